Source: an optimization exercise on an open RTL-to-GDS flow (aim: small area, a short achievable clock period and few clock cycles per item). Production flows keep margins and buffers that such runs may drop.
At most, simulation tests tie the RTL to the original design; equivalence was not proved.
Order is by start time. A run may have started before the one above it ended, and the first run may already hold edits.
The series may have gaps, and a smaller design here may also do less where the tests do not look.
Function not checked in runs 2 to 9, 11, 13, 16, 17, 19, 21, 25 and 30: the RTL went through the layout flow alone.
Power is estimated from default activity; no workload was simulated.

==> design.v <==
module s16_decoder (
    input  wire        clk,
    input  wire        rst,         
    input  wire        in_valid,
    output wire        in_ready,
    input  wire [31:0] in_word,
    input  wire        in_first,    
    input  wire [15:0] in_len,      
    output reg         out_valid,
    input  wire        out_ready,
    output reg  [27:0] out_value,
    output reg         out_last
);
    function automatic integer slot_w(input integer s, input integer j);
        begin
            case (s)
                0:  slot_w = (j < 28) ? 1 : 0;
                1:  slot_w = (j < 7) ? 2 : (j < 21) ? 1 : 0;
                2:  slot_w = (j < 7) ? 1 : (j < 14) ? 2 : (j < 21) ? 1 : 0;
                3:  slot_w = (j < 14) ? 1 : (j < 21) ? 2 : 0;
                4:  slot_w = (j < 14) ? 2 : 0;
                5:  slot_w = (j < 1) ? 4 : (j < 9) ? 3 : 0;
                6:  slot_w = (j < 1) ? 3 : (j < 5) ? 4 : (j < 8) ? 3 : 0;
                7:  slot_w = (j < 7) ? 4 : 0;
                8:  slot_w = (j < 4) ? 5 : (j < 6) ? 4 : 0;
                9:  slot_w = (j < 2) ? 4 : (j < 6) ? 5 : 0;
                10: slot_w = (j < 3) ? 6 : (j < 5) ? 5 : 0;
                11: slot_w = (j < 2) ? 5 : (j < 5) ? 6 : 0;
                12: slot_w = (j < 4) ? 7 : 0;
                13: slot_w = (j < 1) ? 10 : (j < 3) ? 9 : 0;
                14: slot_w = (j < 2) ? 14 : 0;
                default: slot_w = (j < 1) ? 28 : 0;
            endcase
        end
    endfunction
    function automatic integer slot_cnt(input integer s);
        integer k;
        begin
            slot_cnt = 0;
            for (k = 0; k < 28; k = k + 1)
                if (slot_w(s, k) != 0)
                    slot_cnt = slot_cnt + 1;
        end
    endfunction
    reg        busy;        
    reg [3:0]  sel;         
    reg [27:0] data;        
    reg [4:0]  slot;        
    reg [15:0] remain;      
    wire [16*28*5-1:0] widths;
    wire [16*5-1:0]    lastslot;
    genvar gs, gj;
    generate
        for (gs = 0; gs < 16; gs = gs + 1) begin : g_sel
            localparam integer C = slot_cnt(gs);
            assign lastslot[gs*5 +: 5] = C[4:0] - 5'd1;
            for (gj = 0; gj < 28; gj = gj + 1) begin : g_slot
                localparam integer W = slot_w(gs, gj);
                assign widths[(gs*28+gj)*5 +: 5] = W[4:0];
            end
        end
    endgenerate
    wire [4:0]  width     = widths[(sel*28 + slot)*5 +: 5];
    wire [27:0] mask      = ~(28'hfffffff << width);
    wire [27:0] value     = data & mask;
    wire        word_done = (slot == lastslot[sel*5 +: 5]) || (remain == 16'd1);
    wire out_free = !out_valid || out_ready;
    wire send     = busy && out_free;
    assign in_ready = !busy;
    wire accept = in_valid && in_ready;
    always @(posedge clk) begin
        if (rst) begin
            busy      <= 1'b0;
            remain    <= 16'd0;
            out_valid <= 1'b0;
        end else begin
            if (out_valid && out_ready)
                out_valid <= 1'b0;
            if (send) begin
                out_valid <= 1'b1;
                out_value <= value;
                out_last  <= (remain == 16'd1);
                remain    <= remain - 16'd1;
                data      <= data >> width;
                slot      <= slot + 5'd1;
                if (word_done)
                    busy <= 1'b0;
            end else if (accept) begin
                busy   <= 1'b1;
                sel    <= in_word[31:28];
                data   <= in_word[27:0];
                slot   <= 5'd0;
                if (in_first)
                    remain <= in_len;
            end
        end
    end
endmodule
==> run.sh <==
#!/bin/bash
# synth_recipe.tcl (not shown) runs the flow's synth.tcl, then flattens the netlist and writes it again
# the make line also repeats each setting of config.mk as NAME=value (left out here)
make -C /OpenROAD-flow-scripts/flow DESIGN_CONFIG=/design/flow/config.mk WORK_HOME=/design/flow/orfs CLKGATE_MAP_FILE= SYNTH_SCRIPT=/design/flow/synth_recipe.tcl finish
==> config.mk <==
export PLATFORM = sky130hd
export DESIGN_NAME = s16_decoder
export DESIGN_NICKNAME = s16_decoder
export VERILOG_FILES = /design/flow/design.v
export SDC_FILE = /design/flow/constraint.sdc
export NUM_CORES = 4
export LEC_CHECK = 0
export CAP_MARGIN = 20
export CORE_MARGIN = 2
export CORE_UTILIZATION = 40
export SLEW_MARGIN = 20
==> constraint.sdc <==
create_clock -name core_clock -period 8.0 [get_ports {clk}]
set_input_delay 1.6000 -clock core_clock [delete_from_list [all_inputs] [get_ports {clk}]]
set_output_delay 1.6000 -clock core_clock [all_outputs]
set_load 0.01 [all_outputs]
==> out/metrics.csv, run 1 <==
metric;value;unit
status;finished clean;
drt_iter0_markers;697;
synth_area;6800;µm²
cp_top_family;compound AO/OA/AOI/OAI gates;
die_x;134;µm
core;16600;µm²
finClkSkew;10.9;ps
cp-startpoint;sel[1]$_DFFE_PP_;
cts-htree-levels;3;
crit_slowest_cell;o32a_1;
syn_nets;841;
routed_via_density;6.33;
fillers;1558;
diodes;0;
worstMarginPinSlew;977;ps
cts_tree;built;
start_util;41.0;%
wl;22.2;mm
r2r-start;sel[1]$_DFFE_PP_;
critPathRequiredTime;8100;ps
critPathLaunchType;flip-flop;
multi_input_area;4140;µm²
tns;0;ps
path_clk_slew;70;ps
dpl.hpwl;15.8;mm
die-area;18100;µm²
final_nets;893;
fmax;158;MHz
port_buffers;83;
r2r_slack;1660;ps
clk_latency;360;ps
power.density;244;nW/µm²
postSynthCellCount;764;
grt_max_degree;46;
num_vias;6587;
synth_edf_count;66;
leakagePower;2.89;nW
antenna_found_initial;2;
final_common_cell;clkdlybuf4s50_1;
worstSetupEndpointType;flip-flop;
hold_viol;0;
cp_max_fo;22;
synth_cell_types;84;
rsz0062_at_grt;no;
drv_slew;0;
peakVddDrop;0.127;mV
post_cts_buffers;0;
reg2regPathDepth;16;
cap_viol_max_count;0;
arrival;6450;ps
die_height;134;µm
mostFrequentLayoutCells;clkdlybuf4s50_1, edfxtp_1, nor2_1;
r2r_end;data[0]$_DFFE_PP_;
fp-row-count;47;
final-seq-area;2340;µm²
hp-class;flip-flop to flip-flop;
cp.depth;16;
totalPowerFinal;1.97;mW
ys_seq_area_share;34.4;%
cp_cell_sequence;inv_1, fa_1, inv_1, ha_1, ha_1, a211oi_2, or2_1, nand2_2, a22o_1, a221oi_1, o32a_1, buf_4, mux2_2, a22oi_1, nor3_1, or3_1;
grt_pass1_vias;6310;
synth-seq-cells;84;
gp_congestion;0.926;
cts-root-buf;clkbuf_16;
area_growth;18.5;%
slew_headroom;34.8;%
worstSetupEndpoint;data[0]$_DFFE_PP_;
cts_resized;0;
yosysWarnings;1;
finalCriticalPeriod;6340;ps
grt_overflow;0;
cts_buffer_depth;2;
critical_path_buf_inv_count;3;
grt_pass1_wl;35.0;mm
grt_usage;24.7;%
async_reset_ff_share;0;%
period_share;79.3;%
cts_num_sinks;84;
ios;84;
slowest_delay;860;ps
drive_gt1_share;7.19;%
setup_violations;0;
wl_per_cell;21.4;µm
crit_type;flip-flop to flip-flop;
ctsHoldBuffers;0;
cts_buffers;9;
antenna_left;0;
first_pass_iters;6;
drc;0;
synth_area_per_cell;8.90;µm²
synth_ff_type;edfxtp_1;
synth_stat cells (all sizes together) (6+ instances only):
| cell | n | share of area [%] |
|---|---|---|
| a211o | 8 | 1.0 |
| o21ai | 47 | 3.5 |
| nand2 | 50 | 2.8 |
| nand2b | 12 | 1.1 |
| edfxtp | 66 | 29 |
| nand3 | 39 | 2.9 |
| ha | 19 | 3.5 |
| a22o | 6 | 0.77 |
| o211ai | 31 | 3.4 |
| a32oi | 24 | 3.1 |
| a21oi | 33 | 2.4 |
| a31oi | 7 | 0.64 |
| nor2 | 66 | 3.7 |
| or3 | 7 | 0.64 |
| buf | 28 | 2.5 |
| and3 | 9 | 0.90 |
| o22ai | 16 | 1.5 |
| and2 | 39 | 3.6 |
| dfxtp | 18 | 5.3 |
| a221o | 6 | 0.88 |
| mux2i | 28 | 4.2 |
| a211oi | 10 | 1.3 |
| a22oi | 7 | 0.77 |
| inv | 19 | 1.0 |
| clkbuf | 29 | 1.6 |
| o31ai | 6 | 0.74 |
| nor3 | 29 | 2.1 |
| xnor2 | 12 | 1.8 |
how the worst min path moves through the flow:
stage	start	endpoint	cells past startpoint	slack [ps]
6_report	remain[6]$_SDFFE_PP0P_	remain[6]$_SDFFE_PP0P_	2	500
5_1_grt	remain[14]$_SDFFE_PP0P_	remain[14]$_SDFFE_PP0P_	2	530
4_1_cts	remain[14]$_SDFFE_PP0P_	remain[14]$_SDFFE_PP0P_	2	500
3_5_place_dp	remain[6]$_SDFFE_PP0P_	remain[6]$_SDFFE_PP0P_	2	480
3_3_place_gp	remain[6]$_SDFFE_PP0P_	remain[6]$_SDFFE_PP0P_	2	470
2_1_floorplan	remain[6]$_SDFFE_PP0P_	remain[6]$_SDFFE_PP0P_	2	450
worst min-delay path: cells and delay by family (launching register included):
| kind | cells | cell delay (ps) |
|---|---|---|
| flops | 1 | 310 |
| compound gates | 2 | 140 |
cell type report:
cell class	count	area share (%)
inverters	19	0.884
multi-input cells	604	51.3
repair buffers	98	11.7
flip-flops and latches	84	29.0
clock inverters	5	0.528
well taps	220	3.41
clock buffers	11	3.13
layer usage:
layer  global-route usage [%]  vias to the layer above  routed length, µm
li1                         -                     3059                  -
met1                     33.6                     3108               9610
met2                     38.1                      362              10100
met3                     5.48                       54               1850
met4                     9.82                        4                681
met5                        0                        -                 21
flip-flops by register name, summed over array words and instances, names as in the netlist:
| signal | cells |
|---|---|
| out_last | 1 |
| out_valid | 1 |
| sel | 4 |
| busy | 1 |
| out_value | 28 |
| data | 28 |
| remain | 16 |
| slot | 5 |
kinds of logic after synthesis:
group	Yosys count	share of synthesized area [%]
adder cells (fa/ha/maj)	24	4.97
XOR/XNOR	17	2.63
AND/OR/NAND/NOR	274	20.2
flip-flops	84	34.4
AO/OA/AOI/OAI	257	27.6
multiplexers	32	5.06
buffers and inverters	76	5.17
metrics by stage:
step	instance area [µm²]	utilization [%]	hold slack [ps]	cells	worst slack [ps]
3_5_place_dp	7770	46.8	485	1025	1630
2_1_floorplan	6800	-	451	764	3330
5_1_grt	8060	48.6	528	1041	1340
6_report	8060	48.6	495	1041	1660
3_3_place_gp	7770	46.8	468	1025	1850
4_1_cts	8060	48.6	496	1041	1630
power breakdown:
| part | switching, mW | internal (mW) |
|---|---|---|
| clock network | 0.190 | 0.232 |
| logic | 0.640 | 0.350 |
| registers | 0.0361 | 0.522 |
Testbench counts, summed over its fixed seeds: cycles 46,631, items 33,203.
==> inputs of run 2 (changes only) <==
==> design.v (replaced) <==
module s16_decoder (
    input  wire        clk,
    input  wire        rst,         
    input  wire        in_valid,
    output wire        in_ready,
    input  wire [31:0] in_word,
    input  wire        in_first,    
    input  wire [15:0] in_len,      
    output reg         out_valid,
    input  wire        out_ready,
    output wire [27:0] out_value,
    output wire        out_last
);
    function automatic integer slot_w(input integer s, input integer j);
        begin
            case (s)
                0:  slot_w = (j < 28) ? 1 : 0;
                1:  slot_w = (j < 7) ? 2 : (j < 21) ? 1 : 0;
                2:  slot_w = (j < 7) ? 1 : (j < 14) ? 2 : (j < 21) ? 1 : 0;
                3:  slot_w = (j < 14) ? 1 : (j < 21) ? 2 : 0;
                4:  slot_w = (j < 14) ? 2 : 0;
                5:  slot_w = (j < 1) ? 4 : (j < 9) ? 3 : 0;
                6:  slot_w = (j < 1) ? 3 : (j < 5) ? 4 : (j < 8) ? 3 : 0;
                7:  slot_w = (j < 7) ? 4 : 0;
                8:  slot_w = (j < 4) ? 5 : (j < 6) ? 4 : 0;
                9:  slot_w = (j < 2) ? 4 : (j < 6) ? 5 : 0;
                10: slot_w = (j < 3) ? 6 : (j < 5) ? 5 : 0;
                11: slot_w = (j < 2) ? 5 : (j < 5) ? 6 : 0;
                12: slot_w = (j < 4) ? 7 : 0;
                13: slot_w = (j < 1) ? 10 : (j < 3) ? 9 : 0;
                14: slot_w = (j < 2) ? 14 : 0;
                default: slot_w = (j < 1) ? 28 : 0;
            endcase
        end
    endfunction
    reg [27:0] data;      
    reg [3:0]  sel;       
    reg [4:0]  slot;      
    reg [15:0] remain;    
    reg [4:0] width;
    reg       lastslot;
    integer s, j;
    always @* begin
        width    = 5'd0;
        lastslot = 1'b0;
        for (s = 0; s < 16; s = s + 1)
            for (j = 0; j < 28; j = j + 1)
                if (sel == s && slot == j) begin
                    width    = slot_w(s, j);
                    lastslot = (slot_w(s, j + 1) == 0);
                end
    end
    wire list_end  = (remain == 16'd1);
    wire word_done = lastslot || list_end;
    assign out_value = data & ~(28'hfffffff << width);
    assign out_last  = list_end;
    wire take = out_valid && out_ready;
    assign in_ready = !out_valid || (out_ready && word_done);
    wire accept = in_valid && in_ready;
    always @(posedge clk) begin
        if (rst) begin
            out_valid <= 1'b0;
            remain    <= 16'd0;
        end else begin
            if (take)
                remain <= remain - 16'd1;
            if (accept) begin
                out_valid <= 1'b1;
                data      <= in_word[27:0];
                sel       <= in_word[31:28];
                slot      <= 5'd0;
                if (in_first)
                    remain <= in_len;
            end else if (take) begin
                if (word_done)
                    out_valid <= 1'b0;
                data <= data >> width;
                slot <= slot + 5'd1;
            end
        end
    end
endmodule
==> run 2 against run 1 <==
  * Still clean
  * Clock power shrank 43%
  * Wire length grew 6.7%
  * Non-clock buffer count grew 2
  * First-iteration DRC count grew 24%
  * Hold slack gained 82 ps
  * Die area shrank 8.4%
  * Sequential power shrank 32%
==> out/metrics.csv, run 2 <==
metric;value;unit;change
slew_headroom;38.6;%;+3.8 points
post_cts_buffers;0;;unchanged
die_height;129;µm;-4.3%
cp_max_fo;32;;+45%
die-area;16500;µm²;-8.4%
cts_buffer_depth;2;;unchanged
finalCriticalPeriod;6950;ps;+606 ps
cp_cell_sequence;buf_4, clkinv_1, ha_1, inv_1, o311a_1, o2111ai_1, or3_1, a311o_1, or2_1, a21oi_2, nor3_1, nor2b_1, clkdlybuf4s50_1;;
synth_common_cells;nor2_1, mux2i_1, nand2_1;;
reg.largest.list;data: 28 flops, remain: 16 flops, slot: 5 flops;;
seqPwrFrac;36.5;%;+8.2 points
post-synth-top-count-cell;nor2_1;;
fp-row-count;45;;-4.3%
final_nets;874;;-2.1%
placed_cells;994;;-3.0%
internal_power;0.630;mW;-43%
hp-class;flip-flop to flip-flop;;
crit_type;flip-flop to output port;;
grt_max_degree;36;;-22%
cts-htree-levels;2;;-1
yosysWarnings;1;;unchanged
grt_overflow;0;;unchanged
grt_usage;28.7;%;+4.0 points
wl_per_cell;23.6;µm;+11%
fmax;144;MHz;-8.7%
critPathLaunchType;flip-flop;;
fillers;1513;;-2.9%
arrival;5350;ps;-1100 ps
setup_violations;0;;unchanged
ctsHoldBuffers;0;;unchanged
worstMarginPinSlew;918;ps;-58.4 ps
start_util;40.9;%;-0.15 points
cap_viol_max_count;0;;unchanged
diodes;0;;unchanged
cts_buffers;5;;-4
core;15200;µm²;-8.3%
cts_resized;0;;unchanged
slowest_delay;620;ps;-240 ps
pwr-share-clk;23.1;%;+1.7 points
synth_ff_type;edfxtp_1;;
totalPowerFinal;1.04;mW;-47%
switching_share;39.5;%;-4.5 points
post-route-util;47.7;%;-0.92 points
cts_num_sinks;54;;-36%
largest_reg_flops;28;;
status;finished clean;;
power_frac_comb;40.4;%;-9.9 points
mostFrequentLayoutCells;clkdlybuf4s50_1, nor2_1, mux2i_1;;
num_vias;6650;;+0.96%
fin_hold_ws;577;ps;+82.0 ps
antenna_found_initial;0;;-2
gp_congestion;1.03;;+11%
grt_pass1_vias;6324;;+0.22%
p_sw;0.411;mW;-53%
critPathRequiredTime;6400;ps;-1700 ps
cts_tree;built;;
die_x;129;µm;-4.3%
area_growth;16.7;%;
power.density;144;nW/µm²;-41%
worstSetupEndpointType;output port;;
yosys-top-cells-area;edfxtp_1, mux2i_1, dfxtp_1;;
syn_nets;824;;-2.0%
finClkSkew;14.4;ps;+3.58 ps
synth_area_per_cell;8.13;µm²;-8.7%
antenna_left;0;;unchanged
drc;0;;unchanged
crit_slowest_cell;a311o_1;;
rsz0062_at_grt;no;;
drv_slew;0;;unchanged
synth-seq-cells;54;;-36%
port_buffers;83;;unchanged
final_common_cell;clkdlybuf4s50_1;;
period_share;86.9;%;+7.6 points
cts-root-buf;clkbuf_16;;
hold_viol;0;;unchanged
synth_cell_types;97;;+15%
wl;23.7;mm;+6.7%
synth_edf_count;37;;-44%
ys_seq_area_share;23.4;%;-11 points
grt_pass1_wl;36.8;mm;+5.0%
largest-register;data;;
final-seq-area;1450;µm²;-38%
ios;84;;unchanged
dpl.hpwl;17.8;mm;+13%
first_pass_iters;6;;unchanged
stdcell_count;1003;;-3.7%
multi_input_area;4370;µm²;+5.7%
clk_latency;320;ps;-40 ps
drt_iter0_markers;866;;+24%
peakVddDrop;0.0910;mV;-28%
leakagePower;2.58;nW;-11%
tns;0;ps;unchanged
postSynthCellCount;764;;unchanged
drive_gt1_share;8.71;%;+1.5 points
async_reset_ff_share;0;%;unchanged
path_clk_slew;80;ps;about the same
yosysTopAreaCellShare;17.9;%;-11 points
yosys.area.top_type;edfxtp_1;;
synth_area;6210;µm²;-8.7%
routed_via_density;6.63;;+4.8%
==> run 2: cell types whose count changed after synthesis, sizes merged, moves of 12 or more <==
cell	change
mux2	+12
nand3	-25
nor2b	+13
ha	-12
nand2	+14
edfxtp	-29
o21ai	-13
a211oi	+12
mux2i	+37
o211ai	-23
a32oi	-22
and2	-15
==> run 2: path summary, 6_finish.rpt <==
kind | endpoint | slack, ps | start | cells past startpoint
hold / removal | remain[1]$_SDFF_PP0_ | 580 | remain[1]$_SDFF_PP0_ | 2
hold reg to reg | remain[1]$_SDFF_PP0_ | 580 | remain[1]$_SDFF_PP0_ | 2
setup reg to reg | data[20]$_DFFE_PP_ | 2300 | slot[4]$_SDFFCE_PP0P_ | 14
setup / recovery | out_value[0] | 1050 | slot[4]$_SDFFCE_PP0P_ | 13
==> run 2: kinds of logic after synthesis <==
| kind of cell | share of synthesized area, % |
|---|---|
| and+or+nand+nor | 26.3 |
| AOI/OAI and AO/OA | 26.1 |
| muxes | 13.7 |
| buffers and inverters | 6.60 |
| DFF | 23.4 |
| xor gates and xnor gates | 2.54 |
| adders and majority gates | 1.41 |
==> run 2: critical path, delay by kind of cell, from the launching register on <==
family,cells,cell delay (ps)
AO/OA/AOI/OAI,4,1650
adder cells (fa/ha/maj),1,400
buffers and inverters,4,1440
flip-flops,1,330
AND/OR/NAND/NOR,4,1190
==> run 2: metal layers <==
layer  share of wire [%]  global-route usage, %
met5                   0                      0
met4                 2.4                   8.50
met3                 8.2                   4.70
met2                  44                   43.8
met1                  45                   41.7
==> run 2: area by class of cell <==
class	instances	area share, %
Inverter	20	1.04
Sequential cell	54	20.0
Clock inverter	3	0.397
Tap cell	188	3.24
Multi-Input combinational cell	633	60.3
Timing Repair Buffer	100	13.3
Clock buffer	5	1.73
==> run 2: power groups by stage <==
stage               clock, mW  combinational [mW]  sequential, mW
CTS                     0.246               0.409           0.380
global placement            0               0.409           0.385
finish                  0.240               0.420           0.380
global route            0.257               0.452           0.384
detailed placement          0               0.406           0.386
floorplan                   0               0.295           0.363
==> run 2: stage by stage <==
step	area, µm²	setup slack [ps]
6_report	7250	1050
5_1_grt	7250	797
4_1_cts	7240	1170
3_5_place_dp	7080	1530
3_3_place_gp	7080	1580
2_1_floorplan	6210	2600
==> inputs of run 3 (changes only) <==
==> design.v (replaced) <==
module s16_decoder (
    input  wire        clk,
    input  wire        rst,         
    input  wire        in_valid,
    output wire        in_ready,
    input  wire [31:0] in_word,
    input  wire        in_first,    
    input  wire [15:0] in_len,      
    output reg         out_valid,
    input  wire        out_ready,
    output reg  [27:0] out_value,
    output reg         out_last
);
    function automatic integer slot_w(input integer s, input integer j);
        begin
            case (s)
                0:  slot_w = (j < 28) ? 1 : 0;
                1:  slot_w = (j < 7) ? 2 : (j < 21) ? 1 : 0;
                2:  slot_w = (j < 7) ? 1 : (j < 14) ? 2 : (j < 21) ? 1 : 0;
                3:  slot_w = (j < 14) ? 1 : (j < 21) ? 2 : 0;
                4:  slot_w = (j < 14) ? 2 : 0;
                5:  slot_w = (j < 1) ? 4 : (j < 9) ? 3 : 0;
                6:  slot_w = (j < 1) ? 3 : (j < 5) ? 4 : (j < 8) ? 3 : 0;
                7:  slot_w = (j < 7) ? 4 : 0;
                8:  slot_w = (j < 4) ? 5 : (j < 6) ? 4 : 0;
                9:  slot_w = (j < 2) ? 4 : (j < 6) ? 5 : 0;
                10: slot_w = (j < 3) ? 6 : (j < 5) ? 5 : 0;
                11: slot_w = (j < 2) ? 5 : (j < 5) ? 6 : 0;
                12: slot_w = (j < 4) ? 7 : 0;
                13: slot_w = (j < 1) ? 10 : (j < 3) ? 9 : 0;
                14: slot_w = (j < 2) ? 14 : 0;
                default: slot_w = (j < 1) ? 28 : 0;
            endcase
        end
    endfunction
    reg        busy;      
    reg [27:0] data;      
    reg [3:0]  wp;        
    reg [3:0]  sel;       
    reg [4:0]  slot;      
    reg [15:0] rc;        
    reg        fresh;
    reg [4:0] wb, wa;
    reg       lb, la;
    integer s, j;
    always @* begin
        wb = 5'd0;
        lb = 1'b0;
        for (s = 0; s < 16; s = s + 1)
            for (j = 0; j < 28; j = j + 1)
                if (sel == s && slot == j) begin
                    wb = slot_w(s, j);
                    lb = (slot_w(s, j + 1) == 0);
                end
        wa = 5'd0;
        la = 1'b0;
        for (s = 0; s < 16; s = s + 1)
            if (in_word[31:28] == s) begin
                wa = slot_w(s, 0);
                la = (slot_w(s, 1) == 0);
            end
    end
    wire out_free = !out_valid || out_ready;
    assign in_ready = !busy;
    wire accept = in_valid && !busy;
    wire go     = out_free && (busy || in_valid);
    wire load   = accept && in_first;
    wire [27:0] t  = data >> wp;
    wire [27:0] va = in_word[27:0] & ~(28'hfffffff << wa);
    wire [27:0] vb = t & ~(28'hfffffff << wb);
    wire rc_one   = fresh ? (rc == 16'd1) : (rc == 16'd2);
    wire list_end = load ? (in_len == 16'd1) : rc_one;
    wire word_end = list_end || (busy ? lb : la);
    always @(posedge clk) begin
        if (rst) begin
            busy      <= 1'b0;
            out_valid <= 1'b0;
        end else begin
            if (out_ready)
                out_valid <= 1'b0;
            if (go) begin
                out_valid <= 1'b1;
                out_value <= busy ? vb : va;
                out_last  <= list_end;
                busy      <= !word_end;
            end else if (accept) begin
                busy      <= 1'b1;
            end
        end
        if (!busy) begin
            data <= in_word[27:0];
            sel  <= in_word[31:28];
            wp   <= go ? wa[3:0] : 4'd0;
            slot <= go ? 5'd1 : 5'd0;
        end else if (go) begin
            data <= t;
            wp   <= wb[3:0];
            slot <= slot + 5'd1;
        end
        if (load)
            rc <= in_len;
        else if (go && !fresh)
            rc <= rc - 16'd1;
        if (go)
            fresh <= 1'b0;
        else if (load)
            fresh <= 1'b1;
    end
endmodule
==> run 3 against run 2 <==
  * Total power grew 63%
  * Critical path depth shrank 5
  * Worst setup slack gained 3100 ps
  * Critical endpoint is now out_value[0]$_DFFE_PP_
  * Largest power group is now registers
==> out/metrics.csv, run 3 <==
metric;value;unit;change
status;finished clean;;
final_nets;889;;+1.7%
first_pass_iters;5;;-1
cts_num_sinks;89;;+65%
yosys-top-cells-area;edfxtp_1, nand2_1, mux4_2;;
clk_latency;350;ps;+30 ps
multi_input_area;3960;µm²;-9.5%
final-seq-area;2640;µm²;+82%
final_common_cell;nand2_1;;
dpl.hpwl;16.5;mm;-7.3%
cts_buffers;9;;+4
cts_resized;0;;unchanged
ios;84;;unchanged
ctsHoldBuffers;0;;unchanged
slew_headroom;40.0;%;+1.4 points
mostFrequentLayoutCells;nand2_1, edfxtp_1, clkdlybuf4s50_1;;
peakVddDrop;0.134;mV;+47%
cap_viol_max_count;0;;unchanged
critPathRequiredTime;8100;ps;+1700 ps
die_x;136;µm;+5.7%
drive_gt1_share;9.24;%;+0.53 points
num_vias;6669;;+0.29%
drv_slew;0;;unchanged
finClkSkew;11.3;ps;-3.10 ps
fmax;257;MHz;+78%
arrival;4000;ps;-1350 ps
reg.largest.list;data: 28 flops, out_value: 28 flops, rc: 16 flops;;
drt_iter0_markers;800;;-7.6%
fillers;1625;;+7.4%
fin_hold_ws;523;ps;-54.1 ps
setup_violations;0;;unchanged
syn_nets;840;;+1.9%
ys_seq_area_share;38.0;%;+15 points
die_height;136;µm;+5.7%
grt_max_degree;51;;+42%
synth_cell_types;87;;-10%
grt_pass1_wl;34.8;mm;-5.3%
yosysWarnings;1;;unchanged
finalCriticalPeriod;3900;ps;-3050 ps
area_growth;17.8;%;
yosys.area.top_type;edfxtp_1;;
synth_area;6960;µm²;+12%
start_util;40.5;%;-0.35 points
grt_pass1_vias;6254;;-1.1%
totalPowerFinal;1.69;mW;+63%
grt_overflow;0;;unchanged
final_area;8200;µm²;+13%
cts_tree;built;;
diodes;0;;unchanged
period_share;48.7;%;-38 points
antenna_left;0;;unchanged
dpl-instance-area;7900;µm²;+11%
port_buffers;83;;unchanged
synth_common_cells;nand2_1, edfxtp_1, nor2_1;;
post-synth-top-count-cell;nand2_1;;
path_clk_slew;70;ps;about the same
worst_slack;4100;ps;+3050 ps
hold_viol;0;;unchanged
hp-class;flip-flop to flip-flop;;
cp_cell_sequence;nor2b_1, a32oi_2, and3_1, and4_1, o311ai_2, o21ai_1, a211o_1, a21o_1;;
gp_congestion;1.02;;-0.79%
core;17200;µm²;+13%
leakagePower;2.90;nW;+12%
slowest_delay;930;ps;+310 ps
synth_edf_count;86;;+130%
tns;0;ps;unchanged
cp_max_fo;25;;-22%
drc;0;;unchanged
crit_type;flip-flop to flip-flop;;
power.density;207;nW/µm²;+44%
fp-row-count;48;;+6.7%
yosysTopAreaCellShare;37.1;%;+19 points
async_reset_ff_share;0;%;unchanged
worstSetupEndpointType;flip-flop;;
cts-htree-levels;3;;+1
critPathLaunchType;flip-flop;;
crit_slowest_cell;edfxtp_1;;
synth_area_per_cell;8.94;µm²;+9.9%
post_cts_buffers;0;;unchanged
rsz0062_at_grt;no;;
antenna_found_initial;0;;unchanged
cts_buffer_depth;2;;unchanged
worstMarginPinSlew;899;ps;-19.9 ps
grt_usage;24.3;%;-4.4 points
wl_per_cell;21.2;µm;-11%
wl;22.4;mm;-5.6%
cts-root-buf;clkbuf_16;;
die-area;18500;µm²;+12%
routed_via_density;6.30;;-4.9%
postSynthCellCount;779;;+2.0%
dpl_worst_slack;3790;ps;+2260 ps
synth-seq-cells;89;;+65%
synth_ff_type;edfxtp_1;;
-- run 3: cells by family (layout without fill, tap and decap cells) --
kind of cell    Yosys count  in the layout  share of synthesized area (%)
simple gates            313            313                           22.4
compound gates          233            233                           23.0
flops                    89             89                           38.0
buf+inv                  84            138                           5.32
mux                      38             38                           8.09
xor+xnor                 14             14                           1.76
fa+ha+maj                 8              8                           1.44
-- run 3: routing by layer --
layer / track usage (%) / vias up / share of wire, %
met4: 7.35 / 0 / 2.2
li1: - / 3067 / -
met2: 39.7 / 378 / 48
met1: 33.3 / 3179 / 42
met5: 0 / - / 0
met3: 3.99 / 45 / 7.3
-- run 3: area by class of cell --
class / count / share of cell area, %
multi-input combinational: 606 / 48.2
sequential: 89 / 32.2
timing repair buffer: 94 / 11.1
tap: 225 / 3.43
clock buffer: 10 / 2.79
inverter: 28 / 1.28
clock inverter: 6 / 0.900
-- run 3: through the flow --
stage,cells,utilization (%)
after floorplan,779,-
after global placement,1042,46.0
after detailed placement,1042,46.0
after CTS,1058,47.7
after global routing,1058,47.7
final,1058,47.7
-- run 3: where the power goes --
group	leakage, nW	switching (mW)	total [mW]	internal, mW
Clock	0.142	0.192	0.439	0.247
Combinational	1.85	0.361	0.605	0.244
Sequential	0.908	0.0613	0.650	0.588
-- run 3: worst paths after layout --
kind                               from                     end  slack, ps  cells after the start
setup / recovery  slot[3]$_SDFFCE_PN0P_  out_value[0]$_DFFE_PP_       4100                      8
hold / removal       fresh$_SDFFE_PP0P_      fresh$_SDFFE_PP0P_        520                      2
setup reg to reg  slot[3]$_SDFFCE_PN0P_  out_value[0]$_DFFE_PP_       4100                      8
hold reg to reg      fresh$_SDFFE_PP0P_      fresh$_SDFFE_PP0P_        520                      2
-- run 3: worst max-delay path, delay by kind of cell, from the launching register on --
| kind | cells | cell delay [ps] |
|---|---|---|
| compound gates | 5 | 1530 |
| flops | 1 | 930 |
| simple gates | 3 | 1200 |
==> inputs of run 4 (changes only) <==
==> design.v (replaced) <==
module s16_decoder (
    input  wire        clk,
    input  wire        rst,         
    input  wire        in_valid,
    output wire        in_ready,
    input  wire [31:0] in_word,
    input  wire        in_first,    
    input  wire [15:0] in_len,      
    output reg         out_valid,
    input  wire        out_ready,
    output wire [27:0] out_value,
    output wire        out_last
);
    function automatic integer slot_w(input integer s, input integer j);
        begin
            case (s)
                0:  slot_w = (j < 28) ? 1 : 0;
                1:  slot_w = (j < 7) ? 2 : (j < 21) ? 1 : 0;
                2:  slot_w = (j < 7) ? 1 : (j < 14) ? 2 : (j < 21) ? 1 : 0;
                3:  slot_w = (j < 14) ? 1 : (j < 21) ? 2 : 0;
                4:  slot_w = (j < 14) ? 2 : 0;
                5:  slot_w = (j < 1) ? 4 : (j < 9) ? 3 : 0;
                6:  slot_w = (j < 1) ? 3 : (j < 5) ? 4 : (j < 8) ? 3 : 0;
                7:  slot_w = (j < 7) ? 4 : 0;
                8:  slot_w = (j < 4) ? 5 : (j < 6) ? 4 : 0;
                9:  slot_w = (j < 2) ? 4 : (j < 6) ? 5 : 0;
                10: slot_w = (j < 3) ? 6 : (j < 5) ? 5 : 0;
                11: slot_w = (j < 2) ? 5 : (j < 5) ? 6 : 0;
                12: slot_w = (j < 4) ? 7 : 0;
                13: slot_w = (j < 1) ? 10 : (j < 3) ? 9 : 0;
                14: slot_w = (j < 2) ? 14 : 0;
                default: slot_w = (j < 1) ? 28 : 0;
            endcase
        end
    endfunction
    reg [27:0] data;      
    reg [3:0]  sel;       
    reg [4:0]  slot;      
    reg [15:0] remain;    
    function automatic [4:0] slot_cnt(input [3:0] s);
        case (s)
            0: slot_cnt = 28;  1: slot_cnt = 21;  2: slot_cnt = 21;  3: slot_cnt = 21;
            4: slot_cnt = 14;  5: slot_cnt = 9;   6: slot_cnt = 8;   7: slot_cnt = 7;
            8: slot_cnt = 6;   9: slot_cnt = 6;   10: slot_cnt = 5;  11: slot_cnt = 5;
            12: slot_cnt = 4;  13: slot_cnt = 3;  14: slot_cnt = 2;  default: slot_cnt = 1;
        endcase
    endfunction
    wire [4:0] width    = slot_w(sel, slot);
    wire       lastslot = (slot == slot_cnt(sel) - 5'd1);
    wire list_end  = (remain == 16'd1);
    wire word_done = lastslot || list_end;
    assign out_value = data & ~(28'hfffffff << width);
    assign out_last  = list_end;
    wire take = out_valid && out_ready;
    assign in_ready = !out_valid || (out_ready && word_done);
    wire accept = in_valid && in_ready;
    always @(posedge clk) begin
        if (rst) begin
            out_valid <= 1'b0;
            remain    <= 16'd0;
        end else begin
            if (take)
                remain <= remain - 16'd1;
            if (accept) begin
                out_valid <= 1'b1;
                data      <= in_word[27:0];
                sel       <= in_word[31:28];
                slot      <= 5'd0;
                if (in_first)
                    remain <= in_len;
            end else if (take) begin
                if (word_done)
                    out_valid <= 1'b0;
                data <= data >> width;
                slot <= slot + 5'd1;
            end
        end
    end
endmodule
--- a/config.mk
+++ b/config.mk
@@ -5,7 +5,9 @@
 export SDC_FILE = /design/flow/constraint.sdc
 export NUM_CORES = 4
 export LEC_CHECK = 0
+export ABC_CLOCK_PERIOD_IN_PS = 3500
 export CAP_MARGIN = 20
 export CORE_MARGIN = 2
 export CORE_UTILIZATION = 40
+export SETUP_SLACK_MARGIN = 4.5
 export SLEW_MARGIN = 20
==> run 4 against run 3 <==
  * Final area shrank 10%
  * Clock skew down 2.6 ps
  * Total power shrank 33%
  * Global-route usage is 1.3 points higher
  * Fmax is 7.3% lower
  * Sequential cell count decreased by 30
  * Synthesized cell count is 30% lower
  * Die area down 28%
  * Sequential power down 41%
  * Worst setup slack got worse by 310 ps
  * Critical path depth grew 1
  * Sequential share of layout area shrank 11 points
  * Critical path type is now flip-flop to output port
  * Largest power group unchanged
==> out/metrics.csv, run 4 <==
metric;value;unit;change
status;finished clean;;
die_x;115;µm;-15%
grt_overflow;0;;unchanged
ys_seq_area_share;31.2;%;-6.8 points
gp_congestion;0.937;;-8.5%
num_vias;5227;;-22%
arrival;2600;ps;-1400 ps
fin_hold_ws;501;ps;-21.9 ps
final_common_cell;buf_4;;
hold_viol;0;;unchanged
yosys.area.top_type;edfxtp_1;;
finClkSkew;8.71;ps;-2.64 ps
post-synth-top-count-cell;nand2_1;;
synth_comb_area_leader;simple AND/OR/NAND/NOR gates;;
drv_slew;0;;unchanged
path_clk_slew;50;ps;-20 ps
drive_gt1_share;36.8;%;+28 points
clk_latency;330;ps;-20 ps
synth_area;4970;µm²;-29%
yosysWarnings;1;;unchanged
synth_xor_area_share;4.58;%;+2.8 points
syn_nets;605;;-28%
synth-seq-cells;59;;-34%
finalCriticalPeriod;4200;ps;+307 ps
antenna_found_initial;0;;unchanged
synthAdderAreaFrac;1.46;%;+0.022 points
stdcell_count;883;;-17%
postSynthCellCount;547;;-30%
largest_reg_flops;28;;
fp-row-count;40;;-17%
mostFrequentLayoutCells;buf_4, clkdlybuf4s50_1, nor2_1, buf_6, nand2_1;;
final_area;7370;µm²;-10%
multi_input_area;3520;µm²;-11%
antenna_left;0;;unchanged
die-area;13300;µm²;-28%
fillers;1006;;-38%
wl_per_cell;19.6;µm;-7.2%
grt_pass1_vias;5119;;-18%
slew_headroom;47.1;%;+7.1 points
drc;0;;unchanged
post-route-util;61.1;%;+13 points
hp-class;flip-flop to flip-flop;;
final_nets;769;;-13%
synth_common_cells;nand2_1, nor2_1, edfxtp_1;;
port_buffers;83;;unchanged
period_share;52.6;%;+3.8 points
final-seq-area;1560;µm²;-41%
synth_edf_count;37;;-57%
ios;84;;unchanged
worstSetupEndpointType;output port;;
wl_met1;7.17;mm;-24%
yosys-top-cells-area;edfxtp_1, dfxtp_1, mux2i_1;;
dpl.hpwl;10.7;mm;-35%
cap_viol_max_count;0;;unchanged
cts_num_sinks;59;;-34%
synth_compound_area_share;23.9;%;+0.85 points
fmax;238;MHz;-7.3%
area_growth;48.2;%;
ctsHoldBuffers;0;;unchanged
grt_pass1_wl;26.6;mm;-24%
cts-htree-levels;3;;unchanged
synth_area_per_cell;9.09;µm²;+1.7%
critPathLaunchType;flip-flop;;
wl;17.3;mm;-23%
cp_max_fo;5;;-80%
critPathRequiredTime;6400;ps;-1700 ps
cp-startpoint;slot[4]$_SDFFCE_PP0P_;;
core;12100;µm²;-30%
grt_max_degree;40;;-22%
cts-root-buf;clkbuf_16;;
async_reset_ff_share;0;%;unchanged
cts_buffer_depth;2;;unchanged
drt_iter0_markers;426;;-47%
wl_met3;1.21;mm;-26%
synthMuxAreaShare;8.56;%;+0.47 points
synth_ff_type;edfxtp_1;;
hp-start;remain[6]$_SDFF_PP0_;;
routed_via_density;5.92;;-6.1%
wl_met2;8.39;mm;-22%
r2r-start;slot[0]$_SDFFCE_PP0P_;;
power.density;153;nW/µm²;-26%
yosys.area_share.simple;23.9;%;+1.5 points
reg.largest.list;data: 28 flops, remain: 16 flops;;
start_util;41.2;%;+0.69 points
die_height;115;µm;-15%
synth_cell_types;81;;-6.9%
dpl_worst_slack;2590;ps;-1200 ps
worst_slack;3800;ps;-307 ps
leakagePower;2.93;nW;+0.96%
grt_usage;25.6;%;+1.3 points
largest-register;data;;
worstMarginPinSlew;789;ps;-110 ps
dpl-instance-area;5840;µm²;-26%
crit_type;flip-flop to output port;;
cts_buffers;9;;unchanged
totalPowerFinal;1.13;mW;-33%
setup_violations;0;;unchanged
cts_tree;built;;
rsz0062_at_grt;yes;;
routed.top_layer;met4;;
r2r_slack;4520;ps;+420 ps
diodes;0;;unchanged
tns;0;ps;unchanged
first_pass_iters;5;;unchanged
peakVddDrop;0.110;mV;-17%
yosysTopAreaCellShare;22.4;%;-15 points
placed_cells;762;;-27%
[run 4: kinds of logic (layout without fill, tap and decap cells)]
kind of cell             Yosys count  in the layout
adder cells (fa/ha/maj)            6              6
multiplexers                      40             40
XOR/XNOR                          26             26
flip-flops                        59             59
AND/OR/NAND/NOR                  214            216
AO/OA/AOI/OAI                    151            151
buffers and inverters             51            217
[run 4: worst max-delay path, stage by stage, from the launching register on]
cell      delay (ps)
edfxtp_1         490
or4b_4           570
a21oi_4          140
a22oi_1           80
o2111a_2         300
or2_4            290
nand2_8           90
nor3_4            50
nor2b_1          110
buf_2            140
[run 4: area by class of cell]
cell class                 count  share of cell area [%]
timing repair buffer         191                    23.8
sequential                    59                    21.1
multi-input combinational    439                    47.7
tap                          168                    2.85
clock inverter                 5                   0.493
inverter                      11                   0.560
clock buffer                  10                    3.40
[run 4: layer usage]
metal | vias up | GRT usage, %
met5 | - | 0
li1 | 2408 | -
met4 | 0 | 11.0
met2 | 257 | 43.5
met1 | 2518 | 32.8
met3 | 44 | 3.35
[run 4: power by group]
part	leakage, nW	switching, mW	total (mW)	internal, mW
Clock	0.140	0.152	0.379	0.227
Sequential	0.531	0.0248	0.383	0.358
Combinational	2.26	0.189	0.366	0.177
Total	2.93	0.366	1.13	0.763
[run 4: timing repair]
action | in CTS | in global routing
endpoints found under the setup margin | 104 | 93
pin swaps | 32 | 25
cloned | 3 | 0
setup buffers | 82 | 21
resized for setup | 197 | 56
[run 4: path summary, 6_finish.rpt]
check                                            end  depth (start not counted)
worst min register to register  remain[6]$_SDFF_PP0_                          2
worst max register to register     data[2]$_DFFE_PP_                         13
worst min-delay path            remain[6]$_SDFF_PP0_                          2
worst max-delay path                    out_value[1]                          9
==> inputs of run 5 (changes only) <==
--- a/design.v
+++ b/design.v
@@ -8,8 +8,8 @@
     input  wire [15:0] in_len,      
     output reg         out_valid,
     input  wire        out_ready,
-    output wire [27:0] out_value,
-    output wire        out_last
+    output reg  [27:0] out_value,
+    output reg         out_last
 );
     function automatic integer slot_w(input integer s, input integer j);
         begin
@@ -33,10 +33,13 @@
             endcase
         end
     endfunction
+    reg        busy;      
     reg [27:0] data;      
+    reg [3:0]  wp;        
     reg [3:0]  sel;       
     reg [4:0]  slot;      
-    reg [15:0] remain;    
+    reg [15:0] rc;        
+    reg        fresh;
     function automatic [4:0] slot_cnt(input [3:0] s);
         case (s)
             0: slot_cnt = 28;  1: slot_cnt = 21;  2: slot_cnt = 21;  3: slot_cnt = 21;
@@ -45,35 +48,54 @@
             12: slot_cnt = 4;  13: slot_cnt = 3;  14: slot_cnt = 2;  default: slot_cnt = 1;
         endcase
     endfunction
-    wire [4:0] width    = slot_w(sel, slot);
-    wire       lastslot = (slot == slot_cnt(sel) - 5'd1);
-    wire list_end  = (remain == 16'd1);
-    wire word_done = lastslot || list_end;
-    assign out_value = data & ~(28'hfffffff << width);
-    assign out_last  = list_end;
-    wire take = out_valid && out_ready;
-    assign in_ready = !out_valid || (out_ready && word_done);
-    wire accept = in_valid && in_ready;
+    wire [4:0] wb = slot_w(sel, slot);
+    wire       lb = (slot == slot_cnt(sel) - 5'd1);
+    wire [4:0] wa = slot_w(in_word[31:28], 0);
+    wire       la = (in_word[31:28] == 4'd15);
+    wire out_free = !out_valid || out_ready;
+    assign in_ready = !busy;
+    wire accept = in_valid && !busy;
+    wire go     = out_free && (busy || in_valid);
+    wire load   = accept && in_first;
+    wire [27:0] t  = data >> wp;
+    wire [27:0] va = in_word[27:0] & ~(28'hfffffff << wa);
+    wire [27:0] vb = t & ~(28'hfffffff << wb);
+    wire rc_one   = fresh ? (rc == 16'd1) : (rc == 16'd2);
+    wire list_end = load ? (in_len == 16'd1) : rc_one;
+    wire word_end = list_end || (busy ? lb : la);
     always @(posedge clk) begin
         if (rst) begin
+            busy      <= 1'b0;
             out_valid <= 1'b0;
-            remain    <= 16'd0;
         end else begin
-            if (take)
-                remain <= remain - 16'd1;
-            if (accept) begin
+            if (out_ready)
+                out_valid <= 1'b0;
+            if (go) begin
                 out_valid <= 1'b1;
-                data      <= in_word[27:0];
-                sel       <= in_word[31:28];
-                slot      <= 5'd0;
-                if (in_first)
-                    remain <= in_len;
-            end else if (take) begin
-                if (word_done)
-                    out_valid <= 1'b0;
-                data <= data >> width;
-                slot <= slot + 5'd1;
+                out_value <= busy ? vb : va;
+                out_last  <= list_end;
+                busy      <= !word_end;
+            end else if (accept) begin
+                busy      <= 1'b1;
             end
         end
+        if (!busy) begin
+            data <= in_word[27:0];
+            sel  <= in_word[31:28];
+            wp   <= go ? wa[3:0] : 4'd0;
+            slot <= go ? 5'd1 : 5'd0;
+        end else if (go) begin
+            data <= t;
+            wp   <= wb[3:0];
+            slot <= slot + 5'd1;
+        end
+        if (load)
+            rc <= in_len;
+        else if (go && !fresh)
+            rc <= rc - 16'd1;
+        if (go)
+            fresh <= 1'b0;
+        else if (load)
+            fresh <= 1'b1;
     end
 endmodule
--- a/config.mk
+++ b/config.mk
@@ -5,9 +5,9 @@
 export SDC_FILE = /design/flow/constraint.sdc
 export NUM_CORES = 4
 export LEC_CHECK = 0
-export ABC_CLOCK_PERIOD_IN_PS = 3500
+export ABC_CLOCK_PERIOD_IN_PS = 3000
 export CAP_MARGIN = 20
 export CORE_MARGIN = 2
 export CORE_UTILIZATION = 40
-export SETUP_SLACK_MARGIN = 4.5
+export SETUP_SLACK_MARGIN = 5
 export SLEW_MARGIN = 20
==> run 5 against run 4 <==
  * Synthesized cell count is 19% higher
  * Non-clock buffer count decreased by 94
  * Total power up 56%
  * Critical path depth shrank 3
  * Wire length rose by 8.7%
  * Critical endpoint is now out_value[11]$_DFFE_PP_
  * Sequential cell count is 35 higher
  * Combinational power rose by 61%
  * Still clean
  * Die area up 30%
  * Clock skew grew 2.0 ps
  * Final area rose by 7.5%
  * Clock-buffer cell count stayed put
==> out/metrics.csv, run 5 <==
metric;value;unit;change
synth_edf_count;86;;+130%
power.density;222;nW/µm²;+45%
cp_max_fo;16;;+11
wl_per_cell;20.1;µm;+2.5%
core;15900;µm²;+32%
grt_max_degree;48;;+20%
hp-class;flip-flop to flip-flop;;
hold_viol;0;;unchanged
peakVddDrop;0.113;mV;+2.2%
clk_latency;350;ps;+20 ps
syn_nets;714;;+18%
yosysTopAreaCellShare;39.5;%;+17 points
fmax;341;MHz;+44%
slew_headroom;49.4;%;+2.3 points
reg.largest.list;data: 28 flops, out_value: 28 flops, rc: 16 flops;;
r2r_end;out_value[9]$_DFFE_PP_;;
r2r-start;slot[0]$_DFFE_PP_;;
totalPowerFinal;1.76;mW;+56%
synth_area;6540;µm²;+31%
area_growth;21.2;%;
synth_area_per_cell;10.1;µm²;+11%
cts-htree-levels;3;;unchanged
setup_violations;0;;unchanged
dpl_worst_slack;4050;ps;+1460 ps
postSynthCellCount;649;;+19%
drt_iter0_markers;646;;+52%
ctsHoldBuffers;0;;unchanged
worstSetupEndpointType;flip-flop;;
r2r_slack;5100;ps;+580 ps
synth_cell_types;77;;-4.9%
dpl.hpwl;13.4;mm;+26%
period_share;36.6;%;-16 points
hp-start;fresh$_SDFFE_PP0P_;;
critPathLaunchType;primary input;;
status;finished clean;;
grt_pass1_wl;29.1;mm;+9.3%
whs_path_depth;2;;unchanged
gp_congestion;0.903;;-3.6%
antenna_left;0;;unchanged
post-route-util;49.7;%;-11 points
routed_via_density;5.98;;+1.0%
cts-root-buf;clkbuf_16;;
yosysWarnings;1;;unchanged
ys_seq_area_share;42.0;%;+11 points
mostFrequentLayoutCells;edfxtp_1, clkdlybuf4s50_1, nand2_1;;
die-area;17400;µm²;+30%
placed_cells;913;;+20%
antenna_found_initial;0;;unchanged
yosys-top-cells-area;edfxtp_1, mux4_2, nand2_1;;
finalCriticalPeriod;2930;ps;-1280 ps
path_clk_slew;70;ps;+20 ps
first_pass_iters;6;;+1
tns;0;ps;unchanged
holdPathEnd;fresh$_SDFFE_PP0P_;;
port_buffers;83;;unchanged
finClkSkew;10.7;ps;+1.97 ps
drv_slew;0;;unchanged
die_x;132;µm;+14%
cts_buffer_depth;2;;unchanged
post-synth-top-count-cell;edfxtp_1;;
cts_tree;built;;
grt_overflow;0;;unchanged
critPathRequiredTime;8080;ps;+1680 ps
grt_pass1_vias;5259;;+2.7%
die_height;132;µm;+14%
yosys.area.top_type;edfxtp_1;;
grt_usage;21.3;%;-4.3 points
cap_viol_max_count;0;;unchanged
drive_gt1_share;12.6;%;-24 points
async_reset_ff_share;0;%;unchanged
diodes;0;;unchanged
reg2regPathDepth;6;;-7
final_common_cell;edfxtp_1;;
synth_common_cells;edfxtp_1, nand2_1, nor2_1;;
synth_ff_type;edfxtp_1;;
cts_num_sinks;94;;+59%
synth-seq-cells;94;;+59%
worstMarginPinSlew;759;ps;-30.0 ps
wl;18.8;mm;+8.7%
arrival;3010;ps;+410 ps
cts_buffers;9;;unchanged
fp-row-count;46;;+15%
start_util;41.0;%;-0.22 points
ios;84;;unchanged
crit_type;primary input to flip-flop;;
drc;0;;unchanged
leakagePower;2.78;nW;-5.3%
worst_slack;5070;ps;+1280 ps
num_vias;5596;;+7.1%
rsz0062_at_grt;yes;;
final_nets;780;;+1.4%
stdcell_count;936;;+6.0%
-- run 5: changes by cell type in the layout (fill, tap and decap cells not counted), moves of 14 or more --
cell	previous run	this run
buf_4	78	15
edfxtp_1	37	86
buf_6	44	0
nand2_1	43	74
clkdlybuf4s50_1	51	79
mux4_2	1	25
a21oi_1	8	30
o21ai_0	15	36
nor2_1	44	60
and2_4	14	0
-- run 5: layout make-up --
| type | count | area, µm² |
|---|---|---|
| flip-flops and latches | 94 | 2740 |
| inverters | 21 | 78.8 |
| well taps | 216 | 270 |
| clock buffers | 10 | 229 |
| fillers | 1495 | 8020 |
| multi-input cells | 492 | 3590 |
| repair buffers | 97 | 925 |
| clock inverters | 6 | 85.1 |
-- run 5: cell families after synthesis --
logic type,count (synthesis),synth area share [%]
flops,94,42.0
mux,57,13.7
xor+xnor,23,3.08
buf+inv,64,4.48
compound gates,160,16.2
simple gates,239,18.3
fa+ha+maj,12,2.30
-- run 5: worst max-delay path, cell delays in order --
cell             delay [ps]
clkdlybuf4s15_2         320
a21oi_1                 330
a31oi_1                 110
and2_1                  240
nor2_1                  270
o22ai_1                 140
-- run 5: metal layers --
layer	vias up	global-route usage [%]	part of all wire, %
met2	231	35.6	49
met3	26	4.50	6.1
met5	-	0	0
met1	2730	28.2	43
met4	0	6.10	1.7
li1	2609	-	-
-- run 5: power by group --
part           total (mW)  internal [mW]  switching, mW
registers           0.703          0.625         0.0778
logic               0.588          0.274          0.314
clock network       0.465          0.274          0.191
total                1.76           1.17          0.583
-- run 5: metrics by stage --
step	hold WS [ps]	cell area (µm²)
floorplan	483	6550
global placement	513	7490
CTS	524	7830
global route	543	7920
finish	524	7920
detailed placement	514	7490
-- run 5: how the worst max path moves through the flow --
stage | endpoint | slack (ps) | cells after the start | from
floorplan | data[0]$_DFFE_PP_ | 4910 | 2 | out_ready
global placement | busy$_SDFFE_PP0P_ | 4120 | 6 | in_valid
detailed placement | busy$_SDFFE_PP0P_ | 4050 | 6 | in_valid
CTS | busy$_SDFFE_PP0P_ | 4950 | 7 | in_valid
global route | out_value[2]$_DFFE_PP_ | 4970 | 7 | in_word[30]
finish | out_value[11]$_DFFE_PP_ | 5070 | 6 | in_word[30]
-- run 5: timing repair --
action / 4_1_cts / 5_1_grt
pin swaps: 2 / 4
gates cloned: 0 / 1
setup buffers: 0 / 6
resized for setup: 21 / 14
setup endpoints to repair: 44 / 18
==> inputs of run 6 (changes only) <==
--- a/design.v
+++ b/design.v
@@ -40,16 +40,8 @@
     reg [4:0]  slot;      
     reg [15:0] rc;        
     reg        fresh;
-    function automatic [4:0] slot_cnt(input [3:0] s);
-        case (s)
-            0: slot_cnt = 28;  1: slot_cnt = 21;  2: slot_cnt = 21;  3: slot_cnt = 21;
-            4: slot_cnt = 14;  5: slot_cnt = 9;   6: slot_cnt = 8;   7: slot_cnt = 7;
-            8: slot_cnt = 6;   9: slot_cnt = 6;   10: slot_cnt = 5;  11: slot_cnt = 5;
-            12: slot_cnt = 4;  13: slot_cnt = 3;  14: slot_cnt = 2;  default: slot_cnt = 1;
-        endcase
-    endfunction
     wire [4:0] wb = slot_w(sel, slot);
-    wire       lb = (slot == slot_cnt(sel) - 5'd1);
+    wire       lb = (slot_w(sel, slot + 5'd1) == 0);
     wire [4:0] wa = slot_w(in_word[31:28], 0);
     wire       la = (in_word[31:28] == 4'd15);
     wire out_free = !out_valid || out_ready;
--- a/config.mk
+++ b/config.mk
@@ -5,7 +5,6 @@
 export SDC_FILE = /design/flow/constraint.sdc
 export NUM_CORES = 4
 export LEC_CHECK = 0
-export ABC_CLOCK_PERIOD_IN_PS = 3000
 export CAP_MARGIN = 20
 export CORE_MARGIN = 2
 export CORE_UTILIZATION = 40
==> run 6 against run 5 <==
  * Fmax is 2.3% lower
  * Sequential cell count is 5 lower
  * Final area is 1.6% higher
  * Synthesized cell count is 6.8% higher
  * Non-clock buffer count is 2 higher
  * Largest power group unchanged
  * Highest routed layer unchanged
==> out/metrics.csv, run 6 <==
metric;value;unit;change
p_sw;0.635;mW;+8.9%
seqPwrFrac;39.7;%;-0.3 points
r2r-start;sel[2]$_DFFE_PN_;;
wl_per_cell;20.7;µm;+2.9%
synth_comb_area_leader;compound AO/OA/AOI/OAI gates;;
diodes;0;;unchanged
port_buffers;83;;unchanged
cts_buffer_depth;2;;unchanged
fp-row-count;47;;+2.2%
start_util;40.5;%;-0.50 points
worstSetupEndpointType;flip-flop;;
crit_slowest_cell;a32oi_2;;
wl;20.1;mm;+6.9%
clk_latency;360;ps;about the same
cts_buffers;9;;unchanged
synth_area;6670;µm²;+2.0%
cts-htree-levels;3;;unchanged
synth_cell_types;69;;-10%
critPathRequiredTime;8090;ps;about the same
reg.largest.list;data: 28 flops, out_value: 28 flops, rc: 16 flops;;
worstMarginPinSlew;935;ps;+176 ps
antenna_found_initial;0;;unchanged
internal_power;1.12;mW;-4.9%
grt_overflow;0;;unchanged
synthMuxAreaShare;13.7;%;about the same
synth_xor_area_share;1.97;%;-1.1 points
antenna_left;0;;unchanged
die_height;133;µm;+0.98%
area_growth;20.6;%;
cp_max_fo;9;;-7
die-area;17700;µm²;+2.0%
dpl.hpwl;14.1;mm;+4.9%
cts_num_sinks;89;;-5.3%
arrival;3090;ps;+80 ps
cap_viol_max_count;0;;unchanged
mostFrequentLayoutCells;edfxtp_1, clkdlybuf4s50_1, nand2_1;;
cp-startpoint;in_word[28];;
synthAdderAreaFrac;1.88;%;-0.42 points
ys_seq_area_share;39.6;%;-2.3 points
yosysTopAreaCellShare;38.7;%;-0.79 points
post-route-util;48.8;%;-0.83 points
syn_nets;756;;+5.9%
cts_tree;built;;
rsz0062_at_grt;no;;
synth_area_per_cell;9.62;µm²;-4.4%
gp_congestion;0.918;;+1.7%
synth_compound_area_share;19.5;%;+3.3 points
yosys.area_share.simple;18.2;%;-0.10 points
synth_edf_count;86;;unchanged
fillers;1537;;+2.8%
status;finished clean;;
critPathLaunchType;primary input;;
finClkSkew;9.78;ps;-0.897 ps
hold_viol;0;;unchanged
grt_usage;22.8;%;+1.4 points
final_common_cell;edfxtp_1;;
grt_pass1_wl;31.9;mm;+9.3%
period_share;37.5;%;+0.85 points
yosys-top-cells-area;edfxtp_1, mux4_2, o21ai_0;;
path_clk_slew;70;ps;about the same
final_nets;811;;+4.0%
slew_headroom;37.7;%;-12 points
first_pass_iters;6;;unchanged
drive_gt1_share;13.7;%;+1.0 points
ios;84;;unchanged
synth-seq-cells;89;;-5.3%
synth_ff_type;edfxtp_1;;
switching_share;36.3;%;+3.1 points
cp_cell_sequence;clkbuf_4, inv_1, ha_2, nand3_1, a32oi_2, nand2_1, o211ai_1, and2_1, a22oi_1;;
yosys.area.top_type;edfxtp_1;;
pwr-share-clk;23.6;%;-2.9 points
drt_iter0_markers;570;;-12%
grt_pass1_vias;5699;;+8.4%
num_vias;6024;;+7.6%
async_reset_ff_share;0;%;unchanged
drc;0;;unchanged
tns;0;ps;unchanged
finalCriticalPeriod;3000;ps;+68.0 ps
hp-class;flip-flop to flip-flop;;
routed_via_density;6.19;;+3.6%
yosysWarnings;1;;unchanged
grt_max_degree;47;;-2.1%
hp-start;fresh$_SDFFE_PP0P_;;
die_x;133;µm;+0.98%
fmax;334;MHz;-2.3%
power_frac_comb;36.8;%;+3.3 points
cts-root-buf;clkbuf_16;;
power.density;218;nW/µm²;-1.8%
synth_common_cells;edfxtp_1, nand2_1, nor2_1, o21ai_0, a21oi_1;;
crit_type;primary input to flip-flop;;
post-synth-top-count-cell;edfxtp_1;;
peakVddDrop;0.105;mV;-6.8%
leakagePower;2.81;nW;+1.4%
postSynthCellCount;693;;+6.8%
drv_slew;0;;unchanged
core;16500;µm²;+3.3%
setup_violations;0;;unchanged
slowest_delay;280;ps;-50 ps
## run 6: cell types whose count changed after synthesis, moves of 6 or more
cell	previous run	this run
o21ai_0	37	56
nand2_1	75	65
buf_2	9	18
clkbuf_1	23	32
inv_1	19	27
mux2i_1	24	18
nand3_1	16	22
## run 6: what timing repair did
action,in CTS,in global routing
setup buffers,3,5
cloned,1,0
pin swaps,3,1
setup endpoints to repair,83,37
resized for setup,24,12
hold buffers,0,0
## run 6: metrics by stage
step	instance area (µm²)	setup slack [ps]	hold slack (ps)	total power [mW]	std cells
finish	8040	5000	479	1.75	973
detailed placement	7600	4060	473	1.32	948
global route	8040	4960	504	1.84	973
CTS	7960	5000	482	1.73	968
global placement	7600	4180	465	1.31	948
floorplan	6680	4910	454	1.13	693
## run 6: final timing paths
kind                                          endpoint  depth (start not counted)  slack [ps]
worst min-delay path                fresh$_SDFFE_PP0P_                          2         480
worst max register to register  out_value[9]$_DFFE_PP_                          6        5210
worst max-delay path            out_value[4]$_DFFE_PP_                          9        5000
worst min register to register      fresh$_SDFFE_PP0P_                          2         480
## run 6: cell families after synthesis
group,count (synthesis)
buffers and inverters,84
xor gates and xnor gates,15
adders and majority gates,10
DFF,89
and+or+nand+nor,239
muxes,57
AOI/OAI and AO/OA,199
## run 6: worst max-delay path, delay by kind of cell
| kind | cells | cell delay (ps) |
|---|---|---|
| AO/OA/AOI/OAI | 3 | 550 |
| adder cells (fa/ha/maj) | 1 | 210 |
| AND/OR/NAND/NOR | 3 | 430 |
| buffers and inverters | 2 | 290 |
## run 6: power by group through the flow
stage | sequential (mW) | clock (mW) | combinational (mW)
floorplan | 0.660 | 0 | 0.466
global placement | 0.702 | 0 | 0.606
detailed placement | 0.706 | 0 | 0.611
CTS | 0.696 | 0.417 | 0.621
global route | 0.704 | 0.433 | 0.702
finish | 0.695 | 0.413 | 0.643
## run 6: final cells by class
cell class                 instances  area, µm²  share of cell area (%)
clock buffer                       9        225                    2.80
clock inverter                     7       55.1                   0.685
inverter                          28        105                    1.31
multi-input combinational        521       3780                    47.0
sequential                        89       2640                    32.9
tap                              220        275                    3.42
timing repair buffer              99        960                    11.9
## run 6: layer usage
layer | track usage (%) | share of wire, % | vias to the layer above
met2 | 37.2 | 49 | 272
met4 | 7.03 | 2.7 | 0
li1 | - | - | 2761
met3 | 4.00 | 5.8 | 41
met1 | 31.1 | 42 | 2950
met5 | 0 | 0 | -
==> inputs of run 7 (changes only) <==
==> design.v (replaced) <==
module s16_decoder (
    input  wire        clk,
    input  wire        rst,         
    input  wire        in_valid,
    output wire        in_ready,
    input  wire [31:0] in_word,
    input  wire        in_first,    
    input  wire [15:0] in_len,      
    output reg         out_valid,
    input  wire        out_ready,
    output wire [27:0] out_value,
    output wire        out_last
);
    function automatic [4:0] width_from_end(input [3:0] s, input [4:0] l);
        begin
            case (s)
                0:  width_from_end = (l < 28) ? 1 : 0;
                1:  width_from_end = (l < 14) ? 1 : (l < 21) ? 2 : 0;
                2:  width_from_end = (l < 7) ? 1 : (l < 14) ? 2 : (l < 21) ? 1 : 0;
                3:  width_from_end = (l < 7) ? 2 : (l < 21) ? 1 : 0;
                4:  width_from_end = (l < 14) ? 2 : 0;
                5:  width_from_end = (l < 8) ? 3 : (l < 9) ? 4 : 0;
                6:  width_from_end = (l < 3) ? 3 : (l < 7) ? 4 : (l < 8) ? 3 : 0;
                7:  width_from_end = (l < 7) ? 4 : 0;
                8:  width_from_end = (l < 2) ? 4 : (l < 6) ? 5 : 0;
                9:  width_from_end = (l < 4) ? 5 : (l < 6) ? 4 : 0;
                10: width_from_end = (l < 2) ? 5 : (l < 5) ? 6 : 0;
                11: width_from_end = (l < 3) ? 6 : (l < 5) ? 5 : 0;
                12: width_from_end = (l < 4) ? 7 : 0;
                13: width_from_end = (l < 2) ? 9 : (l < 3) ? 10 : 0;
                14: width_from_end = (l < 2) ? 14 : 0;
                default: width_from_end = (l < 1) ? 28 : 0;
            endcase
        end
    endfunction
    function automatic [4:0] slots_less_one(input [3:0] s);
        begin
            case (s)
                0:  slots_less_one = 27;
                1, 2, 3: slots_less_one = 20;
                4:  slots_less_one = 13;
                5:  slots_less_one = 8;
                6:  slots_less_one = 7;
                7:  slots_less_one = 6;
                8, 9: slots_less_one = 5;
                10, 11: slots_less_one = 4;
                12: slots_less_one = 3;
                13: slots_less_one = 2;
                14: slots_less_one = 1;
                default: slots_less_one = 0;
            endcase
        end
    endfunction
    reg [27:0] data;      
    reg [3:0]  sel;       
    reg [4:0]  left;      
    reg [15:0] remain;    
    wire [4:0] width     = width_from_end(sel, left);
    wire       list_end  = (remain == 16'd1);
    wire       word_done = (left == 5'd0) || list_end;
    assign out_value = data & ~(28'hfffffff << width);
    assign out_last  = list_end;
    wire take = out_valid && out_ready;
    assign in_ready = !out_valid || (out_ready && word_done);
    wire accept = in_valid && in_ready;
    always @(posedge clk) begin
        if (rst) begin
            out_valid <= 1'b0;
        end else if (accept) begin
            out_valid <= 1'b1;
        end else if (take && word_done) begin
            out_valid <= 1'b0;
        end
        if (accept) begin
            data <= in_word[27:0];
            sel  <= in_word[31:28];
            left <= slots_less_one(in_word[31:28]);
        end else if (take) begin
            data <= data >> width[3:0];
            left <= left - 5'd1;
        end
        if (accept && in_first)
            remain <= in_len;
        else if (take)
            remain <= remain - 16'd1;
    end
endmodule
--- a/config.mk
+++ b/config.mk
@@ -8,5 +8,5 @@
 export CAP_MARGIN = 20
 export CORE_MARGIN = 2
 export CORE_UTILIZATION = 40
-export SETUP_SLACK_MARGIN = 5
+export SETUP_SLACK_MARGIN = 4.5
 export SLEW_MARGIN = 20
==> run 7 against run 6 <==
  * Die area is 28% lower
  * Hold slack improved by 72 ps
  * Utilization is 16 points higher
  * Still clean on timing, DRC and antenna
  * Non-clock buffer count is 118 higher
  * Clock power is 36% lower
  * Sequential share of layout area fell by 11 points
  * Register-to-register slack lost 670 ps
  * Clock-buffer cell count shrank 4
  * Highest routed layer unchanged
  * Combinational power is 9.0% lower
==> out/metrics.csv, run 7 <==
metric;value;unit;change
totalPowerFinal;1.27;mW;-28%
clk_latency;310;ps;-50 ps
cts_tree;built;;
worstMarginPinSlew;687;ps;-248 ps
wl_per_cell;20.8;µm;+0.67%
setup_violations;0;;unchanged
drt_iter0_markers;518;;-9.1%
die_x;113;µm;-15%
fmax;236;MHz;-29%
power.density;171;nW/µm²;-22%
synth_common_cells;nand2_1, edfxtp_1, nor2_1;;
drc;0;;unchanged
die_height;113;µm;-15%
mostFrequentLayoutCells;buf_4, nand2_1, edfxtp_1;;
synth_cell_types;71;;+2.9%
critPathLaunchType;flip-flop;;
grt_max_degree;34;;-28%
synth_area;4760;µm²;-29%
grt_pass1_wl;28.7;mm;-10%
first_pass_iters;16;;+10
largest_reg_flops;28;;
grtUsageMet2;43.6;%;+6.4 points
routed_via_density;6.09;;-1.7%
worst_slack;3770;ps;-1240 ps
synth_ff_type;edfxtp_1;;
cts-htree-levels;2;;-1
grt_use_met1;38.9;%;+7.8 points
wl;18.2;mm;-9.9%
arrival;2630;ps;-460 ps
gp_congestion;0.950;;+3.5%
r2r_slack;4540;ps;-670 ps
drv_slew;0;;unchanged
largest-register;data;;
path_clk_slew;70;ps;about the same
rsz0062_at_grt;yes;;
status;finished clean;;
top_usage_layer;met2;;
postSynthCellCount;547;;-21%
finalCriticalPeriod;4230;ps;+1240 ps
core;11500;µm²;-30%
cap_viol_max_count;0;;unchanged
worstSetupEndpointType;output port;;
crit_type;flip-flop to output port;;
hp-start;out_valid$_SDFFE_PP0P_;;
slew_headroom;53.0;%;+15 points
yosysTopAreaCellShare;33.4;%;-5.3 points
start_util;41.4;%;+0.87 points
cts_num_sinks;54;;-39%
dpl_worst_slack;2300;ps;-1760 ps
reg2regPathDepth;12;;+6
dpl-instance-area;5670;µm²;-25%
finClkSkew;9.18;ps;-0.596 ps
area_growth;55.9;%;
die-area;12800;µm²;-28%
final_nets;783;;-3.5%
yosysWarnings;1;;unchanged
final_area;7430;µm²;-7.7%
peakVddDrop;0.129;mV;+23%
met3_usage;7.98;%;+4.0 points
synth_area_per_cell;8.71;µm²;-9.5%
post-synth-top-count-cell;nand2_1;;
stdcell_count;871;;-10%
num_vias;5301;;-12%
antenna_found_initial;0;;unchanged
whs_path_depth;2;;unchanged
yosys.area.top_type;edfxtp_1;;
port_buffers;83;;unchanged
synth-seq-cells;54;;-39%
placed_cells;735;;-22%
cts_buffer_depth;2;;unchanged
final_common_cell;buf_4;;
antenna_left;0;;unchanged
synth_edf_count;53;;-38%
dpl.hpwl;10.7;mm;-24%
grt_pass1_vias;5220;;-8.4%
r2r_end;data[2]$_DFFE_PP_;;
fp-row-count;39;;-17%
async_reset_ff_share;0;%;unchanged
yosys-top-cells-area;edfxtp_1, mux2i_1, nand2_1;;
diodes;0;;unchanged
hold_viol;0;;unchanged
post-route-util;64.5;%;+16 points
holdPathEnd;out_valid$_SDFFE_PP0P_;;
leakagePower;3.15;nW;+12%
multi_input_area;3310;µm²;-12%
hp-class;flip-flop to flip-flop;;
cp_max_fo;7;;-2
grt_overflow;0;;unchanged
period_share;52.9;%;+15 points
ios;84;;unchanged
fillers;937;;-39%
fin_hold_ws;551;ps;+71.6 ps
ys_seq_area_share;33.8;%;-5.8 points
critPathRequiredTime;6400;ps;-1690 ps
r2r-start;left[2]$_DFFE_PP_;;
drive_gt1_share;35.6;%;+22 points
grt_usage;28.4;%;+5.6 points
syn_nets;603;;-20%
cts_buffers;5;;-4
tns;0;ps;unchanged
cts-root-buf;clkbuf_16;;
reg.largest.list;data: 28 flops, remain: 16 flops, left: 5 flops;;
final-seq-area;1610;µm²;-39%
==> run 7: cell types whose count changed after synthesis, sizes merged, moves of 16 or more <==
| cell | change |
|---|---|
| a22oi | +17 |
| and2 | +16 |
| edfxtp | -33 |
| mux2i | +28 |
| mux4 | -26 |
| o21ai | -36 |
==> run 7: kinds of logic after synthesis <==
kind of cell | synth area share [%]
AND/OR/NAND/NOR | 21.0
AO/OA/AOI/OAI | 23.4
multiplexers | 10.9
buffers and inverters | 6.38
XOR/XNOR | 3.68
adder cells (fa/ha/maj) | 0.788
flip-flops | 33.8
==> run 7: critical path, stage by stage, from the launching register on <==
cell and delay [ps]:
edfxtp_1 540, or3_4 440, a311oi_4 270, a221oi_4 130
buf_4 160, nand4_1 80, buf_4 140, nor2_4 50
buf_4 120, buf_6 110, nor3_4 120, buf_2 150
==> run 7: worst max-delay path by stage <==
| stage | start | end | slack [ps] |
|---|---|---|---|
| finish | sel[0]$_DFFE_PP_ | out_value[9] | 3770 |
| global route | left[4]$_DFFE_PP_ | out_value[9] | 3680 |
| CTS | left[1]$_DFFE_PP_ | out_value[10] | 3810 |
| detailed placement | left[2]$_DFFE_PP_ | out_value[0] | 2300 |
| global placement | left[2]$_DFFE_PP_ | out_value[0] | 2510 |
| floorplan | left[3]$_DFFE_PP_ | out_value[2] | 4270 |
==> run 7: area by class of cell <==
cell class                      count  share of cell area, %
Timing Repair Buffer              217                   28.3
Multi-Input combinational cell    436                   44.6
Sequential cell                    54                   21.7
Inverter                           13                  0.657
Clock inverter                      3                  0.640
Clock buffer                        5                   1.68
Tap cell                          143                   2.41
==> run 7: power by group <==
| part | internal, mW | switching, mW |
|---|---|---|
| clock network | 0.150 | 0.114 |
| logic | 0.286 | 0.299 |
| registers | 0.366 | 0.0530 |
==> run 7: layer usage <==
layer  routed length [µm]  part of all wire, %
met5                    0                    0
met4                  644                  3.5
met3                 1870                   10
met2                 8080                   44
met1                 7560                   42
==> run 7: timing repair <==
item                                    4_1_cts  5_1_grt
gates cloned                                  5        1
hold buffers                                  0        0
resized for setup                           205       65
endpoints found under the setup margin       91       46
setup buffers                               103       19
pin swaps                                    33       11
==> inputs of run 8 (changes only) <==
--- a/design.v
+++ b/design.v
@@ -55,7 +55,7 @@
     reg [3:0]  sel;       
     reg [4:0]  left;      
     reg [15:0] remain;    
-    wire [4:0] width     = width_from_end(sel, left);
+    reg [4:0]  width;     
     wire       list_end  = (remain == 16'd1);
     wire       word_done = (left == 5'd0) || list_end;
     assign out_value = data & ~(28'hfffffff << width);
@@ -74,10 +74,12 @@
         if (accept) begin
             data <= in_word[27:0];
             sel  <= in_word[31:28];
-            left <= slots_less_one(in_word[31:28]);
+            left  <= slots_less_one(in_word[31:28]);
+            width <= width_from_end(in_word[31:28], slots_less_one(in_word[31:28]));
         end else if (take) begin
-            data <= data >> width[3:0];
-            left <= left - 5'd1;
+            data  <= data >> width[3:0];
+            left  <= left - 5'd1;
+            width <= width_from_end(sel, left - 5'd1);
         end
         if (accept && in_first)
             remain <= in_len;
--- a/config.mk
+++ b/config.mk
@@ -8,5 +8,5 @@
 export CAP_MARGIN = 20
 export CORE_MARGIN = 2
 export CORE_UTILIZATION = 40
-export SETUP_SLACK_MARGIN = 4.5
+export SETUP_SLACK_MARGIN = 4.4
 export SLEW_MARGIN = 20
==> run 8 against run 7 <==
  * Clock-buffer cell count increased by 4
  * Hold slack improved by 120 ps
  * Clock power increased by 62%
  * Clock skew decreased by 2.3 ps
  * Largest cell class unchanged
  * Final area decreased by 9.4%
  * Sequential cell count increased by 5
  * Non-clock buffer count decreased by 98
  * Sequential share of layout area increased by 4.5 points
  * Total power increased by 7.0%
  * Die area increased by 5.7%
  * Largest power group unchanged
  * Still clean
  * Combinational power decreased by 16%
==> out/metrics.csv, run 8 <==
metric;value;unit;change
die_x;116;µm;+2.8%
dpl.hpwl;10.5;mm;-2.4%
grt_max_degree;46;;+35%
hp-class;flip-flop to flip-flop;;
critPathLaunchType;flip-flop;;
crit_slowest_cell;or4_4;;
placed_cells;831;;+13%
yosysTopAreaCellShare;34.5;%;+1.1 points
fillers;1156;;+23%
reg.largest.list;data: 28 flops, remain: 16 flops;;
die_height;116;µm;+2.8%
synth_comb_area_leader;compound AO/OA/AOI/OAI gates;;
slowest_delay;570;ps;+30 ps
async_reset_ff_share;0;%;unchanged
synth_area_per_cell;8.11;µm²;-6.9%
tns;0;ps;unchanged
synth_edf_count;58;;+9.4%
drv_slew;0;;unchanged
final_common_cell;nor2_1;;
cp-startpoint;remain[10]$_DFFE_PP_;;
yosys-top-cells-area;edfxtp_1, nor2_1, mux2i_1;;
cts_num_sinks;59;;+9.3%
synth_cell_types;66;;-7.0%
largest_reg_flops;28;;unchanged
final_area;6730;µm²;-9.4%
rsz0062_at_grt;yes;;
cts_buffer_depth;2;;unchanged
hp-start;remain[0]$_DFFE_PP_;;
core;12500;µm²;+8.2%
cp_cell_sequence;or4_4, nor4_4, buf_4, a31oi_4, o21ai_2, buf_2;;
status;finished clean;;
postSynthCellCount;622;;+14%
synth_compound_area_share;22.9;%;-0.51 points
critPathRequiredTime;6400;ps;about the same
worstMarginPinSlew;792;ps;+105 ps
period_share;45.4;%;-7.5 points
synth_common_cells;nor2_1, nand2_1, a21oi_1;;
hold_viol;0;;unchanged
setup_violations;0;;unchanged
synth_xor_area_share;3.47;%;-0.21 points
synth_ff_type;edfxtp_1;;
grt_usage;23.6;%;-4.8 points
die-area;13500;µm²;+5.7%
crit_type;flip-flop to output port;;
drc;0;;unchanged
wl;16.0;mm;-12%
internal_power;0.893;mW;+11%
finalCriticalPeriod;3630;ps;-601 ps
totalPowerFinal;1.36;mW;+7.0%
r2r_slack;4800;ps;+260 ps
cp_max_fo;2;;-5
fin_hold_ws;667;ps;+116 ps
peakVddDrop;0.120;mV;-6.9%
gp_congestion;0.856;;-10%
drive_gt1_share;13.5;%;-22 points
cts-root-buf;clkbuf_16;;
worstSetupEndpointType;output port;;
r2r-start;remain[10]$_DFFE_PP_;;
ios;84;;unchanged
drt_iter0_markers;327;;-37%
grt_pass1_vias;4870;;-6.7%
ys_seq_area_share;34.9;%;+1.1 points
syn_nets;678;;+12%
seqPwrFrac;32.2;%;-0.9 points
finClkSkew;6.85;ps;-2.33 ps
cts-htree-levels;3;;+1
port_buffers;83;;unchanged
leakagePower;2.54;nW;-19%
arrival;2030;ps;-600 ps
yosysWarnings;1;;unchanged
power_frac_comb;36.3;%;-9.9 points
slew_headroom;47.1;%;-5.9 points
start_util;40.5;%;-0.89 points
final_nets;756;;-3.4%
first_pass_iters;5;;-11
synthMuxAreaShare;10.3;%;-0.58 points
post-synth-top-count-cell;nor2_1;;
grt_pass1_wl;24.8;mm;-14%
reg2regPathDepth;10;;-2
r2r_end;remain[13]$_DFFE_PP_;;
pwr-share-clk;31.5;%;+11 points
grt_overflow;0;;unchanged
antenna_found_initial;1;;+1
synth_area;5040;µm²;+5.9%
antenna_left;0;;unchanged
largest-register;data;;
synthAdderAreaFrac;0.744;%;-0.044 points
dpl-instance-area;5910;µm²;+4.2%
routed_via_density;5.76;;-5.3%
yosys.area_share.simple;21.6;%;+0.67 points
area_growth;33.3;%;
fmax;275;MHz;+17%
yosys.area.top_type;edfxtp_1;;
worstSetupEndpoint;in_ready;;
cap_viol_max_count;0;;unchanged
wl_per_cell;18.2;µm;-13%
cts_tree;built;;
p_sw;0.464;mW;-0.32%
synth-seq-cells;59;;+9.3%
power.density;202;nW/µm²;+18%
cts_buffers;9;;+4
path_clk_slew;60;ps;about the same
clk_latency;330;ps;+20 ps
fp-row-count;41;;+5.1%
mostFrequentLayoutCells;nor2_1, nand2_1, clkdlybuf4s50_1;;
stdcell_count;878;;+0.80%
num_vias;5061;;-4.5%
switching_share;34.2;%;-2.5 points
==> run 8: layout make-up <==
cell class              instances  area (µm²)  share of cell area, %
diodes                          1        2.50                 0.0372
repair buffers                119        1250                   18.6
well taps                     172         215                   3.20
flip-flops and latches         59        1760                   26.2
multi-input cells             494        3100                   46.0
clock inverters                 7         100                   1.49
inverters                      17        73.8                   1.10
clock buffers                   9         225                   3.35
==> run 8: power by group through the flow <==
stage | Sequential, mW | Clock, mW | Combinational [mW]
5_1_grt | 0.441 | 0.448 | 0.540
3_3_place_gp | 0.445 | 0 | 0.420
2_1_floorplan | 0.419 | 0 | 0.310
3_5_place_dp | 0.446 | 0 | 0.425
6_report | 0.437 | 0.427 | 0.493
4_1_cts | 0.436 | 0.435 | 0.466
==> run 8: kinds of logic after synthesis <==
group                      Yosys count
AOI/OAI and AO/OA                  185
adders and majority gates            3
xor gates and xnor gates            20
muxes                               46
buffers and inverters               69
DFF                                 59
and+or+nand+nor                    240
==> run 8: through the flow <==
stage,util [%],setup WS (ps)
floorplan,-,4490
CTS,52.6,4260
finish,53.9,4370
global placement,47.4,2950
global route,53.9,4270
detailed placement,47.4,2860
==> run 8: critical path, delay by kind of cell (launching register included) <==
kind / cells / cell delay (ps)
compound gates: 2 / 220
buf+inv: 2 / 330
flops: 1 / 400
simple gates: 2 / 750
==> run 8: routing by layer <==
layer / track usage [%] / share of wire [%]
met1: 29.8 / 41
met2: 40.3 / 50
met3: 3.11 / 7.0
met4: 10.3 / 2.5
met5: 0 / 0
==> run 8: how the worst min path moves through the flow <==
stage,to,cells past startpoint
2_1_floorplan,out_valid$_SDFFE_PP0P_,2
3_3_place_gp,out_valid$_SDFFE_PP0P_,2
3_5_place_dp,out_valid$_SDFFE_PP0P_,2
4_1_cts,remain[0]$_DFFE_PP_,1
5_1_grt,remain[0]$_DFFE_PP_,1
6_report,remain[0]$_DFFE_PP_,1
==> run 8: what timing repair did <==
item	CTS	global route
pin swaps	6	4
resized for setup	44	13
setup endpoints to repair	86	31
hold buffers	0	0
setup buffers	16	9
cloned	2	3
==> inputs of run 9 (changes only) <==
==> flow/run.sh (new file) <==
#!/bin/bash
# The standard layout (standard.sh: the standard flow's own synthesis and ORFS flow),
# with the port buffers made from the smallest buffer cell instead of the
# cell buffer_ports picks by itself; timing repair resizes them as needed.
set -euo pipefail
bash standard.sh "BUFFER_PORTS_ARGS=-buffer_cell sky130_fd_sc_hd__buf_1" finish > standard.log 2>&1
==> standard.sh (new file) <==
#!/bin/bash
# synth_recipe.tcl (not shown) runs the flow's synth.tcl, then flattens the netlist and writes it again
# the make line also repeats each setting of config.mk as NAME=value (left out here)
make -C /OpenROAD-flow-scripts/flow DESIGN_CONFIG=/design/flow/config.mk WORK_HOME=/design/flow/orfs CLKGATE_MAP_FILE= SYNTH_SCRIPT=/design/flow/synth_recipe.tcl "${@:-finish}"
removed: run.sh
==> run 9 against run 8 <==
  * Critical path depth rose by 1
  * Final cell count fell by 2.3%
  * Utilization is 7.0 points lower
  * Combinational power fell by 16%
  * Non-clock buffer count down 19
  * Register-to-register slack got worse by 150 ps
  * Critical path type unchanged
  * Still clean on timing, DRC and antenna
  * Worst setup slack got worse by 43 ps
  * Sequential cell count stayed put
  * Hold slack worse by 84 ps
  * First-iteration DRC count rose by 8.6%
==> out/metrics.csv, run 9 <==
metric;value;unit;change
routed_via_density;5.69;;-1.2%
synth_area_per_cell;8.11;µm²;unchanged
r2r-start;left[0]$_DFFE_PP_;;
cts_num_sinks;59;;unchanged
postSynthCellCount;622;;unchanged
internal_power;0.827;mW;-7.4%
cp_max_fo;5;;+3
period_share;45.9;%;+0.53 points
critPathLaunchType;flip-flop;;
antenna_found_initial;0;;-1
tns;0;ps;unchanged
area_growth;16.0;%;
cts_tree;built;;
largest-register;data;;
fp-row-count;41;;unchanged
ctsHoldBuffers;0;;unchanged
p_sw;0.451;mW;-2.9%
pwr-share-clk;33.3;%;+1.8 points
yosys-top-cells-area;edfxtp_1, nor2_1, mux2i_1;;
power_frac_comb;32.5;%;-3.8 points
largest_reg_flops;28;;unchanged
grt_usage;22.4;%;-1.1 points
drt_iter0_markers;355;;+8.6%
multi_input_area;3040;µm²;-1.9%
fillers;1251;;+8.2%
worstMarginPinSlew;766;ps;-25.7 ps
port_buffers;83;;unchanged
final_nets;737;;-2.5%
setup_violations;0;;unchanged
first_pass_iters;5;;unchanged
whs_path_depth;2;;+1
synth-seq-cells;59;;unchanged
yosysWarnings;1;;unchanged
num_vias;4885;;-3.5%
worstSetupEndpointType;output port;;
yosys.area.top_type;edfxtp_1;;
core;12500;µm²;unchanged
finalCriticalPeriod;3680;ps;+42.7 ps
ys_seq_area_share;34.9;%;unchanged
diodes;0;;-1
synth_cell_types;66;;unchanged
slew_headroom;48.9;%;+1.7 points
hold_viol;0;;unchanged
die_x;116;µm;unchanged
finClkSkew;6.98;ps;+0.123 ps
path_clk_slew;50;ps;about the same
grt_pass1_wl;23.4;mm;-5.3%
antenna_left;0;;unchanged
arrival;2080;ps;+50 ps
placed_cells;830;;-0.12%
drv_slew;0;;unchanged
clk_latency;340;ps;about the same
dpl.hpwl;10.4;mm;-0.60%
drive_gt1_share;9.33;%;-4.1 points
totalPowerFinal;1.28;mW;-5.8%
synth_common_cells;nor2_1, nand2_1, a21oi_1;;
fmax;272;MHz;-1.2%
die_height;116;µm;unchanged
hp-start;out_valid$_SDFFE_PP0P_;;
synth_ff_type;edfxtp_1;;
wl;15.1;mm;-5.6%
fin_hold_ws;583;ps;-84.4 ps
rsz0062_at_grt;yes;;
hp-class;flip-flop to flip-flop;;
grt_max_degree;53;;+15%
peakVddDrop;0.0959;mV;-20%
reg.largest.list;data: 28 flops, remain: 16 flops;;
cts_buffers;9;;unchanged
async_reset_ff_share;0;%;unchanged
die-area;13500;µm²;unchanged
stdcell_count;858;;-2.3%
drc;0;;unchanged
seqPwrFrac;34.2;%;+2.0 points
power.density;218;nW/µm²;+8.2%
synth_area;5040;µm²;unchanged
wl_per_cell;17.5;µm;-3.4%
grt_pass1_vias;4532;;-6.9%
switching_share;35.3;%;+1.1 points
yosysTopAreaCellShare;34.5;%;unchanged
syn_nets;678;;unchanged
crit_type;flip-flop to output port;;
r2r_end;remain[11]$_DFFE_PP_;;
mostFrequentLayoutCells;nor2_1, buf_1, nand2_1;;
cts_buffer_depth;2;;unchanged
ios;84;;unchanged
cts-htree-levels;3;;unchanged
post-synth-top-count-cell;nor2_1;;
start_util;40.5;%;unchanged
final-seq-area;1760;µm²;unchanged
cap_viol_max_count;0;;unchanged
r2r_slack;4650;ps;-150 ps
reg2regPathDepth;10;;unchanged
grt_overflow;0;;unchanged
leakagePower;2.11;nW;-17%
synth_edf_count;58;;unchanged
cts-root-buf;clkbuf_16;;
final_common_cell;nor2_1;;
critPathRequiredTime;6400;ps;about the same
holdPathEnd;out_valid$_SDFFE_PP0P_;;
status;finished clean;;
gp_congestion;0.908;;+6.1%
[run 9: cell counts after synthesis]
No cell type changed its count.
[run 9: logic make-up (layout without fill, tap and decap cells)]
family | count (synthesis) | count (layout) | synth area share [%]
simple gates | 240 | 240 | 21.6
compound gates | 185 | 185 | 22.9
buf+inv | 69 | 133 | 5.98
flops | 59 | 59 | 34.9
mux | 46 | 46 | 10.3
xor+xnor | 20 | 20 | 3.47
fa+ha+maj | 3 | 3 | 0.744
[run 9: layout make-up]
type / count / area share (%)
Clock buffer: 9 / 3.85
Clock inverter: 7 / 1.58
Inverter: 17 / 1.20
Multi-Input combinational cell: 494 / 51.9
Sequential cell: 59 / 30.1
Tap cell: 172 / 3.68
Timing Repair Buffer: 100 / 7.72
[run 9: metrics by stage]
step / utilization (%) / instance area, µm² / setup WS [ps]
CTS: 46.5 / 5800 / 4330
finish: 47.0 / 5850 / 4320
floorplan: - / 5050 / 4490
global placement: 43.2 / 5380 / 3310
global route: 47.0 / 5850 / 4250
detailed placement: 43.2 / 5380 / 3100
[run 9: how the worst max path moves through the flow]
| stage | startpoint | slack [ps] | endpoint |
|---|---|---|---|
| floorplan | left[0]$_DFFE_PP_ | 4490 | in_ready |
| global placement | left[0]$_DFFE_PP_ | 3310 | remain[10]$_DFFE_PP_ |
| finish | left[0]$_DFFE_PP_ | 4320 | in_ready |
| detailed placement | left[0]$_DFFE_PP_ | 3100 | remain[9]$_DFFE_PP_ |
| CTS | out_ready | 4330 | in_ready |
| global route | left[0]$_DFFE_PP_ | 4250 | in_ready |
[run 9: what timing repair did]
item,in CTS,in global routing
pin swaps,1,0
cloned,0,0
setup buffers,7,5
setup endpoints to repair,71,27
resized for setup,13,5
[run 9: power groups by stage]
stage | sequential [mW] | combinational (mW) | clock [mW]
after global routing | 0.441 | 0.461 | 0.441
final | 0.437 | 0.416 | 0.425
after detailed placement | 0.451 | 0.383 | 0
after global placement | 0.449 | 0.380 | 0
after CTS | 0.437 | 0.405 | 0.430
after floorplan | 0.419 | 0.310 | 0
[run 9: per-layer routing]
layer	share of wire [%]	global-route usage (%)	vias to the layer above
li1	-	-	2379
met1	43	28.9	2289
met2	48	38.0	192
met3	6.7	4.31	25
met4	1.7	7.14	0
met5	0	0	-
[run 9: critical path, cell delays in order (launching register included)]
cell and delay (ps):
edfxtp_1 400, inv_1 130, ha_4 140, or3b_2 490, nor2_4 160, a31oi_1 70
o21ai_2 190, buf_2 160
==> inputs of run 10 (changes only) <==
==> design.v (replaced) <==
module s16_decoder (
    input  wire        clk,
    input  wire        rst,         
    input  wire        in_valid,
    output wire        in_ready,
    input  wire [31:0] in_word,
    input  wire        in_first,    
    input  wire [15:0] in_len,      
    output reg         out_valid,
    input  wire        out_ready,
    output wire [27:0] out_value,
    output wire        out_last
);
    function automatic [3:0] next_width(input [3:0] s, input [4:0] l);
        begin
            case (s)
                0:  next_width = 1;
                1:  next_width = (l < 15) ? 1 : 2;
                2:  next_width = (l < 8) ? 1 : (l < 15) ? 2 : 1;
                3:  next_width = (l < 8) ? 2 : 1;
                4:  next_width = 2;
                5:  next_width = 3;
                6:  next_width = (l < 4) ? 3 : 4;
                7:  next_width = 4;
                8:  next_width = (l < 3) ? 4 : 5;
                9:  next_width = (l < 5) ? 5 : 4;
                10: next_width = (l < 3) ? 5 : 6;
                11: next_width = (l < 4) ? 6 : 5;
                12: next_width = 7;
                13: next_width = 9;
                default: next_width = 14;
            endcase
        end
    endfunction
    function automatic [4:0] first_width(input [3:0] s);
        begin
            case (s)
                0, 2, 3: first_width = 1;
                1, 4:    first_width = 2;
                6:       first_width = 3;
                5, 7, 9: first_width = 4;
                8, 11:   first_width = 5;
                10:      first_width = 6;
                12:      first_width = 7;
                13:      first_width = 10;
                14:      first_width = 14;
                default: first_width = 28;
            endcase
        end
    endfunction
    function automatic [4:0] slots_less_one(input [3:0] s);
        begin
            case (s)
                0:  slots_less_one = 27;
                1, 2, 3: slots_less_one = 20;
                4:  slots_less_one = 13;
                5:  slots_less_one = 8;
                6:  slots_less_one = 7;
                7:  slots_less_one = 6;
                8, 9: slots_less_one = 5;
                10, 11: slots_less_one = 4;
                12: slots_less_one = 3;
                13: slots_less_one = 2;
                14: slots_less_one = 1;
                default: slots_less_one = 0;
            endcase
        end
    endfunction
    reg [27:0] data;      
    reg [3:0]  sel;       
    reg [4:0]  left;      
    reg [4:0]  width;     
    reg [15:0] remain;    
    reg        list_end;   
    reg        word_done;  
    assign out_value = data & ~(28'hfffffff << width);
    assign out_last  = list_end;
    wire take = out_valid && out_ready;
    assign in_ready = !out_valid || (out_ready && word_done);
    wire accept = in_valid && in_ready;
    always @(posedge clk) begin
        if (rst) begin
            out_valid <= 1'b0;
        end else if (accept) begin
            out_valid <= 1'b1;
        end else if (take && word_done) begin
            out_valid <= 1'b0;
        end
        if (accept) begin
            data  <= in_word[27:0];
            sel   <= in_word[31:28];
            left  <= slots_less_one(in_word[31:28]);
            width <= first_width(in_word[31:28]);
        end else if (take) begin
            data  <= data >> width[3:0];
            left  <= left - 5'd1;
            width <= {1'b0, next_width(sel, left)};
        end
        if (accept && in_first)
            remain <= in_len;
        else if (take)
            remain <= remain - 16'd1;
        if (accept) begin
            list_end  <= in_first ? (in_len == 16'd1) : take ? (remain == 16'd2) : (remain == 16'd1);
            word_done <= in_first ? (in_len == 16'd1) : take ? (remain == 16'd2) : (remain == 16'd1);
            if (in_word[31:28] == 4'd15)
                word_done <= 1'b1;
        end else if (take) begin
            list_end  <= (remain == 16'd2);
            word_done <= (remain == 16'd2) || (left == 5'd1);
        end
    end
endmodule
--- a/config.mk
+++ b/config.mk
@@ -8,5 +8,5 @@
 export CAP_MARGIN = 20
 export CORE_MARGIN = 2
 export CORE_UTILIZATION = 40
-export SETUP_SLACK_MARGIN = 4.4
+export SETUP_SLACK_MARGIN = 4.6
 export SLEW_MARGIN = 20
==> run 10 against run 9 <==
  * Critical path depth down 4
  * Sequential cell count grew 2
  * Global-route usage about the same
  * Sequential share of layout area up 0.20 points
  * Clock-buffer cell count rose by 1
  * Utilization up 0.89 points
  * Still clean on timing, DRC and antenna
  * Area after synthesis increased by 1.5%
  * Highest routed layer unchanged
  * Non-clock buffer count rose by 11
  * Sequential power rose by 7.6%
==> out/metrics.csv, run 10 <==
metric;value;unit;change
arrival;2010;ps;-70 ps
synth-seq-cells;61;;+3.4%
grtUsageMet2;34.8;%;-3.2 points
slowest_delay;200;ps;-290 ps
postSynthCellCount;533;;-14%
setup_violations;0;;unchanged
grt_pass1_wl;23.3;mm;-0.65%
cts_buffers;9;;unchanged
die_height;117;µm;+0.71%
drv_slew;0;;unchanged
slew_headroom;37.8;%;-11 points
num_vias;4770;;-2.4%
antenna_left;0;;unchanged
async_reset_ff_share;0;%;unchanged
final_common_cell;buf_1;;
yosys.area.top_type;edfxtp_1;;
antenna_found_initial;0;;unchanged
path_clk_slew;50;ps;about the same
diodes;0;;unchanged
largest-register;data;;
synth_area;5120;µm²;+1.5%
fin_hold_ws;687;ps;+105 ps
cp_cell_sequence;buf_6, a21bo_4, buf_6;;
fmax;277;MHz;+1.9%
placed_cells;746;;-10%
synth_edf_count;60;;+3.4%
syn_nets;596;;-12%
yosysTopAreaCellShare;35.2;%;+0.67 points
critical_path_buf_inv_count;2;;unchanged
leakagePower;2.12;nW;about the same
peakVddDrop;0.0919;mV;-4.2%
cts_num_sinks;61;;+3.4%
largest_reg_flops;28;;unchanged
finalCriticalPeriod;3610;ps;-67.1 ps
ys_seq_area_share;35.6;%;+0.66 points
synth_ff_type;edfxtp_1;;
worst_slack;4390;ps;+67.1 ps
drive_gt1_share;15.5;%;+6.2 points
dpl_worst_slack;4320;ps;+1220 ps
hold_viol;0;;unchanged
mostFrequentLayoutCells;buf_1, edfxtp_1, nor2_1;;
start_util;40.7;%;+0.27 points
core;12600;µm²;+0.82%
fp-row-count;41;;unchanged
worstSetupEndpointType;output port;;
grt_usage;22.4;%;-0.042 points
critPathLaunchType;primary input;;
clk_latency;340;ps;about the same
post-route-util;47.9;%;+0.89 points
reg.largest.list;data: 28 flops, remain: 16 flops;;
synth_area_per_cell;9.61;µm²;+18%
crit_slowest_cell;a21bo_4;;
wl;15.7;mm;+4.2%
status;finished clean;;
final_area;6010;µm²;+2.7%
stdcell_count;784;;-8.6%
grt_max_degree;51;;-3.8%
grt_pass1_vias;4352;;-4.0%
drc;0;;unchanged
die-area;13700;µm²;+1.4%
r2r-start;width[0]$_DFFE_PP_;;
cts-root-buf;clkbuf_16;;
finClkSkew;6.09;ps;-0.885 ps
hp-start;remain[0]$_DFFE_PP_;;
final_nets;670;;-9.1%
ios;84;;unchanged
worstMarginPinSlew;925;ps;+159 ps
rsz0062_at_grt;yes;;
first_pass_iters;5;;unchanged
final-seq-area;1820;µm²;+3.4%
critPathRequiredTime;6400;ps;about the same
dpl.hpwl;10.4;mm;+0.32%
totalPowerFinal;1.20;mW;-5.7%
cap_viol_max_count;0;;unchanged
path_common_cell;buf_6;;
wl_per_cell;20.0;µm;+14%
synth_cell_types;68;;+3.0%
cp_max_fo;2;;-3
dpl-instance-area;5490;µm²;+1.9%
drt_iter0_markers;421;;+19%
power.density;200;nW/µm²;-8.2%
gp_congestion;0.883;;-2.8%
fillers;1236;;-1.2%
hp-class;flip-flop to flip-flop;;
cp_top_family;buffers and inverters;;
synth_common_cells;edfxtp_1, nor2_1, nand2_1;;
yosys-top-cells-area;edfxtp_1, mux4_2, nor2_1;;
post-synth-top-count-cell;edfxtp_1;;
period_share;45.1;%;-0.84 points
tns;0;ps;unchanged
grt_use_met1;30.3;%;+1.4 points
cts_buffer_depth;2;;unchanged
grt_overflow;0;;unchanged
met3_usage;4.69;%;+0.38 points
cts-htree-levels;3;;unchanged
routed_via_density;6.08;;+6.9%
cts_tree;built;;
cp-startpoint;out_ready;;
crit_type;primary input to output port;;
yosysWarnings;1;;unchanged
area_growth;17.5;%;
die_x;117;µm;+0.71%
port_buffers;83;;unchanged
top_usage_layer;met2;;
multi_input_area;3060;µm²;+0.66%
## run 10: cell types whose count changed in the layout (fill, tap and decap cells not counted), sizes merged, moves of 6 or more
cell / delta
nand2: -29
xnor2: -6
buf: +10
a21oi: -32
nor2: -34
mux2i: -11
ha: +7
mux4: +22
a31oi: +6
o21ai: -24
nand3: +11
## run 10: final cells by class
type,instances,area share (%)
Tap cell,172,3.58
Sequential cell,61,30.3
Multi-Input combinational cell,409,50.8
Inverter,15,1.04
Clock buffer,10,3.81
Timing Repair Buffer,111,9.94
Clock inverter,6,0.499
## run 10: worst paths after layout
| path | slack (ps) | cells after the start | to |
|---|---|---|---|
| setup / recovery | 4390 | 3 | in_ready |
| hold / removal | 690 | 1 | remain[0]$_DFFE_PP_ |
| setup reg to reg | 5610 | 5 | data[0]$_DFFE_PP_ |
| hold reg to reg | 690 | 1 | remain[0]$_DFFE_PP_ |
## run 10: cells by family (layout without fill, tap and decap cells)
group,Yosys count,after routing,synth area share [%]
adders and majority gates,10,10,2.44
muxes,56,56,17.5
AOI/OAI and AO/OA,129,129,17.5
DFF,61,61,35.6
buffers and inverters,63,142,5.25
and+or+nand+nor,199,199,19.2
xor gates and xnor gates,15,15,2.57
## run 10: where the power goes
group	leakage [nW]	internal [mW]	switching (mW)
Sequential	0.590	0.406	0.0639
Combinational	1.40	0.183	0.207
Clock	0.127	0.205	0.140
Total	2.12	0.794	0.411
## run 10: what timing repair did
action                                  in CTS  in global routing
endpoints found under the setup margin      16                 37
setup buffers                                2                 16
gates resized for setup                     12                 12
hold buffers                                 0                  0
pin swaps                                    1                  2
cloned                                       0                  3
## run 10: worst reg2reg max path: stages, from the launching register on
cell,delay (ps)
edfxtp_1,350
buf_4,270
inv_1,730
mux2_2,450
o22ai_1,230
a21oi_1,100
## run 10: layer usage
metal	part of all wire, %	vias up
met1	42	2255
met5	0	-
met4	2.2	0
met3	9.6	33
met2	46	287
li1	-	2195
Testbench counts for the RTL of run 10, summed over its fixed seeds: cycles 33,211, items 33,203.
==> inputs of run 11 (changes only) <==
==> design.v: back to that of run 5 <==
==> flow/run.sh (replaced) <==
#!/bin/bash
set -euo pipefail
bash standard.sh "BUFFER_PORTS_ARGS=-buffer_cell sky130_fd_sc_hd__buf_1" "SETUP_SLACK_MARGIN=5.5" finish > standard.log 2>&1
--- a/config.mk
+++ b/config.mk
@@ -7,6 +7,7 @@
 export LEC_CHECK = 0
 export CAP_MARGIN = 20
 export CORE_MARGIN = 2
-export CORE_UTILIZATION = 40
-export SETUP_SLACK_MARGIN = 4.6
+export CORE_UTILIZATION = 65
+export CTS_BUF_LIST = sky130_fd_sc_hd__clkbuf_8
+export CTS_CLUSTER_SIZE = 30
 export SLEW_MARGIN = 20
==> run 11 against run 10 <==
  * Combinational power is about 70% higher
  * Utilization is 35 points higher
  * Clock skew is 0.58 ps higher
  * Critical endpoint is now out_value[4]$_DFFE_PP_
  * Clock-buffer cell count shrank 1
  * Wire length is 21% higher
  * Register-to-register slack worse by 160 ps
  * Sequential power grew 47%
  * Via count up 27%
  * Largest cell class unchanged
  * Sequential cell count increased by 33
  * Hold slack worse by 140 ps
  * Non-clock buffer count grew 35
  * Highest routed layer unchanged
  * First-iteration DRC count is 41% higher
==> out/metrics.csv, run 11 <==
metric;value;unit;change
synth_area_per_cell;10.1;µm²;+4.8%
async_reset_ff_share;0;%;unchanged
finalCriticalPeriod;2670;ps;-936 ps
synth_ff_type;edfxtp_1;;
yosys-top-cells-area;edfxtp_1, mux4_2, nand2_1;;
rsz0062_at_grt;yes;;
cts_buffers;9;;unchanged
cts_num_sinks;94;;+54%
grt_max_degree;38;;-25%
period_share;33.4;%;-12 points
cts-htree-levels;3;;unchanged
synth_edf_count;86;;+43%
post-synth-top-count-cell;edfxtp_1;;
wl;18.9;mm;+21%
worst_slack;5330;ps;+936 ps
power.density;212;nW/µm²;+6.0%
num_vias;6045;;+27%
start_util;66.9;%;+26 points
fmax;374;MHz;+35%
status;finished clean;;
grt_usage;33.7;%;+11 points
final-seq-area;2750;µm²;+51%
hold_viol;0;;unchanged
die_x;104;µm;-11%
yosysTopAreaCellShare;39.5;%;+4.3 points
ys_seq_area_share;42.0;%;+6.4 points
grt_overflow;0;;unchanged
drv_slew;0;;unchanged
synth_common_cells;edfxtp_1, nand2_1, nor2_1;;
setup_violations;0;;unchanged
finClkSkew;6.67;ps;+0.576 ps
antenna_left;0;;unchanged
gp_congestion;0.910;;+3.1%
path_clk_slew;100;ps;+50 ps
final_common_cell;edfxtp_1;;
crit_type;primary input to flip-flop;;
routed_via_density;6.70;;+10%
slowest_delay;190;ps;about the same
drc;0;;unchanged
tns;0;ps;unchanged
cts_tree;built;;
leakagePower;2.95;nW;+40%
placed_cells;827;;+11%
antenna_found_initial;0;;unchanged
yosysWarnings;1;;unchanged
arrival;2790;ps;+780 ps
hp-class;flip-flop to flip-flop;;
yosys.area.top_type;edfxtp_1;;
die-area;10900;µm²;-21%
multi_input_area;3920;µm²;+28%
diodes;0;;unchanged
first_pass_iters;5;;unchanged
clk_latency;370;ps;+30 ps
stdcell_count;902;;+15%
drive_gt1_share;27.3;%;+12 points
worstSetupEndpointType;flip-flop;;
critPathLaunchType;primary input;;
cp_max_fo;10;;+8
synth-seq-cells;94;;+54%
cp_cell_sequence;buf_12, inv_2, ha_1, nand2b_4, a21oi_2, a31o_4, o21ai_2, o211ai_1, o31ai_1;;
critPathRequiredTime;8120;ps;+1720 ps
drt_iter0_markers;593;;+41%
area_growth;23.6;%;
dpl_worst_slack;4240;ps;-83.1 ps
ios;84;;unchanged
syn_nets;714;;+20%
slew_headroom;47.8;%;+10 points
cap_viol_max_count;0;;unchanged
dpl.hpwl;11.8;mm;+13%
synth_area;6540;µm²;+28%
crit_slowest_cell;ha_1;;
final_nets;829;;+24%
core;9770;µm²;-22%
worstMarginPinSlew;776;ps;-149 ps
die_height;104;µm;-11%
cts_buffer_depth;2;;unchanged
mostFrequentLayoutCells;edfxtp_1, nand2_1, buf_4;;
wl_per_cell;21.0;µm;+4.9%
r2r_slack;5450;ps;-160 ps
reg.largest.list;data: 28 flops, out_value: 28 flops, rc: 16 flops;;
grt_pass1_vias;5506;;+27%
peakVddDrop;0.146;mV;+59%
fp-row-count;36;;-12%
port_buffers;83;;unchanged
grt_pass1_wl;28.8;mm;+24%
fillers;618;;-50%
synth_cell_types;77;;+13%
postSynthCellCount;649;;+22%
cts-root-buf;clkbuf_8;;
==> run 11: cell count changes in the layout (fill, tap and decap cells not counted), moves of 6 or more <==
| cell | previous run | this run |
|---|---|---|
| a31oi_1 | 14 | 4 |
| buf_1 | 81 | 55 |
| buf_4 | 22 | 58 |
| clkbuf_16 | 11 | 0 |
| clkbuf_2 | 0 | 22 |
| clkbuf_8 | 1 | 9 |
| edfxtp_1 | 60 | 86 |
| nand2_1 | 51 | 73 |
| o21ai_0 | 17 | 30 |
| o21ai_2 | 0 | 6 |
| o22ai_1 | 5 | 14 |
| xnor2_1 | 6 | 15 |
==> run 11: where the power goes <==
group | total [mW] | switching, mW | internal, mW
clock network | 0.360 | 0.182 | 0.178
registers | 0.692 | 0.0669 | 0.625
logic | 0.664 | 0.363 | 0.301
==> run 11: logic make-up after synthesis <==
family          synth area share [%]
compound gates                  16.2
xor+xnor                        3.08
fa+ha+maj                       2.30
buf+inv                         4.48
flops                           42.0
mux                             13.7
simple gates                    18.3
==> run 11: routing by layer <==
layer / GRT usage, % / wire length [µm] / vias to the layer above / share of wire, %
li1: - / - / 2720 / -
met1: 43.6 / 6980 / 2839 / 37
met2: 57.0 / 9490 / 421 / 50
met3: 6.52 / 1850 / 65 / 9.8
met4: 11.8 / 598 / 0 / 3.2
met5: 0 / 0 / - / 0
==> run 11: layout make-up <==
class / count / share of cell area [%]
clock buffer: 9 / 1.53
multi-input combinational: 492 / 48.5
inverter: 21 / 1.19
tap: 133 / 2.06
timing repair buffer: 146 / 11.5
clock inverter: 7 / 1.19
sequential: 94 / 34.0
==> run 11: through the flow <==
stage                     hold WS [ps]  power, mW  utilization, %  cell area, µm²
after floorplan                    483       1.12               -            6760
after CTS                          533       1.65            78.5            7670
after global routing               570       1.79            82.7            8080
after detailed placement           509       1.25            71.9            7030
after global placement             500       1.24            71.9            7030
final                              543       1.72            82.7            8080
==> run 11: worst max-delay path, delay by kind of cell <==
kind	cells	cell delay, ps
AO/OA/AOI/OAI	5	680
adder cells (fa/ha/maj)	1	190
buffers and inverters	2	180
AND/OR/NAND/NOR	1	140
==> run 11: final timing paths <==
kind / cells past startpoint / from / to
max: 9 / in_word[28] / out_value[4]$_DFFE_PP_
min: 2 / fresh$_SDFFE_PP0P_ / fresh$_SDFFE_PP0P_
max reg2reg: 7 / slot[0]$_DFFE_PP_ / out_value[4]$_DFFE_PP_
min reg2reg: 2 / fresh$_SDFFE_PP0P_ / fresh$_SDFFE_PP0P_
==> run 11: timing repair <==
action | 4_1_cts | 5_1_grt
setup endpoints to repair | 110 | 58
cloned | 2 | 0
hold buffers | 0 | 0
setup buffers | 24 | 33
gates resized for setup | 50 | 48
pin swaps | 13 | 15
==> inputs of run 12 (changes only) <==
==> design.v: back to that of run 10 <==
==> flow/run.sh (replaced) <==
#!/bin/bash
# The standard layout (standard.sh: the standard flow's own synthesis and ORFS flow),
# with the port buffers made from the smallest buffer cell instead of the
# cell buffer_ports picks by itself; timing repair resizes them as needed.
set -euo pipefail
bash standard.sh "BUFFER_PORTS_ARGS=-buffer_cell sky130_fd_sc_hd__buf_1" finish > standard.log 2>&1
--- a/config.mk
+++ b/config.mk
@@ -10,4 +10,5 @@
 export CORE_UTILIZATION = 65
 export CTS_BUF_LIST = sky130_fd_sc_hd__clkbuf_8
 export CTS_CLUSTER_SIZE = 30
+export SETUP_SLACK_MARGIN = 4.6
 export SLEW_MARGIN = 20
==> run 12 against run 11 <==
  * Total power decreased by 33%
  * Largest cell class unchanged
  * Critical path depth decreased by 6
  * Clock power decreased by 15%
  * Sequential cell count decreased by 33
==> out/metrics.csv, run 12 <==
metric;value;unit;change
synth_area;5120;µm²;-22%
synth_ff_type;edfxtp_1;;
slew_headroom;40.8;%;-7.0 points
yosysTopAreaCellShare;35.2;%;-4.3 points
die-area;8600;µm²;-21%
fin_hold_ws;675;ps;+133 ps
fmax;277;MHz;-26%
worstMarginPinSlew;887;ps;+111 ps
largest_reg_flops;28;;
antenna_left;0;;unchanged
grt_pass1_vias;4513;;-18%
start_util;66.6;%;-0.26 points
mostFrequentLayoutCells;buf_1, edfxtp_1, nor2_1;;
worstSetupEndpointType;output port;;
finClkSkew;8.79;ps;+2.12 ps
leakagePower;2.03;nW;-31%
ys_seq_area_share;35.6;%;-6.4 points
fp-row-count;32;;-11%
dpl.hpwl;9.45;mm;-20%
clk_latency;350;ps;-20 ps
arrival;2010;ps;-780 ps
cp_max_fo;2;;-8
finalCriticalPeriod;3610;ps;+942 ps
area_growth;12.6;%;
grt_max_degree;50;;+32%
critPathLaunchType;primary input;;
period_share;45.2;%;+12 points
largest-register;data;;
whs_path_depth;1;;-1
path_common_cell;buf_6;;
cts_buffer_depth;2;;unchanged
antenna_found_initial;0;;unchanged
cts_tree;built;;
hold_viol;0;;unchanged
gp_congestion;1.09;;+19%
ios;84;;unchanged
syn_nets;596;;-17%
worst_slack;4390;ps;-942 ps
die_height;92.8;µm;-11%
grt_pass1_wl;22.1;mm;-23%
final_nets;656;;-21%
hp-class;flip-flop to flip-flop;;
die_x;92.8;µm;-11%
wl_per_cell;20.3;µm;-3.4%
post-route-util;75.0;%;-7.7 points
stdcell_count;700;;-22%
num_vias;4771;;-21%
drt_iter0_markers;440;;-26%
wl;14.2;mm;-25%
critPathRequiredTime;6400;ps;-1720 ps
async_reset_ff_share;0;%;unchanged
synth-seq-cells;61;;-35%
synth_common_cells;edfxtp_1, nor2_1, nand2_1;;
routed_via_density;6.82;;+1.7%
yosys.area.top_type;edfxtp_1;;
cp_cell_sequence;buf_6, a21bo_4, buf_6;;
post-synth-top-count-cell;edfxtp_1;;
hp-start;remain[0]$_DFFE_PP_;;
synth_cell_types;68;;-12%
drv_slew;0;;unchanged
final_common_cell;buf_1;;
rsz0062_at_grt;yes;;
tns;0;ps;unchanged
cts_buffers;9;;unchanged
dpl_worst_slack;4320;ps;+78.0 ps
power.density;199;nW/µm²;-6.3%
r2r-start;width[0]$_DFFE_PP_;;
cap_viol_max_count;0;;unchanged
synth_edf_count;60;;-30%
status;finished clean;;
placed_cells;677;;-18%
reg2regPathDepth;5;;-2
cts-root-buf;clkbuf_8;;
grt_overflow;0;;unchanged
cts_num_sinks;61;;-35%
crit_slowest_cell;a21bo_4;;
path_clk_slew;70;ps;-30 ps
reg.largest.list;data: 28 flops, remain: 16 flops;;
yosys-top-cells-area;edfxtp_1, mux4_2, nor2_1;;
diodes;0;;unchanged
cts-htree-levels;3;;unchanged
peakVddDrop;0.107;mV;-27%
synth_area_per_cell;9.61;µm²;-4.6%
port_buffers;83;;unchanged
core;7690;µm²;-21%
grt_usage;33.1;%;-0.68 points
drive_gt1_share;13.9;%;-13 points
slowest_delay;200;ps;about the same
first_pass_iters;7;;+2
setup_violations;0;;unchanged
yosysWarnings;1;;unchanged
postSynthCellCount;533;;-18%
crit_type;primary input to output port;;
cp-startpoint;out_ready;;
drc;0;;unchanged
fillers;582;;-5.8%
==> run 12: changes by cell type after synthesis, sizes merged, moves of 5 or more <==
cell	before	now
o21ai	39	18
edfxtp	86	60
o221a	0	5
nor2b	13	7
o22ai	16	5
clkbuf	23	30
dfxtp	8	1
a31oi	7	14
xnor2	15	6
nand2	75	52
==> run 12: area by class of cell <==
class                           instances  area [µm²]  area share, %
Inverter                               15        58.8           1.02
Clock buffer                            9         124           2.15
Tap cell                              102         128           2.21
Timing Repair Buffer                   97         482           8.36
Clock inverter                          7        90.1           1.56
Sequential cell                        61        1820           31.6
Multi-Input combinational cell        409        3060           53.1
==> run 12: cells by family (layout without fill, tap and decap cells) <==
family                     after synthesis  count (layout)  synth area share (%)
AOI/OAI and AO/OA                      129             129                  17.5
xor gates and xnor gates                15              15                  2.57
adders and majority gates               10              10                  2.44
buffers and inverters                   63             128                  5.25
DFF                                     61              61                  35.6
muxes                                   56              56                  17.5
and+or+nand+nor                        199             199                  19.2
==> run 12: worst max-delay path, delay by kind of cell <==
kind                   cells  cell delay, ps
buffers and inverters      2             210
AO/OA/AOI/OAI              1             200
==> run 12: final timing paths <==
path	end	slack [ps]
max reg2reg	data[1]$_DFFE_PP_	5650
min	remain[0]$_DFFE_PP_	680
min reg2reg	remain[0]$_DFFE_PP_	680
max	in_ready	4390
==> run 12: power breakdown <==
part	switching, mW	internal, mW
sequential	0.0646	0.405
combinational	0.198	0.173
clock	0.132	0.174
==> run 12: per-layer routing <==
layer  part of all wire, %  GRT usage, %
met2                    47          51.6
met5                     0             0
met1                    39          44.7
met4                   4.1          16.5
met3                    10          5.94
==> run 12: per-stage QoR <==
step / total power [mW] / instance area, µm²
after floorplan: 0.722 / 5140
after detailed placement: 0.819 / 5410
after global placement: 0.812 / 5410
final: 1.15 / 5760
after CTS: 1.13 / 5680
after global routing: 1.19 / 5760
==> run 12: repair_timing <==
item	CTS	global route
endpoints found under the setup margin	19	32
pin swaps	1	1
cloned	0	1
gates resized for setup	10	14
setup buffers	3	3
hold buffers	0	0
Testbench counts for the RTL of run 12, summed over its fixed seeds: cycles 33,211, items 33,203.
==> inputs of run 13 (changes only) <==
==> design.v (replaced) <==
module s16_decoder (
    input  wire        clk,
    input  wire        rst,         
    input  wire        in_valid,
    output wire        in_ready,
    input  wire [31:0] in_word,
    input  wire        in_first,    
    input  wire [15:0] in_len,      
    output reg         out_valid,
    input  wire        out_ready,
    output reg  [27:0] out_value,
    output reg         out_last
);
    function automatic [4:0] width_from_end(input [3:0] s, input [4:0] l);
        begin
            case (s)
                0:  width_from_end = 1;
                1:  width_from_end = (l < 14) ? 1 : 2;
                2:  width_from_end = (l < 7) ? 1 : (l < 14) ? 2 : 1;
                3:  width_from_end = (l < 7) ? 2 : 1;
                4:  width_from_end = 2;
                5:  width_from_end = (l < 8) ? 3 : 4;
                6:  width_from_end = (l < 3) ? 3 : (l < 7) ? 4 : 3;
                7:  width_from_end = 4;
                8:  width_from_end = (l < 2) ? 4 : 5;
                9:  width_from_end = (l < 4) ? 5 : 4;
                10: width_from_end = (l < 2) ? 5 : 6;
                11: width_from_end = (l < 3) ? 6 : 5;
                12: width_from_end = 7;
                13: width_from_end = (l < 2) ? 9 : 10;
                14: width_from_end = 14;
                default: width_from_end = 28;
            endcase
        end
    endfunction
    function automatic [4:0] first_width(input [3:0] s);
        begin
            case (s)
                0, 2, 3: first_width = 1;
                1, 4:    first_width = 2;
                6:       first_width = 3;
                5, 7, 9: first_width = 4;
                8, 11:   first_width = 5;
                10:      first_width = 6;
                12:      first_width = 7;
                13:      first_width = 10;
                14:      first_width = 14;
                default: first_width = 28;
            endcase
        end
    endfunction
    function automatic [4:0] slots_less_one(input [3:0] s);
        begin
            case (s)
                0:  slots_less_one = 27;
                1, 2, 3: slots_less_one = 20;
                4:  slots_less_one = 13;
                5:  slots_less_one = 8;
                6:  slots_less_one = 7;
                7:  slots_less_one = 6;
                8, 9: slots_less_one = 5;
                10, 11: slots_less_one = 4;
                12: slots_less_one = 3;
                13: slots_less_one = 2;
                14: slots_less_one = 1;
                default: slots_less_one = 0;
            endcase
        end
    endfunction
    reg        busy;      
    reg [27:0] data;      
    reg [3:0]  wp;        
    reg [3:0]  sel;       
    reg [4:0]  left;      
    reg [15:0] rc;        
    reg        fresh;
    wire [3:0] in_sel = in_word[31:28];
    wire [4:0] wb = width_from_end(sel, left);    
    wire [4:0] wa = first_width(in_sel);
    wire out_free = !out_valid || out_ready;
    assign in_ready = !busy;
    wire accept = in_valid && !busy;
    wire go     = out_free && (busy || in_valid);
    wire load   = accept && in_first;
    wire [27:0] sh1 = wp[0] ? {data[27],    data[27:1]} : data;
    wire [27:0] sh2 = wp[1] ? {sh1[27:26],  sh1[27:2]}  : sh1;
    wire [27:0] sh4 = wp[2] ? {sh2[27:24],  sh2[27:4]}  : sh2;
    wire [27:0] t   = wp[3] ? {sh4[27:18],  sh4[25:8]}  : sh4;
    wire [27:0] va = in_word[27:0] & ~(28'hfffffff << wa);
    wire [27:0] vb = t & ~(28'hfffffff << wb);
    wire rc_one   = fresh ? (rc == 16'd1) : (rc == 16'd2);
    wire list_end = load ? (in_len == 16'd1) : rc_one;
    wire word_end = list_end || (busy ? (left == 5'd0) : (in_sel == 4'd15));
    always @(posedge clk) begin
        if (rst) begin
            busy      <= 1'b0;
            out_valid <= 1'b0;
        end else begin
            if (out_ready)
                out_valid <= 1'b0;
            if (go) begin
                out_valid <= 1'b1;
                busy      <= !word_end;
            end else if (accept) begin
                busy      <= 1'b1;
            end
        end
        if (go) begin
            out_value <= busy ? vb : va;
            out_last  <= list_end;
        end
        if (!busy) begin
            data <= in_word[27:0];
            sel  <= in_sel;
            wp   <= go ? wa[3:0] : 4'd0;
            left <= go ? slots_less_one(in_sel) - 5'd1 : slots_less_one(in_sel);
        end else if (go) begin
            data <= t;
            wp   <= wb[3:0];
            left <= left - 5'd1;
        end
        if (load)
            rc <= in_len;
        else if (go && !fresh)
            rc <= rc - 16'd1;
        if (go)
            fresh <= 1'b0;
        else if (load)
            fresh <= 1'b1;
    end
endmodule
==> flow/run.sh (replaced) <==
#!/bin/bash
set -euo pipefail
bash standard.sh \
  "BUFFER_PORTS_ARGS=-buffer_cell sky130_fd_sc_hd__buf_1" \
  "SETUP_SLACK_MARGIN=${MARGIN:-5.5}" \
  "CTS_ARGS=-sink_clustering_enable -repair_clock_nets -buf_list sky130_fd_sc_hd__clkbuf_8 -sink_clustering_size 30 -dont_use_dummy_load" \
  finish > standard.log 2>&1
--- a/config.mk
+++ b/config.mk
@@ -8,7 +8,4 @@
 export CAP_MARGIN = 20
 export CORE_MARGIN = 2
 export CORE_UTILIZATION = 65
-export CTS_BUF_LIST = sky130_fd_sc_hd__clkbuf_8
-export CTS_CLUSTER_SIZE = 30
-export SETUP_SLACK_MARGIN = 4.6
 export SLEW_MARGIN = 20
==> run 13 against run 12 <==
  * Clock power is 17% lower
  * Global-route usage rose by 1.2 points
  * Final area rose by 32%
  * Fmax up 26%
  * Final cell count grew 21%
  * Combinational power is 63% higher
  * Synthesized cell count rose by 15%
  * Wire length is 38% higher
  * Still clean on timing, DRC and antenna
  * Sequential power up 45%
  * Register-to-register slack worse by 180 ps
  * Non-clock buffer count rose by 50
  * Critical endpoint is now left[4]$_DFFE_PP_
==> out/metrics.csv, run 13 <==
metric;value;unit;change
worstMarginPinSlew;933;ps;+45.8 ps
die-area;10200;µm²;+18%
arrival;2940;ps;+930 ps
mostFrequentLayoutCells;edfxtp_1, nand2_1, buf_1;;
synthMuxAreaShare;13.8;%;-3.7 points
setup_violations;0;;unchanged
rsz0062_at_grt;yes;;
synth_area_per_cell;9.91;µm²;+3.2%
r2r_slack;5470;ps;-180 ps
finalCriticalPeriod;2870;ps;-745 ps
final_nets;800;;+22%
wl_per_cell;23.2;µm;+14%
synth_compound_area_share;16.9;%;-0.62 points
r2r_end;out_value[14]$_DFFE_PP_;;
syn_nets;677;;+14%
status;finished clean;;
grt_usage;34.2;%;+1.2 points
synthAdderAreaFrac;2.06;%;-0.39 points
area_growth;25.3;%;
synth_xor_area_share;2.45;%;-0.12 points
async_reset_ff_share;0;%;unchanged
yosysTopAreaCellShare;42.4;%;+7.2 points
critPathRequiredTime;8070;ps;+1670 ps
drive_gt1_share;27.9;%;+14 points
yosys.area_share.simple;16.6;%;-2.6 points
fp-row-count;35;;+9.4%
gp_congestion;0.965;;-11%
finClkSkew;35.0;ps;+26.2 ps
synth_ff_type;edfxtp_1;;
reg.largest.list;data: 28 flops, out_value: 28 flops, rc: 16 flops;;
tns;0;ps;unchanged
grt_pass1_wl;26.6;mm;+21%
cts_buffers;9;;unchanged
cts_buffer_depth;2;;unchanged
grt_use_met1;48.2;%;+3.5 points
leakagePower;2.93;nW;+44%
drt_iter0_markers;590;;+34%
hp-start;fresh$_SDFFE_PP0P_;;
power.density;202;nW/µm²;+1.6%
path_clk_slew;80;ps;about the same
critPathLaunchType;primary input;;
slew_headroom;37.6;%;-3.2 points
hp-class;flip-flop to flip-flop;;
peakVddDrop;0.133;mV;+25%
clk_latency;360;ps;about the same
core;9150;µm²;+19%
fmax;349;MHz;+26%
grt_pass1_vias;4970;;+10%
num_vias;5823;;+22%
cts_num_sinks;89;;+46%
grtUsageMet2;55.1;%;+3.4 points
ios;84;;unchanged
synth_edf_count;86;;+43%
cp_max_fo;4;;+2
die_x;101;µm;+8.6%
drc;0;;unchanged
r2r-start;sel[0]$_DFFE_PN_;;
dpl_worst_slack;4220;ps;-105 ps
hold_viol;0;;unchanged
yosys.area.top_type;edfxtp_1;;
cts_tree;built;;
dpl.hpwl;11.3;mm;+20%
top_usage_layer;met2;;
holdPathEnd;fresh$_SDFFE_PP0P_;;
die_height;101;µm;+8.6%
period_share;35.9;%;-9.3 points
grt_max_degree;68;;+36%
wl;19.6;mm;+38%
start_util;66.5;%;-0.094 points
fin_hold_ws;537;ps;-139 ps
post-synth-top-count-cell;edfxtp_1;;
fillers;532;;-8.6%
routed_via_density;6.88;;+0.99%
cts-root-buf;clkbuf_8;;
synth-seq-cells;89;;+46%
cts-htree-levels;3;;unchanged
synth_cell_types;69;;+1.5%
grt_overflow;0;;unchanged
diodes;0;;unchanged
worst_slack;5130;ps;+745 ps
reg2regPathDepth;7;;+2
postSynthCellCount;614;;+15%
met3_usage;4.72;%;-1.2 points
synth_area;6090;µm²;+19%
port_buffers;83;;unchanged
final_common_cell;edfxtp_1;;
drv_slew;0;;unchanged
antenna_left;0;;unchanged
crit_type;primary input to flip-flop;;
antenna_found_initial;0;;unchanged
yosys-top-cells-area;edfxtp_1, mux2i_1, nand2_1;;
ys_seq_area_share;43.4;%;+7.8 points
first_pass_iters;6;;-1
whs_path_depth;2;;+1
yosysWarnings;1;;unchanged
synth_common_cells;edfxtp_1, nand2_1, nor2_1;;
synth_comb_area_leader;compound AO/OA/AOI/OAI gates;;
cap_viol_max_count;0;;unchanged
worstSetupEndpointType;flip-flop;;
run 13: cell types whose count changed in the layout (fill, tap and decap cells not counted), sizes merged, moves of 6 or more:
cell / change
o21ai: +18
buf: +31
a21oi: +17
edfxtp: +26
a211oi: +8
mux2i: +27
a31oi: -11
mux4: -17
clkinvlp: +6
clkbuf: +19
nand2b: -6
nand2: +15
run 13: worst max-delay path, stage by stage:
cell,delay (ps)
buf_12,110
clkinv_8,50
ha_4,160
inv_4,40
buf_6,120
mux2i_4,200
o21ai_4,100
ha_4,170
nand3_2,90
a21oi_2,50
nor3_1,160
a21oi_1,70
run 13: power breakdown:
group          total [mW]  internal [mW]  switching (mW)  leakage (nW)
Combinational       0.605          0.259           0.346          1.94
Sequential          0.682          0.604          0.0778         0.917
Clock               0.254          0.101           0.153        0.0647
Total                1.54          0.965           0.577          2.93
run 13: how the worst max path moves through the flow:
stage,depth (start not counted),endpoint,startpoint
after floorplan,8,out_value[2]$_DFFE_PP_,in_word[29]
after global placement,7,out_value[2]$_DFFE_PP_,in_word[30]
after detailed placement,9,left[4]$_DFFE_PP_,in_word[31]
after CTS,8,out_value[4]$_DFFE_PP_,in_word[29]
after global routing,12,left[4]$_DFFE_PP_,in_word[29]
final,12,left[4]$_DFFE_PP_,in_word[29]
run 13: timing repair:
action                                  CTS  global route
endpoints found under the setup margin  120           114
hold buffers                              0             0
cloned                                    3             3
setup buffers                            29            33
resized for setup                        57            75
pin swaps                                18            27
run 13: kinds of logic after synthesis:
group,after synthesis
and+or+nand+nor,206
AOI/OAI and AO/OA,155
DFF,89
muxes,71
buffers and inverters,66
xor gates and xnor gates,17
adders and majority gates,10
run 13: cell type report:
type	instances	area [µm²]	share of cell area (%)
Timing Repair inverter	4	26.3	0.344
Inverter	25	144	1.89
Sequential cell	89	2650	34.7
Multi-Input combinational cell	461	3570	46.8
Tap cell	111	139	1.82
Timing Repair Buffer	147	981	12.9
Clock buffer	9	124	1.62
run 13: routing by layer:
metal | wire (µm) | up-vias
met3 | 1800 | 92
met4 | 887 | 0
met2 | 9740 | 431
met5 | 0 | -
met1 | 7150 | 2748
li1 | - | 2552
run 13: through the flow:
step           area [µm²]  power (mW)  utilization (%)  instances
2_1_floorplan        6360        1.06                -        614
3_3_place_gp         6530        1.16             71.4        769
3_5_place_dp         6530        1.18             71.4        769
4_1_cts              7080        1.45             77.3        810
5_1_grt              7630        1.60             83.3        846
6_report             7630        1.54             83.3        846
==> inputs of run 14 (changes only) <==
==> design.v (replaced) <==
module s16_decoder (
    input  wire        clk,
    input  wire        rst,         
    input  wire        in_valid,
    output wire        in_ready,
    input  wire [31:0] in_word,
    input  wire        in_first,    
    input  wire [15:0] in_len,      
    output reg         out_valid,
    input  wire        out_ready,
    output wire [27:0] out_value,
    output wire        out_last
);
    function automatic [3:0] next_width(input [3:0] s, input [4:0] l);
        begin
            case (s)
                0:  next_width = 1;
                1:  next_width = (l < 15) ? 1 : 2;
                2:  next_width = (l < 8) ? 1 : (l < 15) ? 2 : 1;
                3:  next_width = (l < 8) ? 2 : 1;
                4:  next_width = 2;
                5:  next_width = 3;
                6:  next_width = (l < 4) ? 3 : 4;
                7:  next_width = 4;
                8:  next_width = (l < 3) ? 4 : 5;
                9:  next_width = (l < 5) ? 5 : 4;
                10: next_width = (l < 3) ? 5 : 6;
                11: next_width = (l < 4) ? 6 : 5;
                12: next_width = 7;
                13: next_width = 9;
                default: next_width = 14;
            endcase
        end
    endfunction
    function automatic [4:0] first_width(input [3:0] s);
        begin
            case (s)
                0, 2, 3: first_width = 1;
                1, 4:    first_width = 2;
                6:       first_width = 3;
                5, 7, 9: first_width = 4;
                8, 11:   first_width = 5;
                10:      first_width = 6;
                12:      first_width = 7;
                13:      first_width = 10;
                14:      first_width = 14;
                default: first_width = 28;
            endcase
        end
    endfunction
    function automatic [4:0] slots_less_one(input [3:0] s);
        begin
            case (s)
                0:  slots_less_one = 27;
                1, 2, 3: slots_less_one = 20;
                4:  slots_less_one = 13;
                5:  slots_less_one = 8;
                6:  slots_less_one = 7;
                7:  slots_less_one = 6;
                8, 9: slots_less_one = 5;
                10, 11: slots_less_one = 4;
                12: slots_less_one = 3;
                13: slots_less_one = 2;
                14: slots_less_one = 1;
                default: slots_less_one = 0;
            endcase
        end
    endfunction
    reg [27:0] data;      
    reg [3:0]  sel;       
    reg [4:0]  left;      
    reg [4:0]  width;     
    reg [15:0] remain;    
    reg        list_end;   
    reg        word_done;  
    assign out_value = data & ~(28'hfffffff << width);
    assign out_last  = list_end;
    wire [27:0] sh1 = width[0] ? {data[27],    data[27:1]} : data;
    wire [27:0] sh2 = width[1] ? {sh1[27:26],  sh1[27:2]}  : sh1;
    wire [27:0] sh4 = width[2] ? {sh2[27:24],  sh2[27:4]}  : sh2;
    wire [27:0] shifted = width[3] ? {sh4[27:18], sh4[25:8]} : sh4;
    wire take = out_valid && out_ready;
    assign in_ready = !out_valid || (out_ready && word_done);
    wire accept = in_valid && in_ready;
    always @(posedge clk) begin
        if (rst) begin
            out_valid <= 1'b0;
        end else if (accept) begin
            out_valid <= 1'b1;
        end else if (take && word_done) begin
            out_valid <= 1'b0;
        end
        if (accept) begin
            data  <= in_word[27:0];
            sel   <= in_word[31:28];
            left  <= slots_less_one(in_word[31:28]);
            width <= first_width(in_word[31:28]);
        end else if (take) begin
            data  <= shifted;
            left  <= left - 5'd1;
            width <= {1'b0, next_width(sel, left)};
        end
        if (accept && in_first)
            remain <= in_len;
        else if (take)
            remain <= remain - 16'd1;
        if (accept) begin
            list_end  <= in_first ? (in_len == 16'd1) : take ? (remain == 16'd2) : (remain == 16'd1);
            word_done <= in_first ? (in_len == 16'd1) : take ? (remain == 16'd2) : (remain == 16'd1);
            if (in_word[31:28] == 4'd15)
                word_done <= 1'b1;
        end else if (take) begin
            list_end  <= (remain == 16'd2);
            word_done <= (remain == 16'd2) || (left == 5'd1);
        end
    end
endmodule
==> flow/run.sh (replaced) <==
#!/bin/bash
set -euo pipefail
bash standard.sh \
  "BUFFER_PORTS_ARGS=-buffer_cell sky130_fd_sc_hd__buf_1" \
  "SETUP_SLACK_MARGIN=${MARGIN:-4.6}" \
  "CTS_ARGS=-sink_clustering_enable -repair_clock_nets -buf_list sky130_fd_sc_hd__clkbuf_8 -sink_clustering_size 30 -dont_use_dummy_load" \
  finish > standard.log 2>&1
--- a/config.mk
+++ b/config.mk
@@ -7,5 +7,5 @@
 export LEC_CHECK = 0
 export CAP_MARGIN = 20
 export CORE_MARGIN = 2
-export CORE_UTILIZATION = 65
+export CORE_UTILIZATION = 70
 export SLEW_MARGIN = 20
==> run 14 against run 13 <==
  * Final cell count is 20% lower
  * Clock skew is 3.5 ps lower
  * Die area fell by 25%
  * Via count fell by 24%
  * First-iteration DRC count down 36%
  * Clock-buffer cell count unchanged
  * Synthesized cell count decreased by 14%
  * Critical endpoint is now in_ready
  * Highest routed layer unchanged
  * Critical path depth fell by 9
==> out/metrics.csv, run 14 <==
metric;value;unit;change
worstSetupEndpointType;output port;;
power.density;189;nW/µm²;-6.5%
cts_tree;built;;
grt_max_degree;52;;-24%
internal_power;0.658;mW;-32%
worst_slack;4390;ps;-739 ps
grt_usage;33.5;%;-0.68 points
fp-row-count;30;;-14%
stdcell_count;674;;-20%
die_x;87.1;µm;-14%
cts-htree-levels;3;;unchanged
final_common_cell;buf_1;;
hold_viol;0;;unchanged
hp-class;flip-flop to flip-flop;;
postSynthCellCount;529;;-14%
post-synth-top-count-cell;nor2_1;;
synth_edf_count;60;;-30%
cap_viol_max_count;0;;unchanged
async_reset_ff_share;0;%;unchanged
routed_via_density;6.56;;-4.7%
pwr-share-clk;20.7;%;+4.2 points
totalPowerFinal;1.01;mW;-34%
p_sw;0.357;mW;-38%
slew_headroom;61.8;%;+24 points
reg.largest.list;data: 28 flops, remain: 16 flops;;
mostFrequentLayoutCells;buf_1, nor2_1, edfxtp_1;;
synth_cell_types;62;;-10%
fillers;458;;-14%
placed_cells;657;;-15%
crit_type;primary input to output port;;
synth-seq-cells;61;;-31%
peakVddDrop;0.131;mV;-1.5%
clk_latency;340;ps;-20 ps
leakagePower;1.93;nW;-34%
num_vias;4421;;-24%
start_util;71.9;%;+5.4 points
dpl.hpwl;8.67;mm;-23%
antenna_found_initial;0;;unchanged
synth_ff_type;edfxtp_1;;
power_frac_comb;34.8;%;-4.5 points
syn_nets;592;;-13%
yosysTopAreaCellShare;37.3;%;-5.1 points
period_share;45.1;%;+9.2 points
wl_per_cell;18.7;µm;-19%
wl;12.6;mm;-36%
drv_slew;0;;unchanged
gp_congestion;0.916;;-5.1%
first_pass_iters;5;;-1
finalCriticalPeriod;3610;ps;+739 ps
die-area;7580;µm²;-25%
synth_area_per_cell;9.13;µm²;-7.9%
critPathRequiredTime;6400;ps;-1670 ps
diodes;0;;unchanged
grt_pass1_vias;3991;;-20%
multi_input_area;2810;µm²;-21%
ys_seq_area_share;37.7;%;-5.7 points
ios;84;;unchanged
synth_area;4830;µm²;-21%
port_buffers;83;;unchanged
antenna_left;0;;unchanged
final_nets;659;;-18%
yosys-top-cells-area;edfxtp_1, mux2i_1, nor2_1;;
drive_gt1_share;10.8;%;-17 points
fin_hold_ws;685;ps;+149 ps
dpl_worst_slack;2800;ps;-1420 ps
grt_pass1_wl;19.6;mm;-26%
cts_num_sinks;61;;-31%
drc;0;;unchanged
dpl-instance-area;5110;µm²;-22%
worstMarginPinSlew;572;ps;-361 ps
cts_buffer_depth;2;;unchanged
arrival;2010;ps;-930 ps
largest-register;data;;
seqPwrFrac;44.5;%;+0.3 points
tns;0;ps;unchanged
cts-root-buf;clkbuf_8;;
setup_violations;0;;unchanged
final-seq-area;1820;µm²;-31%
core;6720;µm²;-27%
switching_share;35.2;%;-2.2 points
area_growth;11.2;%;
status;finished clean;;
fmax;277;MHz;-20%
cts_buffers;9;;unchanged
die_height;87.1;µm;-14%
yosys.area.top_type;edfxtp_1;;
yosysWarnings;1;;unchanged
drt_iter0_markers;380;;-36%
cp_max_fo;2;;-2
rsz0062_at_grt;yes;;
synth_common_cells;nor2_1, edfxtp_1, a21oi_1;;
final_area;5370;µm²;-30%
finClkSkew;31.5;ps;-3.50 ps
path_clk_slew;70;ps;about the same
critPathLaunchType;primary input;;
post-route-util;80.0;%;-3.4 points
largest_reg_flops;28;;
grt_overflow;0;;unchanged
-- run 14: timing repair --
action | 4_1_cts | 5_1_grt
hold buffers | 0 | 0
gates cloned | 1 | 0
gates resized for setup | 11 | 14
setup buffers | 5 | 2
pin swaps | 1 | 2
endpoints found under the setup margin | 54 | 42
-- run 14: kinds of logic after synthesis --
logic type | Yosys count | share of synthesized area (%)
flip-flops | 61 | 37.7
buffers and inverters | 52 | 4.66
AO/OA/AOI/OAI | 146 | 19.2
XOR/XNOR | 17 | 3.08
AND/OR/NAND/NOR | 191 | 19.0
multiplexers | 52 | 13.7
adder cells (fa/ha/maj) | 10 | 2.59
-- run 14: final cells by class --
type	count	area share, %
repair inverters	1	0.140
well taps	80	1.86
flip-flops and latches	61	33.9
inverters	11	0.838
clock buffers	9	2.31
repair buffers	96	8.66
multi-input cells	416	52.3
-- run 14: power groups by stage --
| stage | clock, mW | sequential (mW) | combinational (mW) |
|---|---|---|---|
| after floorplan | 0 | 0.434 | 0.265 |
| after global placement | 0 | 0.454 | 0.325 |
| after detailed placement | 0 | 0.456 | 0.332 |
| after CTS | 0.210 | 0.449 | 0.341 |
| after global routing | 0.220 | 0.456 | 0.385 |
| final | 0.210 | 0.452 | 0.353 |
-- run 14: path summary, 6_finish.rpt --
| path | from | to | slack, ps | cells after the start |
|---|---|---|---|---|
| worst min register to register | remain[10]$_DFFE_PP_ | remain[10]$_DFFE_PP_ | 690 | 2 |
| worst min-delay path | remain[10]$_DFFE_PP_ | remain[10]$_DFFE_PP_ | 690 | 2 |
| worst max register to register | word_done$_DFFE_PP_ | data[15]$_DFFE_PP_ | 5640 | 9 |
| worst max-delay path | out_ready | in_ready | 4390 | 3 |
-- run 14: worst max-delay path, stage by stage --
cell	delay, ps
buf_6	90
a21bo_4	200
buf_6	110
-- run 14: layer usage --
metal  share of wire [%]  wire length (µm)  track usage, %  vias up
li1                    -                 -               -     2093
met1                  39              4970            43.7     2056
met2                  50              6300            57.1      241
met3                 8.3              1050            5.59       31
met4                 2.5               313            10.7        0
met5                   0                 0               0        -
Testbench counts for the RTL of run 14, summed over its fixed seeds: cycles 33,211, items 33,203.
==> inputs of run 15 (changes only) <==
==> flow/run.sh (replaced) <==
#!/bin/bash
set -euo pipefail
bash standard.sh \
  "BUFFER_PORTS_ARGS=-buffer_cell sky130_fd_sc_hd__buf_1" \
  "SETUP_SLACK_MARGIN=4.6" \
  "CTS_ARGS=-sink_clustering_enable -repair_clock_nets -buf_list sky130_fd_sc_hd__clkbuf_8 -sink_clustering_size 30 -dont_use_dummy_load" \
  finish > standard.log 2>&1
--- a/config.mk
+++ b/config.mk
@@ -5,6 +5,7 @@
 export SDC_FILE = /design/flow/constraint.sdc
 export NUM_CORES = 4
 export LEC_CHECK = 0
+export ABC_AREA = 1
 export CAP_MARGIN = 20
 export CORE_MARGIN = 2
 export CORE_UTILIZATION = 70
==> run 15 against run 14 <==
  * Largest power group unchanged
  * Final area is 3.9% higher
  * Critical path type unchanged
  * Combinational power rose by 24%
  * Utilization is 1.8 points higher
  * Highest routed layer unchanged
  * Clock power increased by 2%
  * Final cell count rose by 35%
  * Worst setup slack gained 37 ps
==> out/metrics.csv, run 15 <==
metric;value;unit;change
status;finished clean;;
core;6830;µm²;+1.7%
gp_congestion;1.00;;+9.2%
setup_violations;0;;unchanged
synth_edf_count;60;;unchanged
diodes;0;;unchanged
die_height;88.2;µm;+1.3%
cts_buffers;9;;unchanged
slew_headroom;63.9;%;+2.2 points
largest-register;data;;
grt_pass1_vias;4991;;+25%
worstSetupEndpoint;in_ready;;
crit_type;primary input to output port;;
ios;84;;unchanged
worst_slack;4430;ps;+37.4 ps
final-seq-area;1820;µm²;unchanged
fp-row-count;30;;unchanged
multi_input_area;2730;µm²;-2.9%
fmax;280;MHz;+1.0%
post-synth-top-count-cell;nand2_1;;
fillers;511;;+12%
final_common_cell;nand2_1;;
final_area;5580;µm²;+3.9%
rsz0062_at_grt;yes;;
die-area;7790;µm²;+2.7%
stdcell_count;912;;+35%
synth-seq-cells;61;;unchanged
drv_slew;0;;unchanged
async_reset_ff_share;0;%;unchanged
hold_viol;0;;unchanged
dpl.hpwl;9.87;mm;+14%
worstMarginPinSlew;539;ps;-33.2 ps
power.density;198;nW/µm²;+4.8%
grt_pass1_wl;23.3;mm;+19%
yosysWarnings;1;;unchanged
hp-class;flip-flop to flip-flop;;
finalCriticalPeriod;3570;ps;-37.4 ps
drive_gt1_share;7.11;%;-3.7 points
period_share;44.6;%;-0.47 points
cts_num_sinks;61;;unchanged
wl;15.0;mm;+19%
num_vias;5618;;+27%
port_buffers;83;;unchanged
synth_common_cells;nand2_1, nand3_1, nor2_1;;
cts_tree;built;;
cts_buffer_depth;2;;unchanged
peakVddDrop;0.118;mV;-9.9%
first_pass_iters;12;;+7
ctsHoldBuffers;0;;unchanged
clk_latency;350;ps;about the same
start_util;72.7;%;+0.83 points
yosys.area.top_type;edfxtp_1;;
tns;0;ps;unchanged
yosysTopAreaCellShare;36.3;%;-1.0 points
worstSetupEndpointType;output port;;
leakagePower;2.47;nW;+28%
largest_reg_flops;28;;unchanged
syn_nets;798;;+35%
reg.largest.list;data: 28 flops, remain: 16 flops;;
cp-startpoint;out_ready;;
r2r_slack;5590;ps;-50 ps
synth_area_per_cell;6.76;µm²;-26%
totalPowerFinal;1.11;mW;+8.9%
final_nets;881;;+34%
grt_usage;39.3;%;+5.8 points
drc;0;;unchanged
cap_viol_max_count;0;;unchanged
ys_seq_area_share;36.7;%;-1.0 points
area_growth;12.4;%;
drt_iter0_markers;689;;+81%
grt_max_degree;35;;-33%
dpl_worst_slack;4010;ps;+1210 ps
critPathLaunchType;primary input;;
postSynthCellCount;735;;+39%
r2r-start;word_done$_DFFE_PP_;;
r2r_end;width[1]$_DFFE_PP_;;
mostFrequentLayoutCells;nand2_1, nand3_1, nor2_1;;
cts-root-buf;clkbuf_8;;
synth_ff_type;edfxtp_1;;
synth_cell_types;40;;-35%
cp_max_fo;3;;+1
critPathRequiredTime;6400;ps;about the same
path_clk_slew;60;ps;about the same
die_x;88.2;µm;+1.3%
routed_via_density;6.16;;-6.1%
finClkSkew;21.0;ps;-10.5 ps
dpl-instance-area;5220;µm²;+2.1%
yosys-top-cells-area;edfxtp_1, nand2_1, nand3_1;;
antenna_left;0;;unchanged
reg2regPathDepth;9;;unchanged
antenna_found_initial;0;;unchanged
cts-htree-levels;3;;unchanged
placed_cells;886;;+35%
post-route-util;81.7;%;+1.8 points
wl_per_cell;16.5;µm;-12%
synth_area;4970;µm²;+2.8%
arrival;1970;ps;-40 ps
grt_overflow;0;;unchanged
fin_hold_ws;639;ps;-46.0 ps
run 15: changes by cell type after synthesis, moves of 12 or more:
| cell | before | now |
|---|---|---|
| mux2i_1 | 29 | 0 |
| clkbuf_1 | 21 | 3 |
| nor2_1 | 76 | 105 |
| o21ai_1 | 0 | 15 |
| mux2_2 | 13 | 0 |
| inv_1 | 10 | 53 |
| nand3_1 | 8 | 117 |
| nor2b_1 | 13 | 0 |
| nand2_1 | 47 | 228 |
| a21oi_1 | 53 | 19 |
| o21ai_0 | 20 | 32 |
run 15: power by group:
group / internal (mW) / total (mW) / switching, mW
sequential: 0.414 / 0.453 / 0.0387
clock: 0.100 / 0.215 / 0.115
combinational: 0.143 / 0.438 / 0.294
run 15: worst min path at each step:
stage                                   endpoint  slack, ps                   start  depth (start not counted)
final                     out_valid$_SDFFE_PP0P_        640  out_valid$_SDFFE_PP0P_                          3
after global routing      out_valid$_SDFFE_PP0P_        660  out_valid$_SDFFE_PP0P_                          3
after CTS                 out_valid$_SDFFE_PP0P_        630  out_valid$_SDFFE_PP0P_                          3
after detailed placement  out_valid$_SDFFE_PP0P_        520  out_valid$_SDFFE_PP0P_                          2
after global placement    out_valid$_SDFFE_PP0P_        500  out_valid$_SDFFE_PP0P_                          2
after floorplan           out_valid$_SDFFE_PP0P_        560     word_done$_DFFE_PP_                          3
run 15: critical path, stage by stage:
cell      delay (ps)
clkbuf_2          90
nand2_1           60
nand2_2           90
buf_6            130
run 15: final cells by class:
class | instances | share of cell area, %
multi-input cells | 582 | 48.8
flip-flops and latches | 61 | 32.6
repair buffers | 102 | 9.35
inverters | 60 | 4.57
clock buffers | 9 | 2.22
well taps | 96 | 2.15
repair inverters | 2 | 0.247
run 15: cell families (layout without fill, tap and decap cells):
kind of cell             after synthesis  count (layout)  share of synthesized area [%]
flip-flops                            61              61                           36.7
AO/OA/AOI/OAI                         90              90                           10.1
XOR/XNOR                               9               9                           1.59
buffers and inverters                 92             173                           8.97
adder cells (fa/ha/maj)               10              10                           2.52
AND/OR/NAND/NOR                      473             473                           40.2
run 15: layer usage:
layer	global-route usage, %	up-vias	part of all wire, %
li1	-	2601	-
met1	49.0	2488	36
met2	63.6	424	46
met3	9.05	105	12
met4	21.2	0	6.1
met5	0	-	0
run 15: timing repair:
action                     4_1_cts  5_1_grt
pin swaps                        1        1
setup buffers                    8        5
gates cloned                     2        2
setup endpoints to repair       59       62
resized for setup               14       13
==> inputs of run 16 (changes only) <==
--- a/design.v
+++ b/design.v
@@ -73,7 +73,21 @@
     reg [15:0] remain;    
     reg        list_end;   
     reg        word_done;  
-    assign out_value = data & ~(28'hfffffff << width);
+    wire ge3  = width[4] | width[3] | width[2];
+    wire ge9  = width[4] | width[3];
+    wire [27:0] mask;
+    assign mask[0]     = 1'b1;
+    assign mask[1]     = ge3 | width[1];
+    assign mask[2]     = ge3 | (width[1] & width[0]);
+    assign mask[3]     = ge3;
+    assign mask[4]     = ge9 | (width[2] & (width[1] | width[0]));
+    assign mask[5]     = ge9 | (width[2] & width[1]);
+    assign mask[6]     = ge9 | (width[2] & width[1] & width[0]);
+    assign mask[8:7]   = {2{ge9}};
+    assign mask[9]     = width[4] | (width[3] & width[1]);
+    assign mask[13:10] = {4{width[4] | (width[3] & width[2])}};
+    assign mask[27:14] = {14{width[4]}};
+    assign out_value = data & mask;
     assign out_last  = list_end;
     wire [27:0] sh1 = width[0] ? {data[27],    data[27:1]} : data;
     wire [27:0] sh2 = width[1] ? {sh1[27:26],  sh1[27:2]}  : sh1;
--- a/config.mk
+++ b/config.mk
@@ -5,7 +5,6 @@
 export SDC_FILE = /design/flow/constraint.sdc
 export NUM_CORES = 4
 export LEC_CHECK = 0
-export ABC_AREA = 1
 export CAP_MARGIN = 20
 export CORE_MARGIN = 2
 export CORE_UTILIZATION = 70
==> run 16 against run 15 <==
  * Sequential cell count did not move
  * Register-to-register slack got worse by 340 ps
  * Clock skew rose by 3.2 ps
  * Still clean on timing, DRC and antenna
  * Utilization fell by 1.6 points
  * Combinational power fell by 22%
  * Global-route usage fell by 7.5 points
  * Fmax fell by 1.1%
  * Sequential power rose by 1%
  * Worst setup slack got worse by 41 ps
  * Via count fell by 24%
  * Wire length fell by 21%
==> out/metrics.csv, run 16 <==
metric;value;unit;change
worst_slack;4390;ps;-40.9 ps
clk_latency;350;ps;about the same
peakVddDrop;0.136;mV;+15%
die_x;88.0;µm;-0.32%
final_nets;636;;-28%
area_growth;10.3;%;
async_reset_ff_share;0;%;unchanged
wl_per_cell;17.8;µm;+7.7%
synth_compound_area_share;15.8;%;+5.8 points
die_height;88.0;µm;-0.32%
largest-register;data;;
cts-htree-levels;3;;unchanged
drc;0;;unchanged
wl;11.8;mm;-21%
drt_iter0_markers;339;;-51%
ios;84;;unchanged
routed_via_density;6.38;;+3.5%
setup_violations;0;;unchanged
dpl.hpwl;8.06;mm;-18%
finClkSkew;24.2;ps;+3.21 ps
reg2regPathDepth;5;;-4
fin_hold_ws;688;ps;+49.1 ps
syn_nets;576;;-28%
yosys.area.top_type;edfxtp_1;;
slew_headroom;40.6;%;-23 points
period_share;45.1;%;+0.51 points
antenna_left;0;;unchanged
r2r_end;data[14]$_DFFE_PP_;;
placed_cells;655;;-26%
yosysTopAreaCellShare;36.5;%;+0.24 points
cts_buffer_depth;2;;unchanged
r2r-start;width[0]$_DFFE_PP_;;
synth_cell_types;57;;+43%
critPathRequiredTime;6400;ps;about the same
die-area;7740;µm²;-0.63%
synth_comb_area_leader;multiplexers;;
dpl_worst_slack;3220;ps;-790 ps
yosys.area_share.simple;16.7;%;-24 points
grt_pass1_vias;3949;;-21%
worstSetupEndpoint;in_ready;;
cts_num_sinks;61;;unchanged
finalCriticalPeriod;3610;ps;+40.9 ps
fmax;277;MHz;-1.1%
port_buffers;83;;unchanged
hold_viol;0;;unchanged
final_common_cell;buf_1;;
synth_edf_count;60;;unchanged
power.density;186;nW/µm²;-6.0%
stdcell_count;667;;-27%
cts-root-buf;clkbuf_8;;
path_clk_slew;80;ps;+20 ps
largest_reg_flops;28;;unchanged
crit_type;primary input to output port;;
reg.largest.list;data: 28 flops, remain: 16 flops;;
cts_tree;built;;
yosysWarnings;1;;unchanged
worstMarginPinSlew;885;ps;+346 ps
cp-startpoint;out_ready;;
cp_max_fo;2;;-1
yosys-top-cells-area;edfxtp_1, mux4_2, mux2i_1;;
drive_gt1_share;12.4;%;+5.3 points
synth_common_cells;edfxtp_1, nor2_1, nand2_1;;
ys_seq_area_share;36.9;%;+0.24 points
tns;0;ps;unchanged
synth_ff_type;edfxtp_1;;
gp_congestion;0.843;;-16%
r2r_slack;5250;ps;-340 ps
critPathLaunchType;primary input;;
start_util;72.6;%;-0.077 points
cts_buffers;9;;unchanged
grt_max_degree;49;;+40%
fp-row-count;30;;unchanged
hp-class;flip-flop to flip-flop;;
arrival;2010;ps;+40 ps
cap_viol_max_count;0;;unchanged
synth_xor_area_share;3.19;%;+1.6 points
drv_slew;0;;unchanged
status;finished clean;;
leakagePower;1.89;nW;-23%
core;6790;µm²;-0.55%
postSynthCellCount;513;;-30%
antenna_found_initial;0;;unchanged
rsz0062_at_grt;yes;;
grt_pass1_wl;18.9;mm;-19%
synth_area_per_cell;9.62;µm²;+42%
synthAdderAreaFrac;2.54;%;+0.017 points
num_vias;4253;;-24%
post-route-util;80.1;%;-1.6 points
grt_overflow;0;;unchanged
synth-seq-cells;61;;unchanged
grt_usage;31.8;%;-7.5 points
synthMuxAreaShare;20.4;%;+20 points
worstSetupEndpointType;output port;;
post-synth-top-count-cell;edfxtp_1;;
synth_area;4930;µm²;-0.65%
mostFrequentLayoutCells;buf_1, edfxtp_1, nor2_1;;
diodes;0;;unchanged
first_pass_iters;5;;-7
run 16: changes by cell type after synthesis, sizes merged, moves of 11 or more:
cell / change
nand2: -184
nand3: -110
nor2: -61
inv: -48
mux2i: +32
a21oi: +26
clkbuf: +26
mux2: +21
mux4: +20
and2: +16
buf: -15
nor2b: +11
o21ai: -11
run 16: kinds of logic (layout without fill, tap and decap cells):
kind of cell | count (synthesis) | count (layout)
xor+xnor | 18 | 18
mux | 73 | 73
buf+inv | 54 | 112
simple gates | 171 | 171
compound gates | 126 | 126
flops | 61 | 61
fa+ha+maj | 10 | 10
run 16: layout make-up:
| type | instances | area [µm²] |
|---|---|---|
| multi-input cells | 398 | 2930 |
| repair buffers | 92 | 400 |
| inverters | 11 | 46.3 |
| flip-flops and latches | 61 | 1820 |
| well taps | 96 | 120 |
| fillers | 459 | 1350 |
| clock buffers | 9 | 124 |
run 16: through the flow:
| stage | instance area, µm² | total power [mW] |
|---|---|---|
| floorplan | 4940 | 0.707 |
| finish | 5440 | 1.01 |
| global placement | 5250 | 0.783 |
| global route | 5440 | 1.06 |
| CTS | 5430 | 1.00 |
| detailed placement | 5250 | 0.796 |
run 16: worst min path at each step:
stage	startpoint	end	depth (start not counted)
2_1_floorplan	word_done$_DFFE_PP_	out_valid$_SDFFE_PP0P_	2
3_3_place_gp	word_done$_DFFE_PP_	out_valid$_SDFFE_PP0P_	2
3_5_place_dp	word_done$_DFFE_PP_	out_valid$_SDFFE_PP0P_	2
4_1_cts	remain[0]$_DFFE_PP_	remain[0]$_DFFE_PP_	1
5_1_grt	remain[12]$_DFFE_PP_	remain[12]$_DFFE_PP_	2
6_report	remain[15]$_DFFE_PP_	remain[15]$_DFFE_PP_	2
run 16: critical path, cell delays in order:
cell and delay [ps]:
buf_6 90, a21bo_4 200, buf_6 110
run 16: where the power goes:
part	switching, mW	internal (mW)	leakage [nW]	total [mW]
clock network	0.113	0.100	0.0647	0.213
logic	0.182	0.160	1.24	0.341
registers	0.0525	0.406	0.587	0.458
run 16: layer usage:
metal | routed length, µm | vias to the layer above | GRT usage (%) | share of wire (%)
met5 | 0 | - | 0 | 0
met4 | 297 | 0 | 13.8 | 2.5
met3 | 885 | 31 | 4.81 | 7.5
met2 | 5930 | 196 | 52.5 | 50
met1 | 4730 | 2000 | 41.8 | 40
li1 | - | 2026 | - | -
run 16: repair_timing:
action / 4_1_cts / 5_1_grt
pin swaps: 1 / 1
resized for setup: 10 / 2
setup buffers: 2 / 1
hold buffers: 0 / 0
endpoints found under the setup margin: 35 / 2
==> inputs of run 17 (changes only) <==
==> design.v (replaced) <==
module s16_decoder (
    input  wire        clk,
    input  wire        rst,         
    input  wire        in_valid,
    output wire        in_ready,
    input  wire [31:0] in_word,
    input  wire        in_first,    
    input  wire [15:0] in_len,      
    output reg         out_valid,
    input  wire        out_ready,
    output reg  [27:0] out_value,
    output reg         out_last
);
    function automatic [4:0] width_from_end(input [3:0] s, input [4:0] l);
        begin
            case (s)
                0:  width_from_end = 1;
                1:  width_from_end = (l < 14) ? 1 : 2;
                2:  width_from_end = (l < 7) ? 1 : (l < 14) ? 2 : 1;
                3:  width_from_end = (l < 7) ? 2 : 1;
                4:  width_from_end = 2;
                5:  width_from_end = (l < 8) ? 3 : 4;
                6:  width_from_end = (l < 3) ? 3 : (l < 7) ? 4 : 3;
                7:  width_from_end = 4;
                8:  width_from_end = (l < 2) ? 4 : 5;
                9:  width_from_end = (l < 4) ? 5 : 4;
                10: width_from_end = (l < 2) ? 5 : 6;
                11: width_from_end = (l < 3) ? 6 : 5;
                12: width_from_end = 7;
                13: width_from_end = (l < 2) ? 9 : 10;
                14: width_from_end = 14;
                default: width_from_end = 28;
            endcase
        end
    endfunction
    function automatic [4:0] first_width(input [3:0] s);
        begin
            case (s)
                0, 2, 3: first_width = 1;
                1, 4:    first_width = 2;
                6:       first_width = 3;
                5, 7, 9: first_width = 4;
                8, 11:   first_width = 5;
                10:      first_width = 6;
                12:      first_width = 7;
                13:      first_width = 10;
                14:      first_width = 14;
                default: first_width = 28;
            endcase
        end
    endfunction
    function automatic [4:0] slots_less_one(input [3:0] s);
        begin
            case (s)
                0:  slots_less_one = 27;
                1, 2, 3: slots_less_one = 20;
                4:  slots_less_one = 13;
                5:  slots_less_one = 8;
                6:  slots_less_one = 7;
                7:  slots_less_one = 6;
                8, 9: slots_less_one = 5;
                10, 11: slots_less_one = 4;
                12: slots_less_one = 3;
                13: slots_less_one = 2;
                14: slots_less_one = 1;
                default: slots_less_one = 0;
            endcase
        end
    endfunction
    function automatic [4:0] slots_less_two(input [3:0] s);
        begin
            case (s)
                0:  slots_less_two = 26;
                1, 2, 3: slots_less_two = 19;
                4:  slots_less_two = 12;
                5:  slots_less_two = 7;
                6:  slots_less_two = 6;
                7:  slots_less_two = 5;
                8, 9: slots_less_two = 4;
                10, 11: slots_less_two = 3;
                12: slots_less_two = 2;
                13: slots_less_two = 1;
                default: slots_less_two = 0;
            endcase
        end
    endfunction
    reg        busy;      
    reg [27:0] data;      
    reg [3:0]  wp;        
    reg [3:0]  sel;       
    reg [4:0]  left;      
    reg [15:0] rc;        
    reg        fresh;
    wire [3:0] in_sel = in_word[31:28];
    wire [4:0] wb = width_from_end(sel, left);    
    wire [4:0] wa = first_width(in_sel);
    wire out_free = !out_valid || out_ready;
    assign in_ready = !busy;
    wire accept = in_valid && !busy;
    wire go     = out_free && (busy || in_valid);
    wire load   = accept && in_first;
    wire [27:0] sh1 = wp[0] ? {data[27],    data[27:1]} : data;
    wire [27:0] sh2 = wp[1] ? {sh1[27:26],  sh1[27:2]}  : sh1;
    wire [27:0] sh4 = wp[2] ? {sh2[27:24],  sh2[27:4]}  : sh2;
    wire [27:0] t   = wp[3] ? {sh4[27:18],  sh4[25:8]}  : sh4;
    wire [27:0] src = busy ? t  : in_word[27:0];
    wire [4:0]  wn  = busy ? wb : wa;
    wire [27:0] v   = src & ~(28'hfffffff << wn);
    wire rc_one   = fresh ? (rc == 16'd1) : (rc == 16'd2);
    wire list_end = load ? (in_len == 16'd1) : rc_one;
    wire word_end = list_end || (busy ? (left == 5'd0) : (in_sel == 4'd15));
    always @(posedge clk) begin
        if (rst) begin
            busy      <= 1'b0;
            out_valid <= 1'b0;
        end else begin
            if (out_ready)
                out_valid <= 1'b0;
            if (go) begin
                out_valid <= 1'b1;
                busy      <= !word_end;
            end else if (accept) begin
                busy      <= 1'b1;
            end
        end
        if (go) begin
            out_value <= v;
            out_last  <= list_end;
        end
        if (!busy || go)
            data <= src;
        if (!busy) begin
            sel  <= in_sel;
            wp   <= go ? wa[3:0] : 4'd0;
            left <= go ? slots_less_two(in_sel) : slots_less_one(in_sel);
        end else if (go) begin
            wp   <= wb[3:0];
            left <= left - 5'd1;
        end
        if (load)
            rc <= in_len;
        else if (go && !fresh)
            rc <= rc - 16'd1;
        if (go)
            fresh <= 1'b0;
        else if (load)
            fresh <= 1'b1;
    end
endmodule
==> flow/run.sh (replaced) <==
#!/bin/bash
set -euo pipefail
bash standard.sh \
  "BUFFER_PORTS_ARGS=-buffer_cell sky130_fd_sc_hd__buf_1" \
  "SETUP_SLACK_MARGIN=5.35" \
  "CTS_ARGS=-sink_clustering_enable -repair_clock_nets -buf_list sky130_fd_sc_hd__clkbuf_8 -sink_clustering_size 30 -dont_use_dummy_load" \
  finish > standard.log 2>&1
--- a/config.mk
+++ b/config.mk
@@ -7,5 +7,5 @@
 export LEC_CHECK = 0
 export CAP_MARGIN = 20
 export CORE_MARGIN = 2
-export CORE_UTILIZATION = 70
+export CORE_UTILIZATION = 65
 export SLEW_MARGIN = 20
==> run 17 against run 16 <==
  * Utilization is 0.41 points lower
  * First-iteration DRC count is 4.4% higher
  * Register-to-register slack hardly changed
  * Worst setup slack better by 640 ps
  * Final area grew 28%
  * Clock power is 15% higher
  * Fmax up 21%
==> out/metrics.csv, run 17 <==
metric;value;unit;change
p_sw;0.514;mW;+48%
synth_cell_types;66;;+16%
cts_buffers;9;;unchanged
pwr-share-clk;16.8;%;-4.3 points
setup_violations;0;;unchanged
final_nets;736;;+16%
cp_max_fo;5;;+3
start_util;67.1;%;-5.5 points
area_growth;18.7;%;
internal_power;0.941;mW;+41%
finalCriticalPeriod;2970;ps;-637 ps
reg2regPathDepth;8;;+3
switching_share;35.3;%;+1.0 points
crit_type;primary input to flip-flop;;
first_pass_iters;5;;unchanged
die_height;98.9;µm;+12%
yosys-top-cells-area;edfxtp_1, mux2i_1, a21oi_1;;
mostFrequentLayoutCells;edfxtp_1, buf_1, mux2i_1;;
synth_area_per_cell;10.2;µm²;+5.9%
post-synth-top-count-cell;edfxtp_1;;
cts_num_sinks;89;;+46%
final_common_cell;edfxtp_1;;
synth_edf_count;86;;+43%
synth_ff_type;edfxtp_1;;
cap_viol_max_count;0;;unchanged
power.density;209;nW/µm²;+12%
gp_congestion;0.868;;+2.9%
grt_overflow;0;;unchanged
hp-class;flip-flop to flip-flop;;
ctsHoldBuffers;0;;unchanged
port_buffers;83;;unchanged
cts-htree-levels;3;;unchanged
synth-seq-cells;89;;+46%
grt_pass1_wl;23.4;mm;+24%
clk_latency;370;ps;+20 ps
diodes;0;;unchanged
synth_area;5860;µm²;+19%
critPathRequiredTime;8190;ps;+1790 ps
yosysTopAreaCellShare;44.1;%;+7.6 points
wl;15.0;mm;+27%
dpl_worst_slack;4230;ps;+1020 ps
die-area;9780;µm²;+26%
period_share;37.2;%;-8.0 points
grt_use_met1;38.5;%;-3.3 points
top_usage_layer;met2;;
worst_slack;5030;ps;+637 ps
status;finished clean;;
yosysWarnings;1;;unchanged
critPathLaunchType;primary input;;
cts_buffer_depth;2;;unchanged
grt_usage;30.3;%;-1.4 points
r2r_slack;5260;ps;about the same
antenna_found_initial;0;;unchanged
seqPwrFrac;46.1;%;+0.9 points
worstMarginPinSlew;1020;ps;+134 ps
met3_usage;3.12;%;-1.7 points
worstSetupEndpointType;flip-flop;;
wl_per_cell;19.3;µm;+8.5%
grt_pass1_vias;4765;;+21%
hold_viol;0;;unchanged
drt_iter0_markers;354;;+4.4%
r2r_end;out_value[8]$_DFFE_PP_;;
drive_gt1_share;19.2;%;+6.8 points
tns;0;ps;unchanged
grtUsageMet2;53.1;%;+0.57 points
drc;0;;unchanged
drv_slew;0;;unchanged
grt_max_degree;69;;+41%
power_frac_comb;37.0;%;+3.3 points
fmax;336;MHz;+21%
peakVddDrop;0.122;mV;-10%
dpl.hpwl;9.95;mm;+23%
die_x;98.9;µm;+12%
rsz0062_at_grt;yes;;
num_vias;4881;;+15%
async_reset_ff_share;0;%;unchanged
core;8720;µm²;+28%
routed_via_density;6.26;;-1.9%
path_clk_slew;100;ps;+20 ps
reg.largest.list;data: 28 flops, out_value: 28 flops, rc: 16 flops;;
cts_tree;built;;
antenna_left;0;;unchanged
cp-startpoint;in_word[29];;
arrival;3160;ps;+1150 ps
cts-root-buf;clkbuf_8;;
synth_common_cells;edfxtp_1, mux2i_1, nor2_1;;
worstSetupEndpoint;out_value[26]$_DFFE_PP_;;
postSynthCellCount;575;;+12%
fp-row-count;34;;+13%
r2r-start;left[3]$_DFFE_PP_;;
ios;84;;unchanged
yosys.area.top_type;edfxtp_1;;
leakagePower;2.56;nW;+35%
syn_nets;637;;+11%
ys_seq_area_share;45.1;%;+8.2 points
slew_headroom;32.0;%;-8.6 points
finClkSkew;36.2;ps;+12.0 ps
-- run 17: worst min path at each step --
| stage | start | to | slack (ps) | cells after the start |
|---|---|---|---|---|
| final | fresh$_SDFFE_PP0P_ | fresh$_SDFFE_PP0P_ | 530 | 2 |
| after global routing | fresh$_SDFFE_PP0P_ | fresh$_SDFFE_PP0P_ | 560 | 2 |
| after CTS | fresh$_SDFFE_PP0P_ | fresh$_SDFFE_PP0P_ | 540 | 2 |
| after detailed placement | fresh$_SDFFE_PP0P_ | fresh$_SDFFE_PP0P_ | 520 | 2 |
| after global placement | fresh$_SDFFE_PP0P_ | fresh$_SDFFE_PP0P_ | 500 | 2 |
| after floorplan | fresh$_SDFFE_PP0P_ | fresh$_SDFFE_PP0P_ | 490 | 2 |
-- run 17: cell type report --
type	instances	area (µm²)
Clock buffer	9	124
Fill cell	586	1770
Inverter	32	156
Multi-Input combinational cell	418	3180
Sequential cell	89	2640
Tap cell	108	135
Timing Repair Buffer	123	706
Timing Repair inverter	1	8.76
-- run 17: stage by stage --
stage	power [mW]	instances	utilization (%)	hold WS [ps]	area, µm²
finish	1.45	780	79.7	529	6950
global route	1.53	780	79.7	556	6950
CTS	1.42	766	76.7	540	6690
detailed placement	1.15	734	71.7	524	6250
global placement	1.14	734	71.7	505	6250
floorplan	1.03	575	-	486	5970
-- run 17: metal layers --
metal,up-vias,wire [µm]
met3,31,688
met4,0,407
li1,2318,-
met1,2364,6070
met2,168,7860
met5,-,0
-- run 17: power by group through the flow --
stage / Clock (mW) / Combinational, mW / Sequential (mW)
after floorplan: 0 / 0.372 / 0.655
after global placement: 0 / 0.458 / 0.677
after detailed placement: 0 / 0.469 / 0.680
after CTS: 0.246 / 0.503 / 0.670
after global routing: 0.261 / 0.584 / 0.682
final: 0.245 / 0.538 / 0.671
-- run 17: cells by family after synthesis --
| family | count (synthesis) | synth area share (%) |
|---|---|---|
| AND/OR/NAND/NOR | 181 | 15.8 |
| AO/OA/AOI/OAI | 131 | 14.9 |
| flip-flops | 89 | 45.1 |
| multiplexers | 81 | 15.0 |
| buffers and inverters | 68 | 4.91 |
| XOR/XNOR | 16 | 2.39 |
| adder cells (fa/ha/maj) | 9 | 1.92 |
-- run 17: what timing repair did --
action | CTS | global route
setup buffers | 22 | 14
gates cloned | 1 | 0
setup endpoints to repair | 34 | 49
gates resized for setup | 36 | 36
pin swaps | 12 | 17
-- run 17: critical path, stage by stage --
cell       delay, ps
buf_12           100
inv_12            30
ha_4             170
nor2_1           200
a211oi_2          80
a21oi_2          120
nand2_2          100
o21ai_2          200
nand3_4          160
a2111oi_4        380
==> inputs of run 18 (changes only) <==
==> design.v: back to that of run 14 <==
==> flow/run.sh (replaced) <==
#!/bin/bash
set -euo pipefail
bash standard.sh \
  "BUFFER_PORTS_ARGS=-buffer_cell sky130_fd_sc_hd__buf_1" \
  "SETUP_SLACK_MARGIN=4.6" \
  "CTS_ARGS=-sink_clustering_enable -repair_clock_nets -buf_list sky130_fd_sc_hd__clkbuf_8 -sink_clustering_size 30 -dont_use_dummy_load" \
  finish > standard.log 2>&1
--- a/config.mk
+++ b/config.mk
@@ -7,5 +7,5 @@
 export LEC_CHECK = 0
 export CAP_MARGIN = 20
 export CORE_MARGIN = 2
-export CORE_UTILIZATION = 65
+export CORE_UTILIZATION = 70
 export SLEW_MARGIN = 20
==> run 18 against run 17 <==
  * Utilization up 0.26 points
  * Non-clock buffer count down 27
  * Clock skew down 4.7 ps
  * Sequential power down 33%
  * Largest power group unchanged
  * Final cell count down 14%
  * Total power down 30%
  * Sequential share of layout area down 4.1 points
  * Global-route usage up 3.2 points
==> out/metrics.csv, run 18 <==
metric;value;unit;change
totalPowerFinal;1.01;mW;-30%
first_pass_iters;5;;unchanged
final_common_cell;buf_1;;
grtUsageMet2;57.1;%;+4.0 points
rsz0062_at_grt;yes;;
grt_overflow;0;;unchanged
synth_edf_count;60;;-30%
synth_cell_types;62;;-6.1%
cts-htree-levels;3;;unchanged
worstMarginPinSlew;572;ps;-447 ps
postSynthCellCount;529;;-8.0%
synth-seq-cells;61;;-31%
arrival;2010;ps;-1150 ps
grt_usage;33.5;%;+3.2 points
synth_common_cells;nor2_1, edfxtp_1, a21oi_1;;
slew_headroom;61.8;%;+30 points
cp_max_fo;2;;-3
yosys.area.top_type;edfxtp_1;;
stdcell_count;674;;-14%
crit_type;primary input to output port;;
fin_hold_ws;685;ps;+156 ps
drive_gt1_share;10.8;%;-8.4 points
critPathRequiredTime;6400;ps;-1790 ps
status;finished clean;;
wl;12.6;mm;-16%
area_growth;11.2;%;
cts-root-buf;clkbuf_8;;
final_nets;659;;-10%
finalCriticalPeriod;3610;ps;+634 ps
peakVddDrop;0.131;mV;+7.2%
die_height;87.1;µm;-12%
drt_iter0_markers;380;;+7.3%
yosysWarnings;1;;unchanged
core;6720;µm²;-23%
largest_reg_flops;28;;
reg.largest.list;data: 28 flops, remain: 16 flops;;
cts_num_sinks;61;;-31%
die-area;7580;µm²;-23%
power.density;189;nW/µm²;-9.7%
synth_ff_type;edfxtp_1;;
final_area;5370;µm²;-23%
worstSetupEndpointType;output port;;
gp_congestion;0.916;;+5.5%
cts_buffers;9;;unchanged
drv_slew;0;;unchanged
path_common_cell;buf_6;;
leakagePower;1.93;nW;-25%
top_usage_layer;met2;;
wl_per_cell;18.7;µm;-2.8%
critPathLaunchType;primary input;;
fp-row-count;30;;-12%
synth_area_per_cell;9.13;µm²;-10%
tns;0;ps;unchanged
port_buffers;83;;unchanged
finClkSkew;31.5;ps;-4.70 ps
num_vias;4421;;-9.4%
dpl.hpwl;8.67;mm;-13%
mostFrequentLayoutCells;buf_1, nor2_1, edfxtp_1;;
hold_viol;0;;unchanged
crit_slowest_cell;a21bo_4;;
synth_area;4830;µm²;-18%
cts_tree;built;;
antenna_found_initial;0;;unchanged
cts_buffer_depth;2;;unchanged
ios;84;;unchanged
slowest_delay;200;ps;-180 ps
ys_seq_area_share;37.7;%;-7.4 points
drc;0;;unchanged
period_share;45.1;%;+7.9 points
grt_pass1_wl;19.6;mm;-16%
met3_usage;5.59;%;+2.5 points
cp-startpoint;out_ready;;
routed_via_density;6.56;;+4.8%
r2r-start;word_done$_DFFE_PP_;;
critical_path_buf_inv_count;2;;unchanged
yosysTopAreaCellShare;37.3;%;-6.8 points
cp_cell_sequence;buf_6, a21bo_4, buf_6;;
ctsHoldBuffers;0;;unchanged
hp-class;flip-flop to flip-flop;;
antenna_left;0;;unchanged
diodes;0;;unchanged
hp-start;remain[10]$_DFFE_PP_;;
grt_max_degree;52;;-25%
die_x;87.1;µm;-12%
async_reset_ff_share;0;%;unchanged
cap_viol_max_count;0;;unchanged
cp_top_family;buffers and inverters;;
syn_nets;592;;-7.1%
path_clk_slew;70;ps;-30 ps
clk_latency;340;ps;-30 ps
placed_cells;657;;-10%
grt_pass1_vias;3991;;-16%
grt_use_met1;43.7;%;+5.2 points
setup_violations;0;;unchanged
largest-register;data;;
dpl-instance-area;5110;µm²;-18%
post-synth-top-count-cell;nor2_1;;
yosys-top-cells-area;edfxtp_1, mux2i_1, nor2_1;;
fmax;277;MHz;-18%
start_util;71.9;%;+4.7 points
-- run 18: cell families after synthesis --
kind of cell / Yosys count / share of synthesized area [%]
xor gates and xnor gates: 17 / 3.08
DFF: 61 / 37.7
muxes: 52 / 13.7
AOI/OAI and AO/OA: 146 / 19.2
and+or+nand+nor: 191 / 19.0
buffers and inverters: 52 / 4.66
adders and majority gates: 10 / 2.59
-- run 18: report_power, final --
part / total (mW) / switching [mW] / internal [mW]
clock: 0.210 / 0.110 / 0.0999
sequential: 0.452 / 0.0461 / 0.406
combinational: 0.353 / 0.201 / 0.152
-- run 18: per-layer routing --
metal | vias up | part of all wire (%)
li1 | 2093 | -
met1 | 2056 | 39
met2 | 241 | 50
met3 | 31 | 8.3
met4 | 0 | 2.5
met5 | - | 0
-- run 18: worst register-to-register path, cell delays in order, from the launching register on --
cell,delay [ps]
edfxtp_1,430
a21bo_4,240
buf_4,130
nand2_1,110
buf_12,250
clkinvlp_4,200
buf_4,220
nor2_1,250
o2bb2ai_1,160
a31oi_1,50
-- run 18: cell type report --
class / instances / area (µm²)
fill: 458 / 1350
multi-input combinational: 416 / 2810
clock buffer: 9 / 124
inverter: 11 / 45.0
sequential: 61 / 1820
tap: 80 / 100
timing repair buffer: 96 / 465
timing repair inverter: 1 / 7.51
-- run 18: path summary, 6_finish.rpt --
check	to	slack (ps)	cells past startpoint
worst max-delay path	in_ready	4390	3
worst max register to register	data[15]$_DFFE_PP_	5640	9
worst min register to register	remain[10]$_DFFE_PP_	690	2
worst min-delay path	remain[10]$_DFFE_PP_	690	2
-- run 18: metrics by stage --
stage,worst slack (ps),utilization (%)
floorplan,4590,-
global placement,2960,76.0
detailed placement,2800,76.0
CTS,4390,79.1
global route,4390,80.0
finish,4390,80.0
-- run 18: repair_timing --
| action | 4_1_cts | 5_1_grt |
|---|---|---|
| setup buffers | 5 | 2 |
| resized for setup | 11 | 14 |
| gates cloned | 1 | 0 |
| pin swaps | 1 | 2 |
| setup endpoints to repair | 54 | 42 |
Testbench counts for the RTL of run 18, summed over its fixed seeds: cycles 33,211, items 33,203.
==> inputs of run 19 (changes only) <==
==> design.v (replaced) <==
module s16_decoder (
    input  wire        clk,
    input  wire        rst,         
    input  wire        in_valid,
    output wire        in_ready,
    input  wire [31:0] in_word,
    input  wire        in_first,    
    input  wire [15:0] in_len,      
    output reg         out_valid,
    input  wire        out_ready,
    output reg  [27:0] out_value,
    output reg         out_last
);
    function automatic [4:0] width_from_end(input [3:0] s, input [4:0] l);
        begin
            case (s)
                0:  width_from_end = 1;
                1:  width_from_end = (l < 14) ? 1 : 2;
                2:  width_from_end = (l < 7) ? 1 : (l < 14) ? 2 : 1;
                3:  width_from_end = (l < 7) ? 2 : 1;
                4:  width_from_end = 2;
                5:  width_from_end = (l < 8) ? 3 : 4;
                6:  width_from_end = (l < 3) ? 3 : (l < 7) ? 4 : 3;
                7:  width_from_end = 4;
                8:  width_from_end = (l < 2) ? 4 : 5;
                9:  width_from_end = (l < 4) ? 5 : 4;
                10: width_from_end = (l < 2) ? 5 : 6;
                11: width_from_end = (l < 3) ? 6 : 5;
                12: width_from_end = 7;
                13: width_from_end = (l < 2) ? 9 : 10;
                14: width_from_end = 14;
                default: width_from_end = 28;
            endcase
        end
    endfunction
    function automatic [4:0] first_width(input [3:0] s);
        begin
            case (s)
                0, 2, 3: first_width = 1;
                1, 4:    first_width = 2;
                6:       first_width = 3;
                5, 7, 9: first_width = 4;
                8, 11:   first_width = 5;
                10:      first_width = 6;
                12:      first_width = 7;
                13:      first_width = 10;
                14:      first_width = 14;
                default: first_width = 28;
            endcase
        end
    endfunction
    function automatic [4:0] slots_less_one(input [3:0] s);
        begin
            case (s)
                0:  slots_less_one = 27;
                1, 2, 3: slots_less_one = 20;
                4:  slots_less_one = 13;
                5:  slots_less_one = 8;
                6:  slots_less_one = 7;
                7:  slots_less_one = 6;
                8, 9: slots_less_one = 5;
                10, 11: slots_less_one = 4;
                12: slots_less_one = 3;
                13: slots_less_one = 2;
                14: slots_less_one = 1;
                default: slots_less_one = 0;
            endcase
        end
    endfunction
    function automatic [4:0] slots_less_two(input [3:0] s);
        begin
            case (s)
                0:  slots_less_two = 26;
                1, 2, 3: slots_less_two = 19;
                4:  slots_less_two = 12;
                5:  slots_less_two = 7;
                6:  slots_less_two = 6;
                7:  slots_less_two = 5;
                8, 9: slots_less_two = 4;
                10, 11: slots_less_two = 3;
                12: slots_less_two = 2;
                13: slots_less_two = 1;
                default: slots_less_two = 0;
            endcase
        end
    endfunction
    reg        busy;      
    reg [27:0] data;      
    reg [3:0]  wp;        
    reg [3:0]  sel;       
    reg [4:0]  left;      
    reg [15:0] rc;        
    reg        fresh;
    wire [3:0] in_sel = in_word[31:28];
    wire [4:0] wb = width_from_end(sel, left);    
    wire [4:0] wa = first_width(in_sel);
    wire out_free = !out_valid || out_ready;
    assign in_ready = !busy;
    wire accept = in_valid && !busy;
    wire go     = out_free && (busy || in_valid);
    wire load   = accept && in_first;
    wire [27:0] sh1 = wp[0] ? {data[27],    data[27:1]} : data;
    wire [27:0] sh2 = wp[1] ? {sh1[27:26],  sh1[27:2]}  : sh1;
    wire [27:0] sh4 = wp[2] ? {sh2[27:24],  sh2[27:4]}  : sh2;
    wire [27:0] t   = wp[3] ? {sh4[27:18],  sh4[25:8]}  : sh4;
    wire [27:0] src = busy ? t : in_word[27:0];
    wire [27:0] ma  = ~(28'hfffffff << wa);
    wire [27:0] mb  = ~(28'hfffffff << wb);
    wire [27:0] v   = ({28{busy}} & mb & t) | ({28{!busy}} & ma & in_word[27:0]);
    wire rc_one   = fresh ? (rc == 16'd1) : (rc == 16'd2);
    wire list_end = load ? (in_len == 16'd1) : rc_one;
    wire word_end = list_end || (busy ? (left == 5'd0) : (in_sel == 4'd15));
    always @(posedge clk) begin
        if (rst) begin
            busy      <= 1'b0;
            out_valid <= 1'b0;
        end else begin
            if (out_ready)
                out_valid <= 1'b0;
            if (go) begin
                out_valid <= 1'b1;
                busy      <= !word_end;
            end else if (accept) begin
                busy      <= 1'b1;
            end
        end
        if (go) begin
            out_value <= v;
            out_last  <= list_end;
        end
        if (!busy || go)
            data <= src;
        if (!busy) begin
            sel  <= in_sel;
            wp   <= go ? wa[3:0] : 4'd0;
            left <= go ? slots_less_two(in_sel) : slots_less_one(in_sel);
        end else if (go) begin
            wp   <= wb[3:0];
            left <= left - 5'd1;
        end
        if (load)
            rc <= in_len;
        else if (go && !fresh)
            rc <= rc - 16'd1;
        if (go)
            fresh <= 1'b0;
        else if (load)
            fresh <= 1'b1;
    end
endmodule
==> flow/run.sh (replaced) <==
#!/bin/bash
set -euo pipefail
bash standard.sh \
  "BUFFER_PORTS_ARGS=-buffer_cell sky130_fd_sc_hd__buf_1" \
  "SETUP_SLACK_MARGIN=5.35" \
  "CTS_ARGS=-sink_clustering_enable -repair_clock_nets -buf_list sky130_fd_sc_hd__clkbuf_8 -sink_clustering_size 30 -dont_use_dummy_load" \
  finish > standard.log 2>&1
--- a/config.mk
+++ b/config.mk
@@ -7,5 +7,5 @@
 export LEC_CHECK = 0
 export CAP_MARGIN = 20
 export CORE_MARGIN = 2
-export CORE_UTILIZATION = 70
+export CORE_UTILIZATION = 65
 export SLEW_MARGIN = 20
==> run 19 against run 18 <==
  * First-iteration DRC count up 32%
  * Global-route usage down 0.23 points
  * Clock-buffer cell count unchanged
  * Clock power up 17%
  * Via count up 23%
  * Critical path type is now primary input to flip-flop
  * Largest cell class unchanged
==> out/metrics.csv, run 19 <==
metric;value;unit;change
cts_tree;built;;
async_reset_ff_share;0;%;unchanged
die_height;100;µm;+15%
clk_latency;370;ps;+30 ps
worstMarginPinSlew;934;ps;+362 ps
fillers;562;;+23%
syn_nets;658;;+11%
grt_usage;33.3;%;-0.23 points
final_nets;763;;+16%
routed_via_density;6.73;;+2.6%
period_share;38.8;%;-6.3 points
wl_per_cell;21.2;µm;+13%
critPathRequiredTime;8160;ps;+1760 ps
synth_area;6030;µm²;+25%
worst_slack;4900;ps;+507 ps
cts-root-buf;clkbuf_8;;
fmax;323;MHz;+16%
yosys.area_share.simple;16.3;%;-2.7 points
postSynthCellCount;596;;+13%
synth_comb_area_leader;compound AO/OA/AOI/OAI gates;;
core;9110;µm²;+36%
routed.top_layer;met4;;
cap_viol_max_count;0;;unchanged
grt_pass1_wl;25.5;mm;+30%
multi_input_area;3410;µm²;+21%
reg.largest.list;data: 28 flops, out_value: 28 flops, rc: 16 flops;;
antenna_found_initial;0;;unchanged
crit_type;primary input to flip-flop;;
antenna_left;0;;unchanged
cts-htree-levels;3;;unchanged
arrival;3260;ps;+1250 ps
ios;84;;unchanged
setup_violations;0;;unchanged
die_x;100;µm;+15%
drt_iter0_markers;501;;+32%
drc;0;;unchanged
grt_overflow;0;;unchanged
power.density;208;nW/µm²;+10%
dpl.hpwl;11.2;mm;+29%
wl_met2;8.48;mm;+35%
port_buffers;83;;unchanged
cp_max_fo;4;;+2
synth_common_cells;nand2_1, edfxtp_1, nor2_1;;
start_util;66.2;%;-5.6 points
yosysWarnings;1;;unchanged
fp-row-count;35;;+17%
area_growth;19.5;%;
cts_buffers;9;;unchanged
yosys-top-cells-area;edfxtp_1, mux4_2, nand2_1;;
tns;0;ps;unchanged
critPathLaunchType;primary input;;
synth_edf_count;86;;+43%
rsz0062_at_grt;yes;;
wl;17.2;mm;+36%
drv_slew;0;;unchanged
slowest_delay;500;ps;+300 ps
cp_cell_sequence;buf_12, clkinvlp_4, ha_4, mux4_2, a21o_4, a21oi_4, nor2_4, o22ai_1;;
synthMuxAreaShare;14.6;%;+0.94 points
slew_headroom;37.5;%;-24 points
crit_slowest_cell;mux4_2;;
ys_seq_area_share;43.8;%;+6.1 points
dpl_worst_slack;3940;ps;+1140 ps
grt_pass1_vias;5041;;+26%
status;finished clean;;
yosys.area.top_type;edfxtp_1;;
yosysTopAreaCellShare;42.8;%;+5.5 points
leakagePower;2.59;nW;+34%
synth-seq-cells;89;;+46%
cts_buffer_depth;2;;unchanged
synth_ff_type;edfxtp_1;;
final_common_cell;nand2_1;;
worstSetupEndpointType;flip-flop;;
hold_viol;0;;unchanged
hp-class;flip-flop to flip-flop;;
cts_num_sinks;89;;+46%
wl_met3;1.37;mm;+30%
wl_met1;6.54;mm;+32%
num_vias;5452;;+23%
die-area;10100;µm²;+33%
gp_congestion;0.937;;+2.3%
synth_cell_types;69;;+11%
synthAdderAreaFrac;1.87;%;-0.72 points
synth_xor_area_share;2.32;%;-0.76 points
grt_max_degree;53;;+1.9%
drive_gt1_share;22.9;%;+12 points
diodes;0;;unchanged
first_pass_iters;6;;+1
synth_compound_area_share;16.7;%;-2.5 points
fin_hold_ws;525;ps;-161 ps
path_clk_slew;80;ps;about the same
mostFrequentLayoutCells;nand2_1, edfxtp_1, buf_1;;
post-synth-top-count-cell;nand2_1;;
peakVddDrop;0.116;mV;-12%
finalCriticalPeriod;3100;ps;-507 ps
synth_area_per_cell;10.1;µm²;+11%
finClkSkew;34.6;ps;+3.08 ps
final-seq-area;2650;µm²;+45%
[run 19: cell count changes after synthesis, sizes merged, moves of 6 or more]
| cell | previous run | this run |
|---|---|---|
| inv | 11 | 21 |
| mux2i | 29 | 14 |
| o21ai | 20 | 38 |
| mux4 | 10 | 26 |
| edfxtp | 60 | 86 |
| nor2 | 76 | 59 |
| a32o | 0 | 6 |
| nand2 | 47 | 92 |
| a21oi | 54 | 45 |
[run 19: worst paths after layout]
kind,startpoint,to,cells after the start,slack [ps]
setup reg to reg,wp[2]$_DFFE_PN_,out_value[6]$_DFFE_PP_,5,5440
hold reg to reg,fresh$_SDFFE_PP0P_,fresh$_SDFFE_PP0P_,2,520
hold / removal,fresh$_SDFFE_PP0P_,fresh$_SDFFE_PP0P_,2,520
setup / recovery,in_word[29],out_value[11]$_DFFE_PP_,8,4900
[run 19: cell type report]
cell class              count  area share [%]
clock buffers               9            1.72
inverters                  22            1.49
repair buffers            128            10.7
repair inverters            2           0.191
flip-flops and latches     89            36.7
well taps                 111            1.93
multi-input cells         449            47.3
[run 19: worst max-delay path: cells and delay by family]
kind | cells | cell delay, ps
buf+inv | 2 | 210
mux | 1 | 500
compound gates | 3 | 640
simple gates | 1 | 60
fa+ha+maj | 1 | 250
[run 19: layer usage]
metal	vias up	track usage, %
met5	-	0
met4	0	15.7
met3	62	5.15
met2	332	54.9
met1	2596	43.5
li1	2462	-
[run 19: kinds of logic after synthesis]
group / after synthesis
AO/OA/AOI/OAI: 155
XOR/XNOR: 16
adder cells (fa/ha/maj): 9
buffers and inverters: 58
flip-flops: 89
multiplexers: 54
AND/OR/NAND/NOR: 215
[run 19: power breakdown]
group          leakage, nW  internal [mW]  switching, mW
combinational         1.61          0.255          0.313
sequential           0.918          0.607         0.0814
clock               0.0647          0.101          0.144
total                 2.59          0.963          0.539
[run 19: metrics by stage]
step           cell area [µm²]  power, mW  utilization [%]  instances
4_1_cts                   6970       1.46             76.5        792
2_1_floorplan             6160       1.07                -        596
5_1_grt                   7210       1.56             79.1        810
3_3_place_gp              6450       1.18             70.8        759
3_5_place_dp              6450       1.20             70.8        759
6_report                  7210       1.50             79.1        810
[run 19: what timing repair did]
item,CTS,global route
setup buffers,22,18
pin swaps,8,9
endpoints found under the setup margin,85,43
resized for setup,54,27
hold buffers,0,0
cloned,2,0
==> inputs of run 20 (changes only) <==
==> design.v: back to that of run 14 <==
==> flow/run.sh (replaced) <==
#!/bin/bash
set -euo pipefail
bash standard.sh \
  "BUFFER_PORTS_ARGS=-buffer_cell sky130_fd_sc_hd__buf_1" \
  "SETUP_SLACK_MARGIN=4.6" \
  "CTS_ARGS=-sink_clustering_enable -repair_clock_nets -buf_list sky130_fd_sc_hd__clkbuf_8 -sink_clustering_size 64 -sink_clustering_max_diameter 300 -dont_use_dummy_load" \
  finish > standard.log 2>&1
--- a/config.mk
+++ b/config.mk
@@ -7,5 +7,5 @@
 export LEC_CHECK = 0
 export CAP_MARGIN = 20
 export CORE_MARGIN = 2
-export CORE_UTILIZATION = 65
+export CORE_UTILIZATION = 80
 export SLEW_MARGIN = 20
==> run 20 against run 19 <==
  * Global-route usage rose by 10 points
  * Final cell count is 18% lower
  * Total power is 29% lower
  * Sequential power fell by 34%
  * Register-to-register slack gained 90 ps
  * Wire length down 6.1%
  * Clock-buffer cell count is the same
  * Hold slack improved by 170 ps
  * Worst setup slack worse by 540 ps
  * Area after synthesis shrank 20%
  * Critical path type is now primary input to output port
  * Highest routed layer unchanged
==> out/metrics.csv, run 20 <==
metric;value;unit;change
arrival;2040;ps;-1220 ps
yosysWarnings;1;;unchanged
start_util;82.1;%;+16 points
drt_iter0_markers;1089;;+120%
r2r_slack;5530;ps;+90 ps
cp_cell_sequence;buf_8, a21bo_4, buf_6;;
cp_top_family;buffers and inverters;;
ios;84;;unchanged
num_vias;5183;;-4.9%
whs_path_depth;1;;-1
cts_tree;built;;
yosysTopAreaCellShare;37.3;%;-5.5 points
critPathLaunchType;primary input;;
yosys.area.top_type;edfxtp_1;;
synth_common_cells;nor2_1, edfxtp_1, a21oi_1;;
largest-register;data;;
wl;16.2;mm;-6.1%
hp-start;remain[0]$_DFFE_PP_;;
grt_pass1_vias;4402;;-13%
wl_per_cell;24.2;µm;+14%
clk_latency;350;ps;-20 ps
hp-class;flip-flop to flip-flop;;
r2r_end;width[0]$_DFFE_PP_;;
mostFrequentLayoutCells;buf_1, nor2_1, edfxtp_1;;
r2r-start;word_done$_DFFE_PP_;;
async_reset_ff_share;0;%;unchanged
path_clk_slew;60;ps;-20 ps
die-area;6670;µm²;-34%
dpl.hpwl;9.14;mm;-18%
reg2regPathDepth;9;;+4
post-synth-top-count-cell;nor2_1;;
grt_overflow;0;;unchanged
crit_type;primary input to output port;;
cp_max_fo;3;;-1
cts-htree-levels;3;;unchanged
power.density;197;nW/µm²;-5.3%
syn_nets;592;;-10%
first_pass_iters;14;;+8
rsz0062_at_grt;yes;;
final_nets;658;;-14%
synth_edf_count;60;;-30%
status;finished clean;;
drv_slew;0;;unchanged
cts_buffer_depth;2;;unchanged
fmax;275;MHz;-15%
fp-row-count;28;;-20%
critPathRequiredTime;6400;ps;-1760 ps
holdPathEnd;remain[0]$_DFFE_PP_;;
yosys-top-cells-area;edfxtp_1, mux2i_1, nor2_1;;
diodes;0;;unchanged
synth_area_per_cell;9.13;µm²;-9.8%
die_x;81.7;µm;-19%
cap_viol_max_count;0;;unchanged
cts_num_sinks;61;;-31%
final_common_cell;buf_1;;
post-route-util;91.5;%;+12 points
antenna_left;0;;unchanged
cts_buffers;9;;unchanged
drive_gt1_share;10.6;%;-12 points
hold_viol;0;;unchanged
synth_cell_types;62;;-10%
crit_slowest_cell;a21bo_4;;
cp.depth;3;;-5
slowest_delay;220;ps;-280 ps
leakagePower;1.93;nW;-25%
synth-seq-cells;61;;-31%
totalPowerFinal;1.06;mW;-29%
peakVddDrop;0.176;mV;+52%
finalCriticalPeriod;3640;ps;+537 ps
finClkSkew;11.8;ps;-22.8 ps
slew_headroom;57.1;%;+20 points
die_height;81.7;µm;-19%
reg.largest.list;data: 28 flops, remain: 16 flops;;
period_share;45.5;%;+6.7 points
grt_usage;43.7;%;+10 points
synth_area;4830;µm²;-20%
area_growth;11.5;%;
synth_ff_type;edfxtp_1;;
worstSetupEndpointType;output port;;
core;5890;µm²;-35%
worstMarginPinSlew;644;ps;-290 ps
antenna_found_initial;0;;unchanged
setup_violations;0;;unchanged
grt_pass1_wl;21.5;mm;-16%
gp_congestion;0.957;;+2.2%
cts-root-buf;clkbuf_8;;
tns;0;ps;unchanged
largest_reg_flops;28;;
port_buffers;83;;unchanged
grt_max_degree;52;;-1.9%
postSynthCellCount;529;;-11%
routed_via_density;7.76;;+15%
drc;0;;unchanged
critical_path_buf_inv_count;2;;unchanged
ys_seq_area_share;37.7;%;-6.1 points
[run 20: metrics by stage]
stage	setup slack (ps)	hold WS (ps)	std cells	cell area, µm²
floorplan	4590	596	529	4840
global placement	3020	615	652	5100
detailed placement	2860	618	652	5100
CTS	4380	667	665	5300
global route	4370	707	668	5390
finish	4360	694	668	5390
[run 20: worst max path at each step]
stage / start / end / slack [ps]
after global placement: out_ready / remain[7]$_DFFE_PP_ / 3020
after detailed placement: out_ready / remain[5]$_DFFE_PP_ / 2860
after global routing: out_ready / in_ready / 4370
after CTS: out_ready / in_ready / 4380
after floorplan: out_ready / in_ready / 4590
final: out_ready / in_ready / 4360
[run 20: kinds of logic (layout without fill, tap and decap cells)]
group | count (synthesis) | after routing | share of synthesized area [%]
AOI/OAI and AO/OA | 146 | 146 | 19.2
and+or+nand+nor | 191 | 191 | 19.0
DFF | 61 | 61 | 37.7
buffers and inverters | 52 | 116 | 4.66
xor gates and xnor gates | 17 | 17 | 3.08
adders and majority gates | 10 | 10 | 2.59
muxes | 52 | 52 | 13.7
[run 20: layout make-up]
| class | count | area, µm² |
|---|---|---|
| clock buffer | 9 | 124 |
| fill | 244 | 500 |
| inverter | 11 | 45.0 |
| multi-input combinational | 416 | 2810 |
| sequential | 61 | 1820 |
| tap | 75 | 93.8 |
| timing repair buffer | 95 | 479 |
| timing repair inverter | 1 | 7.51 |
[run 20: report_power, final]
group          switching [mW]  internal [mW]
registers              0.0526          0.406
logic                   0.232          0.155
clock network           0.116          0.100
total                   0.401          0.661
[run 20: routing by layer]
layer	track usage, %	share of wire [%]	routed length (µm)
met1	49.5	30	4840
met2	74.3	46	7460
met3	10.9	15	2440
met5	0	0	0
met4	27.2	8.7	1410
[run 20: what timing repair did]
action	CTS	global route
setup endpoints to repair	55	41
cloned	1	1
pin swaps	1	1
endpoints found under the hold margin	0	0
hold buffers	0	0
setup buffers	3	2
resized for setup	13	13
Testbench counts for the RTL of run 20, summed over its fixed seeds: cycles 33,211, items 33,203.
==> inputs of run 21 (changes only) <==
--- a/design.v
+++ b/design.v
@@ -79,6 +79,25 @@
     wire [27:0] sh2 = width[1] ? {sh1[27:26],  sh1[27:2]}  : sh1;
     wire [27:0] sh4 = width[2] ? {sh2[27:24],  sh2[27:4]}  : sh2;
     wire [27:0] shifted = width[3] ? {sh4[27:18], sh4[25:8]} : sh4;
+    wire [16:0] rb;
+    wire [15:0] remain_dec;
+    assign rb[0] = 1'b1;
+    genvar gi;
+    generate
+        for (gi = 0; gi < 16; gi = gi + 1) begin : g_rdec
+            assign remain_dec[gi] = remain[gi] ^ rb[gi];
+            assign rb[gi + 1]     = rb[gi] & ~remain[gi];
+        end
+    endgenerate
+    wire [5:0] lb;
+    wire [4:0] left_dec;
+    assign lb[0] = 1'b1;
+    generate
+        for (gi = 0; gi < 5; gi = gi + 1) begin : g_ldec
+            assign left_dec[gi] = left[gi] ^ lb[gi];
+            assign lb[gi + 1]   = lb[gi] & ~left[gi];
+        end
+    endgenerate
     wire take = out_valid && out_ready;
     assign in_ready = !out_valid || (out_ready && word_done);
     wire accept = in_valid && in_ready;
@@ -97,13 +116,13 @@
             width <= first_width(in_word[31:28]);
         end else if (take) begin
             data  <= shifted;
-            left  <= left - 5'd1;
+            left  <= left_dec;
             width <= {1'b0, next_width(sel, left)};
         end
         if (accept && in_first)
             remain <= in_len;
         else if (take)
-            remain <= remain - 16'd1;
+            remain <= remain_dec;
         if (accept) begin
             list_end  <= in_first ? (in_len == 16'd1) : take ? (remain == 16'd2) : (remain == 16'd1);
             word_done <= in_first ? (in_len == 16'd1) : take ? (remain == 16'd2) : (remain == 16'd1);
==> flow/run.sh (replaced) <==
#!/bin/bash
set -euo pipefail
bash standard.sh \
  "BUFFER_PORTS_ARGS=-buffer_cell sky130_fd_sc_hd__buf_1" \
  "SETUP_SLACK_MARGIN=4.6" \
  "CTS_ARGS=-sink_clustering_enable -repair_clock_nets -buf_list sky130_fd_sc_hd__clkbuf_8 -sink_clustering_size 30 -dont_use_dummy_load" \
  finish > standard.log 2>&1
--- a/config.mk
+++ b/config.mk
@@ -7,5 +7,5 @@
 export LEC_CHECK = 0
 export CAP_MARGIN = 20
 export CORE_MARGIN = 2
-export CORE_UTILIZATION = 80
+export CORE_UTILIZATION = 70
 export SLEW_MARGIN = 20
==> run 21 against run 20 <==
  * First-iteration DRC count fell by 50%
  * Final cell count rose by 6.0%
  * Combinational power is 4% lower
  * Utilization down 10 points
  * Hold slack better by 12 ps
  * Global-route usage shrank 7.9 points
==> out/metrics.csv, run 21 <==
metric;value;unit;change
drc;0;;unchanged
hp-class;flip-flop to flip-flop;;
path_clk_slew;60;ps;about the same
yosys.area.top_type;edfxtp_1;;
final_nets;692;;+5.2%
slowest_delay;130;ps;-90 ps
crit_slowest_cell;a21boi_4;;
dpl-instance-area;5200;µm²;+1.9%
grt_usage;35.8;%;-7.9 points
slew_headroom;55.0;%;-2.0 points
area_growth;13.1;%;
dpl.hpwl;9.23;mm;+1.1%
synth_common_cells;nor2_1, edfxtp_1, nand2_1;;
post-synth-top-count-cell;nor2_1;;
drive_gt1_share;14.9;%;+4.2 points
cts_buffer_depth;2;;unchanged
cts-root-buf;clkbuf_8;;
cp_cell_sequence;buf_8, a21boi_4, inv_2, buf_6;;
critPathRequiredTime;6400;ps;about the same
clk_latency;360;ps;about the same
num_vias;4670;;-9.9%
whs_path_depth;2;;+1
antenna_left;0;;unchanged
hp-start;remain[0]$_DFFE_PP_;;
stdcell_count;708;;+6.0%
peakVddDrop;0.131;mV;-25%
reg2regPathDepth;17;;+8
synth_area_per_cell;9.04;µm²;-1.0%
fp-row-count;30;;+7.1%
r2r-start;remain[1]$_DFFE_PP_;;
synth_ff_type;edfxtp_1;;
r2r_slack;4680;ps;-850 ps
cap_viol_max_count;0;;unchanged
ios;84;;unchanged
cts-htree-levels;3;;unchanged
grt_pass1_vias;4342;;-1.4%
multi_input_area;2840;µm²;+1.1%
final-seq-area;1820;µm²;unchanged
fillers;433;;+77%
routed_via_density;6.60;;-15%
arrival;2020;ps;-20 ps
postSynthCellCount;542;;+2.5%
synth-seq-cells;61;;unchanged
fmax;276;MHz;+0.58%
syn_nets;620;;+4.7%
cts_num_sinks;61;;unchanged
worst_slack;4380;ps;+20.8 ps
drt_iter0_markers;548;;-50%
tns;0;ps;unchanged
port_buffers;83;;unchanged
grt_overflow;0;;unchanged
ys_seq_area_share;37.2;%;-0.52 points
yosysWarnings;1;;unchanged
wl_per_cell;19.3;µm;-20%
wl;13.7;mm;-15%
largest_reg_flops;28;;unchanged
dpl_worst_slack;3670;ps;+811 ps
power.density;187;nW/µm²;-5.2%
crit_type;primary input to output port;;
status;finished clean;;
finalCriticalPeriod;3620;ps;-20.8 ps
first_pass_iters;5;;-9
cp_max_fo;4;;+1
rsz0062_at_grt;yes;;
reg.largest.list;data: 28 flops, remain: 16 flops;;
leakagePower;2.09;nW;+8.2%
worstMarginPinSlew;670;ps;+25.6 ps
critPathLaunchType;primary input;;
period_share;45.2;%;-0.26 points
gp_congestion;0.994;;+3.8%
core;6790;µm²;+15%
hold_viol;0;;unchanged
worstSetupEndpointType;output port;;
start_util;72.1;%;-10 points
synth_cell_types;58;;-6.5%
synth_edf_count;60;;unchanged
r2r_end;remain[15]$_DFFE_PP_;;
met3_usage;6.31;%;-4.6 points
antenna_found_initial;0;;unchanged
cts_tree;built;;
die_x;87.6;µm;+7.3%
cts_buffers;9;;unchanged
diodes;0;;unchanged
grt_pass1_wl;21.0;mm;-2.1%
post-route-util;81.5;%;-10 points
holdPathEnd;remain[0]$_DFFE_PP_;;
finClkSkew;16.5;ps;+4.66 ps
yosysTopAreaCellShare;36.8;%;-0.51 points
grt_max_degree;45;;-13%
grt_use_met1;45.3;%;-4.2 points
drv_slew;0;;unchanged
die-area;7680;µm²;+15%
final_area;5540;µm²;+2.8%
final_common_cell;buf_1;;
setup_violations;0;;unchanged
top_usage_layer;met2;;
largest-register;data;;
mostFrequentLayoutCells;buf_1, nor2_1, edfxtp_1;;
yosys-top-cells-area;edfxtp_1, ha_1, a21oi_1;;
synth_area;4900;µm²;+1.4%
die_height;87.6;µm;+7.3%
async_reset_ff_share;0;%;unchanged
placed_cells;688;;+5.5%
grtUsageMet2;58.2;%;-16 points
## run 21: cell count changes after synthesis, sizes merged, moves of 6 or more
cell    previous run  this run
nand2             47        58
a22oi              8         1
inv               11        31
ha                10        25
o21ai             20        34
nor2              76        64
clkbuf            21        15
mux2              13        25
mux2i             29        17
xnor2             12         3
## run 21: how the worst max path moves through the flow
stage,from,endpoint,cells past startpoint
5_1_grt,out_ready,in_ready,4
4_1_cts,out_ready,in_ready,4
3_5_place_dp,out_ready,remain[10]$_DFFE_PP_,8
2_1_floorplan,out_ready,in_ready,2
3_3_place_gp,out_ready,remain[10]$_DFFE_PP_,8
6_report,out_ready,in_ready,4
## run 21: critical path: cells and delay by family
family          cells  cell delay, ps
buf+inv             3             290
compound gates      1             130
## run 21: logic make-up (layout without fill, tap and decap cells)
logic type / Yosys count / after routing / synth area share, %
flops: 61 / 61 / 37.2
compound gates: 155 / 155 / 19.6
mux: 51 / 51 / 13.8
buf+inv: 71 / 141 / 6.46
xor+xnor: 3 / 3 / 0.537
fa+ha+maj: 25 / 25 / 6.39
simple gates: 176 / 176 / 16.0
## run 21: metrics by stage
stage / hold WS [ps] / power (mW)
after floorplan: 574 / 0.699
after global placement: 602 / 0.787
after detailed placement: 606 / 0.796
after CTS: 626 / 1.02
after global routing: 745 / 1.08
final: 706 / 1.04
## run 21: final cells by class
class	count	share of cell area (%)
multi-input cells	410	51.4
flip-flops and latches	61	32.9
repair buffers	99	8.92
inverters	32	2.33
clock buffers	9	2.24
well taps	96	2.17
repair inverters	1	0.0904
## run 21: repair_timing
item | 4_1_cts | 5_1_grt
gates resized for setup | 27 | 10
pin swaps | 3 | 3
gates cloned | 0 | 1
endpoints found under the setup margin | 31 | 26
hold buffers | 0 | 0
setup buffers | 6 | 3
## run 21: routing by layer
| layer | vias up | wire [µm] |
|---|---|---|
| met3 | 67 | 1250 |
| met5 | - | 0 |
| met2 | 317 | 6630 |
| met4 | 0 | 637 |
| li1 | 2143 | - |
| met1 | 2143 | 5150 |
## run 21: report_power, final
part	total (mW)	switching, mW	internal (mW)
Combinational	0.374	0.217	0.157
Clock	0.215	0.115	0.100
Sequential	0.447	0.0423	0.405
==> inputs of run 22 (changes only) <==
==> design.v (replaced) <==
module s16_decoder (
    input  wire        clk,
    input  wire        rst,         
    input  wire        in_valid,
    output wire        in_ready,
    input  wire [31:0] in_word,
    input  wire        in_first,    
    input  wire [15:0] in_len,      
    output reg         out_valid,
    input  wire        out_ready,
    output reg  [27:0] out_value,
    output reg         out_last
);
    function automatic [4:0] width_from_end(input [3:0] s, input [4:0] l);
        begin
            case (s)
                0:  width_from_end = 1;
                1:  width_from_end = (l < 14) ? 1 : 2;
                2:  width_from_end = (l < 7) ? 1 : (l < 14) ? 2 : 1;
                3:  width_from_end = (l < 7) ? 2 : 1;
                4:  width_from_end = 2;
                5:  width_from_end = (l < 8) ? 3 : 4;
                6:  width_from_end = (l < 3) ? 3 : (l < 7) ? 4 : 3;
                7:  width_from_end = 4;
                8:  width_from_end = (l < 2) ? 4 : 5;
                9:  width_from_end = (l < 4) ? 5 : 4;
                10: width_from_end = (l < 2) ? 5 : 6;
                11: width_from_end = (l < 3) ? 6 : 5;
                12: width_from_end = 7;
                13: width_from_end = (l < 2) ? 9 : 10;
                14: width_from_end = 14;
                default: width_from_end = 28;
            endcase
        end
    endfunction
    function automatic [4:0] first_width(input [3:0] s);
        begin
            case (s)
                0, 2, 3: first_width = 1;
                1, 4:    first_width = 2;
                6:       first_width = 3;
                5, 7, 9: first_width = 4;
                8, 11:   first_width = 5;
                10:      first_width = 6;
                12:      first_width = 7;
                13:      first_width = 10;
                14:      first_width = 14;
                default: first_width = 28;
            endcase
        end
    endfunction
    function automatic [4:0] slots_less_one(input [3:0] s);
        begin
            case (s)
                0:  slots_less_one = 27;
                1, 2, 3: slots_less_one = 20;
                4:  slots_less_one = 13;
                5:  slots_less_one = 8;
                6:  slots_less_one = 7;
                7:  slots_less_one = 6;
                8, 9: slots_less_one = 5;
                10, 11: slots_less_one = 4;
                12: slots_less_one = 3;
                13: slots_less_one = 2;
                14: slots_less_one = 1;
                default: slots_less_one = 0;
            endcase
        end
    endfunction
    function automatic [4:0] slots_less_two(input [3:0] s);
        begin
            case (s)
                0:  slots_less_two = 26;
                1, 2, 3: slots_less_two = 19;
                4:  slots_less_two = 12;
                5:  slots_less_two = 7;
                6:  slots_less_two = 6;
                7:  slots_less_two = 5;
                8, 9: slots_less_two = 4;
                10, 11: slots_less_two = 3;
                12: slots_less_two = 2;
                13: slots_less_two = 1;
                default: slots_less_two = 0;
            endcase
        end
    endfunction
    reg        busy;      
    reg [27:0] data;      
    reg [3:0]  wp;        
    reg [3:0]  sel;       
    reg [4:0]  left;      
    reg [15:0] rc;        
    reg        fresh;
    wire [3:0] in_sel = in_word[31:28];
    wire [4:0] wb = width_from_end(sel, left);    
    wire [4:0] wa = first_width(in_sel);
    wire out_free = !out_valid || out_ready;
    assign in_ready = !busy;
    wire accept = in_valid && !busy;
    wire go     = out_free && (busy || in_valid);
    wire load   = accept && in_first;
    wire [27:0] sh1 = wp[0] ? {data[27],    data[27:1]} : data;
    wire [27:0] sh2 = wp[1] ? {sh1[27:26],  sh1[27:2]}  : sh1;
    wire [27:0] sh4 = wp[2] ? {sh2[27:24],  sh2[27:4]}  : sh2;
    wire [27:0] t   = wp[3] ? {sh4[27:18],  sh4[25:8]}  : sh4;
    wire [27:0] src = busy ? t : in_word[27:0];
    wire [3:0]  s   = in_sel;
    wire [27:0] ma;
    assign ma[0]     = 1'b1;
    assign ma[1]     = s[3] | s[2] | (!s[1] & s[0]);
    assign ma[2]     = s[3] | (s[2] & (s[1] | s[0]));
    assign ma[3]     = s[3] | (s[2] & s[0]);
    assign ma[4]     = s[3] & (s[2] | s[1] | !s[0]);
    assign ma[5]     = s[3] & (s[2] | (s[1] & !s[0]));
    assign ma[6]     = s[3] & s[2];
    assign ma[9:7]   = {3{s[3] & s[2] & (s[1] | s[0])}};
    assign ma[13:10] = {4{s[3] & s[2] & s[1]}};
    assign ma[27:14] = {14{&s}};
    wire [27:0] mb  = ~(28'hfffffff << wb);
    wire [27:0] v   = ({28{busy}} & mb & t) | ({28{!busy}} & ma & in_word[27:0]);
    wire rc_one   = fresh ? (rc == 16'd1) : (rc == 16'd2);
    wire list_end = load ? (in_len == 16'd1) : rc_one;
    wire word_end = list_end || (busy ? (left == 5'd0) : (in_sel == 4'd15));
    always @(posedge clk) begin
        if (rst) begin
            busy      <= 1'b0;
            out_valid <= 1'b0;
        end else begin
            if (out_ready)
                out_valid <= 1'b0;
            if (go) begin
                out_valid <= 1'b1;
                busy      <= !word_end;
            end else if (accept) begin
                busy      <= 1'b1;
            end
        end
        if (go) begin
            out_value <= v;
            out_last  <= list_end;
        end
        if (!busy || go)
            data <= src;
        if (!busy) begin
            sel  <= in_sel;
            wp   <= go ? wa[3:0] : 4'd0;
            left <= go ? slots_less_two(in_sel) : slots_less_one(in_sel);
        end else if (go) begin
            wp   <= wb[3:0];
            left <= left - 5'd1;
        end
        if (load)
            rc <= in_len;
        else if (go && !fresh)
            rc <= rc - 16'd1;
        if (go)
            fresh <= 1'b0;
        else if (load)
            fresh <= 1'b1;
    end
endmodule
==> flow/run.sh (replaced) <==
#!/bin/bash
set -euo pipefail
bash standard.sh \
  "BUFFER_PORTS_ARGS=-buffer_cell sky130_fd_sc_hd__buf_1" \
  "SETUP_SLACK_MARGIN=5.35" \
  "CTS_ARGS=-sink_clustering_enable -repair_clock_nets -buf_list sky130_fd_sc_hd__clkbuf_8 -sink_clustering_size 30 -dont_use_dummy_load" \
  finish > standard.log 2>&1
--- a/config.mk
+++ b/config.mk
@@ -7,5 +7,5 @@
 export LEC_CHECK = 0
 export CAP_MARGIN = 20
 export CORE_MARGIN = 2
-export CORE_UTILIZATION = 70
+export CORE_UTILIZATION = 65
 export SLEW_MARGIN = 20
==> run 22 against run 21 <==
  * Still clean
  * Non-clock buffer count rose by 7
  * Clock skew rose by 18 ps
  * Final cell count rose by 12%
  * Final area rose by 21%
  * Combinational power rose by 44%
  * Wire length rose by 17%
  * Sequential cell count rose by 28
  * Fmax rose by 38%
  * Sequential power rose by 54%
  * Critical path type is now primary input to flip-flop
==> out/metrics.csv, run 22 <==
metric;value;unit;change
cp-startpoint;in_valid;;
hp-class;flip-flop to flip-flop;;
critPathRequiredTime;8200;ps;+1800 ps
period_share;32.7;%;-12 points
cts_buffers;9;;unchanged
syn_nets;669;;+7.9%
yosysTopAreaCellShare;43.0;%;+6.2 points
slew_headroom;37.4;%;-18 points
grt_pass1_vias;4684;;+7.9%
dpl.hpwl;10.7;mm;+16%
die_x;100;µm;+14%
totalPowerFinal;1.47;mW;+42%
cp_top_family;compound AO/OA/AOI/OAI gates;;
drv_slew;0;;unchanged
core;9110;µm²;+34%
routed_via_density;6.55;;-0.65%
synth_area;6000;µm²;+23%
gp_congestion;0.882;;-11%
synthAdderAreaFrac;1.88;%;-4.5 points
start_util;65.9;%;-6.2 points
yosys.area_share.simple;15.7;%;-0.28 points
synth_compound_area_share;17.3;%;-2.3 points
die_height;100;µm;+14%
synth_xor_area_share;2.19;%;+1.7 points
synth_edf_count;86;;+43%
synth-seq-cells;89;;+46%
port_buffers;83;;unchanged
worstMarginPinSlew;936;ps;+266 ps
multi_input_area;3160;µm²;+11%
critical_path_buf_inv_count;2;;-1
yosysWarnings;1;;unchanged
cp.depth;7;;+3
cts-root-buf;clkbuf_8;;
r2r_slack;5620;ps;+940 ps
crit_type;primary input to flip-flop;;
hold_viol;0;;unchanged
fp-row-count;35;;+17%
cts_tree;built;;
slowest_delay;310;ps;+180 ps
reg2regPathDepth;5;;-12
path_common_cell;a21oi_1;;
ctsHoldBuffers;0;;unchanged
cts_num_sinks;89;;+46%
drive_gt1_share;14.9;%;+0.043 points
drc;0;;unchanged
tns;0;ps;unchanged
status;finished clean;;
final-seq-area;2650;µm²;+45%
cp_max_fo;6;;+2
antenna_left;0;;unchanged
critPathLaunchType;primary input;;
grt_overflow;0;;unchanged
num_vias;5210;;+12%
peakVddDrop;0.111;mV;-16%
synth_ff_type;edfxtp_1;;
synth_cell_types;70;;+21%
clk_latency;360;ps;about the same
yosys.area.top_type;edfxtp_1;;
setup_violations;0;;unchanged
cts_buffer_depth;2;;unchanged
worstSetupEndpoint;left[2]$_DFFE_PN_;;
post-synth-top-count-cell;nand2_1;;
leakagePower;2.48;nW;+19%
mostFrequentLayoutCells;nand2_1, edfxtp_1, buf_1;;
grt_pass1_wl;24.6;mm;+17%
synthMuxAreaShare;14.2;%;+0.38 points
diodes;0;;unchanged
ys_seq_area_share;44.0;%;+6.8 points
r2r_end;out_value[5]$_DFFE_PP_;;
async_reset_ff_share;0;%;unchanged
synth_area_per_cell;9.89;µm²;+9.5%
r2r-start;wp[1]$_DFFE_PN_;;
synth_comb_area_leader;compound AO/OA/AOI/OAI gates;;
crit_slowest_cell;o21ai_4;;
worstSetupEndpointType;flip-flop;;
synth_common_cells;nand2_1, edfxtp_1, nor2_1;;
die-area;10000;µm²;+30%
path_clk_slew;80;ps;+20 ps
cap_viol_max_count;0;;unchanged
fillers;701;;+62%
first_pass_iters;5;;unchanged
grt_usage;31.8;%;-4.0 points
wl_per_cell;20.1;µm;+4.0%
fmax;382;MHz;+38%
finalCriticalPeriod;2620;ps;-1000 ps
postSynthCellCount;607;;+12%
reg.largest.list;data: 28 flops, out_value: 28 flops, rc: 16 flops;;
wl;16.0;mm;+17%
finClkSkew;34.5;ps;+18.1 ps
final_nets;748;;+8.1%
grt_max_degree;39;;-13%
cts-htree-levels;3;;unchanged
arrival;2820;ps;+800 ps
drt_iter0_markers;407;;-26%
cp_cell_sequence;buf_6, o21ai_4, clkinvlp_4, o21a_1, a31oi_1, a21oi_1, a21oi_1;;
yosys-top-cells-area;edfxtp_1, mux4_2, nand2_1;;
area_growth;12.0;%;
antenna_found_initial;0;;unchanged
ios;84;;unchanged
power.density;219;nW/µm²;+17%
rsz0062_at_grt;yes;;
## run 22: cell types whose count changed after synthesis, moves of 13 or more
cell / previous run / this run
a21oi_1: 54 / 41
nand2_1: 58 / 87
edfxtp_1: 60 / 86
mux2i_1: 16 / 31
o21ai_0: 34 / 47
ha_1: 25 / 9
## run 22: timing repair
item	in CTS	in global routing
setup buffers	9	12
endpoints found under the setup margin	109	40
cloned	2	0
gates resized for setup	17	8
pin swaps	2	3
## run 22: layer usage
| metal | wire length, µm | track usage (%) | up-vias |
|---|---|---|---|
| li1 | - | - | 2421 |
| met1 | 6190 | 43.7 | 2471 |
| met2 | 7910 | 53.0 | 277 |
| met3 | 1510 | 6.34 | 41 |
| met4 | 352 | 7.06 | 0 |
| met5 | 0 | 0 | - |
## run 22: worst reg2reg max path: stages (launching register included)
cell,delay [ps]
edfxtp_1,350
buf_6,360
mux4_2,600
and2_1,190
o311ai_1,460
o22ai_1,190
## run 22: how the worst min path moves through the flow
stage	from	depth (start not counted)	slack [ps]	to
after floorplan	fresh$_SDFFE_PP0P_	2	490	fresh$_SDFFE_PP0P_
final	fresh$_SDFFE_PP0P_	2	540	fresh$_SDFFE_PP0P_
after detailed placement	fresh$_SDFFE_PP0P_	2	500	fresh$_SDFFE_PP0P_
after CTS	fresh$_SDFFE_PP0P_	2	520	fresh$_SDFFE_PP0P_
after global placement	fresh$_SDFFE_PP0P_	2	500	fresh$_SDFFE_PP0P_
after global routing	fresh$_SDFFE_PP0P_	2	570	fresh$_SDFFE_PP0P_
## run 22: area by class of cell
cell class,instances,share of cell area [%]
clock buffer,9,1.84
tap,111,2.06
multi-input combinational,457,47.0
inverter,21,1.40
timing repair buffer,106,8.15
timing repair inverter,2,0.186
sequential,89,39.3
## run 22: report_power, final
part,leakage (nW),switching [mW],total (mW),internal [mW]
clock network,0.0647,0.146,0.247,0.101
logic,1.49,0.304,0.538,0.234
registers,0.917,0.0830,0.687,0.604
total,2.48,0.533,1.47,0.939
## run 22: cell families after synthesis
kind of cell | after synthesis
XOR/XNOR | 15
flip-flops | 89
AO/OA/AOI/OAI | 159
adder cells (fa/ha/maj) | 9
buffers and inverters | 61
AND/OR/NAND/NOR | 211
multiplexers | 63
## run 22: through the flow
stage	instances	cell area (µm²)	util, %	worst slack, ps	hold WS (ps)
finish	795	6730	73.8	5380	541
global route	795	6730	73.8	5310	573
CTS	783	6600	72.4	5260	518
detailed placement	763	6350	69.7	4100	505
global placement	762	6330	69.5	4230	501
floorplan	607	6110	-	4930	486
Testbench counts for the RTL of run 22, summed over its fixed seeds: cycles 33,211, items 33,203.
==> inputs of run 23 (changes only) <==
==> flow/run.sh (replaced) <==
#!/bin/bash
set -euo pipefail
bash standard.sh \
  "BUFFER_PORTS_ARGS=-buffer_cell sky130_fd_sc_hd__buf_1" \
  "SETUP_SLACK_MARGIN=5.5" \
  "CTS_ARGS=-sink_clustering_enable -repair_clock_nets -buf_list sky130_fd_sc_hd__clkbuf_8 -sink_clustering_size 30 -dont_use_dummy_load" \
  finish > standard.log 2>&1
==> run 23 against run 22 <==
  * Still clean
  * Global-route usage grew 0.79 points
  * Sequential cell count is the same
  * Via count grew 3.1%
  * Register-to-register slack lost 70 ps
  * Area after synthesis is the same
  * Combinational power grew 5.2%
  * Critical path type is now flip-flop to output port
  * Largest power group unchanged
==> out/metrics.csv, run 23 <==
metric;value;unit;change
status;finished clean;;
rsz0062_at_grt;yes;;
yosysTopAreaCellShare;43.0;%;unchanged
drt_iter0_markers;421;;+3.4%
final-seq-area;2650;µm²;about the same
fillers;641;;-8.6%
post-route-util;77.0;%;+3.1 points
cap_viol_max_count;0;;unchanged
holdPathEnd;fresh$_SDFFE_PP0P_;;
drv_slew;0;;unchanged
antenna_found_initial;0;;unchanged
synth-seq-cells;89;;unchanged
ios;84;;unchanged
hp-start;fresh$_SDFFE_PP0P_;;
finalCriticalPeriod;2730;ps;+116 ps
synth_common_cells;nand2_1, edfxtp_1, nor2_1;;
grt_usage;32.6;%;+0.79 points
crit_type;flip-flop to output port;;
r2r-start;wp[1]$_DFFE_PN_;;
synth_ff_type;edfxtp_1;;
dpl.hpwl;10.8;mm;+0.88%
drive_gt1_share;19.5;%;+4.6 points
yosys.area.top_type;edfxtp_1;;
cp_top_family;buffers and inverters;;
crit_slowest_cell;dfxtp_4;;
port_buffers;83;;unchanged
slew_headroom;59.0;%;+22 points
synth_cell_types;70;;unchanged
leakagePower;2.64;nW;+6.6%
mostFrequentLayoutCells;edfxtp_1, nand2_1, buf_1;;
period_share;34.2;%;+1.4 points
async_reset_ff_share;0;%;unchanged
cts-htree-levels;3;;unchanged
slowest_delay;360;ps;+50 ps
die_height;100;µm;unchanged
multi_input_area;3220;µm²;+1.7%
antenna_left;0;;unchanged
diodes;0;;unchanged
r2r_slack;5550;ps;-70 ps
area_growth;16.8;%;
die-area;10000;µm²;unchanged
final_common_cell;edfxtp_1;;
post-synth-top-count-cell;nand2_1;;
gp_congestion;0.962;;+9.0%
synth_edf_count;86;;unchanged
worstMarginPinSlew;609;ps;-327 ps
yosysWarnings;1;;unchanged
whs_path_depth;2;;unchanged
peakVddDrop;0.119;mV;+7.3%
reg2regPathDepth;5;;unchanged
final_nets;762;;+1.9%
worstSetupEndpointType;output port;;
cp_cell_sequence;clkinvlp_4, buf_12, buf_6;;
start_util;65.9;%;unchanged
cts_buffer_depth;2;;unchanged
grt_overflow;0;;unchanged
wl_per_cell;21.4;µm;+6.4%
synth_area_per_cell;9.89;µm²;unchanged
fp-row-count;35;;unchanged
setup_violations;0;;unchanged
hold_viol;0;;unchanged
postSynthCellCount;607;;unchanged
core;9110;µm²;unchanged
num_vias;5372;;+3.1%
grt_pass1_vias;4884;;+4.3%
ys_seq_area_share;44.0;%;unchanged
cp_max_fo;8;;+2
r2r_end;data[5]$_DFFE_PN_;;
clk_latency;360;ps;about the same
grt_max_degree;39;;unchanged
drc;0;;unchanged
power.density;214;nW/µm²;-2.1%
critical_path_buf_inv_count;3;;+1
die_x;100;µm;unchanged
path_clk_slew;60;ps;-20 ps
cts_buffers;9;;unchanged
wl;17.3;mm;+8.3%
synth_area;6000;µm²;unchanged
yosys-top-cells-area;edfxtp_1, mux4_2, nand2_1;;
hp-class;flip-flop to flip-flop;;
cts_tree;built;;
tns;0;ps;unchanged
first_pass_iters;8;;+3
finClkSkew;26.8;ps;-7.75 ps
critPathLaunchType;flip-flop;;
ctsHoldBuffers;0;;unchanged
arrival;1130;ps;-1690 ps
reg.largest.list;data: 28 flops, out_value: 28 flops, rc: 16 flops;;
cts_num_sinks;89;;unchanged
critPathRequiredTime;6400;ps;-1800 ps
cts-root-buf;clkbuf_8;;
fmax;366;MHz;-4.2%
syn_nets;669;;unchanged
grt_pass1_wl;25.2;mm;+2.6%
routed_via_density;6.64;;+1.3%
==> run 23: cell count changes in the layout (fill, tap and decap cells not counted), moves of 2 or more <==
cell	before	now
clkbuf_2	0	7
and3_2	0	2
o21ai_1	4	13
o21ai_0	42	32
buf_1	78	69
nor2_1	59	57
buf_4	18	29
nor2_4	0	2
clkbuf_4	3	0
buf_12	1	6
buf_6	3	5
==> run 23: repair_timing <==
action                                 in CTS  in global routing
setup endpoints to repair                 141                 34
setup buffers                              16                 16
cloned                                      2                  2
pin swaps                                   5                  8
endpoints found under the hold margin       0                  0
resized for setup                          32                 30
==> run 23: power by group <==
group | switching (mW) | internal, mW
Sequential | 0.0839 | 0.604
Clock | 0.147 | 0.101
Combinational | 0.318 | 0.248
==> run 23: layout make-up <==
| cell class | instances | area share, % |
|---|---|---|
| timing repair inverter | 1 | 0.107 |
| timing repair buffer | 120 | 11.0 |
| clock buffer | 9 | 1.77 |
| multi-input combinational | 458 | 45.9 |
| inverter | 21 | 1.45 |
| tap | 111 | 1.98 |
| sequential | 89 | 37.8 |
==> run 23: cell families after synthesis <==
| family | synth area share [%] |
|---|---|
| buffers and inverters | 4.73 |
| adder cells (fa/ha/maj) | 1.88 |
| AND/OR/NAND/NOR | 15.7 |
| XOR/XNOR | 2.19 |
| flip-flops | 44.0 |
| AO/OA/AOI/OAI | 17.3 |
| multiplexers | 14.2 |
==> run 23: worst max-delay path by stage <==
stage	end	start	slack, ps	cells after the start
after CTS	in_ready	busy$_SDFFE_PP0P_	5240	3
after detailed placement	left[1]$_DFFE_PN_	in_valid	4140	6
after floorplan	left[1]$_DFFE_PN_	out_ready	4930	6
final	in_ready	busy$_SDFFE_PP0P_	5270	3
after global placement	left[1]$_DFFE_PN_	in_valid	4270	6
after global routing	in_ready	busy$_SDFFE_PP0P_	5230	3
==> run 23: worst min-delay path, stage by stage, from the launching register on <==
cell and delay [ps]:
dfxtp_1 350, inv_1 70, a21oi_1 50
==> run 23: metal layers <==
metal	global-route usage (%)	up-vias	part of all wire, %
met5	0	-	0
met4	10.2	0	2.8
met3	5.92	49	9.4
met2	53.7	308	50
met1	44.4	2563	38
li1	-	2452	-
==> run 23: per-stage QoR <==
stage / total power, mW / instance area [µm²] / hold WS (ps) / cells / setup WS [ps]
finish: 1.50 / 7010 / 508 / 809 / 5270
floorplan: 1.06 / 6140 / 486 / 607 / 4930
global placement: 1.17 / 6360 / 501 / 764 / 4270
global route: 1.57 / 7010 / 546 / 809 / 5230
CTS: 1.46 / 6750 / 507 / 791 / 5240
detailed placement: 1.19 / 6360 / 505 / 764 / 4140
==> inputs of run 24 (changes only) <==
==> flow/run.sh (replaced) <==
#!/bin/bash
set -euo pipefail
bash standard.sh \
  "BUFFER_PORTS_ARGS=-buffer_cell sky130_fd_sc_hd__buf_1" \
  "SETUP_SLACK_MARGIN=5.35" \
  "CTS_ARGS=-sink_clustering_enable -repair_clock_nets -buf_list sky130_fd_sc_hd__clkbuf_8 -sink_clustering_size 30 -dont_use_dummy_load" \
  finish > standard.log 2>&1
--- a/config.mk
+++ b/config.mk
@@ -7,5 +7,5 @@
 export LEC_CHECK = 0
 export CAP_MARGIN = 20
 export CORE_MARGIN = 2
-export CORE_UTILIZATION = 65
+export CORE_UTILIZATION = 75
 export SLEW_MARGIN = 20
==> run 24 against run 23 <==
  * First-iteration DRC count rose by 42%
  * Clock power barely moved
  * Non-clock buffer count fell by 15
  * Sequential power barely moved
  * Hold slack improved by 39 ps
  * Fmax fell by 0.64%
  * Sequential share of layout area rose by 1.4 points
  * Combinational power fell by 2%
  * Critical endpoint is now busy$_SDFFE_PP0P_
  * Largest cell class unchanged
==> out/metrics.csv, run 24 <==
metric;value;unit;change
reg.largest.list;data: 28 flops, out_value: 28 flops, rc: 16 flops;;
tns;0;ps;unchanged
power_frac_comb;37.1;%;-0.6 points
wl;17.3;mm;about the same
switching_share;36.9;%;+0.31 points
pwr-share-clk;16.6;%;about the same
critPathLaunchType;primary input;;
start_util;77.7;%;+12 points
cp_cell_sequence;buf_1, nand3_4, nand4_1, o21ai_0, a311o_1, a211oi_1;;
grt_usage;37.7;%;+5.1 points
cts_buffers;9;;unchanged
cap_viol_max_count;0;;unchanged
crit_slowest_cell;a311o_1;;
first_pass_iters;6;;-2
grt_pass1_vias;5163;;+5.7%
cts-htree-levels;3;;unchanged
drv_slew;0;;unchanged
grt_max_degree;39;;unchanged
synth_area;6000;µm²;unchanged
core;7730;µm²;-15%
ios;84;;unchanged
hold_viol;0;;unchanged
cts-root-buf;clkbuf_8;;
synth_compound_area_share;17.3;%;unchanged
yosysWarnings;1;;unchanged
synth_cell_types;70;;unchanged
slowest_delay;310;ps;-50 ps
grt_overflow;0;;unchanged
ctsHoldBuffers;0;;unchanged
ys_seq_area_share;44.0;%;unchanged
synthMuxAreaShare;14.2;%;unchanged
dpl_worst_slack;4190;ps;+56.5 ps
critPathRequiredTime;8250;ps;+1850 ps
multi_input_area;3180;µm²;-1.3%
worst_slack;5250;ps;-17.7 ps
path_clk_slew;80;ps;+20 ps
yosysTopAreaCellShare;43.0;%;unchanged
power.density;221;nW/µm²;+2.9%
fin_hold_ws;547;ps;+38.9 ps
port_buffers;83;;unchanged
synth_xor_area_share;2.19;%;unchanged
critical_path_buf_inv_count;1;;-2
leakagePower;2.48;nW;-5.9%
internal_power;0.940;mW;-1.4%
dpl.hpwl;10.6;mm;-1.8%
worstSetupEndpointType;flip-flop;;
synthAdderAreaFrac;1.88;%;unchanged
final-seq-area;2650;µm²;about the same
arrival;3000;ps;+1870 ps
fp-row-count;32;;-8.6%
fmax;364;MHz;-0.64%
finClkSkew;27.1;ps;+0.309 ps
dpl-instance-area;6320;µm²;-0.61%
routed_via_density;7.16;;+7.8%
cts_buffer_depth;2;;unchanged
die_x;93.5;µm;-6.6%
rsz0062_at_grt;yes;;
die_height;93.5;µm;-6.6%
finalCriticalPeriod;2750;ps;+17.7 ps
worstMarginPinSlew;882;ps;+273 ps
synth_edf_count;86;;unchanged
gp_congestion;0.938;;-2.5%
synth-seq-cells;89;;unchanged
drc;0;;unchanged
wl_per_cell;22.0;µm;+3.0%
syn_nets;669;;unchanged
grt_pass1_wl;25.4;mm;+0.71%
yosys.area.top_type;edfxtp_1;;
crit_type;primary input to flip-flop;;
cp_top_family;compound AO/OA/AOI/OAI gates;;
drt_iter0_markers;596;;+42%
final_area;6750;µm²;-3.7%
seqPwrFrac;46.3;%;+0.5 points
status;finished clean;;
cp_max_fo;18;;+10
antenna_left;0;;unchanged
p_sw;0.549;mW;about the same
clk_latency;360;ps;about the same
mostFrequentLayoutCells;nand2_1, edfxtp_1, buf_1;;
synth_area_per_cell;9.89;µm²;unchanged
synth_comb_area_leader;compound AO/OA/AOI/OAI gates;;
post-synth-top-count-cell;nand2_1;;
final_nets;748;;-1.8%
num_vias;5626;;+4.7%
antenna_found_initial;0;;unchanged
cts_tree;built;;
setup_violations;0;;unchanged
postSynthCellCount;607;;unchanged
yosys.area_share.simple;15.7;%;unchanged
slew_headroom;41.0;%;-18 points
synth_ff_type;edfxtp_1;;
drive_gt1_share;15.4;%;-4.1 points
period_share;34.4;%;+0.22 points
area_growth;12.4;%;
hp-class;flip-flop to flip-flop;;
peakVddDrop;0.147;mV;+24%
yosys-top-cells-area;edfxtp_1, mux4_2, nand2_1;;
cts_num_sinks;89;;unchanged
die-area;8740;µm²;-13%
diodes;0;;unchanged
synth_common_cells;nand2_1, edfxtp_1, nor2_1;;
async_reset_ff_share;0;%;unchanged
fillers;377;;-41%
==> run 24: cell count changes in the layout (fill, tap and decap cells not counted), sizes merged <==
cell,delta
and3,-1
buf,-7
bufbuf,-1
clkbuf,-7
clkinvlp,+1
nand3,+1
==> run 24: worst paths after layout <==
path	start	to	slack (ps)	cells after the start
setup / recovery	in_first	busy$_SDFFE_PP0P_	5250	6
hold / removal	fresh$_SDFFE_PP0P_	fresh$_SDFFE_PP0P_	550	2
setup reg to reg	wp[1]$_DFFE_PN_	data[5]$_DFFE_PN_	5480	5
hold reg to reg	fresh$_SDFFE_PP0P_	fresh$_SDFFE_PP0P_	550	2
==> run 24: stage by stage <==
step                      total power, mW  instances  utilization [%]
after floorplan                      1.06        607                -
after global placement               1.16        753             81.8
after detailed placement             1.18        753             81.8
after CTS                            1.44        775             85.4
after global routing                 1.54        786             87.4
final                                1.49        786             87.4
==> run 24: layout make-up <==
class / instances / area share [%]
inverters: 21 / 1.39
repair inverters: 2 / 0.185
repair buffers: 105 / 8.47
flip-flops and latches: 89 / 39.2
well taps: 102 / 1.89
clock buffers: 9 / 1.83
multi-input cells: 458 / 47.0
==> run 24: logic make-up after synthesis <==
logic type	count (synthesis)
flip-flops	89
multiplexers	63
AO/OA/AOI/OAI	159
buffers and inverters	61
XOR/XNOR	15
adder cells (fa/ha/maj)	9
AND/OR/NAND/NOR	211
==> run 24: tightest hold or removal path, delay by kind of cell (launching register included) <==
family	cells	cell delay [ps]
AOI/OAI and AO/OA	1	60
buffers and inverters	1	70
DFF	1	370
==> run 24: per-layer routing <==
metal	up-vias	track usage, %	part of all wire, %
met5	-	0	0
met4	0	14.6	6.1
met3	121	7.25	11
met2	487	62.5	48
met1	2583	49.4	34
li1	2435	-	-
==> run 24: timing repair <==
item | in CTS | in global routing
setup endpoints to repair | 102 | 63
pin swaps | 2 | 4
cloned | 2 | 1
setup buffers | 11 | 10
gates resized for setup | 17 | 17
==> run 24: power groups by stage <==
stage | combinational [mW] | sequential, mW | clock [mW]
2_1_floorplan | 0.395 | 0.662 | 0
3_3_place_gp | 0.456 | 0.704 | 0
3_5_place_dp | 0.474 | 0.709 | 0
4_1_cts | 0.500 | 0.693 | 0.242
5_1_grt | 0.588 | 0.697 | 0.259
6_report | 0.552 | 0.689 | 0.248
==> inputs of run 25 (changes only) <==
--- a/design.v
+++ b/design.v
@@ -116,7 +116,20 @@
     assign ma[9:7]   = {3{s[3] & s[2] & (s[1] | s[0])}};
     assign ma[13:10] = {4{s[3] & s[2] & s[1]}};
     assign ma[27:14] = {14{&s}};
-    wire [27:0] mb  = ~(28'hfffffff << wb);
+    wire wb_ge3 = wb[4] | wb[3] | wb[2];
+    wire wb_ge9 = wb[4] | wb[3];
+    wire [27:0] mb;
+    assign mb[0]     = 1'b1;
+    assign mb[1]     = wb_ge3 | wb[1];
+    assign mb[2]     = wb_ge3 | (wb[1] & wb[0]);
+    assign mb[3]     = wb_ge3;
+    assign mb[4]     = wb_ge9 | (wb[2] & (wb[1] | wb[0]));
+    assign mb[5]     = wb_ge9 | (wb[2] & wb[1]);
+    assign mb[6]     = wb_ge9 | (wb[2] & wb[1] & wb[0]);
+    assign mb[8:7]   = {2{wb_ge9}};
+    assign mb[9]     = wb[4] | (wb[3] & wb[1]);
+    assign mb[13:10] = {4{wb[4] | (wb[3] & wb[2])}};
+    assign mb[27:14] = {14{wb[4]}};
     wire [27:0] v   = ({28{busy}} & mb & t) | ({28{!busy}} & ma & in_word[27:0]);
     wire rc_one   = fresh ? (rc == 16'd1) : (rc == 16'd2);
     wire list_end = load ? (in_len == 16'd1) : rc_one;
--- a/config.mk
+++ b/config.mk
@@ -7,5 +7,5 @@
 export LEC_CHECK = 0
 export CAP_MARGIN = 20
 export CORE_MARGIN = 2
-export CORE_UTILIZATION = 75
+export CORE_UTILIZATION = 65
 export SLEW_MARGIN = 20
==> run 25 against run 24 <==
  * Still clean on timing, DRC and antenna
  * Critical path depth fell by 3
  * Sequential cell count did not move
  * Clock skew rose by 7.4 ps
  * Combinational power rose by 27%
==> out/metrics.csv, run 25 <==
metric;value;unit;change
internal_power;1.07;mW;+14%
synth_area_per_cell;10.8;µm²;+9.6%
r2r_end;out_value[1]$_DFFE_PP_;;
hp-class;flip-flop to flip-flop;;
grt_max_degree;44;;+13%
path_clk_slew;70;ps;about the same
critPathRequiredTime;6400;ps;-1850 ps
routed_via_density;6.77;;-5.4%
cts_buffer_depth;2;;unchanged
cts_tree;built;;
antenna_found_initial;0;;unchanged
cts_buffers;9;;unchanged
yosys-top-cells-area;edfxtp_1, mux4_2, nand2_1;;
diodes;0;;unchanged
area_growth;12.2;%;
dpl-instance-area;6360;µm²;+0.59%
synth_ff_type;edfxtp_1;;
ios;84;;unchanged
power_frac_comb;41.1;%;+4.0 points
drt_iter0_markers;425;;-29%
grt_usage;30.9;%;-6.8 points
cts-htree-levels;3;;unchanged
slew_headroom;51.6;%;+11 points
worstSetupEndpoint;in_ready;;
wl;15.4;mm;-11%
grt_pass1_vias;4714;;-8.7%
fmax;383;MHz;+5.4%
cts_num_sinks;89;;unchanged
post-synth-top-count-cell;edfxtp_1;;
final_area;6710;µm²;-0.61%
power.density;253;nW/µm²;+15%
core;9060;µm²;+17%
yosysWarnings;1;;unchanged
drv_slew;0;;unchanged
setup_violations;0;;unchanged
leakagePower;2.38;nW;-4.1%
cap_viol_max_count;0;;unchanged
synth_area;5980;µm²;-0.38%
die-area;9990;µm²;+14%
hold_viol;0;;unchanged
dpl.hpwl;10.2;mm;-3.8%
clk_latency;380;ps;+20 ps
arrival;1010;ps;-1990 ps
die_x;99.9;µm;+6.9%
grt_use_met1;41.8;%;-7.6 points
status;finished clean;;
met3_usage;5.08;%;-2.2 points
wl_per_cell;21.0;µm;-4.7%
synth_edf_count;86;;unchanged
cp-startpoint;busy$_SDFFE_PP0P_;;
grt_pass1_wl;23.8;mm;-6.3%
ys_seq_area_share;44.2;%;+0.17 points
synth-seq-cells;89;;unchanged
pwr-share-clk;15.0;%;-1.6 points
whs_path_depth;2;;unchanged
grtUsageMet2;50.9;%;-12 points
first_pass_iters;5;;-1
peakVddDrop;0.147;mV;-0.13%
gp_congestion;0.877;;-6.5%
top_usage_layer;met2;;
seqPwrFrac;43.9;%;-2.4 points
async_reset_ff_share;0;%;unchanged
grt_overflow;0;;unchanged
cts-root-buf;clkbuf_8;;
drc;0;;unchanged
die_height;99.9;µm;+6.9%
fp-row-count;35;;+9.4%
synth_common_cells;edfxtp_1, nand2_1, nor2_1;;
rsz0062_at_grt;no;;
critPathLaunchType;flip-flop;;
port_buffers;83;;unchanged
antenna_left;0;;unchanged
finClkSkew;34.5;ps;+7.39 ps
syn_nets;614;;-8.2%
reg2regPathDepth;5;;unchanged
crit_type;flip-flop to output port;;
yosysTopAreaCellShare;43.2;%;+0.16 points
switching_share;37.0;%;+0.18 points
yosys.area.top_type;edfxtp_1;;
final_nets;689;;-7.9%
cp_max_fo;4;;-14
finalCriticalPeriod;2610;ps;-141 ps
reg.largest.list;data: 28 flops, out_value: 28 flops, rc: 16 flops;;
synth_cell_types;69;;-1.4%
drive_gt1_share;17.1;%;+1.8 points
postSynthCellCount;552;;-9.1%
num_vias;4983;;-11%
r2r-start;left[3]$_DFFE_PN_;;
worstSetupEndpointType;output port;;
p_sw;0.629;mW;+15%
tns;0;ps;unchanged
mostFrequentLayoutCells;edfxtp_1, buf_1, nand2_1;;
worstMarginPinSlew;726;ps;-156 ps
start_util;66.0;%;-12 points
period_share;32.6;%;-1.8 points
r2r_slack;5520;ps;+40 ps
final_common_cell;edfxtp_1;;
## run 25: worst min path at each step
stage	slack, ps	from	end
6_report	540	fresh$_SDFFE_PP0P_	fresh$_SDFFE_PP0P_
5_1_grt	580	fresh$_SDFFE_PP0P_	fresh$_SDFFE_PP0P_
4_1_cts	520	fresh$_SDFFE_PP0P_	fresh$_SDFFE_PP0P_
3_5_place_dp	510	fresh$_SDFFE_PP0P_	fresh$_SDFFE_PP0P_
3_3_place_gp	500	fresh$_SDFFE_PP0P_	fresh$_SDFFE_PP0P_
2_1_floorplan	460	fresh$_SDFFE_PP0P_	fresh$_SDFFE_PP0P_
## run 25: layer usage
| layer | share of wire [%] | routed length, µm |
|---|---|---|
| met1 | 40 | 6150 |
| met2 | 50 | 7750 |
| met3 | 7.5 | 1160 |
| met4 | 2.5 | 380 |
| met5 | 0 | 0 |
## run 25: area by class of cell
type                            instances  area [µm²]
Fill cell                             640        2350
Timing Repair Buffer                  101         537
Inverter                               18        73.8
Multi-Input combinational cell        407        3180
Clock buffer                            9         124
Sequential cell                        89        2650
Timing Repair inverter                  1        7.51
Tap cell                              111         139
## run 25: critical path, cell delays in order (launching register included)
cell and delay, ps:
dfxtp_4 360, buf_12 120, inv_1 60, buf_2 120
## run 25: power by group through the flow
stage,Combinational [mW],Sequential [mW],Clock (mW)
final,0.699,0.745,0.254
after CTS,0.672,0.739,0.252
after detailed placement,0.649,0.750,0
after global placement,0.633,0.746,0
after floorplan,0.520,0.714,0
after global routing,0.753,0.759,0.265
## run 25: per-stage QoR
| step | hold slack (ps) | setup slack [ps] | utilization [%] | power, mW | std cells |
|---|---|---|---|---|---|
| floorplan | 465 | 5020 | - | 1.23 | 552 |
| global placement | 503 | 4570 | 70.2 | 1.38 | 714 |
| detailed placement | 513 | 4450 | 70.2 | 1.40 | 714 |
| CTS | 525 | 5330 | 72.9 | 1.66 | 729 |
| global route | 578 | 5340 | 74.0 | 1.78 | 736 |
| finish | 539 | 5390 | 74.0 | 1.70 | 736 |
## run 25: timing repair
item,4_1_cts,5_1_grt
hold buffers,0,0
setup buffers,3,7
setup endpoints to repair,99,42
gates resized for setup,17,8
gates cloned,3,0
pin swaps,0,1
## run 25: kinds of logic after synthesis
family	after synthesis	share of synthesized area, %
flip-flops	89	44.2
adder cells (fa/ha/maj)	9	1.88
XOR/XNOR	15	2.20
AO/OA/AOI/OAI	140	14.6
AND/OR/NAND/NOR	175	15.1
multiplexers	68	18.0
buffers and inverters	56	3.99
==> inputs of run 26 (changes only) <==
--- a/design.v
+++ b/design.v
@@ -116,20 +116,7 @@
     assign ma[9:7]   = {3{s[3] & s[2] & (s[1] | s[0])}};
     assign ma[13:10] = {4{s[3] & s[2] & s[1]}};
     assign ma[27:14] = {14{&s}};
-    wire wb_ge3 = wb[4] | wb[3] | wb[2];
-    wire wb_ge9 = wb[4] | wb[3];
-    wire [27:0] mb;
-    assign mb[0]     = 1'b1;
-    assign mb[1]     = wb_ge3 | wb[1];
-    assign mb[2]     = wb_ge3 | (wb[1] & wb[0]);
-    assign mb[3]     = wb_ge3;
-    assign mb[4]     = wb_ge9 | (wb[2] & (wb[1] | wb[0]));
-    assign mb[5]     = wb_ge9 | (wb[2] & wb[1]);
-    assign mb[6]     = wb_ge9 | (wb[2] & wb[1] & wb[0]);
-    assign mb[8:7]   = {2{wb_ge9}};
-    assign mb[9]     = wb[4] | (wb[3] & wb[1]);
-    assign mb[13:10] = {4{wb[4] | (wb[3] & wb[2])}};
-    assign mb[27:14] = {14{wb[4]}};
+    wire [27:0] mb  = ~(28'hfffffff << wb);
     wire [27:0] v   = ({28{busy}} & mb & t) | ({28{!busy}} & ma & in_word[27:0]);
     wire rc_one   = fresh ? (rc == 16'd1) : (rc == 16'd2);
     wire list_end = load ? (in_len == 16'd1) : rc_one;
==> flow/run.sh (replaced) <==
#!/bin/bash
set -euo pipefail
bash standard.sh \
  "BUFFER_PORTS_ARGS=-buffer_cell sky130_fd_sc_hd__buf_1" \
  "SETUP_SLACK_MARGIN=5.2" \
  "CTS_ARGS=-sink_clustering_enable -repair_clock_nets -buf_list sky130_fd_sc_hd__clkbuf_8 -sink_clustering_size 30 -dont_use_dummy_load" \
  finish > standard.log 2>&1
==> run 26 against run 25 <==
  * Area after synthesis rose by 0.38%
  * Clock skew grew 1.9 ps
  * Combinational power decreased by 27%
==> out/metrics.csv, run 26 <==
metric;value;unit;change
die_height;100;µm;+0.18%
grt_pass1_vias;4670;;-0.93%
fin_hold_ws;526;ps;-12.3 ps
cts_buffers;9;;unchanged
die-area;10000;µm²;+0.36%
clk_latency;360;ps;-20 ps
drt_iter0_markers;334;;-21%
drive_gt1_share;12.9;%;-4.2 points
synth_ff_type;edfxtp_1;;
ios;84;;unchanged
totalPowerFinal;1.44;mW;-15%
grt_pass1_wl;23.5;mm;-1.2%
critPathRequiredTime;6400;ps;about the same
die_x;100;µm;+0.18%
area_growth;9.71;%;
fmax;362;MHz;-5.6%
post-synth-top-count-cell;nand2_1;;
crit_slowest_cell;dfxtp_2;;
dpl.hpwl;10.3;mm;+1.6%
worstMarginPinSlew;900;ps;+174 ps
synth_edf_count;86;;unchanged
cp_max_fo;16;;+12
status;finished clean;;
cap_viol_max_count;0;;unchanged
core;9110;µm²;+0.48%
synth_cell_types;70;;+1.4%
num_vias;5135;;+3.1%
fp-row-count;35;;unchanged
async_reset_ff_share;0;%;unchanged
antenna_left;0;;unchanged
routed_via_density;6.56;;-3.1%
slowest_delay;330;ps;-30 ps
finClkSkew;36.3;ps;+1.85 ps
yosys.area.top_type;edfxtp_1;;
hold_viol;0;;unchanged
cts_buffer_depth;2;;unchanged
synth_common_cells;nand2_1, edfxtp_1, nor2_1;;
yosysWarnings;1;;unchanged
port_buffers;83;;unchanged
ys_seq_area_share;44.0;%;-0.17 points
tns;0;ps;unchanged
wl_per_cell;19.3;µm;-7.8%
syn_nets;669;;+9.0%
post-route-util;72.3;%;-1.7 points
rsz0062_at_grt;yes;;
stdcell_count;783;;+6.4%
drc;0;;unchanged
start_util;65.9;%;-0.070 points
cp_top_family;buffers and inverters;;
period_share;34.6;%;+1.9 points
synth_area;6000;µm²;+0.38%
critical_path_buf_inv_count;3;;unchanged
wl;15.1;mm;-1.9%
drv_slew;0;;unchanged
synth-seq-cells;89;;unchanged
power.density;218;nW/µm²;-14%
first_pass_iters;5;;unchanged
final_nets;736;;+6.8%
reg.largest.list;data: 28 flops, out_value: 28 flops, rc: 16 flops;;
finalCriticalPeriod;2770;ps;+156 ps
placed_cells;765;;+7.1%
synth_area_per_cell;9.89;µm²;-8.7%
path_clk_slew;70;ps;about the same
diodes;0;;unchanged
critPathLaunchType;flip-flop;;
hp-class;flip-flop to flip-flop;;
setup_violations;0;;unchanged
peakVddDrop;0.149;mV;+1.0%
cts_num_sinks;89;;unchanged
cts-root-buf;clkbuf_8;;
crit_type;flip-flop to output port;;
antenna_found_initial;0;;unchanged
grt_overflow;0;;unchanged
yosysTopAreaCellShare;43.0;%;-0.16 points
slew_headroom;39.8;%;-12 points
grt_usage;30.0;%;-0.95 points
cts-htree-levels;3;;unchanged
worstSetupEndpointType;output port;;
r2r_slack;5430;ps;-90 ps
arrival;1170;ps;+160 ps
leakagePower;2.42;nW;+1.4%
postSynthCellCount;607;;+10%
cts_tree;built;;
mostFrequentLayoutCells;nand2_1, edfxtp_1, buf_1;;
yosys-top-cells-area;edfxtp_1, mux4_2, nand2_1;;
gp_congestion;0.948;;+8.2%
cp_cell_sequence;inv_2, buf_12, buf_1;;
grt_max_degree;51;;+16%
==> run 26: cell types whose count changed after synthesis, sizes merged, moves of 5 or more <==
cell	delta
nand2	+32
nor2	+15
or4	-6
o31ai	-5
o21ai	+8
mux2i	+11
mux4	-13
==> run 26: per-stage QoR <==
| step | area, µm² | setup WS, ps |
|---|---|---|
| after floorplan | 6060 | 4920 |
| after CTS | 6530 | 5200 |
| after global routing | 6590 | 5170 |
| after detailed placement | 6330 | 4170 |
| after global placement | 6330 | 4290 |
| final | 6590 | 5230 |
==> run 26: path summary, 6_finish.rpt <==
| kind | start | endpoint | cells after the start |
|---|---|---|---|
| worst max-delay path | busy$_SDFFE_PP0P_ | in_ready | 3 |
| worst min-delay path | fresh$_SDFFE_PP0P_ | fresh$_SDFFE_PP0P_ | 2 |
| worst max register to register | wp[3]$_DFFE_PN_ | out_value[4]$_DFFE_PP_ | 6 |
| worst min register to register | fresh$_SDFFE_PP0P_ | fresh$_SDFFE_PP0P_ | 2 |
==> run 26: kinds of logic after synthesis <==
logic type / Yosys count / share of synthesized area (%)
AO/OA/AOI/OAI: 159 / 17.3
XOR/XNOR: 15 / 2.19
adder cells (fa/ha/maj): 9 / 1.88
buffers and inverters: 61 / 4.73
flip-flops: 89 / 44.0
multiplexers: 63 / 14.2
AND/OR/NAND/NOR: 211 / 15.7
==> run 26: what timing repair did <==
action / 4_1_cts / 5_1_grt
gates resized for setup: 12 / 6
setup buffers: 4 / 2
hold buffers: 0 / 0
gates cloned: 1 / 2
endpoints found under the setup margin: 89 / 10
pin swaps: 1 / 2
==> run 26: area by class of cell <==
type	instances	area, µm²
clock buffers	9	124
fillers	665	2520
inverters	21	86.3
multi-input cells	458	3150
flip-flops and latches	89	2640
well taps	111	139
repair buffers	94	434
repair inverters	1	7.51
==> run 26: power by group <==
group          total [mW]  switching [mW]  internal [mW]
clock               0.245           0.144          0.101
combinational       0.507           0.288          0.219
sequential          0.687          0.0822          0.604
total                1.44           0.514          0.924
==> run 26: layer usage <==
metal	track usage, %	up-vias	routed length [µm]
met2	50.3	228	7650
met5	0	-	0
li1	-	2403	-
met3	4.04	28	1120
met4	9.38	0	294
met1	40.9	2476	6080
==> run 26: worst reg2reg max path, cell delays in order (launching register included) <==
cell        delay (ps)
edfxtp_1           890
clkinvlp_4         590
mux2i_1            250
o21ai_0             90
o211a_1            270
a32oi_1            180
nand2_1             70
Testbench counts for the RTL of run 26, summed over its fixed seeds: cycles 33,211, items 33,203.
==> inputs of run 27 (changes only) <==
--- a/design.v
+++ b/design.v
@@ -135,17 +135,17 @@
                 busy      <= 1'b1;
             end
         end
-        if (go) begin
+        if (out_free) begin
             out_value <= v;
             out_last  <= list_end;
         end
-        if (!busy || go)
+        if (!busy || out_free)
             data <= src;
         if (!busy) begin
             sel  <= in_sel;
-            wp   <= go ? wa[3:0] : 4'd0;
-            left <= go ? slots_less_two(in_sel) : slots_less_one(in_sel);
-        end else if (go) begin
+            wp   <= out_free ? wa[3:0] : 4'd0;
+            left <= out_free ? slots_less_two(in_sel) : slots_less_one(in_sel);
+        end else if (out_free) begin
             wp   <= wb[3:0];
             left <= left - 5'd1;
         end
==> flow/run.sh (replaced) <==
#!/bin/bash
set -euo pipefail
bash standard.sh \
  "BUFFER_PORTS_ARGS=-buffer_cell sky130_fd_sc_hd__buf_1" \
  "SETUP_SLACK_MARGIN=5.35" \
  "CTS_ARGS=-sink_clustering_enable -repair_clock_nets -buf_list sky130_fd_sc_hd__clkbuf_8 -sink_clustering_size 30 -dont_use_dummy_load" \
  finish > standard.log 2>&1
==> run 27 against run 26 <==
  * Utilization increased by 3.1 points
  * Still clean on timing, DRC and antenna
  * Synthesized cell count decreased by 1.8%
  * Global-route usage decreased by 0.21 points
  * Hold slack improved by 2.2 ps
  * Die area decreased by 2.4%
  * Highest routed layer unchanged
  * Final cell count decreased by 1.0%
  * Via count decreased by 3.5%
  * Worst setup slack improved by 120 ps
  * Total power decreased by 1.3%
  * Area after synthesis decreased by 2.5%
==> out/metrics.csv, run 27 <==
metric;value;unit;change
cts_tree;built;;
grt_usage;29.7;%;-0.21 points
yosysTopAreaCellShare;44.1;%;+1.1 points
drc;0;;unchanged
slew_headroom;53.5;%;+14 points
cap_viol_max_count;0;;unchanged
drive_gt1_share;13.2;%;+0.25 points
first_pass_iters;5;;unchanged
cp_cell_sequence;buf_1, or4_4, o41ai_4, a311o_1, a211oi_1;;
async_reset_ff_share;0;%;unchanged
cts_buffers;9;;unchanged
leakagePower;2.49;nW;+3.2%
drt_iter0_markers;327;;-2.1%
synth_area;5860;µm²;-2.5%
grt_overflow;0;;unchanged
yosys.area_share.simple;15.8;%;+0.12 points
synth-seq-cells;89;;unchanged
power_frac_comb;35.1;%;about the same
power.density;216;nW/µm²;-1.1%
num_vias;4954;;-3.5%
synthAdderAreaFrac;1.92;%;+0.048 points
ys_seq_area_share;45.1;%;+1.1 points
die_height;98.9;µm;-1.2%
tns;0;ps;unchanged
synthMuxAreaShare;13.8;%;-0.43 points
routed_via_density;6.39;;-2.5%
synth_common_cells;edfxtp_1, nand2_1, nor2_1;;
antenna_found_initial;0;;unchanged
path_clk_slew;70;ps;about the same
critPathLaunchType;primary input;;
finClkSkew;31.3;ps;-5.07 ps
period_share;33.1;%;-1.5 points
gp_congestion;0.905;;-4.6%
start_util;67.1;%;+1.2 points
met3_usage;4.11;%;+0.074 points
final_common_cell;edfxtp_1;;
yosys.area.top_type;edfxtp_1;;
clk_latency;370;ps;about the same
diodes;0;;unchanged
fp-row-count;34;;-2.9%
wl;14.9;mm;-1.7%
synth_area_per_cell;9.82;µm²;-0.68%
mostFrequentLayoutCells;edfxtp_1, buf_1, nand2_1;;
core;8720;µm²;-4.3%
synth_comb_area_leader;compound AO/OA/AOI/OAI gates;;
pwr-share-clk;17.5;%;+0.5 points
antenna_left;0;;unchanged
seqPwrFrac;47.4;%;-0.3 points
worst_slack;5350;ps;+121 ps
synth_xor_area_share;2.54;%;+0.35 points
peakVddDrop;0.131;mV;-12%
cts-htree-levels;3;;unchanged
die_x;98.9;µm;-1.2%
final_nets;731;;-0.68%
reg.largest.list;data: 28 flops, out_value: 28 flops, rc: 16 flops;;
critPathRequiredTime;8220;ps;+1820 ps
hold_viol;0;;unchanged
cts-root-buf;clkbuf_8;;
arrival;2860;ps;+1690 ps
drv_slew;0;;unchanged
critical_path_buf_inv_count;1;;-2
worstSetupEndpointType;flip-flop;;
dpl.hpwl;10.1;mm;-2.2%
p_sw;0.506;mW;-1.4%
synth_ff_type;edfxtp_1;;
switching_share;35.7;%;-0.037 points
post-route-util;75.4;%;+3.1 points
crit_slowest_cell;or4_4;;
post-synth-top-count-cell;edfxtp_1;;
grt_pass1_wl;23.2;mm;-1.3%
fin_hold_ws;529;ps;+2.22 ps
cp_top_family;compound AO/OA/AOI/OAI gates;;
grt_max_degree;44;;-14%
synth_compound_area_share;16.2;%;-1.1 points
grt_pass1_vias;4698;;+0.60%
die-area;9780;µm²;-2.4%
setup_violations;0;;unchanged
cts_num_sinks;89;;unchanged
synth_edf_count;86;;unchanged
rsz0062_at_grt;yes;;
slowest_delay;560;ps;+230 ps
area_growth;12.3;%;
yosysWarnings;1;;unchanged
worstMarginPinSlew;697;ps;-203 ps
grt_use_met1;41.6;%;+0.68 points
cp_max_fo;2;;-14
hp-class;flip-flop to flip-flop;;
dpl_worst_slack;4610;ps;+436 ps
port_buffers;83;;unchanged
totalPowerFinal;1.42;mW;-1.3%
yosys-top-cells-area;edfxtp_1, mux2i_1, nand2_1;;
wl_per_cell;19.2;µm;-0.64%
top_usage_layer;met2;;
status;finished clean;;
fmax;378;MHz;+4.6%
grtUsageMet2;48.7;%;-1.6 points
synth_cell_types;70;;unchanged
cts_buffer_depth;2;;unchanged
ios;84;;unchanged
finalCriticalPeriod;2650;ps;-121 ps
internal_power;0.913;mW;-1.2%
postSynthCellCount;596;;-1.8%
syn_nets;658;;-1.6%
crit_type;primary input to flip-flop;;
## run 27: cell count changes in the layout (fill, tap and decap cells not counted), moves of 5 or more
cell / change
mux2i_1: +16
mux4_2: -10
nand2_1: -10
o21ai_0: +10
nand2b_1: +6
and3_1: -5
## run 27: metal layers
layer / up-vias / wire length [µm]
li1: 2342 / -
met3: 17 / 1170
met2: 218 / 7430
met4: 0 / 196
met5: - / 0
met1: 2377 / 6090
## run 27: cell type report
cell class                 instances  area, µm²
multi-input combinational        447       3050
sequential                        89       2640
fill                             633       2150
timing repair buffer             100        517
tap                              108        135
clock buffer                       9        124
inverter                          20       87.6
timing repair inverter             2       17.5
## run 27: power by group through the flow
stage	Clock, mW	Sequential [mW]	Combinational (mW)
final	0.248	0.673	0.498
after global placement	0	0.680	0.458
after floorplan	0	0.653	0.374
after global routing	0.263	0.683	0.543
after CTS	0.248	0.673	0.474
after detailed placement	0	0.683	0.468
## run 27: kinds of logic after synthesis
group	Yosys count
and+or+nand+nor	199
AOI/OAI and AO/OA	151
DFF	89
muxes	71
buffers and inverters	60
xor gates and xnor gates	17
adders and majority gates	9
## run 27: worst paths after layout
kind	start	endpoint	slack, ps	cells past startpoint
worst max-delay path	in_len[14]	busy$_SDFFE_PP0P_	5350	5
worst min-delay path	fresh$_SDFFE_PP0P_	fresh$_SDFFE_PP0P_	530	2
worst min register to register	fresh$_SDFFE_PP0P_	fresh$_SDFFE_PP0P_	530	2
worst max register to register	wp[2]$_DFFE_PN_	out_value[6]$_DFFE_PN_	5520	4
## run 27: timing repair
| item | 4_1_cts | 5_1_grt |
|---|---|---|
| hold buffers | 0 | 0 |
| setup buffers | 2 | 9 |
| endpoints found under the setup margin | 66 | 73 |
| gates cloned | 0 | 3 |
| pin swaps | 0 | 4 |
| resized for setup | 13 | 21 |
## run 27: stage by stage
step	cells	area (µm²)
6_report	775	6580
3_3_place_gp	752	6190
5_1_grt	775	6580
4_1_cts	763	6360
3_5_place_dp	752	6190
2_1_floorplan	596	5940
## run 27: worst register-to-register path, delay by kind of cell, from the launching register on
| family | cells | cell delay, ps |
|---|---|---|
| AOI/OAI and AO/OA | 1 | 130 |
| buffers and inverters | 1 | 480 |
| DFF | 1 | 680 |
| muxes | 2 | 920 |
Testbench counts for the RTL of run 27, summed over its fixed seeds: cycles 33,211, items 33,203.
==> inputs of run 28 (changes only) <==
==> flow/run.sh (replaced) <==
#!/bin/bash
set -euo pipefail
bash standard.sh \
  "BUFFER_PORTS_ARGS=-buffer_cell sky130_fd_sc_hd__buf_1" \
  "SETUP_SLACK_MARGIN=5.45" \
  "CTS_ARGS=-sink_clustering_enable -repair_clock_nets -buf_list sky130_fd_sc_hd__clkbuf_8 -sink_clustering_size 30 -dont_use_dummy_load" \
  finish > standard.log 2>&1
==> run 28 against run 27 <==
  * Critical endpoint unchanged
  * Sequential share of layout area hardly changed
  * Global-route usage decreased by 0.16 points
  * Critical path depth did not move
  * Fmax rose by 2.2%
  * Clock-buffer cell count unchanged
  * Final cell count grew 0.39%
  * Critical path type unchanged
  * Sequential power is essentially flat
  * Clock power about the same
  * Wire length shrank 1.4%
==> out/metrics.csv, run 28 <==
metric;value;unit;change
status;finished clean;;
cts_buffer_depth;2;;unchanged
core;8720;µm²;unchanged
hp-start;fresh$_SDFFE_PP0P_;;
die_height;98.9;µm;unchanged
power.density;216;nW/µm²;about the same
wl_per_cell;18.9;µm;-1.7%
grt_overflow;0;;unchanged
synth_ff_type;edfxtp_1;;
cts_tree;built;;
worst_slack;5410;ps;+56.0 ps
grt_pass1_wl;22.9;mm;-1.2%
slowest_delay;550;ps;about the same
async_reset_ff_share;0;%;unchanged
gp_congestion;0.929;;+2.7%
synth_area;5860;µm²;unchanged
drc;0;;unchanged
port_buffers;83;;unchanged
yosys-top-cells-area;edfxtp_1, mux2i_1, nand2_1;;
drive_gt1_share;14.2;%;+0.99 points
die_x;98.9;µm;unchanged
synth_edf_count;86;;unchanged
rsz0062_at_grt;yes;;
drv_slew;0;;unchanged
wl;14.7;mm;-1.4%
num_vias;4933;;-0.42%
grt_usage;29.6;%;-0.16 points
worstMarginPinSlew;535;ps;-162 ps
antenna_found_initial;0;;unchanged
drt_iter0_markers;379;;+16%
ctsHoldBuffers;0;;unchanged
tns;0;ps;unchanged
cp_cell_sequence;buf_1, or4b_4, o41ai_4, a311o_1, a211oi_1;;
hold_viol;0;;unchanged
final_common_cell;edfxtp_1;;
dpl.hpwl;10.2;mm;+0.67%
placed_cells;752;;unchanged
worstSetupEndpointType;flip-flop;;
setup_violations;0;;unchanged
critPathLaunchType;primary input;;
synth_cell_types;70;;unchanged
die-area;9780;µm²;unchanged
diodes;0;;unchanged
cts_buffers;9;;unchanged
peakVddDrop;0.0982;mV;-25%
fp-row-count;34;;unchanged
post-synth-top-count-cell;edfxtp_1;;
arrival;2810;ps;-50 ps
clk_latency;370;ps;about the same
ys_seq_area_share;45.1;%;unchanged
synth_area_per_cell;9.82;µm²;unchanged
antenna_left;0;;unchanged
syn_nets;658;;unchanged
yosysTopAreaCellShare;44.1;%;unchanged
finClkSkew;31.8;ps;+0.492 ps
yosysWarnings;1;;unchanged
cp_top_family;compound AO/OA/AOI/OAI gates;;
critPathRequiredTime;8220;ps;about the same
hp-class;flip-flop to flip-flop;;
ios;84;;unchanged
crit_slowest_cell;or4b_4;;
cts_num_sinks;89;;unchanged
yosys.area.top_type;edfxtp_1;;
first_pass_iters;4;;-1
period_share;32.4;%;-0.70 points
slew_headroom;64.3;%;+11 points
crit_type;primary input to flip-flop;;
area_growth;12.4;%;
finalCriticalPeriod;2590;ps;-56.0 ps
path_clk_slew;70;ps;about the same
cp-startpoint;in_len[1];;
routed_via_density;6.34;;-0.81%
fmax;386;MHz;+2.2%
critical_path_buf_inv_count;1;;unchanged
r2r-start;wp[3]$_DFFE_PN_;;
cp_max_fo;2;;unchanged
cts-htree-levels;3;;unchanged
fin_hold_ws;526;ps;-2.01 ps
synth-seq-cells;89;;unchanged
final_nets;734;;+0.41%
cts-root-buf;clkbuf_8;;
synth_common_cells;edfxtp_1, nand2_1, nor2_1;;
mostFrequentLayoutCells;edfxtp_1, buf_1, nand2_1;;
start_util;67.1;%;unchanged
dpl_worst_slack;4640;ps;+32.2 ps
grt_pass1_vias;4582;;-2.5%
leakagePower;2.50;nW;+0.37%
cap_viol_max_count;0;;unchanged
stdcell_count;778;;+0.39%
postSynthCellCount;596;;unchanged
reg.largest.list;data: 28 flops, out_value: 28 flops, rc: 16 flops;;
grt_max_degree;44;;unchanged
fillers;607;;-4.1%
[run 28: cell types whose count changed in the layout (fill, tap and decap cells not counted), sizes merged]
| cell | previous run | this run |
|---|---|---|
| buf | 98 | 102 |
| inv | 21 | 18 |
| clkinv | 1 | 2 |
| clkinvlp | 0 | 1 |
[run 28: worst paths after layout]
kind,to,slack [ps],depth (start not counted)
setup / recovery,busy$_SDFFE_PP0P_,5410,5
hold / removal,fresh$_SDFFE_PP0P_,530,2
setup reg to reg,out_value[4]$_DFFE_PN_,5560,5
hold reg to reg,fresh$_SDFFE_PP0P_,530,2
[run 28: tightest hold or removal path, stage by stage, from the launching register on]
cell and delay, ps:
dfxtp_1 360, inv_1 70, a21oi_1 50
[run 28: area by class of cell]
type,count,area [µm²],area share [%]
clock buffers,9,124,1.88
inverters,20,92.6,1.41
multi-input cells,447,3060,46.6
flip-flops and latches,89,2640,40.1
well taps,108,135,2.05
repair buffers,104,515,7.83
repair inverters,1,8.76,0.133
[run 28: metrics by stage]
step | instance area (µm²) | utilization, % | power [mW]
CTS | 6430 | 73.8 | 1.40
finish | 6580 | 75.5 | 1.42
detailed placement | 6230 | 71.5 | 1.15
floorplan | 5990 | - | 1.03
global placement | 6230 | 71.5 | 1.14
global route | 6580 | 75.5 | 1.49
[run 28: cells by family (layout without fill, tap and decap cells)]
logic type               Yosys count  in the layout  share of synthesized area, %
adder cells (fa/ha/maj)            9              9                          1.92
AND/OR/NAND/NOR                  199            199                          15.8
XOR/XNOR                          17             17                          2.54
multiplexers                      71             71                          13.8
AO/OA/AOI/OAI                    151            151                          16.2
flip-flops                        89             89                          45.1
buffers and inverters             60            134                          4.62
[run 28: layer usage]
layer	GRT usage, %	wire (µm)
met2	48.4	7200
met1	41.2	6110
met4	7.27	235
met3	5.46	1140
met5	0	0
[run 28: where the power goes]
part / switching [mW] / total, mW / internal, mW
Sequential: 0.0689 / 0.672 / 0.603
Clock: 0.144 / 0.245 / 0.101
Combinational: 0.292 / 0.505 / 0.214
Total: 0.504 / 1.42 / 0.918
[run 28: what timing repair did]
item | CTS | global route
pin swaps | 2 | 7
endpoints found under the setup margin | 50 | 29
cloned | 0 | 1
setup buffers | 5 | 11
gates resized for setup | 12 | 17
endpoints found under the hold margin | 0 | 0
==> inputs of run 29 (changes only) <==
==> flow/run.sh (replaced) <==
#!/bin/bash
set -euo pipefail
bash standard.sh \
  "BUFFER_PORTS_ARGS=-buffer_cell sky130_fd_sc_hd__buf_1" \
  "SETUP_SLACK_MARGIN=5.55" \
  "CTS_ARGS=-sink_clustering_enable -repair_clock_nets -buf_list sky130_fd_sc_hd__clkbuf_8 -sink_clustering_size 30 -dont_use_dummy_load" \
  finish > standard.log 2>&1
==> run 29 against run 28 <==
  * Highest routed layer unchanged
  * Area after synthesis is the same
  * Clock skew shrank 1.7 ps
  * Register-to-register slack gained 110 ps
  * Utilization grew 2.7 points
==> out/metrics.csv, run 29 <==
metric;value;unit;change
status;finished clean;;
dpl-instance-area;6240;µm²;+0.16%
synth_area;5860;µm²;unchanged
drive_gt1_share;19.7;%;+5.6 points
num_vias;5053;;+2.4%
cp_max_fo;2;;unchanged
cts_buffer_depth;2;;unchanged
die_x;98.9;µm;unchanged
worstMarginPinSlew;688;ps;+153 ps
synth_edf_count;86;;unchanged
antenna_found_initial;0;;unchanged
rsz0062_at_grt;yes;;
die_height;98.9;µm;unchanged
post-route-util;78.1;%;+2.7 points
yosys.area.top_type;edfxtp_1;;
final_common_cell;edfxtp_1;;
synth_common_cells;edfxtp_1, nand2_1, nor2_1;;
cts-root-buf;clkbuf_8;;
drc;0;;unchanged
grt_pass1_wl;24.2;mm;+5.7%
arrival;2890;ps;+80 ps
setup_violations;0;;unchanged
async_reset_ff_share;0;%;unchanged
totalPowerFinal;1.44;mW;+1.4%
critPathLaunchType;primary input;;
area_growth;16.4;%;
grt_pass1_vias;4814;;+5.1%
synth_ff_type;edfxtp_1;;
cap_viol_max_count;0;;unchanged
cts_tree;built;;
port_buffers;83;;unchanged
grt_usage;31.2;%;+1.7 points
ys_seq_area_share;45.1;%;unchanged
post-synth-top-count-cell;edfxtp_1;;
cts_num_sinks;89;;unchanged
grt_overflow;0;;unchanged
final_nets;738;;+0.54%
core;8720;µm²;unchanged
dpl.hpwl;10.2;mm;+0.59%
reg2regPathDepth;5;;unchanged
wl_per_cell;19.8;µm;+5.0%
routed_via_density;6.46;;+1.9%
cts_buffers;9;;unchanged
antenna_left;0;;unchanged
first_pass_iters;5;;+1
power.density;212;nW/µm²;-2.1%
whs_path_depth;2;;unchanged
synth_cell_types;70;;unchanged
critPathRequiredTime;8210;ps;about the same
yosysTopAreaCellShare;44.1;%;unchanged
peakVddDrop;0.106;mV;+8.5%
finalCriticalPeriod;2690;ps;+96.6 ps
worstSetupEndpointType;flip-flop;;
final_area;6820;µm²;+3.5%
hp-class;flip-flop to flip-flop;;
crit_type;primary input to flip-flop;;
postSynthCellCount;596;;unchanged
cts-htree-levels;3;;unchanged
yosys-top-cells-area;edfxtp_1, mux2i_1, nand2_1;;
drt_iter0_markers;345;;-9.0%
period_share;33.6;%;+1.2 points
reg.largest.list;data: 28 flops, out_value: 28 flops, rc: 16 flops;;
clk_latency;360;ps;about the same
start_util;67.1;%;unchanged
slew_headroom;54.1;%;-10 points
drv_slew;0;;unchanged
mostFrequentLayoutCells;edfxtp_1, nand2_1, nor2_1;;
fp-row-count;34;;unchanged
finClkSkew;30.0;ps;-1.71 ps
ctsHoldBuffers;0;;unchanged
fmax;372;MHz;-3.6%
leakagePower;2.67;nW;+6.9%
wl;15.5;mm;+5.5%
grt_max_degree;42;;-4.5%
yosysWarnings;1;;unchanged
path_clk_slew;70;ps;about the same
syn_nets;658;;unchanged
synth_area_per_cell;9.82;µm²;unchanged
tns;0;ps;unchanged
die-area;9780;µm²;unchanged
hold_viol;0;;unchanged
synth-seq-cells;89;;unchanged
diodes;0;;unchanged
gp_congestion;0.915;;-1.5%
ios;84;;unchanged
## run 29: cell families after synthesis
kind of cell	count (synthesis)	share of synthesized area, %
AND/OR/NAND/NOR	199	15.8
multiplexers	71	13.8
flip-flops	89	45.1
XOR/XNOR	17	2.54
adder cells (fa/ha/maj)	9	1.92
AO/OA/AOI/OAI	151	16.2
buffers and inverters	60	4.62
## run 29: report_power, final
part	internal, mW	leakage, nW	switching (mW)
logic	0.226	1.67	0.300
clock network	0.101	0.0647	0.142
registers	0.603	0.942	0.0695
## run 29: critical path, cell delays in order
cell and delay (ps):
buf_6 90, or4b_4 540, o41ai_4 400, a311o_1 190, a211oi_1 70
## run 29: repair_timing
action                                  in CTS  in global routing
setup buffers                                6                 11
resized for setup                           31                 56
pin swaps                                    4                  7
endpoints found under the setup margin      75                 51
cloned                                       4                  0
## run 29: path summary, 6_finish.rpt
path                      startpoint                     end  slack (ps)
setup reg to reg     wp[3]$_DFFE_PN_  out_value[4]$_DFFE_PN_        5670
setup / recovery          in_len[15]       busy$_SDFFE_PP0P_        5310
hold reg to reg   fresh$_SDFFE_PP0P_      fresh$_SDFFE_PP0P_         550
hold / removal    fresh$_SDFFE_PP0P_      fresh$_SDFFE_PP0P_         550
## run 29: area by class of cell
type / instances / area (µm²)
multi-input cells: 447 / 3110
flip-flops and latches: 89 / 2640
fillers: 578 / 1910
repair buffers: 107 / 681
well taps: 108 / 135
clock buffers: 9 / 124
inverters: 20 / 105
repair inverters: 2 / 17.5
## run 29: metal layers
layer  wire, µm  up-vias  global-route usage, %  share of wire (%)
met5          0        -                      0                  0
met2       7700      268                   50.9                 50
li1           -     2352                      -                  -
met4        467        0                   11.5                3.0
met3       1290       39                   5.82                8.3
met1       6050     2394                   42.0                 39
## run 29: through the flow
step	setup WS (ps)	cells	hold WS [ps]
after detailed placement	4700	752	509
after global placement	4770	752	497
final	5310	782	551
after global routing	5300	782	568
after floorplan	5220	596	482
after CTS	5340	771	519
==> inputs of run 30 (changes only) <==
--- a/design.v
+++ b/design.v
@@ -116,7 +116,20 @@
     assign ma[9:7]   = {3{s[3] & s[2] & (s[1] | s[0])}};
     assign ma[13:10] = {4{s[3] & s[2] & s[1]}};
     assign ma[27:14] = {14{&s}};
-    wire [27:0] mb  = ~(28'hfffffff << wb);
+    wire wb_ge3 = wb[4] | wb[3] | wb[2];
+    wire wb_ge9 = wb[4] | wb[3];
+    wire [27:0] mb;
+    assign mb[0]     = 1'b1;
+    assign mb[1]     = wb_ge3 | wb[1];
+    assign mb[2]     = wb_ge3 | (wb[1] & wb[0]);
+    assign mb[3]     = wb_ge3;
+    assign mb[4]     = wb_ge9 | (wb[2] & (wb[1] | wb[0]));
+    assign mb[5]     = wb_ge9 | (wb[2] & wb[1]);
+    assign mb[6]     = wb_ge9 | (wb[2] & wb[1] & wb[0]);
+    assign mb[8:7]   = {2{wb_ge9}};
+    assign mb[9]     = wb[4] | (wb[3] & wb[1]);
+    assign mb[13:10] = {4{wb[4] | (wb[3] & wb[2])}};
+    assign mb[27:14] = {14{wb[4]}};
     wire [27:0] v   = ({28{busy}} & mb & t) | ({28{!busy}} & ma & in_word[27:0]);
     wire rc_one   = fresh ? (rc == 16'd1) : (rc == 16'd2);
     wire list_end = load ? (in_len == 16'd1) : rc_one;
==> flow/run.sh (replaced) <==
#!/bin/bash
set -euo pipefail
bash standard.sh \
  "BUFFER_PORTS_ARGS=-buffer_cell sky130_fd_sc_hd__buf_1" \
  "SETUP_SLACK_MARGIN=5.45" \
  "CTS_ARGS=-sink_clustering_enable -repair_clock_nets -buf_list sky130_fd_sc_hd__clkbuf_8 -sink_clustering_size 30 -dont_use_dummy_load" \
  finish > standard.log 2>&1
==> run 30 against run 29 <==
  * Critical endpoint is now in_ready
  * Via count is 1.0% lower
  * Clock power up 2%
  * Sequential power increased by 2%
  * Synthesized cell count decreased by 6.4%
  * Final area is 0.73% higher
  * Worst setup slack better by 67 ps
  * Largest power group unchanged
  * Still clean
  * Clock skew fell by 6.3 ps
==> out/metrics.csv, run 30 <==
metric;value;unit;change
cap_viol_max_count;0;;unchanged
slew_headroom;56.8;%;+2.7 points
yosysTopAreaCellShare;43.1;%;-1.0 points
post-synth-top-count-cell;edfxtp_1;;
dpl.hpwl;10.5;mm;+2.7%
reg2regPathDepth;4;;-1
finClkSkew;23.7;ps;-6.35 ps
cp.depth;3;;-2
cp_cell_sequence;buf_12, clkinv_16, buf_6;;
power.density;215;nW/µm²;+1.6%
synth_edf_count;86;;unchanged
synthAdderAreaFrac;1.88;%;-0.045 points
final_common_cell;edfxtp_1;;
fin_hold_ws;521;ps;-29.5 ps
status;finished clean;;
fp-row-count;35;;+2.9%
cts_tree;built;;
post-route-util;75.4;%;-2.8 points
core;9110;µm²;+4.4%
critPathLaunchType;flip-flop;;
worstSetupEndpointType;output port;;
peakVddDrop;0.113;mV;+6.3%
synth_cell_types;59;;-16%
tns;0;ps;unchanged
drv_slew;0;;unchanged
hp-class;flip-flop to flip-flop;;
yosys-top-cells-area;edfxtp_1, mux4_2, mux2_2;;
wl_per_cell;21.1;µm;+6.4%
yosys.area_share.simple;13.4;%;-2.5 points
drc;0;;unchanged
grt_pass1_vias;4610;;-4.2%
synth_area;6000;µm²;+2.4%
drive_gt1_share;18.3;%;-1.5 points
first_pass_iters;5;;unchanged
cts_num_sinks;89;;unchanged
async_reset_ff_share;0;%;unchanged
slowest_delay;370;ps;-170 ps
antenna_left;0;;unchanged
grt_max_degree;38;;-9.5%
synth_comb_area_leader;multiplexers;;
yosys.area.top_type;edfxtp_1;;
cp_max_fo;5;;+3
final_nets;704;;-4.6%
synth_compound_area_share;14.7;%;-1.5 points
grt_pass1_wl;24.6;mm;+1.8%
syn_nets;620;;-5.8%
synth_xor_area_share;2.19;%;-0.35 points
grt_overflow;0;;unchanged
setup_violations;0;;unchanged
ys_seq_area_share;44.1;%;-1.1 points
ios;84;;unchanged
wl;15.8;mm;+2.2%
hold_viol;0;;unchanged
routed_via_density;6.66;;+3.1%
worst_slack;5380;ps;+66.5 ps
fillers;618;;+6.9%
synth_ff_type;edfxtp_1;;
worstMarginPinSlew;641;ps;-47.0 ps
yosysWarnings;1;;unchanged
dpl_worst_slack;4300;ps;-402 ps
path_clk_slew;80;ps;about the same
clk_latency;370;ps;about the same
totalPowerFinal;1.48;mW;+2.3%
critPathRequiredTime;6400;ps;-1810 ps
antenna_found_initial;0;;unchanged
multi_input_area;3170;µm²;+1.9%
arrival;1020;ps;-1870 ps
fmax;382;MHz;+2.5%
postSynthCellCount;558;;-6.4%
critical_path_buf_inv_count;3;;+2
grt_usage;32.0;%;+0.80 points
drt_iter0_markers;470;;+36%
reg.largest.list;data: 28 flops, out_value: 28 flops, rc: 16 flops;;
die_x;100;µm;+1.1%
rsz0062_at_grt;yes;;
synthMuxAreaShare;19.2;%;+5.4 points
gp_congestion;0.923;;+0.91%
area_growth;14.5;%;
crit_type;flip-flop to output port;;
start_util;65.8;%;-1.3 points
synth-seq-cells;89;;unchanged
port_buffers;83;;unchanged
period_share;32.7;%;-0.83 points
diodes;0;;unchanged
cts-htree-levels;3;;unchanged
cts_buffers;9;;unchanged
synth_common_cells;edfxtp_1, nand2_1, nor2_1;;
cp_top_family;flip-flops;;
synth_area_per_cell;10.7;µm²;+9.4%
ctsHoldBuffers;0;;unchanged
cts-root-buf;clkbuf_8;;
crit_slowest_cell;dfxtp_4;;
finalCriticalPeriod;2620;ps;-66.5 ps
die_height;100;µm;+1.1%
whs_path_depth;2;;unchanged
leakagePower;2.52;nW;-5.8%
cts_buffer_depth;2;;unchanged
num_vias;5002;;-1.0%
final-seq-area;2650;µm²;+0.14%
mostFrequentLayoutCells;edfxtp_1, buf_1, nand2_1;;
die-area;10000;µm²;+2.3%
run 30: cell count changes after synthesis, sizes merged, moves of 4 or more:
cell / before / now
buf: 19 / 14
nand2b: 7 / 0
mux2: 18 / 22
mux4: 6 / 29
o21ai: 58 / 43
nor2: 59 / 49
a21oi: 39 / 43
nand2: 78 / 58
mux2i: 47 / 23
clkbuf: 21 / 27
run 30: logic make-up (layout without fill, tap and decap cells):
family	after synthesis	after routing
AND/OR/NAND/NOR	170	170
AO/OA/AOI/OAI	143	143
flip-flops	89	89
multiplexers	74	74
buffers and inverters	58	140
XOR/XNOR	15	15
adder cells (fa/ha/maj)	9	9
run 30: area by class of cell:
type                       instances  area share (%)
multi-input combinational        411            46.2
sequential                        89            38.6
inverter                          17            1.71
tap                              111            2.02
clock buffer                       9            1.80
timing repair buffer             111            9.39
timing repair inverter             3           0.346
run 30: metal layers:
metal  up-vias  share of wire (%)  GRT usage (%)
met2       278                 50           51.6
met1      2395                 40           45.6
met5         -                  0              0
met4         0                1.6           10.5
li1       2306                  -              -
met3        23                7.9           4.32
run 30: path summary, 6_finish.rpt:
check                startpoint                 end  slack, ps
max           busy$_SDFFE_PP0P_            in_ready       5380
min          fresh$_SDFFE_PP0P_  fresh$_SDFFE_PP0P_        520
max reg2reg     wp[0]$_DFFE_PN_   data[4]$_DFFE_PN_       5560
min reg2reg  fresh$_SDFFE_PP0P_  fresh$_SDFFE_PP0P_        520
run 30: where the power goes:
part,leakage (nW),switching (mW),internal [mW],total [mW]
Clock,0.0647,0.148,0.101,0.249
Sequential,0.942,0.0851,0.603,0.688
Combinational,1.51,0.281,0.256,0.538
Total,2.52,0.514,0.961,1.48
run 30: tightest hold or removal path, stage by stage (launching register included):
cell     delay (ps)
dfxtp_1         360
inv_1            70
a21oi_1          50
run 30: metrics by stage:
step | std cells | instance area (µm²)
after floorplan | 558 | 6130
final | 751 | 6870
after detailed placement | 715 | 6340
after global routing | 751 | 6870
after CTS | 733 | 6680
after global placement | 715 | 6340
run 30: what timing repair did:
| item | CTS | global route |
|---|---|---|
| endpoints found under the setup margin | 120 | 10 |
| pin swaps | 2 | 1 |
| gates resized for setup | 32 | 13 |
| cloned | 4 | 1 |
| setup buffers | 5 | 16 |
==> inputs of run 31 (changes only) <==
--- a/design.v
+++ b/design.v
@@ -116,20 +116,7 @@
     assign ma[9:7]   = {3{s[3] & s[2] & (s[1] | s[0])}};
     assign ma[13:10] = {4{s[3] & s[2] & s[1]}};
     assign ma[27:14] = {14{&s}};
-    wire wb_ge3 = wb[4] | wb[3] | wb[2];
-    wire wb_ge9 = wb[4] | wb[3];
-    wire [27:0] mb;
-    assign mb[0]     = 1'b1;
-    assign mb[1]     = wb_ge3 | wb[1];
-    assign mb[2]     = wb_ge3 | (wb[1] & wb[0]);
-    assign mb[3]     = wb_ge3;
-    assign mb[4]     = wb_ge9 | (wb[2] & (wb[1] | wb[0]));
-    assign mb[5]     = wb_ge9 | (wb[2] & wb[1]);
-    assign mb[6]     = wb_ge9 | (wb[2] & wb[1] & wb[0]);
-    assign mb[8:7]   = {2{wb_ge9}};
-    assign mb[9]     = wb[4] | (wb[3] & wb[1]);
-    assign mb[13:10] = {4{wb[4] | (wb[3] & wb[2])}};
-    assign mb[27:14] = {14{wb[4]}};
+    wire [27:0] mb  = ~(28'hfffffff << wb);
     wire [27:0] v   = ({28{busy}} & mb & t) | ({28{!busy}} & ma & in_word[27:0]);
     wire rc_one   = fresh ? (rc == 16'd1) : (rc == 16'd2);
     wire list_end = load ? (in_len == 16'd1) : rc_one;
==> flow/run.sh (replaced) <==
#!/bin/bash
set -euo pipefail
bash standard.sh \
  "BUFFER_PORTS_ARGS=-buffer_cell sky130_fd_sc_hd__buf_1" \
  "SETUP_SLACK_MARGIN=5.45" \
  "CTS_ARGS=-sink_clustering_enable -repair_clock_nets -buf_list {sky130_fd_sc_hd__clkbuf_4 sky130_fd_sc_hd__clkbuf_8} -sink_clustering_size 16 -dont_use_dummy_load" \
  finish > standard.log 2>&1
==> run 31 against run 30 <==
  * Critical endpoint is now busy$_SDFFE_PP0P_
  * Critical path depth up 2
  * Utilization grew 0.11 points
  * Worst setup slack improved by 30 ps
  * Clock skew grew 8.1 ps
  * Wire length down 7.2%
  * Synthesized cell count up 6.8%
  * Sequential power down 2%
  * Critical path type is now primary input to flip-flop
  * Via count down 1.4%
  * Fmax is 1.2% higher
  * Sequential cell count is the same
  * Final cell count increased by 3.6%
  * Total power down 3.6%
==> out/metrics.csv, run 31 <==
metric;value;unit;change
grt_use_met1;41.2;%;-4.4 points
ys_seq_area_share;45.1;%;+1.1 points
arrival;2810;ps;+1790 ps
power.density;216;nW/µm²;+0.53%
reg.largest.list;data: 28 flops, out_value: 28 flops, rc: 16 flops;;
cts_buffers;9;;unchanged
cts-root-buf;clkbuf_8;;
core;8720;µm²;-4.3%
worstMarginPinSlew;535;ps;-106 ps
hp-class;flip-flop to flip-flop;;
yosys.area_share.simple;15.8;%;+2.5 points
synth_common_cells;edfxtp_1, nand2_1, nor2_1;;
synth_compound_area_share;16.2;%;+1.5 points
yosysTopAreaCellShare;44.1;%;+1.0 points
path_clk_slew;70;ps;about the same
cts_buffer_depth;2;;unchanged
yosys.area.top_type;edfxtp_1;;
switching_share;35.5;%;+0.60 points
wl_per_cell;18.9;µm;-10%
synth_xor_area_share;2.54;%;+0.35 points
finClkSkew;31.8;ps;+8.06 ps
die_height;98.9;µm;-1.1%
wl;14.7;mm;-7.2%
clk_latency;370;ps;about the same
antenna_left;0;;unchanged
diodes;0;;unchanged
synth_edf_count;86;;unchanged
first_pass_iters;4;;-1
synthAdderAreaFrac;1.92;%;+0.045 points
postSynthCellCount;596;;+6.8%
grt_usage;29.6;%;-2.5 points
synth-seq-cells;89;;unchanged
grt_pass1_wl;22.9;mm;-7.0%
setup_violations;0;;unchanged
status;finished clean;;
num_vias;4933;;-1.4%
stdcell_count;778;;+3.6%
synth_ff_type;edfxtp_1;;
synth_comb_area_leader;compound AO/OA/AOI/OAI gates;;
cts_tree;built;;
antenna_found_initial;0;;unchanged
period_share;32.4;%;-0.38 points
yosys-top-cells-area;edfxtp_1, mux2i_1, nand2_1;;
die_x;98.9;µm;-1.1%
worstSetupEndpointType;flip-flop;;
power_frac_comb;35.5;%;-0.9 points
die-area;9780;µm²;-2.2%
gp_congestion;0.929;;+0.64%
placed_cells;752;;+5.2%
grtUsageMet2;48.4;%;-3.2 points
area_growth;12.4;%;
port_buffers;83;;unchanged
routed_via_density;6.34;;-4.8%
top_usage_layer;met2;;
p_sw;0.504;mW;-2.0%
cp_max_fo;2;;-3
cts_num_sinks;89;;unchanged
drc;0;;unchanged
cap_viol_max_count;0;;unchanged
rsz0062_at_grt;yes;;
post-synth-top-count-cell;edfxtp_1;;
grt_pass1_vias;4582;;-0.61%
leakagePower;2.50;nW;-0.76%
cts-htree-levels;3;;unchanged
synth_area;5860;µm²;-2.3%
synth_cell_types;70;;+19%
yosysWarnings;1;;unchanged
critPathLaunchType;primary input;;
tns;0;ps;unchanged
drt_iter0_markers;379;;-19%
dpl.hpwl;10.2;mm;-3.2%
hold_viol;0;;unchanged
async_reset_ff_share;0;%;unchanged
finalCriticalPeriod;2590;ps;-30.1 ps
critPathRequiredTime;8220;ps;+1820 ps
final_nets;734;;+4.3%
drive_gt1_share;14.2;%;-4.1 points
seqPwrFrac;47.2;%;+0.5 points
synth_area_per_cell;9.82;µm²;-8.6%
fp-row-count;34;;-2.9%
r2r_slack;5560;ps;about the same
pwr-share-clk;17.2;%;+0.3 points
grt_max_degree;44;;+16%
syn_nets;658;;+6.1%
slew_headroom;64.3;%;+7.5 points
met3_usage;5.46;%;+1.1 points
ios;84;;unchanged
crit_type;primary input to flip-flop;;
drv_slew;0;;unchanged
fillers;607;;-1.8%
grt_overflow;0;;unchanged
peakVddDrop;0.0982;mV;-13%
final_common_cell;edfxtp_1;;
mostFrequentLayoutCells;edfxtp_1, buf_1, nand2_1;;
fmax;386;MHz;+1.2%
start_util;67.1;%;+1.3 points
internal_power;0.918;mW;-4.5%
totalPowerFinal;1.42;mW;-3.6%
synthMuxAreaShare;13.8;%;-5.4 points
-- run 31: cell types whose count changed after synthesis, sizes merged, moves of 6 or more --
cell / before / now
o21ai: 43 / 58
nand2: 58 / 78
nor2: 49 / 59
mux2i: 23 / 47
nand2b: 0 / 7
mux4: 29 / 6
clkbuf: 27 / 21
-- run 31: worst max-delay path, cell delays in order --
cell	delay, ps
buf_1	80
or4b_4	550
o41ai_4	370
a311o_1	160
a211oi_1	60
-- run 31: what timing repair did --
action	in CTS	in global routing
endpoints found under the setup margin	50	29
pin swaps	2	7
cloned	0	1
gates resized for setup	12	17
hold buffers	0	0
setup buffers	5	11
-- run 31: layout make-up --
type | count | area, µm² | area share (%)
well taps | 108 | 135 | 2.05
multi-input cells | 447 | 3060 | 46.6
clock buffers | 9 | 124 | 1.88
repair inverters | 1 | 8.76 | 0.133
repair buffers | 104 | 515 | 7.83
inverters | 20 | 92.6 | 1.41
flip-flops and latches | 89 | 2640 | 40.1
-- run 31: power groups by stage --
| stage | Clock, mW | Combinational, mW | Sequential, mW |
|---|---|---|---|
| 2_1_floorplan | 0 | 0.378 | 0.653 |
| 3_3_place_gp | 0 | 0.462 | 0.679 |
| 3_5_place_dp | 0 | 0.472 | 0.682 |
| 4_1_cts | 0.246 | 0.482 | 0.672 |
| 5_1_grt | 0.261 | 0.552 | 0.682 |
| 6_report | 0.245 | 0.505 | 0.672 |
-- run 31: per-layer routing --
layer	vias to the layer above	wire (µm)
li1	2347	-
met2	216	7200
met3	22	1140
met5	-	0
met4	0	235
met1	2348	6110
-- run 31: stage by stage --
stage,utilization [%],instance area (µm²),worst slack (ps),hold slack [ps]
floorplan,-,5990,5220,482
global placement,71.5,6230,4720,501
detailed placement,71.5,6230,4640,510
CTS,73.8,6430,5340,525
global route,75.5,6580,5340,541
finish,75.5,6580,5410,526
-- run 31: worst paths after layout --
kind	from	endpoint	cells past startpoint
min reg2reg	fresh$_SDFFE_PP0P_	fresh$_SDFFE_PP0P_	2
max reg2reg	wp[3]$_DFFE_PN_	out_value[4]$_DFFE_PN_	5
min	fresh$_SDFFE_PP0P_	fresh$_SDFFE_PP0P_	2
max	in_len[1]	busy$_SDFFE_PP0P_	5
-- run 31: cells by family after synthesis --
| group | Yosys count |
|---|---|
| AND/OR/NAND/NOR | 199 |
| AO/OA/AOI/OAI | 151 |
| flip-flops | 89 |
| multiplexers | 71 |
| buffers and inverters | 60 |
| XOR/XNOR | 17 |
| adder cells (fa/ha/maj) | 9 |
Testbench counts for the RTL of run 31, summed over its fixed seeds: cycles 33,211, items 33,203.
==> inputs of run 32 (changes only) <==
==> flow/run.sh (replaced) <==
#!/bin/bash
set -euo pipefail
bash standard.sh \
  "BUFFER_PORTS_ARGS=-buffer_cell sky130_fd_sc_hd__buf_1" \
  "SETUP_SLACK_MARGIN=5.45" \
  "CTS_ARGS=-sink_clustering_enable -repair_clock_nets -buf_list sky130_fd_sc_hd__clkbuf_8 -sink_clustering_size 30 -dont_use_dummy_load" \
  finish > standard.log 2>&1
--- a/config.mk
+++ b/config.mk
@@ -7,5 +7,5 @@
 export LEC_CHECK = 0
 export CAP_MARGIN = 20
 export CORE_MARGIN = 2
-export CORE_UTILIZATION = 65
+export CORE_UTILIZATION = 72
 export SLEW_MARGIN = 20
==> run 32 against run 31 <==
  * Critical endpoint unchanged
  * Register-to-register slack worse by 70 ps
  * Largest cell class unchanged
  * Largest power group unchanged
  * Final area up 0.11%
  * Clock skew up 5.6 ps
  * Sequential share of layout area about the same
  * Global-route usage up 5.3 points
  * Non-clock buffer count down 3
==> out/metrics.csv, run 32 <==
metric;value;unit;change
cts-root-buf;clkbuf_8;;
diodes;0;;unchanged
synth_ff_type;edfxtp_1;;
wl;15.6;mm;+6.1%
rsz0062_at_grt;yes;;
critical_path_buf_inv_count;1;;unchanged
slowest_delay;550;ps;about the same
antenna_left;0;;unchanged
yosysTopAreaCellShare;44.1;%;unchanged
multi_input_area;3070;µm²;+0.29%
grt_max_degree;44;;unchanged
yosysWarnings;1;;unchanged
cts-htree-levels;3;;unchanged
cp_max_fo;2;;unchanged
pwr-share-clk;17.1;%;about the same
worstSetupEndpointType;flip-flop;;
core;7810;µm²;-10%
async_reset_ff_share;0;%;unchanged
crit_type;primary input to flip-flop;;
cap_viol_max_count;0;;unchanged
cts_buffer_depth;2;;unchanged
port_buffers;83;;unchanged
stdcell_count;769;;-1.2%
synth-seq-cells;89;;unchanged
dpl-instance-area;6220;µm²;-0.12%
clk_latency;360;ps;about the same
cts_tree;built;;
critPathLaunchType;primary input;;
synth_cell_types;70;;unchanged
grt_pass1_wl;23.7;mm;+3.4%
path_clk_slew;80;ps;about the same
fillers;438;;-28%
slew_headroom;49.0;%;-15 points
crit_slowest_cell;or4b_4;;
grt_overflow;0;;unchanged
final_area;6590;µm²;+0.11%
final_common_cell;edfxtp_1;;
grt_usage;34.8;%;+5.3 points
setup_violations;0;;unchanged
final_nets;731;;-0.41%
placed_cells;746;;-0.80%
ys_seq_area_share;45.1;%;unchanged
tns;0;ps;unchanged
die-area;8870;µm²;-9.3%
hp-class;flip-flop to flip-flop;;
drc;0;;unchanged
power_frac_comb;35.7;%;+0.2 points
cp_cell_sequence;buf_1, or4b_4, o41ai_4, a311o_1, a211oi_2;;
p_sw;0.518;mW;+2.7%
post-route-util;84.4;%;+8.9 points
hold_viol;0;;unchanged
synth_area;5860;µm²;unchanged
cts_num_sinks;89;;unchanged
seqPwrFrac;47.2;%;about the same
synth_common_cells;edfxtp_1, nand2_1, nor2_1;;
worstMarginPinSlew;765;ps;+230 ps
first_pass_iters;5;;+1
leakagePower;2.50;nW;about the same
ctsHoldBuffers;0;;unchanged
fin_hold_ws;581;ps;+54.2 ps
wl_per_cell;20.3;µm;+7.3%
ios;84;;unchanged
drv_slew;0;;unchanged
antenna_found_initial;0;;unchanged
fmax;378;MHz;-2.2%
finClkSkew;37.3;ps;+5.59 ps
grt_pass1_vias;4768;;+4.1%
critPathRequiredTime;8210;ps;about the same
finalCriticalPeriod;2650;ps;+59.1 ps
num_vias;5140;;+4.2%
yosys.area.top_type;edfxtp_1;;
routed_via_density;6.68;;+5.4%
dpl.hpwl;10.1;mm;-0.58%
reg.largest.list;data: 28 flops, out_value: 28 flops, rc: 16 flops;;
status;finished clean;;
peakVddDrop;0.156;mV;+58%
die_x;94.2;µm;-4.8%
drive_gt1_share;13.8;%;-0.39 points
cts_buffers;9;;unchanged
internal_power;0.915;mW;-0.28%
period_share;33.1;%;+0.74 points
post-synth-top-count-cell;edfxtp_1;;
cp_top_family;compound AO/OA/AOI/OAI gates;;
gp_congestion;0.938;;+0.97%
synth_area_per_cell;9.82;µm²;unchanged
final-seq-area;2640;µm²;unchanged
power.density;217;nW/µm²;+0.64%
switching_share;36.1;%;+0.67 points
drt_iter0_markers;538;;+42%
syn_nets;658;;unchanged
mostFrequentLayoutCells;edfxtp_1, buf_1, nand2_1;;
arrival;2860;ps;+50 ps
fp-row-count;32;;-5.9%
start_util;75.0;%;+7.9 points
postSynthCellCount;596;;unchanged
die_height;94.2;µm;-4.8%
area_growth;12.5;%;
synth_edf_count;86;;unchanged
yosys-top-cells-area;edfxtp_1, mux2i_1, nand2_1;;
==> run 32: cell counts after synthesis <==
No cell type changed its count.
==> run 32: kinds of logic after synthesis <==
kind of cell,Yosys count,share of synthesized area (%)
AND/OR/NAND/NOR,199,15.8
AO/OA/AOI/OAI,151,16.2
flip-flops,89,45.1
multiplexers,71,13.8
buffers and inverters,60,4.62
XOR/XNOR,17,2.54
adder cells (fa/ha/maj),9,1.92
==> run 32: final cells by class <==
class / instances / area share (%)
Clock buffer: 9 / 1.88
Inverter: 20 / 1.44
Multi-Input combinational cell: 447 / 46.6
Sequential cell: 89 / 40.1
Tap cell: 102 / 1.94
Timing Repair Buffer: 101 / 7.88
Timing Repair inverter: 1 / 0.133
==> run 32: power groups by stage <==
stage	registers, mW	logic, mW	clock network (mW)
global placement	0.678	0.456	0
global route	0.683	0.551	0.258
CTS	0.671	0.486	0.242
detailed placement	0.682	0.472	0
finish	0.677	0.511	0.245
floorplan	0.653	0.378	0
==> run 32: tightest hold or removal path, cell delays in order, from the launching register on <==
cell and delay (ps):
dfxtp_1 380, inv_1 90, a21oi_1 60
==> run 32: routing by layer <==
metal  GRT usage [%]  part of all wire (%)
met5               0                     0
met1            46.6                    38
met4            12.3                   2.4
met3            7.06                   9.7
met2            56.8                    49
==> run 32: per-stage QoR <==
step	total power [mW]	worst slack, ps
after floorplan	1.03	5220
after global placement	1.13	4720
after detailed placement	1.15	4630
after CTS	1.40	5360
after global routing	1.49	5340
final	1.43	5350
==> run 32: timing repair <==
action	CTS	global route
setup endpoints to repair	50	10
gates cloned	1	1
setup buffers	7	5
pin swaps	3	6
resized for setup	24	12
==> run 32: final timing paths <==
path | startpoint | end | slack (ps) | cells past startpoint
worst max-delay path | in_len[1] | busy$_SDFFE_PP0P_ | 5350 | 5
worst min-delay path | fresh$_SDFFE_PP0P_ | fresh$_SDFFE_PP0P_ | 580 | 2
worst max register to register | wp[2]$_DFFE_PN_ | data[14]$_DFFE_PN_ | 5490 | 4
worst min register to register | fresh$_SDFFE_PP0P_ | fresh$_SDFFE_PP0P_ | 580 | 2

afterwards: timing with drivers on the ports:
Ports are ideal in the flow. The routed layouts listed here were re-timed in OpenROAD. Step 1, drivers: a clkbuf_16 drives clk and a buf_2 each remaining input, both assumed. Step 2 times the ports against the registers' clock, not the clock port: input delays grow and output delays shrink by t, the midpoint of the rising clock arrivals with the driver on. Slacks: ideal / step 1 / step 2; pairs: ideal / step 1.
| run | t (ns) | setup slack, ns | worst setup path after step 2 | worst register clock-pin slew, ns | cell pins on the clock port's net |
|---|---|---|---|---|---|
| run 1 | 0.390 | 1.657 / 1.657 / 1.657 | register to register | 0.07 / 0.07 | 1 |
| run 2 | 0.351 | 1.051 / 1.008 / 1.359 | register to output | 0.08 / 0.08 | 1 |
| run 3 | 0.385 | 4.102 / 4.102 / 4.102 | register to register | 0.07 / 0.07 | 1 |
| run 4 | 0.363 | 3.795 / 3.758 / 4.109 | input to register | 0.06 / 0.06 | 1 |
| run 5 | 0.390 | 5.071 / 5.046 / 4.704 | input to register | 0.07 / 0.07 | 1 |
| run 6 | 0.394 | 5.003 / 5.023 / 4.629 | input to register | 0.07 / 0.07 | 1 |
| run 7 | 0.345 | 3.766 / 3.726 / 4.071 | register to output | 0.08 / 0.08 | 1 |
| run 8 | 0.368 | 4.367 / 4.329 / 4.230 | input to register | 0.06 / 0.06 | 1 |
| run 9 | 0.373 | 4.325 / 4.287 / 4.194 | input to register | 0.06 / 0.06 | 1 |
| run 10 | 0.371 | 4.392 / 4.358 / 4.358 | input to output | 0.05 / 0.05 | 1 |
| run 11 | 0.402 | 5.328 / 5.298 / 4.896 | input to register | 0.10 / 0.10 | 1 |
| run 12 | 0.376 | 4.386 / 4.355 / 4.355 | input to output | 0.08 / 0.08 | 1 |
| run 13 | 0.382 | 5.131 / 5.112 / 4.730 | input to register | 0.10 / 0.10 | 1 |
| run 14 | 0.359 | 4.392 / 4.356 / 4.356 | input to output | 0.07 / 0.07 | 1 |
| run 15 | 0.373 | 4.430 / 4.407 / 4.264 | input to register | 0.08 / 0.08 | 1 |
| run 16 | 0.367 | 4.389 / 4.354 / 4.354 | input to output | 0.08 / 0.08 | 1 |
| run 17 | 0.384 | 5.026 / 4.998 / 4.614 | input to register | 0.10 / 0.10 | 1 |
| run 18 | 0.359 | 4.392 / 4.356 / 4.356 | input to output | 0.07 / 0.07 | 1 |
| run 19 | 0.387 | 4.899 / 4.871 / 4.485 | input to register | 0.10 / 0.10 | 1 |
| run 20 | 0.376 | 4.362 / 4.322 / 4.294 | input to register | 0.07 / 0.07 | 1 |
| run 21 | 0.375 | 4.383 / 4.344 / 4.344 | input to output | 0.08 / 0.08 | 1 |
| run 22 | 0.382 | 5.383 / 5.386 / 5.005 | input to register | 0.10 / 0.10 | 1 |
| run 23 | 0.376 | 5.267 / 5.233 / 5.128 | input to register | 0.10 / 0.10 | 1 |
| run 24 | 0.378 | 5.249 / 5.258 / 4.881 | input to register | 0.10 / 0.10 | 1 |
| run 25 | 0.395 | 5.390 / 5.355 / 5.008 | input to register | 0.11 / 0.11 | 1 |
| run 26 | 0.373 | 5.234 / 5.199 / 4.927 | input to register | 0.10 / 0.10 | 1 |
| run 27 | 0.388 | 5.355 / 5.365 / 4.978 | input to register | 0.10 / 0.10 | 1 |
| run 28 | 0.390 | 5.411 / 5.414 / 5.024 | input to register | 0.10 / 0.10 | 1 |
| run 29 | 0.375 | 5.314 / 5.316 / 4.941 | input to register | 0.10 / 0.10 | 1 |
| run 30 | 0.393 | 5.381 / 5.345 / 5.073 | input to register | 0.09 / 0.09 | 1 |
| run 31 | 0.390 | 5.411 / 5.414 / 5.024 | input to register | 0.10 / 0.10 | 1 |
| run 32 | 0.378 | 5.352 / 5.356 / 4.979 | input to register | 0.10 / 0.10 | 1 |
After both steps every run listed still meets setup and hold. The setup slack of run 11, which loses most, moves by -0.030 ns with the drivers and by -0.432 ns with both steps.
